From an optimization exercise on the open Yosys and OpenROAD flow, aimed at small area, a short achievable clock period and few clock cycles; shortcuts taken in it are not production practice.
Where RTL was checked, it was by simulation tests only, not by an equivalence proof against the original.
Runs are listed by start time; runs that overlapped did not see each other's results, and the first one shown may already differ from the original design.
Some runs may be left out. An edit can pass the tests and still lose a function that they never use.
No functional check of the RTL was part of runs 2 to 16, 23, 24, 26 to 30, 33 to 35 and 43.

$ cat flow/config.mk
export PLATFORM = sky130hd
export DESIGN_NAME = gf_decomp_mul
export DESIGN_NICKNAME = gf_decomp_mul
export VERILOG_FILES = /design/flow/design.v
export SDC_FILE = /design/flow/constraint.sdc
export NUM_CORES = 4
export LEC_CHECK = 0
export CAP_MARGIN = 20
export CORE_MARGIN = 2
export CORE_UTILIZATION = 35
export PLACE_DENSITY = 0.55
export SLEW_MARGIN = 20
export SYNTH_MEMORY_MAX_BITS = 65536
$ cat flow/constraint.sdc
create_clock -name core_clock -period 8.0 [get_ports {clk}]
set_input_delay 1.6000 -clock core_clock [delete_from_list [all_inputs] [get_ports {clk}]]
set_output_delay 1.6000 -clock core_clock [all_outputs]
set_load 0.01 [all_outputs]
$ cat flow/design.v
module gf_decomp_mul (
    input  wire        clk,
    input  wire        rst,
    input  wire        cmd_valid,
    output wire        cmd_ready,
    input  wire [7:0]  cmd_op,
    input  wire [1:0]  cmd_ksel,
    input  wire [63:0] cmd_a,
    input  wire [63:0] cmd_b,
    output wire        rsp_valid,
    input  wire        rsp_ready,
    output wire [3:0]  rsp_cc,
    output wire [63:0] rsp_result
);
    localparam OP_CFG   = 8'h04;
    localparam OP_NBM   = 8'h30;
    localparam OP_BLDRT = 8'h31;
    localparam OP_RTRD  = 8'h32;
    localparam OP_MSL8  = 8'h33;
    localparam OP_MODRB = 8'h34;
    localparam OP_MULD  = 8'h35;
    localparam CC_OK      = 3'd0;
    localparam CC_ILLEGAL = 3'd1;
    localparam CC_NOCFG   = 3'd2;
    localparam CC_WIDTH   = 3'd3;
    localparam CC_OPERAND = 3'd4;
    localparam CC_TABLE   = 3'd5;
    reg        cfg_valid;
    reg        k16;           
    reg [15:0] poly;
    reg        rt_valid;
    reg [15:0] t8;            
    reg        rsp_v;
    reg [2:0]  cc_q;
    reg [15:0] res_q;
    assign rsp_valid  = rsp_v;
    assign rsp_cc     = {1'b0, cc_q};
    assign rsp_result = {48'd0, res_q};
    assign cmd_ready  = !rsp_v || rsp_ready;
    wire fire = cmd_valid && cmd_ready;
    wire is_cfg   = (cmd_op == OP_CFG);
    wire is_nbm   = (cmd_op == OP_NBM);
    wire is_bldrt = (cmd_op == OP_BLDRT);
    wire is_rtrd  = (cmd_op == OP_RTRD);
    wire is_msl8  = (cmd_op == OP_MSL8);
    wire is_modrb = (cmd_op == OP_MODRB);
    wire is_muld  = (cmd_op == OP_MULD);
    wire is_field = is_bldrt | is_rtrd | is_msl8 | is_modrb | is_muld;
    wire a_hi32 = |cmd_a[63:32];
    wire a_hi16 = a_hi32 | (|cmd_a[31:16]);
    wire a_hi8  = a_hi16 | (|cmd_a[15:8]);
    wire a_hi4  = a_hi8  | (|cmd_a[7:4]);
    wire b_hi16 = |cmd_b[63:16];
    wire b_hi4  = b_hi16 | (|cmd_b[15:4]);
    reg cfg_bad;
    always @(*) begin
        case (cmd_ksel)
            2'd0: cfg_bad = a_hi4;
            2'd1: cfg_bad = a_hi8;
            2'd2: cfg_bad = a_hi16;
            default: cfg_bad = a_hi32;
        endcase
    end
    wire field_bad = (is_rtrd & a_hi8) | (is_msl8 & a_hi16) |
                     (is_modrb & a_hi32) | (is_muld & (a_hi16 | b_hi16));
    reg [2:0] cc;
    always @(*) begin
        if (is_cfg)
            cc = cfg_bad ? CC_OPERAND : CC_OK;
        else if (is_nbm)
            cc = (a_hi8 | b_hi4) ? CC_OPERAND : CC_OK;
        else if (is_field) begin
            if (!cfg_valid)
                cc = CC_NOCFG;
            else if (!k16)
                cc = CC_WIDTH;
            else if (field_bad)
                cc = CC_OPERAND;
            else if (!is_bldrt && !rt_valid)
                cc = CC_TABLE;
            else
                cc = CC_OK;
        end else
            cc = CC_ILLEGAL;
    end
    wire ok = (cc == CC_OK);
    wire [15:0] A = cmd_a[15:0];
    wire [15:0] B = cmd_b[15:0] & {16{is_muld | is_nbm}};
    reg [30:0] prod;
    integer i;
    always @(*) begin
        prod = 31'd0;
        for (i = 0; i < 16; i = i + 1)
            if (B[i]) prod = prod ^ ({15'd0, A} << i);
    end
    wire [31:0] X = {1'b0, prod}
                  ^ ({32{is_modrb}} & cmd_a[31:0])
                  ^ ({32{is_msl8}}  & {8'd0, cmd_a[15:0], 8'd0})
                  ^ ({32{is_rtrd}}  & {cmd_a[15:0], 16'd0});
    function [15:0] mulx;
        input [15:0] v;
        input [15:0] p;
        begin
            mulx = {v[14:0], 1'b0} ^ (p & {16{v[15]}});
        end
    endfunction
    reg [15:0] T [0:15];
    integer j;
    always @(*) begin
        T[0] = poly;
        for (j = 1; j < 8; j = j + 1)
            T[j] = mulx(T[j-1], poly);
        T[8] = t8;
        for (j = 9; j < 16; j = j + 1)
            T[j] = mulx(T[j-1], poly);
    end
    reg [15:0] red;
    always @(*) begin
        red = X[15:0];
        for (j = 0; j < 16; j = j + 1)
            if (X[16+j]) red = red ^ T[j];
    end
    always @(posedge clk) begin
        t8 <= mulx(T[7], poly);
    end
    always @(posedge clk) begin
        if (rst) begin
            rsp_v     <= 1'b0;
            cfg_valid <= 1'b0;
            k16       <= 1'b0;
            poly      <= 16'd0;
            rt_valid  <= 1'b0;
        end else begin
            if (rsp_v && rsp_ready)
                rsp_v <= 1'b0;
            if (fire) begin
                rsp_v <= 1'b1;
                if (ok && is_cfg) begin
                    cfg_valid <= 1'b1;
                    k16       <= (cmd_ksel == 2'd2);
                    poly      <= cmd_a[15:0];
                    rt_valid  <= 1'b0;
                end
                if (ok && is_bldrt)
                    rt_valid <= 1'b1;
            end
        end
    end
    always @(posedge clk) begin
        if (fire) begin
            cc_q  <= cc;
            res_q <= ok ? red : 16'd0;
        end
    end
endmodule
$ cat flow/run.sh
#!/bin/bash
# synth_recipe.tcl (not shown) runs the flow's synth.tcl, then flattens the netlist and writes it again
# the make line also repeats each setting of config.mk as NAME=value (left out here)
make -C /OpenROAD-flow-scripts/flow DESIGN_CONFIG=/design/flow/config.mk WORK_HOME=/design/flow/orfs CLKGATE_MAP_FILE= SYNTH_SCRIPT=/design/flow/synth_recipe.tcl finish
==> results of run 1 <==
cell families after synthesis:
group,share of synthesized area
mux,0.02545
flops,0.08182
compound gates,0.1314
fa+ha+maj,0.002379
simple gates,0.2752
xor+xnor,0.4052
other cells,0.0002376
buf+inv,0.07833
area by class of cell:
class | count | share of cell area
sequential | 55 | 0.07201
multi-input combinational | 1965 | 0.7513
clock buffer | 5 | 0.006971
timing repair buffer | 239 | 0.1230
antenna | 1 | 0.0001394
clock inverter | 3 | 0.001603
tap | 592 | 0.04127
inverter | 17 | 0.003695
state kept, by name, summed over array words and instances, names as in the netlist:
signal	count
cc_q	3
cfg_valid	1
k16	1
poly	16
res_q	16
rsp_v	1
rt_valid	1
t8	16
synthesized netlist by cell type (all sizes together) (8+ instances only):
cell and number:
nand3 56, nand2b 24, o31ai 8, xor2 134
nor4 42, clkbuf 119, mux2i 33, xnor2 379
o21ai 51, nor2b 23, dfxtp 36, and3 23
a22oi 24, inv 15, xnor3 75, nor2 202
or3 12, a311oi 9, and2 14, a21oi 74
a32oi 11, buf 120, nand4 14, edfxtp 19
a211oi 22, nor3 33, nand2 507, a21o 10
o211ai 9
final timing paths:
check                                  to  depth (start not counted)
worst min register to register   rt_valid                          2
worst max-delay path             res_q[7]                         14
worst min-delay path             rt_valid                          2
worst max register to register  res_q[10]                         17
critical path, stage by stage:
cell and delay [ps]:
sky130_fd_sc_hd__clkdlybuf4s50_1 880, sky130_fd_sc_hd__nor2b_1 750, sky130_fd_sc_hd__nand3_1 470, sky130_fd_sc_hd__nor2_1 610
sky130_fd_sc_hd__o2bb2ai_1 180, sky130_fd_sc_hd__a211oi_1 150, sky130_fd_sc_hd__or2_2 470, sky130_fd_sc_hd__nor2_1 160
sky130_fd_sc_hd__xnor2_1 160, sky130_fd_sc_hd__xnor2_1 140, sky130_fd_sc_hd__xnor3_1 400, sky130_fd_sc_hd__xnor3_1 380
sky130_fd_sc_hd__xnor3_1 280, sky130_fd_sc_hd__nor2_1 40
through the flow:
step	utilization	area, um2	setup WS [ps]	hold slack [ps]	std cells
after floorplan	-	15960	2812	456.3	2276
after global placement	0.4011	17780	1146	467.7	2867
after detailed placement	0.4011	17780	1145	481.4	2867
after CTS	0.4046	17930	1491	504.3	2875
after global routing	0.4050	17950	1173	534.8	2877
final	0.4050	17950	1379	501.8	2877
per-layer routing:
| metal | vias up | share of wire | global-route usage |
|---|---|---|---|
| li1 | 7459 | - | - |
| met1 | 7833 | 0.41 | 0.3882 |
| met2 | 924 | 0.45 | 0.4696 |
| met3 | 158 | 0.090 | 0.04056 |
| met4 | 0 | 0.047 | 0.1329 |
| met5 | - | 0 | 0 |
==> run summary, run 1 <==
Outcome:
- The flow ran to the end and the layout has no timing, DRC or antenna violations.

Finish:
- The area growth from synthesis to layout is 13.73%.
- The top cell types in the final layout, fill and taps aside, are sky130_fd_sc_hd__nand2_1 (506), sky130_fd_sc_hd__xnor2_1 (371), sky130_fd_sc_hd__nor2_1 (201), sky130_fd_sc_hd__clkdlybuf4s50_1 (162), sky130_fd_sc_hd__xor2_1 (132).
- In the final layout, the multi-input gates occupy 13490 um2.
- Registers take 1292 um2.
- At the end of the flow, the number of nets in the layout was 2428.
- Counting the fill cells in the layout gives 4634.
- The library cell used most frequently in the layout, excluding fill and tap cells, is sky130_fd_sc_hd__nand2_1.
- In the final layout, the share of cells above drive strength 1 is 0.06042.

Die:
- The number of primary I/O pins is 212.
- The die covers 46810 um2.
- The die outline width is 216.3 um.
- The number of placement rows is 77.
- The placeable core region is 44320 um2.
- The initial utilization of the core area, before any placement, comes to 0.3561.
- Measured along the y axis, the die boundary spans 216.3 um.

Detailed routing:
- For this run, design rule violations remaining after detail routing come to 0.
- The starting DRC count in detailed routing is 1696.
- After detailed routing, the number of vias per cell comes to 5.691.
- The final routed wirelength across all metal layers is 70080 um.
- The detail-routed net length per standard cell is 24.36 um.
- The remaining antenna violation count after routing is 0.
- The via count of the routed design is 16.37k.
- The first-pass iteration count of the detailed router is 7.

Global routing:
- The sum of overflow across all layers after global routing is 0.
- The initial antenna violation count is 1.
- The global-route wire length before repair is 103100 um.
- The total track usage is 0.2922.
- The number of global-route vias before repair is 15.92k.
- The pin count of the biggest net entering global routing is 56.

STA:
- The worst pin sits at a relative slew slack of 0.2704.
- The count of final hold-check violations was 0.
- The final cycle utilization of the critical path is 0.8276.
- The number of max-slew violations in the final report is 0.
- The final period demand of the worst path is 6621 ps.
- After routing, the total negative slack on setup checks comes to 0 ps.
- Setup repair after global routing left no endpoint under its margin.
- The timing-limited maximum frequency is 151.0 MHz.
- The final-report setup violation count is 0.
- For the pin with the worst max-slew slack, the measured transition is 1087 ps.
- Clock skew on the completed layout was measured at 16.30 ps.

Setup path:
- The kind of end point of the critical path is a flip-flop.
- Data on the critical path is required at its endpoint by 8070 ps.
- The startpoint identified for the worst register-to-register timing path is poly[14].
- The worst register-to-register path has a setup slack of 1640 ps.
- The critical path in this run is classified as in2reg.
- The worst-path maximum fanout is 14.
- Data arrives at the worst endpoint at 6690 ps.
- The launch point of the worst path is cmd_op[1].
- STA classifies the critical path startpoint as an input pin.

Flow run:
- Max-cap violations in this run came to 0.

Worst hold path:
- The worst hold path startpoint is rt_valid.
- In this run the worst hold path is classified as reg2reg.

Placement:
- Routability-driven placement finished with a final weighted congestion of 0.9658.
- The placed wire-length estimate after detailed placement is 51830 um.
- The quantity of I/O buffers inserted on ports is 162.

Logic synthesis:
- The proportion of synthesized chip area in sequential cells is 0.08182.
- In the post-synthesis netlist, the biggest area contributors are sky130_fd_sc_hd__xnor2_1 (21%), sky130_fd_sc_hd__nand2_1 (12%), sky130_fd_sc_hd__xnor3_1 (10%).
- The cell taking the most area after synthesis is sky130_fd_sc_hd__xnor2_1.
- For this run, the number of Yosys warnings is 2.
- The count of mapped cells out of synthesis is 2228.
- The dominant register cell in the synthesized netlist is sky130_fd_sc_hd__dfxtp_1.
- Synthesis inferred 55 register bits.
- The mapped netlist covers 15780 um2.
- Yosys mapped a number of flops with a built-in enable equal to 19.
- The portion of synthesized cell area occupied by the leading cell type is 0.2065.
- A synthesized cell averages 7.083 um2.
- The number of unique standard cell types used by synthesis is 95.
- In the synthesized netlist the async set-or-reset flop fraction comes to 0.

Clocking:
- The CTS tree is done.
- The clock tree root buffer cell is sky130_fd_sc_hd__clkbuf_16.
- After clock tree synthesis, the clock-pin slew on the worst setup and hold paths is 100 ps.
- The total clock buffers created by CTS is 5.
- The longest clock path from root to sink contains 2 buffers.
- For the worst-skew pair, the clock arrives at the later sink with an insertion delay of 340 ps.
- The number of hold buffers added after CTS was 0.
- The number of gates resized after CTS was 0.
- The buffer count from post-CTS setup fixing is 0.
- The CTS sink count is 55.
- CTS built an H-tree with a depth of 2.
Testbench counts, summed over its fixed seeds: cycles 2,408.
Power of run 1 is not shown: the default activity estimate is doubtful for this run.
==> inputs of run 2 (changes only) <==
--- a/flow/design.v
+++ b/flow/design.v
@@ -29,14 +29,14 @@
     reg        k16;           
     reg [15:0] poly;
     reg        rt_valid;
-    reg [15:0] t8;            
+    reg [15:0] t5;            
+    reg [15:0] t10;           
     reg        rsp_v;
     reg [2:0]  cc_q;
-    reg [15:0] res_q;
-    assign rsp_valid  = rsp_v;
-    assign rsp_cc     = {1'b0, cc_q};
-    assign rsp_result = {48'd0, res_q};
-    assign cmd_ready  = !rsp_v || rsp_ready;
+    reg [31:0] x_q;
+    assign rsp_valid = rsp_v;
+    assign rsp_cc    = {1'b0, cc_q};
+    assign cmd_ready = !rsp_v || rsp_ready;
     wire fire = cmd_valid && cmd_ready;
     wire is_cfg   = (cmd_op == OP_CFG);
     wire is_nbm   = (cmd_op == OP_NBM);
@@ -85,7 +85,7 @@
     end
     wire ok = (cc == CC_OK);
     wire [15:0] A = cmd_a[15:0];
-    wire [15:0] B = cmd_b[15:0] & {16{is_muld | is_nbm}};
+    wire [15:0] B = cmd_b[15:0];
     reg [30:0] prod;
     integer i;
     always @(*) begin
@@ -93,10 +93,14 @@
         for (i = 0; i < 16; i = i + 1)
             if (B[i]) prod = prod ^ ({15'd0, A} << i);
     end
-    wire [31:0] X = {1'b0, prod}
-                  ^ ({32{is_modrb}} & cmd_a[31:0])
-                  ^ ({32{is_msl8}}  & {8'd0, cmd_a[15:0], 8'd0})
-                  ^ ({32{is_rtrd}}  & {cmd_a[15:0], 16'd0});
+    wire sel_mul   = ok & (is_muld | is_nbm);
+    wire sel_modrb = ok & is_modrb;
+    wire sel_msl8  = ok & is_msl8;
+    wire sel_rtrd  = ok & is_rtrd;
+    wire [31:0] X = ({32{sel_mul}}   & {1'b0, prod})
+                  | ({32{sel_modrb}} & cmd_a[31:0])
+                  | ({32{sel_msl8}}  & {8'd0, cmd_a[15:0], 8'd0})
+                  | ({32{sel_rtrd}}  & {cmd_a[15:0], 16'd0});
     function [15:0] mulx;
         input [15:0] v;
         input [15:0] p;
@@ -108,20 +112,25 @@
     integer j;
     always @(*) begin
         T[0] = poly;
-        for (j = 1; j < 8; j = j + 1)
+        for (j = 1; j < 5; j = j + 1)
             T[j] = mulx(T[j-1], poly);
-        T[8] = t8;
-        for (j = 9; j < 16; j = j + 1)
+        T[5] = t5;
+        for (j = 6; j < 10; j = j + 1)
+            T[j] = mulx(T[j-1], poly);
+        T[10] = t10;
+        for (j = 11; j < 16; j = j + 1)
             T[j] = mulx(T[j-1], poly);
     end
     reg [15:0] red;
     always @(*) begin
-        red = X[15:0];
+        red = x_q[15:0];
         for (j = 0; j < 16; j = j + 1)
-            if (X[16+j]) red = red ^ T[j];
+            if (x_q[16+j]) red = red ^ T[j];
     end
+    assign rsp_result = {48'd0, red};
     always @(posedge clk) begin
-        t8 <= mulx(T[7], poly);
+        t5  <= mulx(T[4], poly);
+        t10 <= mulx(T[9], poly);
     end
     always @(posedge clk) begin
         if (rst) begin
@@ -147,9 +156,9 @@
         end
     end
     always @(posedge clk) begin
-        if (fire) begin
-            cc_q  <= cc;
-            res_q <= ok ? red : 16'd0;
+        if (cmd_ready) begin
+            cc_q <= cc;
+            x_q  <= X;
         end
     end
 endmodule
--- a/flow/config.mk
+++ b/flow/config.mk
@@ -9,5 +9,6 @@
 export CORE_MARGIN = 2
 export CORE_UTILIZATION = 35
 export PLACE_DENSITY = 0.55
+export SETUP_SLACK_MARGIN = 4
 export SLEW_MARGIN = 20
 export SYNTH_MEMORY_MAX_BITS = 65536
==> run 2 against run 1 <==
Against the previous run: register-to-register slack gained 3000 ps; critical endpoint is now rsp_result[2]; maximum frequency grew 26%; die area shrank 6.2%; clock-buffer cell count grew 4; still clean; sequential share of layout area grew 3.3 points; worst setup slack gained 1400 ps; non-clock buffer count grew 108; clock skew grew 7.0 ps; critical path type is now reg2out; cell area grew 13%.
==> run summary, run 2 <==
STA:
- Setup repair after global routing could not meet its margin everywhere.
- The number of max-slew violations in the final report was 0.
- The worst setup skew after layout is 23.31 ps.
- Subtracting the final worst setup slack from the clock period gives 5263 ps.
- Hold timing on the final database bottoms out at a slack of 504.0 ps.
- The final cycle utilization of the critical path is 0.6579.
- The timing-limited maximum frequency is 190.0 MHz.
- Headroom to the max-slew limit came out at 0.2598.
- Adding up every negative setup slack in the final design gives 0 ps.
- The final-report setup violation count is 0.
- The count of final hold-check violations was 0.
- The slew at the pin with the worst max-slew slack is 1110 ps.

Setup path:
- The kind of end point of the critical path is an output port.
- The worst setup slack for register-to-register paths is 4620 ps.
- The endpoint identified for the worst register-to-register timing path is t10[11].
- For this design, the slowest cell found on the critical path is sky130_fd_sc_hd__xnor3_1.
- Data on the critical path arrives at its endpoint at 3660 ps.
- The origin of the critical flop-to-flop path is poly[15].
- The critical path is of the reg2out type.
- The worst-path maximum fanout is 5.
- Walking the worst path, the cells encountered are buf_6 -> clkinvlp_4 -> ha_4 -> xor2_4 -> buf_4 -> nand3_2 -> buf_4 -> and2_4 -> buf_6 -> nand2_4 -> xnor2_4 -> nand2_1 -> xnor3_1 -> xnor2_2 -> xnor2_1 -> xnor3_1 -> buf_2.
- At the worst endpoint, the required time is 6400 ps.
- For this run, the slowest stage of the critical path takes 450 ps.
- The depth of the worst register-to-register path is 15.
- STA classifies the critical path startpoint as a flip-flop.

Detailed routing:
- The starting DRC count in detailed routing is 1603.
- Using the TritonRoute via totals, the vias-per-cell ratio works out to 5.321.
- The first detailed-routing pass took 7 iterations.
- The remaining routing DRC violations is 0.
- Detailed routing inserted a total of 15.09k vias.
- The remaining antenna violation count after routing is 0.
- After detailed routing, the average wire length per cell comes to 20.90 um.
- The final routed wirelength across all metal layers is 59250 um.

Logic synthesis:
- For this run, asynchronously set or reset flops after synthesis account for 0.
- The commonest cells after synthesis are sky130_fd_sc_hd__nand2_1 (678), sky130_fd_sc_hd__xnor2_1 (530), sky130_fd_sc_hd__clkbuf_1 (119).
- A synthesized cell averages 7.038 um2.
- Counting flops with a built-in enable in the synthesized netlist gives 35.
- The post-synthesis register bit count is 87.
- The cell area that synthesis handed to floorplanning was 14780 um2.
- The most instantiated library cell after synthesis is sky130_fd_sc_hd__nand2_1.
- Synthesis instantiated 76 different standard cells from the library.
- The count of warnings emitted by yosys is 2.
- The proportion of synthesized chip area in sequential cells is 0.1415.
- Sorting the synthesized cells by area gives the leading types as sky130_fd_sc_hd__xnor2_1 (31%), sky130_fd_sc_hd__nand2_1 (17%), sky130_fd_sc_hd__edfxtp_1 (7.1%).
- The count of mapped cells out of synthesis is 2100.
- The dominant register cell in the synthesized netlist is sky130_fd_sc_hd__dfxtp_1.
- The portion of synthesized cell area occupied by the leading cell type is 0.3141.
- Summed over all instances, the cell type with the most area after synthesis is sky130_fd_sc_hd__xnor2_1.

Finish:
- The final antenna diode count is 0.
- Leaving out fill and tap cells, the most frequent cells in the layout are sky130_fd_sc_hd__nand2_1 (645), sky130_fd_sc_hd__xnor2_1 (408), sky130_fd_sc_hd__buf_4 (132), sky130_fd_sc_hd__clkdlybuf4s50_1 (111), sky130_fd_sc_hd__xnor2_2 (110).
- Counting flops per register, the top entry is x_q.
- Counting the fill cells in the layout gives 4024.
- The non-filler instance count after layout is 2835.
- The library cell used most frequently in the layout, excluding fill and tap cells, is sky130_fd_sc_hd__nand2_1.
- Once layout is complete, the utilization of the core stands at 0.4834.
- In the final design database the tool counted 2436 nets.
- The share of cells above drive strength 1 is 0.2287.
- Relative to the synthesized area, the layout overhead comes to 36.89%.
- The number of flip-flops under the largest register name is 32.

Clocking:
- The H-tree generated during clock tree synthesis spans 3 levels.
- TritonCTS built the clock tree.
- After clock tree synthesis, the clock-pin slew on the worst setup and hold paths is 90 ps.
- Counting the buffers created by CTS gives 9.
- The clock net in this run drives a total of 87 sinks.
- Clock latency on the worst-skew pair, taken at its later pin, is 370 ps.
- The longest clock path from root to sink contains 2 buffers.
- The tree is rooted in a sky130_fd_sc_hd__clkbuf_16.

Global routing:
- Global routing finished with a remaining overflow of 0.
- The first global-routing pass estimated 87550 um of wire.
- The number of global-route vias before repair is 14.11k.
- The initial antenna violation count is 0.
- The total track usage is 0.2574.
- The pin count of the biggest net entering global routing is 36.

Worst hold path:
- The class of the tightest hold or removal check is reg2reg.
- The worst hold path terminates at poly[12].
- The hold-critical path depth is 2.
- The startpoint identified for the worst hold timing path is poly[12].

Die:
- The die footprint is 43890 um2.
- The height of the die is 209.5 um.
- The number of placement rows is 75.
- During I/O placement, the number of pins put on the boundary was 212.
- The effective utilization at floorplan is 0.3532.
- The core region is 41850 um2.
- Measured along the x axis, the die boundary spans 209.5 um.

Placement:
- The quantity of I/O buffers inserted on ports is 162.
- The HPWL after detailed placement is 37080 um.
- The congestion estimate from routability-driven global placement came to 0.8897.
- The placed instance count is 2644.

Outcome:
- The run finished with no timing, DRC or antenna violations.

Flow run:
- Across the run, the number of max-cap violations was 0.
run 2: cell count changes after synthesis, moves of 24 or more:
cell	delta
sky130_fd_sc_hd__nand2_1	+172
sky130_fd_sc_hd__xor2_1	-24
sky130_fd_sc_hd__xnor3_1	-51
sky130_fd_sc_hd__nand3_1	-36
sky130_fd_sc_hd__xnor2_1	+158
sky130_fd_sc_hd__nor3_1	-26
sky130_fd_sc_hd__nor2_1	-133
run 2: cells by family (layout without fill, tap and decap cells):
kind of cell | after synthesis | after routing | synth area share
adder cells (fa/ha/maj) | 3 | 3 | 0.002540
buffers and inverters | 235 | 373 | 0.07788
flip-flops | 87 | 87 | 0.1415
XOR/XNOR | 663 | 665 | 0.4150
other | 1 | 49 | 0.0002537
AO/OA/AOI/OAI | 181 | 181 | 0.08499
multiplexers | 32 | 32 | 0.02260
AND/OR/NAND/NOR | 898 | 906 | 0.2552
run 2: worst max path at each step:
stage	startpoint	to
after floorplan	poly[14]	rsp_result[2]
after global placement	poly[15]	rsp_result[2]
after detailed placement	poly[15]	rsp_result[2]
after CTS	poly[14]	rsp_result[15]
after global routing	poly[15]	rsp_result[9]
final	poly[15]	rsp_result[2]
run 2: layer usage:
layer	global-route usage	wire (um)	vias up
li1	-	-	6958
met2	0.4215	27480	801
met4	0.09171	2247	0
met1	0.3525	24610	7150
met3	0.02604	4914	176
met5	0	0	-
run 2: stage by stage:
| step | area, um2 | worst slack, ps |
|---|---|---|
| after CTS | 18850 | 2754 |
| after detailed placement | 16500 | 1757 |
| after global placement | 16480 | 1857 |
| after floorplan | 15160 | 3565 |
| after global routing | 20230 | 2638 |
| final | 20230 | 2737 |
run 2: worst max-delay path, delay by kind of cell (launching register included):
kind / cells / cell delay (ps)
buf+inv: 6 / 820
fa+ha+maj: 1 / 220
flops: 1 / 420
simple gates: 4 / 380
xor+xnor: 6 / 1430
run 2: cell type report:
cell class | instances | area (um2) | share of cell area
well taps | 539 | 674.4 | 0.03333
inverters | 10 | 53.80 | 0.002659
flip-flops and latches | 87 | 2132 | 0.1054
clock buffers | 9 | 225.2 | 0.01113
multi-input cells | 1836 | 13730 | 0.6788
repair buffers | 347 | 3342 | 0.1652
clock inverters | 7 | 71.32 | 0.003525
run 2: what timing repair did:
| item | 4_1_cts | 5_1_grt |
|---|---|---|
| setup buffers | 116 | 46 |
| hold endpoints to repair | 0 | 0 |
| gates resized for setup | 295 | 183 |
| pin swaps | 130 | 129 |
| gates cloned | 10 | 3 |
| endpoints found under the setup margin | 89 | 66 |
| hold buffers | 0 | 0 |
Power of run 2 is not shown: the default activity estimate is doubtful for this run.
==> inputs of run 3 (changes only) <==
--- a/flow/config.mk
+++ b/flow/config.mk
@@ -9,6 +9,5 @@
 export CORE_MARGIN = 2
 export CORE_UTILIZATION = 35
 export PLACE_DENSITY = 0.55
-export SETUP_SLACK_MARGIN = 4
 export SLEW_MARGIN = 20
 export SYNTH_MEMORY_MAX_BITS = 65536
==> run 3 against run 2 <==
Against the previous run: routed wire length fell by 14%; sequential share of layout area rose by 2.0 points; utilization fell by 8.5 points; cell area fell by 18%; critical path depth fell by 5; worst setup slack got worse by 1700 ps; register-to-register slack got worse by 1000 ps; maximum frequency fell by 25%; clock skew rose by 2.8 ps.
==> run summary, run 3 <==
STA:
- Setup repair after global routing left no endpoint under its margin.
- The timing-limited maximum frequency is 143.2 MHz.
- The number of max-slew violations in the final report is 0.
- The final cycle utilization of the critical path is 0.8731.
- In this run the tightest slew margin relative to its limit is 0.2989.
- The final-report setup violation count is 0.
- Summed over all failing endpoints, the final setup total negative slack is 0 ps.
- The count of final hold-check violations is 0.
- The worst setup skew after layout is 26.14 ps.
- The clock period could shrink to 6985 ps.
- The slew at the pin with the worst max-slew slack is 1048 ps.

Setup path:
- In this run the critical register-to-register path is launched from poly[15].
- The critical path starts at poly[14].
- The startpoint kind of the worst setup timing path is a flip-flop.
- For the worst setup path, the data arrival time is 5390 ps.
- The critical path required time is 6400 ps.
- STA classifies the critical path endpoint as an output port.
- The critical path class is reg2out.
- The worst-path maximum fanout is 16.

Outcome:
- The run finished with no timing, DRC or antenna violations.

Global routing:
- Entering global routing, the biggest net connects 40 pins.
- The sum of overflow across all layers after global routing is 0.
- The total track usage is 0.2301.
- The number of global-route vias before repair is 13.12k.
- The global-route wire length before repair is 79370 um.
- The initial antenna violation count is 2.

Logic synthesis:
- The average cell area after synthesis is 7.038 um2.
- The number of unique standard cell types used by synthesis is 76.
- For this run, the number of Yosys warnings is 2.
- The synthesized design spends more area on one cell type than any other, namely sky130_fd_sc_hd__xnor2_1.
- The share of synthesized area in the top cell type comes to 0.3141.
- The post-synthesis register bit count is 87.
- In the synthesized netlist the async set-or-reset flop fraction comes to 0.
- The most common cell in the synthesized netlist is sky130_fd_sc_hd__nand2_1.
- Synthesis produced 2100 cells.
- The commonest cells after synthesis are sky130_fd_sc_hd__nand2_1 (678), sky130_fd_sc_hd__xnor2_1 (530), sky130_fd_sc_hd__clkbuf_1 (119).
- Yosys mapped a number of flops with a built-in enable equal to 35.
- In the synthesized netlist the dominant register cell turns out to be sky130_fd_sc_hd__dfxtp_1.
- The proportion of synthesized chip area in sequential cells is 0.1415.
- Ranked by total cell area, the synthesized netlist is headed by sky130_fd_sc_hd__xnor2_1 (31%), sky130_fd_sc_hd__nand2_1 (17%), sky130_fd_sc_hd__edfxtp_1 (7.1%).
- The area of the mapped netlist is 14780 um2.

Placement:
- The placed wire-length estimate after detailed placement is 36870 um.
- The congestion estimate from routability-driven global placement came to 0.8880.
- Input and output buffers added on the ports amount to 162.

Finish:
- The area taken by flip-flops and latches is 2093 um2.
- The multi-input combinational cells in the finished layout cover a total of 11750 um2.
- The top cell types in the final layout, fill and taps aside, are sky130_fd_sc_hd__nand2_1 (678), sky130_fd_sc_hd__xnor2_1 (529), sky130_fd_sc_hd__clkdlybuf4s50_1 (162), sky130_fd_sc_hd__xor2_1 (108), sky130_fd_sc_hd__nor2_1 (65).
- The layout filler cell count is 4415.
- The number of nets in the final layout is 2264.
- More flip-flops sit in one register than any other, and that register is x_q.
- The final antenna diode count is 0.
- The register with the most flip-flops in the layout has 32 of them.
- From synthesis to final layout, the design area changed by 12.82%.
- The share of cells above drive strength 1 is 0.03531.
- Leaving out fill and tap cells, the most frequent cell in the layout is sky130_fd_sc_hd__nand2_1.

Clocking:
- CTS saw 87 sinks.
- The clock slew at the register clock pins of the worst setup and hold paths is 70 ps.
- Buffers added to address setup during post-CTS repair amount to 0.
- The clock reaches the later pin of the worst-skew pair after 370 ps.
- In this run, CTS created clock tree buffers numbering 9.
- The H-tree level count is 3.
- After clock tree synthesis, the repair step resized 0 gates.
- The deepest clock path buffer count is 2.
- The clock tree root buffer cell is sky130_fd_sc_hd__clkbuf_16.
- The CTS tree is done.
- The number of hold buffers added after cts is 0.

Detailed routing:
- The via density per instance is 5.152.
- The remaining antenna violation count after routing is 0.
- After detailed routing, the average wire length per cell comes to 19.16 um.
- The via count of the routed design is 13.72k.
- The remaining routing DRC violations is 0.
- Summed over all layers, the routed wires come to 51020 um.
- The starting DRC count in detailed routing is 1212.
- The first-pass iteration count of the detailed router is 7.

Die:
- The initial utilization of the core area, before any placement, comes to 0.3532.
- The floorplan has 75 rows.
- The floorplan step defined a die boundary enclosing 43890 um2.
- The height of the die is 209.5 um.
- The region available for standard cell placement spans 41850 um2.
- Measured along the x axis, the die boundary spans 209.5 um.
- The number of primary I/O pins is 212.

Flow run:
- Max-cap violations in this run came to 0.

Worst hold path:
- The path class of the tightest hold or removal check is reg2reg.
- The worst hold path startpoint is poly[2].
==> run 3: changes by cell type in the layout (fill, tap and decap cells not counted), sizes merged, moves of 3 or more <==
| cell | previous run | this run |
|---|---|---|
| clkdlybuf4s50 | 111 | 162 |
| clkdlybuf4s15 | 4 | 0 |
| dlygate4sd2 | 10 | 0 |
| and2 | 15 | 12 |
| dlymetal6s2s | 19 | 0 |
| clkbuf | 13 | 10 |
| buf | 198 | 23 |
==> run 3: path summary, 6_finish.rpt <==
| path | to | slack, ps | cells past startpoint |
|---|---|---|---|
| max | rsp_result[15] | 1010 | 12 |
| min | poly[2] | 500 | 2 |
| max reg2reg | t10[10] | 3620 | 10 |
| min reg2reg | poly[2] | 500 | 2 |
==> run 3: cell type report <==
type                            instances  share of cell area
Sequential cell                        87              0.1255
Inverter                               10            0.002251
Timing Repair Buffer                  185              0.1078
Tap cell                              539             0.04044
Multi-Input combinational cell       1826              0.7047
Clock buffer                           10             0.01373
Clock inverter                          6            0.005478
==> run 3: critical path, cell delays in order (launching register included) <==
cell	delay, ps
sky130_fd_sc_hd__dfxtp_1	700
sky130_fd_sc_hd__inv_2	210
sky130_fd_sc_hd__ha_1	320
sky130_fd_sc_hd__xor3_1	760
sky130_fd_sc_hd__nand2_1	140
sky130_fd_sc_hd__xor2_1	660
sky130_fd_sc_hd__mux2_2	410
sky130_fd_sc_hd__a22o_1	180
sky130_fd_sc_hd__a32oi_1	310
sky130_fd_sc_hd__xnor3_1	400
sky130_fd_sc_hd__xnor2_1	230
sky130_fd_sc_hd__xnor2_1	150
sky130_fd_sc_hd__clkdlybuf4s50_1	550
==> run 3: layer usage <==
| metal | global-route usage | part of all wire | vias to the layer above |
|---|---|---|---|
| li1 | - | - | 6602 |
| met1 | 0.3380 | 0.48 | 6569 |
| met2 | 0.3656 | 0.45 | 503 |
| met3 | 0.02065 | 0.060 | 45 |
| met4 | 0.04916 | 0.014 | 0 |
| met5 | 0 | 0 | - |
==> run 3: kinds of logic (layout without fill, tap and decap cells) <==
logic type | after synthesis | count (layout) | synth area share
simple gates | 898 | 898 | 0.2552
xor+xnor | 663 | 663 | 0.4150
buf+inv | 235 | 211 | 0.07788
compound gates | 181 | 181 | 0.08499
flops | 87 | 87 | 0.1415
mux | 32 | 32 | 0.02260
fa+ha+maj | 3 | 3 | 0.002540
other cells | 1 | 49 | 0.0002537
==> run 3: through the flow <==
| step | util | area, um2 | std cells | hold slack, ps | setup slack [ps] |
|---|---|---|---|---|---|
| floorplan | - | 14960 | 2148 | 462.9 | 3171 |
| global placement | 0.3902 | 16330 | 2646 | 475.3 | 1653 |
| detailed placement | 0.3905 | 16340 | 2647 | 501.8 | 1551 |
| CTS | 0.3981 | 16660 | 2663 | 515.8 | 1160 |
| global route | 0.3984 | 16670 | 2663 | 548.8 | 678.7 |
| finish | 0.3984 | 16670 | 2663 | 504.4 | 1015 |
Power of run 3 is not shown: the default activity estimate is doubtful for this run.
==> inputs of run 4 (changes only) <==
--- a/flow/design.v
+++ b/flow/design.v
@@ -29,14 +29,19 @@
     reg        k16;           
     reg [15:0] poly;
     reg        rt_valid;
-    reg [15:0] t5;            
-    reg [15:0] t10;           
-    reg        rsp_v;
+    localparam TS = 3;                  
+    localparam NTR = 14 / TS;           
+    localparam [2:0] TWAIT = (NTR > 1) ? NTR - 1 : 0;
+    reg [15:0] tr [1:NTR];              
+    reg [2:0]  twait;                   
+    reg        pend;                    
+    reg        pend_bldrt;              
     reg [2:0]  cc_q;
     reg [31:0] x_q;
+    wire rsp_v = pend && !(pend_bldrt && twait != 3'd0);
     assign rsp_valid = rsp_v;
     assign rsp_cc    = {1'b0, cc_q};
-    assign cmd_ready = !rsp_v || rsp_ready;
+    assign cmd_ready = !pend || (rsp_v && rsp_ready);
     wire fire = cmd_valid && cmd_ready;
     wire is_cfg   = (cmd_op == OP_CFG);
     wire is_nbm   = (cmd_op == OP_NBM);
@@ -112,14 +117,11 @@
     integer j;
     always @(*) begin
         T[0] = poly;
-        for (j = 1; j < 5; j = j + 1)
-            T[j] = mulx(T[j-1], poly);
-        T[5] = t5;
-        for (j = 6; j < 10; j = j + 1)
-            T[j] = mulx(T[j-1], poly);
-        T[10] = t10;
-        for (j = 11; j < 16; j = j + 1)
-            T[j] = mulx(T[j-1], poly);
+        for (j = 1; j < 16; j = j + 1)
+            if (j % TS == 0 && j / TS <= NTR)
+                T[j] = tr[j / TS];
+            else
+                T[j] = mulx(T[j-1], poly);
     end
     reg [15:0] red;
     always @(*) begin
@@ -128,27 +130,34 @@
             if (x_q[16+j]) red = red ^ T[j];
     end
     assign rsp_result = {48'd0, red};
+    integer m;
     always @(posedge clk) begin
-        t5  <= mulx(T[4], poly);
-        t10 <= mulx(T[9], poly);
+        for (m = 1; m <= NTR; m = m + 1)
+            tr[m] <= mulx(T[TS*m - 1], poly);
     end
     always @(posedge clk) begin
         if (rst) begin
-            rsp_v     <= 1'b0;
-            cfg_valid <= 1'b0;
-            k16       <= 1'b0;
-            poly      <= 16'd0;
-            rt_valid  <= 1'b0;
+            pend       <= 1'b0;
+            pend_bldrt <= 1'b0;
+            twait      <= 3'd0;
+            cfg_valid  <= 1'b0;
+            k16        <= 1'b0;
+            poly       <= 16'd0;
+            rt_valid   <= 1'b0;
         end else begin
+            if (twait != 3'd0)
+                twait <= twait - 3'd1;
             if (rsp_v && rsp_ready)
-                rsp_v <= 1'b0;
+                pend <= 1'b0;
             if (fire) begin
-                rsp_v <= 1'b1;
+                pend       <= 1'b1;
+                pend_bldrt <= is_bldrt;
                 if (ok && is_cfg) begin
                     cfg_valid <= 1'b1;
                     k16       <= (cmd_ksel == 2'd2);
                     poly      <= cmd_a[15:0];
                     rt_valid  <= 1'b0;
+                    twait     <= TWAIT;
                 end
                 if (ok && is_bldrt)
                     rt_valid <= 1'b1;
--- a/flow/config.mk
+++ b/flow/config.mk
@@ -9,5 +9,6 @@
 export CORE_MARGIN = 2
 export CORE_UTILIZATION = 35
 export PLACE_DENSITY = 0.55
+export SETUP_SLACK_MARGIN = 4
 export SLEW_MARGIN = 20
 export SYNTH_MEMORY_MAX_BITS = 65536
==> run 4 against run 3 <==
Against the previous run: sequential cell count up 36; worst setup slack better by 2200 ps; synthesized cell count up 6.3%; clock-buffer cell count up 7; non-clock buffer count up 211; clock skew up 2.4 ps; register-to-register slack better by 2000 ps.
==> run summary, run 4 <==
Global routing:
- The initial antenna violation count is 1.
- The first global-routing pass estimated 98660 um of wire.
- The number of global-route vias before repair was 15.85k.
- The total track usage is 0.2698.
- For this run the aggregate overflow at the end of global routing stands at 0.
- The pin count of the biggest net entering global routing is 35.

STA:
- Setup repair after global routing could not meet its margin everywhere.
- Dividing the final minimum period by the clock period gives 0.5986.
- Setup violations remaining at the end of the flow were counted as 0.
- Based on the critical path, the design can be clocked at up to 208.8 MHz.
- Clock skew on the completed layout was measured at 28.54 ps.
- The final total negative setup slack is 0 ps.
- The count of final hold-check violations was 0.
- The slew at the pin with the worst max-slew slack is 1076 ps.
- The final period demand of the worst path is 4789 ps.
- The number of max-slew violations in the final report was 0.
- The worst pin sits at a relative slew slack of 0.2825.

Detailed routing:
- After detailed routing, the number of remaining DRC violations is 0.
- For this block, the routed nets add up to 68220 um of wire.
- The starting DRC count in detailed routing is 2188.
- After detailed routing, the average wire length per cell comes to 22.15 um.
- After detailed routing, the number of vias per cell comes to 5.503.
- In this run the remaining antenna-violating nets after routing total 0.
- For this run, the detailed router's first-pass iteration total came to 7.
- For this block, the via count after detailed routing is 16.95k.

Die:
- The number of placement rows is 79.
- The floorplan step defined a die boundary enclosing 48360 um2.
- In this run the vertical extent of the chip is 219.9 um.
- The placeable core region is 46260 um2.
- The effective utilization at floorplan is 0.3527.
- The die outline width is 219.9 um.
- In this run the count of I/O pins placed on the die edge is 212.

Finish:
- The final layout contains 2606 nets.
- From synthesis to final layout, the design area changed by 35.84%.
- The share of cells above drive strength 1 is 0.2164.
- The register with the most flip-flops in the final layout is tr.
- The final design instance area without fill is 22170 um2.
- The register with the most flip-flops in the layout has 64 of them.
- The non-filler instance count after layout is 3080.
- The largest registers in the layout are tr: 64 flops, x_q: 32 flops, poly: 16 flops.
- Leaving out fill and tap cells, the most frequent cell in the layout is sky130_fd_sc_hd__nand2_1.
- In the layout the commonest cells are sky130_fd_sc_hd__nand2_1 (630), sky130_fd_sc_hd__xnor2_1 (413), sky130_fd_sc_hd__buf_4 (174), sky130_fd_sc_hd__clkdlybuf4s50_1 (126), sky130_fd_sc_hd__xor2_1 (108).
- The final core utilization is 0.4791.

Clocking:
- The H-tree level count is 4.
- The cell sitting at the root of the clock tree is a sky130_fd_sc_hd__clkbuf_16.
- The deepest clock path buffer count is 2.
- After clock tree synthesis, the flow added hold-fix buffers numbering 0.
- The total clock buffers created by CTS is 17.
- Clock latency on the worst-skew pair, taken at its later pin, is 460 ps.
- After clock tree synthesis, the clock-pin slew on the worst setup and hold paths is 70 ps.
- TritonCTS built the clock tree.
- Clock tree synthesis found a total of 123 sinks.

Logic synthesis:
- Yosys attributes the largest share of cell area to sky130_fd_sc_hd__xnor2_1 (26%), sky130_fd_sc_hd__nand2_1 (15%), sky130_fd_sc_hd__dfxtp_1 (11%).
- The count of warnings emitted by yosys is 3.
- Counting every instance in the synthesized netlist gives 2232.
- Yosys instantiated no cell more often than sky130_fd_sc_hd__nand2_1.
- The cell taking the most area after synthesis is sky130_fd_sc_hd__xnor2_1.
- The share of synthesized area in the top cell type comes to 0.2587.
- Of the synthesized area, sequential elements account for 0.1724.
- The synthesized netlist contains 68 unique library cells.
- The dominant register cell in the synthesized netlist is sky130_fd_sc_hd__dfxtp_1.
- In this run the cell area of the synthesized design comes to 16320 um2.
- Counting flops with an async set or reset pin after synthesis yields a share of 0.
- The commonest cells after synthesis are sky130_fd_sc_hd__nand2_1 (637), sky130_fd_sc_hd__xnor2_1 (482), sky130_fd_sc_hd__clkbuf_1 (144).
- Each instance of the synthesized netlist takes up on average 7.310 um2.
- The number of flops mapped to enable cells by yosys is 35.
- The post-synthesis register bit count is 123.

Outcome:
- The run finished with no timing, DRC or antenna violations.

Setup path:
- Data on the critical path is required at its endpoint by 6400 ps.
- The critical path class is reg2out.
- The startpoint kind of the worst setup timing path is a flip-flop.
- STA classifies the critical path endpoint as an output port.
- Data arrives at the worst endpoint at 3190 ps.
- In this run the worst path has a maximum fanout of 11.

Placement:
- Once placement finished, the instance area stood at 18150 um2.
- The final weighted congestion in routability-driven placement is 0.9145.
- Input and output buffers added on the ports amount to 162.
- Detailed placement ended at an HPWL of 40040 um.
- In this run, placement finished with an instance count of 2858.

Flow run:
- The max-cap violation count is 0.

Worst hold path:
- In this run the worst hold path is classified as reg2reg.
run 4: cell families (layout without fill, tap and decap cells):
group	after synthesis	count (layout)	share of synthesized area
and+or+nand+nor	908	910	0.2415
xor gates and xnor gates	639	639	0.3753
AOI/OAI and AO/OA	262	266	0.1095
buffers and inverters	256	442	0.07392
DFF	123	123	0.1724
muxes	38	38	0.02331
adders and majority gates	5	5	0.003834
other	1	50	0.0002298
run 4: per-stage QoR:
stage / worst slack [ps] / hold WS, ps
after global routing: 3177 / 488.6
after detailed placement: 2414 / 460.7
final: 3211 / 469.1
after global placement: 2353 / 449.0
after CTS: 3349 / 470.5
after floorplan: 3955 / 430.5
run 4: timing repair:
| item | 4_1_cts | 5_1_grt |
|---|---|---|
| setup endpoints to repair | 68 | 64 |
| setup buffers | 119 | 54 |
| resized for setup | 281 | 149 |
| pin swaps | 114 | 98 |
| gates cloned | 15 | 1 |
run 4: worst paths after layout:
path / startpoint / endpoint / slack (ps) / depth (start not counted)
max: tr[4][14] / rsp_result[11] / 3210 / 10
max reg2reg: twait[0] / poly[3] / 5600 / 11
min: pend_bldrt / pend_bldrt / 470 / 2
min reg2reg: pend_bldrt / pend_bldrt / 470 / 2
run 4: final cells by class:
type,instances,area (um2)
well taps,607,759.5
fillers,4342,24090
clock inverters,15,176.4
clock buffers,17,425.4
flip-flops and latches,123,2875
multi-input cells,1907,13940
diodes,1,2.502
repair buffers,396,3931
inverters,14,52.55
run 4: layer usage:
metal  routed length [um]  vias to the layer above  share of wire  GRT usage
li1                     -                     7600              -          -
met1                26330                     7970           0.39     0.3513
met2                30630                     1082           0.45     0.4361
met3                 6839                      297           0.10    0.03506
met4                 4417                        0          0.065     0.1383
met5                    0                        -              0          0
run 4: critical path: stages, from the launching register on:
cell,delay [ps]
sky130_fd_sc_hd__dfxtp_4,460
sky130_fd_sc_hd__xor2_2,340
sky130_fd_sc_hd__o211ai_1,280
sky130_fd_sc_hd__buf_4,240
sky130_fd_sc_hd__buf_12,140
sky130_fd_sc_hd__nand3_1,100
sky130_fd_sc_hd__xnor2_1,140
sky130_fd_sc_hd__nand2_1,100
sky130_fd_sc_hd__xnor3_1,300
sky130_fd_sc_hd__xnor3_1,380
sky130_fd_sc_hd__clkdlybuf4s15_2,230
Power of run 4 is not shown: the default activity estimate is doubtful for this run.
==> inputs of run 5 (changes only) <==
--- a/flow/design.v
+++ b/flow/design.v
@@ -29,7 +29,7 @@
     reg        k16;           
     reg [15:0] poly;
     reg        rt_valid;
-    localparam TS = 3;                  
+    localparam TS = 2;                  
     localparam NTR = 14 / TS;           
     localparam [2:0] TWAIT = (NTR > 1) ? NTR - 1 : 0;
     reg [15:0] tr [1:NTR];              
==> run 5 against run 4 <==
Against the previous run: clock-buffer cell count grew 4; via count shrank 13%; worst setup slack gained 690 ps; cell count shrank 6.3%; critical path type unchanged.
==> run summary, run 5 <==
Logic synthesis:
- Sorting the synthesized cells by how often they occur yields sky130_fd_sc_hd__nand2_1 (722), sky130_fd_sc_hd__xnor2_1 (576), sky130_fd_sc_hd__dfxtp_1 (136).
- Counting flops with an async set or reset pin after synthesis yields a share of 0.
- The number of flops mapped to enable cells by yosys is 35.
- The dominant register cell in the synthesized netlist is sky130_fd_sc_hd__dfxtp_1.
- The compound-gate portion of the synthesized area is 0.04417.
- Of the post-synthesis cell area, the dominant cell type holds 0.3197.
- Among all cell types in the netlist, the one instantiated most often is sky130_fd_sc_hd__nand2_1.
- Counting every instance in the synthesized netlist gives 2125.
- Of the total synthesized cell area, the portion taken by XOR and XNOR cells is 0.3880.
- Of the total synthesized cell area, the portion taken by full adders, half adders and majority gates is 0.004758.
- The average cell area after synthesis is 7.425 um2.
- For this run, the register share of the synthesized area comes to 0.2392.
- The cell area that synthesis handed to floorplanning was 15780 um2.
- Of the total synthesized cell area, the portion taken by AND, OR, NAND and NOR gates is 0.2233.
- Synthesis inferred 171 register bits.
- Of all cell types, the one taking the most synthesized area is sky130_fd_sc_hd__xnor2_1.
- The count of warnings emitted by yosys is 3.
- By area, the combinational part of the netlist is dominated by XOR/XNOR gates.
- Ranked by total cell area, the synthesized netlist is headed by sky130_fd_sc_hd__xnor2_1 (32%), sky130_fd_sc_hd__dfxtp_1 (17%), sky130_fd_sc_hd__nand2_1 (17%).
- The number of unique standard cell types used by synthesis is 49.
- The multiplexer fraction of the synthesized cell area is 0.03132.

STA:
- The final total negative setup slack is 0 ps.
- Derived from the worst setup path, the maximum achievable clock frequency is 243.9 MHz.
- Of the available clock period, the critical path in the final layout requires 0.5126.
- The relative slew slack is 0.3142.
- Across the routed clock network, the largest skew measured is 15.16 ps.
- Setup violations remaining at the end of the flow were counted as 0.
- At the pin with the least slew margin, the transition time is 1025 ps.
- The count of final hold-check violations is 0.
- The worst path in the final design needs a cycle of 4101 ps, including I/O delays and setup.
- The number of max-slew violations in the final report is 0.
- Setup repair after global routing could not meet its margin everywhere.

Finish:
- 0 antenna diodes ended up in the layout.
- The net count of the finished layout is 2430.
- After routing the design area is 20560 um2.
- The largest register by flop count is tr.
- The area growth from synthesis to layout is 30.32%.
- The top cell types in the final layout, fill and taps aside, are sky130_fd_sc_hd__nand2_1 (688), sky130_fd_sc_hd__xnor2_1 (516), sky130_fd_sc_hd__clkdlybuf4s50_1 (129), sky130_fd_sc_hd__dfxtp_1 (113), sky130_fd_sc_hd__xor2_1 (105).
- The non-filler instance count after layout is 2887.
- The register with the most flip-flops in the layout has 112 of them.
- The share of cells above drive strength 1 is 0.1586.
- The largest registers in the layout are tr: 112 flops, x_q: 32 flops, poly: 16 flops.
- The layout filler cell count is 4229.
- Leaving out fill and tap cells, the most frequent cell in the layout is sky130_fd_sc_hd__nand2_1.

Die:
- The floorplan has 77 rows.
- The effective utilization at floorplan is 0.3560.
- The die footprint is 46790 um2.
- The die outline width is 216.3 um.
- The core region is 44320 um2.
- The height of the die is 216.3 um.
- Pin placement for this block handled 212 I/O pins.

Detailed routing:
- The first-pass iteration count of the detailed router is 7.
- In the routed design, unresolved DRC markers number 0.
- The final routed wirelength across all metal layers is 59050 um.
- After the first detailed-routing iteration, the DRC count stood at 1421.
- Summing over every cut layer, the via total after detailed routing is 14.79k.
- The via density per instance is 5.124.
- The remaining antenna violation count after routing is 0.
- After detailed routing, the average wire length per cell comes to 20.45 um.

Clocking:
- The clock insertion delay at the later pin of the skew report is 450 ps.
- The CTS sink count is 171.
- The total clock buffers created by CTS is 17.
- The tree is rooted in a sky130_fd_sc_hd__clkbuf_16.
- TritonCTS built the clock tree.
- The H-tree was split into 4 levels.
- The clock slew at the register clock pins of the worst setup and hold paths is 80 ps.
- The clock passes through at most 2 buffers.

Placement:
- The quantity of I/O buffers inserted on ports is 162.
- The wire-length estimate of the detail-placed layout is 35780 um.
- The cell area reported after detailed placement is 17550 um2.
- Once placement completed, the tool counted placed cells totaling 2739.
- The congestion estimate from routability-driven global placement came to 0.8926.

Setup path:
- STA classifies the critical path endpoint as an output port.
- For the worst setup path, the data required time is 6400 ps.
- The critical path class is reg2out.
- Along the worst path, the maximum fanout reaches 16.
- At the worst endpoint, the arrival time is 2500 ps.
- The startpoint kind of the worst setup timing path is a flip-flop.

Global routing:
- After global routing the overflow that remains totals 0.
- For this run, the total global-route usage over all layers was measured as 0.2423.
- The number of global-route vias before repair was 14.19k.
- The global-route wire length before repair is 87150 um.
- The initial antenna violation count is 0.
- The pin count of the biggest net entering global routing is 29.
- The most heavily used metal layer in global routing is met2.
- In the global route stage, met3 resource usage came out at 0.03116.
- The met1 track utilization from global routing is 0.3251.
- The met2 layer usage reported by global route is 0.3982.

Flow run:
- The max-cap violation count is 0.

Worst hold path:
- The class of the tightest hold or removal check is reg2reg.

Outcome:
- The flow ran to the end and the layout has no timing, DRC or antenna violations.
## run 5: through the flow
stage / util / hold WS [ps] / worst slack [ps]
after detailed placement: 0.3959 / 489.7 / 2545
after floorplan: - / 453.4 / 3916
after global placement: 0.3959 / 476.1 / 2605
final: 0.4639 / 510.6 / 3899
after global routing: 0.4639 / 527.3 / 3832
after CTS: 0.4457 / 501.3 / 3878
## run 5: repair_timing
| action | CTS | global route |
|---|---|---|
| endpoints found under the hold margin | 0 | 0 |
| setup buffers | 91 | 17 |
| pin swaps | 79 | 100 |
| endpoints found under the setup margin | 67 | 61 |
| gates cloned | 5 | 3 |
| hold buffers | 0 | 0 |
| gates resized for setup | 220 | 113 |
## run 5: cells by family after synthesis
logic type / count (synthesis)
xor+xnor: 699
fa+ha+maj: 6
compound gates: 89
other cells: 1
buf+inv: 239
flops: 171
simple gates: 872
mux: 48
## run 5: cell type report
class	count	area (um2)	share of cell area
Timing Repair Buffer	306	3218	0.1565
Inverter	21	85.08	0.004138
Sequential cell	171	3857	0.1876
Clock inverter	11	121.4	0.005903
Multi-Input combinational cell	1765	12060	0.5867
Clock buffer	21	475.5	0.02312
Tap cell	592	740.7	0.03602
## run 5: final timing paths
| path | start | endpoint | slack, ps | depth (start not counted) |
|---|---|---|---|---|
| setup / recovery | poly[15] | rsp_result[15] | 3900 | 10 |
| setup reg to reg | twait[0] | poly[14] | 5640 | 12 |
| hold / removal | twait[1] | twait[1] | 510 | 2 |
| hold reg to reg | twait[1] | twait[1] | 510 | 2 |
## run 5: critical path, cell delays in order, from the launching register on
cell and delay [ps]:
sky130_fd_sc_hd__dfxtp_4 400, sky130_fd_sc_hd__buf_12 130, sky130_fd_sc_hd__buf_12 110, sky130_fd_sc_hd__nand2_1 60, sky130_fd_sc_hd__xnor2_1 170, sky130_fd_sc_hd__clkbuf_8 300, sky130_fd_sc_hd__nand2_1 110, sky130_fd_sc_hd__xnor2_1 150
sky130_fd_sc_hd__xnor2_1 280, sky130_fd_sc_hd__xnor2_2 170, sky130_fd_sc_hd__buf_2 160
## run 5: metal layers
layer  wire length (um)  up-vias
li1                   -     6841
met1              25090     7125
met2              27490      672
met3               4232      155
met4               2235        0
met5                  0        -
Power of run 5 is not shown: the default activity estimate is doubtful for this run.
==> inputs of run 6 (changes only) <==
--- a/flow/design.v
+++ b/flow/design.v
@@ -29,16 +29,16 @@
     reg        k16;           
     reg [15:0] poly;
     reg        rt_valid;
-    localparam TS = 2;                  
-    localparam NTR = 14 / TS;           
-    localparam [2:0] TWAIT = (NTR > 1) ? NTR - 1 : 0;
-    reg [15:0] tr [1:NTR];              
-    reg [2:0]  twait;                   
+    localparam MK = 4;                  
+    localparam [2:0] MSTEPS = 16 / MK;
+    reg [15:0] mv;                      
+    reg [15:0] mu;                      
+    reg [2:0]  mcnt;                    
     reg        pend;                    
     reg        pend_bldrt;              
     reg [2:0]  cc_q;
     reg [31:0] x_q;
-    wire rsp_v = pend && !(pend_bldrt && twait != 3'd0);
+    wire rsp_v = pend && !(pend_bldrt && mcnt > 3'd1);
     assign rsp_valid = rsp_v;
     assign rsp_cc    = {1'b0, cc_q};
     assign cmd_ready = !pend || (rsp_v && rsp_ready);
@@ -113,40 +113,52 @@
             mulx = {v[14:0], 1'b0} ^ (p & {16{v[15]}});
         end
     endfunction
-    reg [15:0] T [0:15];
+    reg [15:0] mstep [0:MK];
+    reg [MK-1:0] mbits;
     integer j;
     always @(*) begin
-        T[0] = poly;
-        for (j = 1; j < 16; j = j + 1)
-            if (j % TS == 0 && j / TS <= NTR)
-                T[j] = tr[j / TS];
-            else
-                T[j] = mulx(T[j-1], poly);
+        mstep[0] = mv;
+        for (j = 0; j < MK; j = j + 1) begin
+            mbits[MK-1-j] = mstep[j][15];
+            mstep[j+1] = mulx(mstep[j], poly);
+        end
     end
-    reg [15:0] red;
+    wire [15:0] H = x_q[31:16];
+    reg  [30:0] hm;
+    reg  [30:0] qp;
     always @(*) begin
-        red = x_q[15:0];
+        hm = 31'd0;
         for (j = 0; j < 16; j = j + 1)
-            if (x_q[16+j]) red = red ^ T[j];
+            if (mu[j]) hm = hm ^ ({15'd0, H} << j);
     end
+    wire [15:0] q = H ^ {1'b0, hm[30:16]};
+    always @(*) begin
+        qp = 31'd0;
+        for (j = 0; j < 16; j = j + 1)
+            if (poly[j]) qp = qp ^ ({15'd0, q} << j);
+    end
+    wire [15:0] red = x_q[15:0] ^ qp[15:0];
     assign rsp_result = {48'd0, red};
-    integer m;
     always @(posedge clk) begin
-        for (m = 1; m <= NTR; m = m + 1)
-            tr[m] <= mulx(T[TS*m - 1], poly);
+        if (fire && ok && is_cfg) begin
+            mv <= cmd_a[15:0];
+        end else if (mcnt != 3'd0) begin
+            mv <= mstep[MK];
+            mu <= {mu[15-MK:0], mbits};
+        end
     end
     always @(posedge clk) begin
         if (rst) begin
             pend       <= 1'b0;
             pend_bldrt <= 1'b0;
-            twait      <= 3'd0;
+            mcnt       <= 3'd0;
             cfg_valid  <= 1'b0;
             k16        <= 1'b0;
             poly       <= 16'd0;
             rt_valid   <= 1'b0;
         end else begin
-            if (twait != 3'd0)
-                twait <= twait - 3'd1;
+            if (mcnt != 3'd0)
+                mcnt <= mcnt - 3'd1;
             if (rsp_v && rsp_ready)
                 pend <= 1'b0;
             if (fire) begin
@@ -157,7 +169,7 @@
                     k16       <= (cmd_ksel == 2'd2);
                     poly      <= cmd_a[15:0];
                     rt_valid  <= 1'b0;
-                    twait     <= TWAIT;
+                    mcnt      <= MSTEPS;
                 end
                 if (ok && is_bldrt)
                     rt_valid <= 1'b1;
==> run 6 against run 5 <==
Against the previous run: hold slack worse by 90 ps; maximum frequency is 16% lower; clock skew is 2.5 ps lower; sequential cell count down 80; cell area shrank 18%.
==> run summary, run 6 <==
STA:
- Setup repair after global routing could not meet its margin everywhere.
- The final total negative setup slack is 0 ps.
- The final period demand of the worst path is 4858 ps.
- The number of max-slew violations in the final report is 0.
- Across the routed clock network, the largest skew measured is 12.70 ps.
- The count of final hold-check violations was 0.
- The slew at the pin with the worst max-slew slack is 1107 ps.
- The final cycle utilization of the critical path is 0.6073.
- The worst pin sits at a relative slew slack of 0.2620.
- The hold slack is 420.3 ps.
- Derived from the worst setup path, the maximum achievable clock frequency is 205.8 MHz.
- Setup violations remaining at the end of the flow were counted as 0.

Clocking:
- After clock tree synthesis, the flow added hold-fix buffers numbering 0.
- The clock slew at the register clock pins of the worst setup and hold paths is 70 ps.
- The CTS tree is done.
- The clock insertion delay at the later pin of the skew report is 360 ps.
- The total clock buffers created by CTS is 9.
- The tree is rooted in a sky130_fd_sc_hd__clkbuf_16.
- The CTS sink count is 91.
- In this run the number of H-tree levels came out at 3.
- No sink is reached through more buffers than the 2 on the longest clock path.

Die:
- The number of placement rows is 68.
- The number of primary I/O pins is 212.
- The height of the die is 190.6 um.
- The die footprint is 36340 um2.
- The effective utilization at floorplan is 0.3538.
- The core region is 34460 um2.
- The die outline width is 190.6 um.

Logic synthesis:
- The compound-gate portion of the synthesized area came to 0.06014.
- The count of warnings emitted by yosys is 2.
- Each instance of the synthesized netlist takes up on average 7.429 um2.
- After synthesis the netlist holds a flip-flop and latch count of 91.
- The count of mapped cells out of synthesis is 1641.
- For this run, the leading register cell type out of synthesis is sky130_fd_sc_hd__edfxtp_1.
- Of the total synthesized cell area, the portion taken by XOR and XNOR cells is 0.4032.
- After synthesis, the share of cell area in mux cells is 0.01088.
- The proportion of synthesized chip area in sequential cells is 0.2044.
- The synthesized design spends more area on one cell type than any other, namely sky130_fd_sc_hd__xnor2_1.
- Of the total synthesized cell area, the portion taken by full adders, half adders and majority gates is 0.003079.
- The proportion of register bits with asynchronous set or reset after synthesis is 0.
- By area, the combinational part of the netlist is dominated by XOR/XNOR gates.
- The synthesized netlist contains 51 unique library cells.
- The synthesized design contains 67 enable-type register cells.
- Of the total synthesized cell area, the portion taken by AND, OR, NAND and NOR gates is 0.2390.
- The commonest cells after synthesis are sky130_fd_sc_hd__nand2_1 (588), sky130_fd_sc_hd__xnor2_1 (342), sky130_fd_sc_hd__xor2_1 (115).
- Of the post-synthesis cell area, the dominant cell type holds 0.2457.
- By area the synthesized netlist is led by sky130_fd_sc_hd__xnor2_1 (25%), sky130_fd_sc_hd__nand2_1 (18%), sky130_fd_sc_hd__edfxtp_1 (17%).
- Summing every instance area after synthesis gives 12190 um2.
- The most instantiated library cell after synthesis is sky130_fd_sc_hd__nand2_1.

Detailed routing:
- The remaining antenna violation count after routing is 0.
- The remaining routing DRC violations is 0.
- The final routed wirelength across all metal layers is 43770 um.
- The first detailed-routing pass ran for 6 iterations.
- Dividing the detail-routed wire length by the instance count gives 18.91 um.
- The via count of the routed design is 11.86k.
- The starting DRC count in detailed routing is 1171.
- Dividing the detail-routed via count by the number of cells gives 5.123.

Outcome:
- The flow ran to the end and the layout has no timing, DRC or antenna violations.

Finish:
- The layout filler cell count is 3254.
- The final core utilization is 0.4867.
- The area growth from synthesis to layout is 37.55%.
- The share of cells above drive strength 1 is 0.2134.
- The register with the most flip-flops in the layout has 32 of them.
- The final layout contains 2000 nets.
- The largest register by flop count is x_q.
- The leading cell type in the layout, fill and taps excluded is sky130_fd_sc_hd__nand2_1.
- The repair_antennas step left the layout with diodes totalling 0.
- The library cells used most frequently in the layout, excluding fill and tap cells, are sky130_fd_sc_hd__nand2_1 (536), sky130_fd_sc_hd__xnor2_1 (297), sky130_fd_sc_hd__buf_4 (112), sky130_fd_sc_hd__xor2_1 (95), sky130_fd_sc_hd__clkdlybuf4s50_1 (92).

Global routing:
- Entering global routing, the biggest net connects 36 pins.
- The number of global-route vias before repair came to 11.26k.
- After global routing the overflow that remains totals 0.
- The total track usage is 0.2319.
- The first global-routing pass estimated 65770 um of wire.
- The initial antenna violation count was 0.

Setup path:
- The worst setup path is launched from a flip-flop.
- The worst-path maximum fanout is 5.
- The critical path required time is 6400 ps.
- The startpoint identified for the worst register-to-register timing path is mv[15].
- The critical path class is reg2out.
- The worst register-to-register path has a setup slack of 4660 ps.
- STA puts the critical path data arrival time at 3260 ps.
- The endpoint identified for the worst register-to-register timing path is mv[5].
- The worst setup path is captured at an output port.
- The depth of the worst register-to-register path is 8.

Placement:
- The congestion estimate from routability-driven global placement came to 0.8868.
- Port buffering added 162 buffers.
- Detailed placement finished with a half-perimeter wire length of 26840 um.

Worst hold path:
- The worst hold endpoint is mu[4].
- The hold-critical path depth is 0.
- The worst hold path startpoint is mu[0].
- The class of the tightest hold or removal check is reg2reg.

Flow run:
- The max-cap violation count is 0.
-- run 6: cell count changes after synthesis, moves of 25 or more --
cell,previous run,this run
sky130_fd_sc_hd__xnor3_1,0,37
sky130_fd_sc_hd__clkbuf_1,134,107
sky130_fd_sc_hd__dfxtp_1,136,24
sky130_fd_sc_hd__o21ai_0,5,40
sky130_fd_sc_hd__a21oi_1,10,35
sky130_fd_sc_hd__mux2i_1,37,2
sky130_fd_sc_hd__edfxtp_1,35,67
sky130_fd_sc_hd__xnor2_1,576,342
sky130_fd_sc_hd__nand2_1,722,588
-- run 6: layer usage --
layer | share of wire | vias up | track usage | wire length (um)
met3 | 0.064 | 90 | 0.02024 | 2812
met1 | 0.44 | 5710 | 0.3246 | 19070
met5 | 0 | - | 0 | 0
li1 | - | 5538 | - | -
met4 | 0.029 | 0 | 0.06708 | 1287
met2 | 0.47 | 521 | 0.3801 | 20600
-- run 6: kinds of logic after synthesis --
group,after synthesis
AOI/OAI and AO/OA,119
xor gates and xnor gates,498
adders and majority gates,3
buffers and inverters,198
DFF,91
muxes,12
other,1
and+or+nand+nor,719
-- run 6: what timing repair did --
item / CTS / global route
cloned: 4 / 2
gates resized for setup: 173 / 207
setup buffers: 109 / 41
pin swaps: 83 / 118
endpoints found under the setup margin: 84 / 61
-- run 6: final cells by class --
cell class	count	area (um2)	share of cell area
Clock inverter	7	52.55	0.003134
Timing Repair Buffer	343	3385	0.2018
Sequential cell	91	2495	0.1488
Multi-Input combinational cell	1401	10000	0.5966
Tap cell	455	569.3	0.03395
Clock buffer	9	225.2	0.01343
Inverter	8	33.78	0.002014
Timing Repair inverter	1	5.005	0.0002984
-- run 6: worst max-delay path by stage --
stage              start        endpoint  slack (ps)  depth (start not counted)
6_report         x_q[23]   rsp_result[8]        3140                         11
5_1_grt          x_q[25]  rsp_result[12]        3060                         13
4_1_cts           mu[10]  rsp_result[13]        3110                         10
3_5_place_dp   rsp_ready       cmd_ready        2680                          4
3_3_place_gp   rsp_ready       cmd_ready        2740                          4
2_1_floorplan      mu[9]   rsp_result[9]        4000                          9
-- run 6: through the flow --
step / instances / setup slack (ps) / instance area, um2
floorplan: 1689 / 4004 / 12390
global placement: 2143 / 2744 / 13880
detailed placement: 2143 / 2682 / 13880
global route: 2315 / 3059 / 16770
CTS: 2272 / 3106 / 15520
finish: 2315 / 3142 / 16770
-- run 6: critical path, cell delays in order (launching register included) --
cell	delay (ps)
sky130_fd_sc_hd__edfxtp_1	500
sky130_fd_sc_hd__buf_6	190
sky130_fd_sc_hd__nand2_4	60
sky130_fd_sc_hd__xor2_2	190
sky130_fd_sc_hd__xnor2_2	150
sky130_fd_sc_hd__xnor3_2	520
sky130_fd_sc_hd__buf_6	160
sky130_fd_sc_hd__nand2_4	60
sky130_fd_sc_hd__xor2_2	170
sky130_fd_sc_hd__xnor3_1	340
sky130_fd_sc_hd__xnor3_1	390
sky130_fd_sc_hd__buf_2	160
Power of run 6 is not shown: the default activity estimate is doubtful for this run.
==> inputs of run 7 (changes only) <==
--- a/flow/design.v
+++ b/flow/design.v
@@ -29,16 +29,17 @@
     reg        k16;           
     reg [15:0] poly;
     reg        rt_valid;
-    localparam MK = 4;                  
-    localparam [2:0] MSTEPS = 16 / MK;
-    reg [15:0] mv;                      
-    reg [15:0] mu;                      
-    reg [2:0]  mcnt;                    
+    localparam TS = 2;                  
+    localparam NTR = 14 / TS;           
+    localparam [2:0] TWAIT = (NTR > 1) ? NTR - 1 : 0;
+    reg [15:0] tr [1:NTR];              
+    reg [2:0]  twait;                   
     reg        pend;                    
     reg        pend_bldrt;              
     reg [2:0]  cc_q;
     reg [31:0] x_q;
-    wire rsp_v = pend && !(pend_bldrt && mcnt > 3'd1);
+    reg        ok_q;
+    wire rsp_v = pend && !(pend_bldrt && twait != 3'd0);
     assign rsp_valid = rsp_v;
     assign rsp_cc    = {1'b0, cc_q};
     assign cmd_ready = !pend || (rsp_v && rsp_ready);
@@ -98,10 +99,10 @@
         for (i = 0; i < 16; i = i + 1)
             if (B[i]) prod = prod ^ ({15'd0, A} << i);
     end
-    wire sel_mul   = ok & (is_muld | is_nbm);
-    wire sel_modrb = ok & is_modrb;
-    wire sel_msl8  = ok & is_msl8;
-    wire sel_rtrd  = ok & is_rtrd;
+    wire sel_mul   = is_muld | is_nbm;
+    wire sel_modrb = is_modrb;
+    wire sel_msl8  = is_msl8;
+    wire sel_rtrd  = is_rtrd;
     wire [31:0] X = ({32{sel_mul}}   & {1'b0, prod})
                   | ({32{sel_modrb}} & cmd_a[31:0])
                   | ({32{sel_msl8}}  & {8'd0, cmd_a[15:0], 8'd0})
@@ -113,52 +114,41 @@
             mulx = {v[14:0], 1'b0} ^ (p & {16{v[15]}});
         end
     endfunction
-    reg [15:0] mstep [0:MK];
-    reg [MK-1:0] mbits;
+    reg [15:0] T [0:15];
     integer j;
     always @(*) begin
-        mstep[0] = mv;
-        for (j = 0; j < MK; j = j + 1) begin
-            mbits[MK-1-j] = mstep[j][15];
-            mstep[j+1] = mulx(mstep[j], poly);
-        end
+        T[0] = poly;
+        for (j = 1; j < 16; j = j + 1)
+            if (j % TS == 0 && j / TS <= NTR)
+                T[j] = tr[j / TS];
+            else
+                T[j] = mulx(T[j-1], poly);
     end
-    wire [15:0] H = x_q[31:16];
-    reg  [30:0] hm;
-    reg  [30:0] qp;
+    wire [31:0] xg = x_q & {32{ok_q}};
+    reg [15:0] red;
     always @(*) begin
-        hm = 31'd0;
+        red = xg[15:0];
         for (j = 0; j < 16; j = j + 1)
-            if (mu[j]) hm = hm ^ ({15'd0, H} << j);
+            if (xg[16+j]) red = red ^ T[j];
     end
-    wire [15:0] q = H ^ {1'b0, hm[30:16]};
-    always @(*) begin
-        qp = 31'd0;
-        for (j = 0; j < 16; j = j + 1)
-            if (poly[j]) qp = qp ^ ({15'd0, q} << j);
-    end
-    wire [15:0] red = x_q[15:0] ^ qp[15:0];
     assign rsp_result = {48'd0, red};
+    integer m;
     always @(posedge clk) begin
-        if (fire && ok && is_cfg) begin
-            mv <= cmd_a[15:0];
-        end else if (mcnt != 3'd0) begin
-            mv <= mstep[MK];
-            mu <= {mu[15-MK:0], mbits};
-        end
+        for (m = 1; m <= NTR; m = m + 1)
+            tr[m] <= mulx(T[TS*m - 1], poly);
     end
     always @(posedge clk) begin
         if (rst) begin
             pend       <= 1'b0;
             pend_bldrt <= 1'b0;
-            mcnt       <= 3'd0;
+            twait      <= 3'd0;
             cfg_valid  <= 1'b0;
             k16        <= 1'b0;
             poly       <= 16'd0;
             rt_valid   <= 1'b0;
         end else begin
-            if (mcnt != 3'd0)
-                mcnt <= mcnt - 3'd1;
+            if (twait != 3'd0)
+                twait <= twait - 3'd1;
             if (rsp_v && rsp_ready)
                 pend <= 1'b0;
             if (fire) begin
@@ -169,7 +159,7 @@
                     k16       <= (cmd_ksel == 2'd2);
                     poly      <= cmd_a[15:0];
                     rt_valid  <= 1'b0;
-                    mcnt      <= MSTEPS;
+                    twait     <= TWAIT;
                 end
                 if (ok && is_bldrt)
                     rt_valid <= 1'b1;
@@ -180,6 +170,7 @@
         if (cmd_ready) begin
             cc_q <= cc;
             x_q  <= X;
+            ok_q <= ok;
         end
     end
 endmodule
==> run 7 against run 6 <==
Against the previous run: global-route usage grew 0.25 points; largest cell class unchanged; cell count grew 25%; sequential cell count grew 81; clock-buffer cell count grew 8; hold slack gained 35 ps; critical endpoint is now rsp_result[9]; highest routed layer unchanged.
==> run summary, run 7 <==
Setup path:
- The largest single stage delay on the critical path is 390 ps.
- The critical path required time is 6400 ps.
- The library cell contributing the largest single delay on the critical path is sky130_fd_sc_hd__edfxtp_1.
- The number of buffers and inverters on the critical path is 5.
- The kind of cell with the highest combined delay on the critical path is XOR/XNOR gates.
- The critical path is of the reg2out type.
- Of all nets on the critical path, the largest fanout is 5.
- Walking the worst path, the cells encountered are buf_6 -> buf_8 -> and2_4 -> buf_6 -> buf_4 -> nand2_2 -> xnor2_2 -> xnor2_2 -> xnor2_1 -> xnor3_1 -> xnor2_1 -> buf_2.
- STA classifies the critical path startpoint as a flip-flop.
- Setup slack on the worst reg-to-reg path comes out at 5810 ps.
- The data arrival time at the worst-slack endpoint is 2720 ps.
- The kind of end point of the critical path is an output port.

Logic synthesis:
- The count of mapped cells out of synthesis is 2163.
- For this run, the leading register cell type out of synthesis is sky130_fd_sc_hd__dfxtp_1.
- The proportion of register bits with asynchronous set or reset after synthesis is 0.
- The number of flops mapped to enable cells by yosys is 36.
- After synthesis the netlist holds a flip-flop and latch count of 172.
- By area the synthesized netlist is led by sky130_fd_sc_hd__xnor2_1 (29%), sky130_fd_sc_hd__nand2_1 (18%), sky130_fd_sc_hd__dfxtp_1 (17%).
- For this run, the number of Yosys warnings is 3.
- By count the netlist is led by sky130_fd_sc_hd__nand2_1 (754), sky130_fd_sc_hd__xnor2_1 (535), sky130_fd_sc_hd__dfxtp_1 (136).
- In this run the cell area of the synthesized design comes to 16010 um2.
- Of all cell types, the one taking the most synthesized area is sky130_fd_sc_hd__xnor2_1.
- The number of different library cells used by synthesis comes to 55.
- The proportion of synthesized chip area in sequential cells is 0.2376.
- In the post-synthesis netlist, the cell with the most instances is sky130_fd_sc_hd__nand2_1.
- The portion of synthesized cell area occupied by the leading cell type is 0.2928.
- The average cell area after synthesis is 7.400 um2.

Placement:
- The final weighted congestion in routability-driven placement is 0.8428.
- The quantity of I/O buffers inserted on ports is 162.
- The placed wire-length estimate after detailed placement is 36530 um.
- The cell area reported after detailed placement is 17760 um2.

Detailed routing:
- Detailed routing inserted a total of 14.56k vias.
- The first detailed-routing pass ran for 5 iterations.
- The detail-routed net length per standard cell is 19.44 um.
- The remaining routing DRC violations is 0.
- After detailed routing, the number of vias per cell comes to 5.023.
- The count of nets left with antenna violations once routing finished came out at 0.
- In this run, the number of DRC markers left after iteration 0 of detailed routing was 1409.
- Wires add up to 56360 um.

STA:
- The final total negative setup slack is 0 ps.
- The final period demand of the worst path is 4324 ps.
- Setup repair after global routing could not meet its margin everywhere.
- The final-report setup violation count is 0.
- The slew at the pin with the worst max-slew slack is 999.7 ps.
- The number of max-slew violations in the final report is 0.
- Between clock sinks in the finished design, the worst skew comes to 11.17 ps.
- The relative slew slack is 0.3314.
- The count of final hold-check violations was 0.
- The final cycle utilization of the critical path is 0.5405.
- Based on the critical path, the design can be clocked at up to 231.3 MHz.
- The hold slack is 455.2 ps.

Die:
- The height of the die is 217.8 um.
- The core region is 45280 um2.
- For this configuration, the core starts out at a cell density of 0.3534.
- The floorplan step defined a die boundary enclosing 47460 um2.
- The number of placement rows is 78.
- The die is 217.8 um wide.
- During I/O placement, the number of pins put on the boundary was 212.

Global routing:
- The number of global-route vias before repair is 13.99k.
- In the global route stage, overall resource usage came out at 0.2344.
- met2 is the most crowded layer.
- Global routing finished with a remaining overflow of 0.
- The pin count of the biggest net entering global routing is 33.
- The global-route wire length before repair is 85670 um.
- The initial antenna violation count is 0.
- For this run, global-route usage on met2 was measured as 0.3854.
- The met3 demand-to-capacity share in global routing is 0.03124.
- In the global route stage, met1 resource usage came out at 0.3171.

Finish:
- In the layout the commonest cells are sky130_fd_sc_hd__nand2_1 (728), sky130_fd_sc_hd__xnor2_1 (505), sky130_fd_sc_hd__clkdlybuf4s50_1 (144), sky130_fd_sc_hd__xor2_1 (121), sky130_fd_sc_hd__dfxtp_1 (116).
- Leaving out fill and tap cells, the most frequent cell in the layout is sky130_fd_sc_hd__nand2_1.
- The final design instance area without fill is 19960 um2.
- The final core utilization is 0.4408.
- 0 antenna diodes ended up in the layout.
- The number of flip-flops under the largest register name is 112.
- For this run, the post-layout net count is 2434.
- The largest register by flop count is tr.
- In the final layout, the registers with the most flip-flops are tr: 112 flops, x_q: 32 flops, poly: 16 flops.
- The share of cells above drive strength 1 is 0.1266.
- From synthesis to final layout, the design area changed by 24.73%.

Clocking:
- The CTS tree is done.
- CTS built an H-tree with a depth of 4.
- The tree built by TritonCTS fans out to 172 sinks.
- The clock slew at the register clock pins of the worst setup and hold paths is 70 ps.
- The number of hold buffers added after cts is 0.
- The longest clock path from root to sink contains 2 buffers.
- The cell sitting at the root of the clock tree is a sky130_fd_sc_hd__clkbuf_16.
- The clock insertion delay at the later pin of the skew report is 440 ps.
- Buffers inserted during clock tree synthesis total 17.

Worst hold path:
- The class of the tightest hold or removal check is reg2reg.

Outcome:
- The flow ran to the end and the layout has no timing, DRC or antenna violations.

Flow run:
- Across the run, the number of max-cap violations was 0.
## run 7: cells by family after synthesis
group	share of synthesized area
multiplexers	0.01431
XOR/XNOR	0.3814
AO/OA/AOI/OAI	0.05973
AND/OR/NAND/NOR	0.2318
other	0.0002343
adder cells (fa/ha/maj)	0.004690
flip-flops	0.2376
buffers and inverters	0.07020
## run 7: through the flow
step | std cells | setup slack (ps)
6_report | 2899 | 3676
5_1_grt | 2899 | 3540
4_1_cts | 2888 | 3709
3_5_place_dp | 2787 | 2701
3_3_place_gp | 2787 | 2711
2_1_floorplan | 2211 | 4136
## run 7: worst reg2reg max path: cells and delay by family, from the launching register on
| kind | cells | cell delay, ps |
|---|---|---|
| simple gates | 4 | 710 |
| compound gates | 2 | 290 |
| flops | 1 | 320 |
| fa+ha+maj | 2 | 470 |
| buf+inv | 2 | 260 |
## run 7: final timing paths
check | start | endpoint | cells past startpoint
max | ok_q | rsp_result[9] | 12
min | pend_bldrt | pend_bldrt | 2
max reg2reg | twait[0] | rt_valid | 10
min reg2reg | pend_bldrt | pend_bldrt | 2
## run 7: what timing repair did
item,in CTS,in global routing
pin swaps,78,52
setup endpoints to repair,48,37
gates cloned,8,2
resized for setup,218,49
setup buffers,61,9
endpoints found under the hold margin,0,0
## run 7: final cells by class
class,count,area (um2)
multi-input combinational,1808,11850
inverter,15,60.06
fill,4526,25320
clock buffer,17,425.4
clock inverter,15,128.9
timing repair buffer,272,2885
sequential,172,3859
tap,600,750.7
## run 7: metal layers
| layer | routed length [um] | part of all wire |
|---|---|---|
| met1 | 24470 | 0.43 |
| met2 | 26130 | 0.46 |
| met3 | 3983 | 0.071 |
| met4 | 1780 | 0.032 |
| met5 | 0 | 0 |
Power of run 7 is not shown: the default activity estimate is doubtful for this run.
==> inputs of run 8 (changes only) <==
--- a/flow/design.v
+++ b/flow/design.v
@@ -29,17 +29,17 @@
     reg        k16;           
     reg [15:0] poly;
     reg        rt_valid;
-    localparam TS = 2;                  
-    localparam NTR = 14 / TS;           
-    localparam [2:0] TWAIT = (NTR > 1) ? NTR - 1 : 0;
-    reg [15:0] tr [1:NTR];              
-    reg [2:0]  twait;                   
+    localparam MK = 4;                  
+    localparam [2:0] MSTEPS = 16 / MK;
+    reg [15:0] mv;                      
+    reg [15:0] mu;                      
+    reg [2:0]  mcnt;                    
     reg        pend;                    
     reg        pend_bldrt;              
     reg [2:0]  cc_q;
     reg [31:0] x_q;
     reg        ok_q;
-    wire rsp_v = pend && !(pend_bldrt && twait != 3'd0);
+    wire rsp_v = pend && !(pend_bldrt && mcnt > 3'd1);
     assign rsp_valid = rsp_v;
     assign rsp_cc    = {1'b0, cc_q};
     assign cmd_ready = !pend || (rsp_v && rsp_ready);
@@ -114,41 +114,52 @@
             mulx = {v[14:0], 1'b0} ^ (p & {16{v[15]}});
         end
     endfunction
-    reg [15:0] T [0:15];
+    reg [15:0] mstep [0:MK];
+    reg [MK-1:0] mbits;
     integer j;
     always @(*) begin
-        T[0] = poly;
-        for (j = 1; j < 16; j = j + 1)
-            if (j % TS == 0 && j / TS <= NTR)
-                T[j] = tr[j / TS];
-            else
-                T[j] = mulx(T[j-1], poly);
+        mstep[0] = mv;
+        for (j = 0; j < MK; j = j + 1) begin
+            mbits[MK-1-j] = mstep[j][15];
+            mstep[j+1] = mulx(mstep[j], poly);
+        end
     end
-    wire [31:0] xg = x_q & {32{ok_q}};
-    reg [15:0] red;
+    wire [15:0] H = x_q[31:16] & {16{ok_q}};
+    reg  [30:0] hm;
+    reg  [30:0] qp;
     always @(*) begin
-        red = xg[15:0];
+        hm = 31'd0;
         for (j = 0; j < 16; j = j + 1)
-            if (xg[16+j]) red = red ^ T[j];
+            if (mu[j]) hm = hm ^ ({15'd0, H} << j);
     end
+    wire [15:0] q = H ^ {1'b0, hm[30:16]};
+    always @(*) begin
+        qp = 31'd0;
+        for (j = 0; j < 16; j = j + 1)
+            if (poly[j]) qp = qp ^ ({15'd0, q} << j);
+    end
+    wire [15:0] red = (x_q[15:0] & {16{ok_q}}) ^ qp[15:0];
     assign rsp_result = {48'd0, red};
-    integer m;
     always @(posedge clk) begin
-        for (m = 1; m <= NTR; m = m + 1)
-            tr[m] <= mulx(T[TS*m - 1], poly);
+        if (fire && ok && is_cfg) begin
+            mv <= cmd_a[15:0];
+        end else if (mcnt != 3'd0) begin
+            mv <= mstep[MK];
+            mu <= {mu[15-MK:0], mbits};
+        end
     end
     always @(posedge clk) begin
         if (rst) begin
             pend       <= 1'b0;
             pend_bldrt <= 1'b0;
-            twait      <= 3'd0;
+            mcnt       <= 3'd0;
             cfg_valid  <= 1'b0;
             k16        <= 1'b0;
             poly       <= 16'd0;
             rt_valid   <= 1'b0;
         end else begin
-            if (twait != 3'd0)
-                twait <= twait - 3'd1;
+            if (mcnt != 3'd0)
+                mcnt <= mcnt - 3'd1;
             if (rsp_v && rsp_ready)
                 pend <= 1'b0;
             if (fire) begin
@@ -159,7 +170,7 @@
                     k16       <= (cmd_ksel == 2'd2);
                     poly      <= cmd_a[15:0];
                     rt_valid  <= 1'b0;
-                    twait     <= TWAIT;
+                    mcnt      <= MSTEPS;
                 end
                 if (ok && is_bldrt)
                     rt_valid <= 1'b1;
==> run 8 against run 7 <==
Against the previous run: routed wire length fell by 29%; highest routed layer unchanged; global-route usage fell by 1.6 points; cell count fell by 21%; clock-buffer cell count fell by 6; first-iteration DRC count fell by 33%; still clean on timing, DRC and antenna; via count fell by 21%; synthesized cell count fell by 24%; critical path type unchanged; non-clock buffer count rose by 46; sequential cell count fell by 80; maximum frequency fell by 13%; hold slack got worse by 26 ps.
==> run summary, run 8 <==
Die:
- The placeable core region is 34290 um2.
- The die covers 36080 um2.
- The number of primary I/O pins is 212.
- The height of the die is 190.0 um.
- The effective utilization at floorplan is 0.3530.
- From left edge to right edge, the die measures 190.0 um.
- The number of placement rows is 68.

Placement:
- The quantity of I/O buffers inserted on ports is 162.
- Routability-driven placement finished with a final weighted congestion of 0.8213.
- After legalization and detailed placement, the total HPWL measured 25900 um.

Logic synthesis:
- Sorting the synthesized cells by how often they occur yields sky130_fd_sc_hd__nand2_1 (607), sky130_fd_sc_hd__xnor2_1 (374), sky130_fd_sc_hd__xor2_1 (117).
- The dominant register cell in the synthesized netlist is sky130_fd_sc_hd__edfxtp_1.
- For this run, the register share of the synthesized area comes to 0.2084.
- Dividing the synthesized area by the synthesized cell count gives 7.357 um2.
- The post-synthesis register bit count is 92.
- The synthesized design contains 68 enable-type register cells.
- After synthesis, the cell types taking the most area are sky130_fd_sc_hd__xnor2_1 (27%), sky130_fd_sc_hd__nand2_1 (19%), sky130_fd_sc_hd__edfxtp_1 (17%).
- In this run, distinct cell masters in the synthesized netlist total 56.
- The most common cell in the synthesized netlist is sky130_fd_sc_hd__nand2_1.
- The portion of synthesized cell area occupied by the leading cell type is 0.2707.
- The proportion of register bits with asynchronous set or reset after synthesis is 0.
- The cell area that synthesis handed to floorplanning was 12100 um2.
- The count of warnings emitted by yosys is 2.
- The cell taking the most area after synthesis is sky130_fd_sc_hd__xnor2_1.
- The count of mapped cells out of synthesis is 1645.

Finish:
- The number of antenna diodes in the final layout is 0.
- At the end of the flow, the number of nets in the layout was 1986.
- The number of flip-flops under the largest register name is 32.
- The top cell types in the final layout, fill and taps aside, are sky130_fd_sc_hd__nand2_1 (569), sky130_fd_sc_hd__xnor2_1 (340), sky130_fd_sc_hd__clkdlybuf4s50_1 (114), sky130_fd_sc_hd__buf_4 (114), sky130_fd_sc_hd__xor2_1 (102).
- The leading cell type in the layout, fill and taps excluded is sky130_fd_sc_hd__nand2_1.
- The area growth from synthesis to layout is 31.88%.
- The largest register by flop count is x_q.
- The share of cells above drive strength 1 is 0.1733.

Detailed routing:
- The detail-routed net length per standard cell is 17.41 um.
- The via count of the routed design is 11.51k.
- The first detailed-routing pass took 8 iterations.
- The remaining antenna violation count after routing is 0.
- The first routing iteration left 950 violations.
- After detailed routing, the number of vias per cell comes to 5.002.
- The remaining routing DRC violations is 0.
- Wires add up to 40050 um.

STA:
- The worst setup skew after layout is 11.67 ps.
- The worst pin sits at a relative slew slack of 0.2845.
- Adding up every negative setup slack in the final design gives 0 ps.
- The final cycle utilization of the critical path is 0.6181.
- For the pin with the worst max-slew slack, the measured transition is 1070 ps.
- The final period demand of the worst path is 4945 ps.
- The number of max-slew violations in the final report is 0.
- The count of final hold-check violations is 0.
- For this run, the top clock speed supported by timing is 202.2 MHz.
- Setup repair after global routing could not meet its margin everywhere.
- The final-report setup violation count is 0.

Clocking:
- The clock insertion delay at the later pin of the skew report is 340 ps.
- For this design, the sink count on the clock tree is 92.
- After clock tree synthesis, the flow added hold-fix buffers numbering 0.
- The deepest clock path buffer count is 2.
- The H-tree was split into 3 levels.
- Clock tree synthesis selected as its root buffer the cell sky130_fd_sc_hd__clkbuf_16.
- The total clock buffers created by CTS is 9.
- After clock tree synthesis, the clock-pin slew on the worst setup and hold paths is 60 ps.
- TritonCTS built the clock tree.

Setup path:
- The startpoint kind of the worst setup timing path is a flip-flop.
- The critical path required time is 6400 ps.
- The critical path is of the reg2out type.
- The launch point of the worst path is mu[11].
- The worst-path maximum fanout is 5.
- The origin of the critical flop-to-flop path is mv[15].
- The worst setup path is captured at an output port.
- The data arrival time at the worst-slack endpoint is 3350 ps.

Flow run:
- The max-cap violation count is 0.

Global routing:
- The total track usage is 0.2183.
- The number of global-route vias before repair is 11.17k.
- The first global-routing pass estimated 62180 um of wire.
- Entering global routing, the biggest net connects 38 pins.
- The initial antenna violation count is 0.
- The sum of overflow across all layers after global routing is 0.

Worst hold path:
- In this run the most critical hold path is launched from mu[0].
- In this run the worst hold path is classified as reg2reg.

Outcome:
- The flow ran to the end and the layout has no timing, DRC or antenna violations.
==> run 8: stage by stage <==
stage,std cells,util,setup slack (ps),hold slack (ps),instance area [um2]
2_1_floorplan,1693,-,3857,400.3,12350
4_1_cts,2276,0.4412,3004,433.0,15130
6_report,2301,0.4655,3055,429.5,15960
5_1_grt,2301,0.4655,2913,435.5,15960
3_3_place_gp,2149,0.4007,2341,402.8,13740
3_5_place_dp,2150,0.4010,2322,410.9,13750
==> run 8: per-layer routing <==
layer / GRT usage / up-vias / part of all wire
li1: - / 5475 / -
met1: 0.2956 / 5536 / 0.44
met2: 0.3725 / 447 / 0.48
met3: 0.01697 / 52 / 0.060
met4: 0.06202 / 0 / 0.020
met5: 0 / - / 0
==> run 8: what timing repair did <==
item                       in CTS  in global routing
cloned                          1                  0
setup buffers                 109                 25
setup endpoints to repair      90                 66
pin swaps                      75                 92
resized for setup             133                137
==> run 8: area by class of cell <==
class	instances	area, um2
Multi-Input combinational cell	1415	9553
Clock inverter	5	61.31
Sequential cell	92	2522
Timing Repair Buffer	318	3004
Fill cell	3305	18330
Tap cell	455	569.3
Clock buffer	11	232.7
Inverter	5	18.77
==> run 8: final timing paths <==
kind	end	slack, ps	cells after the start
worst max-delay path	rsp_result[12]	3050	16
worst min-delay path	mu[4]	430	0
worst max register to register	mv[2]	4430	8
worst min register to register	mu[4]	430	0
==> run 8: kinds of logic after synthesis <==
logic type               share of synthesized area
AO/OA/AOI/OAI                              0.05872
XOR/XNOR                                    0.3962
adder cells (fa/ha/maj)                   0.003102
buffers and inverters                      0.08136
flip-flops                                  0.2084
multiplexers                              0.003515
other                                    0.0003098
AND/OR/NAND/NOR                             0.2484
==> run 8: worst max-delay path, stage by stage, from the launching register on <==
cell and delay [ps]:
sky130_fd_sc_hd__edfxtp_1 420, sky130_fd_sc_hd__buf_6 140, sky130_fd_sc_hd__buf_6 110, sky130_fd_sc_hd__buf_6 120, sky130_fd_sc_hd__buf_6 110, sky130_fd_sc_hd__nand2_4 50
sky130_fd_sc_hd__xnor2_2 110, sky130_fd_sc_hd__xnor3_2 510, sky130_fd_sc_hd__buf_12 160, sky130_fd_sc_hd__buf_4 150, sky130_fd_sc_hd__nand2_1 110, sky130_fd_sc_hd__xor2_2 190
sky130_fd_sc_hd__xnor2_2 140, sky130_fd_sc_hd__xnor2_1 150, sky130_fd_sc_hd__xnor2_1 150, sky130_fd_sc_hd__and2_1 150, sky130_fd_sc_hd__clkdlybuf4s15_2 220
Power of run 8 is not shown: the default activity estimate is doubtful for this run.
==> inputs of run 9 (changes only) <==
--- a/flow/config.mk
+++ b/flow/config.mk
@@ -9,6 +9,6 @@
 export CORE_MARGIN = 2
 export CORE_UTILIZATION = 35
 export PLACE_DENSITY = 0.55
-export SETUP_SLACK_MARGIN = 4
+export SETUP_SLACK_MARGIN = 5
 export SLEW_MARGIN = 20
 export SYNTH_MEMORY_MAX_BITS = 65536
==> run 9 against run 8 <==
Against the previous run: critical path type unchanged; hold slack got worse by 2.6 ps; highest routed layer unchanged; still clean; synthesized cell count unchanged; first-iteration DRC count increased by 13%; routed wire length is 18% higher; critical path depth down 4; register-to-register slack better by 350 ps; clock skew is 0.56 ps higher; cell count grew 2.3%; sequential share of layout area is 1.5 points lower; largest cell class unchanged; sequential cell count unchanged; via count is 5.2% higher; non-clock buffer count increased by 50.
==> run summary, run 9 <==
Outcome:
- The flow ran to the end and the layout has no timing, DRC or antenna violations.

Clocking:
- The CTS sink count is 92.
- The clock slew at the register clock pins of the worst setup and hold paths is 70 ps.
- The clock insertion delay at the later pin of the skew report is 350 ps.
- The H-tree level count is 3.
- The root buffer cell chosen for the clock tree is sky130_fd_sc_hd__clkbuf_16.
- The number of hold buffers added after cts is 0.
- The CTS tree is done.
- The total clock buffers created by CTS is 9.
- The deepest clock path buffer count is 2.

Finish:
- The largest register by flop count is x_q.
- The library cells used most frequently in the layout, excluding fill and tap cells, are sky130_fd_sc_hd__nand2_1 (551), sky130_fd_sc_hd__xnor2_1 (331), sky130_fd_sc_hd__buf_4 (111), sky130_fd_sc_hd__xor2_1 (103), sky130_fd_sc_hd__edfxtp_1 (68).
- The area growth from synthesis to layout is 46.00%.
- The final layout contains 2039 nets.
- The number of flip-flops under the largest register name is 32.
- In the final layout, the share of cells above drive strength 1 is 0.2923.
- The library cell used most frequently in the layout, excluding fill and tap cells, is sky130_fd_sc_hd__nand2_1.
- Measured on the finished design, the core utilization comes to 0.5154.

Global routing:
- The sum of overflow across all layers after global routing is 0.
- The initial antenna violation count is 1.
- The first global-routing pass estimated 71420 um of wire.
- The number of global-route vias before repair is 12.00k.
- For this run, the total global-route usage over all layers was measured as 0.2564.
- The pin count of the biggest net entering global routing is 25.

Logic synthesis:
- The post-synthesis register bit count is 92.
- The compound-gate portion of the synthesized area is 0.05872.
- In the post-synthesis netlist, the cell with the most instances is sky130_fd_sc_hd__nand2_1.
- Of the post-synthesis cell area, the dominant cell type holds 0.2707.
- The xor and xnor area share after synthesis is 0.3962.
- The count of warnings emitted by yosys is 2.
- The area of the mapped netlist is 12100 um2.
- The adder-cell share of the synthesized area is 0.003101.
- The proportion of synthesized chip area in sequential cells is 0.2084.
- The commonest cells after synthesis are sky130_fd_sc_hd__nand2_1 (607), sky130_fd_sc_hd__xnor2_1 (374), sky130_fd_sc_hd__xor2_1 (117).
- The average instance in the mapped netlist occupies 7.357 um2.
- The number of flops mapped to enable cells by yosys is 68.
- sky130_fd_sc_hd__xnor2_1 takes more of the synthesized area than any other cell.
- The proportion of register bits with asynchronous set or reset after synthesis is 0.
- Sorting the synthesized cells by area gives the leading types as sky130_fd_sc_hd__xnor2_1 (27%), sky130_fd_sc_hd__nand2_1 (19%), sky130_fd_sc_hd__edfxtp_1 (17%).
- Counting distinct cell types in the post-synthesis netlist gives 56.
- The cell count after synthesis came out at 1645.
- The main combinational cell family by area after synthesis is XOR/XNOR gates.
- Of the post-synthesis cell area, the part taken by muxes is 0.003515.
- The simple-gate share of the synthesized area is 0.2484.
- The dominant register cell in the synthesized netlist is sky130_fd_sc_hd__edfxtp_1.

STA:
- The worst setup skew after layout is 12.23 ps.
- The tightest hold path in the finished design has a slack of 426.9 ps.
- Dividing the final minimum period by the clock period gives 0.6183.
- The slew at the pin with the worst max-slew slack is 1058 ps.
- For this run, the top clock speed supported by timing is 202.2 MHz.
- Setup repair after global routing could not meet its margin everywhere.
- The clock period could shrink to 4946 ps.
- Headroom to the max-slew limit came out at 0.2933.
- The number of max-slew violations in the final report is 0.
- The count of final hold-check violations is 0.
- The final total negative setup slack is 0 ps.
- The final-report setup violation count is 0.

Setup path:
- STA puts the critical path data arrival time at 3350 ps.
- The worst setup path is captured at an output port.
- The number of buffers and inverters on the critical path is 3.
- The library cell contributing the largest single delay on the critical path is sky130_fd_sc_hd__xnor3_2.
- STA puts the critical path data required time at 6400 ps.
- The setup path with the least slack is of type reg2out.
- The critical path goes through buf_6 -> nand2_1 -> xor2_1 -> xnor2_1 -> xnor3_2 -> buf_6 -> nand2_1 -> xor2_1 -> xnor3_1 -> xnor2_2 -> and2_1 -> dlygate4sd2_1.
- In this design, the stage delay of the slowest critical-path cell is 530 ps.
- The startpoint kind of the worst setup timing path is a flip-flop.
- Of all nets on the critical path, the largest fanout is 5.
- Grouping stages by cell kind, the critical path spends the most delay in XOR/XNOR gates.

Detailed routing:
- The via density per instance is 5.141.
- The via count of the routed design is 12.11k.
- The remaining routing DRC violations is 0.
- Once detail routing completed, the nets flagged for antenna violations numbered 0.
- After detailed routing, the average wire length per cell comes to 20.03 um.
- The first-pass iteration count of the detailed router is 6.
- After the first detailed-routing iteration, the DRC count stood at 1077.
- Summed over all layers, the routed wires come to 47180 um.

Die:
- The die outline width is 190.0 um.
- The placeable core region is 34290 um2.
- For this configuration, the core starts out at a cell density of 0.3530.
- The number of placement rows is 68.
- 212 I/O pins were placed.
- The height of the die is 190.0 um.
- The floorplan step defined a die boundary enclosing 36080 um2.

Placement:
- The quantity of I/O buffers inserted on ports is 162.
- The placed wire-length estimate after detailed placement is 26800 um.
- The final weighted congestion in routability-driven placement is 0.8714.

Worst hold path:
- The path class of the tightest hold or removal check is reg2reg.

Flow run:
- The max-cap violation count is 0.
[run 9: cell types whose count changed in the layout (fill, tap and decap cells not counted), moves of 19 or more]
cell	before	now
sky130_fd_sc_hd__a21oi_2	0	22
sky130_fd_sc_hd__buf_2	14	41
sky130_fd_sc_hd__a21oi_1	26	3
sky130_fd_sc_hd__o21ai_0	46	16
sky130_fd_sc_hd__buf_12	8	27
sky130_fd_sc_hd__nor4_1	26	7
sky130_fd_sc_hd__dlygate4sd2_1	7	53
sky130_fd_sc_hd__clkdlybuf4s50_1	114	18
[run 9: what timing repair did]
item / 4_1_cts / 5_1_grt
hold endpoints to repair: 0 / 0
gates cloned: 26 / 2
setup buffers: 140 / 22
endpoints found under the setup margin: 126 / 122
pin swaps: 132 / 86
gates resized for setup: 571 / 195
[run 9: worst paths after layout]
kind | from | to | slack (ps) | cells past startpoint
worst min register to register | mu[0] | mu[4] | 430 | 0
worst max-delay path | mu[9] | rsp_result[11] | 3050 | 12
worst max register to register | poly[15] | mv[8] | 4780 | 8
worst min-delay path | mu[0] | mu[4] | 430 | 0
[run 9: final cells by class]
class / instances / area [um2]
flip-flops and latches: 92 / 2525
repair buffers: 368 / 3866
multi-input cells: 1418 / 10400
well taps: 455 / 569.3
fillers: 3124 / 16620
clock buffers: 9 / 225.2
clock inverters: 7 / 62.56
inverters: 5 / 21.27
diodes: 1 / 2.502
[run 9: metrics by stage]
stage | instance area [um2] | worst slack, ps | std cells
after global routing | 17670 | 2935 | 2354
after floorplan | 12730 | 3931 | 1693
after global placement | 13920 | 2873 | 2148
after CTS | 16880 | 3105 | 2330
after detailed placement | 13920 | 2789 | 2148
final | 17670 | 3054 | 2355
[run 9: routing by layer]
metal | share of wire | up-vias | GRT usage
met4 | 0.034 | 0 | 0.1055
met3 | 0.075 | 98 | 0.03634
met1 | 0.41 | 5855 | 0.3369
met2 | 0.48 | 544 | 0.4225
li1 | - | 5610 | -
met5 | 0 | - | 0
[run 9: kinds of logic (layout without fill, tap and decap cells)]
family,Yosys count,in the layout
compound gates,113,113
xor+xnor,514,514
fa+ha+maj,3,3
buf+inv,187,389
flops,92,92
mux,4,4
other cells,1,50
simple gates,731,735
Power of run 9 is not shown: the default activity estimate is doubtful for this run.
==> inputs of run 10 (changes only) <==
--- a/flow/config.mk
+++ b/flow/config.mk
@@ -9,6 +9,6 @@
 export CORE_MARGIN = 2
 export CORE_UTILIZATION = 35
 export PLACE_DENSITY = 0.55
-export SETUP_SLACK_MARGIN = 5
+export SETUP_SLACK_MARGIN = 3
 export SLEW_MARGIN = 20
 export SYNTH_MEMORY_MAX_BITS = 65536
==> run 10 against run 9 <==
Against the previous run: die area is the same; global-route usage shrank 4.3 points; critical endpoint is now rsp_result[1]; sequential cell count is the same; still clean on timing, DRC and antenna.
==> run summary, run 10 <==
Clocking:
- The clock tree root buffer cell is sky130_fd_sc_hd__clkbuf_16.
- The deepest clock path buffer count is 2.
- In this run, post-CTS hold repair placed 0 buffers.
- The clock tree synthesis step divided the H-tree into 3 levels.
- The CTS sink count is 92.
- After clock tree synthesis, the clock-pin slew on the worst setup and hold paths is 70 ps.
- The total clock buffers created by CTS is 9.
- The CTS tree is done.
- The clock reaches the later pin of the worst-skew pair after 340 ps.

Worst hold path:
- The worst hold path belongs to the class reg2reg.

STA:
- The worst setup skew after layout is 8.606 ps.
- Measured against its own limit, the worst slew margin works out to 0.2152.
- The final cycle utilization of the critical path is 0.6191.
- The slew at the pin with the worst max-slew slack is 1174 ps.
- The number of max-slew violations in the final report came to 0.
- Setup repair after global routing could not meet its margin everywhere.
- For this run, the top clock speed supported by timing is 201.9 MHz.
- The final period demand of the worst path is 4953 ps.
- The final total negative setup slack is 0 ps.
- The final-report setup violation count is 0.
- The count of final hold-check violations came to 0.

Setup path:
- STA classifies the critical path endpoint as an output port.
- The worst-path maximum fanout is 10.
- The launch point of the worst path is x_q[31].
- The worst reg2reg path endpoint is mv[13].
- The kind of cell with the highest combined delay on the critical path is buffers and inverters.
- For this run, the slowest stage of the critical path takes 540 ps.
- The most prevalent standard cell on the critical path is sky130_fd_sc_hd__buf_4.
- The library cell contributing the largest single delay on the critical path is sky130_fd_sc_hd__xnor3_2.
- The startpoint kind of the worst setup timing path is a flip-flop.
- Measured in cells, the most critical reg-to-reg path has a length of 8.
- The number of buffers and inverters on the critical path is 6.
- STA puts the critical path data required time at 6400 ps.
- The critical path class is reg2out.
- The worst setup slack for register-to-register paths is 4250 ps.
- The number of cells on the critical path is 12.
- The last element of the critical path is rsp_result[1].
- Walking the worst path, the cells encountered are buf_12 -> buf_4 -> nand2_1 -> xor2_2 -> xnor2_1 -> xnor3_2 -> buf_6 -> buf_4 -> buf_4 -> a21oi_1 -> and3b_1 -> clkdlybuf4s50_1.
- The origin of the critical flop-to-flop path is mv[15].
- At the worst endpoint, the arrival time is 3350 ps.

Logic synthesis:
- The number of different library cells used by synthesis comes to 56.
- The count of warnings emitted by yosys is 2.
- In the synthesized netlist, the cells that appear most often are sky130_fd_sc_hd__nand2_1 (607), sky130_fd_sc_hd__xnor2_1 (374), sky130_fd_sc_hd__xor2_1 (117).
- The area of the mapped netlist is 12100 um2.
- Counting flops and latches in the post-synthesis netlist gives 92.
- Of the synthesized area, sequential elements account for 0.2084.
- By instance count, the leading cell after synthesis is sky130_fd_sc_hd__nand2_1.
- Among all flip-flop cells after synthesis, the most frequent one is sky130_fd_sc_hd__edfxtp_1.
- The count of mapped cells out of synthesis is 1645.
- Counting flops with a built-in enable in the synthesized netlist gives 68.
- Yosys attributes the largest share of cell area to sky130_fd_sc_hd__xnor2_1 (27%), sky130_fd_sc_hd__nand2_1 (19%), sky130_fd_sc_hd__edfxtp_1 (17%).
- The biggest area contributor in the post-synthesis netlist is sky130_fd_sc_hd__xnor2_1.
- Of all flip-flops after synthesis, the portion carrying an async set or reset was 0.
- The average cell area after synthesis is 7.357 um2.
- The portion of synthesized cell area occupied by the leading cell type is 0.2707.

Outcome:
- The flow ran to the end and the layout has no timing, DRC or antenna violations.

Detailed routing:
- The final routed wirelength across all metal layers is 38910 um.
- The via count of the routed design is 11.21k.
- The detail route stage leaves a number of antenna-violating nets equal to 0.
- The starting DRC count in detailed routing is 910.
- Dividing the detail-routed via count by the number of cells gives 4.965.
- The detail-routed net length per standard cell is 17.23 um.
- The first-pass iteration count of the detailed router is 6.
- After detailed routing, the number of remaining DRC violations is 0.

Finish:
- Excluding fillers, the count of instances in the completed layout stands at 2258.
- The area growth from synthesis to layout is 23.65%.
- The final design instance area without fill is 14970 um2.
- The number of nets in the final layout is 1943.
- The share of cells above drive strength 1 is 0.1043.
- Fill cells in the final layout number 3398.
- The library cell used most frequently in the layout, excluding fill and tap cells, is sky130_fd_sc_hd__nand2_1.
- Counting flops per register, the top entry is x_q.
- The register with the most flip-flops in the layout has 32 of them.
- In the layout the commonest cells are sky130_fd_sc_hd__nand2_1 (603), sky130_fd_sc_hd__xnor2_1 (358), sky130_fd_sc_hd__clkdlybuf4s50_1 (148), sky130_fd_sc_hd__xor2_1 (112), sky130_fd_sc_hd__buf_4 (103).
- The final antenna diode count is 0.
- The area taken by multi-input logic gates is 9005 um2.
- The area taken by flip-flops and latches is 2522 um2.

Flow run:
- The tool flagged a number of max-cap violations equal to 0.

Placement:
- The final weighted congestion in routability-driven placement is 0.8167.
- The cell area reported after detailed placement is 13690 um2.
- Counting tap cells, the placed design contains a total of 2147 instances.
- The placed wire-length estimate after detailed placement is 25570 um.
- Buffers placed on the I/O ports in this run total 162.

Global routing:
- The initial antenna violation count is 0.
- After global routing the overflow that remains totals 0.
- The number of global-route vias before repair is 11.00k.
- The first global-routing pass estimated 60950 um of wire.
- The total track usage is 0.2131.
- The pin count of the biggest net entering global routing is 57.

Die:
- The height of the die is 190.0 um.
- For this configuration, the core starts out at a cell density of 0.3530.
- Pin placement for this block handled 212 I/O pins.
- The initialized floorplan defines 68 standard-cell rows.
- The placeable core region is 34290 um2.
- The die outline width is 190.0 um.
- The die covers 36080 um2.
## run 10: area by class of cell
type | count | area share
multi-input cells | 1414 | 0.6017
repair buffers | 276 | 0.1690
flip-flops and latches | 92 | 0.1685
well taps | 455 | 0.03804
clock buffers | 12 | 0.01789
clock inverters | 4 | 0.003595
inverters | 5 | 0.001254
## run 10: through the flow
stage,utilization,hold slack (ps),setup slack [ps]
floorplan,-,400.3,3639
global placement,0.3991,402.8,2367
detailed placement,0.3992,406.2,2279
CTS,0.4291,422.2,2917
global route,0.4365,430.5,2885
finish,0.4365,420.8,3047
## run 10: how the worst min path moves through the flow
stage | start | cells after the start | to | slack, ps
after floorplan | mu[0] | 0 | mu[4] | 400
after global placement | mu[0] | 0 | mu[4] | 400
after detailed placement | mu[0] | 0 | mu[4] | 410
after CTS | mu[0] | 0 | mu[4] | 420
after global routing | mu[0] | 0 | mu[4] | 430
final | mu[0] | 0 | mu[4] | 420
## run 10: kinds of logic (layout without fill, tap and decap cells)
logic type               after synthesis  count (layout)  share of synthesized area
flip-flops                            92              92                     0.2084
other                                  1              49                  0.0003098
AO/OA/AOI/OAI                        113             113                    0.05872
buffers and inverters                187             297                    0.08136
AND/OR/NAND/NOR                      731             731                     0.2484
adder cells (fa/ha/maj)                3               3                   0.003102
multiplexers                           4               4                   0.003515
XOR/XNOR                             514             514                     0.3962
## run 10: what timing repair did
action	CTS	global route
resized for setup	43	35
pin swaps	26	23
setup endpoints to repair	30	30
cloned	0	1
setup buffers	80	14
## run 10: routing by layer
| metal | routed length, um | vias to the layer above | track usage |
|---|---|---|---|
| met2 | 18430 | 431 | 0.3575 |
| met1 | 17250 | 5332 | 0.2873 |
| met3 | 2384 | 56 | 0.02195 |
| li1 | - | 5391 | - |
| met4 | 846 | 0 | 0.06798 |
| met5 | 0 | - | 0 |
## run 10: worst register-to-register path, delay by kind of cell (launching register included)
family | cells | cell delay [ps]
flip-flops | 1 | 780
XOR/XNOR | 3 | 1830
AND/OR/NAND/NOR | 2 | 370
multiplexers | 1 | 270
AO/OA/AOI/OAI | 2 | 230
Power of run 10 is not shown: the default activity estimate is doubtful for this run.
==> inputs of run 11 (changes only) <==
--- a/flow/config.mk
+++ b/flow/config.mk
@@ -5,6 +5,7 @@
 export SDC_FILE = /design/flow/constraint.sdc
 export NUM_CORES = 4
 export LEC_CHECK = 0
+export ABC_CLOCK_PERIOD_IN_PS = 3500
 export CAP_MARGIN = 20
 export CORE_MARGIN = 2
 export CORE_UTILIZATION = 35
==> run 11 against run 10 <==
Against the previous run: maximum frequency stayed put; clock skew stayed put; clock-buffer cell count stayed put; critical endpoint unchanged; synthesized cell count stayed put; still clean on timing, DRC and antenna; highest routed layer unchanged; worst setup slack stayed put; routed wire length stayed put.
==> run summary, run 11 <==
Detailed routing:
- The via density per instance is 4.965.
- For this block, the initial DRC count from the detailed router was 910.
- For this run, design rule violations remaining after detail routing come to 0.
- The routed layout has 11.21k vias.
- The detail-routed net length per standard cell is 17.23 um.
- The detail route stage leaves a number of antenna-violating nets equal to 0.
- The first-pass iteration count of the detailed router is 6.
- Wires add up to 38910 um.

STA:
- The timing-limited maximum frequency is 201.9 MHz.
- The number of max-slew violations in the final report was 0.
- For the pin with the worst max-slew slack, the measured transition is 1174 ps.
- The count of final hold-check violations is 0.
- Setup repair after global routing could not meet its margin everywhere.
- The relative slew slack is 0.2152.
- Adding up every negative setup slack in the final design gives 0 ps.
- Final hold analysis gives a worst-case slack of 420.8 ps.
- The final period demand of the worst path is 4953 ps.
- The worst setup skew after layout is 8.606 ps.
- The final-report setup violation count is 0.
- The final cycle utilization of the critical path is 0.6191.

Global routing:
- The first global-routing pass estimated 60950 um of wire.
- The sum of overflow across all layers after global routing is 0.
- The number of global-route vias before repair is 11.00k.
- The most heavily used metal layer in global routing is met2.
- The initial antenna violation count is 0.
- The pin count of the biggest net entering global routing is 57.
- The met3 demand-to-capacity share in global routing is 0.02195.
- In the global route stage, overall resource usage came out at 0.2131.
- The met1 track utilization from global routing is 0.2873.
- The met2 layer usage reported by global route is 0.3575.

Logic synthesis:
- By count the netlist is led by sky130_fd_sc_hd__nand2_1 (607), sky130_fd_sc_hd__xnor2_1 (374), sky130_fd_sc_hd__xor2_1 (117).
- Of the total synthesized cell area, the portion taken by AND, OR, NAND and NOR gates is 0.2484.
- The area of the mapped netlist is 12100 um2.
- The synthesized netlist contains 56 unique library cells.
- The most instantiated library cell after synthesis is sky130_fd_sc_hd__nand2_1.
- The xor and xnor area share after synthesis is 0.3962.
- The average instance in the mapped netlist occupies 7.357 um2.
- The multiplexer fraction of the synthesized cell area is 0.003515.
- The post-synthesis register bit count is 92.
- The compound-gate portion of the synthesized area is 0.05872.
- Ranked by total cell area, the synthesized netlist is headed by sky130_fd_sc_hd__xnor2_1 (27%), sky130_fd_sc_hd__nand2_1 (19%), sky130_fd_sc_hd__edfxtp_1 (17%).
- During synthesis, Yosys emitted a total of 2 warnings.
- The adder-cell share of the synthesized area is 0.003101.
- The share of the Yosys chip area taken by registers is 0.2084.
- Counting every instance in the synthesized netlist gives 1645.
- The dominant register cell in the synthesized netlist is sky130_fd_sc_hd__edfxtp_1.
- The proportion of register bits with asynchronous set or reset after synthesis is 0.
- The cell taking the most area after synthesis is sky130_fd_sc_hd__xnor2_1.
- The portion of synthesized cell area occupied by the leading cell type is 0.2707.
- Yosys mapped a number of flops with a built-in enable equal to 68.
- By area, the combinational part of the netlist is dominated by XOR/XNOR gates.

Die:
- For this design the top-level I/O count stands at 212.
- For this configuration, the core starts out at a cell density of 0.3530.
- The initialized floorplan defines 68 standard-cell rows.
- The height of the die is 190.0 um.
- The die covers 36080 um2.
- The die is 190.0 um wide.
- The region available for standard cell placement spans 34290 um2.

Finish:
- The register with the most flip-flops in the layout has 32 of them.
- The final design instance area without fill is 14970 um2.
- The area growth from synthesis to layout is 23.65%.
- The area taken by multi-input logic gates is 9005 um2.
- The number of nets in the final layout is 1943.
- The top cell types in the final layout, fill and taps aside, are sky130_fd_sc_hd__nand2_1 (603), sky130_fd_sc_hd__xnor2_1 (358), sky130_fd_sc_hd__clkdlybuf4s50_1 (148), sky130_fd_sc_hd__xor2_1 (112), sky130_fd_sc_hd__buf_4 (103).
- The layout filler cell count is 3398.
- Measured on the finished design, the core utilization comes to 0.4365.
- Of the cells placed in the final design, the portion with a size suffix greater than 1 is 0.1043.
- Leaving out fill and tap cells, the most frequent cell in the layout is sky130_fd_sc_hd__nand2_1.
- Counting flops per register, the top entry is x_q.
- Summing all flip-flop and latch instances after layout gives 2522 um2.
- The final antenna diode count is 0.

Worst hold path:
- The min-delay analysis places its worst path in the category reg2reg.

Setup path:
- The kind of end point of the critical path is an output port.
- At the worst endpoint, the required time is 6400 ps.
- Walking the worst path, the cells encountered are buf_12 -> buf_4 -> nand2_1 -> xor2_2 -> xnor2_1 -> xnor3_2 -> buf_6 -> buf_4 -> buf_4 -> a21oi_1 -> and3b_1 -> clkdlybuf4s50_1.
- For this design, the slowest cell found on the critical path is sky130_fd_sc_hd__xnor3_2.
- The critical path class is reg2out.
- STA puts the critical path data arrival time at 3350 ps.
- The startpoint kind of the worst setup timing path is a flip-flop.
- Along the worst path, the maximum fanout reaches 10.
- The most prevalent standard cell on the critical path is sky130_fd_sc_hd__buf_4.
- On the worst path, the slowest cell contributes a delay of 540 ps.

Clocking:
- The clock tree root buffer cell is sky130_fd_sc_hd__clkbuf_16.
- The CTS tree is done.
- CTS saw 92 sinks.
- Buffers inserted to repair hold after CTS numbered 0.
- The clock insertion delay at the later pin of the skew report is 340 ps.
- The deepest clock path buffer count is 2.
- The total clock buffers created by CTS is 9.
- The H-tree level count is 3.
- The clock slew at the register clock pins of the worst setup and hold paths is 70 ps.

Placement:
- Summed over all nets, the half-perimeter wirelength after detailed placement is 25570 um.
- Buffers placed on the I/O ports in this run total 162.
- Routability-driven placement finished with a final weighted congestion of 0.8167.
- After detailed placement, the total cell area comes to 13690 um2.

Flow run:
- The max-cap violation count is 0.

Outcome:
- The flow ran to the end and the layout has no timing, DRC or antenna violations.
-- run 11: cell counts after synthesis --
No cell type changed its count.
-- run 11: layout make-up --
type | instances | share of cell area
clock inverters | 4 | 0.003595
multi-input cells | 1414 | 0.6017
repair buffers | 276 | 0.1690
clock buffers | 12 | 0.01789
flip-flops and latches | 92 | 0.1685
inverters | 5 | 0.001254
well taps | 455 | 0.03804
-- run 11: stage by stage --
stage	setup slack, ps	cells
after global routing	2885	2258
after floorplan	3639	1693
after detailed placement	2279	2147
after CTS	2917	2243
final	3047	2258
after global placement	2367	2147
-- run 11: final timing paths --
kind | cells past startpoint | startpoint | end | slack [ps]
worst max-delay path | 12 | x_q[31] | rsp_result[1] | 3050
worst max register to register | 8 | mv[15] | mv[13] | 4250
worst min register to register | 0 | mu[0] | mu[4] | 420
worst min-delay path | 0 | mu[0] | mu[4] | 420
-- run 11: worst max-delay path: cells and delay by family (launching register included) --
| family | cells | cell delay, ps |
|---|---|---|
| buffers and inverters | 6 | 1240 |
| xor gates and xnor gates | 3 | 890 |
| DFF | 1 | 410 |
| and+or+nand+nor | 2 | 360 |
| AOI/OAI and AO/OA | 1 | 120 |
-- run 11: timing repair --
| action | CTS | global route |
|---|---|---|
| setup buffers | 80 | 14 |
| setup endpoints to repair | 30 | 30 |
| resized for setup | 43 | 35 |
| pin swaps | 26 | 23 |
| gates cloned | 0 | 1 |
-- run 11: kinds of logic (layout without fill, tap and decap cells) --
logic type               Yosys count  in the layout
other                              1             49
multiplexers                       4              4
AO/OA/AOI/OAI                    113            113
AND/OR/NAND/NOR                  731            731
flip-flops                        92             92
buffers and inverters            187            297
adder cells (fa/ha/maj)            3              3
XOR/XNOR                         514            514
-- run 11: metal layers --
metal  share of wire  up-vias
met5               0        -
met4           0.022        0
met3           0.061       56
met2            0.47      431
met1            0.44     5332
li1                -     5391
Power of run 11 is not shown: the default activity estimate is doubtful for this run.
==> inputs of run 12 (changes only) <==
--- a/flow/config.mk
+++ b/flow/config.mk
@@ -5,7 +5,7 @@
 export SDC_FILE = /design/flow/constraint.sdc
 export NUM_CORES = 4
 export LEC_CHECK = 0
-export ABC_CLOCK_PERIOD_IN_PS = 3500
+export ABC_AREA = 1
 export CAP_MARGIN = 20
 export CORE_MARGIN = 2
 export CORE_UTILIZATION = 35
==> run 12 against run 11 <==
Against the previous run: still clean; sequential cell count did not move; utilization is 0.72 points lower; first-iteration DRC count increased by 14%; cell area increased by 13%; synthesized cell count up 43%; routed wire length increased by 26%; sequential share of layout area fell by 2.0 points; global-route usage up 2.1 points; clock skew increased by 1.4 ps; hold slack better by 12 ps; clock-buffer cell count is 3 lower; critical endpoint is now rsp_result[15].
==> run summary, run 12 <==
Finish:
- Once layout is done, the placed cells without fillers occupy 16980 um2.
- The area growth from synthesis to layout is 21.70%.
- Of the cells placed in the final design, the portion with a size suffix greater than 1 is 0.08074.
- Summing all multi-input logic gate instances after layout gives 10340 um2.
- The number of nets in the final layout is 2617.
- The repair_antennas step left the layout with diodes totalling 0.
- Summing all flip-flop and latch instances after layout gives 2524 um2.
- Leaving out fill and tap cells, the most frequent cell in the layout is sky130_fd_sc_hd__nand2_1.
- The register with the most flip-flops in the layout has 32 of them.
- The register with the most flip-flops in the final layout is x_q.
- The library cells used most frequently in the layout, excluding fill and tap cells, are sky130_fd_sc_hd__nand2_1 (833), sky130_fd_sc_hd__nor2_1 (225), sky130_fd_sc_hd__inv_1 (208), sky130_fd_sc_hd__xnor2_1 (204), sky130_fd_sc_hd__xor2_1 (154).
- The layout filler cell count is 4144.

Setup path:
- The most prevalent standard cell on the critical path is sky130_fd_sc_hd__nand2_1.
- Together, buffers and inverters on the worst path number 3.
- The library cell contributing the largest single delay on the critical path is sky130_fd_sc_hd__clkdlybuf4s50_1.
- On the worst path, the slowest cell contributes a delay of 530 ps.
- STA classifies the critical path startpoint as a flip-flop.
- The critical path required time is 6400 ps.
- The critical path class is reg2out.
- The worst setup path is captured at an output port.
- For the worst setup path, the data arrival time is 3530 ps.
- Among cell families on the critical path, the largest total delay comes from simple AND/OR/NAND/NOR gates.
- Walking the worst path, the cells encountered are clkinvlp_4 -> buf_4 -> o21ai_0 -> nand2_1 -> nand2_1 -> nand3_1 -> nand2_4 -> nand3_1 -> nand2_1 -> xor2_1 -> nand2_1 -> nand2_1 -> nand2_1 -> nand2_1 -> nand2_1 -> nand2_1 -> nand2_1 -> nand2_1 -> clkdlybuf4s50_1.
- The worst-path maximum fanout is 8.

Global routing:
- The total track usage is 0.2336.
- Entering global routing, the biggest net connects 40 pins.
- The number of global-route vias before repair was 13.87k.
- The sum of overflow across all layers after global routing is 0.
- The first global-routing pass estimated 76930 um of wire.
- The initial antenna violation count is 0.

Logic synthesis:
- The average cell area after synthesis is 5.931 um2.
- By count the netlist is led by sky130_fd_sc_hd__nand2_1 (860), sky130_fd_sc_hd__nor2_1 (241), sky130_fd_sc_hd__inv_1 (215).
- After synthesis, the netlist uses 48 different library cells.
- For this run, the leading register cell type out of synthesis is sky130_fd_sc_hd__edfxtp_1.
- In this run the cell area of the synthesized design comes to 13950 um2.
- The count of warnings emitted by yosys is 2.
- By area the synthesized netlist is led by sky130_fd_sc_hd__nand2_1 (23%), sky130_fd_sc_hd__edfxtp_1 (15%), sky130_fd_sc_hd__xnor2_1 (13%).
- In the synthesized netlist the async set-or-reset flop fraction comes to 0.
- The share of synthesized area in the top cell type comes to 0.2314.
- The biggest area contributor in the post-synthesis netlist is sky130_fd_sc_hd__nand2_1.
- The count of mapped cells out of synthesis is 2352.
- The number of flops mapped to enable cells by yosys is 68.
- After synthesis the netlist holds a flip-flop and latch count of 92.
- sky130_fd_sc_hd__nand2_1 is the most common cell in the netlist.
- For this run, the register share of the synthesized area comes to 0.1808.

Clocking:
- The clock tree root buffer cell is sky130_fd_sc_hd__clkbuf_16.
- Clock tree synthesis found a total of 92 sinks.
- The clock insertion delay at the later pin of the skew report is 340 ps.
- The deepest clock path buffer count is 2.
- The clock slew at the register clock pins of the worst setup and hold paths is 70 ps.
- The H-tree level count is 3.
- Buffers inserted during clock tree synthesis total 9.
- The CTS tree is done.

STA:
- Setup repair after global routing could not meet its margin everywhere.
- The worst setup skew after layout is 10.05 ps.
- The count of final hold-check violations is 0.
- Dividing the final minimum period by the clock period gives 0.6413.
- Setup violations remaining at the end of the flow were counted as 0.
- At the pin with the least slew margin, the transition time is 979.7 ps.
- The smallest clock period supported by the final layout is computed as 5130 ps.
- The relative slew slack is 0.3448.
- The timing-limited maximum frequency is 194.9 MHz.
- The number of max-slew violations in the final report was 0.
- After routing, the total negative slack on setup checks comes to 0 ps.

Placement:
- Once placement finished, the instance area stood at 15640 um2.
- The placed wire-length estimate after detailed placement is 35380 um.
- The congestion estimate from routability-driven global placement came to 0.8980.
- Port buffering added 162 buffers.

Detailed routing:
- The remaining routing DRC violations is 0.
- The via density per instance is 4.963.
- The first-pass iteration count of the detailed router is 6.
- The via count of the routed design is 14.90k.
- The count of nets left with antenna violations once routing finished came out at 0.
- The starting DRC count in detailed routing is 1037.
- The detail-routed net length per standard cell is 16.32 um.
- The final routed wirelength across all metal layers is 48980 um.

Worst hold path:
- The worst hold path belongs to the class reg2reg.

Die:
- In this run the horizontal extent of the chip is 203.6 um.
- In this run the core area contains 73 standard-cell rows.
- The floorplan step defined a die boundary enclosing 41470 um2.
- Pin placement for this block handled 212 I/O pins.
- After floorplanning, the core was sized to cover 39550 um2.
- The height of the die is 203.6 um.
- The effective utilization at floorplan is 0.3527.

Flow run:
- The tool flagged a number of max-cap violations equal to 0.

Outcome:
- The run finished with no timing, DRC or antenna violations.
## run 12: changes by cell type in the layout (fill, tap and decap cells not counted), sizes merged, moves of 15 or more
cell and delta:
nand2b -21, o21ai +19, nand2 +271, nor2 +230, buf -54, xnor2 -165
inv +211, xor2 +43, nand3 +148, o221ai +15, xnor3 -19
## run 12: kinds of logic (layout without fill, tap and decap cells)
group / count (synthesis) / after routing / share of synthesized area
other: 1 / 49 / 0.0002688
XOR/XNOR: 373 / 373 / 0.2374
AND/OR/NAND/NOR: 1342 / 1348 / 0.3932
flip-flops: 92 / 92 / 0.1808
adder cells (fa/ha/maj): 3 / 3 / 0.002691
buffers and inverters: 402 / 473 / 0.1269
AO/OA/AOI/OAI: 139 / 139 / 0.05866
## run 12: what timing repair did
item                       4_1_cts  5_1_grt
setup buffers                   32       13
hold buffers                     0        0
resized for setup               92       54
pin swaps                       12       13
setup endpoints to repair       16       15
cloned                           6        3
## run 12: path summary, 6_finish.rpt
| check | startpoint | depth (start not counted) | slack, ps | end |
|---|---|---|---|---|
| worst max-delay path | mu[15] | 19 | 2870 | rsp_result[15] |
| worst min-delay path | mu[0] | 0 | 430 | mu[4] |
| worst max register to register | mv[15] | 13 | 4130 | mv[8] |
| worst min register to register | mu[0] | 0 | 430 | mu[4] |
## run 12: layout make-up
class                           count  area share
Timing Repair inverter              2   0.0008844
Clock inverter                      7    0.008550
Multi-Input combinational cell   1912      0.6089
Clock buffer                        9     0.01327
Sequential cell                    92      0.1487
Timing Repair Buffer              225      0.1273
Tap cell                          525     0.03869
Inverter                          230     0.05380
## run 12: metrics by stage
stage            util  std cells  hold WS, ps  setup slack (ps)
3_5_place_dp   0.3954       2932        423.0              2140
3_3_place_gp   0.3954       2932        406.2              2206
5_1_grt        0.4292       3002        446.5              2584
2_1_floorplan       -       2400        400.3              3795
4_1_cts        0.4206       2986        435.4              2910
6_report       0.4292       3002        432.9              2870
## run 12: per-layer routing
metal,vias to the layer above,wire length [um],GRT usage
li1,7419,-,-
met1,6948,21800,0.3107
met2,464,23620,0.4022
met3,67,2330,0.01614
met4,0,1231,0.07377
met5,-,0,0
Power of run 12 is not shown: the default activity estimate is doubtful for this run.
==> inputs of run 13 (changes only) <==
==> flow/flow/run.sh (new file) <==
#!/bin/bash
# The standard layout (standard.sh: ORFS synthesis through finish),
# with one change: the port buffers that global placement inserts on every
# input and output are sky130_fd_sc_hd__buf_1 instead of the cell buffer_ports
# picks by default (clkdlybuf4s50_1, a delay cell); timing repair resizes
# them as needed.
set -euo pipefail
cd "$(dirname "$0")/.."
export BUFFER_PORTS_ARGS="-buffer_cell sky130_fd_sc_hd__buf_1"
bash standard.sh > standard_make.log 2>&1
==> flow/standard.sh (new file) <==
#!/bin/bash
# synth_recipe.tcl (not shown) runs the flow's synth.tcl, then flattens the netlist and writes it again
# the make line also repeats each setting of config.mk as NAME=value (left out here)
make -C /OpenROAD-flow-scripts/flow DESIGN_CONFIG=/design/flow/config.mk WORK_HOME=/design/flow/orfs CLKGATE_MAP_FILE= SYNTH_SCRIPT=/design/flow/synth_recipe.tcl "${@:-finish}"
--- a/flow/config.mk
+++ b/flow/config.mk
@@ -5,7 +5,6 @@
 export SDC_FILE = /design/flow/constraint.sdc
 export NUM_CORES = 4
 export LEC_CHECK = 0
-export ABC_AREA = 1
 export CAP_MARGIN = 20
 export CORE_MARGIN = 2
 export CORE_UTILIZATION = 35
removed: flow/run.sh
==> run 13 against run 12 <==
Against the previous run: cell area is 17% lower; maximum frequency is 3.4% higher; global-route usage is 2.6 points lower; non-clock buffer count is 49 higher; clock skew is 0.56 ps higher; register-to-register slack better by 170 ps; largest cell class unchanged; clock-buffer cell count is 1 higher.
==> run summary, run 13 <==
Outcome:
- The flow ran to the end and the layout has no timing, DRC or antenna violations.

Finish:
- The number of flip-flops under the largest register name is 32.
- The number of nets in the final layout is 1942.
- In the layout the commonest cells are sky130_fd_sc_hd__nand2_1 (601), sky130_fd_sc_hd__xnor2_1 (357), sky130_fd_sc_hd__buf_1 (155), sky130_fd_sc_hd__xor2_1 (113), sky130_fd_sc_hd__buf_4 (101).
- Of the cells placed in the final design, the portion with a size suffix greater than 1 is 0.1049.
- Counting flops per register, the top entry is x_q.
- The library cell used most frequently in the layout, excluding fill and tap cells, is sky130_fd_sc_hd__nand2_1.
- The area growth from synthesis to layout is 15.81%.
- The final antenna diode count is 0.

Logic synthesis:
- The synthesized design contains 92 register bits.
- Ranked by total cell area, the synthesized netlist is headed by sky130_fd_sc_hd__xnor2_1 (27%), sky130_fd_sc_hd__nand2_1 (19%), sky130_fd_sc_hd__edfxtp_1 (17%).
- Summed over all instances, the cell type with the most area after synthesis is sky130_fd_sc_hd__xnor2_1.
- The cell area that synthesis handed to floorplanning was 12100 um2.
- The count of mapped cells out of synthesis is 1645.
- Among all cell types in the netlist, the one instantiated most often is sky130_fd_sc_hd__nand2_1.
- The proportion of synthesized chip area in sequential cells is 0.2084.
- The synthesized design contains 68 enable-type register cells.
- The proportion of register bits with asynchronous set or reset after synthesis is 0.
- The Yosys step of the flow raised 2 warnings.
- In the synthesized netlist, the cells that appear most often are sky130_fd_sc_hd__nand2_1 (607), sky130_fd_sc_hd__xnor2_1 (374), sky130_fd_sc_hd__xor2_1 (117).
- The portion of synthesized cell area occupied by the leading cell type is 0.2707.
- The dominant register cell in the synthesized netlist is sky130_fd_sc_hd__edfxtp_1.
- The average cell area after synthesis is 7.357 um2.
- The number of unique standard cell types used by synthesis is 56.

Setup path:
- Along the worst path, the maximum fanout reaches 8.
- STA puts the critical path data required time at 6400 ps.
- The kind of end point of the critical path is an output port.
- The data arrival time at the worst-slack endpoint is 3360 ps.
- The kind of cell with the highest combined delay on the critical path is XOR/XNOR gates.
- The startpoint kind of the worst setup timing path is a flip-flop.
- In this design, the stage delay of the slowest critical-path cell is 570 ps.
- The number of buffers and inverters on the critical path is 2.
- Traced cell by cell, the critical path runs through buf_6 -> nand2_2 -> xor2_2 -> xnor3_1 -> xnor3_2 -> nand2_2 -> xor2_2 -> xnor2_1 -> xnor3_1 -> xnor2_2 -> and2_1 -> buf_2.
- The library cell contributing the largest single delay on the critical path is sky130_fd_sc_hd__xnor3_2.
- The critical path is of the reg2out type.

Die:
- The die covers 36080 um2.
- The number of placement rows is 68.
- The die outline width is 190.0 um.
- The region available for standard cell placement spans 34290 um2.
- From bottom edge to top edge, the die measures 190.0 um.
- The number of primary I/O pins is 212.
- The initial utilization of the core area, before any placement, comes to 0.3530.

STA:
- Of the available clock period, the critical path in the final layout requires 0.6204.
- The final period demand of the worst path is 4963 ps.
- The number of max-slew violations in the final report is 0.
- Across the routed clock network, the largest skew measured is 10.61 ps.
- Headroom to the max-slew limit came out at 0.2271.
- Setup violations remaining at the end of the flow were counted as 0.
- The count of final hold-check violations is 0.
- Across all setup checks in the final design, the least slack found is 3037 ps.
- The timing-limited maximum frequency is 201.5 MHz.
- For the final routed database, the setup TNS stands at 0 ps.
- Hold timing on the final database bottoms out at a slack of 424.8 ps.
- The slew at the pin with the worst max-slew slack is 1159 ps.
- Setup repair after global routing could not meet its margin everywhere.

Clocking:
- The clock slew at the register clock pins of the worst setup and hold paths is 70 ps.
- CTS built an H-tree with a depth of 3.
- TritonCTS built the clock tree.
- The longest clock path from root to sink contains 2 buffers.
- Buffers inserted to repair hold after CTS numbered 0.
- For this design, the sink count on the clock tree is 92.
- The total clock buffers created by CTS is 9.
- The clock tree root buffer cell is sky130_fd_sc_hd__clkbuf_16.
- The clock insertion delay at the later pin of the skew report is 350 ps.

Detailed routing:
- In this run, the number of DRC markers left after iteration 0 of detailed routing was 853.
- For this block, the via count after detailed routing is 11.12k.
- The final routed wirelength across all metal layers is 38180 um.
- Using the TritonRoute via totals, the vias-per-cell ratio works out to 4.926.
- After detailed routing, the number of remaining DRC violations is 0.
- Once detail routing completed, the nets flagged for antenna violations numbered 0.
- The first-pass iteration count of the detailed router is 5.
- The detail-routed net length per standard cell is 16.91 um.

Flow run:
- The max-cap violation count is 0.

Global routing:
- The total track usage is 0.2080.
- The initial antenna violation count is 0.
- The pin count of the biggest net entering global routing is 57.
- The number of global-route vias before repair is 10.50k.
- The global-route wire length before repair is 59510 um.
- The sum of overflow across all layers after global routing is 0.

Placement:
- At the placement stage, the worst setup path has a slack of 2543 ps.
- The quantity of I/O buffers inserted on ports is 162.
- At the end of routability-driven placement, the weighted congestion stood at 0.8421.
- After legalization and detailed placement, the total HPWL measured 25130 um.

Worst hold path:
- The path class of the tightest hold or removal check is reg2reg.
run 13: cell count changes after synthesis, moves of 13 or more:
cell,delta
sky130_fd_sc_hd__nand2_1,-253
sky130_fd_sc_hd__nor2_1,-223
sky130_fd_sc_hd__inv_1,-210
sky130_fd_sc_hd__xnor2_1,+165
sky130_fd_sc_hd__nand3_1,-147
sky130_fd_sc_hd__xor2_1,-41
sky130_fd_sc_hd__nand2b_1,+21
sky130_fd_sc_hd__xnor3_1,+18
sky130_fd_sc_hd__o221ai_1,-15
sky130_fd_sc_hd__o21ai_1,-14
sky130_fd_sc_hd__clkbuf_1,+13
run 13: worst paths after layout:
kind          start        endpoint  cells past startpoint  slack, ps
max          mu[10]  rsp_result[13]                     12       3040
min reg2reg   mu[0]           mu[4]                      0        420
min           mu[0]           mu[4]                      0        420
max reg2reg  mv[15]          mv[10]                      9       4300
run 13: metal layers:
metal | part of all wire | up-vias | track usage
met4 | 0.019 | 0 | 0.05188
met2 | 0.47 | 398 | 0.3483
met3 | 0.060 | 46 | 0.01918
met5 | 0 | - | 0
met1 | 0.45 | 5278 | 0.2880
li1 | - | 5396 | -
run 13: what timing repair did:
action	4_1_cts	5_1_grt
setup buffers	52	38
pin swaps	2	32
endpoints found under the hold margin	0	0
cloned	0	1
gates resized for setup	11	40
setup endpoints to repair	30	23
run 13: layout make-up:
type	count	area [um2]
timing repair buffer	274	1560
clock inverter	6	52.55
multi-input combinational	1415	9042
inverter	5	18.77
tap	455	569.3
clock buffer	10	250.2
sequential	92	2522
fill	3517	20270
run 13: logic make-up after synthesis:
logic type               after synthesis  share of synthesized area
XOR/XNOR                             514                     0.3962
AO/OA/AOI/OAI                        113                    0.05872
flip-flops                            92                     0.2084
buffers and inverters                187                    0.08136
AND/OR/NAND/NOR                      731                     0.2484
multiplexers                           4                   0.003515
other                                  1                  0.0003098
adder cells (fa/ha/maj)                3                   0.003102
run 13: per-stage QoR:
stage,utilization,area (um2),cells
final,0.4088,14020,2257
after global routing,0.4088,14020,2257
after CTS,0.3940,13510,2218
after detailed placement,0.3705,12700,2150
after global placement,0.3704,12700,2150
after floorplan,-,12280,1693
Power of run 13 is not shown: the default activity estimate is doubtful for this run.
==> inputs of run 14 (changes only) <==
--- a/flow/design.v
+++ b/flow/design.v
@@ -38,8 +38,9 @@
     reg        pend_bldrt;              
     reg [2:0]  cc_q;
     reg [31:0] x_q;
+    reg [7:0]  p_q;
     reg        ok_q;
-    wire rsp_v = pend && !(pend_bldrt && mcnt > 3'd1);
+    wire rsp_v = pend && !(pend_bldrt && mcnt != 3'd0);
     assign rsp_valid = rsp_v;
     assign rsp_cc    = {1'b0, cc_q};
     assign cmd_ready = !pend || (rsp_v && rsp_ready);
@@ -116,7 +117,7 @@
     endfunction
     reg [15:0] mstep [0:MK];
     reg [MK-1:0] mbits;
-    integer j;
+    integer j, m;
     always @(*) begin
         mstep[0] = mv;
         for (j = 0; j < MK; j = j + 1) begin
@@ -124,21 +125,42 @@
             mstep[j+1] = mulx(mstep[j], poly);
         end
     end
-    wire [15:0] H = x_q[31:16] & {16{ok_q}};
-    reg  [30:0] hm;
+    wire [15:0] Xh = X[31:16];
+    reg  [7:0]  q_hi;
+    reg  [7:0]  p_lo;
+    always @(*) begin
+        for (j = 8; j < 16; j = j + 1) begin
+            q_hi[j-8] = Xh[j];
+            for (m = j + 1; m < 16; m = m + 1)
+                q_hi[j-8] = q_hi[j-8] ^ (Xh[m] & mu[j+16-m]);
+        end
+        for (j = 0; j < 8; j = j + 1) begin
+            p_lo[j] = 1'b0;
+            for (m = 8; m < 16; m = m + 1)
+                p_lo[j] = p_lo[j] ^ (Xh[m] & mu[j+16-m]);
+        end
+    end
+    wire [31:0] x_d = {q_hi, X[23:0]};
+    wire [15:0] xl = x_q[15:0]  & {16{ok_q}};
+    wire [7:0]  hl = x_q[23:16] & {8{ok_q}};
+    wire [7:0]  qh = x_q[31:24] & {8{ok_q}};
+    wire [7:0]  pl = p_q        & {8{ok_q}};
+    reg  [7:0]  ql;
+    always @(*) begin
+        for (j = 0; j < 8; j = j + 1) begin
+            ql[j] = hl[j] ^ pl[j];
+            for (m = j + 1; m < 8; m = m + 1)
+                ql[j] = ql[j] ^ (hl[m] & mu[j+16-m]);
+        end
+    end
+    wire [15:0] q = {qh, ql};
     reg  [30:0] qp;
-    always @(*) begin
-        hm = 31'd0;
-        for (j = 0; j < 16; j = j + 1)
-            if (mu[j]) hm = hm ^ ({15'd0, H} << j);
-    end
-    wire [15:0] q = H ^ {1'b0, hm[30:16]};
     always @(*) begin
         qp = 31'd0;
         for (j = 0; j < 16; j = j + 1)
             if (poly[j]) qp = qp ^ ({15'd0, q} << j);
     end
-    wire [15:0] red = (x_q[15:0] & {16{ok_q}}) ^ qp[15:0];
+    wire [15:0] red = xl ^ qp[15:0];
     assign rsp_result = {48'd0, red};
     always @(posedge clk) begin
         if (fire && ok && is_cfg) begin
@@ -180,7 +202,8 @@
     always @(posedge clk) begin
         if (cmd_ready) begin
             cc_q <= cc;
-            x_q  <= X;
+            x_q  <= x_d;
+            p_q  <= p_lo;
             ok_q <= ok;
         end
     end
==> run 14 against run 13 <==
Against the previous run: cell area down 4.4%; global-route usage down 0.26 points; die area up 2.2%; sequential cell count rose by 8; via count decreased by 2.4%; synthesized area up 2.3%; routed wire length decreased by 1.8%; hold slack better by 16 ps; critical path type unchanged; largest cell class unchanged.
==> run summary, run 14 <==
Outcome:
- The flow ran to the end and the layout has no timing, DRC or antenna violations.

STA:
- The relative slew slack is 0.2783.
- The count of final hold-check violations is 0.
- The number of max-slew violations in the final report is 0.
- The worst setup skew after layout is 10.72 ps.
- The final total negative setup slack is 0 ps.
- The final cycle utilization of the critical path is 0.5970.
- The timing-limited maximum frequency is 209.4 MHz.
- Setup repair after global routing left no endpoint under its margin.
- The slew at the pin with the worst max-slew slack is 1083 ps.
- The final-report setup violation count is 0.
- The final period demand of the worst path is 4776 ps.

Clocking:
- The cell sitting at the root of the clock tree is a sky130_fd_sc_hd__clkbuf_16.
- The number of hold buffers added after cts is 0.
- The H-tree level count is 3.
- Clock-pin slew was measured on the worst setup and hold paths at 80 ps.
- The CTS tree is done.
- The total clock buffers created by CTS is 9.
- In this run the deepest clock path goes through 2 buffers.
- For this design, the sink count on the clock tree is 100.
- The later pin in the worst-skew pair is clocked with a latency of 350 ps.

Global routing:
- The first global-routing pass estimated 59400 um of wire.
- The pin count of the biggest net entering global routing is 48.
- For this run, the total global-route usage over all layers was measured as 0.2054.
- The initial antenna violation count came to 0.
- Summed over all layers, the global routing overflow is 0.
- The number of global-route vias before repair is 10.29k.

Logic synthesis:
- The biggest area contributor in the post-synthesis netlist is sky130_fd_sc_hd__xnor2_1.
- The proportion of register bits with asynchronous set or reset after synthesis is 0.
- The proportion of synthesized chip area in sequential cells is 0.2231.
- The dominant register cell in the synthesized netlist is sky130_fd_sc_hd__edfxtp_1.
- The count of mapped cells out of synthesis is 1665.
- The synthesized design contains 76 enable-type register cells.
- The post-synthesis register bit count is 100.
- Counting distinct cell types in the post-synthesis netlist gives 53.
- Sorting the synthesized cells by how often they occur yields sky130_fd_sc_hd__nand2_1 (616), sky130_fd_sc_hd__xnor2_1 (400), sky130_fd_sc_hd__xor2_1 (98).
- By area the synthesized netlist is led by sky130_fd_sc_hd__xnor2_1 (28%), sky130_fd_sc_hd__nand2_1 (19%), sky130_fd_sc_hd__edfxtp_1 (18%).
- After synthesis, the mean cell area works out to 7.436 um2.
- The area of the mapped netlist is 12380 um2.
- The most common cell in the synthesized netlist is sky130_fd_sc_hd__nand2_1.
- The count of warnings emitted by yosys is 2.
- The share of synthesized area in the top cell type comes to 0.2830.

Finish:
- The library cell used most frequently in the layout, excluding fill and tap cells, is sky130_fd_sc_hd__nand2_1.
- The top cell types in the final layout, fill and taps aside, are sky130_fd_sc_hd__nand2_1 (615), sky130_fd_sc_hd__xnor2_1 (399), sky130_fd_sc_hd__buf_1 (161), sky130_fd_sc_hd__xor2_1 (97), sky130_fd_sc_hd__edfxtp_1 (76).
- The number of flip-flops under the largest register name is 32.
- The largest register by flop count is x_q.
- The final layout contains 1884 nets.
- The number of antenna diodes in the final layout is 0.
- Relative to the synthesized area, the layout overhead comes to 8.277%.
- The share of cells above drive strength 1 is 0.04587.

Setup path:
- The critical path class is reg2out.
- The worst-path maximum fanout is 15.
- The delay contributed by the slowest stage of the critical path is 650 ps.
- For the worst setup path, the data arrival time is 3180 ps.
- STA classifies the critical path endpoint as an output port.
- Among all stages on the critical path, the largest delay is contributed by sky130_fd_sc_hd__xnor3_2.
- The startpoint kind of the worst setup timing path is a flip-flop.
- STA puts the critical path data required time at 6400 ps.
- Walking the worst path, the cells encountered are nand2_1 -> xnor3_1 -> xnor3_2 -> nand2_1 -> xnor2_1 -> xnor3_1 -> and2_1 -> buf_1.

Detailed routing:
- The via density per instance is 4.935.
- The routed layout has 10.85k vias.
- Wires add up to 37480 um.
- The remaining routing DRC violations is 0.
- The detail-routed net length per standard cell is 17.05 um.
- The first TritonRoute pass finished after 5 iterations.
- The starting DRC count in detailed routing is 895.
- The count of nets left with antenna violations once routing finished came out at 0.

Placement:
- Input and output buffers added on the ports amount to 162.
- The final weighted congestion in routability-driven placement is 0.8704.
- The placed wire-length estimate after detailed placement is 26080 um.

Die:
- The die is 192.1 um tall.
- The number of primary I/O pins is 212.
- The effective utilization at floorplan is 0.3567.
- The die footprint is 36890 um2.
- After floorplanning, the core was sized to cover 34710 um2.
- The floorplan has 68 rows.
- The die outline width is 192.1 um.

Flow run:
- The max-cap violation count is 0.

Worst hold path:
- The class of the tightest hold or removal check is reg2reg.
-- run 14: changes by cell type after synthesis, moves of 7 or more --
cell,delta
sky130_fd_sc_hd__a21oi_1,+10
sky130_fd_sc_hd__and2_1,+7
sky130_fd_sc_hd__buf_1,+9
sky130_fd_sc_hd__edfxtp_1,+8
sky130_fd_sc_hd__nand2_1,+9
sky130_fd_sc_hd__nand2b_1,-17
sky130_fd_sc_hd__xnor2_1,+26
sky130_fd_sc_hd__xor2_1,-19
-- run 14: final cells by class --
class	instances	area (um2)
sequential	100	2763
clock inverter	7	67.56
multi-input combinational	1425	8867
inverter	6	22.52
tap	455	569.3
fill	3685	21310
clock buffer	9	225.2
timing repair buffer	197	890.9
-- run 14: repair_timing --
| action | CTS | global route |
|---|---|---|
| endpoints found under the hold margin | 0 | 0 |
| endpoints found under the setup margin | 8 | 4 |
| cloned | 0 | 0 |
| setup buffers | 0 | 3 |
| pin swaps | 0 | 0 |
| resized for setup | 1 | 2 |
-- run 14: final timing paths --
| path | startpoint | slack (ps) | end | cells past startpoint |
|---|---|---|---|---|
| min reg2reg | mu[0] | 440 | mu[4] | 0 |
| max | mu[12] | 3220 | rsp_result[15] | 8 |
| max reg2reg | mcnt[0] | 4050 | mv[1] | 10 |
| min | mu[0] | 440 | mu[4] | 0 |
-- run 14: cells by family (layout without fill, tap and decap cells) --
kind of cell	after synthesis	count (layout)	synth area share
other cells	1	49	0.0003029
flops	100	100	0.2231
xor+xnor	520	520	0.3903
compound gates	121	121	0.06205
mux	2	2	0.001718
fa+ha+maj	3	3	0.003032
simple gates	730	730	0.2422
buf+inv	188	219	0.07721
-- run 14: routing by layer --
| metal | track usage | vias to the layer above | routed length, um |
|---|---|---|---|
| met4 | 0.05285 | 0 | 559 |
| met1 | 0.3026 | 5127 | 17700 |
| met3 | 0.01096 | 34 | 2286 |
| li1 | - | 5291 | - |
| met5 | 0 | - | 0 |
| met2 | 0.3262 | 401 | 16940 |
-- run 14: critical path, delay by kind of cell, from the launching register on --
kind          cells  cell delay [ps]
simple gates      3              440
xor+xnor          4             1590
buf+inv           1              130
flops             1              640
-- run 14: through the flow --
step,setup WS [ps],std cells,util,hold WS [ps],instance area (um2)
floorplan,3637,1713,-,400.3,12560
global placement,2738,2176,0.3753,410.5,13030
detailed placement,2673,2178,0.3759,417.6,13050
CTS,3038,2194,0.3844,446.7,13340
global route,3016,2199,0.3862,451.3,13410
finish,3224,2199,0.3862,440.9,13410
Power of run 14 is not shown: the default activity estimate is doubtful for this run.
==> inputs of run 15 (changes only) <==
==> flow/design.v: back to that of run 6 <==
==> run 15 against run 14 <==
Against the previous run: critical path depth unchanged; register-to-register slack better by 650 ps; clock-buffer cell count rose by 1; maximum frequency is 2.0% lower; global-route usage up 1.1 points; first-iteration DRC count up 11%; cell count is 0.73% higher; routed wire length increased by 5.4%; non-clock buffer count is 48 higher; synthesized cell count is 1.4% lower; critical path type unchanged; critical endpoint unchanged; largest cell class unchanged; highest routed layer unchanged.
==> run summary, run 15 <==
STA:
- In this run the tightest slew margin relative to its limit is 0.1907.
- The slew at the pin with the worst max-slew slack is 1214 ps.
- Derived from the worst setup path, the maximum achievable clock frequency is 205.2 MHz.
- The final-report setup violation count is 0.
- The final total negative setup slack is 0 ps.
- The number of max-slew violations in the final report came to 0.
- The final cycle utilization of the critical path is 0.6091.
- Setup repair after global routing could not meet its margin everywhere.
- The worst setup skew after layout is 14.70 ps.
- The worst path needs 4873 ps of the cycle, external delays included.
- The count of final hold-check violations came to 0.

Worst hold path:
- The path class of the tightest hold or removal check is reg2reg.
- The worst hold path startpoint is mu[0].
- The hold-critical path depth is 0.
- The worst hold endpoint is mu[4].

Placement:
- The final weighted congestion in routability-driven placement is 0.9081.
- The placed instance count is 2145.
- The count of buffers added on input and output ports is 162.
- The cell area reported after detailed placement is 12870 um2.
- The placed wire-length estimate after detailed placement is 26710 um.

Logic synthesis:
- The number of unique standard cell types used by synthesis is 51.
- By count the netlist is led by sky130_fd_sc_hd__nand2_1 (588), sky130_fd_sc_hd__xnor2_1 (342), sky130_fd_sc_hd__xor2_1 (115).
- By instance count, the leading cell after synthesis is sky130_fd_sc_hd__nand2_1.
- The proportion of synthesized chip area in sequential cells is 0.2044.
- The cell taking the most area after synthesis is sky130_fd_sc_hd__xnor2_1.
- The post-synthesis register bit count is 91.
- During synthesis, Yosys emitted a total of 2 warnings.
- The dominant register cell in the synthesized netlist is sky130_fd_sc_hd__edfxtp_1.
- In the post-synthesis netlist, the biggest area contributors are sky130_fd_sc_hd__xnor2_1 (25%), sky130_fd_sc_hd__nand2_1 (18%), sky130_fd_sc_hd__edfxtp_1 (17%).
- Each instance of the synthesized netlist takes up on average 7.429 um2.
- Summing every instance area after synthesis gives 12190 um2.
- The count of mapped cells out of synthesis is 1641.
- The synthesized design contains 67 enable-type register cells.
- Of the post-synthesis cell area, the dominant cell type holds 0.2457.
- After synthesis, the share of flip-flops with an asynchronous set or reset is 0.

Setup path:
- The worst setup slack for register-to-register paths is 4700 ps.
- The data arrival time at the worst-slack endpoint is 3270 ps.
- The library cell contributing the largest single delay on the critical path is sky130_fd_sc_hd__edfxtp_1.
- In this design, the stage delay of the slowest critical-path cell is 540 ps.
- The origin of the critical flop-to-flop path is mv[15].
- The worst setup path is launched from a flip-flop.
- The critical path class is reg2out.
- Data on the critical path is required at its endpoint by 6400 ps.
- The worst reg2reg path endpoint is mv[8].
- The most numerous cell type found on the critical path is sky130_fd_sc_hd__xnor3_1.
- Of all nets on the critical path, the largest fanout is 9.
- STA classifies the critical path endpoint as an output port.
- The signal on the critical path passes through nand2_1 -> xnor3_1 -> xnor3_2 -> nand2_1 -> xnor2_1 -> xnor3_1 -> xnor3_1 -> buf_1.
- The number of buffers and inverters on the critical path is 1.
- The kind of cell with the highest combined delay along the critical path is XOR/XNOR gates.
- The depth of the worst register-to-register path is 9.

Clocking:
- In this run the clock root is driven by a sky130_fd_sc_hd__clkbuf_16.
- No sink is reached through more buffers than the 2 on the longest clock path.
- The number of hold buffers added after cts is 0.
- The number of clock buffers added by TritonCTS is 9.
- TritonCTS built the clock tree.
- The H-tree was split into 3 levels.
- The clock slew at the register clock pins of the worst setup and hold paths is 60 ps.
- The clock insertion delay at the later pin of the skew report is 350 ps.
- The clock drives 91 sinks.

Detailed routing:
- The final routed wirelength across all metal layers is 39520 um.
- The detailed router finished its first iteration with 990 violations.
- The first-pass iteration count of the detailed router is 5.
- The via density per instance is 5.016.
- The remaining routing DRC violations is 0.
- The detail-routed net length per standard cell is 17.84 um.
- The remaining antenna violation count after routing is 0.
- The via count of the routed design is 11.11k.

Die:
- The effective utilization at floorplan is 0.3538.
- The number of placement rows is 68.
- The placeable core region is 34460 um2.
- The die footprint is 36340 um2.
- From bottom edge to top edge, the die measures 190.6 um.
- The die is 190.6 um wide.
- The number of primary I/O pins is 212.

Outcome:
- The run finished with no timing, DRC or antenna violations.

Global routing:
- The first global-routing pass estimated 61580 um of wire.
- The initial antenna violation count is 0.
- The total track usage is 0.2161.
- The sum of overflow across all layers after global routing is 0.
- The pin count of the biggest net entering global routing is 37.
- The number of global-route vias before repair is 10.64k.

Finish:
- The non-filler instance count after layout is 2215.
- The number of flip-flops under the largest register name is 32.
- The final design instance area without fill is 13590 um2.
- The number of nets in the final layout is 1900.
- Compared with the post-synthesis result, the final layout area differs by 11.49%.
- More flip-flops sit in one register than any other, and that register is x_q.
- The leading cell type in the layout, fill and taps excluded is sky130_fd_sc_hd__nand2_1.
- In the final layout, the share of cells above drive strength 1 is 0.07159.
- Leaving out fill and tap cells, the most frequent cells in the layout are sky130_fd_sc_hd__nand2_1 (588), sky130_fd_sc_hd__xnor2_1 (342), sky130_fd_sc_hd__buf_1 (161), sky130_fd_sc_hd__xor2_1 (115), sky130_fd_sc_hd__buf_4 (80).
- 0 antenna diodes ended up in the layout.
- The layout filler cell count is 3592.

Flow run:
- The max-cap violation count is 0.
run 15: cell types whose count changed after synthesis, moves of 6 or more:
cell	previous run	this run
sky130_fd_sc_hd__mux2_2	1	10
sky130_fd_sc_hd__nand3_1	6	23
sky130_fd_sc_hd__a222oi_1	2	8
sky130_fd_sc_hd__and2_1	19	3
sky130_fd_sc_hd__nor2_1	24	40
sky130_fd_sc_hd__xnor3_1	18	37
sky130_fd_sc_hd__a22o_1	6	0
sky130_fd_sc_hd__clkbuf_1	94	107
sky130_fd_sc_hd__xnor2_1	400	342
sky130_fd_sc_hd__xor2_1	98	115
sky130_fd_sc_hd__a22oi_1	13	19
sky130_fd_sc_hd__edfxtp_1	76	67
sky130_fd_sc_hd__nand2_1	616	588
run 15: stage by stage:
stage               hold slack, ps  utilization  setup slack [ps]
floorplan                    400.3            -              3859
global placement             404.6       0.3728              3122
detailed placement           407.9       0.3735              3116
CTS                          422.4       0.3875              2970
global route                 428.6       0.3945              2953
finish                       420.6       0.3945              3127
run 15: logic make-up (layout without fill, tap and decap cells):
| logic type | after synthesis | after routing | synth area share |
|---|---|---|---|
| AOI/OAI and AO/OA | 119 | 119 | 0.06014 |
| xor gates and xnor gates | 498 | 498 | 0.4032 |
| adders and majority gates | 3 | 3 | 0.003079 |
| buffers and inverters | 198 | 269 | 0.07892 |
| DFF | 91 | 91 | 0.2044 |
| muxes | 12 | 12 | 0.01088 |
| other | 1 | 49 | 0.0003076 |
| and+or+nand+nor | 719 | 719 | 0.2390 |
run 15: cell type report:
| class | count | area [um2] | share of cell area |
|---|---|---|---|
| repair buffers | 245 | 1252 | 0.09214 |
| clock buffers | 10 | 239.0 | 0.01758 |
| flip-flops and latches | 91 | 2492 | 0.1834 |
| well taps | 455 | 569.3 | 0.04188 |
| clock inverters | 6 | 46.29 | 0.003406 |
| inverters | 8 | 30.03 | 0.002209 |
| multi-input cells | 1400 | 8964 | 0.6594 |
run 15: repair_timing:
action	CTS	global route
gates cloned	0	0
setup endpoints to repair	13	11
setup buffers	22	32
gates resized for setup	6	0
pin swaps	0	2
run 15: worst register-to-register path, stage by stage, from the launching register on:
cell and delay [ps]:
sky130_fd_sc_hd__edfxtp_1 870, sky130_fd_sc_hd__nor3b_1 250, sky130_fd_sc_hd__o21ai_0 110, sky130_fd_sc_hd__nand2_1 100
sky130_fd_sc_hd__nand2_1 370, sky130_fd_sc_hd__a31oi_1 610, sky130_fd_sc_hd__buf_4 270, sky130_fd_sc_hd__o21ai_0 120
sky130_fd_sc_hd__xnor2_1 200, sky130_fd_sc_hd__o21ai_0 130
run 15: worst max path at each step:
stage | from | endpoint | slack, ps | depth (start not counted)
after floorplan | x_q[19] | rsp_result[15] | 3860 | 9
after global routing | x_q[26] | rsp_result[13] | 2950 | 9
final | mu[11] | rsp_result[15] | 3130 | 8
after CTS | mu[13] | rsp_result[13] | 2970 | 9
after global placement | x_q[31] | rsp_result[15] | 3120 | 8
after detailed placement | x_q[30] | rsp_result[13] | 3120 | 9
run 15: layer usage:
layer	wire [um]	share of wire	global-route usage	up-vias
met5	0	0	0	-
met4	823	0.021	0.06231	0
met3	2222	0.056	0.01803	62
met2	17980	0.46	0.3455	414
met1	18480	0.47	0.3102	5296
li1	-	-	-	5339
Power of run 15 is not shown: the default activity estimate is doubtful for this run.
==> inputs of run 16 (changes only) <==
--- a/flow/design.v
+++ b/flow/design.v
@@ -31,14 +31,14 @@
     reg        rt_valid;
     localparam MK = 4;                  
     localparam [2:0] MSTEPS = 16 / MK;
-    reg [15:0] mv;                      
     reg [15:0] mu;                      
     reg [2:0]  mcnt;                    
     reg        pend;                    
     reg        pend_bldrt;              
     reg [2:0]  cc_q;
     reg [31:0] x_q;
-    wire rsp_v = pend && !(pend_bldrt && mcnt > 3'd1);
+    reg [7:0]  p_q;
+    wire rsp_v = pend && !(pend_bldrt && mcnt != 3'd0);
     assign rsp_valid = rsp_v;
     assign rsp_cc    = {1'b0, cc_q};
     assign cmd_ready = !pend || (rsp_v && rsp_ready);
@@ -98,10 +98,10 @@
         for (i = 0; i < 16; i = i + 1)
             if (B[i]) prod = prod ^ ({15'd0, A} << i);
     end
-    wire sel_mul   = ok & (is_muld | is_nbm);
-    wire sel_modrb = ok & is_modrb;
-    wire sel_msl8  = ok & is_msl8;
-    wire sel_rtrd  = ok & is_rtrd;
+    wire sel_mul   = is_muld | is_nbm;
+    wire sel_modrb = is_modrb;
+    wire sel_msl8  = is_msl8;
+    wire sel_rtrd  = is_rtrd;
     wire [31:0] X = ({32{sel_mul}}   & {1'b0, prod})
                   | ({32{sel_modrb}} & cmd_a[31:0])
                   | ({32{sel_msl8}}  & {8'd0, cmd_a[15:0], 8'd0})
@@ -113,39 +113,67 @@
             mulx = {v[14:0], 1'b0} ^ (p & {16{v[15]}});
         end
     endfunction
+    function [15:0] mu_step;
+        input [15:0] w;
+        input [15:0] p;
+        integer i;
+        reg nb;
+        begin
+            nb = 1'b0;
+            for (i = 0; i < 16; i = i + 1)
+                nb = nb ^ (p[i] & w[15-i]);
+            mu_step = {w[14:0], nb};
+        end
+    endfunction
     reg [15:0] mstep [0:MK];
-    reg [MK-1:0] mbits;
-    integer j;
-    always @(*) begin
-        mstep[0] = mv;
-        for (j = 0; j < MK; j = j + 1) begin
-            mbits[MK-1-j] = mstep[j][15];
-            mstep[j+1] = mulx(mstep[j], poly);
-        end
-    end
-    wire [15:0] H = x_q[31:16];
-    reg  [30:0] hm;
+    integer j, m;
+    always @(*) begin
+        mstep[0] = mu;
+        for (j = 0; j < MK; j = j + 1)
+            mstep[j+1] = mu_step(mstep[j], poly);
+    end
+    wire [15:0] Xh = X[31:16];
+    reg  [7:0]  q_hi;
+    reg  [7:0]  p_lo;
+    always @(*) begin
+        for (j = 8; j < 16; j = j + 1) begin
+            q_hi[j-8] = Xh[j];
+            for (m = j + 1; m < 16; m = m + 1)
+                q_hi[j-8] = q_hi[j-8] ^ (Xh[m] & mu[j+16-m]);
+        end
+        for (j = 0; j < 8; j = j + 1) begin
+            p_lo[j] = 1'b0;
+            for (m = 8; m < 16; m = m + 1)
+                p_lo[j] = p_lo[j] ^ (Xh[m] & mu[j+16-m]);
+        end
+    end
+    wire [31:0] x_d = {q_hi, X[23:0]};
+    wire [15:0] xl = x_q[15:0];
+    wire [7:0]  hl = x_q[23:16];
+    wire [7:0]  qh = x_q[31:24];
+    wire [7:0]  pl = p_q;
+    reg  [7:0]  ql;
+    always @(*) begin
+        for (j = 0; j < 8; j = j + 1) begin
+            ql[j] = hl[j] ^ pl[j];
+            for (m = j + 1; m < 8; m = m + 1)
+                ql[j] = ql[j] ^ (hl[m] & mu[j+16-m]);
+        end
+    end
+    wire [15:0] q = {qh, ql};
     reg  [30:0] qp;
-    always @(*) begin
-        hm = 31'd0;
-        for (j = 0; j < 16; j = j + 1)
-            if (mu[j]) hm = hm ^ ({15'd0, H} << j);
-    end
-    wire [15:0] q = H ^ {1'b0, hm[30:16]};
     always @(*) begin
         qp = 31'd0;
         for (j = 0; j < 16; j = j + 1)
             if (poly[j]) qp = qp ^ ({15'd0, q} << j);
     end
-    wire [15:0] red = x_q[15:0] ^ qp[15:0];
+    wire [15:0] red = xl ^ qp[15:0];
     assign rsp_result = {48'd0, red};
     always @(posedge clk) begin
-        if (fire && ok && is_cfg) begin
-            mv <= cmd_a[15:0];
-        end else if (mcnt != 3'd0) begin
-            mv <= mstep[MK];
-            mu <= {mu[15-MK:0], mbits};
-        end
+        if (fire && ok && is_cfg)
+            mu <= 16'h0001;
+        else if (mcnt != 3'd0)
+            mu <= mstep[MK];
     end
     always @(posedge clk) begin
         if (rst) begin
@@ -179,7 +207,8 @@
     always @(posedge clk) begin
         if (cmd_ready) begin
             cc_q <= cc;
-            x_q  <= X;
+            x_q  <= x_d & {32{ok}};
+            p_q  <= p_lo & {8{ok}};
         end
     end
 endmodule
==> run 16 against run 15 <==
Against the previous run: clock skew decreased by 8.3 ps; hold slack better by 55 ps; clock-buffer cell count increased by 3; utilization is 1.1 points lower; synthesized cell count grew 3.9%; first-iteration DRC count fell by 13%; register-to-register slack improved by 130 ps; synthesized area decreased by 3.1%; non-clock buffer count is 52 lower.
==> run summary, run 16 <==
STA:
- The relative slew slack is 0.2567.
- On the final layout, the worst clock skew is 6.448 ps.
- The final-report setup violation count is 0.
- Summed over all failing endpoints, the final setup total negative slack is 0 ps.
- Timing would allow up to 214.0 MHz.
- The final cycle utilization of the critical path is 0.5840.
- Setup repair after global routing left no endpoint under its margin.
- The number of max-slew violations in the final report is 0.
- For the pin with the worst max-slew slack, the measured transition is 1115 ps.
- After layout, the minimum clock period comes to 4672 ps.
- The count of final hold-check violations is 0.
- Setup slack on the critical path of the routed design comes to 3328 ps.

Logic synthesis:
- The count of warnings emitted by yosys is 2.
- Yosys mapped a number of flops with a built-in enable equal to 43.
- The most instantiated library cell after synthesis is sky130_fd_sc_hd__nand2_1.
- The portion of synthesized cell area occupied by the leading cell type is 0.3046.
- The area of the mapped netlist is 11820 um2.
- For this run, the leading register cell type out of synthesis is sky130_fd_sc_hd__edfxtp_1.
- In this run the mean area of a mapped cell was 6.932 um2.
- The proportion of synthesized chip area in sequential cells is 0.1770.
- Synthesis instantiated 60 different standard cells from the library.
- By count the netlist is led by sky130_fd_sc_hd__nand2_1 (643), sky130_fd_sc_hd__xnor2_1 (411), sky130_fd_sc_hd__xor2_1 (106).
- Of all cell types, the one taking the most synthesized area is sky130_fd_sc_hd__xnor2_1.
- Synthesis produced 1705 cells.
- The post-synthesis register bit count is 83.
- Ranked by total cell area, the synthesized netlist is headed by sky130_fd_sc_hd__xnor2_1 (30%), sky130_fd_sc_hd__nand2_1 (20%), sky130_fd_sc_hd__edfxtp_1 (11%).
- After synthesis, the share of flip-flops with an asynchronous set or reset is 0.

Outcome:
- The run finished with no timing, DRC or antenna violations.

Placement:
- The quantity of I/O buffers inserted on ports is 162.
- At the end of routability-driven placement, the weighted congestion stood at 0.8332.
- The post-placement worst setup slack is 3266 ps.
- The placed wire-length estimate after detailed placement is 25170 um.
- In this run the cell area measured after placement is 12450 um2.

Detailed routing:
- The via count of the routed design is 10.85k.
- For this run, design rule violations remaining after detail routing come to 0.
- The via density per instance is 4.901.
- The final routed wirelength across all metal layers is 36740 um.
- The detail-routed net length per standard cell is 16.60 um.
- The remaining antenna violation count after routing is 0.
- The first-pass iteration count of the detailed router is 6.
- For this block, the initial DRC count from the detailed router was 860.

Setup path:
- The delay contributed by the slowest stage of the critical path is 840 ps.
- The data arrival time at the worst-slack endpoint is 3070 ps.
- Among the stages of the critical path, the cell type that occurs most often is sky130_fd_sc_hd__xnor2_1.
- The critical path in this run is classified as reg2out.
- The worst setup path is launched from a flip-flop.
- The library cell contributing the largest single delay on the critical path is sky130_fd_sc_hd__dfxtp_1.
- The critical path goes through nand2_1 -> xnor2_1 -> xnor2_2 -> nand2_1 -> xnor2_1 -> xnor2_1 -> xnor2_1 -> xnor2_1 -> buf_1.
- Of all nets on the critical path, the largest fanout is 17.
- The critical path required time is 6400 ps.
- The worst setup path is captured at an output port.

Die:
- The floorplan step defined a die boundary enclosing 35250 um2.
- The initial utilization of the core area, before any placement, comes to 0.3542.
- The die outline width is 187.8 um.
- 212 I/O pins were placed.
- The floorplan step defined a core boundary enclosing 33360 um2.
- The height of the die is 187.8 um.
- Row generation in the floorplan step produced 67 rows.

Finish:
- The number of flip-flops under the largest register name is 32.
- The final design instance area without fill is 12800 um2.
- The largest registers in the layout are x_q: 32 flops, mu: 16 flops, poly: 16 flops.
- The final antenna diode count is 0.
- The net count of the finished layout is 1904.
- The leading cell type in the layout, fill and taps excluded is sky130_fd_sc_hd__nand2_1.
- The register with the most flip-flops in the final layout is x_q.
- In the layout the commonest cells are sky130_fd_sc_hd__nand2_1 (642), sky130_fd_sc_hd__xnor2_1 (407), sky130_fd_sc_hd__buf_1 (159), sky130_fd_sc_hd__xor2_1 (106), sky130_fd_sc_hd__a21oi_1 (52).
- The layout filler cell count is 3579.
- The area growth from synthesis to layout is 8.279%.
- The share of cells above drive strength 1 is 0.03909.

Worst hold path:
- The class of the tightest hold or removal check is reg2reg.

Clocking:
- Buffers inserted during clock tree synthesis total 9.
- The clock slew at the register clock pins of the worst setup and hold paths is 60 ps.
- The longest clock path from root to sink contains 2 buffers.
- At the later pin of the worst-skew pair, clock insertion delay measures 340 ps.
- In this run the clock root is driven by a sky130_fd_sc_hd__clkbuf_16.
- The H-tree level count is 3.
- The clock drives 83 sinks.
- The CTS tree is done.

Global routing:
- The number of global-route vias before repair is 10.69k.
- The sum of overflow across all layers after global routing is 0.
- The pin count of the biggest net entering global routing is 45.
- The total track usage is 0.2105.
- The first global-routing pass estimated 59800 um of wire.
- The initial antenna violation count is 0.

Flow run:
- The max-cap violation count is 0.
run 16: cell types whose count changed in the layout (fill, tap and decap cells not counted), sizes merged, moves of 17 or more:
cell	before	now
xnor2	344	411
buf	245	190
nand2	591	644
xnor3	38	11
edfxtp	67	43
o21ai	40	19
a21oi	35	52
nand3	23	6
run 16: kinds of logic after synthesis:
group           Yosys count  share of synthesized area
compound gates          115                    0.06394
fa+ha+maj                 2                   0.002117
mux                       4                   0.003494
flops                    83                     0.1770
xor+xnor                528                     0.4045
other cells               1                  0.0003173
buf+inv                 203                    0.08416
simple gates            769                     0.2645
run 16: final cells by class:
cell class | count | area, um2 | share of cell area
clock inverter | 3 | 20.02 | 0.001564
timing repair buffer | 193 | 844.6 | 0.06600
tap | 448 | 560.5 | 0.04380
sequential | 83 | 2092 | 0.1635
multi-input combinational | 1467 | 8982 | 0.7019
inverter | 6 | 22.52 | 0.001760
clock buffer | 13 | 275.3 | 0.02151
run 16: repair_timing:
item                                    in CTS  in global routing
gates resized for setup                      1                  4
hold buffers                                 0                  0
endpoints found under the hold margin        0                  0
endpoints found under the setup margin       9                 11
setup buffers                                0                  0
run 16: metrics by stage:
| step | hold WS, ps | utilization | cells |
|---|---|---|---|
| global route | 511.2 | 0.3836 | 2213 |
| floorplan | 445.3 | - | 1753 |
| finish | 475.6 | 0.3836 | 2213 |
| global placement | 460.2 | 0.3731 | 2197 |
| CTS | 478.6 | 0.3822 | 2213 |
| detailed placement | 469.4 | 0.3731 | 2197 |
run 16: final timing paths:
kind | start | to | slack [ps] | depth (start not counted)
worst max-delay path | mu[14] | rsp_result[5] | 3330 | 9
worst min-delay path | k16 | k16 | 480 | 2
worst max register to register | poly[7] | mu[0] | 4830 | 9
worst min register to register | k16 | k16 | 480 | 2
run 16: worst max-delay path, delay by kind of cell (launching register included):
| family | cells | cell delay [ps] |
|---|---|---|
| XOR/XNOR | 6 | 1420 |
| flip-flops | 1 | 840 |
| AND/OR/NAND/NOR | 2 | 290 |
| buffers and inverters | 1 | 160 |
run 16: routing by layer:
metal,GRT usage,vias up,wire [um]
met4,0.06511,0,673
met1,0.2830,5081,16590
met3,0.01722,41,2007
met5,0,-,0
met2,0.3580,378,17470
li1,-,5346,-
Power of run 16 is not shown: the default activity estimate is doubtful for this run.
==> inputs of run 17 (changes only) <==
--- a/flow/design.v
+++ b/flow/design.v
@@ -38,6 +38,7 @@
     reg [2:0]  cc_q;
     reg [31:0] x_q;
     reg [7:0]  p_q;
+    reg        ok_q;
     wire rsp_v = pend && !(pend_bldrt && mcnt != 3'd0);
     assign rsp_valid = rsp_v;
     assign rsp_cc    = {1'b0, cc_q};
@@ -148,10 +149,10 @@
         end
     end
     wire [31:0] x_d = {q_hi, X[23:0]};
-    wire [15:0] xl = x_q[15:0];
-    wire [7:0]  hl = x_q[23:16];
-    wire [7:0]  qh = x_q[31:24];
-    wire [7:0]  pl = p_q;
+    wire [15:0] xl = x_q[15:0]  & {16{ok_q}};
+    wire [7:0]  hl = x_q[23:16] & {8{ok_q}};
+    wire [7:0]  qh = x_q[31:24] & {8{ok_q}};
+    wire [7:0]  pl = p_q        & {8{ok_q}};
     reg  [7:0]  ql;
     always @(*) begin
         for (j = 0; j < 8; j = j + 1) begin
@@ -207,8 +208,9 @@
     always @(posedge clk) begin
         if (cmd_ready) begin
             cc_q <= cc;
-            x_q  <= x_d & {32{ok}};
-            p_q  <= p_lo & {8{ok}};
+            x_q  <= x_d;
+            p_q  <= p_lo;
+            ok_q <= ok;
         end
     end
 endmodule
--- a/flow/config.mk
+++ b/flow/config.mk
@@ -9,6 +9,6 @@
 export CORE_MARGIN = 2
 export CORE_UTILIZATION = 35
 export PLACE_DENSITY = 0.55
-export SETUP_SLACK_MARGIN = 3
+export SETUP_SLACK_MARGIN = 3.6
 export SLEW_MARGIN = 20
 export SYNTH_MEMORY_MAX_BITS = 65536
==> run 17 against run 16 <==
Against the previous run: die area barely moved; utilization rose by 0.45 points; critical path depth rose by 1; largest cell class unchanged.
==> run summary, run 17 <==
STA:
- Dividing the final minimum period by the clock period gives 0.5410.
- The relative slew slack is 0.2693.
- The final total negative setup slack is 0 ps.
- The timing-limited maximum frequency is 231.1 MHz.
- The setup slack after layout is 3672 ps.
- Setup violations remaining at the end of the flow were counted as 0.
- The worst setup skew after layout is 12.23 ps.
- Setup repair after global routing could not meet its margin everywhere.
- The number of max-slew violations in the final report came to 0.
- The slew at the pin with the worst max-slew slack is 1096 ps.
- The count of final hold-check violations is 0.
- The hold slack is 468.4 ps.
- The final period demand of the worst path is 4328 ps.

Logic synthesis:
- The count of warnings emitted by yosys is 2.
- The number of flops mapped to enable cells by yosys is 44.
- Ranked by total cell area, the synthesized netlist is headed by sky130_fd_sc_hd__xnor2_1 (31%), sky130_fd_sc_hd__nand2_1 (20%), sky130_fd_sc_hd__edfxtp_1 (11%).
- The most used flip-flop cell after synthesis is sky130_fd_sc_hd__edfxtp_1.
- The number of unique standard cell types used by synthesis is 58.
- The portion of synthesized cell area occupied by the leading cell type is 0.3133.
- The average cell area after synthesis is 7.001 um2.
- Counting every instance in the synthesized netlist gives 1689.
- The proportion of register bits with asynchronous set or reset after synthesis is 0.
- The biggest area contributor in the post-synthesis netlist is sky130_fd_sc_hd__xnor2_1.
- Yosys instantiated no cell more often than sky130_fd_sc_hd__nand2_1.
- The area of the mapped netlist is 11830 um2.
- The commonest cells after synthesis are sky130_fd_sc_hd__nand2_1 (632), sky130_fd_sc_hd__xnor2_1 (423), sky130_fd_sc_hd__xor2_1 (97).
- The post-synthesis register bit count is 84.
- The share of the Yosys chip area taken by registers is 0.1795.

Clocking:
- The deepest clock path buffer count is 2.
- The CTS sink count is 84.
- For the worst-skew pair, the clock arrives at the later sink with an insertion delay of 340 ps.
- The H-tree level count is 3.
- For this design, the CTS-stage hold fixing added 0 buffers.
- In this run, CTS created clock tree buffers numbering 9.
- The CTS tree is done.
- The clock tree root buffer cell is sky130_fd_sc_hd__clkbuf_16.
- The clock slew at the register clock pins of the worst setup and hold paths is 70 ps.

Global routing:
- The total overflow left after global routing is 0.
- The number of global-route vias before repair is 10.46k.
- The global-route wire length before repair is 58860 um.
- The initial antenna violation count was 0.
- The total track usage is 0.2065.
- The pin count of the biggest net entering global routing is 41.

Die:
- The number of placement rows is 67.
- For this design the top-level I/O count stands at 212.
- The die is 187.8 um tall.
- The die outline width is 187.8 um.
- The die footprint is 35270 um2.
- The core region is 33360 um2.
- The initial utilization of the core area, before any placement, comes to 0.3544.

Setup path:
- The data arrival time at the worst-slack endpoint is 2730 ps.
- The critical path class is reg2out.
- The worst setup slack for register-to-register paths is 4680 ps.
- STA classifies the critical path startpoint as a flip-flop.
- The launch point of the worst path is x_q[21].
- For the worst setup path, the data required time is 6400 ps.
- The kind of end point of the critical path is an output port.
- The library cell contributing the largest single delay on the critical path is sky130_fd_sc_hd__edfxtp_1.
- The startpoint identified for the worst register-to-register timing path is mcnt[0].
- Counting cells, the worst reg-to-reg path comes to 12.
- Together, buffers and inverters on the worst path number 1.
- Along the worst path, the maximum fanout reaches 7.
- The signal on the critical path passes through xor2_2 -> xnor2_2 -> xnor2_2 -> and2_2 -> nand2_1 -> xnor2_1 -> xnor2_1 -> xnor2_1 -> xnor2_1 -> buf_1.
- Counting stages on the worst path, the most repeated cell is sky130_fd_sc_hd__xnor2_1.
- The kind of cell with the highest combined delay on the critical path is XOR/XNOR gates.
- The worst reg2reg path endpoint is poly[1].
- The delay contributed by the slowest stage of the critical path is 470 ps.

Finish:
- At the end of the flow, the number of nets in the layout was 1902.
- The number of flip-flops under the largest register name is 32.
- The largest register by flop count is x_q.
- Leaving out fill and tap cells, the most frequent cell in the layout is sky130_fd_sc_hd__nand2_1.
- Compared with the post-synthesis result, the final layout area differs by 9.502%.
- 0 antenna diodes ended up in the layout.
- The largest registers in the layout are x_q: 32 flops, mu: 16 flops, poly: 16 flops.
- Of the cells placed in the final design, the portion with a size suffix greater than 1 is 0.06580.
- The library cells used most frequently in the layout, excluding fill and tap cells, are sky130_fd_sc_hd__nand2_1 (630), sky130_fd_sc_hd__xnor2_1 (417), sky130_fd_sc_hd__buf_1 (155), sky130_fd_sc_hd__xor2_1 (95), sky130_fd_sc_hd__conb_1 (49).

Worst hold path:
- The hold-critical path depth is 2.
- The worst hold endpoint is pend_bldrt.
- In this run the worst hold path is classified as reg2reg.
- The startpoint identified for the worst hold timing path is pend_bldrt.

Detailed routing:
- For this run, design rule violations remaining after detail routing come to 0.
- For this block, the routed nets add up to 36680 um of wire.
- The detailed router finished its first iteration with 661 violations.
- The via count of the routed design is 10.90k.
- The first-pass iteration count of the detailed router is 5.
- The count of nets left with antenna violations once routing finished came out at 0.
- The routed length on met2 is 17150 um.
- The detail-routed net length per standard cell is 16.59 um.
- The routed length on met3 is 2009 um.
- The uppermost layer routed is met4.
- In the routed layout, each cell is associated on average with a via count of 4.929.
- The detailed router put a total of 17130 um of wire on met1.

Placement:
- Input and output buffers added on the ports amount to 162.
- Detailed placement ended at an HPWL of 25080 um.
- The post-placement worst setup slack is 2997 ps.
- At the end of routability-driven placement, the weighted congestion stood at 0.8706.

Flow run:
- The max-cap violation count is 0.

Outcome:
- The run finished with no timing, DRC or antenna violations.
==> run 17: final cells by class <==
cell class | instances | area, um2
clock inverters | 6 | 52.55
fillers | 3598 | 20420
inverters | 4 | 15.01
repair buffers | 201 | 937.1
multi-input cells | 1458 | 8989
flip-flops and latches | 84 | 2156
well taps | 448 | 560.5
clock buffers | 10 | 239.0
==> run 17: what timing repair did <==
| action | in CTS | in global routing |
|---|---|---|
| setup buffers | 6 | 12 |
| gates resized for setup | 29 | 25 |
| cloned | 0 | 1 |
| endpoints found under the setup margin | 29 | 16 |
| pin swaps | 2 | 10 |
==> run 17: cells by family (layout without fill, tap and decap cells) <==
kind of cell             Yosys count  after routing  share of synthesized area
AO/OA/AOI/OAI                    106            106                    0.05555
XOR/XNOR                         533            533                     0.4062
adder cells (fa/ha/maj)            2              2                   0.002116
buffers and inverters            196            221                    0.08486
flip-flops                        84             84                     0.1795
multiplexers                      19             19                    0.01651
other                              1             49                  0.0003171
AND/OR/NAND/NOR                  748            749                     0.2550
==> run 17: layer usage <==
layer  up-vias  track usage
met1      5234       0.2914
met4         0      0.04755
met3        28      0.01628
met2       346       0.3420
met5         -            0
li1       5289            -
==> run 17: worst max-delay path by stage <==
| stage | to | slack [ps] | depth (start not counted) |
|---|---|---|---|
| global placement | p_q[4] | 3050 | 10 |
| global route | rsp_result[4] | 3520 | 11 |
| detailed placement | p_q[0] | 3000 | 10 |
| finish | rsp_result[15] | 3670 | 10 |
| CTS | rsp_result[11] | 3570 | 11 |
| floorplan | cmd_ready | 3710 | 2 |
==> run 17: metrics by stage <==
step / instance area [um2] / std cells / util
2_1_floorplan: 12010 / 1737 / -
3_3_place_gp: 12350 / 2175 / 0.3700
3_5_place_dp: 12350 / 2175 / 0.3700
4_1_cts: 12740 / 2197 / 0.3818
5_1_grt: 12950 / 2211 / 0.3881
6_report: 12950 / 2211 / 0.3881
==> run 17: worst reg2reg max path: cells and delay by family (launching register included) <==
| kind | cells | cell delay [ps] |
|---|---|---|
| buffers and inverters | 3 | 710 |
| DFF | 1 | 300 |
| adders and majority gates | 1 | 190 |
| muxes | 1 | 260 |
| and+or+nand+nor | 7 | 1750 |
Testbench counts for the RTL of run 17, summed over its fixed seeds: cycles 2,480.
Power of run 17 is not shown: the default activity estimate is doubtful for this run.
==> inputs of run 18 (changes only) <==
--- a/flow/config.mk
+++ b/flow/config.mk
@@ -9,6 +9,6 @@
 export CORE_MARGIN = 2
 export CORE_UTILIZATION = 35
 export PLACE_DENSITY = 0.55
-export SETUP_SLACK_MARGIN = 3.6
+export SETUP_SLACK_MARGIN = 3
 export SLEW_MARGIN = 20
 export SYNTH_MEMORY_MAX_BITS = 65536
==> run 18 against run 17 <==
Against the previous run: non-clock buffer count down 18; clock-buffer cell count stayed put; synthesized cell count is the same; routed wire length down 1.2%.
==> run summary, run 18 <==
Logic synthesis:
- In the synthesized netlist the async set-or-reset flop fraction comes to 0.
- The proportion of synthesized chip area in sequential cells is 0.1795.
- The share of synthesized area in the top cell type comes to 0.3133.
- The area of the mapped netlist is 11830 um2.
- sky130_fd_sc_hd__xnor2_1 takes more of the synthesized area than any other cell.
- By count the netlist is led by sky130_fd_sc_hd__nand2_1 (632), sky130_fd_sc_hd__xnor2_1 (423), sky130_fd_sc_hd__xor2_1 (97).
- The count of warnings emitted by yosys is 2.
- Among all flip-flop cells after synthesis, the most frequent one is sky130_fd_sc_hd__edfxtp_1.
- Yosys instantiated no cell more often than sky130_fd_sc_hd__nand2_1.
- In this run, synthesis produced a sequential element count of 84.
- The number of unique standard cell types used by synthesis is 58.
- Synthesis produced a netlist whose cell count is 1689.
- Yosys mapped a number of flops with a built-in enable equal to 44.
- The average cell area after synthesis is 7.001 um2.
- After synthesis, the cell types taking the most area are sky130_fd_sc_hd__xnor2_1 (31%), sky130_fd_sc_hd__nand2_1 (20%), sky130_fd_sc_hd__edfxtp_1 (11%).

STA:
- For the final routed database, the setup TNS stands at 0 ps.
- Across the routed clock network, the largest skew measured is 12.49 ps.
- The worst path in the final design needs a cycle of 4689 ps, including I/O delays and setup.
- The count of final hold-check violations came to 0.
- The final-report setup violation count is 0.
- For the pin with the worst max-slew slack, the measured transition is 1128 ps.
- The final cycle utilization of the critical path is 0.5861.
- Setup repair after global routing left no endpoint under its margin.
- The number of max-slew violations in the final report is 0.
- Derived from the worst setup path, the maximum achievable clock frequency is 213.3 MHz.
- The relative slew slack is 0.2482.

Clocking:
- The number of setup buffers added after CTS is 0.
- The H-tree level count is 3.
- TritonCTS built the clock tree.
- The deepest clock path buffer count is 2.
- The clock insertion delay at the later pin of the skew report is 340 ps.
- The clock slew at the register clock pins of the worst setup and hold paths is 70 ps.
- The CTS sink count is 84.
- TritonCTS created 9 clock buffers.
- The clock tree root buffer cell is sky130_fd_sc_hd__clkbuf_16.

Finish:
- From synthesis to final layout, the design area changed by 7.291%.
- The layout filler cell count is 3605.
- For this run, the post-layout net count is 1883.
- In the final layout, the share of cells above drive strength 1 is 0.03842.
- Leaving out fill and tap cells, the most frequent cell in the layout is sky130_fd_sc_hd__nand2_1.
- The final antenna diode count is 0.
- The number of flip-flops under the largest register name is 32.
- The largest registers in the layout are x_q: 32 flops, mu: 16 flops, poly: 16 flops.
- The final design instance area without fill is 12690 um2.
- The non-filler instance count after layout is 2192.
- Leaving out fill and tap cells, the most frequent cells in the layout are sky130_fd_sc_hd__nand2_1 (631), sky130_fd_sc_hd__xnor2_1 (423), sky130_fd_sc_hd__buf_1 (160), sky130_fd_sc_hd__xor2_1 (97), sky130_fd_sc_hd__conb_1 (49).
- The largest register by flop count is x_q.

Die:
- In this run the vertical extent of the chip is 187.8 um.
- The placeable core region is 33360 um2.
- During I/O placement, the number of pins put on the boundary was 212.
- The initial utilization of the core area, before any placement, comes to 0.3544.
- After floorplanning, the core was divided into 67 placement rows.
- The die footprint is 35270 um2.
- The die outline width is 187.8 um.

Global routing:
- The sum of overflow across all layers after global routing is 0.
- The pin count of the biggest net entering global routing is 41.
- The initial antenna violation count was 0.
- The number of global-route vias before repair is 10.38k.
- In the global route stage, overall resource usage came out at 0.2051.
- The first global-routing pass estimated 58560 um of wire.

Setup path:
- The startpoint identified for the worst register-to-register timing path is mcnt[0].
- The worst-path maximum fanout is 7.
- For the worst setup path, the data required time is 6400 ps.
- The cell that appears most often on the critical path is sky130_fd_sc_hd__xnor2_1.
- The startpoint kind of the worst setup timing path is a flip-flop.
- The kind of end point of the critical path is an output port.
- The endpoint identified for the worst register-to-register timing path is poly[1].
- For this run, the slowest stage of the critical path takes 530 ps.
- Traced cell by cell, the critical path runs through xor2_1 -> xnor2_1 -> xnor2_2 -> and2_0 -> nand2_1 -> xnor2_1 -> xnor2_1 -> xnor2_1 -> xnor2_1 -> buf_1.
- The worst setup slack for register-to-register paths is 4530 ps.
- The setup path with the least slack is of type reg2out.
- Data on the critical path arrives at its endpoint at 3090 ps.
- Among all stages on the critical path, the largest delay is contributed by sky130_fd_sc_hd__edfxtp_1.
- The depth of the worst register-to-register path is 12.

Placement:
- The quantity of I/O buffers inserted on ports is 162.
- Including well taps, the total number of placed cells is 2175.
- The cell area reported after detailed placement is 12350 um2.
- The placed wire-length estimate after detailed placement is 25080 um.
- The congestion estimate from routability-driven global placement came to 0.8706.

Detailed routing:
- The first-pass iteration count of the detailed router is 5.
- The remaining routing DRC violations is 0.
- The remaining antenna violation count after routing is 0.
- After detailed routing, the number of vias per cell comes to 4.885.
- After detailed routing, the total wire length is 36260 um.
- For this block, the initial DRC count from the detailed router was 759.
- The detailed router placed 10.71k vias in this run.
- Dividing the detail-routed wire length by the instance count gives 16.54 um.

Worst hold path:
- The hold-critical path depth is 2.
- The class of the tightest hold or removal check is reg2reg.
- The worst hold path startpoint is pend_bldrt.
- The worst hold path terminates at pend_bldrt.

Outcome:
- The run finished with no timing, DRC or antenna violations.

Flow run:
- The max-cap violation count is 0.
run 18: cell count changes in the layout (fill, tap and decap cells not counted), moves of 5 or more:
cell                      delta
sky130_fd_sc_hd__xnor2_2     -6
sky130_fd_sc_hd__dfxtp_1     +9
sky130_fd_sc_hd__buf_4      -16
sky130_fd_sc_hd__dfxtp_4     -6
sky130_fd_sc_hd__xnor2_1     +6
sky130_fd_sc_hd__buf_1       +5
sky130_fd_sc_hd__and2_4      -6
sky130_fd_sc_hd__and2_1      +6
run 18: how the worst max path moves through the flow:
stage	start	end	slack, ps
detailed placement	cmd_op[1]	p_q[0]	3000
global route	mu[9]	rsp_result[4]	3080
floorplan	rsp_ready	cmd_ready	3710
finish	x_q[21]	rsp_result[15]	3310
global placement	cmd_op[1]	p_q[4]	3050
CTS	mu[12]	rsp_result[15]	3020
run 18: logic make-up (layout without fill, tap and decap cells):
| family | Yosys count | after routing | share of synthesized area |
|---|---|---|---|
| buffers and inverters | 196 | 203 | 0.08486 |
| AOI/OAI and AO/OA | 106 | 106 | 0.05555 |
| and+or+nand+nor | 748 | 748 | 0.2550 |
| adders and majority gates | 2 | 2 | 0.002116 |
| DFF | 84 | 84 | 0.1795 |
| xor gates and xnor gates | 533 | 533 | 0.4062 |
| muxes | 19 | 19 | 0.01651 |
| other | 1 | 49 | 0.0003171 |
run 18: what timing repair did:
action | CTS | global route
setup endpoints to repair | 0 | 15
resized for setup | 0 | 8
hold buffers | 0 | 0
run 18: critical path, delay by kind of cell (launching register included):
kind / cells / cell delay [ps]
flip-flops: 1 / 530
XOR/XNOR: 7 / 1480
buffers and inverters: 1 / 180
AND/OR/NAND/NOR: 2 / 550
run 18: cell type report:
cell class	count	area, um2	area share
Sequential cell	84	2130	0.1678
Clock inverter	6	52.55	0.004142
Clock buffer	10	239.0	0.01884
Inverter	4	15.01	0.001183
Multi-Input combinational cell	1457	8902	0.7017
Timing Repair Buffer	183	788.3	0.06213
Tap cell	448	560.5	0.04418
run 18: per-layer routing:
layer / part of all wire / routed length, um / GRT usage / up-vias
met5: 0 / 0 / 0 / -
met4: 0.012 / 432 / 0.04694 / 0
met3: 0.058 / 2087 / 0.01610 / 34
met2: 0.46 / 16850 / 0.3368 / 333
met1: 0.47 / 16890 / 0.2921 / 5092
li1: - / - / - / 5250
run 18: through the flow:
stage / utilization / setup slack (ps) / hold slack (ps)
2_1_floorplan: - / 3711 / 436.6
3_3_place_gp: 0.3700 / 3054 / 446.1
3_5_place_dp: 0.3700 / 2997 / 451.7
4_1_cts: 0.3788 / 3020 / 462.2
5_1_grt: 0.3803 / 3080 / 502.7
6_report: 0.3803 / 3311 / 468.9
Power of run 18 is not shown: the default activity estimate is doubtful for this run.
==> inputs of run 19 (changes only) <==
--- a/flow/config.mk
+++ b/flow/config.mk
@@ -9,6 +9,6 @@
 export CORE_MARGIN = 2
 export CORE_UTILIZATION = 35
 export PLACE_DENSITY = 0.55
-export SETUP_SLACK_MARGIN = 3
+export SETUP_SLACK_MARGIN = 4.0
 export SLEW_MARGIN = 20
 export SYNTH_MEMORY_MAX_BITS = 65536
==> run 19 against run 18 <==
Against the previous run: synthesized cell count unchanged; clock skew is 5.2 ps lower; sequential cell count unchanged.
==> run summary, run 19 <==
Clocking:
- The CTS sink count is 84.
- After clock tree synthesis, the clock-pin slew on the worst setup and hold paths is 70 ps.
- The H-tree level count is 3.
- The clock tree root buffer cell is sky130_fd_sc_hd__clkbuf_16.
- TritonCTS built the clock tree.
- The total clock buffers created by CTS is 9.
- The clock insertion delay at the later pin of the skew report is 340 ps.
- The clock passes through at most 2 buffers.

Finish:
- In the final layout, the share of cells above drive strength 1 is 0.1021.
- The multi-input combinational cells in the finished layout cover a total of 9221 um2.
- The largest register by flop count is x_q.
- The final layout contains 1922 nets.
- The layout filler cell count is 3552.
- The library cell used most frequently in the layout, excluding fill and tap cells, is sky130_fd_sc_hd__nand2_1.
- The largest registers in the layout are x_q: 32 flops, mu: 16 flops, poly: 16 flops.
- In the layout the commonest cells are sky130_fd_sc_hd__nand2_1 (616), sky130_fd_sc_hd__xnor2_1 (402), sky130_fd_sc_hd__buf_1 (141), sky130_fd_sc_hd__xor2_1 (94), sky130_fd_sc_hd__conb_1 (49).
- 0 antenna diodes ended up in the layout.
- The area taken by flip-flops and latches is 2163 um2.
- Compared with the post-synthesis result, the final layout area differs by 13.54%.
- The number of flip-flops under the largest register name is 32.

Worst hold path:
- The worst hold path startpoint is pend_bldrt.
- The worst hold path belongs to the class reg2reg.

Setup path:
- In this run the worst path has a maximum fanout of 6.
- The setup path with the least slack is of type reg2out.
- The kind of end point of the critical path is an output port.
- The data arrival time at the worst-slack endpoint is 2690 ps.
- STA puts the critical path data required time at 6400 ps.
- The launch point of the worst path is x_q[20].
- The startpoint kind of the worst setup timing path is a flip-flop.
- The origin of the critical flop-to-flop path is mu[6].

STA:
- The number of max-slew violations in the final report was 0.
- In this run the tightest slew margin relative to its limit is 0.2706.
- The slew at the pin with the worst max-slew slack is 1094 ps.
- The worst path in the final design needs a cycle of 4295 ps, including I/O delays and setup.
- The worst setup skew after layout is 7.253 ps.
- The timing-limited maximum frequency is 232.9 MHz.
- The count of final hold-check violations is 0.
- Dividing the final minimum period by the clock period gives 0.5368.
- The final total negative setup slack is 0 ps.
- Setup repair after global routing could not meet its margin everywhere.
- Setup violations remaining at the end of the flow were counted as 0.

Logic synthesis:
- The area of the mapped netlist is 11830 um2.
- The number of flops mapped to enable cells by yosys is 44.
- The portion of synthesized cell area occupied by the leading cell type is 0.3133.
- For this run, the leading register cell type out of synthesis is sky130_fd_sc_hd__edfxtp_1.
- After synthesis, the cell types taking the most area are sky130_fd_sc_hd__xnor2_1 (31%), sky130_fd_sc_hd__nand2_1 (20%), sky130_fd_sc_hd__edfxtp_1 (11%).
- By count the netlist is led by sky130_fd_sc_hd__nand2_1 (632), sky130_fd_sc_hd__xnor2_1 (423), sky130_fd_sc_hd__xor2_1 (97).
- The post-synthesis register bit count is 84.
- The most instantiated library cell after synthesis is sky130_fd_sc_hd__nand2_1.
- The netlist uses 58 different library cells.
- The cell taking the most area after synthesis is sky130_fd_sc_hd__xnor2_1.
- The proportion of synthesized chip area in sequential cells is 0.1795.
- The average cell area after synthesis is 7.001 um2.
- During synthesis, Yosys emitted a total of 2 warnings.
- The proportion of register bits with asynchronous set or reset after synthesis is 0.
- The count of mapped cells out of synthesis is 1689.

Detailed routing:
- The final routed wirelength across all metal layers is 38260 um.
- The via density per instance is 4.931.
- The via count of the routed design is 11.00k.
- The first detailed-routing pass took 7 iterations.
- In the routed design, unresolved DRC markers number 0.
- The detail route stage leaves a number of antenna-violating nets equal to 0.
- The detailed router finished its first iteration with 907 violations.
- After detailed routing, the average wire length per cell comes to 17.15 um.

Die:
- The core region is 33360 um2.
- The die outline width is 187.8 um.
- In this run the count of I/O pins placed on the die edge is 212.
- The die covers 35270 um2.
- The height of the die is 187.8 um.
- The initial utilization of the core area, before any placement, comes to 0.3544.
- The number of placement rows is 67.

Placement:
- The final weighted congestion in routability-driven placement is 0.8611.
- The quantity of I/O buffers inserted on ports is 162.
- Detailed placement finished with a half-perimeter wire length of 25450 um.

Global routing:
- Global routing finished with a remaining overflow of 0.
- The number of global-route vias before repair is 10.74k.
- The pin count of the biggest net entering global routing is 33.
- The global-route wire length before repair is 60880 um.
- The total track usage is 0.2144.
- The initial antenna violation count is 0.

Outcome:
- The flow ran to the end and the layout has no timing, DRC or antenna violations.

Flow run:
- The max-cap violation count is 0.
-- run 19: changes by cell type in the layout (fill, tap and decap cells not counted), sizes merged --
cell	previous run	this run
buf	181	212
nor2	40	42
inv	8	9
clkinv	2	1
clkbuf	12	16
and2	9	11
-- run 19: final timing paths --
path	endpoint	slack [ps]	cells after the start
max	rsp_result[9]	3710	10
min	pend_bldrt	460	2
max reg2reg	mu[0]	4940	10
min reg2reg	pend_bldrt	460	2
-- run 19: per-stage QoR --
stage / area [um2] / utilization / cells / hold slack (ps) / setup slack [ps]
3_5_place_dp: 12350 / 0.3701 / 2175 / 453.8 / 3213
2_1_floorplan: 12010 / - / 1737 / 436.6 / 4137
6_report: 13430 / 0.4024 / 2231 / 462.5 / 3705
4_1_cts: 13060 / 0.3915 / 2216 / 463.9 / 3700
3_3_place_gp: 12350 / 0.3700 / 2175 / 444.3 / 3054
5_1_grt: 13430 / 0.4024 / 2231 / 480.9 / 3541
-- run 19: per-layer routing --
| metal | vias to the layer above | wire length (um) | global-route usage |
|---|---|---|---|
| met3 | 48 | 2122 | 0.02340 |
| li1 | 5328 | - | - |
| met2 | 337 | 17390 | 0.3447 |
| met4 | 0 | 802 | 0.06269 |
| met1 | 5288 | 17950 | 0.3021 |
| met5 | - | 0 | 0 |
-- run 19: cells by family (layout without fill, tap and decap cells) --
family	Yosys count	in the layout	share of synthesized area
buf+inv	196	238	0.08486
other cells	1	49	0.0003171
compound gates	106	106	0.05555
xor+xnor	533	533	0.4062
mux	19	19	0.01651
fa+ha+maj	2	2	0.002116
flops	84	84	0.1795
simple gates	748	752	0.2550
-- run 19: worst max-delay path, cell delays in order, from the launching register on --
cell	delay [ps]
sky130_fd_sc_hd__edfxtp_1	560
sky130_fd_sc_hd__xor2_1	220
sky130_fd_sc_hd__xnor2_1	230
sky130_fd_sc_hd__xnor2_1	180
sky130_fd_sc_hd__and2_4	240
sky130_fd_sc_hd__buf_12	120
sky130_fd_sc_hd__nand2_1	80
sky130_fd_sc_hd__xnor2_2	170
sky130_fd_sc_hd__xnor2_1	210
sky130_fd_sc_hd__xnor2_1	170
sky130_fd_sc_hd__buf_2	170
-- run 19: cell type report --
cell class | count | share of cell area
clock inverter | 6 | 0.003821
clock buffer | 10 | 0.01864
sequential | 84 | 0.1611
tap | 448 | 0.04175
inverter | 4 | 0.001118
multi-input combinational | 1461 | 0.6868
timing repair buffer | 218 | 0.08676
-- run 19: timing repair --
item / CTS / global route
cloned: 4 / 0
setup endpoints to repair: 51 / 64
hold buffers: 0 / 0
setup buffers: 21 / 15
pin swaps: 29 / 43
resized for setup: 79 / 49
Power of run 19 is not shown: the default activity estimate is doubtful for this run.
==> inputs of run 20 (changes only) <==
--- a/flow/design.v
+++ b/flow/design.v
@@ -33,12 +33,12 @@
     localparam [2:0] MSTEPS = 16 / MK;
     reg [15:0] mu;                      
     reg [2:0]  mcnt;                    
+    reg [15:0] mu_o;                    
     reg        pend;                    
     reg        pend_bldrt;              
     reg [2:0]  cc_q;
     reg [31:0] x_q;
     reg [7:0]  p_q;
-    reg        ok_q;
     wire rsp_v = pend && !(pend_bldrt && mcnt != 3'd0);
     assign rsp_valid = rsp_v;
     assign rsp_cc    = {1'b0, cc_q};
@@ -149,16 +149,16 @@
         end
     end
     wire [31:0] x_d = {q_hi, X[23:0]};
-    wire [15:0] xl = x_q[15:0]  & {16{ok_q}};
-    wire [7:0]  hl = x_q[23:16] & {8{ok_q}};
-    wire [7:0]  qh = x_q[31:24] & {8{ok_q}};
-    wire [7:0]  pl = p_q        & {8{ok_q}};
+    wire [15:0] xl = x_q[15:0];
+    wire [7:0]  hl = x_q[23:16];
+    wire [7:0]  qh = x_q[31:24];
+    wire [7:0]  pl = p_q;
     reg  [7:0]  ql;
     always @(*) begin
         for (j = 0; j < 8; j = j + 1) begin
             ql[j] = hl[j] ^ pl[j];
             for (m = j + 1; m < 8; m = m + 1)
-                ql[j] = ql[j] ^ (hl[m] & mu[j+16-m]);
+                ql[j] = ql[j] ^ (hl[m] & mu_o[j+16-m]);
         end
     end
     wire [15:0] q = {qh, ql};
@@ -171,6 +171,7 @@
     wire [15:0] red = xl ^ qp[15:0];
     assign rsp_result = {48'd0, red};
     always @(posedge clk) begin
+        mu_o <= mu;
         if (fire && ok && is_cfg)
             mu <= 16'h0001;
         else if (mcnt != 3'd0)
@@ -208,9 +209,8 @@
     always @(posedge clk) begin
         if (cmd_ready) begin
             cc_q <= cc;
-            x_q  <= x_d;
-            p_q  <= p_lo;
-            ok_q <= ok;
+            x_q  <= x_d & {32{ok}};
+            p_q  <= p_lo & {8{ok}};
         end
     end
 endmodule
--- a/flow/config.mk
+++ b/flow/config.mk
@@ -9,6 +9,6 @@
 export CORE_MARGIN = 2
 export CORE_UTILIZATION = 35
 export PLACE_DENSITY = 0.55
-export SETUP_SLACK_MARGIN = 4.0
+export SETUP_SLACK_MARGIN = 3.6
 export SLEW_MARGIN = 20
 export SYNTH_MEMORY_MAX_BITS = 65536
==> run 20 against run 19 <==
Against the previous run: still clean on timing, DRC and antenna; sequential share of layout area rose by 1.1 points; cell area fell by 3.0%; maximum frequency barely moved; non-clock buffer count fell by 20; register-to-register slack barely moved; utilization fell by 1.4 points; global-route usage fell by 0.56 points; critical path type unchanged.
==> run summary, run 20 <==
Global routing:
- Global routing finished with a remaining overflow of 0.
- The number of global-route vias before repair is 10.50k.
- The initial antenna violation count came to 4.
- The global-route wire length before repair is 59060 um.
- Entering global routing, the biggest net connects 45 pins.
- The total track usage is 0.2088.

Detailed routing:
- After detailed routing, the average wire length per cell comes to 16.76 um.
- The via density per instance is 4.906.
- The first-pass iteration count of the detailed router is 5.
- Summed over all layers, the routed wires come to 37520 um.
- The starting DRC count in detailed routing is 712.
- In the routed design, unresolved DRC markers number 0.
- The remaining antenna violation count after routing is 0.
- Summing over every cut layer, the via total after detailed routing is 10.98k.

Die:
- The region available for standard cell placement spans 33530 um2.
- After floorplanning, the core was divided into 67 placement rows.
- Measured along the y axis, the die boundary spans 188.7 um.
- The effective utilization at floorplan is 0.3561.
- Measured along the x axis, the die boundary spans 188.7 um.
- Pin placement for this block handled 212 I/O pins.
- The die covers 35610 um2.

Logic synthesis:
- The count of mapped cells out of synthesis is 1716.
- The cell taking the most area after synthesis is sky130_fd_sc_hd__xnor2_1.
- By count the netlist is led by sky130_fd_sc_hd__nand2_1 (653), sky130_fd_sc_hd__xnor2_1 (414), sky130_fd_sc_hd__xor2_1 (108).
- The post-synthesis register bit count is 90.
- Summing every instance area after synthesis gives 11940 um2.
- Counting flops with a built-in enable in the synthesized netlist gives 43.
- The number of unique standard cell types used by synthesis is 61.
- In the synthesized netlist the dominant register cell turns out to be sky130_fd_sc_hd__dfxtp_1.
- During synthesis, Yosys emitted a total of 2 warnings.
- Ranked by total cell area, the synthesized netlist is headed by sky130_fd_sc_hd__xnor2_1 (30%), sky130_fd_sc_hd__nand2_1 (21%), sky130_fd_sc_hd__edfxtp_1 (11%).
- The portion of synthesized cell area occupied by the leading cell type is 0.3037.
- Among all cell types in the netlist, the one instantiated most often is sky130_fd_sc_hd__nand2_1.
- The average cell area after synthesis is 6.958 um2.
- The share of the Yosys chip area taken by registers is 0.1869.
- The proportion of register bits with asynchronous set or reset after synthesis is 0.

Clocking:
- Counting along the longest clock path gives a buffer depth of 2.
- The H-tree generated during clock tree synthesis spans 3 levels.
- The CTS tree is done.
- Clock-pin slew was measured on the worst setup and hold paths at 80 ps.
- The total clock buffers created by CTS is 9.
- For this design, the CTS-stage hold fixing added 0 buffers.
- The CTS sink count is 90.
- The clock tree root buffer cell is sky130_fd_sc_hd__clkbuf_16.
- The clock insertion delay at the later pin of the skew report is 360 ps.

Finish:
- The largest registers in the layout are x_q: 32 flops, mu: 16 flops, poly: 16 flops.
- The number of flip-flops under the largest register name is 32.
- After the last flow step, the layout net total stands at 1925.
- The library cells used most frequently in the layout, excluding fill and tap cells, are sky130_fd_sc_hd__nand2_1 (651), sky130_fd_sc_hd__xnor2_1 (409), sky130_fd_sc_hd__buf_1 (157), sky130_fd_sc_hd__xor2_1 (107), sky130_fd_sc_hd__nor2_1 (63).
- The leading cell type in the layout, fill and taps excluded is sky130_fd_sc_hd__nand2_1.
- x_q holds more flip-flops than any other register.
- The area growth from synthesis to layout is 9.095%.
- In the final layout, the share of cells above drive strength 1 is 0.04703.

Setup path:
- The origin of the critical flop-to-flop path is poly[6].
- The critical path is of the reg2out type.
- Of all nets on the critical path, the largest fanout is 13.
- The startpoint kind of the worst setup timing path is a flip-flop.
- The kind of end point of the critical path is an output port.
- The launch point of the worst path is x_q[19].
- For the worst setup path, the data required time is 6400 ps.
- For the worst setup path, the data arrival time is 2690 ps.

Flow run:
- The max-cap violation count is 0.

Worst hold path:
- The worst hold path startpoint is pend_bldrt.
- The worst hold path belongs to the class reg2reg.

STA:
- Setup repair after global routing could not meet its margin everywhere.
- The slew at the pin with the worst max-slew slack is 1002 ps.
- The final total negative setup slack is 0 ps.
- The number of max-slew violations in the final report is 0.
- The count of final hold-check violations came to 0.
- The worst path needs 4295 ps of the cycle, external delays included.
- Of the available clock period, the critical path in the final layout requires 0.5369.
- The final-report setup violation count is 0.
- For the final database, setup skew stands at 12.39 ps.
- Headroom to the max-slew limit came out at 0.3303.
- Static timing analysis puts the maximum clock frequency at 232.8 MHz.

Outcome:
- The flow ran to the end and the layout has no timing, DRC or antenna violations.

Placement:
- Detailed placement ended at an HPWL of 26050 um.
- The quantity of I/O buffers inserted on ports is 162.
- The final weighted congestion in routability-driven placement is 0.8519.
[run 20: worst paths after layout]
path,end,slack (ps),cells after the start
worst max-delay path,rsp_result[8],3710,10
worst min-delay path,pend_bldrt,480,2
worst max register to register,mu[0],4950,10
worst min register to register,pend_bldrt,480,2
[run 20: final cells by class]
class / instances / area [um2]
multi-input cells: 1477 / 8992
clock buffers: 10 / 229.0
clock inverters: 6 / 46.29
fillers: 3569 / 20510
flip-flops and latches: 90 / 2238
repair buffers: 198 / 930.9
diodes: 4 / 10.01
well taps: 448 / 560.5
inverters: 5 / 18.77
[run 20: routing by layer]
metal  global-route usage  wire length, um  up-vias
li1                     -                -     5372
met1               0.2689            16540     5166
met2               0.3652            18100      391
met3              0.01546             1886       51
met4              0.07572              989        0
met5                    0                0        -
[run 20: timing repair]
action | CTS | global route
gates cloned | 0 | 0
setup buffers | 2 | 5
setup endpoints to repair | 14 | 15
resized for setup | 6 | 13
pin swaps | 2 | 6
[run 20: logic make-up after synthesis]
logic type	after synthesis	share of synthesized area
AO/OA/AOI/OAI	103	0.05816
multiplexers	4	0.003458
AND/OR/NAND/NOR	787	0.2650
flip-flops	90	0.1869
buffers and inverters	197	0.08331
XOR/XNOR	532	0.4007
adder cells (fa/ha/maj)	2	0.002095
other	1	0.0003141
[run 20: through the flow]
stage,setup WS [ps],area [um2],util,std cells,hold WS (ps)
floorplan,3747,12120,-,1764,325.8
CTS,3623,12880,0.3841,2229,480.9
global route,3553,13030,0.3885,2238,523.1
detailed placement,3086,12550,0.3741,2211,468.2
global placement,3179,12540,0.3739,2211,457.2
finish,3705,13030,0.3885,2238,479.3
[run 20: critical path, cell delays in order (launching register included)]
cell and delay [ps]:
sky130_fd_sc_hd__edfxtp_1 470, sky130_fd_sc_hd__xor2_1 190, sky130_fd_sc_hd__xnor2_1 150, sky130_fd_sc_hd__xnor2_1 410, sky130_fd_sc_hd__xnor2_4 180, sky130_fd_sc_hd__buf_12 150, sky130_fd_sc_hd__nand2_1 60, sky130_fd_sc_hd__xor2_1 200
sky130_fd_sc_hd__xnor2_1 180, sky130_fd_sc_hd__xnor2_1 130, sky130_fd_sc_hd__buf_1 200
Testbench counts for the RTL of run 20, summed over its fixed seeds: cycles 2,480.
Power of run 20 is not shown: the default activity estimate is doubtful for this run.
==> inputs of run 21 (changes only) <==
--- a/flow/config.mk
+++ b/flow/config.mk
@@ -9,6 +9,6 @@
 export CORE_MARGIN = 2
 export CORE_UTILIZATION = 35
 export PLACE_DENSITY = 0.55
-export SETUP_SLACK_MARGIN = 3.6
+export SETUP_SLACK_MARGIN = 4.0
 export SLEW_MARGIN = 20
 export SYNTH_MEMORY_MAX_BITS = 65536
==> run 21 against run 20 <==
Against the previous run: sequential cell count unchanged; register-to-register slack better by 70 ps; critical endpoint is now rsp_result[12]; utilization up 2.4 points; cell count up 1.8%; cell area up 6.1%; still clean on timing, DRC and antenna; clock-buffer cell count up 1; critical path type unchanged; clock skew up 2.1 ps; critical path depth up 1; via count up 2.4%.
==> run summary, run 21 <==
Logic synthesis:
- The most common cell in the synthesized netlist is sky130_fd_sc_hd__nand2_1.
- In the synthesized netlist, the number of instances is 1716.
- The count of warnings emitted by yosys is 2.
- The area of the mapped netlist is 11940 um2.
- The proportion of register bits with asynchronous set or reset after synthesis is 0.
- In this run, distinct cell masters in the synthesized netlist total 61.
- The portion of synthesized cell area occupied by the leading cell type is 0.3037.
- The average cell area after synthesis is 6.958 um2.
- The cell taking the most area after synthesis is sky130_fd_sc_hd__xnor2_1.
- After synthesis, the cell types taking the most area are sky130_fd_sc_hd__xnor2_1 (30%), sky130_fd_sc_hd__nand2_1 (21%), sky130_fd_sc_hd__edfxtp_1 (11%).
- The proportion of synthesized chip area in sequential cells is 0.1869.
- Counting flops with a built-in enable in the synthesized netlist gives 43.
- The dominant register cell in the synthesized netlist is sky130_fd_sc_hd__dfxtp_1.
- Synthesis inferred 90 register bits.
- The commonest cells after synthesis are sky130_fd_sc_hd__nand2_1 (653), sky130_fd_sc_hd__xnor2_1 (414), sky130_fd_sc_hd__xor2_1 (108).

Finish:
- The number of nets in the final layout is 1970.
- In the layout the commonest cells are sky130_fd_sc_hd__nand2_1 (646), sky130_fd_sc_hd__xnor2_1 (396), sky130_fd_sc_hd__buf_1 (136), sky130_fd_sc_hd__xor2_1 (104), sky130_fd_sc_hd__buf_4 (64).
- From synthesis to final layout, the design area changed by 15.73%.
- 0 antenna diodes ended up in the layout.
- Across the whole layout, storage elements account for 2242 um2.
- Leaving out fill and tap cells, the most frequent cell in the layout is sky130_fd_sc_hd__nand2_1.
- After routing the design area is 13820 um2.
- Summing all multi-input logic gate instances after layout gives 9285 um2.
- Counting flops per register, the top entry is x_q.
- In the final layout, the share of cells above drive strength 1 is 0.1021.
- The layout filler cell count is 3570.
- The register with the most flip-flops in the layout has 32 of them.
- In the final layout, the registers with the most flip-flops are x_q: 32 flops, mu: 16 flops, poly: 16 flops.

STA:
- Setup violations remaining at the end of the flow were counted as 0.
- The count of final hold-check violations is 0.
- For this run, the top clock speed supported by timing is 242.5 MHz.
- Setup repair after global routing could not meet its margin everywhere.
- Headroom to the max-slew limit came out at 0.3390.
- The final period demand of the worst path is 4124 ps.
- The number of max-slew violations in the final report is 0.
- On the final layout, the worst clock skew is 14.45 ps.
- Summed over all failing endpoints, the final setup total negative slack is 0 ps.
- Dividing the final minimum period by the clock period gives 0.5155.
- For the pin with the worst max-slew slack, the measured transition is 991.5 ps.

Setup path:
- In this design, the stage delay of the slowest critical-path cell is 470 ps.
- Along the worst path, the maximum fanout reaches 6.
- STA classifies the critical path startpoint as a flip-flop.
- The worst setup path is captured at an output port.
- For this design, the slowest cell found on the critical path is sky130_fd_sc_hd__edfxtp_1.
- The worst setup slack for register-to-register paths is 5020 ps.
- The critical path required time is 6400 ps.
- The data arrival time at the worst-slack endpoint is 2520 ps.
- The worst setup path is of the reg2out kind.
- Traced cell by cell, the critical path runs through buf_4 -> nand2_4 -> xnor2_2 -> xnor2_2 -> xnor2_4 -> clkbuf_16 -> nand2_1 -> xor2_1 -> xnor2_1 -> xnor2_1 -> buf_2.

Placement:
- The congestion estimate from routability-driven global placement came to 0.8806.
- The cell area reported after detailed placement is 12560 um2.
- The placed wire-length estimate after detailed placement is 26470 um.
- The quantity of I/O buffers inserted on ports is 162.

Clocking:
- The deepest clock path buffer count is 2.
- After clock tree synthesis, the clock-pin slew on the worst setup and hold paths is 70 ps.
- The clock tree root buffer cell is sky130_fd_sc_hd__clkbuf_16.
- The CTS tree is done.
- In this run, CTS created clock tree buffers numbering 9.
- The H-tree was split into 3 levels.
- CTS saw 90 sinks.
- The later pin in the worst-skew pair is clocked with a latency of 350 ps.

Detailed routing:
- The via count of the routed design is 11.25k.
- The remaining antenna violation count after routing is 0.
- The detail-routed net length per standard cell is 17.08 um.
- For this block, the routed nets add up to 38920 um of wire.
- The starting DRC count in detailed routing is 898.
- The first-pass iteration count of the detailed router is 5.
- For this run, design rule violations remaining after detail routing come to 0.
- The via density per instance is 4.935.

Global routing:
- The total track usage is 0.2101.
- The initial antenna violation count came to 0.
- The pin count of the biggest net entering global routing is 45.
- The sum of overflow across all layers after global routing is 0.
- The first global-routing pass estimated 59460 um of wire.
- The number of global-route vias before repair is 10.47k.

Outcome:
- The run finished with no timing, DRC or antenna violations.

Die:
- The die is 188.7 um wide.
- The placeable core region is 33530 um2.
- For this design the top-level I/O count stands at 212.
- For this configuration, the core starts out at a cell density of 0.3561.
- From bottom edge to top edge, the die measures 188.7 um.
- After floorplanning, the core was divided into 67 placement rows.
- The die covers 35610 um2.

Worst hold path:
- The worst hold path belongs to the class reg2reg.

Flow run:
- The max-cap violation count is 0.
## run 21: cell counts after synthesis
Identical to the previous run, type by type.
## run 21: stage by stage
stage	worst slack, ps	hold slack (ps)	std cells	utilization
2_1_floorplan	3971	325.8	1764	-
3_3_place_gp	2967	462.1	2212	0.3744
3_5_place_dp	2935	464.9	2212	0.3746
4_1_cts	3896	478.5	2252	0.3987
5_1_grt	3719	515.5	2279	0.4121
6_report	3876	477.0	2279	0.4121
## run 21: timing repair
action	in CTS	in global routing
pin swaps	18	32
gates cloned	0	5
setup buffers	24	22
setup endpoints to repair	78	70
gates resized for setup	59	46
hold buffers	0	0
## run 21: final cells by class
cell class / count / area share
tap: 448 / 0.04056
inverter: 5 / 0.001358
timing repair buffer: 241 / 0.1010
sequential: 90 / 0.1623
clock inverter: 5 / 0.002988
clock buffer: 11 / 0.01992
multi-input combinational: 1479 / 0.6719
## run 21: path summary, 6_finish.rpt
check                           startpoint  cells past startpoint        endpoint
worst max-delay path               x_q[22]                     11  rsp_result[12]
worst min-delay path            pend_bldrt                      2      pend_bldrt
worst max register to register       mu[8]                     10           mu[0]
worst min register to register  pend_bldrt                      2      pend_bldrt
## run 21: critical path, delay by kind of cell, from the launching register on
family        cells  cell delay [ps]
buf+inv           3              530
xor+xnor          6             1090
flops             1              470
simple gates      2              110
## run 21: per-layer routing
| metal | share of wire | track usage | vias to the layer above | wire, um |
|---|---|---|---|---|
| met5 | 0 | 0 | - | 0 |
| met4 | 0.031 | 0.07692 | 0 | 1197 |
| met3 | 0.053 | 0.01509 | 50 | 2056 |
| met2 | 0.48 | 0.3534 | 438 | 18700 |
| met1 | 0.44 | 0.2821 | 5285 | 16960 |
| li1 | - | - | 5474 | - |
## run 21: kinds of logic after synthesis
group	share of synthesized area
other	0.0003141
buffers and inverters	0.08331
adders and majority gates	0.002095
AOI/OAI and AO/OA	0.05816
DFF	0.1869
xor gates and xnor gates	0.4007
muxes	0.003458
and+or+nand+nor	0.2650
Power of run 21 is not shown: the default activity estimate is doubtful for this run.
==> inputs of run 22 (changes only) <==
--- a/flow/config.mk
+++ b/flow/config.mk
@@ -7,8 +7,8 @@
 export LEC_CHECK = 0
 export CAP_MARGIN = 20
 export CORE_MARGIN = 2
-export CORE_UTILIZATION = 35
-export PLACE_DENSITY = 0.55
-export SETUP_SLACK_MARGIN = 4.0
+export CORE_UTILIZATION = 75
+export PLACE_DENSITY = 0.85
+export SETUP_SLACK_MARGIN = 3.8
 export SLEW_MARGIN = 20
 export SYNTH_MEMORY_MAX_BITS = 65536
==> run 22 against run 21 <==
Against the previous run: via count rose by 12%; critical path type unchanged; hold slack got worse by 8.9 ps; clock skew fell by 0.91 ps; highest routed layer unchanged; still clean on timing, DRC and antenna; cell area fell by 3.7%; routed wire length rose by 5.6%; sequential cell count did not move; synthesized cell count did not move; non-clock buffer count fell by 23; die area fell by 52%; maximum frequency fell by 22%; clock-buffer cell count fell by 2.
==> run summary, run 22 <==
Die:
- The die covers 16950 um2.
- The effective utilization at floorplan is 0.7599.
- The number of primary I/O pins is 212.
- After floorplanning, the core was sized to cover 15710 um2.
- The number of placement rows is 46.
- The die is 130.2 um tall.
- The die outline width is 130.2 um.

Global routing:
- Entering global routing, the biggest net connects 45 pins.
- The global-route wire length before repair is 55230 um.
- The total overflow left after global routing is 0.
- The number of global-route vias before repair is 11.05k.
- The initial antenna violation count came to 1.
- For this run, the total global-route usage over all layers was measured as 0.4115.

Clocking:
- TritonCTS built the clock tree.
- The total clock buffers created by CTS is 9.
- The deepest clock path buffer count is 2.
- The clock insertion delay at the later pin of the skew report is 350 ps.
- The clock slew at the register clock pins of the worst setup and hold paths is 70 ps.
- The number of hold buffers added after cts is 0.
- The cell sitting at the root of the clock tree is a sky130_fd_sc_hd__clkbuf_16.
- The CTS sink count is 90.
- The H-tree level count is 3.

Placement:
- The placed instance count is 1975.
- The final weighted congestion in routability-driven placement is 0.9337.
- Before CTS, the worst setup slack after placement is 2773 ps.
- In this run the cell area measured after placement is 12210 um2.
- The quantity of I/O buffers inserted on ports is 162.
- The placed wire-length estimate after detailed placement is 23670 um.

Setup path:
- On the critical path the largest part of the delay comes from XOR/XNOR gates.
- The library cell contributing the largest single delay on the critical path is sky130_fd_sc_hd__xnor2_2.
- The critical path class is reg2out.
- The depth of the worst register-to-register path is 10.
- The critical path runs through a total of 11 cells.
- The number of buffers and inverters on the critical path is 3.
- The data arrival time at the worst-slack endpoint is 3690 ps.
- The worst setup path is launched from a flip-flop.
- The kind of end point of the critical path is an output port.
- The critical path required time is 6400 ps.
- Walking the worst path, the cells encountered are buf_4 -> nand2_1 -> xnor2_2 -> xnor2_1 -> xnor2_1 -> buf_4 -> nand2_2 -> xnor2_2 -> xnor2_2 -> xnor2_1 -> buf_2.
- The delay contributed by the slowest stage of the critical path is 460 ps.
- Along the worst path, the maximum fanout reaches 8.

STA:
- The worst pin sits at a relative slew slack of 0.2530.
- The final period demand of the worst path is 5286 ps.
- Setup slack on the critical path of the routed design comes to 2714 ps.
- The count of final hold-check violations is 0.
- The number of max-slew violations in the final report is 0.
- The worst setup skew after layout is 13.55 ps.
- The final total negative setup slack is 0 ps.
- For the pin with the worst max-slew slack, the measured transition is 1120 ps.
- The final-report setup violation count is 0.
- The final cycle utilization of the critical path is 0.6607.
- The timing-limited maximum frequency is 189.2 MHz.
- Setup repair after global routing could not meet its margin everywhere.

Finish:
- In the layout the commonest cells are sky130_fd_sc_hd__nand2_1 (632), sky130_fd_sc_hd__xnor2_1 (388), sky130_fd_sc_hd__buf_1 (141), sky130_fd_sc_hd__xor2_1 (99), sky130_fd_sc_hd__nor2_1 (64).
- The leading cell type in the layout, fill and taps excluded is sky130_fd_sc_hd__nand2_1.
- The non-filler instance count after layout is 2024.
- After filler insertion, the fill cell instance count of the layout stands at 943.
- The multi-input combinational cells in the finished layout cover a total of 9360 um2.
- The final design instance area without fill is 13310 um2.
- The area taken by flip-flops and latches is 2247 um2.
- The area growth from synthesis to layout is 11.43%.
- The net count of the finished layout is 1946.
- More flip-flops sit in one register than any other, and that register is x_q.
- The share of cells above drive strength 1 is 0.09685.
- The number of flip-flops under the largest register name is 32.
- The largest registers in the layout are x_q: 32 flops, mu: 16 flops, poly: 16 flops.

Detailed routing:
- The final routed wirelength across all metal layers is 41100 um.
- The first-pass iteration count of the detailed router is 9.
- The starting DRC count in detailed routing is 1927.
- In the routed design, unresolved DRC markers number 0.
- The detail route stage leaves a number of antenna-violating nets equal to 0.
- The via count of the routed design is 12.63k.
- After detailed routing, the average wire length per cell comes to 20.30 um.
- The via density per instance is 6.240.

Logic synthesis:
- Yosys instantiated no cell more often than sky130_fd_sc_hd__nand2_1.
- The commonest cells after synthesis are sky130_fd_sc_hd__nand2_1 (653), sky130_fd_sc_hd__xnor2_1 (414), sky130_fd_sc_hd__xor2_1 (108).
- The average cell area after synthesis is 6.958 um2.
- After synthesis, the cell types taking the most area are sky130_fd_sc_hd__xnor2_1 (30%), sky130_fd_sc_hd__nand2_1 (21%), sky130_fd_sc_hd__edfxtp_1 (11%).
- The count of warnings emitted by yosys is 2.
- Of the post-synthesis cell area, the dominant cell type holds 0.3037.
- After technology mapping, the gate count stands at 1716.
- For this run, the register share of the synthesized area comes to 0.1869.
- The post-synthesis register bit count is 90.
- The mapped netlist covers 11940 um2.
- The dominant register cell in the synthesized netlist is sky130_fd_sc_hd__dfxtp_1.
- Summed over all instances, the cell type with the most area after synthesis is sky130_fd_sc_hd__xnor2_1.
- The number of unique standard cell types used by synthesis is 61.
- Yosys mapped a number of flops with a built-in enable equal to 43.
- For this run, asynchronously set or reset flops after synthesis account for 0.

Outcome:
- The flow ran to the end and the layout has no timing, DRC or antenna violations.

Flow run:
- The tool flagged a number of max-cap violations equal to 0.

Worst hold path:
- The min-delay analysis places its worst path in the category reg2reg.
- The hold-critical path depth is 2.
-- run 22: cells by family after synthesis --
kind of cell,after synthesis,share of synthesized area
xor gates and xnor gates,532,0.4007
muxes,4,0.003458
other,1,0.0003141
buffers and inverters,197,0.08331
AOI/OAI and AO/OA,103,0.05816
and+or+nand+nor,787,0.2650
DFF,90,0.1869
adders and majority gates,2,0.002095
-- run 22: through the flow --
stage	utilization	hold slack, ps
2_1_floorplan	-	325.8
3_5_place_dp	0.7774	460.5
4_1_cts	0.8110	468.2
3_3_place_gp	0.7773	454.0
6_report	0.8468	468.1
5_1_grt	0.8468	511.8
-- run 22: path summary, 6_finish.rpt --
check                                 endpoint  slack [ps]  startpoint
worst max register to register           mu[0]        4520      mu[11]
worst min register to register             k16         470         k16
worst max-delay path            rsp_result[14]        2710     x_q[23]
worst min-delay path                       k16         470         k16
-- run 22: what timing repair did --
action                     CTS  global route
resized for setup           18           120
setup endpoints to repair   61            64
cloned                       1             2
pin swaps                    9            52
setup buffers               14            15
-- run 22: per-layer routing --
layer	part of all wire	track usage
met5	0	0
met4	0.079	0.2663
met3	0.14	0.06355
met2	0.46	0.6785
met1	0.32	0.5015
-- run 22: layout make-up --
class | instances | area share
Antenna cell | 1 | 0.0001881
Clock buffer | 9 | 0.01693
Clock inverter | 7 | 0.004984
Inverter | 5 | 0.001411
Multi-Input combinational cell | 1478 | 0.7035
Sequential cell | 90 | 0.1689
Tap cell | 216 | 0.02031
Timing Repair Buffer | 218 | 0.08379
-- run 22: worst min-delay path, stage by stage (launching register included) --
cell,delay [ps]
sky130_fd_sc_hd__dfxtp_1,320
sky130_fd_sc_hd__nand2_1,50
sky130_fd_sc_hd__a21oi_1,50
Power of run 22 is not shown: the default activity estimate is doubtful for this run.
==> inputs of run 23 (changes only) <==
--- a/flow/design.v
+++ b/flow/design.v
@@ -99,10 +99,11 @@
         for (i = 0; i < 16; i = i + 1)
             if (B[i]) prod = prod ^ ({15'd0, A} << i);
     end
-    wire sel_mul   = is_muld | is_nbm;
-    wire sel_modrb = is_modrb;
-    wire sel_msl8  = is_msl8;
-    wire sel_rtrd  = is_rtrd;
+    wire sel_mul   = !cmd_op[1] && (!cmd_op[2] || cmd_op[0]);
+    wire sel_modrb = cmd_op[2] && !cmd_op[0];
+    wire sel_msl8  = cmd_op[1] && cmd_op[0];
+    wire sel_rtrd  = cmd_op[1] && !cmd_op[0];
+    wire ok_res    = ok && (is_nbm | is_rtrd | is_msl8 | is_modrb | is_muld);
     wire [31:0] X = ({32{sel_mul}}   & {1'b0, prod})
                   | ({32{sel_modrb}} & cmd_a[31:0])
                   | ({32{sel_msl8}}  & {8'd0, cmd_a[15:0], 8'd0})
@@ -209,8 +210,8 @@
     always @(posedge clk) begin
         if (cmd_ready) begin
             cc_q <= cc;
-            x_q  <= x_d & {32{ok}};
-            p_q  <= p_lo & {8{ok}};
+            x_q  <= x_d & {32{ok_res}};
+            p_q  <= p_lo & {8{ok_res}};
         end
     end
 endmodule
--- a/flow/config.mk
+++ b/flow/config.mk
@@ -7,8 +7,8 @@
 export LEC_CHECK = 0
 export CAP_MARGIN = 20
 export CORE_MARGIN = 2
-export CORE_UTILIZATION = 75
-export PLACE_DENSITY = 0.85
+export CORE_UTILIZATION = 60
+export PLACE_DENSITY = 0.75
 export SETUP_SLACK_MARGIN = 3.8
 export SLEW_MARGIN = 20
 export SYNTH_MEMORY_MAX_BITS = 65536
==> run 23 against run 22 <==
Against the previous run: critical path type unchanged; utilization decreased by 17 points; hold slack better by 35 ps; synthesized cell count grew 0.93%; register-to-register slack improved by 440 ps; synthesized area grew 1.3%; non-clock buffer count grew 4; cell area increased by 0.41%; largest cell class unchanged; sequential cell count unchanged.
==> run summary, run 23 <==
Setup path:
- The delay contributed by the slowest stage of the critical path is 470 ps.
- Grouping stages by cell kind, the critical path spends the most delay in XOR/XNOR gates.
- In this run the critical register-to-register path is launched from mu[10].
- The number of buffers and inverters on the critical path is 3.
- Among the stages of the critical path, the cell type that occurs most often is sky130_fd_sc_hd__xnor2_2.
- At the worst endpoint, the required time is 6400 ps.
- The data arrival time at the worst-slack endpoint is 2650 ps.
- The critical path class is reg2out.
- Among all stages on the critical path, the largest delay is contributed by sky130_fd_sc_hd__edfxtp_1.
- In this run the worst path has a maximum fanout of 6.
- Tracing the worst setup path back leads to its startpoint at x_q[21].
- The worst setup path is captured at an output port.
- Traced cell by cell, the critical path runs through buf_6 -> nand2_1 -> xnor2_2 -> xnor2_2 -> xnor2_2 -> buf_6 -> nand2_1 -> xnor2_2 -> xnor2_1 -> xnor2_1 -> buf_2.
- The startpoint kind of the worst setup timing path is a flip-flop.

Detailed routing:
- The first detailed-routing pass took 6 iterations.
- The final routed wirelength across all metal layers is 37150 um.
- After the first detailed-routing iteration, the DRC count stood at 1282.
- The via count of the routed design is 11.89k.
- The via density per instance is 5.704.
- After detailed routing, the number of remaining DRC violations is 0.
- Dividing the detail-routed wire length by the instance count gives 17.82 um.
- The detail route stage leaves a number of antenna-violating nets equal to 0.

Logic synthesis:
- After synthesis, the most frequently instantiated cells are sky130_fd_sc_hd__nand2_1 (638), sky130_fd_sc_hd__xnor2_1 (428), sky130_fd_sc_hd__xor2_1 (98).
- Of the synthesized area, sequential elements account for 0.1845.
- The count of warnings emitted by yosys is 2.
- The proportion of register bits with asynchronous set or reset after synthesis is 0.
- The average cell area after synthesis is 6.983 um2.
- The dominant register cell in the synthesized netlist is sky130_fd_sc_hd__dfxtp_1.
- The number of unique standard cell types used by synthesis is 57.
- The most instantiated library cell after synthesis is sky130_fd_sc_hd__nand2_1.
- The cell area that synthesis handed to floorplanning was 12100 um2.
- Summed over all instances, the cell type with the most area after synthesis is sky130_fd_sc_hd__xnor2_1.
- The portion of synthesized cell area occupied by the leading cell type is 0.3099.
- The count of mapped cells out of synthesis is 1732.
- The synthesized design contains 43 enable-type register cells.
- Synthesis inferred 90 register bits.
- After synthesis, the cell types taking the most area are sky130_fd_sc_hd__xnor2_1 (31%), sky130_fd_sc_hd__nand2_1 (20%), sky130_fd_sc_hd__edfxtp_1 (11%).

Finish:
- The final antenna diode count is 0.
- The non-filler instance count after layout is 2084.
- The layout has 1671 filler cells.
- The area taken by flip-flops and latches is 2243 um2.
- The multi-input combinational cells in the finished layout cover a total of 9300 um2.
- Leaving out fill and tap cells, the most frequent cell in the layout is sky130_fd_sc_hd__nand2_1.
- The register with the most flip-flops in the layout has 32 of them.
- The area growth from synthesis to layout is 10.46%.
- More flip-flops sit in one register than any other, and that register is x_q.
- The number of nets in the final layout is 1958.
- The largest registers in the layout are x_q: 32 flops, mu: 16 flops, poly: 16 flops.
- The top cell types in the final layout, fill and taps aside, are sky130_fd_sc_hd__nand2_1 (631), sky130_fd_sc_hd__xnor2_1 (401), sky130_fd_sc_hd__buf_1 (148), sky130_fd_sc_hd__xor2_1 (94), sky130_fd_sc_hd__conb_1 (49).
- In the final layout, the share of cells above drive strength 1 is 0.08411.

Global routing:
- Summed over all layers, the global routing overflow is 0.
- The pin count of the biggest net entering global routing is 44.
- The initial antenna violation count is 1.
- The total track usage is 0.3294.
- The number of global-route vias before repair is 10.72k.
- The first global-routing pass estimated 57080 um of wire.

Placement:
- The placed instance count is 2043.
- Detailed placement finished with a half-perimeter wire length of 24110 um.
- Prior to clock tree synthesis, the placed netlist has a worst setup slack of 3326 ps.
- The congestion estimate from routability-driven global placement came to 0.9513.
- The quantity of I/O buffers inserted on ports is 162.

Clocking:
- The longest clock path from root to sink contains 2 buffers.
- The clock slew at the register clock pins of the worst setup and hold paths is 70 ps.
- The number of hold buffers added after cts is 0.
- CTS placed an instance of sky130_fd_sc_hd__clkbuf_16 at the clock tree root.
- The CTS tree is done.
- Buffers inserted during clock tree synthesis total 9.
- The clock insertion delay at the later pin of the skew report is 350 ps.
- The CTS sink count is 90.
- The H-tree level count is 3.

STA:
- The worst setup skew after layout is 11.14 ps.
- After routing, the total negative slack on setup checks comes to 0 ps.
- The final period demand of the worst path is 4253 ps.
- In the post-route analysis, the smallest setup slack over all paths is 3747 ps.
- For the pin with the worst max-slew slack, the measured transition is 1207 ps.
- The worst pin sits at a relative slew slack of 0.1954.
- Setup violations remaining at the end of the flow were counted as 0.
- The final cycle utilization of the critical path is 0.5317.
- Setup repair after global routing could not meet its margin everywhere.
- The number of max-slew violations in the final report is 0.
- Hold timing on the final database bottoms out at a slack of 503.2 ps.
- The count of final hold-check violations was 0.
- The timing-limited maximum frequency is 235.1 MHz.

Die:
- The core region is 19650 um2.
- The die outline width is 146.0 um.
- The number of primary I/O pins is 212.
- The die footprint is 21310 um2.
- The number of placement rows is 51.
- The effective utilization at floorplan is 0.6154.
- The height of the die is 146.0 um.

Flow run:
- The tool flagged a number of max-cap violations equal to 0.

Worst hold path:
- The class of the tightest hold or removal check is reg2reg.
- The worst hold path begins at k16.

Outcome:
- The flow ran to the end and the layout has no timing, DRC or antenna violations.
==> run 23: per-stage QoR <==
step	instance area, um2	util
5_1_grt	13360	0.6798
3_3_place_gp	12450	0.6333
2_1_floorplan	12280	-
6_report	13360	0.6798
3_5_place_dp	12450	0.6337
4_1_cts	12950	0.6588
==> run 23: cells by family after synthesis <==
kind of cell / count (synthesis) / share of synthesized area
buffers and inverters: 204 / 0.08731
xor gates and xnor gates: 535 / 0.3968
adders and majority gates: 2 / 0.002069
AOI/OAI and AO/OA: 110 / 0.06031
other: 1 / 0.0003100
and+or+nand+nor: 785 / 0.2641
muxes: 5 / 0.004551
DFF: 90 / 0.1845
==> run 23: worst paths after layout <==
kind / to / slack, ps / depth (start not counted)
setup / recovery: rsp_result[10] / 3750 / 11
hold / removal: k16 / 500 / 2
setup reg to reg: mu[0] / 4960 / 10
hold reg to reg: k16 / 500 / 2
==> run 23: layer usage <==
layer | track usage | part of all wire | vias to the layer above
met4 | 0.1049 | 0.027 | 2
li1 | - | - | 5506
met5 | 0 | 0.00043 | -
met1 | 0.4539 | 0.41 | 5548
met2 | 0.5191 | 0.46 | 738
met3 | 0.06708 | 0.11 | 94
==> run 23: timing repair <==
action,in CTS,in global routing
pin swaps,6,35
cloned,0,2
gates resized for setup,12,70
setup endpoints to repair,71,85
setup buffers,12,10
==> run 23: cell type report <==
type | instances | share of cell area
sequential | 90 | 0.1679
tap | 265 | 0.02482
inverter | 5 | 0.001405
multi-input combinational | 1486 | 0.6961
timing repair buffer | 222 | 0.08532
clock buffer | 9 | 0.01686
clock inverter | 7 | 0.007586
==> run 23: worst reg2reg max path, delay by kind of cell, from the launching register on <==
family           cells  cell delay, ps
AO/OA/AOI/OAI        2             280
XOR/XNOR             5            1330
AND/OR/NAND/NOR      2             210
flip-flops           1             830
multiplexers         1             320
Power of run 23 is not shown: the default activity estimate is doubtful for this run.
==> inputs of run 24 (changes only) <==
--- a/flow/design.v
+++ b/flow/design.v
@@ -33,7 +33,6 @@
     localparam [2:0] MSTEPS = 16 / MK;
     reg [15:0] mu;                      
     reg [2:0]  mcnt;                    
-    reg [15:0] mu_o;                    
     reg        pend;                    
     reg        pend_bldrt;              
     reg [2:0]  cc_q;
@@ -159,7 +158,7 @@
         for (j = 0; j < 8; j = j + 1) begin
             ql[j] = hl[j] ^ pl[j];
             for (m = j + 1; m < 8; m = m + 1)
-                ql[j] = ql[j] ^ (hl[m] & mu_o[j+16-m]);
+                ql[j] = ql[j] ^ (hl[m] & mu[j+16-m]);
         end
     end
     wire [15:0] q = {qh, ql};
@@ -172,7 +171,6 @@
     wire [15:0] red = xl ^ qp[15:0];
     assign rsp_result = {48'd0, red};
     always @(posedge clk) begin
-        mu_o <= mu;
         if (fire && ok && is_cfg)
             mu <= 16'h0001;
         else if (mcnt != 3'd0)
--- a/flow/config.mk
+++ b/flow/config.mk
@@ -9,6 +9,6 @@
 export CORE_MARGIN = 2
 export CORE_UTILIZATION = 60
 export PLACE_DENSITY = 0.75
-export SETUP_SLACK_MARGIN = 3.8
+export SETUP_SLACK_MARGIN = 3.6
 export SLEW_MARGIN = 20
 export SYNTH_MEMORY_MAX_BITS = 65536
==> run 24 against run 23 <==
Against the previous run: synthesized cell count is 1.3% lower; synthesized area is 1.8% higher; clock-buffer cell count is 2 higher; utilization is 2.5 points lower; non-clock buffer count is 10 lower; cell count is 1.3% lower; sequential share of layout area is 0.84 points lower; maximum frequency is 0.21% lower; global-route usage is 0.79 points lower; sequential cell count is 7 lower; cell area is 1.1% lower; critical endpoint is now rsp_result[14].
==> run summary, run 24 <==
Logic synthesis:
- The dominant register cell in the synthesized netlist is sky130_fd_sc_hd__edfxtp_1.
- The cell taking the most area after synthesis is sky130_fd_sc_hd__xnor2_1.
- The proportion of synthesized chip area in sequential cells is 0.1699.
- The number of flops mapped to enable cells by yosys is 43.
- The commonest cells after synthesis are sky130_fd_sc_hd__nand2_1 (605), sky130_fd_sc_hd__xnor2_1 (420), sky130_fd_sc_hd__xor2_1 (96).
- The multiplexer fraction of the synthesized cell area is 0.01585.
- The count of mapped cells out of synthesis is 1710.
- After synthesis, the cell types taking the most area are sky130_fd_sc_hd__xnor2_1 (30%), sky130_fd_sc_hd__nand2_1 (18%), sky130_fd_sc_hd__edfxtp_1 (10%).
- Of the total synthesized cell area, the portion taken by XOR and XNOR cells is 0.3959.
- The main combinational cell family by area after synthesis is XOR/XNOR gates.
- The post-synthesis register bit count is 83.
- The simple-gate share of the synthesized area is 0.2701.
- Summing every instance area after synthesis gives 12310 um2.
- Yosys mapped the design onto 64 distinct sky130hd cell types.
- The proportion of register bits with asynchronous set or reset after synthesis is 0.
- Of the total synthesized cell area, the portion taken by full adders, half adders and majority gates is 0.002033.
- Averaged over all synthesized cells, the footprint is 7.200 um2.
- The most instantiated library cell after synthesis is sky130_fd_sc_hd__nand2_1.
- The count of warnings emitted by yosys is 2.
- The portion of synthesized cell area occupied by the leading cell type is 0.2988.
- The compound-gate portion of the synthesized area is 0.05600.

Finish:
- The largest registers in the layout are x_q: 32 flops, mu: 16 flops, poly: 16 flops.
- The final layout contains 1925 nets.
- The number of flip-flops under the largest register name is 32.
- The area growth from synthesis to layout is 7.286%.
- The share of cells above drive strength 1 is 0.08455.
- Ranked by flip-flop count, first place goes to x_q.
- 0 antenna diodes ended up in the layout.
- In the layout the commonest cells are sky130_fd_sc_hd__nand2_1 (603), sky130_fd_sc_hd__xnor2_1 (414), sky130_fd_sc_hd__buf_1 (161), sky130_fd_sc_hd__xor2_1 (95), sky130_fd_sc_hd__conb_1 (49).
- The library cell used most frequently in the layout, excluding fill and tap cells, is sky130_fd_sc_hd__nand2_1.
- The filler cells instantiated in the layout total 1789.

Setup path:
- The origin of the critical flop-to-flop path is poly[1].
- The delay contributed by the slowest stage of the critical path is 790 ps.
- The kind of end point of the critical path is an output port.
- Of all nets on the critical path, the largest fanout is 17.
- Traced cell by cell, the critical path runs through nand2_1 -> xor2_1 -> xnor2_1 -> xnor2_1 -> xnor2_1 -> xnor2_1 -> xnor2_1 -> xnor2_1 -> buf_1.
- The last element of the critical path is rsp_result[14].
- The worst setup slack for register-to-register paths is 4870 ps.
- The critical path required time is 6400 ps.
- For this design, the slowest cell found on the critical path is sky130_fd_sc_hd__dfxtp_1.
- The most prevalent standard cell on the critical path is sky130_fd_sc_hd__xnor2_1.
- The data arrival time at the worst-slack endpoint is 2660 ps.
- The critical path class is reg2out.
- The worst reg2reg path endpoint is mu[0].
- STA classifies the critical path startpoint as a flip-flop.
- The worst register-to-register path has a depth of 10.
- The launch point of the worst path is poly[4].

Clocking:
- TritonCTS built the clock tree.
- The number of hold buffers added after cts is 0.
- After clock tree synthesis, the clock-pin slew on the worst setup and hold paths is 60 ps.
- CTS built an H-tree with a depth of 3.
- The total clock buffers created by CTS is 9.
- The clock tree root buffer cell is sky130_fd_sc_hd__clkbuf_16.
- The CTS sink count is 83.
- Clock latency on the worst-skew pair, taken at its later pin, is 340 ps.
- The deepest clock path buffer count is 2.

Detailed routing:
- After detailed routing, the number of vias per cell comes to 5.668.
- The remaining antenna violation count after routing is 0.
- The detail-routed net length per standard cell is 17.38 um.
- The starting DRC count in detailed routing is 1130.
- The detailed router placed 11.65k vias in this run.
- Before antenna repair, the detailed router went through 5 iterations.
- In the routed design, unresolved DRC markers number 0.
- The final routed wirelength across all metal layers is 35730 um.

Die:
- The die footprint is 21680 um2.
- The floorplan has 52 rows.
- The die is 147.2 um tall.
- The number of primary I/O pins is 212.
- The die outline width is 147.2 um.
- For this configuration, the core starts out at a cell density of 0.6104.
- The core region is 20170 um2.

Global routing:
- In the global route stage, overall resource usage came out at 0.3215.
- Entering global routing, the biggest net connects 47 pins.
- The first global-routing pass estimated 56410 um of wire.
- The sum of overflow across all layers after global routing is 0.
- The initial antenna violation count is 0.
- The number of global-route vias before repair came to 10.79k.

Placement:
- Detailed placement finished with a half-perimeter wire length of 24630 um.
- Buffers placed on the I/O ports in this run total 162.
- The congestion estimate from routability-driven global placement came to 0.9766.

STA:
- The number of max-slew violations in the final report was 0.
- Setup repair after global routing could not meet its margin everywhere.
- Adding up every negative setup slack in the final design gives 0 ps.
- For the final database, setup skew stands at 6.766 ps.
- Setup violations remaining at the end of the flow were counted as 0.
- The final period demand of the worst path is 4262 ps.
- The count of final hold-check violations is 0.
- Of the available clock period, the critical path in the final layout requires 0.5328.
- The timing-limited maximum frequency is 234.6 MHz.
- At the pin with the least slew margin, the transition time is 1159 ps.
- The relative slew slack is 0.2273.

Outcome:
- The run finished with no timing, DRC or antenna violations.

Flow run:
- Max-cap violations in this run came to 0.

Worst hold path:
- The class of the tightest hold or removal check is reg2reg.
- The hold-critical path depth is 2.
## run 24: layout make-up
cell class | count | area, um2 | share of cell area
Inverter | 5 | 18.77 | 0.001421
Tap cell | 270 | 337.8 | 0.02558
Multi-Input combinational cell | 1470 | 9438 | 0.7145
Clock inverter | 5 | 35.03 | 0.002652
Timing Repair Buffer | 212 | 1018 | 0.07711
Clock buffer | 11 | 254.0 | 0.01923
Sequential cell | 83 | 2107 | 0.1595
## run 24: cell families after synthesis
kind of cell / count (synthesis)
multiplexers: 19
AND/OR/NAND/NOR: 768
XOR/XNOR: 535
other: 1
flip-flops: 83
buffers and inverters: 206
adder cells (fa/ha/maj): 2
AO/OA/AOI/OAI: 96
## run 24: metrics by stage
stage / hold WS, ps / util / std cells / worst slack [ps] / instance area, um2
3_3_place_gp: 445.6 / 0.6262 / 2024 / 3195 / 12630
2_1_floorplan: 430.5 / - / 1758 / 3720 / 12490
4_1_cts: 461.0 / 0.6446 / 2041 / 3634 / 13000
5_1_grt: 482.7 / 0.6549 / 2056 / 3527 / 13210
6_report: 460.9 / 0.6549 / 2056 / 3738 / 13210
3_5_place_dp: 451.7 / 0.6262 / 2024 / 3157 / 12630
## run 24: how the worst min path moves through the flow
stage	startpoint	endpoint	slack, ps
2_1_floorplan	pend_bldrt	pend_bldrt	430
3_3_place_gp	pend_bldrt	pend_bldrt	450
3_5_place_dp	pend_bldrt	pend_bldrt	450
4_1_cts	pend_bldrt	pend_bldrt	460
5_1_grt	pend_bldrt	pend_bldrt	480
6_report	pend_bldrt	pend_bldrt	460
## run 24: critical path, delay by kind of cell, from the launching register on
family	cells	cell delay (ps)
buf+inv	1	160
simple gates	1	190
flops	1	790
xor+xnor	7	1170
## run 24: repair_timing
action	in CTS	in global routing
resized for setup	15	11
pin swaps	1	6
endpoints found under the setup margin	19	26
setup buffers	0	15
gates cloned	1	0
endpoints found under the hold margin	0	0
## run 24: metal layers
layer,global-route usage,routed length (um)
met5,0,0
met4,0.1442,1611
met3,0.03354,3304
met1,0.4091,13800
met2,0.5516,17020
Power of run 24 is not shown: the default activity estimate is doubtful for this run.
==> inputs of run 25 (changes only) <==
--- a/flow/design.v
+++ b/flow/design.v
@@ -33,6 +33,7 @@
     localparam [2:0] MSTEPS = 16 / MK;
     reg [15:0] mu;                      
     reg [2:0]  mcnt;                    
+    reg [15:0] mu_o;                    
     reg        pend;                    
     reg        pend_bldrt;              
     reg [2:0]  cc_q;
@@ -98,11 +99,10 @@
         for (i = 0; i < 16; i = i + 1)
             if (B[i]) prod = prod ^ ({15'd0, A} << i);
     end
-    wire sel_mul   = !cmd_op[1] && (!cmd_op[2] || cmd_op[0]);
-    wire sel_modrb = cmd_op[2] && !cmd_op[0];
-    wire sel_msl8  = cmd_op[1] && cmd_op[0];
-    wire sel_rtrd  = cmd_op[1] && !cmd_op[0];
-    wire ok_res    = ok && (is_nbm | is_rtrd | is_msl8 | is_modrb | is_muld);
+    wire sel_mul   = is_muld | is_nbm;
+    wire sel_modrb = is_modrb;
+    wire sel_msl8  = is_msl8;
+    wire sel_rtrd  = is_rtrd;
     wire [31:0] X = ({32{sel_mul}}   & {1'b0, prod})
                   | ({32{sel_modrb}} & cmd_a[31:0])
                   | ({32{sel_msl8}}  & {8'd0, cmd_a[15:0], 8'd0})
@@ -158,7 +158,7 @@
         for (j = 0; j < 8; j = j + 1) begin
             ql[j] = hl[j] ^ pl[j];
             for (m = j + 1; m < 8; m = m + 1)
-                ql[j] = ql[j] ^ (hl[m] & mu[j+16-m]);
+                ql[j] = ql[j] ^ (hl[m] & mu_o[j+16-m]);
         end
     end
     wire [15:0] q = {qh, ql};
@@ -171,6 +171,7 @@
     wire [15:0] red = xl ^ qp[15:0];
     assign rsp_result = {48'd0, red};
     always @(posedge clk) begin
+        mu_o <= mu;
         if (fire && ok && is_cfg)
             mu <= 16'h0001;
         else if (mcnt != 3'd0)
@@ -208,8 +209,8 @@
     always @(posedge clk) begin
         if (cmd_ready) begin
             cc_q <= cc;
-            x_q  <= x_d & {32{ok_res}};
-            p_q  <= p_lo & {8{ok_res}};
+            x_q  <= x_d & {32{ok}};
+            p_q  <= p_lo & {8{ok}};
         end
     end
 endmodule
==> run 25 against run 24 <==
Against the previous run: synthesized cell count up 0.35%; clock-buffer cell count is 2 lower; routed wire length shrank 2.9%; hold slack better by 19 ps; worst setup slack gained 75 ps; clock skew grew 2.6 ps.
==> run summary, run 25 <==
Outcome:
- The run finished with no timing, DRC or antenna violations.

Setup path:
- The depth of the worst register-to-register path is 10.
- The library cell contributing the largest single delay on the critical path is sky130_fd_sc_hd__edfxtp_1.
- Walking the worst path, the cells encountered are xor2_1 -> xnor2_1 -> xnor2_1 -> xnor2_4 -> nand2_1 -> xor2_1 -> xnor2_1 -> xnor2_1 -> buf_1.
- The worst setup path is launched from a flip-flop.
- STA puts the critical path data required time at 6400 ps.
- The most prevalent standard cell on the critical path is sky130_fd_sc_hd__xnor2_1.
- The kind of end point of the critical path is an output port.
- The worst-path maximum fanout is 13.
- The largest single stage delay on the critical path is 450 ps.
- STA puts the critical path data arrival time at 2590 ps.
- By startpoint and endpoint, the worst setup path is classified as reg2out.

STA:
- The timing-limited maximum frequency is 238.8 MHz.
- The slew at the pin with the worst max-slew slack is 1148 ps.
- The final total negative setup slack is 0 ps.
- Setup repair after global routing left no endpoint under its margin.
- The number of max-slew violations in the final report came to 0.
- The final-report setup violation count is 0.
- The count of final hold-check violations is 0.
- The worst setup skew after layout is 9.372 ps.
- The relative slew slack is 0.2345.
- The hold slack is 479.4 ps.
- Of the available clock period, the critical path in the final layout requires 0.5234.
- The final period demand of the worst path is 4187 ps.

Die:
- Row generation in the floorplan step produced 51 rows.
- The effective utilization at floorplan is 0.6115.
- The height of the die is 145.1 um.
- The die covers 21050 um2.
- The number of primary I/O pins is 212.
- The die outline width is 145.1 um.
- The placeable core region is 19530 um2.

Logic synthesis:
- Yosys attributes the largest share of cell area to sky130_fd_sc_hd__xnor2_1 (30%), sky130_fd_sc_hd__nand2_1 (21%), sky130_fd_sc_hd__edfxtp_1 (11%).
- In this run, distinct cell masters in the synthesized netlist total 61.
- After synthesis the cells add up to 11940 um2.
- Yosys printed 2 warnings.
- The post-synthesis register bit count is 90.
- Synthesis handed over a netlist of 1716 instances.
- The proportion of register bits with asynchronous set or reset after synthesis is 0.
- The average cell area after synthesis is 6.958 um2.
- The cell taking the most area after synthesis is sky130_fd_sc_hd__xnor2_1.
- The proportion of synthesized chip area in sequential cells is 0.1869.
- Ranked by instance count, the synthesized netlist is headed by sky130_fd_sc_hd__nand2_1 (653), sky130_fd_sc_hd__xnor2_1 (414), sky130_fd_sc_hd__xor2_1 (108).
- sky130_fd_sc_hd__nand2_1 is the most common cell in the netlist.
- The portion of synthesized cell area occupied by the leading cell type is 0.3037.
- The number of flops mapped to enable cells by yosys is 43.
- The dominant register cell in the synthesized netlist is sky130_fd_sc_hd__dfxtp_1.

Clocking:
- After clock tree synthesis, the clock-pin slew on the worst setup and hold paths is 70 ps.
- For this design, the sink count on the clock tree is 90.
- The clock tree synthesis step divided the H-tree into 3 levels.
- The CTS tree is done.
- The clock tree root buffer cell is sky130_fd_sc_hd__clkbuf_16.
- Clock tree synthesis inserted a total of 9 buffers.
- The number of hold buffers added after cts is 0.
- The deepest clock path buffer count is 2.
- Clock latency on the worst-skew pair, taken at its later pin, is 350 ps.

Placement:
- The placed wire-length estimate after detailed placement is 24050 um.
- The quantity of I/O buffers inserted on ports is 162.
- At the end of routability-driven placement, the weighted congestion stood at 0.9097.

Finish:
- In the final layout, the multi-input gates occupy 8992 um2.
- In the final layout, the registers with the most flip-flops are x_q: 32 flops, mu: 16 flops, poly: 16 flops.
- The leading cell type in the layout, fill and taps excluded is sky130_fd_sc_hd__nand2_1.
- The area growth from synthesis to layout is 6.937%.
- The number of flip-flops under the largest register name is 32.
- Fill cells in the final layout number 1850.
- The number of nets in the final layout is 1924.
- The final core utilization is 0.6539.
- The area taken by flip-flops and latches is 2237 um2.
- In the layout the commonest cells are sky130_fd_sc_hd__nand2_1 (652), sky130_fd_sc_hd__xnor2_1 (408), sky130_fd_sc_hd__buf_1 (161), sky130_fd_sc_hd__xor2_1 (107), sky130_fd_sc_hd__nor2_1 (63).
- The share of cells above drive strength 1 is 0.04482.
- The largest register by flop count is x_q.

Detailed routing:
- The first-pass iteration count of the detailed router is 5.
- In this run the remaining antenna-violating nets after routing total 0.
- The final routed wirelength across all metal layers is 34680 um.
- After detailed routing, the number of vias per cell comes to 5.496.
- The remaining routing DRC violations is 0.
- The first routing iteration left 1059 violations.
- The detail-routed net length per standard cell is 16.89 um.
- Summing over every cut layer, the via total after detailed routing is 11.28k.

Worst hold path:
- The class of the tightest hold or removal check is reg2reg.
- The hold-critical path depth is 2.

Global routing:
- The initial antenna violation count is 3.
- The sum of overflow across all layers after global routing is 0.
- Entering global routing, the biggest net connects 45 pins.
- The total track usage is 0.3217.
- The global-route wire length before repair is 55180 um.
- The number of global-route vias before repair is 10.52k.

Flow run:
- Max-cap violations in this run came to 0.
[run 25: cell families (layout without fill, tap and decap cells)]
| kind of cell | Yosys count | after routing | synth area share |
|---|---|---|---|
| xor gates and xnor gates | 532 | 532 | 0.4007 |
| DFF | 90 | 90 | 0.1869 |
| adders and majority gates | 2 | 2 | 0.002095 |
| buffers and inverters | 197 | 218 | 0.08331 |
| AOI/OAI and AO/OA | 103 | 103 | 0.05816 |
| other | 1 | 52 | 0.0003141 |
| and+or+nand+nor | 787 | 787 | 0.2650 |
| muxes | 4 | 4 | 0.003458 |
[run 25: worst paths after layout]
kind	from	end	slack, ps
setup / recovery	x_q[19]	rsp_result[6]	3810
hold / removal	pend_bldrt	pend_bldrt	480
setup reg to reg	mu[8]	mu[0]	4990
hold reg to reg	pend_bldrt	pend_bldrt	480
[run 25: area by class of cell]
type                    count  share of cell area
clock buffers               9             0.01764
well taps                 265             0.02597
flip-flops and latches     90              0.1752
clock inverters             7            0.005585
diodes                      3           0.0005879
multi-input cells        1477              0.7043
inverters                   5            0.001470
repair buffers            197             0.06928
[run 25: layer usage]
metal,global-route usage,share of wire
met1,0.4042,0.39
met4,0.1564,0.042
met3,0.03899,0.092
met2,0.5483,0.48
met5,0,0
[run 25: worst max-delay path: cells and delay by family (launching register included)]
kind | cells | cell delay (ps)
AND/OR/NAND/NOR | 1 | 120
XOR/XNOR | 7 | 1510
buffers and inverters | 1 | 170
flip-flops | 1 | 450
[run 25: per-stage QoR]
step | setup slack, ps | instance area (um2) | instances
floorplan | 3747 | 12120 | 1764
global placement | 3223 | 12300 | 2027
detailed placement | 3149 | 12300 | 2027
CTS | 3600 | 12650 | 2045
global route | 3630 | 12770 | 2053
finish | 3813 | 12770 | 2053
[run 25: repair_timing]
| item | in CTS | in global routing |
|---|---|---|
| endpoints found under the setup margin | 16 | 16 |
| setup buffers | 2 | 5 |
| gates resized for setup | 4 | 11 |
| pin swaps | 1 | 4 |
Testbench counts for the RTL of run 25, summed over its fixed seeds: cycles 2,480.
Power of run 25 is not shown: the default activity estimate is doubtful for this run.
==> inputs of run 26 (changes only) <==
--- a/flow/design.v
+++ b/flow/design.v
@@ -38,7 +38,7 @@
     reg        pend_bldrt;              
     reg [2:0]  cc_q;
     reg [31:0] x_q;
-    reg [7:0]  p_q;
+    reg [6:0]  p_q;
     wire rsp_v = pend && !(pend_bldrt && mcnt != 3'd0);
     assign rsp_valid = rsp_v;
     assign rsp_cc    = {1'b0, cc_q};
@@ -99,10 +99,11 @@
         for (i = 0; i < 16; i = i + 1)
             if (B[i]) prod = prod ^ ({15'd0, A} << i);
     end
-    wire sel_mul   = is_muld | is_nbm;
-    wire sel_modrb = is_modrb;
-    wire sel_msl8  = is_msl8;
-    wire sel_rtrd  = is_rtrd;
+    wire sel_mul   = !cmd_op[1] && (!cmd_op[2] || cmd_op[0]);
+    wire sel_modrb = cmd_op[2] && !cmd_op[0];
+    wire sel_msl8  = cmd_op[1] && cmd_op[0];
+    wire sel_rtrd  = cmd_op[1] && !cmd_op[0];
+    wire ok_res    = ok && (is_nbm | is_rtrd | is_msl8 | is_modrb | is_muld);
     wire [31:0] X = ({32{sel_mul}}   & {1'b0, prod})
                   | ({32{sel_modrb}} & cmd_a[31:0])
                   | ({32{sel_msl8}}  & {8'd0, cmd_a[15:0], 8'd0})
@@ -133,31 +134,32 @@
         for (j = 0; j < MK; j = j + 1)
             mstep[j+1] = mu_step(mstep[j], poly);
     end
+    localparam QS = 7;
     wire [15:0] Xh = X[31:16];
-    reg  [7:0]  q_hi;
-    reg  [7:0]  p_lo;
-    always @(*) begin
-        for (j = 8; j < 16; j = j + 1) begin
-            q_hi[j-8] = Xh[j];
+    reg  [15-QS:0] q_hi;
+    reg  [QS-1:0]  p_lo;
+    always @(*) begin
+        for (j = QS; j < 16; j = j + 1) begin
+            q_hi[j-QS] = Xh[j];
             for (m = j + 1; m < 16; m = m + 1)
-                q_hi[j-8] = q_hi[j-8] ^ (Xh[m] & mu[j+16-m]);
-        end
-        for (j = 0; j < 8; j = j + 1) begin
+                q_hi[j-QS] = q_hi[j-QS] ^ (Xh[m] & mu[j+16-m]);
+        end
+        for (j = 0; j < QS; j = j + 1) begin
             p_lo[j] = 1'b0;
-            for (m = 8; m < 16; m = m + 1)
+            for (m = QS; m < 16; m = m + 1)
                 p_lo[j] = p_lo[j] ^ (Xh[m] & mu[j+16-m]);
         end
     end
-    wire [31:0] x_d = {q_hi, X[23:0]};
-    wire [15:0] xl = x_q[15:0];
-    wire [7:0]  hl = x_q[23:16];
-    wire [7:0]  qh = x_q[31:24];
-    wire [7:0]  pl = p_q;
-    reg  [7:0]  ql;
-    always @(*) begin
-        for (j = 0; j < 8; j = j + 1) begin
+    wire [31:0] x_d = {q_hi, X[16+QS-1:0]};
+    wire [15:0]    xl = x_q[15:0];
+    wire [QS-1:0]  hl = x_q[16+QS-1:16];
+    wire [15-QS:0] qh = x_q[31:16+QS];
+    wire [QS-1:0]  pl = p_q;
+    reg  [QS-1:0]  ql;
+    always @(*) begin
+        for (j = 0; j < QS; j = j + 1) begin
             ql[j] = hl[j] ^ pl[j];
-            for (m = j + 1; m < 8; m = m + 1)
+            for (m = j + 1; m < QS; m = m + 1)
                 ql[j] = ql[j] ^ (hl[m] & mu_o[j+16-m]);
         end
     end
@@ -209,8 +211,8 @@
     always @(posedge clk) begin
         if (cmd_ready) begin
             cc_q <= cc;
-            x_q  <= x_d & {32{ok}};
-            p_q  <= p_lo & {8{ok}};
+            x_q  <= x_d & {32{ok_res}};
+            p_q  <= p_lo & {8{ok_res}};
         end
     end
 endmodule
==> run 26 against run 25 <==
Against the previous run: synthesized cell count decreased by 0.23%; highest routed layer unchanged; worst setup slack got worse by 70 ps; sequential share of layout area decreased by 0.54 points; clock-buffer cell count increased by 1; synthesized area increased by 0.29%.
==> run summary, run 26 <==
Clocking:
- The clock passes through at most 2 buffers.
- The total clock buffers created by CTS is 9.
- The clock tree synthesis step divided the H-tree into 3 levels.
- The CTS tree is done.
- The clock slew at the register clock pins of the worst setup and hold paths is 70 ps.
- The tree is rooted in a sky130_fd_sc_hd__clkbuf_16.
- The tree built by TritonCTS fans out to 88 sinks.
- The later pin in the worst-skew pair is clocked with a latency of 340 ps.
- The number of hold buffers added after cts is 0.

Placement:
- Port buffering added 162 buffers.
- Routability-driven placement finished with a final weighted congestion of 0.9124.
- The placed wire-length estimate after detailed placement is 24750 um.
- In this run, placement finished with an instance count of 2028.

Finish:
- The layout has 1752 filler cells.
- The largest register by flop count is x_q.
- The final core utilization is 0.6594.
- The leading cell type in the layout, fill and taps excluded is sky130_fd_sc_hd__nand2_1.
- The non-filler instance count after layout is 2050.
- The register with the most flip-flops in the layout has 32 of them.
- In the final layout, the share of cells above drive strength 1 is 0.04599.
- Compared with the post-synthesis result, the final layout area differs by 7.523%.
- The library cells used most frequently in the layout, excluding fill and tap cells, are sky130_fd_sc_hd__nand2_1 (618), sky130_fd_sc_hd__xnor2_1 (404), sky130_fd_sc_hd__buf_1 (156), sky130_fd_sc_hd__xor2_1 (101), sky130_fd_sc_hd__nor2_1 (60).
- The number of nets in the final layout is 1922.
- The largest registers in the layout are x_q: 32 flops, mu: 16 flops, poly: 16 flops.

Detailed routing:
- Across all layers, the routed design uses 11.55k vias.
- The first-pass iteration count of the detailed router is 6.
- After detailed routing, the number of remaining DRC violations is 0.
- The final routed wirelength across all metal layers is 35350 um.
- The detail-routed net length per standard cell is 17.24 um.
- The detail route stage leaves a number of antenna-violating nets equal to 0.
- For this block, the initial DRC count from the detailed router was 972.
- The via density per instance is 5.634.

Setup path:
- The worst-path maximum fanout is 17.
- Walking the worst path, the cells encountered are clkdlybuf4s15_1 -> nand2_1 -> xnor3_1 -> xnor2_1 -> o22ai_1 -> clkbuf_4 -> nand2_1 -> xnor2_1 -> xnor3_1 -> nor4_1.
- The worst register-to-register path has a depth of 9.
- The data arrival time at the worst-slack endpoint is 4420 ps.
- The number of buffers and inverters on the critical path is 2.
- The worst setup path is captured at a flip-flop.
- The critical path class is in2reg.
- The startpoint kind of the worst setup timing path is an input pin.
- The kind of cell with the highest combined delay on the critical path is XOR/XNOR gates.
- At the worst endpoint, the required time is 8170 ps.
- The largest single stage delay on the critical path is 660 ps.
- Among all stages on the critical path, the largest delay is contributed by sky130_fd_sc_hd__clkdlybuf4s15_1.
- The critical path crosses 10 cells after its start point.

Die:
- The placeable core region is 19530 um2.
- The floorplan step set the die width to 145.3 um.
- The number of placement rows is 51.
- For this design the top-level I/O count stands at 212.
- In this run the vertical extent of the chip is 145.3 um.
- The die footprint is 21100 um2.
- For this configuration, the core starts out at a cell density of 0.6133.

STA:
- Setup repair after global routing left no endpoint under its margin.
- The final-report setup violation count is 0.
- The number of max-slew violations in the final report is 0.
- The relative slew slack is 0.2571.
- The timing-limited maximum frequency is 234.9 MHz.
- Summed over all failing endpoints, the final setup total negative slack is 0 ps.
- The final period demand of the worst path is 4258 ps.
- The final cycle utilization of the critical path is 0.5322.
- The slew at the pin with the worst max-slew slack is 1114 ps.
- The count of final hold-check violations came to 0.
- The worst setup skew after layout is 13.34 ps.

Logic synthesis:
- The number of unique standard cell types used by synthesis is 56.
- sky130_fd_sc_hd__xnor2_1 takes more of the synthesized area than any other cell.
- By area the synthesized netlist is led by sky130_fd_sc_hd__xnor2_1 (30%), sky130_fd_sc_hd__nand2_1 (19%), sky130_fd_sc_hd__edfxtp_1 (11%).
- Yosys printed 2 warnings.
- Of the post-synthesis cell area, the dominant cell type holds 0.2977.
- The synthesized design contains 88 register bits.
- Yosys mapped a number of flops with a built-in enable equal to 42.
- Counting instances in the post-synthesis netlist gives the leading cell types as sky130_fd_sc_hd__nand2_1 (619), sky130_fd_sc_hd__xnor2_1 (407), sky130_fd_sc_hd__clkbuf_1 (116).
- The share of the Yosys chip area taken by registers is 0.1822.
- After synthesis the cells add up to 11980 um2.
- Synthesis produced a netlist whose cell count is 1712.
- The proportion of register bits with asynchronous set or reset after synthesis is 0.
- The average cell area after synthesis is 6.995 um2.
- The most instantiated library cell after synthesis is sky130_fd_sc_hd__nand2_1.
- Among all flip-flop cells after synthesis, the most frequent one is sky130_fd_sc_hd__dfxtp_1.

Flow run:
- Max-cap violations in this run came to 0.

Outcome:
- The flow ran to the end and the layout has no timing, DRC or antenna violations.

Global routing:
- The first global-routing pass estimated 56370 um of wire.
- For this run, the total global-route usage over all layers was measured as 0.3269.
- The pin count of the biggest net entering global routing is 45.
- The initial antenna violation count is 2.
- The number of global-route vias before repair is 10.72k.
- The sum of overflow across all layers after global routing is 0.

Worst hold path:
- The class of the tightest hold or removal check is reg2reg.
- The worst hold path was traced through 2 stages.
## run 26: repair_timing
item	CTS	global route
pin swaps	0	1
setup buffers	0	3
endpoints found under the setup margin	32	35
resized for setup	9	15
endpoints found under the hold margin	0	0
## run 26: through the flow
| step | hold slack [ps] | setup slack [ps] | area (um2) |
|---|---|---|---|
| 2_1_floorplan | 349.5 | 3770 | 12160 |
| 3_3_place_gp | 442.3 | 2861 | 12430 |
| 3_5_place_dp | 460.8 | 2719 | 12430 |
| 4_1_cts | 471.3 | 3615 | 12770 |
| 5_1_grt | 486.8 | 3620 | 12880 |
| 6_report | 466.7 | 3742 | 12880 |
## run 26: worst paths after layout
path / startpoint / end / slack (ps)
min: rt_valid / rt_valid / 470
max reg2reg: mu[11] / mu[0] / 4760
min reg2reg: rt_valid / rt_valid / 470
max: cmd_b[14] / p_q[6] / 3740
## run 26: tightest hold or removal path, stage by stage, from the launching register on
cell                      delay (ps)
sky130_fd_sc_hd__dfxtp_1         320
sky130_fd_sc_hd__nand2_1          60
sky130_fd_sc_hd__a21oi_1          50
## run 26: cell type report
cell class | instances | area, um2 | area share
inverters | 8 | 30.03 | 0.002332
multi-input cells | 1470 | 9121 | 0.7084
repair buffers | 201 | 928.4 | 0.07210
flip-flops and latches | 88 | 2186 | 0.1698
diodes | 2 | 5.005 | 0.0003887
clock inverters | 6 | 45.04 | 0.003498
clock buffers | 10 | 229.0 | 0.01778
well taps | 265 | 331.6 | 0.02575
## run 26: per-layer routing
layer  up-vias  GRT usage  wire length [um]
met5         -          0                 0
met3       105    0.04717              3493
met1      5331     0.4224             13840
met4         0     0.1328              1309
met2       681     0.5486             16710
li1       5432          -                 -
## run 26: cells by family after synthesis
logic type | after synthesis | synth area share
xor gates and xnor gates | 525 | 0.4013
adders and majority gates | 2 | 0.002089
and+or+nand+nor | 774 | 0.2618
muxes | 17 | 0.01431
AOI/OAI and AO/OA | 103 | 0.05705
other | 1 | 0.0003131
DFF | 88 | 0.1822
buffers and inverters | 202 | 0.08087
Power of run 26 is not shown: the default activity estimate is doubtful for this run.
==> inputs of run 27 (changes only) <==
==> flow/design.v (replaced) <==
module gf_decomp_mul (
    input  wire        clk,
    input  wire        rst,
    input  wire        cmd_valid,
    output wire        cmd_ready,
    input  wire [7:0]  cmd_op,
    input  wire [1:0]  cmd_ksel,
    input  wire [63:0] cmd_a,
    input  wire [63:0] cmd_b,
    output wire        rsp_valid,
    input  wire        rsp_ready,
    output wire [3:0]  rsp_cc,
    output wire [63:0] rsp_result
);
    localparam OP_CFG   = 8'h04;
    localparam OP_NBM   = 8'h30;
    localparam OP_BLDRT = 8'h31;
    localparam OP_RTRD  = 8'h32;
    localparam OP_MSL8  = 8'h33;
    localparam OP_MODRB = 8'h34;
    localparam OP_MULD  = 8'h35;
    localparam CC_OK      = 3'd0;
    localparam CC_ILLEGAL = 3'd1;
    localparam CC_NOCFG   = 3'd2;
    localparam CC_WIDTH   = 3'd3;
    localparam CC_OPERAND = 3'd4;
    localparam CC_TABLE   = 3'd5;
    reg        cfg_valid;
    reg        k16;           
    reg [15:0] poly;
    reg [15:0] mu;            
    reg        rt_valid;
    reg        rsp_v;
    reg [2:0]  cc_q;
    reg [31:0] x_q;           
    reg [7:0]  p_q;           
    assign rsp_valid = rsp_v;
    assign rsp_cc    = {1'b0, cc_q};
    assign cmd_ready = !rsp_v || rsp_ready;
    wire fire = cmd_valid && cmd_ready;
    wire is_cfg   = (cmd_op == OP_CFG);
    wire is_nbm   = (cmd_op == OP_NBM);
    wire is_bldrt = (cmd_op == OP_BLDRT);
    wire is_rtrd  = (cmd_op == OP_RTRD);
    wire is_msl8  = (cmd_op == OP_MSL8);
    wire is_modrb = (cmd_op == OP_MODRB);
    wire is_muld  = (cmd_op == OP_MULD);
    wire is_field = is_bldrt | is_rtrd | is_msl8 | is_modrb | is_muld;
    wire a_hi32 = |cmd_a[63:32];
    wire a_hi16 = a_hi32 | (|cmd_a[31:16]);
    wire a_hi8  = a_hi16 | (|cmd_a[15:8]);
    wire a_hi4  = a_hi8  | (|cmd_a[7:4]);
    wire b_hi16 = |cmd_b[63:16];
    wire b_hi4  = b_hi16 | (|cmd_b[15:4]);
    reg cfg_bad;
    always @(*) begin
        case (cmd_ksel)
            2'd0: cfg_bad = a_hi4;
            2'd1: cfg_bad = a_hi8;
            2'd2: cfg_bad = a_hi16;
            default: cfg_bad = a_hi32;
        endcase
    end
    wire field_bad = (is_rtrd & a_hi8) | (is_msl8 & a_hi16) |
                     (is_modrb & a_hi32) | (is_muld & (a_hi16 | b_hi16));
    reg [2:0] cc;
    always @(*) begin
        if (is_cfg)
            cc = cfg_bad ? CC_OPERAND : CC_OK;
        else if (is_nbm)
            cc = (a_hi8 | b_hi4) ? CC_OPERAND : CC_OK;
        else if (is_field) begin
            if (!cfg_valid)
                cc = CC_NOCFG;
            else if (!k16)
                cc = CC_WIDTH;
            else if (field_bad)
                cc = CC_OPERAND;
            else if (!is_bldrt && !rt_valid)
                cc = CC_TABLE;
            else
                cc = CC_OK;
        end else
            cc = CC_ILLEGAL;
    end
    wire ok = (cc == CC_OK);
    wire ok_res = ok && (is_nbm | is_rtrd | is_msl8 | is_modrb | is_muld);
    function [15:0] mu_of_poly;
        input [15:0] p;
        begin
            mu_of_poly[15] = p[15];
            mu_of_poly[14] = p[14] ^ p[15];
            mu_of_poly[13] = p[13] ^ p[15];
            mu_of_poly[12] = p[12] ^ p[14] ^ p[15] ^ (p[14] & p[15]);
            mu_of_poly[11] = p[11] ^ p[15] ^ (p[13] & p[15]) ^ (p[14] & p[15]);
            mu_of_poly[10] = p[10] ^ p[13] ^ p[14] ^ p[15] ^ (p[12] & p[15]) ^ (p[14] & p[15]);
            mu_of_poly[9] = p[9] ^ p[15] ^ (p[11] & p[15]) ^ (p[13] & p[14]);
            mu_of_poly[8] = p[8] ^ p[12] ^ p[14] ^ p[15] ^ (p[10] & p[15]) ^ (p[12] & p[14]) ^ (p[12] & p[15]) ^ (p[13] & p[14]);
            mu_of_poly[7] = p[7] ^ p[13] ^ p[15] ^ (p[9] & p[15]) ^ (p[11] & p[14]) ^ (p[11] & p[15]) ^ (p[12] & p[15]) ^ (p[13] & p[15]);
            mu_of_poly[6] = p[6] ^ p[11] ^ p[14] ^ p[15] ^ (p[8] & p[15]) ^ (p[10] & p[14]) ^ (p[10] & p[15]) ^ (p[12] & p[13]) ^ (p[12] & p[14]) ^ (p[12] & p[15]) ^ (p[13] & p[15]) ^ (p[14] & p[15]);
            mu_of_poly[5] = p[5] ^ p[15] ^ (p[7] & p[15]) ^ (p[9] & p[14]) ^ (p[9] & p[15]) ^ (p[11] & p[13]) ^ (p[12] & p[13]) ^ (p[13] & p[14]) ^ (p[14] & p[15]) ^ (p[13] & p[14] & p[15]);
            mu_of_poly[4] = p[4] ^ p[10] ^ p[12] ^ p[13] ^ p[14] ^ p[15] ^ (p[6] & p[15]) ^ (p[8] & p[14]) ^ (p[8] & p[15]) ^ (p[10] & p[13]) ^ (p[10] & p[15]) ^ (p[11] & p[14]) ^ (p[12] & p[14]) ^ (p[14] & p[15]) ^ (p[12] & p[14] & p[15]) ^ (p[13] & p[14] & p[15]);
            mu_of_poly[3] = p[3] ^ p[15] ^ (p[5] & p[15]) ^ (p[7] & p[14]) ^ (p[7] & p[15]) ^ (p[9] & p[13]) ^ (p[9] & p[15]) ^ (p[10] & p[15]) ^ (p[11] & p[12]) ^ (p[11] & p[13]) ^ (p[11] & p[14]) ^ (p[11] & p[15]) ^ (p[12] & p[15]) ^ (p[13] & p[15]) ^ (p[11] & p[14] & p[15]) ^ (p[13] & p[14] & p[15]);
            mu_of_poly[2] = p[2] ^ p[9] ^ p[14] ^ p[15] ^ (p[4] & p[15]) ^ (p[6] & p[14]) ^ (p[6] & p[15]) ^ (p[8] & p[13]) ^ (p[8] & p[15]) ^ (p[10] & p[12]) ^ (p[10] & p[15]) ^ (p[11] & p[12]) ^ (p[11] & p[15]) ^ (p[12] & p[15]) ^ (p[10] & p[14] & p[15]) ^ (p[12] & p[13] & p[15]);
            mu_of_poly[1] = p[1] ^ p[11] ^ p[13] ^ p[15] ^ (p[3] & p[15]) ^ (p[5] & p[14]) ^ (p[5] & p[15]) ^ (p[7] & p[13]) ^ (p[7] & p[15]) ^ (p[9] & p[12]) ^ (p[9] & p[14]) ^ (p[10] & p[13]) ^ (p[13] & p[14]) ^ (p[13] & p[15]) ^ (p[9] & p[14] & p[15]) ^ (p[11] & p[13] & p[15]) ^ (p[11] & p[14] & p[15]) ^ (p[12] & p[13] & p[15]);
            mu_of_poly[0] = p[0] ^ p[8] ^ p[12] ^ p[14] ^ p[15] ^ (p[2] & p[15]) ^ (p[4] & p[14]) ^ (p[4] & p[15]) ^ (p[6] & p[13]) ^ (p[6] & p[15]) ^ (p[8] & p[12]) ^ (p[8] & p[14]) ^ (p[8] & p[15]) ^ (p[9] & p[14]) ^ (p[10] & p[11]) ^ (p[10] & p[12]) ^ (p[12] & p[13]) ^ (p[12] & p[15]) ^ (p[14] & p[15]) ^ (p[8] & p[14] & p[15]) ^ (p[10] & p[13] & p[15]) ^ (p[10] & p[14] & p[15]) ^ (p[11] & p[14] & p[15]) ^ (p[12] & p[14] & p[15]);
        end
    endfunction
    wire [15:0] A = cmd_a[15:0];
    wire [15:0] B = cmd_b[15:0];
    reg [30:0] prod;
    integer i, j, m;
    always @(*) begin
        prod = 31'd0;
        for (i = 0; i < 16; i = i + 1)
            if (B[i]) prod = prod ^ ({15'd0, A} << i);
    end
    wire sel_mul   = !cmd_op[1] && (!cmd_op[2] || cmd_op[0]);
    wire sel_modrb = cmd_op[2] && !cmd_op[0];
    wire sel_msl8  = cmd_op[1] && cmd_op[0];
    wire sel_rtrd  = cmd_op[1] && !cmd_op[0];
    wire [31:0] X = ({32{sel_mul}}   & {1'b0, prod})
                  | ({32{sel_modrb}} & cmd_a[31:0])
                  | ({32{sel_msl8}}  & {8'd0, cmd_a[15:0], 8'd0})
                  | ({32{sel_rtrd}}  & {cmd_a[15:0], 16'd0});
    wire [15:0] Xh = X[31:16];
    reg  [7:0]  q_hi;
    reg  [7:0]  p_lo;
    always @(*) begin
        for (j = 8; j < 16; j = j + 1) begin
            q_hi[j-8] = Xh[j];
            for (m = j + 1; m < 16; m = m + 1)
                q_hi[j-8] = q_hi[j-8] ^ (Xh[m] & mu[j+16-m]);
        end
        for (j = 0; j < 8; j = j + 1) begin
            p_lo[j] = 1'b0;
            for (m = 8; m < 16; m = m + 1)
                p_lo[j] = p_lo[j] ^ (Xh[m] & mu[j+16-m]);
        end
    end
    wire [15:0] xl = x_q[15:0];
    wire [7:0]  hl = x_q[23:16];
    wire [7:0]  qh = x_q[31:24];
    reg  [7:0]  ql;
    always @(*) begin
        for (j = 0; j < 8; j = j + 1) begin
            ql[j] = hl[j] ^ p_q[j];
            for (m = j + 1; m < 8; m = m + 1)
                ql[j] = ql[j] ^ (hl[m] & mu[j+16-m]);
        end
    end
    wire [15:0] q = {qh, ql};
    reg  [30:0] qp;
    always @(*) begin
        qp = 31'd0;
        for (j = 0; j < 16; j = j + 1)
            if (poly[j]) qp = qp ^ ({15'd0, q} << j);
    end
    assign rsp_result = {48'd0, xl ^ qp[15:0]};
    always @(posedge clk) begin
        if (rst) begin
            rsp_v     <= 1'b0;
            cfg_valid <= 1'b0;
            k16       <= 1'b0;
            poly      <= 16'd0;
            rt_valid  <= 1'b0;
        end else begin
            if (rsp_v && rsp_ready)
                rsp_v <= 1'b0;
            if (fire) begin
                rsp_v <= 1'b1;
                if (ok && is_cfg) begin
                    cfg_valid <= 1'b1;
                    k16       <= (cmd_ksel == 2'd2);
                    poly      <= cmd_a[15:0];
                    rt_valid  <= 1'b0;
                end
                if (ok && is_bldrt)
                    rt_valid <= 1'b1;
            end
        end
    end
    always @(posedge clk)
        mu <= mu_of_poly(poly);
    always @(posedge clk) begin
        if (cmd_ready) begin
            cc_q <= cc;
            x_q  <= {q_hi, X[23:0]} & {32{ok_res}};
            p_q  <= p_lo & {8{ok_res}};
        end
    end
endmodule
==> run 27 against run 26 <==
Against the previous run: synthesized cell count down 4.4%; cell area up 0.63%; die area down 0.30%; maximum frequency up 0.53%; global-route usage down 1.3 points; highest routed layer unchanged.
==> run summary, run 27 <==
Outcome:
- The flow ran to the end and the layout has no timing, DRC or antenna violations.

Logic synthesis:
- The synthesized design contains 43 enable-type register cells.
- The proportion of register bits with asynchronous set or reset after synthesis is 0.
- The count of warnings emitted by yosys is 1.
- The compound-gate portion of the synthesized area came to 0.06047.
- Of the total synthesized cell area, the portion taken by XOR and XNOR cells is 0.4052.
- The post-synthesis register bit count is 78.
- The most used flip-flop cell after synthesis is sky130_fd_sc_hd__edfxtp_1.
- The multiplexer fraction of the synthesized cell area is 0.02777.
- After synthesis, the cell types taking the most area are sky130_fd_sc_hd__xnor2_1 (30%), sky130_fd_sc_hd__nand2_1 (17%), sky130_fd_sc_hd__edfxtp_1 (11%).
- The simple-gate share of the synthesized area is 0.2477.
- Ranked by instance count, the synthesized netlist is headed by sky130_fd_sc_hd__nand2_1 (538), sky130_fd_sc_hd__xnor2_1 (405), sky130_fd_sc_hd__clkbuf_1 (112).
- The proportion of synthesized chip area in sequential cells is 0.1668.
- A synthesized cell averages 7.293 um2.
- The synthesized netlist occupies a cell area of 11940 um2.
- The portion of synthesized cell area occupied by the leading cell type is 0.2971.
- The cell taking the most area after synthesis is sky130_fd_sc_hd__xnor2_1.
- The netlist uses 65 different library cells.
- Synthesis produced a netlist whose cell count is 1637.
- Of the total synthesized cell area, the portion taken by full adders, half adders and majority gates is 0.009432.
- The main combinational cell family by area after synthesis is XOR/XNOR gates.
- By instance count, the leading cell after synthesis is sky130_fd_sc_hd__nand2_1.

Worst hold path:
- The class of the tightest hold or removal check is reg2reg.
- The worst hold path startpoint is rt_valid.
- The worst hold endpoint is rt_valid.
- Along the worst hold path, the cell count comes to 2.

Die:
- The placeable core region is 19530 um2.
- The height of the die is 145.1 um.
- After floorplanning, the core was divided into 51 placement rows.
- The initial utilization of the core area, before any placement, comes to 0.6114.
- The number of primary I/O pins is 212.
- The die covers 21040 um2.
- The die is 145.1 um wide.

Placement:
- Summing all placed instances gives a cell area of 12360 um2.
- After legalization and detailed placement, the total HPWL measured 23240 um.
- The placed instance count is 1954.
- The congestion estimate from routability-driven global placement came to 0.8980.
- In this run the tool buffered the top-level ports with 162 buffer cells.

Clocking:
- The deepest clock path buffer count is 2.
- The clock slew at the register clock pins of the worst setup and hold paths is 60 ps.
- The total clock buffers created by CTS is 9.
- CTS saw 78 sinks.
- TritonCTS built the clock tree.
- In this run the number of H-tree levels came out at 3.
- The clock reaches the later pin of the worst-skew pair after 340 ps.
- The number of hold buffers added after cts is 0.
- The root buffer cell chosen for the clock tree is sky130_fd_sc_hd__clkbuf_16.

Finish:
- The largest registers in the layout are x_q: 32 flops, poly: 16 flops, mu: 15 flops.
- The number of nets in the final layout is 1858.
- The number of flip-flops under the largest register name is 32.
- The largest register by flop count is x_q.
- In the layout the commonest cells are sky130_fd_sc_hd__nand2_1 (538), sky130_fd_sc_hd__xnor2_1 (398), sky130_fd_sc_hd__buf_1 (160), sky130_fd_sc_hd__xor2_1 (87), sky130_fd_sc_hd__conb_1 (49).
- The final design instance area without fill is 12960 um2.
- The sequential cells in the finished layout cover a total of 2004 um2.
- The area growth from synthesis to layout is 8.530%.
- The final antenna diode count is 0.
- In the final layout, the share of cells above drive strength 1 is 0.08061.
- Excluding fillers, the count of instances in the completed layout stands at 1977.
- The area taken by multi-input logic gates is 9313 um2.
- The layout has 1707 filler cells.
- The library cell used most frequently in the layout, excluding fill and tap cells, is sky130_fd_sc_hd__nand2_1.

Setup path:
- The worst register-to-register path ends at mu[1].
- The worst setup slack for register-to-register paths is 5260 ps.
- The most numerous cell type found on the critical path is sky130_fd_sc_hd__xnor2_1.
- Walking the worst path, the cells encountered are xnor2_1 -> xnor2_1 -> xnor2_2 -> xnor2_4 -> buf_12 -> nand2_1 -> xnor2_1 -> xnor2_1 -> xnor2_1 -> buf_1.
- The kind of end point of the critical path is an output port.
- The worst setup path is of the reg2out kind.
- For this run, the slowest stage of the critical path takes 480 ps.
- Along the worst path, the maximum fanout reaches 13.
- Data on the critical path arrives at its endpoint at 2640 ps.
- The library cell contributing the largest single delay on the critical path is sky130_fd_sc_hd__edfxtp_1.
- For the worst flop-to-flop path, the logic depth is 7.
- The critical path required time is 6400 ps.
- The origin of the critical flop-to-flop path is poly[11].
- The startpoint kind of the worst setup timing path is a flip-flop.

STA:
- The number of max-slew violations in the final report was 0.
- Timing would allow up to 236.1 MHz.
- Setup violations remaining at the end of the flow were counted as 0.
- In the finished design, the share of the clock period the worst path needs comes to 0.5294.
- Setup repair after global routing left no endpoint under its margin.
- The worst path in the final design needs a cycle of 4235 ps, including I/O delays and setup.
- The slew at the pin with the worst max-slew slack is 1161 ps.
- The worst setup skew after layout is 5.770 ps.
- Headroom to the max-slew limit came out at 0.2258.
- The count of final hold-check violations was 0.
- The final total negative setup slack is 0 ps.
- The hold slack is 508.6 ps.

Global routing:
- The initial antenna violation count is 0.
- The first global-routing pass estimated 54250 um of wire.
- The met2 layer usage reported by global route is 0.4976.
- The met1 track utilization from global routing is 0.4457.
- Across every metal layer, demand over resource in global routing totals 0.3139.
- In this run the most used layer during global routing was met2.
- The pin count of the biggest net entering global routing is 48.
- The number of global-route vias before repair came to 10.17k.
- The sum of overflow across all layers after global routing is 0.
- For met3 alone, demand over resource in global routing was 0.03931.

Detailed routing:
- The routed design has 34010 um of wire.
- The via density per instance is 5.638.
- The detail-routed net length per standard cell is 17.20 um.
- For this run, the detailed router's first-pass iteration total came to 5.
- The detail route stage leaves a number of antenna-violating nets equal to 0.
- The detailed router placed 11.15k vias in this run.
- In the routed design, unresolved DRC markers number 0.
- The starting DRC count in detailed routing is 1268.

Flow run:
- Across the run, the number of max-cap violations was 0.
[run 27: worst max-delay path, delay by kind of cell, from the launching register on]
| kind | cells | cell delay (ps) |
|---|---|---|
| AND/OR/NAND/NOR | 1 | 70 |
| XOR/XNOR | 7 | 1420 |
| flip-flops | 1 | 480 |
| buffers and inverters | 2 | 320 |
[run 27: worst max path at each step]
stage / slack [ps] / from / cells past startpoint / to
2_1_floorplan: 3610 / rsp_ready / 1 / cmd_ready
3_3_place_gp: 3090 / cmd_op[4] / 10 / x_q[0]
3_5_place_dp: 3040 / cmd_a[28] / 10 / x_q[0]
4_1_cts: 3580 / cmd_a[28] / 10 / x_q[0]
5_1_grt: 3560 / x_q[21] / 9 / rsp_result[15]
6_report: 3760 / x_q[19] / 10 / rsp_result[13]
[run 27: per-layer routing]
metal  wire length (um)  share of wire
met3               3325          0.098
met1              14210           0.42
met5                  0              0
met2              15710           0.46
met4                763          0.022
[run 27: layout make-up]
cell class	count	share of cell area
multi-input cells	1409	0.7187
flip-flops and latches	78	0.1547
repair buffers	199	0.07271
well taps	265	0.02559
clock buffers	15	0.02501
inverters	10	0.002897
clock inverters	1	0.0003863
[run 27: kinds of logic (layout without fill, tap and decap cells)]
family / after synthesis / count (layout)
multiplexers: 32 / 32
adder cells (fa/ha/maj): 9 / 9
buffers and inverters: 199 / 225
AO/OA/AOI/OAI: 100 / 101
flip-flops: 78 / 78
other: 1 / 49
AND/OR/NAND/NOR: 702 / 702
XOR/XNOR: 516 / 516
[run 27: what timing repair did]
action,CTS,global route
pin swaps,1,6
gates resized for setup,10,19
setup endpoints to repair,38,66
gates cloned,0,1
setup buffers,0,6
[run 27: through the flow]
stage	util	setup WS [ps]
2_1_floorplan	-	3610
5_1_grt	0.6636	3559
6_report	0.6636	3765
4_1_cts	0.6534	3576
3_3_place_gp	0.6326	3094
3_5_place_dp	0.6330	3040
Power of run 27 is not shown: the default activity estimate is doubtful for this run.
==> inputs of run 28 (changes only) <==
--- a/flow/config.mk
+++ b/flow/config.mk
@@ -9,6 +9,6 @@
 export CORE_MARGIN = 2
 export CORE_UTILIZATION = 60
 export PLACE_DENSITY = 0.75
-export SETUP_SLACK_MARGIN = 3.6
+export SETUP_SLACK_MARGIN = 3.8
 export SLEW_MARGIN = 20
 export SYNTH_MEMORY_MAX_BITS = 65536
==> run 28 against run 27 <==
Against the previous run: still clean on timing, DRC and antenna; critical path depth stayed put; hold slack worse by 10 ps; clock skew increased by 4.1 ps; maximum frequency down 3.2%; cell count increased by 1.1%; register-to-register slack lost 110 ps; via count grew 3.0%; clock-buffer cell count decreased by 3; die area stayed put; largest cell class unchanged; highest routed layer unchanged.
==> run summary, run 28 <==
Setup path:
- The kind of cell with the highest combined delay on the critical path is XOR/XNOR gates.
- The most prevalent standard cell on the critical path is sky130_fd_sc_hd__xnor2_1.
- Counting cells, the worst reg-to-reg path comes to 7.
- The worst setup path is of the reg2out kind.
- The worst register-to-register path begins at poly[11].
- Of all nets on the critical path, the largest fanout is 11.
- The critical path required time is 6400 ps.
- The number of buffers and inverters on the critical path is 2.
- The startpoint kind of the worst setup timing path is a flip-flop.
- The library cell contributing the largest single delay on the critical path is sky130_fd_sc_hd__dfxtp_2.
- The delay contributed by the slowest stage of the critical path is 500 ps.
- In this run the register-to-register setup slack is 5150 ps.
- STA puts the critical path data arrival time at 2770 ps.
- The critical path goes through nand2_1 -> xnor2_1 -> xnor2_1 -> xnor2_1 -> buf_4 -> nand2_1 -> xnor2_1 -> xnor2_2 -> xnor2_1 -> buf_2.
- STA classifies the critical path endpoint as an output port.
- The worst register-to-register path ends at mu[1].

STA:
- The final-report setup violation count is 0.
- The relative slew slack is 0.2201.
- The worst path needs 4373 ps of the cycle, external delays included.
- Summed over all failing endpoints, the final setup total negative slack is 0 ps.
- The count of final hold-check violations is 0.
- Across the routed clock network, the largest skew measured is 9.880 ps.
- Across all setup checks in the final design, the least slack found is 3627 ps.
- Of the available clock period, the critical path in the final layout requires 0.5466.
- Timing would allow up to 228.7 MHz.
- The number of max-slew violations in the final report is 0.
- For the pin with the worst max-slew slack, the measured transition is 1170 ps.
- Setup repair after global routing could not meet its margin everywhere.

Placement:
- The post-placement worst setup slack is 3093 ps.
- The placed wire-length estimate after detailed placement is 23440 um.
- The quantity of I/O buffers inserted on ports is 162.
- The placed instance count is 1956.
- Routability-driven placement finished with a final weighted congestion of 0.9070.

Die:
- The die footprint is 21040 um2.
- The die is 145.1 um wide.
- 212 I/O pins were placed.
- The floorplan has 51 rows.
- The height of the die is 145.1 um.
- The placeable core region is 19530 um2.
- For this configuration, the core starts out at a cell density of 0.6114.

Worst hold path:
- The startpoint identified for the worst hold timing path is rt_valid.
- The hold-critical path depth is 2.
- The worst hold endpoint is rt_valid.
- The class of the tightest hold or removal check is reg2reg.

Finish:
- The library cells used most frequently in the layout, excluding fill and tap cells, are sky130_fd_sc_hd__nand2_1 (521), sky130_fd_sc_hd__xnor2_1 (377), sky130_fd_sc_hd__buf_1 (145), sky130_fd_sc_hd__xor2_1 (81), sky130_fd_sc_hd__conb_1 (49).
- The share of cells above drive strength 1 is 0.1287.
- The final antenna diode count is 0.
- The area taken by multi-input logic gates is 9545 um2.
- In the final layout, the registers with the most flip-flops are x_q: 32 flops, poly: 16 flops, mu: 15 flops.
- After filler insertion, the fill cell instance count of the layout stands at 1592.
- Once layout is complete, the cells apart from fillers number 1998.
- The leading cell type in the layout, fill and taps excluded is sky130_fd_sc_hd__nand2_1.
- The area taken by flip-flops and latches is 2018 um2.
- The area growth from synthesis to layout is 12.51%.
- The largest register by flop count is x_q.
- The number of nets in the final layout is 1879.
- The register with the most flip-flops in the layout has 32 of them.

Logic synthesis:
- The proportion of register bits with asynchronous set or reset after synthesis is 0.
- The post-synthesis register bit count is 78.
- Of the synthesized area, sequential elements account for 0.1668.
- In the synthesized netlist the dominant register cell turns out to be sky130_fd_sc_hd__edfxtp_1.
- The portion of synthesized cell area occupied by the leading cell type is 0.2971.
- The count of warnings emitted by yosys is 1.
- The number of unique standard cell types used by synthesis is 65.
- The most instantiated library cell after synthesis is sky130_fd_sc_hd__nand2_1.
- The area of the mapped netlist is 11940 um2.
- Yosys attributes the largest share of cell area to sky130_fd_sc_hd__xnor2_1 (30%), sky130_fd_sc_hd__nand2_1 (17%), sky130_fd_sc_hd__edfxtp_1 (11%).
- The cell taking the most area after synthesis is sky130_fd_sc_hd__xnor2_1.
- By count the netlist is led by sky130_fd_sc_hd__nand2_1 (538), sky130_fd_sc_hd__xnor2_1 (405), sky130_fd_sc_hd__clkbuf_1 (112).
- In the synthesized netlist, the number of instances is 1637.
- The average instance in the mapped netlist occupies 7.293 um2.
- The number of flops mapped to enable cells by yosys is 43.

Clocking:
- The clock passes through at most 2 buffers.
- TritonCTS built the clock tree.
- Clock-pin slew was measured on the worst setup and hold paths at 60 ps.
- The H-tree was split into 3 levels.
- The later pin in the worst-skew pair is clocked with a latency of 340 ps.
- After clock tree synthesis, the flow added hold-fix buffers numbering 0.
- The cell sitting at the root of the clock tree is a sky130_fd_sc_hd__clkbuf_16.
- Buffers inserted during clock tree synthesis total 9.
- The CTS sink count is 78.

Detailed routing:
- Summed over all layers, the routed wires come to 35990 um.
- The remaining antenna violation count after routing is 0.
- The via density per instance is 5.747.
- In the detailed route, the total length drawn on met3 is 3783 um.
- The starting DRC count in detailed routing is 1262.
- In the routed design, unresolved DRC markers number 0.
- The first detailed-routing pass ran for 6 iterations.
- The highest layer touched by signal routing is met4.
- The via count of the routed design is 11.48k.
- After detailed routing, the wire length on met1 is 14110 um.
- Summed over all nets, wire length on met2 after detailed routing comes to 17170 um.
- The detail-routed net length per standard cell is 18.01 um.

Global routing:
- The global-route wire length before repair is 55570 um.
- For this run, the total global-route usage over all layers was measured as 0.3211.
- The number of global-route vias before repair is 10.50k.
- The sum of overflow across all layers after global routing is 0.
- The initial antenna violation count is 0.
- The pin count of the biggest net entering global routing is 48.

Flow run:
- The max-cap violation count is 0.

Outcome:
- The run finished with no timing, DRC or antenna violations.
[run 28: cell types whose count changed in the layout (fill, tap and decap cells not counted), moves of 12 or more]
cell                      before  now
sky130_fd_sc_hd__buf_4        32   47
sky130_fd_sc_hd__nand2_1     538  521
sky130_fd_sc_hd__buf_2         0   13
sky130_fd_sc_hd__xnor2_1     398  377
sky130_fd_sc_hd__buf_1       160  145
sky130_fd_sc_hd__nand2_2       0   12
sky130_fd_sc_hd__xnor2_2       2   25
[run 28: cells by family (layout without fill, tap and decap cells)]
kind of cell    Yosys count  after routing  share of synthesized area
flops                    78             78                     0.1668
fa+ha+maj                 9              9                   0.009432
mux                      32             32                    0.02777
other cells               1             49                  0.0003141
simple gates            702            702                     0.2477
xor+xnor                516            516                     0.4052
buf+inv                 199            247                    0.08227
compound gates          100            100                    0.06047
[run 28: metrics by stage]
stage | util | hold WS (ps) | area [um2]
2_1_floorplan | - | 429.0 | 12120
3_3_place_gp | 0.6333 | 470.8 | 12370
3_5_place_dp | 0.6337 | 479.3 | 12370
4_1_cts | 0.6633 | 490.8 | 12950
5_1_grt | 0.6879 | 512.2 | 13430
6_report | 0.6879 | 498.5 | 13430
[run 28: layout make-up]
class | count | area share
Clock buffer | 12 | 0.02152
Clock inverter | 4 | 0.002422
Inverter | 10 | 0.002794
Multi-Input combinational cell | 1408 | 0.7106
Sequential cell | 78 | 0.1502
Tap cell | 265 | 0.02468
Timing Repair Buffer | 221 | 0.08774
[run 28: tightest hold or removal path: cells and delay by family (launching register included)]
kind,cells,cell delay (ps)
AO/OA/AOI/OAI,1,60
AND/OR/NAND/NOR,1,70
flip-flops,1,330
[run 28: worst max path at each step]
stage               startpoint             end  cells past startpoint
finish                  mu[11]   rsp_result[7]                     10
floorplan            cmd_a[28]         x_q[31]                      9
global placement     cmd_a[28]          x_q[0]                     10
CTS                    x_q[22]   rsp_result[4]                     10
global route            mu[11]  rsp_result[10]                     10
detailed placement   cmd_a[17]          x_q[5]                     10
[run 28: timing repair]
action,CTS,global route
pin swaps,5,55
setup endpoints to repair,68,63
setup buffers,10,14
resized for setup,28,93
gates cloned,0,2
[run 28: layer usage]
metal  GRT usage  vias up
met5           0        -
met4      0.1020        0
met3     0.03082       92
met2      0.5333      695
met1      0.4421     5433
li1            -     5263
Power of run 28 is not shown: the default activity estimate is doubtful for this run.
==> inputs of run 29 (changes only) <==
--- a/flow/config.mk
+++ b/flow/config.mk
@@ -9,6 +9,6 @@
 export CORE_MARGIN = 2
 export CORE_UTILIZATION = 60
 export PLACE_DENSITY = 0.75
-export SETUP_SLACK_MARGIN = 3.8
+export SETUP_SLACK_MARGIN = 3.4
 export SLEW_MARGIN = 20
 export SYNTH_MEMORY_MAX_BITS = 65536
==> run 29 against run 28 <==
Against the previous run: utilization is 3.4 points lower; sequential share of layout area rose by 0.59 points; critical path depth unchanged; register-to-register slack better by 110 ps; still clean on timing, DRC and antenna.
==> run summary, run 29 <==
Outcome:
- The flow ran to the end and the layout has no timing, DRC or antenna violations.

Logic synthesis:
- The commonest cells after synthesis are sky130_fd_sc_hd__nand2_1 (538), sky130_fd_sc_hd__xnor2_1 (405), sky130_fd_sc_hd__clkbuf_1 (112).
- The portion of synthesized cell area occupied by the leading cell type is 0.2971.
- Synthesis produced 1637 cells.
- In this run, synthesis produced a sequential element count of 78.
- The cell area that synthesis handed to floorplanning was 11940 um2.
- The proportion of register bits with asynchronous set or reset after synthesis is 0.
- Summed over all instances, the cell type with the most area after synthesis is sky130_fd_sc_hd__xnor2_1.
- Of the total synthesized cell area, the portion taken by XOR and XNOR cells is 0.4052.
- The number of flops mapped to enable cells by yosys is 43.
- The dominant register cell in the synthesized netlist is sky130_fd_sc_hd__edfxtp_1.
- The compound-gate portion of the synthesized area is 0.06047.
- After synthesis, the largest family of logic cells by area is XOR/XNOR gates.
- Of the post-synthesis cell area, the part taken by muxes is 0.02777.
- The share of the Yosys chip area taken by registers is 0.1668.
- The simple-gate share of the synthesized area is 0.2477.
- Ranked by total cell area, the synthesized netlist is headed by sky130_fd_sc_hd__xnor2_1 (30%), sky130_fd_sc_hd__nand2_1 (17%), sky130_fd_sc_hd__edfxtp_1 (11%).
- The number of unique standard cell types used by synthesis is 65.
- sky130_fd_sc_hd__nand2_1 is the most common cell in the netlist.
- The adder-cell share of the synthesized area is 0.009432.
- Averaged over all synthesized cells, the footprint is 7.293 um2.
- The count of warnings emitted by yosys is 1.

Setup path:
- The worst reg2reg path endpoint is mu[1].
- The depth of the worst register-to-register path is 7.
- The library cell contributing the largest single delay on the critical path is sky130_fd_sc_hd__or4_4.
- The last element of the critical path is x_q[0].
- In this run the worst path has a maximum fanout of 24.
- Tracing the worst setup path back leads to its startpoint at cmd_a[17].
- The number of cells on the critical path is 10.
- The number of buffers and inverters on the critical path is 2.
- The startpoint kind of the worst setup timing path is an input pin.
- The kind of end point of the critical path is a flip-flop.
- In this design, the stage delay of the slowest critical-path cell is 450 ps.
- For flop-to-flop paths, the worst setup slack is 5260 ps.
- The critical path required time is 8080 ps.
- The startpoint identified for the worst register-to-register timing path is poly[11].
- The critical path class is in2reg.
- Data arrives at the worst endpoint at 4550 ps.
- The critical path goes through buf_1 -> nor4_1 -> nand4_1 -> nor4_2 -> a2111oi_1 -> or3_1 -> or4_4 -> nand4_4 -> buf_4 -> nor3b_2.
- Broken down by cell family, the worst path's largest delay share belongs to simple AND/OR/NAND/NOR gates.

Global routing:
- The sum of overflow across all layers after global routing is 0.
- The number of global-route vias before repair is 10.16k.
- The initial antenna violation count is 0.
- The total track usage is 0.3142.
- The first global-routing pass estimated 54260 um of wire.
- The pin count of the biggest net entering global routing is 48.

Finish:
- Ranked by flip-flop count, first place goes to x_q.
- The finished layout holds 1970 standard cells, fillers aside.
- In the layout the commonest cells are sky130_fd_sc_hd__nand2_1 (538), sky130_fd_sc_hd__xnor2_1 (400), sky130_fd_sc_hd__buf_1 (161), sky130_fd_sc_hd__xor2_1 (88), sky130_fd_sc_hd__conb_1 (49).
- The number of flip-flops under the largest register name is 32.
- From synthesis to final layout, the design area changed by 7.001%.
- Of the cells placed in the final design, the portion with a size suffix greater than 1 is 0.07038.
- The layout filler cell count is 1754.
- The number of nets in the final layout is 1851.
- Leaving out fill and tap cells, the most frequent cell in the layout is sky130_fd_sc_hd__nand2_1.
- The finished cells cover 12770 um2.
- 0 antenna diodes ended up in the layout.
- In the final layout, the registers with the most flip-flops are x_q: 32 flops, poly: 16 flops, mu: 15 flops.

STA:
- The count of final hold-check violations is 0.
- Across the routed clock network, the largest skew measured is 7.567 ps.
- The slew at the pin with the worst max-slew slack is 1155 ps.
- The timing-limited maximum frequency is 223.7 MHz.
- Setup repair after global routing left no endpoint under its margin.
- The relative slew slack is 0.2302.
- For the finished layout, the period the worst path requires is 4471 ps.
- The number of max-slew violations in the final report was 0.
- In the finished design, the share of the clock period the worst path needs comes to 0.5588.
- The final total negative setup slack is 0 ps.
- The final-report setup violation count is 0.
- The setup slack after layout is 3529 ps.

Clocking:
- TritonCTS built the clock tree.
- In this run the post-CTS setup repair buffer count came out at 0.
- The H-tree level count is 3.
- The total clock buffers created by CTS is 9.
- The clock tree root buffer cell is sky130_fd_sc_hd__clkbuf_16.
- The number of hold buffers added after cts is 0.
- The clock drives 78 sinks.
- The deepest clock path buffer count is 2.
- The clock reaches the later pin of the worst-skew pair after 340 ps.
- Clock-pin slew was measured on the worst setup and hold paths at 60 ps.

Detailed routing:
- In this run, the number of DRC markers left after iteration 0 of detailed routing was 1031.
- The via count of the routed design is 11.10k.
- In the routed design, unresolved DRC markers number 0.
- Using the TritonRoute via totals, the vias-per-cell ratio works out to 5.636.
- The detail route stage leaves a number of antenna-violating nets equal to 0.
- The final routed wirelength across all metal layers is 33460 um.
- The detail-routed net length per standard cell is 16.98 um.
- For this run, the detailed router's first-pass iteration total came to 5.

Flow run:
- The max-cap violation count is 0.

Placement:
- In this run the cell area measured after placement is 12360 um2.
- OpenSTA, run right after detailed placement, puts the worst setup slack at 3040 ps.
- The final weighted congestion in routability-driven placement is 0.8980.
- Port buffering added 162 buffers.
- Once detailed placement completed, the half-perimeter wirelength came to 23240 um.
- The placed instance count is 1954.

Die:
- The effective utilization at floorplan is 0.6114.
- The core region is 19530 um2.
- The number of placement rows is 51.
- The height of the die is 145.1 um.
- The die outline width is 145.1 um.
- For this design the top-level I/O count stands at 212.
- The die covers 21040 um2.

Worst hold path:
- The worst hold path begins at rt_valid.
- The class of the tightest hold or removal check is reg2reg.
run 29: how the worst min path moves through the flow:
stage,depth (start not counted),to,slack [ps]
after floorplan,0,mu[15],430
after global placement,2,rt_valid,480
after detailed placement,2,rt_valid,490
after CTS,2,rt_valid,500
after global routing,2,rt_valid,520
final,2,rt_valid,500
run 29: metrics by stage:
step	hold slack, ps	util
6_report	503.8	0.6542
5_1_grt	523.1	0.6542
3_3_place_gp	475.0	0.6326
4_1_cts	497.0	0.6524
2_1_floorplan	429.0	-
3_5_place_dp	487.6	0.6330
run 29: worst reg2reg max path: stages (launching register included):
cell	delay, ps
sky130_fd_sc_hd__dfxtp_1	940
sky130_fd_sc_hd__nand3_1	220
sky130_fd_sc_hd__a41oi_1	590
sky130_fd_sc_hd__o21ai_0	170
sky130_fd_sc_hd__a221oi_1	300
sky130_fd_sc_hd__a21oi_1	70
sky130_fd_sc_hd__a21oi_1	170
sky130_fd_sc_hd__xnor2_1	190
run 29: cell type report:
| type | instances | area (um2) | area share |
|---|---|---|---|
| inverter | 10 | 37.54 | 0.002938 |
| clock inverter | 1 | 5.005 | 0.0003918 |
| sequential | 78 | 1994 | 0.1561 |
| timing repair buffer | 193 | 842.1 | 0.06592 |
| clock buffer | 15 | 324.1 | 0.02537 |
| tap | 265 | 331.6 | 0.02595 |
| multi-input combinational | 1408 | 9240 | 0.7233 |
run 29: what timing repair did:
item,4_1_cts,5_1_grt
setup endpoints to repair,16,27
hold endpoints to repair,0,0
gates resized for setup,6,6
run 29: kinds of logic after synthesis:
| family | count (synthesis) |
|---|---|
| AND/OR/NAND/NOR | 702 |
| XOR/XNOR | 516 |
| buffers and inverters | 199 |
| AO/OA/AOI/OAI | 100 |
| flip-flops | 78 |
| multiplexers | 32 |
| adder cells (fa/ha/maj) | 9 |
| other | 1 |
run 29: metal layers:
metal	wire [um]	global-route usage
met5	0	0
met4	766	0.1000
met3	3147	0.03994
met2	15420	0.4957
met1	14130	0.4478
Power of run 29 is not shown: the default activity estimate is doubtful for this run.
==> inputs of run 30 (changes only) <==
--- a/flow/config.mk
+++ b/flow/config.mk
@@ -7,8 +7,8 @@
 export LEC_CHECK = 0
 export CAP_MARGIN = 20
 export CORE_MARGIN = 2
-export CORE_UTILIZATION = 60
-export PLACE_DENSITY = 0.75
-export SETUP_SLACK_MARGIN = 3.4
+export CORE_UTILIZATION = 50
+export PLACE_DENSITY = 0.65
+export SETUP_SLACK_MARGIN = 3.6
 export SLEW_MARGIN = 20
 export SYNTH_MEMORY_MAX_BITS = 65536
==> run 30 against run 29 <==
Against the previous run: still clean on timing, DRC and antenna; sequential share of layout area down 0.27 points; die area up 19%; critical path depth down 1; via count down 2.3%; maximum frequency up 3.4%; utilization down 9.9 points; first-iteration DRC count up 0.78%; synthesized cell count unchanged; sequential cell count unchanged; cell area up 2.0%.
==> run summary, run 30 <==
Clocking:
- The total clock buffers created by CTS is 9.
- The tree is rooted in a sky130_fd_sc_hd__clkbuf_16.
- TritonCTS built the clock tree.
- The H-tree was split into 3 levels.
- The clock reaches the later pin of the worst-skew pair after 360 ps.
- The CTS sink count is 78.
- The number of hold buffers added after cts is 0.
- The clock slew at the register clock pins of the worst setup and hold paths is 70 ps.
- The deepest clock path buffer count is 2.

STA:
- The final total negative setup slack is 0 ps.
- Setup violations remaining at the end of the flow were counted as 0.
- The final cycle utilization of the critical path is 0.5405.
- Derived from the worst setup path, the maximum achievable clock frequency is 231.3 MHz.
- The count of final hold-check violations is 0.
- Clock skew on the completed layout was measured at 11.07 ps.
- The number of max-slew violations in the final report is 0.
- The final period demand of the worst path is 4324 ps.
- The slew at the pin with the worst max-slew slack is 1084 ps.
- Setup repair after global routing left no endpoint under its margin.
- The relative slew slack is 0.2773.

Finish:
- Leaving out fill and tap cells, the most frequent cell in the layout is sky130_fd_sc_hd__nand2_1.
- In the layout the commonest cells are sky130_fd_sc_hd__nand2_1 (538), sky130_fd_sc_hd__xnor2_1 (402), sky130_fd_sc_hd__buf_1 (162), sky130_fd_sc_hd__xor2_1 (86), sky130_fd_sc_hd__conb_1 (49).
- The final antenna diode count is 0.
- The number of nets in the final layout is 1871.
- The area taken by flip-flops and latches is 1999 um2.
- The largest register by flop count is x_q.
- The number of flip-flops under the largest register name is 32.
- The area growth from synthesis to layout is 9.128%.
- The area taken by multi-input logic gates is 9240 um2.
- Measured on the finished design, the core utilization comes to 0.5551.
- In the final layout, the registers with the most flip-flops are x_q: 32 flops, poly: 16 flops, mu: 15 flops.
- The layout filler cell count is 2262.
- Of the cells placed in the final design, the portion with a size suffix greater than 1 is 0.08290.
- The finished layout holds 2044 standard cells, fillers aside.

Flow run:
- The max-cap violation count is 0.

Detailed routing:
- For this run, design rule violations remaining after detail routing come to 0.
- The via count of the routed design is 10.84k.
- The first-pass iteration count of the detailed router is 6.
- After detailed routing, the number of vias per cell comes to 5.304.
- The final routed wirelength across all metal layers is 34560 um.
- In this run, the number of DRC markers left after iteration 0 of detailed routing was 1039.
- The remaining antenna violation count after routing is 0.
- After detailed routing, the average wire length per cell comes to 16.91 um.

Setup path:
- The critical path class is reg2out.
- The critical path required time is 6400 ps.
- For flop-to-flop paths, the worst setup slack is 5380 ps.
- On the worst path, the slowest cell contributes a delay of 520 ps.
- Counting cells, the worst reg-to-reg path comes to 7.
- The library cell contributing the largest single delay on the critical path is sky130_fd_sc_hd__edfxtp_1.
- The signal on the critical path passes through buf_4 -> xor2_2 -> nand2_1 -> xnor2_1 -> xnor2_1 -> xnor2_1 -> xnor2_1 -> xnor2_1 -> buf_1.
- The startpoint identified for the worst register-to-register timing path is poly[12].
- The worst-path maximum fanout is 9.
- The kind of cell with the highest combined delay along the critical path is XOR/XNOR gates.
- The worst reg2reg path endpoint is mu[1].
- The number of buffers and inverters on the critical path is 2.
- STA classifies the critical path startpoint as a flip-flop.
- The launch point of the worst path is x_q[23].
- The most prevalent standard cell on the critical path is sky130_fd_sc_hd__xnor2_1.
- STA classifies the critical path endpoint as an output port.
- The data arrival time at the worst-slack endpoint is 2720 ps.

Global routing:
- The global-route wire length before repair is 54590 um.
- The number of global-route vias before repair is 10.02k.
- Across every metal layer, demand over resource in global routing totals 0.2766.
- Summed over all layers, the global routing overflow is 0.
- The pin count of the biggest net entering global routing is 41.
- The initial antenna violation count came to 0.

Logic synthesis:
- The portion of synthesized cell area occupied by the leading cell type is 0.2971.
- The post-synthesis register bit count is 78.
- The compound-gate portion of the synthesized area is 0.06047.
- The synthesized design spends more area on one cell type than any other, namely sky130_fd_sc_hd__xnor2_1.
- The count of mapped cells out of synthesis is 1637.
- Of the total synthesized cell area, the portion taken by XOR and XNOR cells is 0.4052.
- The dominant register cell in the synthesized netlist is sky130_fd_sc_hd__edfxtp_1.
- The adder-cell share of the synthesized area is 0.009432.
- The area of the mapped netlist is 11940 um2.
- Of the synthesized area, sequential elements account for 0.1668.
- After synthesis, the share of flip-flops with an asynchronous set or reset is 0.
- sky130_fd_sc_hd__nand2_1 is the most common cell in the netlist.
- The count of warnings emitted by yosys is 1.
- Each instance of the synthesized netlist takes up on average 7.293 um2.
- After synthesis, the cell types taking the most area are sky130_fd_sc_hd__xnor2_1 (30%), sky130_fd_sc_hd__nand2_1 (17%), sky130_fd_sc_hd__edfxtp_1 (11%).
- The main combinational cell family by area after synthesis is XOR/XNOR gates.
- After synthesis, the netlist uses 65 different library cells.
- Counting flops with a built-in enable in the synthesized netlist gives 43.
- The multiplexer fraction of the synthesized cell area is 0.02777.
- Of the total synthesized cell area, the portion taken by AND, OR, NAND and NOR gates is 0.2477.
- Ranked by instance count, the synthesized netlist is headed by sky130_fd_sc_hd__nand2_1 (538), sky130_fd_sc_hd__xnor2_1 (405), sky130_fd_sc_hd__clkbuf_1 (112).

Die:
- The die covers 25130 um2.
- The number of primary I/O pins is 212.
- From left edge to right edge, the die measures 158.5 um.
- The number of placement rows is 56.
- The placeable core region is 23470 um2.
- The die is 158.5 um tall.
- The effective utilization at floorplan is 0.5086.

Placement:
- The count of buffers added on input and output ports is 162.
- Including well taps, the total number of placed cells is 2019.
- The final weighted congestion in routability-driven placement is 0.8767.
- The placed wire-length estimate after detailed placement is 23630 um.

Outcome:
- The run finished with no timing, DRC or antenna violations.

Worst hold path:
- The worst hold path startpoint is rt_valid.
- For hold timing, the worst endpoint is rt_valid.
- The worst hold path was traced through 2 stages.
- The tightest min-delay check is of the reg2reg type.
run 30: cell counts after synthesis:
No cell type changed its count.
run 30: area by class of cell:
cell class,instances,area share
clock buffer,12,0.02142
clock inverter,4,0.003841
inverter,10,0.002881
multi-input combinational,1408,0.7092
sequential,78,0.1535
tap,319,0.03063
timing repair buffer,213,0.07856
run 30: kinds of logic after synthesis:
family,Yosys count
adders and majority gates,9
buffers and inverters,199
DFF,78
AOI/OAI and AO/OA,100
other,1
and+or+nand+nor,702
xor gates and xnor gates,516
muxes,32
run 30: what timing repair did:
| item | in CTS | in global routing |
|---|---|---|
| pin swaps | 1 | 3 |
| setup buffers | 2 | 6 |
| setup endpoints to repair | 52 | 55 |
| resized for setup | 7 | 14 |
run 30: worst max-delay path by stage:
stage | cells after the start | slack (ps) | to
after detailed placement | 10 | 2690 | x_q[23]
after floorplan | 1 | 3610 | cmd_ready
final | 9 | 3680 | rsp_result[15]
after global placement | 10 | 2700 | x_q[31]
after CTS | 9 | 3630 | x_q[24]
after global routing | 9 | 3580 | rsp_result[15]
run 30: layer usage:
layer | vias up | global-route usage | wire length [um]
li1 | 5251 | - | -
met1 | 5047 | 0.3859 | 15370
met2 | 482 | 0.4445 | 15790
met3 | 62 | 0.03321 | 2629
met4 | 0 | 0.09266 | 770
met5 | - | 0 | 0
run 30: worst reg2reg max path: stages (launching register included):
cell and delay [ps]:
sky130_fd_sc_hd__dfxtp_1 840, sky130_fd_sc_hd__nand2_1 230, sky130_fd_sc_hd__a41oi_1 580, sky130_fd_sc_hd__mux2i_1 160, sky130_fd_sc_hd__a221oi_1 290, sky130_fd_sc_hd__a21oi_1 110
sky130_fd_sc_hd__a21oi_1 200, sky130_fd_sc_hd__xnor2_1 90
run 30: metrics by stage:
stage          instance area [um2]  setup slack, ps  hold WS, ps
2_1_floorplan                12120             3610        429.0
3_3_place_gp                 12500             2697        479.0
3_5_place_dp                 12500             2688        478.5
4_1_cts                      12890             3633        490.1
5_1_grt                      13030             3583        517.3
6_report                     13030             3676        488.4
Power of run 30 is not shown: the default activity estimate is doubtful for this run.
==> inputs of run 31 (changes only) <==
--- a/flow/design.v
+++ b/flow/design.v
@@ -84,7 +84,13 @@
             cc = CC_ILLEGAL;
     end
     wire ok = (cc == CC_OK);
-    wire ok_res = ok && (is_nbm | is_rtrd | is_msl8 | is_modrb | is_muld);
+    wire st_ok  = cfg_valid && k16 && rt_valid;
+    wire ok_res = (is_nbm && !a_hi8 && !b_hi4) ||
+                  (st_ok && ((is_rtrd && !a_hi8) || (is_msl8 && !a_hi16) ||
+                             (is_modrb && !a_hi32) ||
+                             (is_muld && !a_hi16 && !b_hi16)));
+    wire cfg_ok   = is_cfg && !cfg_bad;
+    wire bldrt_ok = is_bldrt && cfg_valid && k16;
     function [15:0] mu_of_poly;
         input [15:0] p;
         begin
@@ -169,13 +175,13 @@
                 rsp_v <= 1'b0;
             if (fire) begin
                 rsp_v <= 1'b1;
-                if (ok && is_cfg) begin
+                if (cfg_ok) begin
                     cfg_valid <= 1'b1;
                     k16       <= (cmd_ksel == 2'd2);
                     poly      <= cmd_a[15:0];
                     rt_valid  <= 1'b0;
                 end
-                if (ok && is_bldrt)
+                if (bldrt_ok)
                     rt_valid <= 1'b1;
             end
         end
--- a/flow/config.mk
+++ b/flow/config.mk
@@ -7,8 +7,8 @@
 export LEC_CHECK = 0
 export CAP_MARGIN = 20
 export CORE_MARGIN = 2
-export CORE_UTILIZATION = 50
-export PLACE_DENSITY = 0.65
+export CORE_UTILIZATION = 60
+export PLACE_DENSITY = 0.75
 export SETUP_SLACK_MARGIN = 3.6
 export SLEW_MARGIN = 20
 export SYNTH_MEMORY_MAX_BITS = 65536
==> run 31 against run 30 <==
Against the previous run: highest routed layer unchanged; register-to-register slack improved by 270 ps; via count rose by 1.6%; clock skew fell by 4.1 ps; cell area fell by 3.2%; maximum frequency rose by 1.7%; hold slack improved by 29 ps; die area fell by 17%; sequential share of layout area rose by 0.53 points; routed wire length fell by 5.5%; largest cell class unchanged; worst setup slack improved by 72 ps; synthesized area fell by 1.4%.
==> run summary, run 31 <==
Setup path:
- The critical path in this run is classified as reg2out.
- Broken down by cell family, the worst path's largest delay share belongs to XOR/XNOR gates.
- The worst register-to-register path has a setup slack of 5650 ps.
- The critical path required time is 6400 ps.
- The startpoint kind of the worst setup timing path is a flip-flop.
- The data arrival time at the worst-slack endpoint is 2650 ps.
- Together, buffers and inverters on the worst path number 2.
- The library cell contributing the largest single delay on the critical path is sky130_fd_sc_hd__dfxtp_1.
- The worst setup path is captured at an output port.
- The critical path crosses 10 cells after its start point.
- The depth of the worst register-to-register path is 6.
- The worst-path maximum fanout is 16.
- The most prevalent standard cell on the critical path is sky130_fd_sc_hd__xnor2_1.
- The worst register-to-register path begins at rsp_v.
- The delay contributed by the slowest stage of the critical path is 590 ps.
- The worst reg2reg path endpoint is rt_valid.
- Traced cell by cell, the critical path runs through nand2_1 -> xnor2_1 -> xnor2_1 -> xnor2_1 -> buf_4 -> nand2_1 -> xnor2_1 -> xnor2_1 -> xnor2_1 -> buf_1.

STA:
- Setup violations remaining at the end of the flow were counted as 0.
- Setup repair after global routing could not meet its margin everywhere.
- For the pin with the worst max-slew slack, the measured transition is 1123 ps.
- The final period demand of the worst path is 4252 ps.
- The count of final hold-check violations is 0.
- The worst pin sits at a relative slew slack of 0.2513.
- The final cycle utilization of the critical path is 0.5316.
- Adding up every negative setup slack in the final design gives 0 ps.
- The worst setup skew after layout is 6.942 ps.
- The number of max-slew violations in the final report was 0.
- The timing-limited maximum frequency is 235.2 MHz.
- The tightest hold path in the finished design has a slack of 517.8 ps.

Logic synthesis:
- The synthesized design contains 43 enable-type register cells.
- Of the synthesized area, sequential elements account for 0.1692.
- The portion of synthesized cell area occupied by the leading cell type is 0.3042.
- The synthesized design contains 78 register bits.
- By area the synthesized netlist is led by sky130_fd_sc_hd__xnor2_1 (30%), sky130_fd_sc_hd__nand2_1 (17%), sky130_fd_sc_hd__edfxtp_1 (11%).
- The number of unique standard cell types used by synthesis is 55.
- The commonest cells after synthesis are sky130_fd_sc_hd__nand2_1 (546), sky130_fd_sc_hd__xnor2_1 (409), sky130_fd_sc_hd__clkbuf_1 (104).
- The cell taking the most area after synthesis is sky130_fd_sc_hd__xnor2_1.
- The proportion of register bits with asynchronous set or reset after synthesis is 0.
- Dividing the synthesized area by the synthesized cell count gives 7.128 um2.
- For this run, the number of Yosys warnings is 1.
- The dominant register cell in the synthesized netlist is sky130_fd_sc_hd__edfxtp_1.
- The synthesized netlist occupies a cell area of 11780 um2.
- Synthesis handed over a netlist of 1652 instances.
- sky130_fd_sc_hd__nand2_1 is the most common cell in the netlist.

Clocking:
- The number of hold buffers added after cts is 0.
- The total clock buffers created by CTS is 9.
- The CTS tree is done.
- In this run the clock root is driven by a sky130_fd_sc_hd__clkbuf_16.
- The deepest clock path buffer count is 2.
- Clock latency on the worst-skew pair, taken at its later pin, is 340 ps.
- For this design, the sink count on the clock tree is 78.
- The H-tree generated during clock tree synthesis spans 3 levels.
- Clock-pin slew was measured on the worst setup and hold paths at 60 ps.

Finish:
- The leading cell type in the layout, fill and taps excluded is sky130_fd_sc_hd__nand2_1.
- In the final layout, the registers with the most flip-flops are x_q: 32 flops, poly: 16 flops, mu: 15 flops.
- Ranked by flip-flop count, first place goes to x_q.
- Once layout is complete, the cells apart from fillers number 1993.
- The top cell types in the final layout, fill and taps aside, are sky130_fd_sc_hd__nand2_1 (546), sky130_fd_sc_hd__xnor2_1 (407), sky130_fd_sc_hd__buf_1 (162), sky130_fd_sc_hd__xor2_1 (95), sky130_fd_sc_hd__nor2_1 (68).
- Of the cells placed in the final design, the portion with a size suffix greater than 1 is 0.04285.
- The finished cells cover 12610 um2.
- The area growth from synthesis to layout is 7.109%.
- The number of flip-flops under the largest register name is 32.
- In the final design database the tool counted 1873 nets.

Global routing:
- For met2 alone, demand over resource in global routing was 0.5153.
- After global routing the overflow that remains totals 0.
- The initial antenna violation count is 1.
- Entering global routing, the biggest net connects 46 pins.
- The first global-routing pass estimated 52000 um of wire.
- The most heavily used metal layer in global routing is met2.
- The met3 demand-to-capacity share in global routing is 0.03576.
- The number of global-route vias before repair is 9847.
- The total track usage is 0.3143.
- For met1 alone, demand over resource in global routing was 0.4308.

Placement:
- The cell area reported after detailed placement is 12240 um2.
- The final weighted congestion in routability-driven placement is 0.9460.
- The placed instance count is 1973.
- The quantity of I/O buffers inserted on ports is 162.
- The placed wire-length estimate after detailed placement is 22510 um.

Flow run:
- The tool flagged a number of max-cap violations equal to 0.

Detailed routing:
- The detail-routed net length per standard cell is 16.39 um.
- In the routed layout, each cell is associated on average with a via count of 5.526.
- Wires add up to 32670 um.
- The first-pass iteration count of the detailed router is 5.
- The remaining antenna violation count after routing is 0.
- The via count of the routed design is 11.01k.
- The starting DRC count in detailed routing is 979.
- The remaining routing DRC violations is 0.

Die:
- The number of primary I/O pins is 212.
- The effective utilization at floorplan is 0.6090.
- The placeable core region is 19330 um2.
- In this run the vertical extent of the chip is 144.1 um.
- The die outline width is 144.1 um.
- The initialized floorplan defines 51 standard-cell rows.
- The die footprint is 20760 um2.

Worst hold path:
- The startpoint identified for the worst hold timing path is k16.
- The class of the tightest hold or removal check is reg2reg.
- Counting instances, the worst hold path has a depth of 2.
- For hold timing, the worst endpoint is k16.

Outcome:
- The run finished with no timing, DRC or antenna violations.
-- run 31: cell types whose count changed in the layout (fill, tap and decap cells not counted), sizes merged, moves of 8 or more --
cell and change:
a21oi +34, nor2b +34, mux2i -21, nor2 -16, buf -12, mux2 -9, nand2 +8, o21ai -8
xor2 +8
-- run 31: worst max path at each step --
stage / from / endpoint / slack [ps]
2_1_floorplan: rsp_ready / cmd_ready / 3620
3_3_place_gp: cmd_a[28] / cc_q[2] / 3300
3_5_place_dp: cmd_a[28] / cc_q[2] / 3330
4_1_cts: mu[15] / rsp_result[9] / 3620
5_1_grt: mu[9] / rsp_result[7] / 3570
6_report: mu[9] / rsp_result[7] / 3750
-- run 31: repair_timing --
action / 4_1_cts / 5_1_grt
setup buffers: 1 / 1
endpoints found under the setup margin: 11 / 16
pin swaps: 1 / 0
endpoints found under the hold margin: 0 / 0
resized for setup: 3 / 11
-- run 31: layout make-up --
type	instances	area [um2]
clock inverter	6	46.29
timing repair buffer	201	913.4
inverter	3	11.26
clock buffer	10	229.0
multi-input combinational	1429	9076
tap	265	331.6
sequential	78	2002
fill	1719	6723
antenna	1	2.502
-- run 31: cells by family after synthesis --
| family | Yosys count | share of synthesized area |
|---|---|---|
| buf+inv | 193 | 0.08012 |
| simple gates | 723 | 0.2539 |
| flops | 78 | 0.1692 |
| fa+ha+maj | 9 | 0.009563 |
| mux | 2 | 0.001700 |
| other cells | 1 | 0.0003185 |
| xor+xnor | 528 | 0.4196 |
| compound gates | 118 | 0.06567 |
-- run 31: through the flow --
step / setup slack (ps) / utilization
2_1_floorplan: 3622 / -
3_3_place_gp: 3301 / 0.6332
4_1_cts: 3622 / 0.6498
5_1_grt: 3569 / 0.6522
6_report: 3748 / 0.6523
3_5_place_dp: 3330 / 0.6332
-- run 31: tightest hold or removal path, cell delays in order, from the launching register on --
cell	delay [ps]
sky130_fd_sc_hd__dfxtp_1	350
sky130_fd_sc_hd__nand2_1	70
sky130_fd_sc_hd__a21oi_1	50
-- run 31: per-layer routing --
layer / part of all wire / up-vias
li1: - / 5247
met1: 0.41 / 5112
met2: 0.46 / 582
met3: 0.093 / 72
met4: 0.029 / 0
met5: 0 / -
Testbench counts for the RTL of run 31, summed over its fixed seeds: cycles 2,408.
Power of run 31 is not shown: the default activity estimate is doubtful for this run.
==> inputs of run 32 (changes only) <==
--- a/flow/config.mk
+++ b/flow/config.mk
@@ -9,6 +9,6 @@
 export CORE_MARGIN = 2
 export CORE_UTILIZATION = 60
 export PLACE_DENSITY = 0.75
-export SETUP_SLACK_MARGIN = 3.6
+export SETUP_SLACK_MARGIN = 3.7
 export SLEW_MARGIN = 20
 export SYNTH_MEMORY_MAX_BITS = 65536
==> run 32 against run 31 <==
Against the previous run: first-iteration DRC count grew 19%; worst setup slack lost 2.1 ps; critical path type unchanged; highest routed layer unchanged; cell count grew 0.50%; critical endpoint is now rsp_result[5]; non-clock buffer count grew 10.
==> run summary, run 32 <==
Detailed routing:
- The detail-routed net length per standard cell is 16.68 um.
- The remaining antenna violation count after routing is 0.
- The via count of the routed design is 11.02k.
- The first-pass iteration count of the detailed router is 6.
- The final routed wirelength across all metal layers is 33410 um.
- The remaining routing DRC violations is 0.
- The via density per instance is 5.500.
- The starting DRC count in detailed routing is 1164.

Clocking:
- Clock-pin slew was measured on the worst setup and hold paths at 60 ps.
- The number of clock buffers added by TritonCTS is 9.
- The H-tree level count is 3.
- The CTS sink count is 78.
- The deepest clock path buffer count is 2.
- TritonCTS built the clock tree.
- Clock tree synthesis selected as its root buffer the cell sky130_fd_sc_hd__clkbuf_16.
- The clock insertion delay at the later pin of the skew report is 340 ps.

Logic synthesis:
- In this run, synthesis produced a sequential element count of 78.
- After synthesis the cells add up to 11780 um2.
- By area the synthesized netlist is led by sky130_fd_sc_hd__xnor2_1 (30%), sky130_fd_sc_hd__nand2_1 (17%), sky130_fd_sc_hd__edfxtp_1 (11%).
- For this run, the number of Yosys warnings is 1.
- The synthesized design spends more area on one cell type than any other, namely sky130_fd_sc_hd__xnor2_1.
- The average cell area after synthesis is 7.128 um2.
- Yosys instantiated no cell more often than sky130_fd_sc_hd__nand2_1.
- Of the synthesized area, sequential elements account for 0.1692.
- The number of unique standard cell types used by synthesis is 55.
- After technology mapping, the gate count stands at 1652.
- For this run, the leading register cell type out of synthesis is sky130_fd_sc_hd__edfxtp_1.
- Counting flops with a built-in enable in the synthesized netlist gives 43.
- In the synthesized netlist, the cells that appear most often are sky130_fd_sc_hd__nand2_1 (546), sky130_fd_sc_hd__xnor2_1 (409), sky130_fd_sc_hd__clkbuf_1 (104).
- For this run, asynchronously set or reset flops after synthesis account for 0.
- The share of synthesized area in the top cell type comes to 0.3042.

Finish:
- The largest registers in the layout are x_q: 32 flops, poly: 16 flops, mu: 15 flops.
- The number of flip-flops under the largest register name is 32.
- The layout has 1697 filler cells.
- The number of nets in the final layout is 1883.
- From synthesis to final layout, the design area changed by 8.682%.
- The library cells used most frequently in the layout, excluding fill and tap cells, are sky130_fd_sc_hd__nand2_1 (546), sky130_fd_sc_hd__xnor2_1 (403), sky130_fd_sc_hd__buf_1 (160), sky130_fd_sc_hd__xor2_1 (94), sky130_fd_sc_hd__nor2_1 (67).
- The share of cells above drive strength 1 is 0.05642.
- Ranked by flip-flop count, first place goes to x_q.
- Leaving out fill and tap cells, the most frequent cell in the layout is sky130_fd_sc_hd__nand2_1.

Flow run:
- The tool flagged a number of max-cap violations equal to 0.

STA:
- For the pin with the worst max-slew slack, the measured transition is 1106 ps.
- The setup slack after layout is 3745 ps.
- The final period demand of the worst path is 4255 ps.
- The count of final hold-check violations came to 0.
- The timing-limited maximum frequency is 235.0 MHz.
- The final-report setup violation count is 0.
- The number of max-slew violations in the final report was 0.
- Setup repair after global routing could not meet its margin everywhere.
- The relative slew slack is 0.2625.
- The worst setup skew after layout is 3.405 ps.
- The final cycle utilization of the critical path is 0.5318.
- The final total negative setup slack is 0 ps.

Placement:
- The final weighted congestion in routability-driven placement is 0.9216.
- The HPWL after detailed placement is 22740 um.
- The post-placement worst setup slack is 3260 ps.
- The quantity of I/O buffers inserted on ports is 162.

Die:
- The die footprint is 20760 um2.
- The die outline width is 144.1 um.
- The height of the die is 144.1 um.
- The initial utilization of the core area, before any placement, comes to 0.6090.
- The floorplan step defined a core boundary enclosing 19330 um2.
- The number of placement rows is 51.
- The number of primary I/O pins is 212.

Global routing:
- The pin count of the biggest net entering global routing is 46.
- The global-route wire length before repair is 51980 um.
- The total track usage is 0.3138.
- The sum of overflow across all layers after global routing is 0.
- The initial antenna violation count came to 1.
- The number of global-route vias before repair is 9887.

Setup path:
- The number of cells on the worst reg-to-reg path is 6.
- The startpoint kind of the worst setup timing path is a flip-flop.
- The worst reg2reg path endpoint is poly[15].
- The critical path required time is 6400 ps.
- The origin of the critical flop-to-flop path is rsp_v.
- The worst setup slack for register-to-register paths is 5650 ps.
- STA classifies the critical path endpoint as an output port.
- At the worst endpoint, the arrival time is 2650 ps.
- The critical path is of the reg2out type.
- The worst-path maximum fanout is 10.

Outcome:
- The flow ran to the end and the layout has no timing, DRC or antenna violations.

Worst hold path:
- The worst hold path was traced through 2 stages.
- The worst hold path belongs to the class reg2reg.
- The worst hold endpoint is poly[13].
- The worst hold path begins at poly[13].
==> run 32: cell counts after synthesis <==
No cell type changed its count.
==> run 32: cell type report <==
class	count	area, um2	share of cell area
multi-input cells	1429	9146	0.7147
flip-flops and latches	78	2019	0.1578
repair buffers	211	1012	0.07910
well taps	265	331.6	0.02591
clock buffers	10	229.0	0.01789
clock inverters	6	45.04	0.003520
inverters	3	11.26	0.0008799
diodes	1	2.502	0.0001955
==> run 32: logic make-up (layout without fill, tap and decap cells) <==
kind of cell	after synthesis	count (layout)	synth area share
buf+inv	193	230	0.08012
compound gates	118	118	0.06567
fa+ha+maj	9	9	0.009563
flops	78	78	0.1692
other cells	1	50	0.0003185
simple gates	723	723	0.2539
xor+xnor	528	528	0.4196
mux	2	2	0.001700
==> run 32: metal layers <==
metal,routed length [um],global-route usage
met1,13830,0.4266
met2,15900,0.5246
met3,2861,0.03278
met4,825,0.1006
met5,0,0
==> run 32: worst max-delay path by stage <==
stage	from	slack [ps]	cells past startpoint	to
2_1_floorplan	rsp_ready	4140	1	cmd_ready
3_3_place_gp	cmd_a[28]	3300	9	cc_q[2]
3_5_place_dp	cmd_a[28]	3260	9	cc_q[2]
4_1_cts	x_q[23]	3720	10	rsp_result[3]
5_1_grt	x_q[22]	3560	11	rsp_result[5]
6_report	x_q[22]	3750	11	rsp_result[5]
==> run 32: per-stage QoR <==
stage | utilization | std cells | cell area [um2] | hold slack [ps]
finish | 0.6619 | 2003 | 12800 | 459.3
global route | 0.6617 | 2002 | 12790 | 483.0
CTS | 0.6509 | 1989 | 12580 | 456.7
detailed placement | 0.6328 | 1972 | 12240 | 446.3
global placement | 0.6328 | 1972 | 12240 | 448.2
floorplan | - | 1700 | 11960 | 466.7
==> run 32: critical path: stages (launching register included) <==
cell and delay (ps):
sky130_fd_sc_hd__edfxtp_1 490, sky130_fd_sc_hd__buf_4 170, sky130_fd_sc_hd__nand2_1 80, sky130_fd_sc_hd__xnor2_1 250, sky130_fd_sc_hd__xnor2_1 180, sky130_fd_sc_hd__buf_4 210
sky130_fd_sc_hd__nand2_1 80, sky130_fd_sc_hd__xnor2_1 210, sky130_fd_sc_hd__xnor2_1 170, sky130_fd_sc_hd__xnor2_1 160, sky130_fd_sc_hd__xnor2_1 130, sky130_fd_sc_hd__buf_1 170
==> run 32: timing repair <==
action	CTS	global route
hold buffers	0	0
cloned	0	1
setup buffers	1	12
endpoints found under the setup margin	15	25
gates resized for setup	13	24
pin swaps	2	5
Power of run 32 is not shown: the default activity estimate is doubtful for this run.
==> inputs of run 33 (changes only) <==
--- a/flow/design.v
+++ b/flow/design.v
@@ -32,8 +32,9 @@
     reg        rt_valid;
     reg        rsp_v;
     reg [2:0]  cc_q;
+    localparam QS = 7;      
     reg [31:0] x_q;           
-    reg [7:0]  p_q;           
+    reg [QS-1:0] p_q;         
     assign rsp_valid = rsp_v;
     assign rsp_cc    = {1'b0, cc_q};
     assign cmd_ready = !rsp_v || rsp_ready;
@@ -129,29 +130,29 @@
                   | ({32{sel_modrb}} & cmd_a[31:0])
                   | ({32{sel_msl8}}  & {8'd0, cmd_a[15:0], 8'd0})
                   | ({32{sel_rtrd}}  & {cmd_a[15:0], 16'd0});
-    wire [15:0] Xh = X[31:16];
-    reg  [7:0]  q_hi;
-    reg  [7:0]  p_lo;
+    wire [15:0]    Xh = X[31:16];
+    reg  [15-QS:0] q_hi;
+    reg  [QS-1:0]  p_lo;
     always @(*) begin
-        for (j = 8; j < 16; j = j + 1) begin
-            q_hi[j-8] = Xh[j];
+        for (j = QS; j < 16; j = j + 1) begin
+            q_hi[j-QS] = Xh[j];
             for (m = j + 1; m < 16; m = m + 1)
-                q_hi[j-8] = q_hi[j-8] ^ (Xh[m] & mu[j+16-m]);
+                q_hi[j-QS] = q_hi[j-QS] ^ (Xh[m] & mu[j+16-m]);
         end
-        for (j = 0; j < 8; j = j + 1) begin
+        for (j = 0; j < QS; j = j + 1) begin
             p_lo[j] = 1'b0;
-            for (m = 8; m < 16; m = m + 1)
+            for (m = QS; m < 16; m = m + 1)
                 p_lo[j] = p_lo[j] ^ (Xh[m] & mu[j+16-m]);
         end
     end
-    wire [15:0] xl = x_q[15:0];
-    wire [7:0]  hl = x_q[23:16];
-    wire [7:0]  qh = x_q[31:24];
-    reg  [7:0]  ql;
+    wire [15:0]    xl = x_q[15:0];
+    wire [QS-1:0]  hl = x_q[16+QS-1:16];
+    wire [15-QS:0] qh = x_q[31:16+QS];
+    reg  [QS-1:0]  ql;
     always @(*) begin
-        for (j = 0; j < 8; j = j + 1) begin
+        for (j = 0; j < QS; j = j + 1) begin
             ql[j] = hl[j] ^ p_q[j];
-            for (m = j + 1; m < 8; m = m + 1)
+            for (m = j + 1; m < QS; m = m + 1)
                 ql[j] = ql[j] ^ (hl[m] & mu[j+16-m]);
         end
     end
@@ -191,8 +192,8 @@
     always @(posedge clk) begin
         if (cmd_ready) begin
             cc_q <= cc;
-            x_q  <= {q_hi, X[23:0]} & {32{ok_res}};
-            p_q  <= p_lo & {8{ok_res}};
+            x_q  <= {q_hi, X[16+QS-1:0]} & {32{ok_res}};
+            p_q  <= p_lo & {QS{ok_res}};
         end
     end
 endmodule
--- a/flow/config.mk
+++ b/flow/config.mk
@@ -9,6 +9,6 @@
 export CORE_MARGIN = 2
 export CORE_UTILIZATION = 60
 export PLACE_DENSITY = 0.75
-export SETUP_SLACK_MARGIN = 3.7
+export SETUP_SLACK_MARGIN = 3.6
 export SLEW_MARGIN = 20
 export SYNTH_MEMORY_MAX_BITS = 65536
==> run 33 against run 32 <==
Against the previous run: critical path depth fell by 2; via count fell by 0.29%; register-to-register slack got worse by 110 ps; cell area fell by 1.5%; clock-buffer cell count rose by 4; synthesized cell count rose by 0.30%; utilization fell by 1.4 points; clock skew rose by 5.8 ps; global-route usage rose by 0.17 points; critical path type unchanged.
==> run summary, run 33 <==
Setup path:
- The delay contributed by the slowest stage of the critical path is 480 ps.
- Together, buffers and inverters on the worst path number 1.
- The origin of the critical flop-to-flop path is poly[13].
- For flop-to-flop paths, the worst setup slack is 5540 ps.
- Data on the critical path is required at its endpoint by 6400 ps.
- In this run the worst setup path terminates at rsp_result[8].
- The kind of cell with the highest combined delay on the critical path is XOR/XNOR gates.
- The worst reg2reg path endpoint is mu[2].
- The data arrival time at the worst-slack endpoint is 2710 ps.
- The startpoint kind of the worst setup timing path is a flip-flop.
- The most prevalent standard cell on the critical path is sky130_fd_sc_hd__xnor2_1.
- The library cell contributing the largest single delay on the critical path is sky130_fd_sc_hd__edfxtp_1.
- The critical path class is reg2out.
- The worst setup path is captured at an output port.
- The launch point of the worst path is x_q[20].
- The number of cells on the critical path is 9.
- The worst register-to-register path has a depth of 7.
- The worst-path maximum fanout is 12.
- The critical path goes through xor2_1 -> xnor2_1 -> xnor2_4 -> nand2_1 -> xor2_1 -> xnor2_1 -> xnor2_1 -> xnor2_1 -> buf_1.

Die:
- The die outline width is 144.7 um.
- The floorplan step defined a core boundary enclosing 19460 um2.
- For this configuration, the core starts out at a cell density of 0.6099.
- The floorplan has 51 rows.
- The die is 144.7 um tall.
- 212 I/O pins were placed.
- The die covers 20930 um2.

STA:
- The hold slack is 530.2 ps.
- The count of final hold-check violations is 0.
- The slew at the pin with the worst max-slew slack is 1144 ps.
- The final period demand of the worst path is 4314 ps.
- Setup repair after global routing could not meet its margin everywhere.
- The relative slew slack is 0.2374.
- The number of max-slew violations in the final report is 0.
- The final-report setup violation count is 0.
- The worst setup skew after layout is 9.248 ps.
- In the finished design, the share of the clock period the worst path needs comes to 0.5393.
- In the final timing run, aggregate negative setup slack is 0 ps.
- Timing would allow up to 231.8 MHz.

Clocking:
- The buffer count from post-CTS setup fixing is 0.
- Clock-pin slew was measured on the worst setup and hold paths at 60 ps.
- The number of cells upsized or downsized after cts is 9.
- The clock passes through at most 2 buffers.
- The clock insertion delay at the later pin of the skew report is 340 ps.
- The clock tree root buffer cell is sky130_fd_sc_hd__clkbuf_16.
- Clock tree synthesis inserted a total of 9 buffers.
- The H-tree generated during clock tree synthesis spans 3 levels.
- The clock net in this run drives a total of 77 sinks.
- The number of hold buffers added after cts is 0.
- The CTS tree is done.

Detailed routing:
- The via count of the routed design is 10.98k.
- The detail route stage leaves a number of antenna-violating nets equal to 0.
- In the final routing, the length of wire on met1 measures 13890 um.
- Dividing the detail-routed via count by the number of cells gives 5.531.
- The routed length on met3 is 2763 um.
- The first routing iteration left 972 violations.
- The detail-routed net length per standard cell is 16.86 um.
- The first-pass iteration count of the detailed router is 7.
- After detailed routing, the total wire length is 33480 um.
- The uppermost layer routed is met4.
- In the routed design, unresolved DRC markers number 0.
- After detailed routing, the met2 layer carries 15800 um of wire.

Logic synthesis:
- The count of warnings emitted by yosys is 1.
- The number of unique standard cell types used by synthesis is 66.
- In the synthesized netlist, the cells that appear most often are sky130_fd_sc_hd__nand2_1 (552), sky130_fd_sc_hd__xnor2_1 (379), sky130_fd_sc_hd__xor2_1 (111).
- Ranked by total cell area, the synthesized netlist is headed by sky130_fd_sc_hd__xnor2_1 (28%), sky130_fd_sc_hd__nand2_1 (17%), sky130_fd_sc_hd__edfxtp_1 (11%).
- Counting flops and latches in the post-synthesis netlist gives 77.
- The most common cell in the synthesized netlist is sky130_fd_sc_hd__nand2_1.
- The count of mapped cells out of synthesis is 1657.
- The proportion of synthesized chip area in sequential cells is 0.1653.
- The dominant register cell in the synthesized netlist is sky130_fd_sc_hd__edfxtp_1.
- Yosys mapped a number of flops with a built-in enable equal to 42.
- Dividing the synthesized area by the synthesized cell count gives 7.164 um2.
- The mapped netlist covers 11870 um2.
- After synthesis, the share of flip-flops with an asynchronous set or reset is 0.
- The biggest area contributor in the post-synthesis netlist is sky130_fd_sc_hd__xnor2_1.
- The portion of synthesized cell area occupied by the leading cell type is 0.2796.

Global routing:
- The number of global-route vias before repair is 9972.
- The initial antenna violation count is 0.
- The total track usage is 0.3156.
- Entering global routing, the biggest net connects 45 pins.
- The first global-routing pass estimated 52180 um of wire.
- Summed over all layers, the global routing overflow is 0.

Placement:
- The final weighted congestion in routability-driven placement is 0.9093.
- The placed wire-length estimate after detailed placement is 22820 um.
- The cell area reported after detailed placement is 12230 um2.
- The placed instance count is 1970.
- The count of buffers added on input and output ports is 162.

Flow run:
- The max-cap violation count is 0.

Finish:
- From synthesis to final layout, the design area changed by 6.198%.
- The library cells used most frequently in the layout, excluding fill and tap cells, are sky130_fd_sc_hd__nand2_1 (552), sky130_fd_sc_hd__xnor2_1 (377), sky130_fd_sc_hd__buf_1 (161), sky130_fd_sc_hd__xor2_1 (110), sky130_fd_sc_hd__nor2_1 (71).
- The number of flip-flops under the largest register name is 32.
- Of the cells placed in the final design, the portion with a size suffix greater than 1 is 0.03893.
- The filler cells instantiated in the layout total 1766.
- The repair_antennas step left the layout with diodes totalling 0.
- The leading cell type in the layout, fill and taps excluded is sky130_fd_sc_hd__nand2_1.
- Once layout is complete, the cells apart from fillers number 1986.
- The number of nets in the final layout is 1867.
- In the final layout, the registers with the most flip-flops are x_q: 32 flops, poly: 16 flops, mu: 15 flops.
- The largest register by flop count is x_q.
- Summing all non-filler instances in the final layout gives an area of 12610 um2.

Worst hold path:
- The min-delay analysis places its worst path in the category reg2reg.

Outcome:
- The run finished with no timing, DRC or antenna violations.
[run 33: cell types whose count changed after synthesis, sizes merged, moves of 16 or more]
| cell | previous run | this run |
|---|---|---|
| xnor2 | 409 | 380 |
| mux2i | 2 | 18 |
| buf | 86 | 106 |
| a21oi | 58 | 40 |
| clkbuf | 104 | 85 |
| nor2b | 36 | 3 |
[run 33: routing by layer]
metal | track usage | up-vias
li1 | - | 5275
met1 | 0.4271 | 5101
met2 | 0.5266 | 525
met5 | 0 | -
met4 | 0.1139 | 0
met3 | 0.02994 | 83
[run 33: worst min path at each step]
stage | start | to | slack [ps] | cells past startpoint
floorplan | poly[15] | mu[15] | 430 | 0
detailed placement | cfg_valid | cfg_valid | 520 | 2
finish | cfg_valid | cfg_valid | 530 | 2
global route | cfg_valid | cfg_valid | 560 | 2
global placement | k16 | k16 | 500 | 2
CTS | cfg_valid | cfg_valid | 530 | 2
[run 33: worst register-to-register path, delay by kind of cell, from the launching register on]
kind            cells  cell delay (ps)
simple gates        2              680
xor+xnor            2              470
flops               1              860
compound gates      3              360
[run 33: cell type report]
class / instances / area [um2] / area share
Clock buffer: 14 / 286.5 / 0.02273
Clock inverter: 2 / 16.27 / 0.001290
Inverter: 12 / 45.04 / 0.003573
Multi-Input combinational cell: 1425 / 9130 / 0.7243
Sequential cell: 77 / 1969 / 0.1562
Tap cell: 265 / 331.6 / 0.02630
Timing Repair Buffer: 191 / 827.0 / 0.06561
[run 33: cells by family after synthesis]
logic type / count (synthesis) / share of synthesized area
AOI/OAI and AO/OA: 129 / 0.07336
buffers and inverters: 203 / 0.08728
DFF: 77 / 0.1653
and+or+nand+nor: 705 / 0.2415
other: 1 / 0.0003159
xor gates and xnor gates: 514 / 0.4067
muxes: 19 / 0.01613
adders and majority gates: 9 / 0.009487
[run 33: metrics by stage]
| step | worst slack (ps) | utilization |
|---|---|---|
| global placement | 3387 | 0.6283 |
| finish | 3686 | 0.6477 |
| CTS | 3601 | 0.6469 |
| global route | 3521 | 0.6477 |
| detailed placement | 3210 | 0.6283 |
| floorplan | 3645 | - |
Power of run 33 is not shown: the default activity estimate is doubtful for this run.
==> inputs of run 34 (changes only) <==
--- a/flow/design.v
+++ b/flow/design.v
@@ -32,7 +32,7 @@
     reg        rt_valid;
     reg        rsp_v;
     reg [2:0]  cc_q;
-    localparam QS = 7;      
+    localparam QS = 9;      
     reg [31:0] x_q;           
     reg [QS-1:0] p_q;         
     assign rsp_valid = rsp_v;
==> run 34 against run 33 <==
Against the previous run: still clean on timing, DRC and antenna; non-clock buffer count increased by 20; hold slack got worse by 38 ps; clock-buffer cell count decreased by 5; utilization increased by 1.5 points; critical path type unchanged; critical endpoint unchanged.
==> run summary, run 34 <==
Global routing:
- The global-route wire length before repair is 51630 um.
- The sum of overflow across all layers after global routing is 0.
- The initial antenna violation count is 0.
- The number of global-route vias before repair was 10.11k.
- The pin count of the biggest net entering global routing is 49.
- Across every metal layer, demand over resource in global routing totals 0.3112.

Finish:
- For this run, the post-layout net count is 1899.
- The leading cell type in the layout, fill and taps excluded is sky130_fd_sc_hd__nand2_1.
- The share of cells above drive strength 1 is 0.05476.
- Compared with the post-synthesis result, the final layout area differs by 8.795%.
- Leaving out fill and tap cells, the most frequent cells in the layout are sky130_fd_sc_hd__nand2_1 (558), sky130_fd_sc_hd__xnor2_1 (414), sky130_fd_sc_hd__buf_1 (161), sky130_fd_sc_hd__xor2_1 (97), sky130_fd_sc_hd__nor2_1 (60).
- At the end of the flow the core is filled with cells to 0.6628.
- The largest registers in the layout are x_q: 32 flops, poly: 16 flops, mu: 15 flops.
- The register with the most flip-flops in the layout has 32 of them.
- The number of antenna diodes in the final layout is 0.
- The largest register by flop count is x_q.

STA:
- The number of max-slew violations in the final report is 0.
- Headroom to the max-slew limit came out at 0.2425.
- The count of final hold-check violations came to 0.
- At the pin with the least slew margin, the transition time is 1136 ps.
- The worst setup skew after layout is 8.357 ps.
- Summed over all failing endpoints, the final setup total negative slack is 0 ps.
- After layout, the minimum clock period comes to 4294 ps.
- Setup violations remaining at the end of the flow were counted as 0.
- Setup repair after global routing could not meet its margin everywhere.
- The final cycle utilization of the critical path is 0.5367.
- The timing-limited maximum frequency is 232.9 MHz.

Detailed routing:
- The remaining routing DRC violations is 0.
- After detailed routing, the number of vias per cell comes to 5.492.
- The routed design has 32670 um of wire.
- Dividing the detail-routed wire length by the instance count gives 16.19 um.
- The detailed router finished its first iteration with 1036 violations.
- The via count of the routed design is 11.08k.
- The first-pass iteration count of the detailed router is 7.
- In this run the remaining antenna-violating nets after routing total 0.

Logic synthesis:
- By area, the combinational part of the netlist is dominated by XOR/XNOR gates.
- The multiplexer fraction of the synthesized cell area is 0.004355.
- The xor and xnor area share after synthesis is 0.4102.
- Among all flip-flop cells after synthesis, the most frequent one is sky130_fd_sc_hd__edfxtp_1.
- By count the netlist is led by sky130_fd_sc_hd__nand2_1 (558), sky130_fd_sc_hd__xnor2_1 (420), sky130_fd_sc_hd__xor2_1 (99).
- The synthesized netlist contains 55 unique library cells.
- Summing every instance area after synthesis gives 11780 um2.
- The share of synthesized area in the top cell type comes to 0.3123.
- The biggest area contributor in the post-synthesis netlist is sky130_fd_sc_hd__xnor2_1.
- The adder-cell share of the synthesized area is 0.009560.
- Of the total synthesized cell area, the portion taken by AND, OR, NAND and NOR gates is 0.2501.
- The proportion of register bits with asynchronous set or reset after synthesis is 0.
- The average cell area after synthesis is 7.057 um2.
- After technology mapping, the gate count stands at 1669.
- The post-synthesis register bit count is 79.
- The compound-gate portion of the synthesized area was 0.07000.
- The most instantiated library cell after synthesis is sky130_fd_sc_hd__nand2_1.
- The count of warnings emitted by yosys is 1.
- Of the synthesized area, sequential elements account for 0.1717.
- Yosys mapped a number of flops with a built-in enable equal to 44.
- Sorting the synthesized cells by area gives the leading types as sky130_fd_sc_hd__xnor2_1 (31%), sky130_fd_sc_hd__nand2_1 (18%), sky130_fd_sc_hd__edfxtp_1 (11%).

Placement:
- Detailed placement ended at an HPWL of 22370 um.
- The final weighted congestion in routability-driven placement is 0.9056.
- The quantity of I/O buffers inserted on ports is 162.

Clocking:
- Counting along the longest clock path gives a buffer depth of 2.
- In this run the number of H-tree levels came out at 3.
- The clock slew at the register clock pins of the worst setup and hold paths is 70 ps.
- The CTS sink count is 79.
- The clock tree root buffer cell is sky130_fd_sc_hd__clkbuf_16.
- Clock latency on the worst-skew pair, taken at its later pin, is 350 ps.
- Clock tree synthesis inserted a total of 9 buffers.
- TritonCTS built the clock tree.

Outcome:
- The run finished with no timing, DRC or antenna violations.

Flow run:
- The max-cap violation count is 0.

Die:
- From left edge to right edge, the die measures 144.1 um.
- The effective utilization at floorplan is 0.6092.
- The number of primary I/O pins is 212.
- The floorplan step defined a die boundary enclosing 20770 um2.
- The placeable core region is 19330 um2.
- From bottom edge to top edge, the die measures 144.1 um.
- The number of placement rows is 51.

Setup path:
- The data arrival time at the worst-slack endpoint is 2690 ps.
- The critical path class is reg2out.
- In this run the worst path has a maximum fanout of 14.
- The startpoint kind of the worst setup timing path is a flip-flop.
- The critical path required time is 6400 ps.
- The kind of end point of the critical path is an output port.

Worst hold path:
- In this run the worst hold path is classified as reg2reg.
## run 34: changes by cell type after synthesis, moves of 10 or more
| cell | delta |
|---|---|
| sky130_fd_sc_hd__nor2b_1 | +24 |
| sky130_fd_sc_hd__a21oi_1 | +16 |
| sky130_fd_sc_hd__mux2i_1 | -14 |
| sky130_fd_sc_hd__xnor2_1 | +41 |
| sky130_fd_sc_hd__buf_2 | -11 |
| sky130_fd_sc_hd__xor2_1 | -12 |
| sky130_fd_sc_hd__clkbuf_1 | +14 |
| sky130_fd_sc_hd__xnor3_1 | -10 |
| sky130_fd_sc_hd__nor2_1 | -13 |
## run 34: cell families after synthesis
group | after synthesis
other cells | 1
flops | 79
compound gates | 126
xor+xnor | 532
buf+inv | 198
fa+ha+maj | 9
simple gates | 719
mux | 5
## run 34: worst max-delay path: stages (launching register included)
cell,delay [ps]
sky130_fd_sc_hd__edfxtp_1,540
sky130_fd_sc_hd__buf_4,180
sky130_fd_sc_hd__nand2_1,60
sky130_fd_sc_hd__xnor2_1,200
sky130_fd_sc_hd__xnor2_1,170
sky130_fd_sc_hd__xnor2_1,140
sky130_fd_sc_hd__buf_4,240
sky130_fd_sc_hd__nand2_1,100
sky130_fd_sc_hd__xor2_1,210
sky130_fd_sc_hd__xnor2_1,190
sky130_fd_sc_hd__xnor2_1,140
sky130_fd_sc_hd__buf_1,170
## run 34: cell type report
cell class,instances,area [um2]
Multi-Input combinational cell,1440,9069
Clock buffer,9,225.2
Inverter,7,26.28
Timing Repair Buffer,211,1017
Sequential cell,79,2034
Clock inverter,7,111.4
Tap cell,265,331.6
Fill cell,1698,6520
## run 34: path summary, 6_finish.rpt
path	startpoint	end	slack [ps]	cells past startpoint
worst max-delay path	x_q[24]	rsp_result[8]	3710	11
worst max register to register	poly[11]	mu[3]	5520	6
worst min-delay path	rt_valid	rt_valid	490	2
worst min register to register	rt_valid	rt_valid	490	2
## run 34: routing by layer
| metal | GRT usage | up-vias | routed length (um) |
|---|---|---|---|
| met2 | 0.5158 | 495 | 15330 |
| met4 | 0.1249 | 0 | 1102 |
| li1 | - | 5308 | - |
| met3 | 0.03411 | 81 | 2440 |
| met5 | 0 | - | 0 |
| met1 | 0.4154 | 5199 | 13800 |
## run 34: through the flow
stage	instance area [um2]	cells	worst slack (ps)	hold slack, ps
global route	12810	2018	3555	500.7
finish	12810	2018	3706	492.5
detailed placement	12240	1990	3341	479.4
CTS	12670	2010	3605	487.1
floorplan	11960	1717	4119	440.8
global placement	12240	1990	3423	461.8
## run 34: repair_timing
item	4_1_cts	5_1_grt
pin swaps	3	3
gates resized for setup	6	18
setup buffers	4	7
hold buffers	0	0
setup endpoints to repair	16	17
Power of run 34 is not shown: the default activity estimate is doubtful for this run.
==> inputs of run 35 (changes only) <==
--- a/flow/design.v
+++ b/flow/design.v
@@ -32,9 +32,8 @@
     reg        rt_valid;
     reg        rsp_v;
     reg [2:0]  cc_q;
-    localparam QS = 9;      
     reg [31:0] x_q;           
-    reg [QS-1:0] p_q;         
+    reg [7:0]  p_q;           
     assign rsp_valid = rsp_v;
     assign rsp_cc    = {1'b0, cc_q};
     assign cmd_ready = !rsp_v || rsp_ready;
@@ -130,29 +129,29 @@
                   | ({32{sel_modrb}} & cmd_a[31:0])
                   | ({32{sel_msl8}}  & {8'd0, cmd_a[15:0], 8'd0})
                   | ({32{sel_rtrd}}  & {cmd_a[15:0], 16'd0});
-    wire [15:0]    Xh = X[31:16];
-    reg  [15-QS:0] q_hi;
-    reg  [QS-1:0]  p_lo;
+    wire [15:0] Xh = X[31:16];
+    reg  [7:0]  q_hi;
+    reg  [7:0]  p_lo;
     always @(*) begin
-        for (j = QS; j < 16; j = j + 1) begin
-            q_hi[j-QS] = Xh[j];
+        for (j = 8; j < 16; j = j + 1) begin
+            q_hi[j-8] = Xh[j];
             for (m = j + 1; m < 16; m = m + 1)
-                q_hi[j-QS] = q_hi[j-QS] ^ (Xh[m] & mu[j+16-m]);
+                q_hi[j-8] = q_hi[j-8] ^ (Xh[m] & mu[j+16-m]);
         end
-        for (j = 0; j < QS; j = j + 1) begin
+        for (j = 0; j < 8; j = j + 1) begin
             p_lo[j] = 1'b0;
-            for (m = QS; m < 16; m = m + 1)
+            for (m = 8; m < 16; m = m + 1)
                 p_lo[j] = p_lo[j] ^ (Xh[m] & mu[j+16-m]);
         end
     end
-    wire [15:0]    xl = x_q[15:0];
-    wire [QS-1:0]  hl = x_q[16+QS-1:16];
-    wire [15-QS:0] qh = x_q[31:16+QS];
-    reg  [QS-1:0]  ql;
+    wire [15:0] xl = x_q[15:0];
+    wire [7:0]  hl = x_q[23:16];
+    wire [7:0]  qh = x_q[31:24];
+    reg  [7:0]  ql;
     always @(*) begin
-        for (j = 0; j < QS; j = j + 1) begin
+        for (j = 0; j < 8; j = j + 1) begin
             ql[j] = hl[j] ^ p_q[j];
-            for (m = j + 1; m < QS; m = m + 1)
+            for (m = j + 1; m < 8; m = m + 1)
                 ql[j] = ql[j] ^ (hl[m] & mu[j+16-m]);
         end
     end
@@ -169,7 +168,6 @@
             rsp_v     <= 1'b0;
             cfg_valid <= 1'b0;
             k16       <= 1'b0;
-            poly      <= 16'd0;
             rt_valid  <= 1'b0;
         end else begin
             if (rsp_v && rsp_ready)
@@ -179,7 +177,6 @@
                 if (cfg_ok) begin
                     cfg_valid <= 1'b1;
                     k16       <= (cmd_ksel == 2'd2);
-                    poly      <= cmd_a[15:0];
                     rt_valid  <= 1'b0;
                 end
                 if (bldrt_ok)
@@ -188,12 +185,15 @@
         end
     end
     always @(posedge clk)
+        if (fire && cfg_ok)
+            poly <= cmd_a[15:0];
+    always @(posedge clk)
         mu <= mu_of_poly(poly);
     always @(posedge clk) begin
         if (cmd_ready) begin
             cc_q <= cc;
-            x_q  <= {q_hi, X[16+QS-1:0]} & {32{ok_res}};
-            p_q  <= p_lo & {QS{ok_res}};
+            x_q  <= {q_hi, X[23:0]} & {32{ok_res}};
+            p_q  <= p_lo & {8{ok_res}};
         end
     end
 endmodule
==> run 35 against run 34 <==
Against the previous run: global-route usage increased by 0.064 points; maximum frequency decreased by 0.31%; sequential cell count decreased by 1; hold slack improved by 32 ps; cell count decreased by 3.6%; critical path depth decreased by 2; cell area decreased by 1.5%; register-to-register slack improved by 180 ps; sequential share of layout area increased by 1.2 points; die area decreased by 0.74%; critical endpoint is now x_q[31].
==> run summary, run 35 <==
Outcome:
- The flow ran to the end and the layout has no timing, DRC or antenna violations.

Clocking:
- After clock tree synthesis, the clock-pin slew on the worst setup and hold paths is 70 ps.
- TritonCTS built the clock tree.
- The deepest clock path buffer count is 2.
- The H-tree level count is 3.
- Buffers inserted during clock tree synthesis total 9.
- The CTS sink count is 78.
- The number of hold buffers added after cts is 0.
- The clock tree root buffer cell is sky130_fd_sc_hd__clkbuf_16.
- At the later pin of the worst-skew pair, clock insertion delay measures 340 ps.

Logic synthesis:
- After synthesis, the share of cell area in mux cells is 0.002569.
- Ranked by total cell area, the synthesized netlist is headed by sky130_fd_sc_hd__xnor2_1 (30%), sky130_fd_sc_hd__nand2_1 (16%), sky130_fd_sc_hd__edfxtp_1 (15%).
- Counting every instance in the synthesized netlist gives 1599.
- The cell taking the most area after synthesis is sky130_fd_sc_hd__xnor2_1.
- Of the total synthesized cell area, the portion taken by XOR and XNOR cells is 0.4181.
- For this run, the register share of the synthesized area comes to 0.1841.
- Of the post-synthesis cell area, the dominant cell type holds 0.3042.
- The most used flip-flop cell after synthesis is sky130_fd_sc_hd__edfxtp_1.
- Counting flops with a built-in enable in the synthesized netlist gives 59.
- The simple-gate share of the synthesized area is 0.2414.
- The main combinational cell family by area after synthesis is XOR/XNOR gates.
- The number of unique standard cell types used by synthesis is 49.
- The average cell area after synthesis is 7.310 um2.
- The count of warnings emitted by yosys is 1.
- Of all flip-flops after synthesis, the portion carrying an async set or reset was 0.
- The compound-gate portion of the synthesized area is 0.06412.
- The most instantiated library cell after synthesis is sky130_fd_sc_hd__nand2_1.
- After synthesis the netlist holds a flip-flop and latch count of 78.
- The adder-cell share of the synthesized area is 0.009634.
- Counting instances in the post-synthesis netlist gives the leading cell types as sky130_fd_sc_hd__nand2_1 (505), sky130_fd_sc_hd__xnor2_1 (406), sky130_fd_sc_hd__clkbuf_1 (98).
- The area of the mapped netlist is 11690 um2.

STA:
- Setup violations remaining at the end of the flow were counted as 0.
- Timing would allow up to 232.2 MHz.
- For the pin with the worst max-slew slack, the measured transition is 1154 ps.
- The worst pin sits at a relative slew slack of 0.2304.
- Across the routed clock network, the largest skew measured is 12.63 ps.
- The final period demand of the worst path is 4307 ps.
- The final cycle utilization of the critical path is 0.5384.
- Setup repair after global routing could not meet its margin everywhere.
- The number of max-slew violations in the final report is 0.
- The count of final hold-check violations came to 0.
- Summed over all failing endpoints, the final setup total negative slack is 0 ps.

Finish:
- The area growth from synthesis to layout is 7.975%.
- The leading cell type in the layout, fill and taps excluded is sky130_fd_sc_hd__nand2_1.
- The largest registers in the layout are x_q: 32 flops, poly: 16 flops, mu: 15 flops.
- 0 antenna diodes ended up in the layout.
- The register with the most flip-flops in the layout has 32 of them.
- For this run, the post-layout net count is 1827.
- The non-filler instance count after layout is 1946.
- The largest register by flop count is x_q.
- In the layout the commonest cells are sky130_fd_sc_hd__nand2_1 (505), sky130_fd_sc_hd__xnor2_1 (404), sky130_fd_sc_hd__buf_1 (158), sky130_fd_sc_hd__xor2_1 (90), sky130_fd_sc_hd__nor2_1 (62).
- In the final layout, the share of cells above drive strength 1 is 0.04700.
- After filler insertion, the fill cell instance count of the layout stands at 1666.

Setup path:
- The delay contributed by the slowest stage of the critical path is 600 ps.
- The startpoint identified for the worst register-to-register timing path is poly[11].
- In this design, the largest share of critical-path delay is due to simple AND/OR/NAND/NOR gates.
- The kind of end point of the critical path is a flip-flop.
- Across all register-to-register paths, the minimum setup slack is 5700 ps.
- Traced cell by cell, the critical path runs through buf_1 -> nor4_1 -> nand4_1 -> nor4_1 -> nand2_1 -> nor4_1 -> a31oi_4 -> buf_16 -> nor3_1.
- The critical path contains buffers and inverters numbering 2 combined.
- The critical path class is in2reg.
- The depth of the worst register-to-register path is 6.
- The worst-path maximum fanout is 27.
- Data on the critical path is required at its endpoint by 8160 ps.
- The most prevalent standard cell on the critical path is sky130_fd_sc_hd__nor4_1.
- The startpoint kind of the worst setup timing path is an input pin.
- Data on the critical path arrives at its endpoint at 4470 ps.
- The library cell contributing the largest single delay on the critical path is sky130_fd_sc_hd__nor4_1.
- In this run the critical register-to-register path is captured at mu[2].

Die:
- From bottom edge to top edge, the die measures 143.6 um.
- The die outline width is 143.6 um.
- The number of placement rows is 51.
- The number of primary I/O pins is 212.
- The die footprint is 20610 um2.
- The core region is 19270 um2.
- For this configuration, the core starts out at a cell density of 0.6065.

Detailed routing:
- The first-pass iteration count of the detailed router is 7.
- The remaining routing DRC violations is 0.
- The final routed wirelength across all metal layers is 32520 um.
- The starting DRC count in detailed routing is 1264.
- Using the TritonRoute via totals, the vias-per-cell ratio works out to 5.469.
- The detail-routed net length per standard cell is 16.71 um.
- The via count of the routed design is 10.64k.
- The detail route stage leaves a number of antenna-violating nets equal to 0.

Placement:
- The placed instance count is 1921.
- Summed over all nets, the half-perimeter wirelength after detailed placement is 22410 um.
- In this run the tool buffered the top-level ports with 162 buffer cells.
- The final weighted congestion in routability-driven placement is 0.8954.

Global routing:
- The met3 demand-to-capacity share in global routing is 0.03399.
- Across every metal layer, demand over resource in global routing totals 0.3119.
- For this run the aggregate overflow at the end of global routing stands at 0.
- The met2 layer usage reported by global route is 0.5040.
- The global-route wire length before repair is 51160 um.
- The pin count of the biggest net entering global routing is 47.
- The number of global-route vias before repair is 9624.
- The met1 track utilization from global routing is 0.4293.
- The most heavily used metal layer in global routing is met2.
- The initial antenna violation count was 0.

Worst hold path:
- Along the worst hold path, the cell count comes to 2.
- The worst hold path terminates at rt_valid.
- The path class of the tightest hold or removal check is reg2reg.
- The startpoint identified for the worst hold timing path is rt_valid.

Flow run:
- The max-cap violation count is 0.
run 35: cell types whose count changed in the layout (fill, tap and decap cells not counted), moves of 10 or more:
cell / delta
sky130_fd_sc_hd__nand2_1: -53
sky130_fd_sc_hd__nor2b_1: +17
sky130_fd_sc_hd__edfxtp_1: +15
sky130_fd_sc_hd__dfxtp_1: -12
sky130_fd_sc_hd__a21oi_1: -11
sky130_fd_sc_hd__xnor3_1: +11
sky130_fd_sc_hd__buf_4: -10
sky130_fd_sc_hd__xnor2_1: -10
run 35: cell type report:
type | instances | area [um2] | share of cell area
Multi-Input combinational cell | 1377 | 8865 | 0.7024
Sequential cell | 78 | 2160 | 0.1711
Timing Repair Buffer | 200 | 939.7 | 0.07445
Tap cell | 265 | 331.6 | 0.02627
Clock buffer | 9 | 225.2 | 0.01784
Clock inverter | 7 | 62.56 | 0.004957
Inverter | 10 | 37.54 | 0.002974
run 35: metrics by stage:
| step | setup WS (ps) | cell area [um2] | util | hold slack, ps |
|---|---|---|---|---|
| global route | 3572 | 12620 | 0.6549 | 522.3 |
| CTS | 3604 | 12540 | 0.6509 | 517.8 |
| global placement | 2925 | 12150 | 0.6304 | 490.9 |
| finish | 3693 | 12620 | 0.6549 | 524.6 |
| floorplan | 3622 | 11870 | - | 465.4 |
| detailed placement | 2892 | 12150 | 0.6306 | 507.0 |
run 35: logic make-up after synthesis:
group           Yosys count
compound gates          115
xor+xnor                521
mux                       3
simple gates            680
flops                    78
fa+ha+maj                 9
buf+inv                 192
other cells               1
run 35: worst min-delay path, stage by stage, from the launching register on:
cell and delay (ps):
sky130_fd_sc_hd__dfxtp_1 340, sky130_fd_sc_hd__o21ai_0 80, sky130_fd_sc_hd__a21oi_1 60
run 35: worst max-delay path by stage:
stage | from | end | slack, ps | cells after the start
finish | cmd_a[28] | x_q[31] | 3690 | 9
global route | x_q[22] | rsp_result[13] | 3570 | 9
CTS | mu[15] | rsp_result[7] | 3600 | 9
detailed placement | cmd_op[2] | x_q[24] | 2890 | 10
global placement | cmd_op[2] | p_q[1] | 2930 | 10
floorplan | rsp_ready | cmd_ready | 3620 | 1
run 35: timing repair:
action | in CTS | in global routing
pin swaps | 2 | 0
setup buffers | 5 | 2
setup endpoints to repair | 24 | 23
gates cloned | 0 | 0
resized for setup | 9 | 14
run 35: routing by layer:
layer  vias to the layer above  wire, um
li1                       5112         -
met1                      4938     13550
met2                       519     15470
met3                        74      2494
met4                         0       999
met5                         -         0
Power of run 35 is not shown: the default activity estimate is doubtful for this run.
==> inputs of run 36 (changes only) <==
--- a/flow/design.v
+++ b/flow/design.v
@@ -168,6 +168,7 @@
             rsp_v     <= 1'b0;
             cfg_valid <= 1'b0;
             k16       <= 1'b0;
+            poly      <= 16'd0;
             rt_valid  <= 1'b0;
         end else begin
             if (rsp_v && rsp_ready)
@@ -177,6 +178,7 @@
                 if (cfg_ok) begin
                     cfg_valid <= 1'b1;
                     k16       <= (cmd_ksel == 2'd2);
+                    poly      <= cmd_a[15:0];
                     rt_valid  <= 1'b0;
                 end
                 if (bldrt_ok)
@@ -184,9 +186,6 @@
             end
         end
     end
-    always @(posedge clk)
-        if (fire && cfg_ok)
-            poly <= cmd_a[15:0];
     always @(posedge clk)
         mu <= mu_of_poly(poly);
     always @(posedge clk) begin
--- a/flow/config.mk
+++ b/flow/config.mk
@@ -8,6 +8,7 @@
 export CAP_MARGIN = 20
 export CORE_MARGIN = 2
 export CORE_UTILIZATION = 60
+export CTS_BUF_LIST = sky130_fd_sc_hd__clkbuf_4 sky130_fd_sc_hd__clkbuf_8
 export PLACE_DENSITY = 0.75
 export SETUP_SLACK_MARGIN = 3.6
 export SLEW_MARGIN = 20
==> run 36 against run 35 <==
Against the previous run: still clean; synthesized cell count grew 3.3%; global-route usage barely moved; critical path depth is 1 higher; sequential share of layout area shrank 1.2 points; via count rose by 4.0%; sequential cell count did not move; die area increased by 0.72%; utilization decreased by 0.49 points; worst setup slack better by 63 ps; cell count grew 2.7%.
==> run summary, run 36 <==
Outcome:
- The flow ran to the end and the layout has no timing, DRC or antenna violations.

Logic synthesis:
- Of all flip-flops after synthesis, the portion carrying an async set or reset was 0.
- The area of the mapped netlist is 11780 um2.
- Ranked by instance count, the synthesized netlist is headed by sky130_fd_sc_hd__nand2_1 (546), sky130_fd_sc_hd__xnor2_1 (409), sky130_fd_sc_hd__clkbuf_1 (104).
- Synthesis inferred 78 register bits.
- Of the total synthesized cell area, the portion taken by AND, OR, NAND and NOR gates is 0.2539.
- The number of unique standard cell types used by synthesis is 55.
- In the post-synthesis netlist, the biggest area contributors are sky130_fd_sc_hd__xnor2_1 (30%), sky130_fd_sc_hd__nand2_1 (17%), sky130_fd_sc_hd__edfxtp_1 (11%).
- The dominant register cell in the synthesized netlist is sky130_fd_sc_hd__edfxtp_1.
- The xor and xnor area share after synthesis is 0.4196.
- In this run the mean area of a mapped cell was 7.128 um2.
- Of the total synthesized cell area, the portion taken by full adders, half adders and majority gates is 0.009563.
- The compound-gate portion of the synthesized area came to 0.06567.
- The portion of synthesized cell area occupied by the leading cell type is 0.3042.
- Of the synthesized area, sequential elements account for 0.1692.
- The count of warnings emitted by yosys is 1.
- The main combinational cell family by area after synthesis is XOR/XNOR gates.
- In the synthesized netlist, the number of instances is 1652.
- The most common cell in the synthesized netlist is sky130_fd_sc_hd__nand2_1.
- The multiplexer fraction of the synthesized cell area is 0.001700.
- Yosys mapped a number of flops with a built-in enable equal to 43.
- The biggest area contributor in the post-synthesis netlist is sky130_fd_sc_hd__xnor2_1.

Setup path:
- On the critical path, the stage with the largest delay is an instance of sky130_fd_sc_hd__edfxtp_1.
- The kind of cell with the highest combined delay along the critical path is XOR/XNOR gates.
- The data arrival time at the worst-slack endpoint is 2640 ps.
- The startpoint kind of the worst setup timing path is a flip-flop.
- The worst setup path is captured at an output port.
- By startpoint and endpoint, the worst setup path is classified as reg2out.
- The critical path runs through a total of 10 cells.
- The largest single stage delay on the critical path is 480 ps.
- Traced cell by cell, the critical path runs through xnor2_1 -> xnor2_1 -> xnor2_1 -> xnor2_1 -> buf_4 -> nand2_1 -> xnor2_1 -> xnor2_1 -> xnor2_1 -> buf_1.
- The worst-path maximum fanout is 13.
- Measured in cells, the most critical reg-to-reg path has a length of 6.
- Together, buffers and inverters on the worst path number 2.
- STA puts the critical path data required time at 6400 ps.
- The most prevalent standard cell on the critical path is sky130_fd_sc_hd__xnor2_1.

Clocking:
- In this run the number of H-tree levels came out at 3.
- Counting the buffers created by CTS gives 9.
- The clock reaches the later pin of the worst-skew pair after 360 ps.
- After clock tree synthesis, the clock-pin slew on the worst setup and hold paths is 80 ps.
- The CTS tree is done.
- The CTS sink count is 78.
- Counting along the longest clock path gives a buffer depth of 2.
- Clock tree synthesis selected as its root buffer the cell sky130_fd_sc_hd__clkbuf_8.

Global routing:
- In the global route stage, overall resource usage came out at 0.3122.
- The number of global-route vias before repair was 9855.
- The initial antenna violation count was 1.
- The sum of overflow across all layers after global routing is 0.
- Entering global routing, the biggest net connects 46 pins.
- The first global-routing pass estimated 51690 um of wire.

Detailed routing:
- The final routed wirelength across all metal layers is 32430 um.
- For this run, design rule violations remaining after detail routing come to 0.
- The first detailed-routing pass ran for 7 iterations.
- Once detail routing completed, the nets flagged for antenna violations numbered 0.
- Dividing the detail-routed wire length by the instance count gives 16.23 um.
- Summing over every cut layer, the via total after detailed routing is 11.07k.
- Using the TritonRoute via totals, the vias-per-cell ratio works out to 5.542.
- The first routing iteration left 996 violations.

Finish:
- The largest registers in the layout are x_q: 32 flops, poly: 16 flops, mu: 15 flops.
- The leading cell type in the layout, fill and taps excluded is sky130_fd_sc_hd__nand2_1.
- The library cells used most frequently in the layout, excluding fill and tap cells, are sky130_fd_sc_hd__nand2_1 (546), sky130_fd_sc_hd__xnor2_1 (407), sky130_fd_sc_hd__buf_1 (162), sky130_fd_sc_hd__xor2_1 (94), sky130_fd_sc_hd__nor2_1 (68).
- At the end of the flow the core is filled with cells to 0.6500.
- The layout filler cell count is 1741.
- The area growth from synthesis to layout is 6.737%.
- The number of flip-flops under the largest register name is 32.
- The area taken by flip-flops and latches is 2003 um2.
- In the final layout, the multi-input gates occupy 9084 um2.
- Counting flops per register, the top entry is x_q.
- At the end of the flow, the number of nets in the layout was 1878.
- Of the cells placed in the final design, the portion with a size suffix greater than 1 is 0.04734.

Placement:
- At the end of routability-driven placement, the weighted congestion stood at 0.9460.
- Detailed placement ended at an HPWL of 22510 um.
- Buffers placed on the I/O ports in this run total 162.
- Before CTS, the worst setup slack after placement is 3330 ps.

STA:
- The hold slack is 520.1 ps.
- The number of max-slew violations in the final report is 0.
- The final-report setup violation count is 0.
- Setup repair after global routing could not meet its margin everywhere.
- The relative slew slack is 0.2610.
- The slew at the pin with the worst max-slew slack is 1108 ps.
- Based on the critical path, the design can be clocked at up to 235.6 MHz.
- The count of final hold-check violations is 0.
- Dividing the final minimum period by the clock period gives 0.5306.
- The final total negative setup slack is 0 ps.
- The clock period could shrink to 4245 ps.
- The worst setup skew after layout is 9.280 ps.
- The setup slack after layout is 3755 ps.

Worst hold path:
- The worst hold path belongs to the class reg2reg.
- The worst hold path was traced through 2 stages.

Die:
- The number of placement rows is 51.
- The die footprint is 20760 um2.
- The die outline width is 144.1 um.
- The die is 144.1 um tall.
- The effective utilization at floorplan is 0.6090.
- For this design the top-level I/O count stands at 212.
- The placeable core region is 19330 um2.

Flow run:
- The tool flagged a number of max-cap violations equal to 0.
-- run 36: cell type report --
class | instances | share of cell area
multi-input combinational | 1429 | 0.7227
sequential | 78 | 0.1594
timing repair buffer | 206 | 0.07626
tap | 265 | 0.02638
clock buffer | 10 | 0.01045
clock inverter | 6 | 0.003683
inverter | 3 | 0.0008960
antenna | 1 | 0.0001991
-- run 36: worst paths after layout --
kind	start	end	slack, ps
hold reg to reg	k16	k16	520
hold / removal	k16	k16	520
setup / recovery	x_q[19]	rsp_result[9]	3760
setup reg to reg	rsp_v	rt_valid	5660
-- run 36: routing by layer --
metal  track usage  wire length, um
met5             0                0
met3       0.03841             2978
met1        0.4286            13460
met2        0.5083            14930
met4        0.1084             1057
-- run 36: what timing repair did --
action,CTS,global route
cloned,0,0
hold buffers,0,0
endpoints found under the setup margin,11,14
pin swaps,1,1
setup buffers,1,6
resized for setup,4,14
-- run 36: through the flow --
step / instance area (um2) / std cells
6_report: 12570 / 1998
5_1_grt: 12570 / 1997
4_1_cts: 12470 / 1990
3_5_place_dp: 12240 / 1973
3_3_place_gp: 12240 / 1973
2_1_floorplan: 11960 / 1700
-- run 36: cell families after synthesis --
group | count (synthesis)
simple gates | 723
fa+ha+maj | 9
xor+xnor | 528
flops | 78
buf+inv | 193
other cells | 1
compound gates | 118
mux | 2
-- run 36: worst register-to-register path, cell delays in order, from the launching register on --
cell and delay [ps]:
sky130_fd_sc_hd__dfxtp_1 320, sky130_fd_sc_hd__nand2b_2 70, sky130_fd_sc_hd__buf_4 480, sky130_fd_sc_hd__nand2_1 240, sky130_fd_sc_hd__or4_1 770, sky130_fd_sc_hd__a21oi_1 260, sky130_fd_sc_hd__nor2_1 60
Testbench counts for the RTL of run 36, summed over its fixed seeds: cycles 2,408.
Power of run 36 is not shown: the default activity estimate is doubtful for this run.
==> inputs of run 37 (changes only) <==
--- a/flow/config.mk
+++ b/flow/config.mk
@@ -9,6 +9,7 @@
 export CORE_MARGIN = 2
 export CORE_UTILIZATION = 60
 export CTS_BUF_LIST = sky130_fd_sc_hd__clkbuf_4 sky130_fd_sc_hd__clkbuf_8
+export GPL_TIMING_DRIVEN = 1
 export PLACE_DENSITY = 0.75
 export SETUP_SLACK_MARGIN = 3.6
 export SLEW_MARGIN = 20
==> run 37 against run 36 <==
Against the previous run: routed wire length stayed put; non-clock buffer count unchanged; sequential share of layout area unchanged; cell count did not move; synthesized area is the same; global-route usage is the same; register-to-register slack is essentially flat; critical path depth stayed put; first-iteration DRC count unchanged.
==> run summary, run 37 <==
Logic synthesis:
- Among all flip-flop cells after synthesis, the most frequent one is sky130_fd_sc_hd__edfxtp_1.
- For this run, the register share of the synthesized area comes to 0.1692.
- The most instantiated library cell after synthesis is sky130_fd_sc_hd__nand2_1.
- The cell count after synthesis came out at 1652.
- The portion of synthesized cell area occupied by the leading cell type is 0.3042.
- The cell taking the most area after synthesis is sky130_fd_sc_hd__xnor2_1.
- The number of unique standard cell types used by synthesis is 55.
- The number of flops mapped to enable cells by yosys is 43.
- The commonest cells after synthesis are sky130_fd_sc_hd__nand2_1 (546), sky130_fd_sc_hd__xnor2_1 (409), sky130_fd_sc_hd__clkbuf_1 (104).
- For this run, the number of Yosys warnings is 1.
- In the synthesized netlist the async set-or-reset flop fraction comes to 0.
- The post-synthesis register bit count is 78.
- The average cell area after synthesis is 7.128 um2.
- The synthesized netlist occupies a cell area of 11780 um2.
- By area the synthesized netlist is led by sky130_fd_sc_hd__xnor2_1 (30%), sky130_fd_sc_hd__nand2_1 (17%), sky130_fd_sc_hd__edfxtp_1 (11%).

Setup path:
- The library cell contributing the largest single delay on the critical path is sky130_fd_sc_hd__edfxtp_1.
- STA puts the critical path data arrival time at 2640 ps.
- In this run the worst setup path begins at x_q[19].
- The critical path goes through xnor2_1 -> xnor2_1 -> xnor2_1 -> xnor2_1 -> buf_4 -> nand2_1 -> xnor2_1 -> xnor2_1 -> xnor2_1 -> buf_1.
- The worst-path maximum fanout is 13.
- The worst register-to-register path has a depth of 6.
- The endpoint identified for the worst register-to-register timing path is rt_valid.
- The number of cells on the critical path is 10.
- Across all register-to-register paths, the minimum setup slack is 5660 ps.
- Together, buffers and inverters on the worst path number 2.
- The most prevalent standard cell on the critical path is sky130_fd_sc_hd__xnor2_1.
- The origin of the critical flop-to-flop path is rsp_v.
- The startpoint kind of the worst setup timing path is a flip-flop.
- The delay contributed by the slowest stage of the critical path is 480 ps.
- The kind of cell with the highest combined delay on the critical path is XOR/XNOR gates.
- Data on the critical path is required at its endpoint by 6400 ps.
- The critical path class is reg2out.
- The kind of end point of the critical path is an output port.
- The last element of the critical path is rsp_result[9].

Detailed routing:
- The remaining antenna violation count after routing is 0.
- After detailed routing, the total wire length is 32430 um.
- The detail-routed net length per standard cell is 16.23 um.
- The remaining routing DRC violations is 0.
- The via count of the routed design is 11.07k.
- The via density per instance is 5.542.
- The detailed router finished its first iteration with 996 violations.
- The first detailed-routing pass took 7 iterations.

Finish:
- In the final layout, the registers with the most flip-flops are x_q: 32 flops, poly: 16 flops, mu: 15 flops.
- The number of flip-flops under the largest register name is 32.
- The leading cell type in the layout, fill and taps excluded is sky130_fd_sc_hd__nand2_1.
- The largest register by flop count is x_q.
- The final layout contains 1878 nets.
- The share of cells above drive strength 1 is 0.04734.
- The final core utilization is 0.6500.
- The layout filler cell count is 1741.
- Once layout is complete, the cells apart from fillers number 1998.
- In the layout the commonest cells are sky130_fd_sc_hd__nand2_1 (546), sky130_fd_sc_hd__xnor2_1 (407), sky130_fd_sc_hd__buf_1 (162), sky130_fd_sc_hd__xor2_1 (94), sky130_fd_sc_hd__nor2_1 (68).
- The area growth from synthesis to layout is 6.737%.

STA:
- Dividing the final minimum period by the clock period gives 0.5306.
- The count of final hold-check violations is 0.
- At the pin with the least slew margin, the transition time is 1108 ps.
- Measured against its own limit, the worst slew margin works out to 0.2610.
- For this run, the top clock speed supported by timing is 235.6 MHz.
- The number of max-slew violations in the final report is 0.
- The final-report setup violation count is 0.
- Subtracting the final worst setup slack from the clock period gives 4245 ps.
- The final total negative setup slack is 0 ps.
- The worst setup skew after layout is 9.280 ps.
- The hold slack is 520.1 ps.
- Setup repair after global routing could not meet its margin everywhere.

Clocking:
- The clock slew at the register clock pins of the worst setup and hold paths is 80 ps.
- Clock latency on the worst-skew pair, taken at its later pin, is 360 ps.
- TritonCTS built the clock tree.
- Buffers inserted to repair hold after CTS numbered 0.
- The clock tree root buffer cell is sky130_fd_sc_hd__clkbuf_8.
- The H-tree level count is 3.
- The number of clock buffers added by TritonCTS is 9.
- The deepest clock path buffer count is 2.
- The CTS sink count is 78.

Die:
- From bottom edge to top edge, the die measures 144.1 um.
- The floorplan has 51 rows.
- In this run the horizontal extent of the chip is 144.1 um.
- The effective utilization at floorplan is 0.6090.
- The die covers 20760 um2.
- The number of primary I/O pins is 212.
- The floorplan step defined a core boundary enclosing 19330 um2.

Placement:
- After detailed placement, the design holds a cell count of 1973.
- In this run the tool buffered the top-level ports with 162 buffer cells.
- The final weighted congestion in routability-driven placement is 0.9460.
- The placed wire-length estimate after detailed placement is 22510 um.

Outcome:
- The flow ran to the end and the layout has no timing, DRC or antenna violations.

Worst hold path:
- The class of the tightest hold or removal check is reg2reg.

Global routing:
- Across every metal layer, demand over resource in global routing totals 0.3122.
- The number of global-route vias before repair is 9855.
- The sum of overflow across all layers after global routing is 0.
- The initial antenna violation count came to 1.
- The pin count of the biggest net entering global routing is 46.
- The global-route wire length before repair is 51690 um.

Flow run:
- Across the run, the number of max-cap violations was 0.
run 37: metal layers:
layer  vias up  part of all wire  track usage
met5         -                 0            0
met4         0             0.033       0.1084
met3        76             0.092      0.03841
met2       581              0.46       0.5083
met1      5156              0.42       0.4286
li1       5260                 -            -
run 37: timing repair:
item	CTS	global route
setup endpoints to repair	11	14
pin swaps	1	1
resized for setup	4	14
setup buffers	1	6
run 37: per-stage QoR:
stage / worst slack, ps / cell area, um2
global placement: 3301 / 12240
floorplan: 3622 / 11960
CTS: 3594 / 12470
global route: 3582 / 12570
finish: 3755 / 12570
detailed placement: 3330 / 12240
run 37: cell type report:
class	instances	area [um2]	area share
multi-input combinational	1429	9084	0.7227
sequential	78	2003	0.1594
timing repair buffer	206	958.4	0.07626
tap	265	331.6	0.02638
clock buffer	10	131.4	0.01045
clock inverter	6	46.29	0.003683
inverter	3	11.26	0.0008960
antenna	1	2.502	0.0001991
run 37: logic make-up after synthesis:
logic type	synth area share
adders and majority gates	0.009563
muxes	0.001700
xor gates and xnor gates	0.4196
other	0.0003185
DFF	0.1692
buffers and inverters	0.08012
AOI/OAI and AO/OA	0.06567
and+or+nand+nor	0.2539
run 37: how the worst min path moves through the flow:
| stage | slack [ps] | start | endpoint | cells after the start |
|---|---|---|---|---|
| 5_1_grt | 550 | k16 | k16 | 2 |
| 3_5_place_dp | 510 | k16 | k16 | 2 |
| 2_1_floorplan | 470 | k16 | k16 | 2 |
| 6_report | 520 | k16 | k16 | 2 |
| 4_1_cts | 520 | k16 | k16 | 2 |
| 3_3_place_gp | 490 | k16 | k16 | 2 |
run 37: worst register-to-register path, stage by stage (launching register included):
cell and delay, ps:
sky130_fd_sc_hd__dfxtp_1 320, sky130_fd_sc_hd__nand2b_2 70, sky130_fd_sc_hd__buf_4 480, sky130_fd_sc_hd__nand2_1 240
sky130_fd_sc_hd__or4_1 770, sky130_fd_sc_hd__a21oi_1 260, sky130_fd_sc_hd__nor2_1 60
Power of run 37 is not shown: the default activity estimate is doubtful for this run.
==> inputs of run 38 (changes only) <==
--- a/flow/config.mk
+++ b/flow/config.mk
@@ -9,8 +9,7 @@
 export CORE_MARGIN = 2
 export CORE_UTILIZATION = 60
 export CTS_BUF_LIST = sky130_fd_sc_hd__clkbuf_4 sky130_fd_sc_hd__clkbuf_8
-export GPL_TIMING_DRIVEN = 1
-export PLACE_DENSITY = 0.75
+export PLACE_DENSITY = 0.65
 export SETUP_SLACK_MARGIN = 3.6
 export SLEW_MARGIN = 20
 export SYNTH_MEMORY_MAX_BITS = 65536
==> run 38 against run 37 <==
Against the previous run: still clean; worst setup slack got worse by 36 ps; cell area grew 1.1%; clock skew increased by 0.60 ps; synthesized cell count unchanged; synthesized area did not move; global-route usage up 1.1 points; die area did not move; critical path type unchanged.
==> run summary, run 38 <==
Global routing:
- The number of global-route vias before repair was 9828.
- Entering global routing, the biggest net connects 46 pins.
- The first global-routing pass estimated 52870 um of wire.
- The initial antenna violation count came to 0.
- The total track usage is 0.3236.
- Summed over all layers, the global routing overflow is 0.

Logic synthesis:
- The post-synthesis register bit count is 78.
- Yosys instantiated no cell more often than sky130_fd_sc_hd__nand2_1.
- The share of the Yosys chip area taken by registers is 0.1692.
- The netlist uses 55 different library cells.
- The commonest cells after synthesis are sky130_fd_sc_hd__nand2_1 (546), sky130_fd_sc_hd__xnor2_1 (409), sky130_fd_sc_hd__clkbuf_1 (104).
- The area of the mapped netlist is 11780 um2.
- The count of warnings emitted by yosys is 1.
- The largest total area in the synthesized netlist belongs to sky130_fd_sc_hd__xnor2_1.
- In the synthesized netlist, the number of instances is 1652.
- By area the synthesized netlist is led by sky130_fd_sc_hd__xnor2_1 (30%), sky130_fd_sc_hd__nand2_1 (17%), sky130_fd_sc_hd__edfxtp_1 (11%).
- The number of flops mapped to enable cells by yosys is 43.
- The proportion of register bits with asynchronous set or reset after synthesis is 0.
- The portion of synthesized cell area occupied by the leading cell type is 0.3042.
- The dominant register cell in the synthesized netlist is sky130_fd_sc_hd__edfxtp_1.
- The average cell area after synthesis is 7.128 um2.

Setup path:
- The worst-path maximum fanout is 15.
- The signal on the critical path passes through nand2_1 -> xnor2_1 -> xnor2_1 -> xnor2_1 -> xnor2_1 -> xnor2_1 -> xnor2_1 -> xnor2_1 -> buf_1.
- The depth of the worst register-to-register path is 6.
- The last element of the critical path is rsp_result[15].
- The startpoint kind of the worst setup timing path is a flip-flop.
- The critical path required time is 6400 ps.
- The origin of the critical flop-to-flop path is rsp_v.
- The most prevalent standard cell on the critical path is sky130_fd_sc_hd__xnor2_1.
- The delay contributed by the slowest stage of the critical path is 800 ps.
- Among all stages on the critical path, the largest delay is contributed by sky130_fd_sc_hd__dfxtp_1.
- The critical path runs through a total of 9 cells.
- The kind of end point of the critical path is an output port.
- Broken down by cell family, the worst path's largest delay share belongs to XOR/XNOR gates.
- The critical path class is reg2out.
- The number of buffers and inverters on the critical path is 1.
- Data arrives at the worst endpoint at 2680 ps.
- Across all register-to-register paths, the minimum setup slack is 5650 ps.
- In this run the critical register-to-register path is captured at rt_valid.
- The launch point of the worst path is poly[4].

Detailed routing:
- Dividing the detail-routed via count by the number of cells gives 5.427.
- For this run, design rule violations remaining after detail routing come to 0.
- The detail-routed net length per standard cell is 16.77 um.
- The first detailed-routing pass took 5 iterations.
- After the first detailed-routing iteration, the DRC count stood at 942.
- The count of nets left with antenna violations once routing finished came out at 0.
- The via count of the routed design is 10.84k.
- Summed over all layers, the routed wires come to 33490 um.

STA:
- The final period demand of the worst path is 4281 ps.
- At the pin with the least slew margin, the transition time is 1157 ps.
- The number of max-slew violations in the final report is 0.
- The final cycle utilization of the critical path is 0.5351.
- The final-report setup violation count is 0.
- For this run, the top clock speed supported by timing is 233.6 MHz.
- On the final layout, the worst clock skew is 9.878 ps.
- The count of final hold-check violations is 0.
- The final total negative setup slack is 0 ps.
- The worst pin sits at a relative slew slack of 0.2289.
- Setup repair after global routing could not meet its margin everywhere.
- The setup slack after layout is 3720 ps.

Clocking:
- The H-tree was split into 3 levels.
- The clock insertion delay at the later pin of the skew report is 370 ps.
- The CTS sink count is 78.
- TritonCTS created 9 clock buffers.
- TritonCTS built the clock tree.
- The deepest clock path buffer count is 2.
- The number of hold buffers added after cts is 0.
- Clock-pin slew was measured on the worst setup and hold paths at 90 ps.
- CTS placed an instance of sky130_fd_sc_hd__clkbuf_8 at the clock tree root.

Placement:
- Buffers placed on the I/O ports in this run total 162.
- The post-placement worst setup slack is 3268 ps.
- The placed wire-length estimate after detailed placement is 23290 um.
- The final weighted congestion in routability-driven placement is 0.9703.
- Counting tap cells, the placed design contains a total of 1974 instances.

Finish:
- The top cell types in the final layout, fill and taps aside, are sky130_fd_sc_hd__nand2_1 (546), sky130_fd_sc_hd__xnor2_1 (400), sky130_fd_sc_hd__buf_1 (162), sky130_fd_sc_hd__xor2_1 (94), sky130_fd_sc_hd__nor2_1 (67).
- The layout filler cell count is 1766.
- The leading cell type in the layout, fill and taps excluded is sky130_fd_sc_hd__nand2_1.
- The finished layout holds 1997 standard cells, fillers aside.
- The number of nets in the final layout is 1878.
- The register with the most flip-flops in the layout has 32 of them.
- The area growth from synthesis to layout is 7.916%.
- Of the cells placed in the final design, the portion with a size suffix greater than 1 is 0.05139.
- The final antenna diode count is 0.
- More flip-flops sit in one register than any other, and that register is x_q.
- The largest registers in the layout are x_q: 32 flops, poly: 16 flops, mu: 15 flops.

Die:
- The die outline width is 144.1 um.
- In this run the vertical extent of the chip is 144.1 um.
- The effective utilization at floorplan is 0.6090.
- The floorplan has 51 rows.
- The die footprint is 20760 um2.
- The number of primary I/O pins is 212.
- The placeable core region is 19330 um2.

Worst hold path:
- The class of the tightest hold or removal check is reg2reg.

Flow run:
- The max-cap violation count is 0.

Outcome:
- The flow ran to the end and the layout has no timing, DRC or antenna violations.
[run 38: routing by layer]
metal,vias up,share of wire,GRT usage
met5,-,0,0
met4,0,0.025,0.1156
met3,61,0.063,0.02914
met2,418,0.47,0.5321
met1,5106,0.44,0.4447
li1,5252,-,-
[run 38: tightest hold or removal path: cells and delay by family (launching register included)]
family	cells	cell delay, ps
DFF	1	350
and+or+nand+nor	1	70
AOI/OAI and AO/OA	1	50
[run 38: cell type report]
| type | count | area [um2] | share of cell area |
|---|---|---|---|
| multi-input combinational | 1429 | 9164 | 0.7211 |
| sequential | 78 | 2002 | 0.1575 |
| inverter | 3 | 11.26 | 0.0008862 |
| timing repair buffer | 206 | 979.7 | 0.07710 |
| tap | 265 | 331.6 | 0.02609 |
| clock inverter | 7 | 95.09 | 0.007483 |
| clock buffer | 9 | 123.9 | 0.009748 |
[run 38: how the worst min path moves through the flow]
stage	start	to	depth (start not counted)
2_1_floorplan	k16	k16	2
3_3_place_gp	k16	k16	2
3_5_place_dp	k16	k16	2
4_1_cts	k16	k16	2
5_1_grt	k16	k16	2
6_report	k16	k16	2
[run 38: per-stage QoR]
step           utilization  area [um2]  hold slack, ps
6_report            0.6572       12710           520.4
5_1_grt             0.6572       12710           536.6
4_1_cts             0.6526       12620           514.4
3_5_place_dp        0.6344       12270           503.0
3_3_place_gp        0.6344       12270           492.6
2_1_floorplan            -       11960           466.7
[run 38: logic make-up (layout without fill, tap and decap cells)]
group	count (synthesis)	count (layout)	synth area share
muxes	2	2	0.001700
xor gates and xnor gates	528	528	0.4196
buffers and inverters	193	225	0.08012
and+or+nand+nor	723	723	0.2539
other	1	49	0.0003185
DFF	78	78	0.1692
adders and majority gates	9	9	0.009563
AOI/OAI and AO/OA	118	118	0.06567
[run 38: timing repair]
item                       CTS  global route
pin swaps                    4             1
setup buffers                6             1
setup endpoints to repair   15            16
resized for setup           10            12
Power of run 38 is not shown: the default activity estimate is doubtful for this run.
==> inputs of run 39 (changes only) <==
--- a/flow/config.mk
+++ b/flow/config.mk
@@ -8,8 +8,8 @@
 export CAP_MARGIN = 20
 export CORE_MARGIN = 2
 export CORE_UTILIZATION = 60
-export CTS_BUF_LIST = sky130_fd_sc_hd__clkbuf_4 sky130_fd_sc_hd__clkbuf_8
-export PLACE_DENSITY = 0.65
+export CTS_BUF_LIST = sky130_fd_sc_hd__clkbuf_8
+export PLACE_DENSITY = 0.75
 export SETUP_SLACK_MARGIN = 3.6
 export SLEW_MARGIN = 20
 export SYNTH_MEMORY_MAX_BITS = 65536
==> run 39 against run 38 <==
Against the previous run: hold slack worse by 2.3 ps; critical path depth unchanged; cell area down 1.1%; maximum frequency up 1.5%; cell count unchanged.
==> run summary, run 39 <==
Finish:
- The number of nets in the final layout is 1878.
- The leading cell type in the layout, fill and taps excluded is sky130_fd_sc_hd__nand2_1.
- The number of flip-flops under the largest register name is 32.
- The layout filler cell count is 1744.
- The multi-input combinational cells in the finished layout cover a total of 9084 um2.
- In the layout the commonest cells are sky130_fd_sc_hd__nand2_1 (546), sky130_fd_sc_hd__xnor2_1 (407), sky130_fd_sc_hd__buf_1 (162), sky130_fd_sc_hd__xor2_1 (94), sky130_fd_sc_hd__nor2_1 (68).
- The repair_antennas step left the layout with diodes totalling 0.
- Ranked by flip-flop count, first place goes to x_q.
- The largest registers in the layout are x_q: 32 flops, poly: 16 flops, mu: 15 flops.
- The area growth from synthesis to layout is 6.683%.
- In the final layout, flip-flops and latches occupy 2003 um2.
- The share of cells above drive strength 1 is 0.04677.

Global routing:
- The total track usage is 0.3121.
- Entering global routing, the biggest net connects 46 pins.
- The first global-routing pass estimated 51680 um of wire.
- The number of global-route vias before repair is 9855.
- Summed over all layers, the global routing overflow is 0.
- The initial antenna violation count is 1.

Detailed routing:
- The first detailed-routing pass ran for 8 iterations.
- The starting DRC count in detailed routing is 1045.
- Dividing the detail-routed wire length by the instance count gives 16.31 um.
- The remaining routing DRC violations is 0.
- For this block, the via count after detailed routing is 11.05k.
- Wires add up to 32570 um.
- Once detail routing completed, the nets flagged for antenna violations numbered 0.
- Dividing the detail-routed via count by the number of cells gives 5.535.

STA:
- Setup violations remaining at the end of the flow were counted as 0.
- Across the routed clock network, the largest skew measured is 9.087 ps.
- The final period demand of the worst path is 4217 ps.
- For the pin with the worst max-slew slack, the measured transition is 1143 ps.
- Setup repair after global routing could not meet its margin everywhere.
- The number of max-slew violations in the final report was 0.
- The final total negative setup slack is 0 ps.
- Of the available clock period, the critical path in the final layout requires 0.5271.
- The count of final hold-check violations is 0.
- In this run the tightest slew margin relative to its limit is 0.2382.
- Timing would allow up to 237.1 MHz.

Worst hold path:
- The min-delay analysis places its worst path in the category reg2reg.
- The hold-critical path depth is 2.

Die:
- The effective utilization at floorplan is 0.6090.
- The total area inside the core boundary comes to 19330 um2.
- During I/O placement, the number of pins put on the boundary was 212.
- The number of placement rows is 51.
- The die is 144.1 um tall.
- The floorplan step set the die width to 144.1 um.
- The floorplan step defined a die boundary enclosing 20760 um2.

Logic synthesis:
- After synthesis, the share of flip-flops with an asynchronous set or reset is 0.
- The count of mapped cells out of synthesis is 1652.
- The average cell area after synthesis is 7.128 um2.
- Counting instances in the post-synthesis netlist gives the leading cell types as sky130_fd_sc_hd__nand2_1 (546), sky130_fd_sc_hd__xnor2_1 (409), sky130_fd_sc_hd__clkbuf_1 (104).
- The cell taking the most area after synthesis is sky130_fd_sc_hd__xnor2_1.
- For this run, the register share of the synthesized area comes to 0.1692.
- The portion of synthesized cell area occupied by the leading cell type is 0.3042.
- For this run, the leading register cell type out of synthesis is sky130_fd_sc_hd__edfxtp_1.
- Synthesis instantiated 55 different standard cells from the library.
- The area of the mapped netlist is 11780 um2.
- The most instantiated library cell after synthesis is sky130_fd_sc_hd__nand2_1.
- Counting flops with a built-in enable in the synthesized netlist gives 43.
- After synthesis the netlist holds a flip-flop and latch count of 78.
- The count of warnings emitted by yosys is 1.
- In the post-synthesis netlist, the biggest area contributors are sky130_fd_sc_hd__xnor2_1 (30%), sky130_fd_sc_hd__nand2_1 (17%), sky130_fd_sc_hd__edfxtp_1 (11%).

Setup path:
- The critical path required time is 8100 ps.
- By instance count, the cell type seen most on the critical path is sky130_fd_sc_hd__xnor3_1.
- Along the worst path, the maximum fanout reaches 17.
- The startpoint kind of the worst setup timing path is an input pin.
- The library cell contributing the largest single delay on the critical path is sky130_fd_sc_hd__a21oi_1.
- The data arrival time at the worst-slack endpoint is 4320 ps.
- Counting cells, the worst reg-to-reg path comes to 6.
- By startpoint and endpoint, the worst setup path is classified as in2reg.
- Setup slack on the worst reg-to-reg path comes out at 5660 ps.
- The largest single stage delay on the critical path is 690 ps.
- STA classifies the critical path endpoint as a flip-flop.
- Walking the worst path, the cells encountered are buf_1 -> nand2_1 -> xnor3_1 -> xnor2_1 -> a21oi_1 -> nor2b_1 -> xnor3_1 -> xnor3_1 -> nor2_1.

Clocking:
- The clock passes through at most 2 buffers.
- The CTS tree is done.
- The later pin in the worst-skew pair is clocked with a latency of 360 ps.
- Clock-pin slew was measured on the worst setup and hold paths at 80 ps.
- The clock tree root buffer cell is sky130_fd_sc_hd__clkbuf_8.
- Buffers inserted to repair hold after CTS numbered 0.
- Clock tree synthesis inserted a total of 9 buffers.
- The CTS sink count is 78.
- CTS built an H-tree with a depth of 3.

Outcome:
- The flow ran to the end and the layout has no timing, DRC or antenna violations.

Placement:
- The quantity of I/O buffers inserted on ports is 162.
- The wire-length estimate of the detail-placed layout is 22510 um.
- The congestion estimate from routability-driven global placement came to 0.9460.

Flow run:
- Across the run, the number of max-cap violations was 0.
-- run 39: cell count changes in the layout (fill, tap and decap cells not counted), sizes merged --
cell	change
inv	+1
clkinv	+1
bufinv	-2
-- run 39: path summary, 6_finish.rpt --
path | to | startpoint
hold / removal | k16 | k16
hold reg to reg | k16 | k16
setup reg to reg | rt_valid | rsp_v
setup / recovery | x_q[24] | cmd_b[13]
-- run 39: timing repair --
| action | CTS | global route |
|---|---|---|
| endpoints found under the setup margin | 11 | 14 |
| pin swaps | 1 | 1 |
| gates resized for setup | 4 | 14 |
| endpoints found under the hold margin | 0 | 0 |
| setup buffers | 1 | 6 |
-- run 39: per-stage QoR --
step / worst slack (ps) / hold WS [ps] / area, um2 / std cells / util
after global placement: 3301 / 494.5 / 12240 / 1973 / 0.6332
final: 3783 / 518.2 / 12560 / 1997 / 0.6497
after detailed placement: 3330 / 506.2 / 12240 / 1973 / 0.6332
after CTS: 3594 / 515.5 / 12470 / 1990 / 0.6450
after floorplan: 3622 / 466.7 / 11960 / 1700 / -
after global routing: 3582 / 550.9 / 12560 / 1997 / 0.6497
-- run 39: cell families after synthesis --
family                     count (synthesis)  share of synthesized area
buffers and inverters                    193                    0.08012
muxes                                      2                   0.001700
DFF                                       78                     0.1692
adders and majority gates                  9                   0.009563
AOI/OAI and AO/OA                        118                    0.06567
and+or+nand+nor                          723                     0.2539
xor gates and xnor gates                 528                     0.4196
other                                      1                  0.0003185
-- run 39: cell type report --
type,count,share of cell area
clock buffer,9,0.009861
clock inverter,7,0.003984
inverter,3,0.0008964
multi-input combinational,1429,0.7231
sequential,78,0.1595
tap,265,0.02639
timing repair buffer,206,0.07630
-- run 39: metal layers --
layer / track usage / part of all wire / up-vias
met4: 0.1084 / 0.029 / 0
met3: 0.03841 / 0.095 / 67
met1: 0.4283 / 0.41 / 5141
met5: 0 / 0 / -
li1: - / - / 5252
met2: 0.5083 / 0.46 / 593
-- run 39: worst max-delay path: cells and delay by family --
kind / cells / cell delay, ps
buffers and inverters: 1 / 620
xor gates and xnor gates: 4 / 1110
and+or+nand+nor: 3 / 300
AOI/OAI and AO/OA: 1 / 690
Power of run 39 is not shown: the default activity estimate is doubtful for this run.
==> inputs of run 40 (changes only) <==
==> flow/flow/run.sh (replaced) <==
#!/bin/bash
# The standard layout (standard.sh: ORFS synthesis through finish),
# with one change: the port buffers that global placement inserts on every
# input and output are sky130_fd_sc_hd__buf_2 instead of the cell buffer_ports
# picks by default (clkdlybuf4s50_1, a delay cell); timing repair resizes
# them as needed.
set -euo pipefail
cd "$(dirname "$0")/.."
export BUFFER_PORTS_ARGS="-buffer_cell sky130_fd_sc_hd__buf_2"
bash standard.sh > standard_make.log 2>&1
--- a/flow/config.mk
+++ b/flow/config.mk
@@ -8,7 +8,7 @@
 export CAP_MARGIN = 20
 export CORE_MARGIN = 2
 export CORE_UTILIZATION = 60
-export CTS_BUF_LIST = sky130_fd_sc_hd__clkbuf_8
+export CTS_BUF_LIST = sky130_fd_sc_hd__clkbuf_4 sky130_fd_sc_hd__clkbuf_8
 export PLACE_DENSITY = 0.75
 export SETUP_SLACK_MARGIN = 3.6
 export SLEW_MARGIN = 20
==> run 40 against run 39 <==
Against the previous run: worst setup slack got worse by 26 ps; largest cell class unchanged; routed wire length increased by 0.36%; maximum frequency decreased by 0.61%; first-iteration DRC count decreased by 5.9%; highest routed layer unchanged.
==> run summary, run 40 <==
Clocking:
- The root buffer cell chosen for the clock tree is sky130_fd_sc_hd__clkbuf_8.
- The CTS sink count is 78.
- The CTS tree is done.
- The clock insertion delay at the later pin of the skew report is 370 ps.
- The deepest clock path buffer count is 2.
- The number of clock buffers added by TritonCTS is 9.
- The H-tree level count is 3.
- The clock slew at the register clock pins of the worst setup and hold paths is 80 ps.

Setup path:
- The critical path class is reg2out.
- Walking the worst path, the cells encountered are xor2_1 -> xnor2_1 -> xnor2_2 -> buf_12 -> nand2_1 -> xnor2_1 -> xnor2_1 -> xnor2_1 -> xnor2_1 -> buf_2.
- For the worst setup path, the data arrival time is 2640 ps.
- The delay contributed by the slowest stage of the critical path is 490 ps.
- Counting buffers and inverters, the worst setup path is 10 cells deep.
- The worst setup path is launched from a flip-flop.
- The number of buffers and inverters on the critical path is 2.
- The worst-path maximum fanout is 11.
- The library cell contributing the largest single delay on the critical path is sky130_fd_sc_hd__edfxtp_1.
- The kind of end point of the critical path is an output port.
- Measured in cells, the most critical reg-to-reg path has a length of 7.
- The most numerous cell type found on the critical path is sky130_fd_sc_hd__xnor2_1.
- The kind of cell with the highest combined delay on the critical path is XOR/XNOR gates.
- The critical path required time is 6400 ps.

Finish:
- The largest registers in the layout are x_q: 32 flops, poly: 16 flops, mu: 15 flops.
- The number of flip-flops under the largest register name is 32.
- The share of cells above drive strength 1 is 0.1256.
- The largest register by flop count is x_q.
- Leaving out fill and tap cells, the most frequent cell in the layout is sky130_fd_sc_hd__nand2_1.
- The area taken by multi-input logic gates is 9072 um2.
- The library cells used most frequently in the layout, excluding fill and tap cells, are sky130_fd_sc_hd__nand2_1 (546), sky130_fd_sc_hd__xnor2_1 (407), sky130_fd_sc_hd__buf_2 (161), sky130_fd_sc_hd__xor2_1 (95), sky130_fd_sc_hd__nor2_1 (67).
- The area growth from synthesis to layout is 6.854%.
- Across the whole layout, storage elements account for 2001 um2.
- The filler cells instantiated in the layout total 1742.
- The number of nets in the final layout is 1850.

Logic synthesis:
- The area of the mapped netlist is 11780 um2.
- The number of unique standard cell types used by synthesis is 55.
- Yosys mapped a number of flops with a built-in enable equal to 43.
- In the synthesized netlist the async set-or-reset flop fraction comes to 0.
- The post-synthesis register bit count is 78.
- The proportion of synthesized chip area in sequential cells is 0.1692.
- Synthesis produced a netlist whose cell count is 1652.
- Yosys instantiated no cell more often than sky130_fd_sc_hd__nand2_1.
- The share of synthesized area in the top cell type comes to 0.3042.
- The dominant register cell in the synthesized netlist is sky130_fd_sc_hd__edfxtp_1.
- The cell taking the most area after synthesis is sky130_fd_sc_hd__xnor2_1.
- Each instance of the synthesized netlist takes up on average 7.128 um2.
- The count of warnings emitted by yosys is 1.
- By area the synthesized netlist is led by sky130_fd_sc_hd__xnor2_1 (30%), sky130_fd_sc_hd__nand2_1 (17%), sky130_fd_sc_hd__edfxtp_1 (11%).
- After synthesis, the most frequently instantiated cells are sky130_fd_sc_hd__nand2_1 (546), sky130_fd_sc_hd__xnor2_1 (409), sky130_fd_sc_hd__clkbuf_1 (104).

Global routing:
- The first global-routing pass estimated 51890 um of wire.
- The number of global-route vias before repair came to 9969.
- Entering global routing, the biggest net connects 46 pins.
- In the global route stage, overall resource usage came out at 0.3149.
- The sum of overflow across all layers after global routing is 0.
- The initial antenna violation count is 0.

STA:
- At the pin with the least slew margin, the transition time is 1106 ps.
- The final total negative setup slack is 0 ps.
- Clock skew on the completed layout was measured at 9.644 ps.
- The number of max-slew violations in the final report is 0.
- Setup repair after global routing left no endpoint under its margin.
- The final-report setup violation count is 0.
- Headroom to the max-slew limit came out at 0.2615.
- The smallest clock period supported by the final layout is computed as 4243 ps.
- The final cycle utilization of the critical path is 0.5304.
- The timing-limited maximum frequency is 235.7 MHz.
- The count of final hold-check violations is 0.

Die:
- The die outline width is 144.1 um.
- For this configuration, the core starts out at a cell density of 0.6090.
- The number of primary I/O pins is 212.
- The placeable core region is 19330 um2.
- The floorplan has 51 rows.
- In this run the vertical extent of the chip is 144.1 um.
- The die covers 20760 um2.

Worst hold path:
- The hold-critical path depth is 2.
- The tightest min-delay check is of the reg2reg type.

Detailed routing:
- Dividing the detail-routed wire length by the instance count gives 16.59 um.
- The starting DRC count in detailed routing is 983.
- The remaining routing DRC violations is 0.
- The final route contains 10.88k vias.
- After detailed routing, the number of vias per cell comes to 5.522.
- The first TritonRoute pass finished after 5 iterations.
- The remaining antenna violation count after routing is 0.
- After detailed routing, the total wire length is 32690 um.

Placement:
- The placed wire-length estimate after detailed placement is 22420 um.
- Port buffering added 162 buffers.
- The final weighted congestion in routability-driven placement is 0.8992.

Flow run:
- Max-cap violations in this run came to 0.

Outcome:
- The flow ran to the end and the layout has no timing, DRC or antenna violations.
run 40: worst register-to-register path, stage by stage (launching register included):
cell,delay (ps)
sky130_fd_sc_hd__dfxtp_1,1060
sky130_fd_sc_hd__ha_1,370
sky130_fd_sc_hd__xnor2_1,150
sky130_fd_sc_hd__xnor2_1,160
sky130_fd_sc_hd__xnor2_1,160
sky130_fd_sc_hd__xnor2_1,150
sky130_fd_sc_hd__xnor2_1,160
sky130_fd_sc_hd__xnor2_1,180
run 40: metrics by stage:
stage	setup WS, ps	hold WS (ps)	instance area, um2	cells	util
floorplan	3622	466.7	11960	1700	-
global placement	3294	485.2	12250	1947	0.6336
detailed placement	3204	493.4	12250	1947	0.6336
CTS	3595	505.2	12500	1964	0.6467
global route	3598	552.8	12580	1969	0.6506
finish	3757	505.3	12580	1970	0.6507
run 40: per-layer routing:
metal / vias to the layer above / part of all wire / global-route usage
met1: 5131 / 0.43 / 0.4311
met2: 479 / 0.47 / 0.5168
li1: 5198 / - / -
met4: 0 / 0.027 / 0.1104
met3: 71 / 0.078 / 0.03444
met5: - / 0 / 0
run 40: area by class of cell:
class                      instances  share of cell area
multi-input combinational       1429              0.7211
sequential                        78              0.1590
timing repair buffer             178             0.07677
tap                              265             0.02635
clock buffer                       9            0.009845
clock inverter                     7            0.005867
inverter                           3           0.0008950
antenna                            1           0.0001989
run 40: kinds of logic (layout without fill, tap and decap cells):
| family | after synthesis | count (layout) | share of synthesized area |
|---|---|---|---|
| mux | 2 | 2 | 0.001700 |
| buf+inv | 193 | 197 | 0.08012 |
| fa+ha+maj | 9 | 9 | 0.009563 |
| compound gates | 118 | 118 | 0.06567 |
| other cells | 1 | 50 | 0.0003185 |
| xor+xnor | 528 | 528 | 0.4196 |
| simple gates | 723 | 723 | 0.2539 |
| flops | 78 | 78 | 0.1692 |
run 40: final timing paths:
kind                  from        endpoint  slack (ps)
setup / recovery   x_q[21]  rsp_result[15]        3760
hold reg to reg        k16             k16         510
hold / removal         k16             k16         510
setup reg to reg  poly[15]           mu[1]        5520
run 40: timing repair:
item	CTS	global route
setup buffers	1	4
resized for setup	5	10
endpoints found under the setup margin	11	20
hold endpoints to repair	0	0
hold buffers	0	0
pin swaps	1	1
Power of run 40 is not shown: the default activity estimate is doubtful for this run.
==> inputs of run 41 (changes only) <==
--- a/flow/config.mk
+++ b/flow/config.mk
@@ -5,11 +5,11 @@
 export SDC_FILE = /design/flow/constraint.sdc
 export NUM_CORES = 4
 export LEC_CHECK = 0
-export CAP_MARGIN = 20
+export CAP_MARGIN = 5
 export CORE_MARGIN = 2
 export CORE_UTILIZATION = 60
 export CTS_BUF_LIST = sky130_fd_sc_hd__clkbuf_4 sky130_fd_sc_hd__clkbuf_8
 export PLACE_DENSITY = 0.75
 export SETUP_SLACK_MARGIN = 3.6
-export SLEW_MARGIN = 20
+export SLEW_MARGIN = 5
 export SYNTH_MEMORY_MAX_BITS = 65536
==> run 41 against run 40 <==
Against the previous run: still clean; routed wire length shrank 0.26%; synthesized area is the same; synthesized cell count is the same; die area is the same; critical endpoint unchanged; largest cell class unchanged.
==> run summary, run 41 <==
Outcome:
- The run finished with no timing, DRC or antenna violations.

Logic synthesis:
- By count the netlist is led by sky130_fd_sc_hd__nand2_1 (546), sky130_fd_sc_hd__xnor2_1 (409), sky130_fd_sc_hd__clkbuf_1 (104).
- Of all flip-flops after synthesis, the portion carrying an async set or reset was 0.
- The compound-gate portion of the synthesized area is 0.06567.
- The adder-cell share of the synthesized area is 0.009563.
- The post-synthesis register bit count is 78.
- After synthesis, the largest family of logic cells by area is XOR/XNOR gates.
- Sorting the synthesized cells by area gives the leading types as sky130_fd_sc_hd__xnor2_1 (30%), sky130_fd_sc_hd__nand2_1 (17%), sky130_fd_sc_hd__edfxtp_1 (11%).
- Measured against the total synthesized area, the mux share comes to 0.001700.
- The cell taking the most area after synthesis is sky130_fd_sc_hd__xnor2_1.
- The number of unique standard cell types used by synthesis is 55.
- In this run the mean area of a mapped cell was 7.128 um2.
- After synthesis the cells add up to 11780 um2.
- The share of synthesized area in the top cell type comes to 0.3042.
- Among all cell types in the netlist, the one instantiated most often is sky130_fd_sc_hd__nand2_1.
- For this run, the number of Yosys warnings is 1.
- The dominant register cell in the synthesized netlist is sky130_fd_sc_hd__edfxtp_1.
- The count of mapped cells out of synthesis is 1652.
- The number of flops mapped to enable cells by yosys is 43.
- Of the total synthesized cell area, the portion taken by XOR and XNOR cells is 0.4196.
- Of the total synthesized cell area, the portion taken by AND, OR, NAND and NOR gates is 0.2539.
- For this run, the register share of the synthesized area comes to 0.1692.

Global routing:
- For this run, the total global-route usage over all layers was measured as 0.3149.
- The sum of overflow across all layers after global routing is 0.
- The initial antenna violation count is 0.
- For this run, global-route usage on met3 was measured as 0.03444.
- The number of global-route vias before repair is 9969.
- Entering global routing, the biggest net connects 46 pins.
- The global-route wire length before repair is 51890 um.
- The most heavily used metal layer in global routing is met2.
- In the global route stage, met2 resource usage came out at 0.5168.
- The met1 track utilization from global routing is 0.4311.

Finish:
- The share of cells above drive strength 1 is 0.1251.
- Leaving out fill and tap cells, the most frequent cells in the layout are sky130_fd_sc_hd__nand2_1 (546), sky130_fd_sc_hd__xnor2_1 (407), sky130_fd_sc_hd__buf_2 (161), sky130_fd_sc_hd__xor2_1 (95), sky130_fd_sc_hd__nor2_1 (67).
- The register with the most flip-flops in the layout has 32 of them.
- Leaving out fill and tap cells, the most frequent cell in the layout is sky130_fd_sc_hd__nand2_1.
- Compared with the post-synthesis result, the final layout area differs by 6.949%.
- The largest registers in the layout are x_q: 32 flops, poly: 16 flops, mu: 15 flops.
- The number of nets in the final layout is 1849.
- The largest register by flop count is x_q.
- After routing the design area is 12590 um2.

Setup path:
- The worst register-to-register path begins at poly[15].
- Walking the worst path, the cells encountered are xor2_1 -> xnor2_1 -> xnor2_2 -> buf_12 -> nand2_1 -> xnor2_1 -> xnor2_1 -> xnor2_1 -> xnor2_1 -> buf_2.
- Along the worst path, the maximum fanout reaches 11.
- On the worst path, the slowest cell contributes a delay of 490 ps.
- By instance count, the cell type seen most on the critical path is sky130_fd_sc_hd__xnor2_1.
- In this run the worst setup path terminates at rsp_result[15].
- The number of buffers and inverters on the critical path is 2.
- The number of cells on the critical path is 10.
- The kind of cell with the highest combined delay on the critical path is XOR/XNOR gates.
- The worst setup path is launched from a flip-flop.
- The worst register-to-register path has a depth of 7.
- The worst setup slack for register-to-register paths is 5530 ps.
- For the worst setup path, the data required time is 6400 ps.
- Data arrives at the worst endpoint at 2630 ps.
- In this run the critical register-to-register path is captured at mu[1].
- The library cell contributing the largest single delay on the critical path is sky130_fd_sc_hd__edfxtp_1.
- STA classifies the critical path endpoint as an output port.
- The worst setup path is of the reg2out kind.
- The launch point of the worst path is x_q[21].

Detailed routing:
- The final routed wirelength across all metal layers is 32600 um.
- The detail-routed net length per standard cell is 16.56 um.
- The via density per instance is 5.545.
- For this block, the via count after detailed routing is 10.92k.
- For this run, the detailed router's first-pass iteration total came to 5.
- The detail route stage leaves a number of antenna-violating nets equal to 0.
- The first routing iteration left 1025 violations.
- The remaining routing DRC violations is 0.

Die:
- Pin placement for this block handled 212 I/O pins.
- The floorplan step defined a die boundary enclosing 20760 um2.
- In this run the standard cell core region covers 19330 um2.
- The number of placement rows is 51.
- The height of the die is 144.1 um.
- The initial utilization of the core area, before any placement, comes to 0.6090.
- The die outline width is 144.1 um.

Clocking:
- CTS placed an instance of sky130_fd_sc_hd__clkbuf_8 at the clock tree root.
- Counting along the longest clock path gives a buffer depth of 2.
- Clock-pin slew was measured on the worst setup and hold paths at 80 ps.
- The CTS sink count is 78.
- The CTS tree is done.
- The H-tree generated during clock tree synthesis spans 3 levels.
- The total clock buffers created by CTS is 9.
- The later pin in the worst-skew pair is clocked with a latency of 370 ps.

Placement:
- In this run the cell area measured after placement is 12250 um2.
- The placed wire-length estimate after detailed placement is 22420 um.
- Routability-driven placement finished with a final weighted congestion of 0.8992.
- Prior to clock tree synthesis, the placed netlist has a worst setup slack of 3204 ps.
- Port buffering added 162 buffers.

STA:
- The timing-limited maximum frequency is 236.5 MHz.
- The relative slew slack is 0.2689.
- Hold timing on the final database bottoms out at a slack of 505.5 ps.
- The slew at the pin with the worst max-slew slack is 1095 ps.
- After layout, the worst setup slack is 3772 ps.
- Setup violations remaining at the end of the flow were counted as 0.
- The count of final hold-check violations is 0.
- On the final layout, the worst clock skew is 11.62 ps.
- Of the available clock period, the critical path in the final layout requires 0.5285.
- The final period demand of the worst path is 4228 ps.
- In the final timing run, aggregate negative setup slack is 0 ps.
- The number of max-slew violations in the final report is 0.
- Setup repair after global routing left no endpoint under its margin.

Flow run:
- Across the run, the number of max-cap violations was 0.

Worst hold path:
- The worst hold path belongs to the class reg2reg.
run 41: worst min path at each step:
| stage | from | to | slack [ps] | depth (start not counted) |
|---|---|---|---|---|
| 2_1_floorplan | k16 | k16 | 470 | 2 |
| 3_3_place_gp | k16 | k16 | 490 | 2 |
| 3_5_place_dp | k16 | k16 | 490 | 2 |
| 4_1_cts | k16 | k16 | 510 | 2 |
| 5_1_grt | rt_valid | rt_valid | 550 | 2 |
| 6_report | k16 | k16 | 510 | 2 |
run 41: cell type report:
type | count | area [um2]
diodes | 1 | 2.502
multi-input cells | 1429 | 9091
inverters | 3 | 11.26
clock buffers | 9 | 123.9
repair buffers | 177 | 958.4
well taps | 265 | 331.6
flip-flops and latches | 78 | 2001
fillers | 1737 | 6741
clock inverters | 7 | 73.82
run 41: kinds of logic (layout without fill, tap and decap cells):
kind of cell | after synthesis | in the layout
buffers and inverters | 193 | 196
and+or+nand+nor | 723 | 723
other | 1 | 50
DFF | 78 | 78
AOI/OAI and AO/OA | 118 | 118
adders and majority gates | 9 | 9
xor gates and xnor gates | 528 | 528
muxes | 2 | 2
run 41: per-layer routing:
metal	part of all wire	vias to the layer above
met3	0.076	74
met2	0.47	489
met4	0.029	0
met1	0.42	5162
met5	0	-
li1	-	5194
run 41: what timing repair did:
action                                  4_1_cts  5_1_grt
setup buffers                                 1        4
pin swaps                                     1        1
gates resized for setup                       5       13
endpoints found under the setup margin       11       23
hold buffers                                  0        0
run 41: stage by stage:
step                cells    util
floorplan            1700       -
global placement     1947  0.6336
detailed placement   1947  0.6336
CTS                  1964  0.6467
global route         1968  0.6512
finish               1969  0.6513
run 41: tightest hold or removal path, stage by stage, from the launching register on:
cell	delay [ps]
sky130_fd_sc_hd__dfxtp_1	350
sky130_fd_sc_hd__nand2_1	70
sky130_fd_sc_hd__a21oi_1	50
Power of run 41 is not shown: the default activity estimate is doubtful for this run.
==> inputs of run 42 (changes only) <==
--- a/flow/config.mk
+++ b/flow/config.mk
@@ -5,11 +5,12 @@
 export SDC_FILE = /design/flow/constraint.sdc
 export NUM_CORES = 4
 export LEC_CHECK = 0
-export CAP_MARGIN = 5
+export CAP_MARGIN = 20
 export CORE_MARGIN = 2
 export CORE_UTILIZATION = 60
 export CTS_BUF_LIST = sky130_fd_sc_hd__clkbuf_4 sky130_fd_sc_hd__clkbuf_8
 export PLACE_DENSITY = 0.75
 export SETUP_SLACK_MARGIN = 3.6
-export SLEW_MARGIN = 5
+export SLEW_MARGIN = 20
 export SYNTH_MEMORY_MAX_BITS = 65536
+export TNS_END_PERCENT = 10
==> run 42 against run 41 <==
Against the previous run: clock skew fell by 3.1 ps; largest cell class unchanged; worst setup slack got worse by 27 ps; die area did not move; via count fell by 0.75%; sequential share of layout area rose by 0.073 points; cell area fell by 0.46%; synthesized cell count did not move; critical path depth did not move; highest routed layer unchanged; utilization fell by 0.30 points; non-clock buffer count fell by 3; cell count fell by 0.15%; global-route usage did not move.
==> run summary, run 42 <==
STA:
- The relative slew slack is 0.2690.
- The final total negative setup slack is 0 ps.
- For the pin with the worst max-slew slack, the measured transition is 1095 ps.
- In the finished design, the share of the clock period the worst path needs comes to 0.5319.
- The count of final hold-check violations was 0.
- Setup repair after global routing could not meet its margin everywhere.
- The timing-limited maximum frequency is 235.0 MHz.
- Setup violations remaining at the end of the flow were counted as 0.
- The clock arrives with 8.571 ps of skew.
- After layout, the minimum clock period comes to 4255 ps.
- The number of max-slew violations in the final report is 0.

Setup path:
- The kind of end point of the critical path is an output port.
- The worst setup slack for register-to-register paths is 5540 ps.
- The startpoint kind of the worst setup timing path is a flip-flop.
- Among all stages on the critical path, the largest delay is contributed by sky130_fd_sc_hd__edfxtp_1.
- The worst-path maximum fanout is 16.
- The worst reg2reg path endpoint is mu[1].
- In this design, the critical path's most frequently occurring cell is sky130_fd_sc_hd__xnor2_1.
- The worst register-to-register path begins at poly[15].
- For the worst setup path, the data required time is 6400 ps.
- Walking the worst path, the cells encountered are nand2_1 -> xnor2_1 -> xnor2_1 -> xnor2_1 -> buf_4 -> nand2_1 -> xnor2_1 -> xnor2_1 -> xnor2_1 -> buf_2.
- Data on the critical path arrives at its endpoint at 2660 ps.
- Counting cells, the worst reg-to-reg path comes to 7.
- The delay contributed by the slowest stage of the critical path is 560 ps.
- The critical path class is reg2out.

Die:
- The effective utilization at floorplan is 0.6090.
- The height of the die is 144.1 um.
- The number of primary I/O pins is 212.
- The placeable core region is 19330 um2.
- The number of placement rows is 51.
- From left edge to right edge, the die measures 144.1 um.
- The die footprint is 20760 um2.

Flow run:
- The max-cap violation count is 0.

Logic synthesis:
- The most instantiated library cell after synthesis is sky130_fd_sc_hd__nand2_1.
- By area the synthesized netlist is led by sky130_fd_sc_hd__xnor2_1 (30%), sky130_fd_sc_hd__nand2_1 (17%), sky130_fd_sc_hd__edfxtp_1 (11%).
- In this run the mean area of a mapped cell was 7.128 um2.
- The cell taking the most area after synthesis is sky130_fd_sc_hd__xnor2_1.
- The number of flops mapped to enable cells by yosys is 43.
- By count the netlist is led by sky130_fd_sc_hd__nand2_1 (546), sky130_fd_sc_hd__xnor2_1 (409), sky130_fd_sc_hd__clkbuf_1 (104).
- The most used flip-flop cell after synthesis is sky130_fd_sc_hd__edfxtp_1.
- The proportion of register bits with asynchronous set or reset after synthesis is 0.
- After synthesis the netlist holds a flip-flop and latch count of 78.
- For this run, the number of Yosys warnings is 1.
- After synthesis, the netlist uses 55 different library cells.
- Synthesis handed over a netlist of 1652 instances.
- Summing every instance area after synthesis gives 11780 um2.
- Of the synthesized area, sequential elements account for 0.1692.
- The portion of synthesized cell area occupied by the leading cell type is 0.3042.

Detailed routing:
- The detail-routed net length per standard cell is 16.59 um.
- For this block, the initial DRC count from the detailed router was 971.
- The uppermost layer routed is met4.
- The detailed router placed 10.84k vias in this run.
- The remaining routing DRC violations is 0.
- The count of nets left with antenna violations once routing finished came out at 0.
- The final routed wirelength across all metal layers is 32620 um.
- The routed length on met3 is 2463 um.
- The first-pass iteration count of the detailed router is 5.
- The routed length on met2 is 15460 um.
- In the routed layout, each cell is associated on average with a via count of 5.512.
- The post-route met1 wirelength is 13880 um.

Finish:
- In the layout the commonest cells are sky130_fd_sc_hd__nand2_1 (546), sky130_fd_sc_hd__xnor2_1 (407), sky130_fd_sc_hd__buf_2 (161), sky130_fd_sc_hd__xor2_1 (95), sky130_fd_sc_hd__nor2_1 (67).
- In the final layout, the share of cells above drive strength 1 is 0.1235.
- The leading cell type in the layout, fill and taps excluded is sky130_fd_sc_hd__nand2_1.
- Registers take 2001 um2.
- The final layout contains 1846 nets.
- The layout filler cell count is 1748.
- The number of flip-flops under the largest register name is 32.
- The area taken by multi-input logic gates is 9072 um2.
- The area growth from synthesis to layout is 6.461%.
- The largest register by flop count is x_q.
- The largest registers in the layout are x_q: 32 flops, poly: 16 flops, mu: 15 flops.

Clocking:
- The tree is rooted in a sky130_fd_sc_hd__clkbuf_8.
- The clock slew at the register clock pins of the worst setup and hold paths is 80 ps.
- The H-tree level count is 3.
- Clock latency on the worst-skew pair, taken at its later pin, is 370 ps.
- The deepest clock path buffer count is 2.
- The clock net in this run drives a total of 78 sinks.
- TritonCTS built the clock tree.
- In this run, CTS created clock tree buffers numbering 9.

Global routing:
- Entering global routing, the biggest net connects 46 pins.
- The sum of overflow across all layers after global routing is 0.
- The initial antenna violation count is 0.
- The total track usage is 0.3149.
- The global-route wire length before repair is 51890 um.
- The number of global-route vias before repair is 9969.

Worst hold path:
- The hold-critical path depth is 2.
- The worst hold path begins at k16.
- For hold timing, the worst endpoint is k16.
- The class of the tightest hold or removal check is reg2reg.

Placement:
- The final weighted congestion in routability-driven placement is 0.8992.
- Once detailed placement completed, the half-perimeter wirelength came to 22420 um.
- The count of buffers added on input and output ports is 162.

Outcome:
- The flow ran to the end and the layout has no timing, DRC or antenna violations.
==> run 42: cell counts after synthesis <==
No cell type changed its count.
==> run 42: cell type report <==
cell class,count,area share
inverters,3,0.0008983
clock buffers,9,0.009881
multi-input cells,1429,0.7237
repair buffers,174,0.07336
diodes,1,0.0001996
well taps,265,0.02645
flip-flops and latches,78,0.1596
clock inverters,7,0.005889
==> run 42: metal layers <==
| layer | global-route usage | up-vias |
|---|---|---|
| li1 | - | 5189 |
| met1 | 0.4311 | 5129 |
| met2 | 0.5168 | 460 |
| met3 | 0.03444 | 59 |
| met4 | 0.1104 | 0 |
| met5 | 0 | - |
==> run 42: per-stage QoR <==
step           cells  area, um2  hold WS [ps]    util  setup WS [ps]
6_report        1966      12540         506.1  0.6484           3745
5_1_grt         1965      12530         552.8  0.6482           3530
4_1_cts         1964      12500         505.2  0.6466           3578
3_5_place_dp    1947      12250         493.4  0.6336           3204
3_3_place_gp    1947      12250         485.2  0.6336           3294
2_1_floorplan   1700      11960         466.7       -           3622
==> run 42: cells by family after synthesis <==
group / after synthesis / synth area share
compound gates: 118 / 0.06567
xor+xnor: 528 / 0.4196
fa+ha+maj: 9 / 0.009563
buf+inv: 193 / 0.08012
flops: 78 / 0.1692
mux: 2 / 0.001700
other cells: 1 / 0.0003185
simple gates: 723 / 0.2539
==> run 42: worst max path at each step <==
stage,startpoint,end,slack [ps],cells after the start
after CTS,mu[11],rsp_result[15],3580,10
after global routing,x_q[23],rsp_result[15],3530,10
after global placement,cmd_op[0],p_q[4],3290,10
final,x_q[23],rsp_result[15],3740,10
after floorplan,rsp_ready,cmd_ready,3620,1
after detailed placement,cmd_op[0],p_q[7],3200,10
==> run 42: worst max-delay path, delay by kind of cell (launching register included) <==
kind | cells | cell delay [ps]
XOR/XNOR | 6 | 1070
AND/OR/NAND/NOR | 2 | 210
buffers and inverters | 2 | 440
flip-flops | 1 | 560
==> run 42: repair_timing <==
action                     CTS  global route
hold endpoints to repair     0             0
resized for setup            4            10
setup endpoints to repair   11            20
hold buffers                 0             0
pin swaps                    1             0
setup buffers                1             0
Power of run 42 is not shown: the default activity estimate is doubtful for this run.
==> inputs of run 43 (changes only) <==
--- a/flow/design.v
+++ b/flow/design.v
@@ -28,7 +28,7 @@
     reg        cfg_valid;
     reg        k16;           
     reg [15:0] poly;
-    reg [15:0] mu;            
+    reg [15:9] mu_r;          
     reg        rt_valid;
     reg        rsp_v;
     reg [2:0]  cc_q;
@@ -112,6 +112,7 @@
             mu_of_poly[0] = p[0] ^ p[8] ^ p[12] ^ p[14] ^ p[15] ^ (p[2] & p[15]) ^ (p[4] & p[14]) ^ (p[4] & p[15]) ^ (p[6] & p[13]) ^ (p[6] & p[15]) ^ (p[8] & p[12]) ^ (p[8] & p[14]) ^ (p[8] & p[15]) ^ (p[9] & p[14]) ^ (p[10] & p[11]) ^ (p[10] & p[12]) ^ (p[12] & p[13]) ^ (p[12] & p[15]) ^ (p[14] & p[15]) ^ (p[8] & p[14] & p[15]) ^ (p[10] & p[13] & p[15]) ^ (p[10] & p[14] & p[15]) ^ (p[11] & p[14] & p[15]) ^ (p[12] & p[14] & p[15]);
         end
     endfunction
+    wire [15:0] mu = mu_of_poly(poly);
     wire [15:0] A = cmd_a[15:0];
     wire [15:0] B = cmd_b[15:0];
     reg [30:0] prod;
@@ -152,7 +153,7 @@
         for (j = 0; j < 8; j = j + 1) begin
             ql[j] = hl[j] ^ p_q[j];
             for (m = j + 1; m < 8; m = m + 1)
-                ql[j] = ql[j] ^ (hl[m] & mu[j+16-m]);
+                ql[j] = ql[j] ^ (hl[m] & mu_r[j+16-m]);
         end
     end
     wire [15:0] q = {qh, ql};
@@ -187,7 +188,7 @@
         end
     end
     always @(posedge clk)
-        mu <= mu_of_poly(poly);
+        mu_r <= mu[15:9];
     always @(posedge clk) begin
         if (cmd_ready) begin
             cc_q <= cc;
--- a/flow/config.mk
+++ b/flow/config.mk
@@ -13,4 +13,3 @@
 export SETUP_SLACK_MARGIN = 3.6
 export SLEW_MARGIN = 20
 export SYNTH_MEMORY_MAX_BITS = 65536
-export TNS_END_PERCENT = 10
==> run 43 against run 42 <==
Against the previous run: still clean on timing, DRC and antenna; first-iteration DRC count rose by 2.7%; register-to-register slack got worse by 1300 ps; clock skew rose by 3.3 ps; cell count barely moved; utilization rose by 0.50 points; clock-buffer cell count rose by 2; via count barely moved; sequential cell count fell by 8; hold slack got worse by 2.3 ps; cell area rose by 0.78%; synthesized area fell by 0.15%.
==> run summary, run 43 <==
Setup path:
- Data arrives at the worst endpoint at 2650 ps.
- The depth of the worst register-to-register path is 10.
- The kind of end point of the critical path is an output port.
- The origin of the critical flop-to-flop path is poly[15].
- The worst reg2reg path endpoint is p_q[2].
- The worst-path maximum fanout is 14.
- For the worst setup path, the data required time is 6400 ps.
- In this run the register-to-register setup slack is 4240 ps.
- The worst setup path is launched from a flip-flop.
- The critical path in this run is classified as reg2out.

STA:
- The relative slew slack is 0.2589.
- The number of max-slew violations in the final report came to 0.
- At the pin with the least slew margin, the transition time is 1112 ps.
- The count of final hold-check violations is 0.
- Timing would allow up to 235.3 MHz.
- Clock skew on the completed layout was measured at 11.82 ps.
- In the finished design, the share of the clock period the worst path needs comes to 0.5312.
- Setup violations remaining at the end of the flow were counted as 0.
- Across all hold checks on the routed design, the worst slack comes to 503.9 ps.
- Setup repair after global routing left no endpoint under its margin.
- The worst path needs 4250 ps of the cycle, external delays included.
- The final total negative setup slack is 0 ps.

Logic synthesis:
- Of the total synthesized cell area, the portion taken by XOR and XNOR cells is 0.4155.
- A synthesized cell averages 7.152 um2.
- The multiplexer fraction of the synthesized cell area is 0.005214.
- Of the synthesized area, sequential elements account for 0.1558.
- Of the total synthesized cell area, the portion taken by full adders, half adders and majority gates is 0.009578.
- The simple-gate share of the synthesized area is 0.2610.
- For this run, the number of Yosys warnings is 1.
- Synthesis handed over a netlist of 1644 instances.
- The cell taking the most area after synthesis is sky130_fd_sc_hd__xnor2_1.
- The number of flops mapped to enable cells by yosys is 43.
- In this run, synthesis produced a sequential element count of 70.
- The compound-gate portion of the synthesized area was 0.06800.
- In the synthesized netlist the dominant register cell turns out to be sky130_fd_sc_hd__edfxtp_1.
- The most instantiated library cell after synthesis is sky130_fd_sc_hd__nand2_1.
- The number of unique standard cell types used by synthesis is 59.
- Summing every instance area after synthesis gives 11760 um2.
- After synthesis, the cell types taking the most area are sky130_fd_sc_hd__xnor2_1 (28%), sky130_fd_sc_hd__nand2_1 (16%), sky130_fd_sc_hd__edfxtp_1 (11%).
- The portion of synthesized cell area occupied by the leading cell type is 0.2786.
- The commonest cells after synthesis are sky130_fd_sc_hd__nand2_1 (494), sky130_fd_sc_hd__xnor2_1 (374), sky130_fd_sc_hd__nor2_1 (121).
- After synthesis, the share of flip-flops with an asynchronous set or reset is 0.
- After synthesis, the largest family of logic cells by area is XOR/XNOR gates.

Clocking:
- The number of hold buffers added after cts is 0.
- The H-tree level count is 3.
- The longest clock path from root to sink contains 2 buffers.
- The later pin in the worst-skew pair is clocked with a latency of 350 ps.
- After clock tree synthesis, the clock-pin slew on the worst setup and hold paths is 70 ps.
- Clock tree synthesis inserted a total of 9 buffers.
- Clock tree synthesis selected as its root buffer the cell sky130_fd_sc_hd__clkbuf_8.
- The CTS tree is done.
- The CTS sink count is 70.

Die:
- The placeable core region is 19330 um2.
- For this configuration, the core starts out at a cell density of 0.6081.
- The die outline width is 144.0 um.
- 212 I/O pins were placed.
- The floorplan step defined a die boundary enclosing 20730 um2.
- The initialized floorplan defines 51 standard-cell rows.
- Measured along the y axis, the die boundary spans 144.0 um.

Finish:
- In the final layout, the share of cells above drive strength 1 is 0.1288.
- At the end of the flow the core is filled with cells to 0.6534.
- The area growth from synthesis to layout is 7.449%.
- The leading cell type in the layout, fill and taps excluded is sky130_fd_sc_hd__nand2_1.
- At the end of the flow, the number of nets in the layout was 1846.
- In the layout the commonest cells are sky130_fd_sc_hd__nand2_1 (494), sky130_fd_sc_hd__xnor2_1 (369), sky130_fd_sc_hd__buf_2 (162), sky130_fd_sc_hd__nor2_1 (120), sky130_fd_sc_hd__xor2_1 (89).
- More flip-flops sit in one register than any other, and that register is x_q.
- The number of flip-flops under the largest register name is 32.
- The final antenna diode count is 0.
- The non-filler instance count after layout is 1965.
- The largest registers in the layout are x_q: 32 flops, poly: 16 flops, p_q: 8 flops.

Detailed routing:
- The via count of the routed design is 10.83k.
- In this run the remaining antenna-violating nets after routing total 0.
- The final routed wirelength across all metal layers is 33100 um.
- The starting DRC count in detailed routing is 997.
- The remaining routing DRC violations is 0.
- Using the TritonRoute via totals, the vias-per-cell ratio works out to 5.511.
- Dividing the detail-routed wire length by the instance count gives 16.84 um.
- The pre-antenna-repair detailed-routing pass consisted of 6 iterations.

Placement:
- The placed wire-length estimate after detailed placement is 23370 um.
- The placed instance count is 1947.
- The congestion estimate from routability-driven global placement came to 0.9285.
- The quantity of I/O buffers inserted on ports is 162.

Worst hold path:
- The worst hold path startpoint is poly[14].
- The worst hold endpoint is poly[14].
- Along the worst hold path, the cell count comes to 2.
- The class of the tightest hold or removal check is reg2reg.

Global routing:
- Entering global routing, the biggest net connects 46 pins.
- The number of global-route vias before repair is 10.06k.
- The first global-routing pass estimated 53030 um of wire.
- The sum of overflow across all layers after global routing is 0.
- The initial antenna violation count is 0.
- For this run, the total global-route usage over all layers was measured as 0.3227.

Flow run:
- Across the run, the number of max-cap violations was 0.

Outcome:
- The flow ran to the end and the layout has no timing, DRC or antenna violations.
[run 43: stage by stage]
step / instance area (um2) / worst slack, ps
finish: 12630 / 3750
global route: 12630 / 3579
CTS: 12540 / 3633
detailed placement: 12270 / 3282
global placement: 12250 / 3355
floorplan: 11940 / 3622
[run 43: what timing repair did]
action | CTS | global route
setup buffers | 0 | 1
pin swaps | 0 | 3
endpoints found under the setup margin | 13 | 16
gates resized for setup | 3 | 6
[run 43: logic make-up after synthesis]
group,Yosys count
AOI/OAI and AO/OA,125
adders and majority gates,9
and+or+nand+nor,734
buffers and inverters,198
DFF,70
muxes,6
xor gates and xnor gates,501
other,1
[run 43: layout make-up]
class                           instances  area [um2]
Multi-Input combinational cell       1424        9214
Fill cell                            1770        6701
Sequential cell                        70        1832
Timing Repair Buffer                  180       965.9
Tap cell                              265       331.6
Clock buffer                           11       145.1
Clock inverter                          5       107.6
Inverter                               10       37.54
[run 43: worst max-delay path by stage]
stage	startpoint	endpoint	slack (ps)	depth (start not counted)
2_1_floorplan	rsp_ready	cmd_ready	3620	1
5_1_grt	x_q[23]	rsp_result[12]	3580	9
3_5_place_dp	cmd_a[11]	p_q[3]	3280	9
3_3_place_gp	cmd_op[2]	p_q[2]	3350	9
4_1_cts	x_q[23]	rsp_result[7]	3630	9
6_report	x_q[23]	rsp_result[6]	3750	9
[run 43: metal layers]
layer,track usage,share of wire,vias to the layer above
li1,-,-,5215
met1,0.4512,0.43,5034
met5,0,0,-
met4,0.1120,0.024,0
met3,0.04106,0.085,53
met2,0.5153,0.46,528
[run 43: critical path, cell delays in order, from the launching register on]
cell and delay [ps]:
sky130_fd_sc_hd__edfxtp_1 570, sky130_fd_sc_hd__nand2_1 110, sky130_fd_sc_hd__xor2_1 270, sky130_fd_sc_hd__xnor2_2 150
sky130_fd_sc_hd__xnor2_4 390, sky130_fd_sc_hd__nand2_1 120, sky130_fd_sc_hd__xor2_1 200, sky130_fd_sc_hd__xnor2_1 190
sky130_fd_sc_hd__xnor2_1 150, sky130_fd_sc_hd__buf_2 160
Power of run 43 is not shown: the default activity estimate is doubtful for this run.

-- static timing again, ports no longer ideal --
Ports are ideal in the flow. The routed layouts listed here were re-timed in OpenROAD.
Step 1: set_driving_cell puts a clkbuf_16 on clk and a buf_2 on each other input, an assumption about the parent block.
Step 2 also shifts input and output timing later by t, the mid clock arrival at the registers, as if the neighbouring blocks saw the same clock.
a / b / c = ideal / step 1 / step 2; a / b = the first two.
| run | t (ns) | setup WS [ns] | worst hold slack (ns) | worst data-port slew with drivers (ns) | cell pins on the clock port's net |
|---|---|---|---|---|---|
| run 1 | 0.387 | 1.379 / 1.394 / 1.007 | 0.502 / 0.502 / 0.502 | 0.07 | 1 |
| run 2 | 0.407 | 2.737 / 2.687 / 3.095 | 0.504 / 0.504 / 0.504 | 0.07 | 1 |
| run 3 | 0.409 | 1.015 / 0.959 / 1.368 | 0.504 / 0.504 / 0.504 | 0.06 | 1 |
| run 4 | 0.494 | 3.211 / 3.163 / 3.590 | 0.469 / 0.469 / 0.469 | 0.05 | 1 |
| run 5 | 0.497 | 3.899 / 3.847 / 3.602 | 0.511 / 0.511 / 0.511 | 0.06 | 1 |
| run 6 | 0.406 | 3.142 / 3.090 / 3.497 | 0.420 / 0.420 / 0.420 | 0.06 | 1 |
| run 7 | 0.491 | 3.676 / 3.622 / 3.744 | 0.455 / 0.455 / 0.455 | 0.06 | 1 |
| run 8 | 0.385 | 3.055 / 3.007 / 3.391 | 0.430 / 0.430 / 0.430 | 0.04 | 1 |
| run 9 | 0.384 | 3.054 / 3.010 / 3.394 | 0.427 / 0.427 / 0.427 | 0.06 | 1 |
| run 10 | 0.379 | 3.047 / 3.000 / 2.932 | 0.421 / 0.421 / 0.421 | 0.06 | 1 |
| run 11 | 0.379 | 3.047 / 3.000 / 2.932 | 0.421 / 0.421 / 0.421 | 0.06 | 1 |
| run 12 | 0.384 | 2.870 / 2.822 / 3.134 | 0.433 / 0.433 / 0.433 | 0.05 | 1 |
| run 13 | 0.390 | 3.037 / 2.990 / 3.160 | 0.425 / 0.425 / 0.425 | 0.04 | 1 |
| run 14 | 0.387 | 3.224 / 3.184 / 3.029 | 0.441 / 0.441 / 0.441 | 0.06 | 1 |
| run 15 | 0.393 | 3.127 / 3.078 / 3.302 | 0.421 / 0.421 / 0.421 | 0.06 | 1 |
| run 16 | 0.387 | 3.328 / 3.283 / 3.223 | 0.476 / 0.476 / 0.476 | 0.07 | 1 |
| run 17 | 0.379 | 3.672 / 3.629 / 3.507 | 0.468 / 0.468 / 0.468 | 0.06 | 1 |
| run 18 | 0.379 | 3.311 / 3.268 / 3.553 | 0.469 / 0.469 / 0.469 | 0.06 | 1 |
| run 19 | 0.385 | 3.705 / 3.662 / 3.841 | 0.463 / 0.463 / 0.463 | 0.09 | 1 |
| run 20 | 0.400 | 3.705 / 3.657 / 3.384 | 0.479 / 0.479 / 0.479 | 0.11 | 1 |
| run 21 | 0.385 | 3.876 / 3.829 / 3.754 | 0.477 / 0.477 / 0.477 | 0.09 | 1 |
| run 22 | 0.388 | 2.714 / 2.674 / 3.062 | 0.468 / 0.468 / 0.468 | 0.12 | 1 |
| run 23 | 0.387 | 3.747 / 3.707 / 3.575 | 0.503 / 0.503 / 0.503 | 0.06 | 1 |
| run 24 | 0.380 | 3.738 / 3.694 / 3.456 | 0.461 / 0.461 / 0.461 | 0.08 | 1 |
| run 25 | 0.389 | 3.813 / 3.770 / 3.470 | 0.479 / 0.479 / 0.479 | 0.10 | 1 |
| run 26 | 0.373 | 3.742 / 3.753 / 3.381 | 0.467 / 0.467 / 0.467 | 0.11 | 1 |
| run 27 | 0.380 | 3.765 / 3.724 / 3.475 | 0.509 / 0.509 / 0.509 | 0.04 | 1 |
| run 28 | 0.371 | 3.627 / 3.589 / 3.545 | 0.499 / 0.499 / 0.499 | 0.05 | 1 |
| run 29 | 0.375 | 3.529 / 3.541 / 3.170 | 0.504 / 0.504 / 0.504 | 0.04 | 1 |
| run 30 | 0.394 | 3.676 / 3.632 / 3.440 | 0.488 / 0.488 / 0.488 | 0.05 | 1 |
| run 31 | 0.375 | 3.748 / 3.711 / 3.405 | 0.518 / 0.518 / 0.518 | 0.08 | 1 |
| run 32 | 0.379 | 3.745 / 3.708 / 3.468 | 0.459 / 0.459 / 0.459 | 0.08 | 1 |
| run 33 | 0.372 | 3.686 / 3.646 / 3.399 | 0.530 / 0.530 / 0.530 | 0.07 | 1 |
| run 34 | 0.386 | 3.706 / 3.670 / 3.428 | 0.492 / 0.492 / 0.492 | 0.05 | 1 |
| run 35 | 0.372 | 3.693 / 3.693 / 3.331 | 0.525 / 0.525 / 0.525 | 0.05 | 1 |
| run 36 | 0.385 | 3.755 / 3.724 / 3.419 | 0.520 / 0.520 / 0.520 | 0.08 | 1 |
| run 37 | 0.385 | 3.755 / 3.724 / 3.419 | 0.520 / 0.520 / 0.520 | 0.08 | 1 |
| run 38 | 0.402 | 3.720 / 3.681 / 3.468 | 0.520 / 0.520 / 0.520 | 0.06 | 1 |
| run 39 | 0.382 | 3.783 / 3.753 / 3.406 | 0.518 / 0.518 / 0.518 | 0.07 | 1 |
| run 40 | 0.401 | 3.757 / 3.725 / 3.446 | 0.505 / 0.505 / 0.505 | 0.07 | 1 |
| run 41 | 0.401 | 3.772 / 3.740 / 3.474 | 0.505 / 0.505 / 0.505 | 0.07 | 1 |
| run 42 | 0.399 | 3.745 / 3.713 / 3.459 | 0.506 / 0.506 / 0.506 | 0.07 | 1 |
| run 43 | 0.387 | 3.750 / 3.705 / 3.384 | 0.504 / 0.504 / 0.504 | 0.07 | 1 |
After both steps setup and hold are still met in every run listed. The setup slack of run 39, which loses most, moves by -0.030 ns with the drivers and by -0.377 ns with both steps.
